From an optimization exercise on the open Yosys and OpenROAD flow, aimed at small area, a short achievable clock period and few clock cycles; shortcuts taken in it are not production practice.
Where RTL was checked, it was by simulation tests only, not by an equivalence proof against the original.
The runs stand in the order in which they began. Some may have run side by side, so a run need not build on the results above it, and the first need not be the original design.
Not every run is shown, and edits may drop behaviour that the tests do not exercise.
Only the layout flow was run in runs 2 to 4, 7, 9 to 13, 15, 18 to 20, 25, 26 and 30; the RTL was not checked for function there.

===== flow/run.sh =====
#!/bin/bash
# synth_recipe.tcl (not shown) runs the flow's synth.tcl, then flattens the netlist and writes it again
# the make line also repeats each setting of config.mk as NAME=value (left out here)
make -C /OpenROAD-flow-scripts/flow DESIGN_CONFIG=/design/flow/config.mk WORK_HOME=/design/flow/orfs CLKGATE_MAP_FILE= SYNTH_SCRIPT=/design/flow/synth_recipe.tcl finish

===== flow/config.mk =====
export PLATFORM = sky130hd
export DESIGN_NAME = tcpu_apply
export DESIGN_NICKNAME = tcpu_apply
export VERILOG_FILES = /design/flow/design.v
export SDC_FILE = /design/flow/constraint.sdc
export NUM_CORES = 4
export LEC_CHECK = 0
export CAP_MARGIN = 20
export CORE_MARGIN = 2
export CORE_UTILIZATION = 40
export SLEW_MARGIN = 20

===== flow/constraint.sdc =====
create_clock -name core_clock -period 8.0 [get_ports {clk}]
set_input_delay 1.6000 -clock core_clock [delete_from_list [all_inputs] [get_ports {clk}]]
set_output_delay 1.6000 -clock core_clock [all_outputs]
set_load 0.01 [all_outputs]

===== flow/design.v =====
module tcpu_apply (
    input  wire        clk,
    input  wire        rst,           
    input  wire        start,         
    input  wire [31:0] plen,          
    input  wire [24:0] tlen,          
    output reg         busy,
    output reg         done,          
    output reg  [3:0]  result,
    output reg  [3:0]  sub,
    output reg  [31:0] errinfo,
    output reg  [1:0]  pst,
    output reg  [31:0] psc,
    output reg  [31:0] applied,
    output reg         src_re,
    output reg  [29:0] src_addr,      
    input  wire [31:0] src_rdata,     
    output reg         tgt_we,
    output reg  [22:0] tgt_addr,      
    output reg  [3:0]  tgt_be,
    output reg  [31:0] tgt_wdata
);
    localparam [3:0] R_OK        = 4'd0;
    localparam [3:0] R_CORRUPT   = 4'd4;
    localparam [3:0] R_WRITEFAIL = 4'd5;
    localparam [1:0] PST_READY  = 2'd0;
    localparam [1:0] PST_DONE   = 2'd1;
    localparam [1:0] PST_FAILED = 2'd2;
    localparam [39:0] PATCH_MAGIC = 40'h5041544348;  
    localparam [23:0] EOF_MARK    = 24'h454F46;      
    localparam [3:0] S_IDLE = 4'd0,
                     S_HDR  = 4'd1,
                     S_OFF  = 4'd2,
                     S_SIZE = 4'd3,
                     S_RUN  = 4'd4,
                     S_LIT  = 4'd5,
                     S_LITW = 4'd6,
                     S_RLEW = 4'd7;
    reg [3:0]  state;
    reg [2:0]  cnt;           
    reg        hdr_bad;
    reg [31:0] plen_r;
    reg [24:0] tlen_r;
    reg [23:0] off;
    reg [15:0] len;           
    reg [7:0]  fill;
    reg [24:0] waddr;
    reg [15:0] remaining;
    reg [31:0] rec_end;
    reg [31:0] buf_data;
    reg [29:0] buf_addr;
    reg        buf_valid;
    reg        fetch_pending;
    wire [31:0] avail   = plen_r - psc;
    wire        buf_hit = buf_valid && (buf_addr == psc[31:2]);
    wire [7:0]  cur_byte = buf_data[8*psc[1:0] +: 8];
    wire need_byte = (state == S_HDR) || (state == S_OFF) || (state == S_SIZE) ||
                     (state == S_RUN) || (state == S_LITW);
    wire byte_rdy  = buf_hit;
    wire [23:0] off_next  = {off[15:0], cur_byte};
    wire [15:0] len_next  = {len[7:0], cur_byte};
    wire [7:0]  magic_byte = PATCH_MAGIC[8*(4 - cnt) +: 8];
    always @(*) begin
        src_re    = need_byte && !buf_hit && !fetch_pending;
        src_addr  = psc[31:2];
        tgt_we    = 1'b0;
        tgt_addr  = waddr[24:2];
        tgt_be    = 4'b0001 << waddr[1:0];
        tgt_wdata = {4{fill}};
        if (state == S_LITW && waddr < tlen_r && byte_rdy) begin
            tgt_we    = 1'b1;
            tgt_wdata = {4{cur_byte}};
        end else if (state == S_RLEW && remaining != 16'd0 && waddr < tlen_r) begin
            tgt_we    = 1'b1;
        end
    end
    task finish;
        input [3:0]  r;
        input [3:0]  s;
        input [31:0] info;
        input [1:0]  p;
        begin
            result  <= r;
            sub     <= s;
            errinfo <= info;
            pst     <= p;
            busy    <= 1'b0;
            done    <= 1'b1;
            state   <= S_IDLE;
        end
    endtask
    always @(posedge clk) begin
        if (rst) begin
            state         <= S_IDLE;
            busy          <= 1'b0;
            done          <= 1'b0;
            result        <= R_OK;
            sub           <= 4'd0;
            errinfo       <= 32'd0;
            pst           <= PST_READY;
            psc           <= 32'd0;
            applied       <= 32'd0;
            buf_valid     <= 1'b0;
            fetch_pending <= 1'b0;
            cnt           <= 3'd0;
            hdr_bad       <= 1'b0;
        end else begin
            done <= 1'b0;
            if (src_re)
                fetch_pending <= 1'b1;
            if (fetch_pending) begin
                fetch_pending <= 1'b0;
                buf_data      <= src_rdata;
                buf_addr      <= psc[31:2];
                buf_valid     <= 1'b1;
            end
            case (state)
            S_IDLE: begin
                if (start) begin
                    busy          <= 1'b1;
                    plen_r        <= plen;
                    tlen_r        <= tlen;
                    psc           <= 32'd0;
                    pst           <= PST_READY;
                    applied       <= 32'd0;
                    buf_valid     <= 1'b0;
                    fetch_pending <= 1'b0;
                    cnt           <= 3'd0;
                    hdr_bad       <= 1'b0;
                    state         <= S_HDR;
                end
            end
            S_HDR: begin
                if (cnt == 3'd0 && avail < 32'd5) begin
                    finish(R_CORRUPT, 4'd1, psc, PST_FAILED);
                end else if (byte_rdy) begin
                    psc <= psc + 32'd1;
                    if (cnt == 3'd4) begin
                        cnt <= 3'd0;
                        if (hdr_bad || cur_byte != magic_byte)
                            finish(R_CORRUPT, 4'd2, psc + 32'd1, PST_FAILED);
                        else
                            state <= S_OFF;
                    end else begin
                        cnt <= cnt + 3'd1;
                        if (cur_byte != magic_byte)
                            hdr_bad <= 1'b1;
                    end
                end
            end
            S_OFF: begin
                if (cnt == 3'd0 && avail == 32'd0) begin
                    finish(R_OK, 4'd1, applied, PST_DONE);
                end else if (cnt == 3'd0 && avail < 32'd3) begin
                    finish(R_CORRUPT, 4'd3, psc, PST_FAILED);
                end else if (byte_rdy) begin
                    psc <= psc + 32'd1;
                    off <= off_next;
                    if (cnt == 3'd2) begin
                        cnt <= 3'd0;
                        if (off_next == EOF_MARK)
                            finish(R_OK, 4'd0, applied, PST_DONE);
                        else
                            state <= S_SIZE;
                    end else begin
                        cnt <= cnt + 3'd1;
                    end
                end
            end
            S_SIZE: begin
                if (cnt == 3'd0 && avail < 32'd2) begin
                    finish(R_CORRUPT, 4'd4, psc, PST_FAILED);
                end else if (byte_rdy) begin
                    psc <= psc + 32'd1;
                    len <= len_next;
                    if (cnt == 3'd1) begin
                        cnt <= 3'd0;
                        if (len_next == 16'd0)
                            state <= S_RUN;
                        else
                            state <= S_LIT;
                    end else begin
                        cnt <= cnt + 3'd1;
                    end
                end
            end
            S_RUN: begin
                if (cnt == 3'd0 && avail < 32'd3) begin
                    finish(R_CORRUPT, 4'd5, psc, PST_FAILED);
                end else if (byte_rdy) begin
                    psc <= psc + 32'd1;
                    if (cnt == 3'd2) begin
                        cnt       <= 3'd0;
                        fill      <= cur_byte;
                        waddr     <= {1'b0, off};
                        remaining <= len;
                        state     <= S_RLEW;
                    end else begin
                        len <= len_next;
                        cnt <= cnt + 3'd1;
                    end
                end
            end
            S_LIT: begin
                if (avail < {16'd0, len}) begin
                    finish(R_CORRUPT, 4'd6, psc, PST_FAILED);
                end else begin
                    rec_end   <= psc + {16'd0, len};
                    waddr     <= {1'b0, off};
                    remaining <= len;
                    state     <= S_LITW;
                end
            end
            S_LITW: begin
                if (waddr >= tlen_r) begin
                    psc <= rec_end;
                    finish(R_WRITEFAIL, 4'd0, {7'd0, waddr}, PST_READY);
                end else if (byte_rdy) begin
                    psc       <= psc + 32'd1;
                    waddr     <= waddr + 25'd1;
                    remaining <= remaining - 16'd1;
                    if (remaining == 16'd1) begin
                        applied <= applied + 32'd1;
                        state   <= S_OFF;
                    end
                end
            end
            S_RLEW: begin
                if (remaining == 16'd0) begin
                    applied <= applied + 32'd1;
                    state   <= S_OFF;
                end else if (waddr >= tlen_r) begin
                    finish(R_WRITEFAIL, 4'd0, {7'd0, waddr}, PST_READY);
                end else begin
                    waddr     <= waddr + 25'd1;
                    remaining <= remaining - 16'd1;
                end
            end
            default: state <= S_IDLE;
            endcase
        end
    end
endmodule

==> run notes, run 1 <==
Area Overhead vs Synth=20.11%; Setup Fix Bufs, Post-CTS=0; Max FO, Critical Path=36; Synth Register Bits=354; routed vias=18,330; Final min period=6561 ps; Post-Syn Instances=2,216; CTS buffer count=42; Final Wtd Congestion=0.9017; Clock Path Buffers=3; Worst-Margin Slew=1067 ps; unrepaired setup endpoints after global routing=false; drt first-iter violations=1,551; largest net degree at the start of global routing=77; Buffers on Ports=287; Worst-Skew Late Latency=580 ps; Post-synth top cells=240 x edfxtp_1, 185 x nand2_1, 146 x a21oi_1; floorplan core area=53,710 sq um; max-slew violation count=0; sequential cell area=9489 sq um; Worst Skew=21.00 ps; Gates resized, CTS repair=0; FILL cells=4,889; Multi-input gate area=10,680 sq um; status=finished clean; vias in the first global route=17,430; sequential-to-total area share from yosys stat=43.77%; via/cell ratio=5.895; most frequent cell after synthesis=edfxtp_1; starting density of the core=40.37%; Final WS setup=1439 ps; CTS tree=done; Ys Warns=1; fin crit share=82.02%; total track usage=25.32%; Mapped Area=21,680 sq um; Post-synth top flop=edfxtp_1; Antenna Cells=0; share of cells above drive strength 1=7.954%; clk sinks=354; Detail Placement HPWL=54,280 um; Cells after DPL=3,034; final setup TNS=0 ps; final hold slack=486.4 ps; Max Cap Viol=0; die footprint=56,080 sq um; number of synthesized flops with an enable pin=240; # nets final=2,577; Peak Freq=152.4 MHz; num rows=85; Root Buffer=clkbuf_16; slew margin rel.=28.24%; Unique masters post-synth=99; Fin. Hold Viols=0; Yosys top cell area share=33.24%; first-pass GRT wire length=109,100 um; crit end category=flip-flop; Yosys top cell by area=edfxtp_1; Crit path arrival time=6980 ps; CP required=8420 ps; Worst setup SP type=flip-flop; initial antenna violation count=0; Avg Cell Area, Syn=9.784 sq um; synth top area cells=edfxtp_1 33%, dfxtp_1 11%, ha_1 5.8%; Detailed Route WL=72,840 um; Top Ports=291; endpoints failing setup=0; pre-CTS setup slack=1437 ps; WS Path Type=flip-flop to flip-flop; drt wl/cell=23.42 um; asr flop ratio synth=0%; post-route antenna net violation count=0; GR Overflow Total=0; post-cts hold buffer count=0; H-tree Lvls=2; Detailed Routing Iterations Pass 1=8; HP Class=flip-flop to flip-flop; final cell count without fillers=3,110; DRC Markers=0; die span in x=236.8 um; DIE HEIGHT=236.8 um; Worst-path clk slew=60 ps
==> metal layers <==
| metal | global-route usage, % | wire length, um |
|---|---|---|
| met5 | 0 | 0 |
| met4 | 10.43 | 2755 |
| met3 | 3.066 | 4872 |
| met2 | 40.03 | 33260 |
| met1 | 35.21 | 31950 |
==> cell usage in the layout, fill, tap and decap left out, types with 14 or more instances in the layout <==
cell type and count:
dfxtp_1 114, a211oi_1 26, nand3_1 62, nand2_1 184, xor2_1 52, and3_1 51
inv_1 117, nor2_1 124, clkdlybuf4s50_1 286, a21oi_1 145, edfxtp_1 240, a311oi_1 17
xnor2_1 120, nand3b_1 35, or3_1 18, a31oi_1 14, buf_4 38, ha_1 101
o211ai_1 21, a22oi_1 53, nand4_1 38, nor3_1 34, nor4_1 28, o31ai_1 40
clkbuf_16 44, o21bai_1 14, a21o_1 23, o21ai_0 103
==> registers in the layout, summed over array words and instances, names as in the netlist, 2 cells and up <==
signal,count
sub,3
off,24
state,3
plen_r,32
remaining,16
tlen_r,25
buf_addr,30
errinfo,32
psc,32
waddr,25
rec_end,32
applied,32
cnt,3
pst,2
result,2
buf_data,32
len,16
fill,8
==> layout make-up <==
class | count | area share (%)
clock buffer | 53 | 4.435
clock inverter | 23 | 0.9562
sequential | 354 | 36.44
inverter | 119 | 1.715
multi-input combinational | 1540 | 41.00
tap | 696 | 3.344
timing repair buffer | 325 | 12.11
==> worst max-delay path, cell delays in order, from the launching register on <==
cell      delay [ps]
dfxtp_1          760
inv_1            310
fa_1             550
a211oi_2         250
o21ai_1          210
o211ai_1         510
nand3_1          320
a21boi_0         290
xnor2_1          120
or4_4            440
nor2_4           520
nand3_2          640
a2111o_4         720
nor2_8           530
a311oi_2         200
==> through the flow <==
step	util [%]	area, sq um
after floorplan	-	21690
after detailed placement	45.86	24630
after global placement	45.86	24630
after CTS	48.47	26030
after global routing	48.48	26040
final	48.48	26040
==> final timing paths <==
check / slack [ps] / cells after the start / end / startpoint
max: 1440 / 14 / errinfo[19]$_SDFFE_PP0P_ / psc[1]$_SDFFE_PP0P_
min: 490 / 2 / hdr_bad$_SDFFE_PP0P_ / hdr_bad$_SDFFE_PP0P_
max reg2reg: 1440 / 14 / errinfo[19]$_SDFFE_PP0P_ / psc[1]$_SDFFE_PP0P_
min reg2reg: 490 / 2 / hdr_bad$_SDFFE_PP0P_ / hdr_bad$_SDFFE_PP0P_
==> cell families after synthesis <==
logic type      after synthesis  synth area share, %
mux                          22                1.547
xor+xnor                    173                7.023
flops                       354                43.77
compound gates              574                18.23
fa+ha+maj                   103                6.013
simple gates                665                16.02
buf+inv                     324                7.381
other cells                   1              0.01730
Testbench counts, summed over its fixed seeds: cycles 170,079.
Power of run 1 is not shown: the default activity estimate is doubtful for this run.
==> run 2, diff against run 1 <==
==> flow/design.v (replaced) <==
module tcpu_apply (
    input  wire        clk,
    input  wire        rst,           
    input  wire        start,         
    input  wire [31:0] plen,          
    input  wire [24:0] tlen,          
    output reg         busy,
    output reg         done,          
    output reg  [3:0]  result,
    output reg  [3:0]  sub,
    output reg  [31:0] errinfo,
    output reg  [1:0]  pst,
    output reg  [31:0] psc,
    output reg  [31:0] applied,
    output reg         src_re,
    output reg  [29:0] src_addr,      
    input  wire [31:0] src_rdata,     
    output reg         tgt_we,
    output reg  [22:0] tgt_addr,      
    output reg  [3:0]  tgt_be,
    output reg  [31:0] tgt_wdata
);
    localparam [3:0] R_OK        = 4'd0;
    localparam [3:0] R_CORRUPT   = 4'd4;
    localparam [3:0] R_WRITEFAIL = 4'd5;
    localparam [1:0] PST_READY  = 2'd0;
    localparam [1:0] PST_DONE   = 2'd1;
    localparam [1:0] PST_FAILED = 2'd2;
    localparam [39:0] PATCH_MAGIC = 40'h5041544348;  
    localparam [23:0] EOF_MARK    = 24'h454F46;      
    localparam [2:0] S_IDLE  = 3'd0,
                     S_HDR   = 3'd1,    
                     S_REC   = 3'd2,    
                     S_RUN   = 3'd3,    
                     S_LIT   = 3'd4,    
                     S_RLE   = 3'd5,    
                     S_SKIP  = 3'd6;    
    reg [2:0]  state;
    reg        q0v;           
    reg [31:0] q0;
    reg [22:0] wa;            
    reg [1:0]  lstart;        
    reg [15:0] nrem;          
    reg [7:0]  fill;
    reg [3:0]  tmask;         
    wire [1:0]  ls   = (state == S_LIT) ? lstart : 2'd0;
    wire [1:0]  e    = psc[1:0] - ls;
    wire        ewrap = psc[1:0] < ls;
    wire [31:0] hi   = ewrap ? q0 : src_rdata;
    wire [63:0] win  = {hi, q0} >> {e, 3'b000};
    wire [7:0]  b0 = win[7:0], b1 = win[15:8], b2 = win[23:16],
                b3 = win[31:24], b4 = win[39:32];
    wire [23:0] f_off  = {b0, b1, b2};
    wire [15:0] f_size = {b3, b4};
    wire [15:0] f_run  = {b0, b1};
    wire [31:0] avail = plen - psc;
    wire        av0   = avail == 32'd0;
    wire        av_lt3 = avail < 32'd3;
    wire        av_lt5 = avail < 32'd5;
    wire        av_ltsz = avail < ({16'd0, f_size} + 32'd5);
    wire        n_big  = |nrem[15:2];
    wire [3:0]  lane_ge = 4'b1111 << lstart;
    reg  [3:0]  lane_lt;      
    always @(*) begin
        case ({n_big, nrem[1:0]})
            3'b000: lane_lt = 4'b0000;
            3'b001: lane_lt = 4'b0001 << lstart;
            3'b010: lane_lt = 4'b0011 << lstart;
            3'b011: lane_lt = 4'b0111 << lstart;
            default: lane_lt = 4'b1111;
        endcase
    end
    wire [3:0]  inrange = lane_ge & (lane_lt | {4{n_big}});
    wire [3:0]  badl    = inrange & ~tmask;
    wire        wfail   = |badl;
    wire [1:0]  fail_lane = badl[0] ? 2'd0 : badl[1] ? 2'd1 : badl[2] ? 2'd2 : 2'd3;
    wire [2:0]  room  = 3'd4 - {1'b0, lstart};
    wire        last  = {1'b0, nrem} <= {14'd0, room};
    wire [2:0]  k     = last ? nrem[2:0] : room;
    wire        lpop  = ({1'b0, psc[1:0]} + k) >= 3'd4;
    wire        lit_go = (state == S_LIT) && q0v;
    wire        rle_go = (state == S_RLE);
    wire [22:0] wa_nx  = (state == S_REC) ? {1'b0, f_off[23:2]} : wa + 23'd1;
    wire [22:0] tw     = tlen[24:2];
    reg  [3:0]  tmask_nx;
    always @(*) begin
        if (wa_nx < tw)
            tmask_nx = 4'b1111;
        else if (wa_nx == tw)
            tmask_nx = (4'b0001 << tlen[1:0]) - 4'd1;
        else
            tmask_nx = 4'b0000;
    end
    reg [1:0] pop;
    always @(*) begin
        case (state)
            S_HDR:   pop = 2'd1;
            S_REC:   pop = (psc[1:0] == 2'd3) ? 2'd2 : 2'd1;
            S_RUN:   pop = (psc[1:0] != 2'd0) ? 2'd1 : 2'd0;
            S_LIT:   pop = lpop ? 2'd1 : 2'd0;
            default: pop = 2'd0;
        endcase
        if (!q0v) pop = 2'd0;
    end
    always @(*) begin
        src_re    = !busy || !q0v || (pop != 2'd0);
        src_addr  = busy ? psc[31:2] + (q0v ? 30'd2 : 30'd1) : 30'd0;
        tgt_addr  = wa;
        tgt_be    = (lit_go || rle_go) ? (inrange & tmask) : 4'b0000;
        tgt_we    = |tgt_be;
        tgt_wdata = rle_go ? {4{fill}} : win[31:0];
    end
    task finish;
        input [3:0]  r;
        input [3:0]  s;
        input [31:0] info;
        input [1:0]  p;
        begin
            result  <= r;
            sub     <= s;
            errinfo <= info;
            pst     <= p;
            busy    <= 1'b0;
            done    <= 1'b1;
            state   <= S_IDLE;
        end
    endtask
    always @(posedge clk) begin
        if (rst) begin
            state   <= S_IDLE;
            busy    <= 1'b0;
            done    <= 1'b0;
            result  <= R_OK;
            sub     <= 4'd0;
            errinfo <= 32'd0;
            pst     <= PST_READY;
            psc     <= 32'd0;
            applied <= 32'd0;
            q0v     <= 1'b0;
        end else begin
            done <= 1'b0;
            if (busy) begin
                if (!q0v) begin
                    q0  <= src_rdata;
                    q0v <= 1'b1;
                end else if (pop == 2'd1) begin
                    q0  <= src_rdata;
                end else if (pop == 2'd2) begin
                    q0v <= 1'b0;
                end
            end
            case (state)
            S_IDLE: begin
                if (start) begin
                    busy    <= 1'b1;
                    psc     <= 32'd0;
                    applied <= 32'd0;
                    pst     <= PST_READY;
                    q0v     <= 1'b0;
                    lstart  <= 2'd0;
                    state   <= S_HDR;
                end
            end
            S_HDR: if (q0v) begin
                if (plen < 32'd5) begin
                    finish(R_CORRUPT, 4'd1, 32'd0, PST_FAILED);
                end else begin
                    psc <= 32'd5;
                    if ({b0, b1, b2, b3, b4} != PATCH_MAGIC)
                        finish(R_CORRUPT, 4'd2, 32'd5, PST_FAILED);
                    else
                        state <= S_REC;
                end
            end
            S_REC: if (q0v) begin
                if (av0) begin
                    finish(R_OK, 4'd1, applied, PST_DONE);
                end else if (av_lt3) begin
                    finish(R_CORRUPT, 4'd3, psc, PST_FAILED);
                end else if (f_off == EOF_MARK) begin
                    psc <= psc + 32'd3;
                    finish(R_OK, 4'd0, applied, PST_DONE);
                end else if (av_lt5) begin
                    psc <= psc + 32'd3;
                    finish(R_CORRUPT, 4'd4, psc + 32'd3, PST_FAILED);
                end else begin
                    psc    <= psc + 32'd5;
                    wa     <= wa_nx;
                    tmask  <= tmask_nx;
                    lstart <= f_off[1:0];
                    nrem   <= f_size;
                    if (f_size == 16'd0)
                        state <= S_RUN;
                    else if (av_ltsz)
                        finish(R_CORRUPT, 4'd6, psc + 32'd5, PST_FAILED);
                    else
                        state <= S_LIT;
                end
            end
            S_RUN: if (q0v) begin
                if (av_lt3) begin
                    finish(R_CORRUPT, 4'd5, psc, PST_FAILED);
                end else begin
                    psc  <= psc + 32'd3;
                    nrem <= f_run;
                    fill <= b2;
                    if (f_run == 16'd0) begin
                        applied <= applied + 32'd1;
                        state   <= S_REC;
                    end else begin
                        state   <= S_RLE;
                    end
                end
            end
            S_LIT, S_RLE, S_SKIP: if (state != S_LIT || q0v) begin
                nrem   <= nrem - {13'd0, k};
                wa     <= wa_nx;
                tmask  <= tmask_nx;
                lstart <= 2'd0;
                if (state != S_RLE)
                    psc <= psc + {29'd0, k};
                if (state == S_SKIP) begin
                    if (last)
                        finish(R_WRITEFAIL, 4'd0, errinfo, PST_READY);
                end else if (wfail) begin
                    if (state == S_LIT && !last) begin
                        errinfo <= {7'd0, wa, fail_lane};
                        state   <= S_SKIP;
                    end else begin
                        finish(R_WRITEFAIL, 4'd0, {7'd0, wa, fail_lane}, PST_READY);
                    end
                end else if (last) begin
                    applied <= applied + 32'd1;
                    state   <= S_REC;
                end
            end
            default: state <= S_IDLE;
            endcase
        end
    end
endmodule
==> run 2 against run 1 <==
Against the previous run:
- maximum frequency fell by 9.4%
- critical path depth rose by 16
- routed wire length rose by 23%
- die area fell by 9.9%
- worst hold slack barely moved
- cell count rose by 9.5%
- clock skew fell by 8.0 ps
- non-clock buffer count rose by 40
- first-iteration DRC count rose by 61%
- utilization rose by 0.99 points
- count of clock-buffer cells in the layout fell by 33
- final area fell by 8.9%
==> run notes, run 2 <==
status=finished clean; commonest non-fill, non-tap cell in the layout=clkdlybuf4s50_1; crit path max-delay cell type=fa_2; fin crit share=90.50% (+8.5 points); DIE HEIGHT=224.8 um (-5.1%); FILL cells=4,770 (-2.4%); floorplan core area=47,950 sq um (-11%); most frequent cells in the layout=286 x clkdlybuf4s50_1, 283 x nand2_1, 242 x nor2_1; Yosys top cell area share=13.09% (-20 points); Worst-Skew Late Latency=500 ps (-80 ps); Gates resized, CTS repair=0 (unchanged); most frequent cell after synthesis=nand2_1; Worst setup SP type=flip-flop; Final Wtd Congestion=1.017 (+13%); Final min period=7240 ps (+678.3 ps); sequential cell area=4736 sq um (-50%); Hold EP=errinfo[22]$_SDFFE_PP0P_; Multi-input gate area=13,730 sq um (+29%); Worst Skew=12.95 ps (-8.048 ps); HP Class=flip-flop to flip-flop; GRT met3 Usage=6.793% (+3.7 points); number of synthesized flops with an enable pin=85 (-65%); asr flop ratio synth=0% (unchanged); Detailed Route WL=89,900 um (+23%); sequential-to-total area share from yosys stat=24.28% (-19 points); Worst-path clk slew=80 ps (+20 ps); hold path depth=2 (unchanged); WS Path Type=flip-flop to flip-flop; H-tree Lvls=4 (+2); endpoints failing setup=0 (unchanged); drt first-iter violations=2,493 (+61%); vias in the first global route=20,850 (+20%); post-cts hold buffer count=0 (unchanged); total track usage=34.74% (+9.4 points); GRT busiest layer=met2; GR Overflow Total=0 (unchanged); Root Buffer=clkbuf_16; Buffers on Ports=287 (unchanged); Mapped Area=19,500 sq um (-10%); crit end category=flip-flop; starting density of the core=40.67% (+0.30 points); largest net degree at the start of global routing=62 (-19%); Yosys top cell by area=edfxtp_1; CTS buffer count=17 (-60%); final hold slack=486.6 ps (+0.1510 ps); Antenna Cells=0 (unchanged); via/cell ratio=6.492 (+10%); CTS tree=done; Post-synth top flop=dfxtp_1; post-route antenna net violation count=0 (unchanged); Post-synth top cells=283 x nand2_1, 248 x nor2_1, 182 x a21oi_1, 182 x o21ai_0, 114 x clkbuf_1; worst r2r path cells=30 (+16); CP max stage delay=610 ps (-150 ps); die footprint=50,530 sq um (-9.9%); Setup Fix Bufs, Post-CTS=0 (unchanged); Post-Syn Instances=2,558 (+15%); first-pass GRT wire length=132,800 um (+22%); Ys Warns=1 (unchanged); max-slew violation count=0 (unchanged); Max FO, Critical Path=61 (+69%); Fin. Hold Viols=0 (unchanged); Area Overhead vs Synth=21.65%; Reg2Reg Setup Slack=760 ps (-680 ps); num rows=80 (-5.9%); synth top area cells=edfxtp_1 13%, dfxtp_1 11%, ha_1 5.8%; drt wl/cell=26.39 um (+13%); Max Cap Viol=0 (unchanged); final core occ=49.47% (+0.99 points); Unique masters post-synth=103 (+4.0%); share of cells above drive strength 1=7.736% (-0.22 points); initial antenna violation count=0 (unchanged); unrepaired setup endpoints after global routing=false; Clock Path Buffers=2 (-1); routed vias=22,120 (+21%); final setup TNS=0 ps (unchanged); Peak Freq=138.1 MHz (-9.4%); DRC Markers=0 (unchanged); Avg Cell Area, Syn=7.622 sq um (-22%); CP required=8400 ps (-20 ps); met2 GRT Util=55.06% (+15 points); die span in x=224.8 um (-5.1%); CP delay by family, top=compound AO/OA/AOI/OAI gates; Detailed Routing Iterations Pass 1=5 (-3); Hold Startpoint=errinfo[22]$_SDFFE_PP0P_; Detail Placement HPWL=69,300 um (+28%); # nets final=2,966 (+15%); Top Ports=291 (unchanged); Worst-Margin Slew=1162 ps (+95.00 ps); met1 Use GR=44.43% (+9.2 points); Crit path arrival time=7640 ps (+660 ps); CP most frequent cell=nor2_1; Synth Register Bits=194 (-45%); reg2reg start=state[0]$_SDFFE_PP0P_; RR Endpoint=errinfo[11]$_SDFFE_PP0P_; WP buf/inv=3 (+2); clk sinks=194 (-45%); slew margin rel.=21.74% (-6.5 points)
run 2: worst max-delay path by stage:
stage	end	startpoint	slack, ps	depth (start not counted)
final	errinfo[11]$_SDFFE_PP0P_	state[0]$_SDFFE_PP0P_	760	30
after global routing	sub[0]$_SDFFE_PP0P_	state[0]$_SDFFE_PP0P_	280	29
after CTS	errinfo[11]$_SDFFE_PP0P_	state[0]$_SDFFE_PP0P_	920	30
after detailed placement	errinfo[11]$_SDFFE_PP0P_	src_rdata[3]	930	25
after global placement	errinfo[11]$_SDFFE_PP0P_	src_rdata[6]	990	25
after floorplan	errinfo[19]$_SDFFE_PP0P_	state[2]$_SDFFE_PP0P_	370	31
run 2: layout make-up:
class | count | area share (%)
clock buffers | 20 | 2.020
flip-flops and latches | 194 | 19.97
inverters | 108 | 1.709
clock inverters | 12 | 0.5961
repair buffers | 365 | 14.56
well taps | 615 | 3.244
multi-input cells | 2093 | 57.90
run 2: logic make-up (layout without fill, tap and decap cells):
logic type	count (synthesis)	in the layout	synth area share (%)
AO/OA/AOI/OAI	737	737	24.93
XOR/XNOR	121	121	5.435
adder cells (fa/ha/maj)	96	96	6.340
buffers and inverters	273	505	5.634
flip-flops	194	194	24.28
multiplexers	110	110	7.508
other	1	3	0.01923
AND/OR/NAND/NOR	1026	1026	25.85
run 2: through the flow:
| stage | cell area (sq um) | setup slack (ps) | std cells |
|---|---|---|---|
| floorplan | 19510 | 371.3 | 2560 |
| global placement | 23100 | 993.9 | 3375 |
| detailed placement | 23100 | 933.0 | 3375 |
| CTS | 23720 | 920.5 | 3407 |
| global route | 23720 | 284.4 | 3407 |
| finish | 23720 | 760.2 | 3407 |
run 2: routing by layer:
metal | vias to the layer above | part of all wire (%)
met5 | - | 0
met4 | 0 | 5.5
met3 | 234 | 8.9
met2 | 1289 | 45
met1 | 10600 | 40
li1 | 9999 | -
run 2: worst register-to-register path, delay by kind of cell, from the launching register on:
family                     cells  cell delay [ps]
muxes                          2              610
DFF                            1              320
adders and majority gates      3             1110
AOI/OAI and AO/OA             13             2470
buffers and inverters          3              570
and+or+nand+nor                9             2060
Power of run 2 is not shown: the default activity estimate is doubtful for this run.
==> run 3, diff against run 2 <==
==> flow/design.v (replaced) <==
module tcpu_apply (
    input  wire        clk,
    input  wire        rst,           
    input  wire        start,         
    input  wire [31:0] plen,          
    input  wire [24:0] tlen,          
    output wire        busy,
    output reg         done,          
    output wire [3:0]  result,
    output wire [3:0]  sub,
    output wire [31:0] errinfo,
    output wire [1:0]  pst,
    output reg  [31:0] psc,
    output wire [31:0] applied,
    output wire        src_re,
    output wire [29:0] src_addr,      
    input  wire [31:0] src_rdata,     
    output wire        tgt_we,
    output wire [22:0] tgt_addr,      
    output wire [3:0]  tgt_be,
    output wire [31:0] tgt_wdata
);
    localparam [39:0] PATCH_MAGIC = 40'h5041544348;  
    localparam [23:0] EOF_MARK    = 24'h454F46;      
    localparam [2:0] S_IDLE  = 3'd0,
                     S_HDR   = 3'd1,    
                     S_REC   = 3'd2,    
                     S_RUN   = 3'd3,    
                     S_LIT   = 3'd4,    
                     S_RLE   = 3'd5,    
                     S_SKIP  = 3'd6;    
    localparam [1:0] OC_NONE = 2'd0,    
                     OC_OK   = 2'd1,    
                     OC_CORR = 2'd2,    
                     OC_WF   = 2'd3;    
    function [31:0] inc32;
        input [31:0] a;
        integer i;
        reg c;
        begin
            c = 1'b1;
            for (i = 0; i < 32; i = i + 1) begin
                inc32[i] = a[i] ^ c;
                c = c & a[i];
            end
        end
    endfunction
    function [31:0] dec32;
        input [31:0] a;
        integer i;
        reg b;
        begin
            b = 1'b1;
            for (i = 0; i < 32; i = i + 1) begin
                dec32[i] = a[i] ^ b;
                b = b & ~a[i];
            end
        end
    endfunction
    function lt32;                
        input [31:0] a;
        input [31:0] b;
        integer i;
        reg l;
        begin
            l = 1'b0;
            for (i = 0; i < 32; i = i + 1)
                l = (~a[i] & b[i]) | (~(a[i] ^ b[i]) & l);
            lt32 = l;
        end
    endfunction
    reg [2:0]  state;
    reg [1:0]  oc;
    reg [2:0]  subc;
    reg [29:0] apc;           
    reg [31:0] av;            
    reg        q0v;           
    reg [31:0] q0;
    reg [22:0] wa;            
    reg [1:0]  lstart;        
    reg [15:0] nrem;          
    reg [7:0]  fill;
    reg [3:0]  tmask;         
    assign busy    = state != S_IDLE;
    assign result  = {1'b0, oc[1], 1'b0, oc[1] & oc[0]};
    assign sub     = {1'b0, subc};
    assign pst     = {oc == OC_CORR, oc == OC_OK};
    assign applied = {2'd0, apc};
    assign errinfo = (oc == OC_CORR) ? psc :
                     (oc == OC_WF)   ? {7'd0, wa, lstart} : {2'd0, apc};
    wire [1:0]  ls    = (state == S_LIT) ? lstart : 2'd0;
    wire [1:0]  e     = psc[1:0] - ls;
    wire        ewrap = psc[1:0] < ls;
    wire [31:0] hi    = ewrap ? q0 : src_rdata;
    wire [63:0] win   = {hi, q0} >> {e, 3'b000};
    wire [7:0]  b0 = win[7:0], b1 = win[15:8], b2 = win[23:16],
                b3 = win[31:24], b4 = win[39:32];
    wire [23:0] f_off  = {b0, b1, b2};
    wire [15:0] f_size = {b3, b4};
    wire [15:0] f_run  = {b0, b1};
    wire        av_hi0  = ~|av[31:17];
    wire        av0     = av_hi0 && av[16:0] == 17'd0;
    wire        av_lt3  = av_hi0 && av[16:0] < 17'd3;
    wire        av_lt5  = av_hi0 && av[16:0] < 17'd5;
    wire [31:0] av_m5   = {15'd0, av[16:0]} - 32'd5;
    wire        av_ltsz = av_hi0 && lt32({15'd0, av_m5[16:0]}, {16'd0, f_size});
    wire        skip   = state == S_SKIP;
    wire        n_big  = |nrem[15:2];
    wire [3:0]  lane_ge = 4'b1111 << lstart;
    reg  [3:0]  lane_lt;      
    always @(*) begin
        case ({n_big, nrem[1:0]})
            3'b000: lane_lt = 4'b0000;
            3'b001: lane_lt = 4'b0001 << lstart;
            3'b010: lane_lt = 4'b0011 << lstart;
            3'b011: lane_lt = 4'b0111 << lstart;
            default: lane_lt = 4'b1111;
        endcase
    end
    wire [3:0]  inrange = lane_ge & lane_lt;
    wire [3:0]  badl    = inrange & ~tmask;
    wire        wfail   = |badl;
    wire [1:0]  fail_lane = badl[0] ? 2'd0 : badl[1] ? 2'd1 : badl[2] ? 2'd2 : 2'd3;
    wire [2:0]  room  = skip ? 3'd4 : 3'd4 - {1'b0, lstart};
    wire        last  = {1'b0, nrem} <= {14'd0, room};
    wire [2:0]  k     = last ? nrem[2:0] : room;
    wire [3:0]  nlo   = {1'b0, nrem[2:0]} - {1'b0, k};
    wire [31:0] nrem_dec = dec32({19'd0, nrem[15:3]});
    wire [15:0] nrem_nx = {nlo[3] ? nrem_dec[12:0] : nrem[15:3], nlo[2:0]};
    wire        lpop  = ({1'b0, psc[1:0]} + k) >= 3'd4;
    wire        lit_go = (state == S_LIT) && q0v;
    wire        rle_go = (state == S_RLE);
    wire [22:0] wa_nx  = (state == S_REC) ? {1'b0, f_off[23:2]} : inc32({9'd0, wa});
    wire [22:0] tw     = tlen[24:2];
    reg  [3:0]  tmask_nx;
    always @(*) begin
        if (lt32({9'd0, wa_nx}, {9'd0, tw}))
            tmask_nx = 4'b1111;
        else if (wa_nx == tw)
            tmask_nx = (4'b0001 << tlen[1:0]) - 4'd1;
        else
            tmask_nx = 4'b0000;
    end
    reg [2:0] inc;
    always @(*) begin
        inc = 3'd0;
        case (state)
            S_HDR:  if (q0v && !av_lt5) inc = 3'd5;
            S_REC:  if (q0v && !av_lt3) inc = (f_off == EOF_MARK || av_lt5) ? 3'd3 : 3'd5;
            S_RUN:  if (q0v && !av_lt3) inc = 3'd3;
            S_LIT:  if (q0v) inc = k;
            S_SKIP: inc = k;
            default: inc = 3'd0;
        endcase
    end
    wire [28:0] pinc   = inc32({3'd0, psc[31:3]});
    wire [3:0]  plo    = {1'b0, psc[2:0]} + {1'b0, inc};
    wire [31:0] psc_nx = {plo[3] ? pinc : psc[31:3], plo[2:0]};
    wire [28:0] adec   = dec32({3'd0, av[31:3]});
    wire [3:0]  alo    = {1'b0, av[2:0]} - {1'b0, inc};
    wire [31:0] av_nx  = {alo[3] ? adec : av[31:3], alo[2:0]};
    reg [1:0] pop;
    always @(*) begin
        case (state)
            S_HDR:   pop = 2'd1;
            S_REC:   pop = (psc[1:0] == 2'd3) ? 2'd2 : 2'd1;
            S_RUN:   pop = (psc[1:0] != 2'd0) ? 2'd1 : 2'd0;
            S_LIT:   pop = lpop ? 2'd1 : 2'd0;
            default: pop = 2'd0;
        endcase
        if (!q0v) pop = 2'd0;
    end
    assign src_re    = !busy || !q0v || (pop != 2'd0);
    assign src_addr  = !busy ? 30'd0 :
                       {(q0v || psc[2]) ? pinc : psc[31:3], ~(q0v ^ psc[2])};
    assign tgt_addr  = wa;
    assign tgt_be    = (lit_go || rle_go) ? (inrange & tmask) : 4'b0000;
    assign tgt_we    = |tgt_be;
    assign tgt_wdata = rle_go ? {4{fill}} : win[31:0];
    task finish;
        input [1:0] c;
        input [2:0] s;
        begin
            oc    <= c;
            subc  <= s;
            done  <= 1'b1;
            state <= S_IDLE;
        end
    endtask
    always @(posedge clk) begin
        if (rst) begin
            state <= S_IDLE;
            done  <= 1'b0;
            oc    <= OC_NONE;
            subc  <= 3'd0;
            psc   <= 32'd0;
            apc   <= 30'd0;
            q0v   <= 1'b0;
        end else begin
            done <= 1'b0;
            psc  <= psc_nx;
            av   <= av_nx;
            if (busy) begin
                if (!q0v) begin
                    q0  <= src_rdata;
                    q0v <= 1'b1;
                end else if (pop == 2'd1) begin
                    q0  <= src_rdata;
                end else if (pop == 2'd2) begin
                    q0v <= 1'b0;
                end
            end
            case (state)
            S_IDLE: begin
                if (start) begin
                    psc    <= 32'd0;
                    av     <= plen;
                    apc    <= 30'd0;
                    q0v    <= 1'b0;
                    lstart <= 2'd0;
                    state  <= S_HDR;
                end
            end
            S_HDR: if (q0v) begin
                if (av_lt5)
                    finish(OC_CORR, 3'd1);
                else if ({b0, b1, b2, b3, b4} != PATCH_MAGIC)
                    finish(OC_CORR, 3'd2);
                else
                    state <= S_REC;
            end
            S_REC: if (q0v) begin
                wa     <= wa_nx;
                tmask  <= tmask_nx;
                lstart <= f_off[1:0];
                nrem   <= f_size;
                if (av0)
                    finish(OC_OK, 3'd1);
                else if (av_lt3)
                    finish(OC_CORR, 3'd3);
                else if (f_off == EOF_MARK)
                    finish(OC_OK, 3'd0);
                else if (av_lt5)
                    finish(OC_CORR, 3'd4);
                else if (f_size == 16'd0)
                    state <= S_RUN;
                else if (av_ltsz)
                    finish(OC_CORR, 3'd6);
                else
                    state <= S_LIT;
            end
            S_RUN: if (q0v) begin
                nrem <= f_run;
                fill <= b2;
                if (av_lt3) begin
                    finish(OC_CORR, 3'd5);
                end else if (f_run == 16'd0) begin
                    apc   <= inc32({2'd0, apc});
                    state <= S_REC;
                end else begin
                    state <= S_RLE;
                end
            end
            S_LIT, S_RLE: if (state == S_RLE || q0v) begin
                nrem <= nrem_nx;
                if (wfail) begin
                    lstart <= fail_lane;
                    if (state == S_LIT && !last)
                        state <= S_SKIP;
                    else
                        finish(OC_WF, 3'd0);
                end else begin
                    wa     <= wa_nx;
                    tmask  <= tmask_nx;
                    lstart <= 2'd0;
                    if (last) begin
                        apc   <= inc32({2'd0, apc});
                        state <= S_REC;
                    end
                end
            end
            S_SKIP: begin
                nrem <= nrem_nx;
                if (last)
                    finish(OC_WF, 3'd0);
            end
            default: state <= S_IDLE;
            endcase
        end
    end
endmodule
==> run 3 against run 2 <==
Against the previous run:
- utilization increased by 1.2 points
- final area decreased by 20%
- sequential cell count decreased by 5
- sequential share of layout area increased by 6.2 points
- critical path depth decreased by 2
- critical path type is now flip-flop to output pin
- critical endpoint is now src_addr[26]
==> run notes, run 3 <==
starting density of the core=40.33% (-0.33 points); H-tree Lvls=4 (unchanged); Mapped Area=15,080 sq um (-23%); Buffers on Ports=285 (-0.70%); CTS tree=done; num rows=71 (-11%); Worst Skew=14.10 ps (+1.149 ps); WS Path Type=flip-flop to output pin; Worst-path clk slew=80 ps (about the same); DP Area=18,380 sq um (-20%); Fin. Hold Viols=0 (unchanged); slew margin rel.=28.32% (+6.6 points); endpoints failing setup=0 (unchanged); Avg Cell Area, Syn=8.837 sq um (+16%); Detailed Route WL=49,400 um (-45%); fin crit share=97.14% (+6.6 points); share of cells above drive strength 1=7.275% (-0.46 points); CP required=6400 ps (-2000 ps); Worst-Margin Slew=1075 ps (-86.43 ps); unrepaired setup endpoints after global routing=false; crit end category=output pin; first-pass GRT wire length=74,680 um (-44%); Post-synth top flop=edfxtp_1; crit path max-delay cell type=clkdlybuf4s50_1; commonest non-fill, non-tap cell in the layout=clkdlybuf4s50_1; status=finished clean; GR Overflow Total=0 (unchanged); Yosys top cell area share=23.29% (+10 points); Ys Warns=1 (unchanged); floorplan core area=37,400 sq um (-22%); Worst setup SP type=flip-flop; Post-Syn Instances=1,707 (-33%); asr flop ratio synth=0% (unchanged); CP most frequent cell=ha_1; post-route antenna net violation count=0 (unchanged); Final Wtd Congestion=0.8880 (-13%); Crit path arrival time=6170 ps (-1470 ps); Post-synth top cells=218 x nor2_1, 206 x nand2_1, 171 x ha_1; DIE HEIGHT=198.2 um (-12%); design area=18,940 sq um (-20%); die footprint=39,280 sq um (-22%); FILL cells=3,565 (-25%); Top Ports=291 (unchanged); DRC Markers=0 (unchanged); final setup TNS=0 ps (unchanged); clk sinks=189 (-2.6%); Peak Freq=128.7 MHz (-6.8%); Max FO, Critical Path=2 (-97%); Area Overhead vs Synth=25.56%; initial antenna violation count=3 (+3); Yosys top cell by area=edfxtp_1; CTS buffer count=17 (unchanged); Worst-Skew Late Latency=460 ps (-40 ps); total track usage=25.05% (-9.7 points); Root Buffer=clkbuf_16; synth top area cells=edfxtp_1 23%, ha_1 14%, dfxtp_1 9.6%; post-cts hold buffer count=0 (unchanged); sequential-to-total area share from yosys stat=32.85% (+8.6 points); number of synthesized flops with an enable pin=117 (+38%); Synth Register Bits=189 (-2.6%); vias in the first global route=12,970 (-38%); Reg2Reg Setup Slack=1380 ps (+620 ps); CP max stage delay=540 ps (-70 ps); HP Class=flip-flop to flip-flop; drt wl/cell=20.05 um (-24%); final hold slack=504.9 ps (+18.35 ps); drt first-iter violations=988 (-60%); Detail Placement HPWL=38,220 um (-45%); via/cell ratio=5.532 (-15%); Unique masters post-synth=81 (-21%); registers with the most flip-flops=av (32), psc (32), q0 (32); most frequent cell after synthesis=nor2_1; largest net degree at the start of global routing=65 (+4.8%); max-slew violation count=0 (unchanged); Final min period=7771 ps (+531.2 ps); die span in x=198.2 um (-12%); Clock Path Buffers=2 (unchanged); # nets final=2,206 (-26%); Detailed Routing Iterations Pass 1=8 (+3); Max Cap Viol=0 (unchanged); most frequent cells in the layout=282 x clkdlybuf4s50_1, 217 x nor2_1, 206 x nand2_1; routed vias=13,630 (-38%)
[run 3: final timing paths]
path	from	endpoint	depth (start not counted)
hold reg to reg	psc[12]$_SDFF_PP0_	psc[12]$_SDFF_PP0_	2
setup / recovery	psc[3]$_SDFF_PP0_	src_addr[26]	28
setup reg to reg	state[0]$_SDFFE_PP0P_	tmask[0]$_SDFFCE_PP1P_	22
hold / removal	psc[12]$_SDFF_PP0_	psc[12]$_SDFF_PP0_	2
[run 3: layout make-up]
type | instances | area, sq um | share of cell area (%)
diodes | 1 | 2.502 | 0.01321
clock buffers | 19 | 442.9 | 2.338
clock inverters | 13 | 116.4 | 0.6143
inverters | 108 | 405.4 | 2.140
multi-input cells | 1310 | 9313 | 49.17
flip-flops and latches | 189 | 4957 | 26.17
well taps | 511 | 639.4 | 3.376
repair buffers | 313 | 3064 | 16.18
[run 3: worst max-delay path: cells and delay by family (launching register included)]
kind / cells / cell delay (ps)
adders and majority gates: 25 / 4670
buffers and inverters: 1 / 540
DFF: 1 / 320
muxes: 1 / 70
and+or+nand+nor: 1 / 120
[run 3: logic make-up after synthesis]
kind of cell	synth area share, %
simple gates	16.66
xor+xnor	1.626
compound gates	14.34
buf+inv	6.022
mux	13.76
flops	32.85
other cells	0.02486
fa+ha+maj	14.71
[run 3: repair_timing]
item | in CTS | in global routing
endpoints found under the hold margin | 0 | 0
setup endpoints to repair | 3 | 4
setup buffers | 0 | 0
pin swaps | 0 | 1
gates cloned | 0 | 0
resized for setup | 6 | 8
[run 3: metal layers]
metal	vias to the layer above	part of all wire, %	global-route usage (%)
li1	6568	-	-
met1	6434	43	32.51
met5	-	0.026	0
met2	529	46	40.88
met4	2	3.4	9.858
met3	99	7.7	5.093
[run 3: through the flow]
stage	utilization (%)	std cells	setup slack (ps)
after floorplan	-	1711	947.2
after global placement	49.12	2431	125.7
after detailed placement	49.13	2431	156.8
after CTS	50.61	2463	6.271
after global routing	50.64	2464	3.189
final	50.64	2464	229.1
Power of run 3 is not shown: the default activity estimate is doubtful for this run.
==> run 4, diff against run 3 <==
--- a/flow/design.v
+++ b/flow/design.v
@@ -35,38 +35,2 @@
                      OC_WF   = 2'd3;    
-    function [31:0] inc32;
-        input [31:0] a;
-        integer i;
-        reg c;
-        begin
-            c = 1'b1;
-            for (i = 0; i < 32; i = i + 1) begin
-                inc32[i] = a[i] ^ c;
-                c = c & a[i];
-            end
-        end
-    endfunction
-    function [31:0] dec32;
-        input [31:0] a;
-        integer i;
-        reg b;
-        begin
-            b = 1'b1;
-            for (i = 0; i < 32; i = i + 1) begin
-                dec32[i] = a[i] ^ b;
-                b = b & ~a[i];
-            end
-        end
-    endfunction
-    function lt32;                
-        input [31:0] a;
-        input [31:0] b;
-        integer i;
-        reg l;
-        begin
-            l = 1'b0;
-            for (i = 0; i < 32; i = i + 1)
-                l = (~a[i] & b[i]) | (~(a[i] ^ b[i]) & l);
-            lt32 = l;
-        end
-    endfunction
     reg [2:0]  state;
@@ -104,4 +68,3 @@
     wire        av_lt5  = av_hi0 && av[16:0] < 17'd5;
-    wire [31:0] av_m5   = {15'd0, av[16:0]} - 32'd5;
-    wire        av_ltsz = av_hi0 && lt32({15'd0, av_m5[16:0]}, {16'd0, f_size});
+    wire        av_ltsz = av_hi0 && (av[16:0] < {1'b0, f_size} + 17'd5);
     wire        skip   = state == S_SKIP;
@@ -126,5 +89,2 @@
     wire [2:0]  k     = last ? nrem[2:0] : room;
-    wire [3:0]  nlo   = {1'b0, nrem[2:0]} - {1'b0, k};
-    wire [31:0] nrem_dec = dec32({19'd0, nrem[15:3]});
-    wire [15:0] nrem_nx = {nlo[3] ? nrem_dec[12:0] : nrem[15:3], nlo[2:0]};
     wire        lpop  = ({1'b0, psc[1:0]} + k) >= 3'd4;
@@ -132,3 +92,3 @@
     wire        rle_go = (state == S_RLE);
-    wire [22:0] wa_nx  = (state == S_REC) ? {1'b0, f_off[23:2]} : inc32({9'd0, wa});
+    wire [22:0] wa_nx  = (state == S_REC) ? {1'b0, f_off[23:2]} : wa + 23'd1;
     wire [22:0] tw     = tlen[24:2];
@@ -136,3 +96,3 @@
     always @(*) begin
-        if (lt32({9'd0, wa_nx}, {9'd0, tw}))
+        if (wa_nx < tw)
             tmask_nx = 4'b1111;
@@ -155,6 +115,6 @@
     end
-    wire [28:0] pinc   = inc32({3'd0, psc[31:3]});
+    wire [28:0] pinc   = psc[31:3] + 29'd1;
     wire [3:0]  plo    = {1'b0, psc[2:0]} + {1'b0, inc};
     wire [31:0] psc_nx = {plo[3] ? pinc : psc[31:3], plo[2:0]};
-    wire [28:0] adec   = dec32({3'd0, av[31:3]});
+    wire [28:0] adec   = av[31:3] - 29'd1;
     wire [3:0]  alo    = {1'b0, av[2:0]} - {1'b0, inc};
@@ -257,3 +217,3 @@
                 end else if (f_run == 16'd0) begin
-                    apc   <= inc32({2'd0, apc});
+                    apc   <= apc + 30'd1;
                     state <= S_REC;
@@ -264,3 +224,3 @@
             S_LIT, S_RLE: if (state == S_RLE || q0v) begin
-                nrem <= nrem_nx;
+                nrem <= nrem - {13'd0, k};
                 if (wfail) begin
@@ -276,3 +236,3 @@
                     if (last) begin
-                        apc   <= inc32({2'd0, apc});
+                        apc   <= apc + 30'd1;
                         state <= S_REC;
@@ -282,3 +242,3 @@
             S_SKIP: begin
-                nrem <= nrem_nx;
+                nrem <= nrem - {13'd0, k};
                 if (last)
==> run 4 against run 3 <==
Against the previous run:
- synthesized area increased by 0.58%
- first-iteration DRC count grew 12%
- still clean on timing, DRC and antenna
- clock skew up 3.2 ps
- utilization grew 0.36 points
- global-route usage is 2.3 points higher
- critical endpoint is now av[30]$_DFFE_PN_
==> run notes, run 4 <==
Top Ports=291 (unchanged); registers with the most flip-flops=av (32), psc (32), q0 (32); via/cell ratio=5.748 (+3.9%); synth top area cells=edfxtp_1 23%, dfxtp_1 9.5%, nand2_1 5.6%; num rows=71 (unchanged); final core occ=51.00% (+0.36 points); CP required=8190 ps (+1790 ps); CTS tree=done; sequential-to-total area share from yosys stat=32.66% (-0.19 points); Post-synth top cells=227 x nand2_1, 205 x nor2_1, 150 x a21oi_1; starting density of the core=40.47% (+0.14 points); die span in x=198.8 um (+0.28%); initial antenna violation count=1 (-2); asr flop ratio synth=0% (unchanged); Post-Syn Instances=1,839 (+7.7%); GR Overflow Total=0 (unchanged); unrepaired setup endpoints after global routing=false; Cells after DPL=2,563 (+5.4%); Peak Freq=144.5 MHz (+12%); commonest non-fill, non-tap cell in the layout=clkdlybuf4s50_1; Detail Placement HPWL=42,530 um (+11%); Avg Cell Area, Syn=8.250 sq um (-6.6%); Detailed Routing Iterations Pass 1=7 (-1); Max Cap Viol=0 (unchanged); Worst setup SP type=flip-flop; Fin. Hold Viols=0 (unchanged); most frequent cells in the layout=285 x clkdlybuf4s50_1, 227 x nand2_1, 204 x nor2_1; Final Wtd Congestion=0.9387 (+5.7%); Area Overhead vs Synth=26.03%; drt wl/cell=21.06 um (+5.1%); Hold Startpoint=subc[1]$_SDFFE_PP0P_; clk sinks=189 (unchanged); Antenna Cells=0 (-1); final setup TNS=0 ps (unchanged); first-pass GRT wire length=82,160 um (+10%); drt first-iter violations=1,105 (+12%); Final min period=6921 ps (-850.1 ps); largest net degree at the start of global routing=67 (+3.1%); Buffers on Ports=285 (unchanged); Worst Skew=17.34 ps (+3.244 ps); Clock Path Buffers=2 (unchanged); endpoints failing setup=0 (unchanged); post-cts hold buffer count=0 (unchanged); Critical Path Source=state[1]$_SDFFE_PP0P_; Ys Warns=1 (unchanged); fin crit share=86.51% (-11 points); Gates resized, CTS repair=0 (-6); Max FO, Critical Path=28 (+26); HP Class=flip-flop to flip-flop; total track usage=27.33% (+2.3 points); Unique masters post-synth=84 (+3.7%); number of synthesized flops with an enable pin=117 (unchanged); # nets final=2,229 (+1.0%); max-slew violation count=0 (unchanged); H-tree Lvls=4 (unchanged); status=finished clean; final cell count without fillers=2,595 (+5.3%); DRC Markers=0 (unchanged); DIE HEIGHT=198.8 um (+0.28%); Root Buffer=clkbuf_16; Worst-Skew Late Latency=470 ps (about the same); most frequent cell after synthesis=nand2_1; Yosys top cell area share=23.16% (-0.13 points); Synth Register Bits=189 (unchanged); floorplan core area=37,490 sq um (+0.24%); WS Path Type=flip-flop to flip-flop; crit end category=flip-flop; DP Area=18,510 sq um (+0.76%); design area=19,120 sq um (+0.95%); post-route antenna net violation count=0 (unchanged); Yosys top cell by area=edfxtp_1; Mapped Area=15,170 sq um (+0.58%); vias in the first global route=13,960 (+7.7%); reg2reg start=state[1]$_SDFFE_PP0P_; Post-synth top flop=edfxtp_1; share of cells above drive strength 1=7.869% (+0.59 points); Setup Fix Bufs, Post-CTS=0 (unchanged); Crit path arrival time=7110 ps (+940 ps); CTS buffer count=17 (unchanged); routed vias=14,920 (+9.4%); slew margin rel.=30.36% (+2.0 points); FILL cells=3,656 (+2.6%); Worst-Margin Slew=1045 ps (-30.49 ps); Worst-path clk slew=70 ps (about the same); Detailed Route WL=54,650 um (+11%); die footprint=39,500 sq um (+0.57%)
## run 4: cell families (layout without fill, tap and decap cells)
kind of cell | after synthesis | count (layout) | synth area share (%)
buffers and inverters | 183 | 424 | 4.948
AND/OR/NAND/NOR | 751 | 751 | 23.93
XOR/XNOR | 109 | 109 | 6.292
adder cells (fa/ha/maj) | 66 | 66 | 5.641
other | 1 | 5 | 0.02472
flip-flops | 189 | 189 | 32.66
multiplexers | 110 | 110 | 9.624
AO/OA/AOI/OAI | 430 | 430 | 16.88
## run 4: layout make-up
class	count	area (sq um)	area share, %
clock buffer	19	464.2	2.428
clock inverter	13	137.6	0.7198
inverter	71	266.5	1.394
multi-input combinational	1471	9520	49.79
sequential	189	4957	25.93
tap	511	639.4	3.344
timing repair buffer	321	3136	16.40
## run 4: final timing paths
kind                               end  slack (ps)  cells after the start
setup reg to reg      av[30]$_DFFE_PN_        1080                     20
hold / removal    subc[1]$_SDFFE_PP0P_         460                      2
hold reg to reg   subc[1]$_SDFFE_PP0P_         460                      2
setup / recovery      av[30]$_DFFE_PN_        1080                     20
## run 4: routing by layer
| metal | vias up | GRT usage (%) | share of wire, % |
|---|---|---|---|
| met5 | - | 0 | 0.024 |
| met4 | 2 | 10.78 | 3.6 |
| met3 | 86 | 4.476 | 6.1 |
| met2 | 545 | 43.25 | 46 |
| met1 | 7139 | 37.29 | 44 |
| li1 | 7143 | - | - |
## run 4: critical path, cell delays in order, from the launching register on
cell and delay, ps:
dfxtp_1 310, nand2b_1 270, nor2_1 390, nand2_1 150, fa_2 1000, buf_4 350
mux4_2 630, nand3_1 130, nor3_1 50, a31oi_1 420, a21oi_1 170, a31oi_1 190
ha_1 240, nor2b_1 120, o21ai_0 270, nand4_1 250, or4_1 560, or3b_2 520
nor4b_1 360, xnor2_1 170, o21ai_1 70
## run 4: stage by stage
stage,hold slack [ps],setup WS [ps]
after floorplan,482.3,1453
after global placement,455.6,1199
after detailed placement,459.4,1133
after CTS,469.8,1153
after global routing,509.0,591.8
final,464.3,1079
Power of run 4 is not shown: the default activity estimate is doubtful for this run.
==> run 5, diff against run 4 <==
--- a/flow/design.v
+++ b/flow/design.v
@@ -47,2 +47,4 @@
     reg [3:0]  tmask;         
+    reg [1:0]  rot;           
+    reg        rwrap;         
     assign busy    = state != S_IDLE;
@@ -54,7 +56,4 @@
                      (oc == OC_WF)   ? {7'd0, wa, lstart} : {2'd0, apc};
-    wire [1:0]  ls    = (state == S_LIT) ? lstart : 2'd0;
-    wire [1:0]  e     = psc[1:0] - ls;
-    wire        ewrap = psc[1:0] < ls;
-    wire [31:0] hi    = ewrap ? q0 : src_rdata;
-    wire [63:0] win   = {hi, q0} >> {e, 3'b000};
+    wire [31:0] hi    = rwrap ? q0 : src_rdata;
+    wire [63:0] win   = {hi, q0} >> {rot, 3'b000};
     wire [7:0]  b0 = win[7:0], b1 = win[15:8], b2 = win[23:16],
@@ -108,3 +107,3 @@
             S_HDR:  if (q0v && !av_lt5) inc = 3'd5;
-            S_REC:  if (q0v && !av_lt3) inc = (f_off == EOF_MARK || av_lt5) ? 3'd3 : 3'd5;
+            S_REC:  if (q0v && !av_lt3) inc = av_lt5 ? 3'd3 : 3'd5;
             S_RUN:  if (q0v && !av_lt3) inc = 3'd3;
@@ -115,5 +114,10 @@
     end
+    wire [1:0]  p5     = psc[1:0] + 2'd1;      
     wire [28:0] pinc   = psc[31:3] + 29'd1;
     wire [3:0]  plo    = {1'b0, psc[2:0]} + {1'b0, inc};
-    wire [31:0] psc_nx = {plo[3] ? pinc : psc[31:3], plo[2:0]};
+    wire [31:0] psc_ad = {plo[3] ? pinc : psc[31:3], plo[2:0]};
+    wire [3:0]  p3lo   = {1'b0, psc[2:0]} + 4'd3;
+    wire [31:0] psc_3  = {p3lo[3] ? pinc : psc[31:3], p3lo[2:0]};
+    wire        eofx   = (state == S_REC) && q0v && !av_lt3 && (f_off == EOF_MARK);
+    wire [31:0] psc_nx = eofx ? psc_3 : psc_ad;
     wire [28:0] adec   = av[31:3] - 29'd1;
@@ -162,2 +166,6 @@
             av   <= av_nx;
+            if (!(state == S_LIT && !q0v)) begin
+                rot   <= plo[1:0];
+                rwrap <= 1'b0;
+            end
             if (busy) begin
@@ -180,2 +188,4 @@
                     lstart <= 2'd0;
+                    rot    <= 2'd0;
+                    rwrap  <= 1'b0;
                     state  <= S_HDR;
@@ -210,2 +220,6 @@
                     state <= S_LIT;
+                if (f_size != 16'd0) begin
+                    rot   <= p5 - f_off[1:0];
+                    rwrap <= p5 < f_off[1:0];
+                end
             end
==> run 5 against run 4 <==
Against the previous run:
- still clean
- synthesized cell count increased by 1.8%
- register-to-register slack improved by 620 ps
- die area rose by 2.8%
- non-clock buffer count fell by 9
- cell count grew 1.0%
- setup slack better by 92 ps
- via count is 3.8% higher
- routed wire length increased by 4.6%
- utilization fell by 0.46 points
- synthesized area grew 2.8%
- sequential cell count is 3 higher
- highest routed layer is now met4
==> run notes, run 5 <==
status=finished clean; Worst setup SP type=flip-flop; Crit path arrival time=5230 ps (-1880 ps); routed vias=15,490 (+3.8%); CP delay by family, top=simple AND/OR/NAND/NOR gates; num rows=72 (+1.4%); Area Overhead vs Synth=24.93%; Worst Skew=10.45 ps (-6.896 ps); registers with the most flip-flops=av (32), psc (32), q0 (32); sequential-to-total area share from yosys stat=32.34% (-0.32 points); H-tree Lvls=4 (unchanged); Final min period=6829 ps (-91.93 ps); Buffers on Ports=285 (unchanged); Avg Cell Area, Syn=8.333 sq um (+1.0%); via/cell ratio=5.909 (+2.8%); Worst-path clk slew=80 ps (about the same); Clock Path Buffers=2 (unchanged); number of synthesized flops with an enable pin=120 (+2.6%); Synth Register Bits=192 (+1.6%); DRC Markers=0 (unchanged); Top Ports=291 (unchanged); Mapped Area=15,600 sq um (+2.8%); HP Class=flip-flop to flip-flop; starting density of the core=40.46% (about the same); initial antenna violation count=0 (-1); drt wl/cell=21.81 um (+3.6%); # nets final=2,250 (+0.94%); most frequent cell after synthesis=nand2_1; max-slew violation count=0 (unchanged); unrepaired setup endpoints after global routing=false; Max FO, Critical Path=24 (-14%); CTS buffer count=17 (unchanged); Yosys top cell by area=edfxtp_1; Detail Placement HPWL=43,350 um (+1.9%); largest net degree at the start of global routing=66 (-1.5%); Post-synth top cells=239 x nand2_1, 178 x nor2_1, 145 x a21oi_1; GR Overflow Total=0 (unchanged); share of cells above drive strength 1=6.752% (-1.1 points); most frequent cells in the layout=285 x clkdlybuf4s50_1, 239 x nand2_1, 176 x nor2_1; CTS tree=done; fin crit share=85.36% (-1.1 points); Worst-Skew Late Latency=470 ps (about the same); Yosys top cell area share=23.10% (-0.058 points); Detailed Routing Iterations Pass 1=5 (-2); Root Buffer=clkbuf_16; FILL cells=3,730 (+2.0%); WP buf/inv=2 (+1); CP required=6400 ps (-1790 ps); clk sinks=192 (+1.6%); endpoints failing setup=0 (unchanged); asr flop ratio synth=0% (unchanged); DIE HEIGHT=201.5 um (+1.4%); Detailed Route WL=57,160 um (+4.6%); Setup Fix Bufs, Post-CTS=0 (unchanged); post-route antenna net violation count=0 (unchanged); critical path, cell by cell=nand2_1, o21ai_0, ha_1, nor2b_1, o21a_1, o21ai_0, and2_1, nor2_1, a21oi_1, inv_1, ha_1, nand2_1, a21oi_1, nor3_1, nand3b_1, nand4_1, clkdlybuf4s50_1; post-cts hold buffer count=0 (unchanged); Post-synth top flop=edfxtp_1; Fin. Hold Viols=0 (unchanged); Max Cap Viol=0 (unchanged); synth top area cells=edfxtp_1 23%, dfxtp_1 9.2%, nand2_1 5.8%; floorplan core area=38,560 sq um (+2.9%); vias in the first global route=14,650 (+4.9%); Gates resized, CTS repair=0 (unchanged); Peak Freq=146.4 MHz (+1.3%); die span in x=201.5 um (+1.4%); drt first-iter violations=1,301 (+18%); Final Wtd Congestion=0.9155 (-2.5%); slew margin rel.=24.61% (-5.7 points); Ys Warns=1 (unchanged); total track usage=27.81% (+0.47 points); commonest non-fill, non-tap cell in the layout=clkdlybuf4s50_1; Antenna Cells=0 (unchanged); die footprint=40,600 sq um (+2.8%); WS Path Type=flip-flop to output pin; Worst-Margin Slew=1131 ps (+86.21 ps); first-pass GRT wire length=87,640 um (+6.7%); CP max stage delay=920 ps (-80 ps); Post-Syn Instances=1,872 (+1.8%); final setup TNS=0 ps (unchanged); crit end category=output pin; crit path max-delay cell type=dfxtp_1; Unique masters post-synth=73 (-13%)
## run 5: cell types whose count changed after synthesis, moves of 12 or more
cell      delta
xnor2_1     +17
o21a_1      +12
nand2_1     +12
nor2_1      -27
o31ai_1     +14
o211ai_1    -15
or4_1       +17
xor2_1      -29
## run 5: area by class of cell
type                       count  area, sq um  area share [%]
clock buffer                  18        450.4           2.311
clock inverter                14        117.6          0.6035
inverter                      80        300.3           1.541
multi-input combinational   1487         9849           50.54
sequential                   192         5047           25.90
tap                          518        648.1           3.326
timing repair buffer         312         3075           15.78
## run 5: final timing paths
check	from	endpoint	slack (ps)	depth (start not counted)
setup reg to reg	state[1]$_SDFFE_PP0P_	av[30]$_DFFE_PN_	1700	20
setup / recovery	state[1]$_SDFFE_PP0P_	src_re	1170	17
hold reg to reg	apc[27]$_SDFFE_PP0P_	apc[27]$_SDFFE_PP0P_	500	2
hold / removal	apc[27]$_SDFFE_PP0P_	apc[27]$_SDFFE_PP0P_	500	2
## run 5: kinds of logic after synthesis
family / after synthesis / synth area share, %
DFF: 192 / 32.34
adders and majority gates: 68 / 5.646
other: 1 / 0.02404
and+or+nand+nor: 754 / 23.67
buffers and inverters: 197 / 5.053
AOI/OAI and AO/OA: 441 / 16.96
xor gates and xnor gates: 97 / 5.446
muxes: 122 / 10.86
## run 5: stage by stage
| step | area (sq um) | setup slack [ps] | hold slack, ps | utilization [%] | instances |
|---|---|---|---|---|---|
| 2_1_floorplan | 15620 | 1421 | 508.2 | - | 1876 |
| 3_3_place_gp | 18890 | 1718 | 476.9 | 49.00 | 2588 |
| 3_5_place_dp | 18920 | 1711 | 494.9 | 49.07 | 2589 |
| 4_1_cts | 19490 | 1183 | 512.4 | 50.55 | 2621 |
| 5_1_grt | 19490 | 763.4 | 540.5 | 50.55 | 2621 |
| 6_report | 19490 | 1171 | 504.0 | 50.55 | 2621 |
## run 5: worst min-delay path, stage by stage (launching register included)
cell     delay [ps]
dfxtp_1         340
o31ai_1          70
a21oi_1          50
## run 5: metal layers
metal  vias up  share of wire [%]  track usage (%)
met2       572                 45            43.55
met4         0                2.5            8.561
met5         -                  0                0
met3        77                6.3            4.487
li1       7311                  -                -
met1      7527                 46            39.36
Testbench counts for the RTL of run 5, summed over its fixed seeds: cycles 37,175.
Power of run 5 is not shown: the default activity estimate is doubtful for this run.
==> run 6, diff against run 5 <==
--- a/flow/config.mk
+++ b/flow/config.mk
@@ -10,2 +10,3 @@
 export CORE_UTILIZATION = 40
+export SETUP_SLACK_MARGIN = 4
 export SLEW_MARGIN = 20
==> run 6 against run 5 <==
Against the previous run:
- highest routed layer is now met5
- critical path depth down 3
- sequential share of layout area down 5.0 points
- utilization up 13 points
- synthesized area unchanged
- non-clock buffer count up 318
- routed wire length up 19%
- still clean
==> run notes, run 6 <==
GR Overflow Total=0 (unchanged); Clock Path Buffers=2 (unchanged); Top Ports=291 (unchanged); unrepaired setup endpoints after global routing=true; Fin. Hold Viols=0 (unchanged); most frequent cell after synthesis=nand2_1; fin crit share=62.80% (-23 points); Root Buffer=clkbuf_16; total track usage=31.19% (+3.4 points); post-cts hold buffer count=0 (unchanged); HP Class=flip-flop to flip-flop; sequential-to-total area share from yosys stat=32.34% (unchanged); hold path depth=2 (unchanged); endpoints failing setup=0 (unchanged); clk sinks=192 (unchanged); Ys Warns=1 (unchanged); synth top area cells=edfxtp_1 23%, dfxtp_1 9.2%, nand2_1 5.8%; Yosys top cell by area=edfxtp_1; Synth Register Bits=192 (unchanged); Reg2Reg Setup Slack=3270 ps (+1570 ps); slew margin rel.=39.78% (+15 points); WS Path Type=flip-flop to output pin; final setup TNS=0 ps (unchanged); reg2reg start=nrem[7]$_DFFE_PP_; Avg Cell Area, Syn=8.333 sq um (unchanged); final cell count without fillers=2,940 (+12%); registers with the most flip-flops=av (32), psc (32), q0 (32); Crit path arrival time=3420 ps (-1810 ps); CTS buffer count=17 (unchanged); Worst Skew=15.19 ps (+4.749 ps); largest net degree at the start of global routing=65 (-1.5%); Detail Placement HPWL=43,410 um (+0.13%); Unique masters post-synth=73 (unchanged); DIE HEIGHT=201.5 um (unchanged); status=finished clean; floorplan core area=38,560 sq um (unchanged); DRC Markers=0 (unchanged); Post-synth top cells=239 x nand2_1, 178 x nor2_1, 145 x a21oi_1; via/cell ratio=6.053 (+2.4%); Max FO, Critical Path=4 (-83%); die span in x=201.5 um (unchanged); Post-synth top flop=edfxtp_1; number of synthesized flops with an enable pin=120 (unchanged); most frequent cells in the layout=246 x buf_4, 207 x nand2_1, 189 x clkdlybuf4s50_1; Worst-Margin Slew=896.3 ps (-234.5 ps); num rows=72 (unchanged); Worst-path clk slew=80 ps (about the same); crit end category=output pin; max-slew violation count=0 (unchanged); drt first-iter violations=1,594 (+23%); share of cells above drive strength 1=34.90% (+28 points); Worst-Skew Late Latency=470 ps (about the same); Final min period=5024 ps (-1805 ps); H-tree Lvls=4 (unchanged); initial antenna violation count=2 (+2); routed vias=17,800 (+15%); post-route antenna net violation count=0 (unchanged); Post-Syn Instances=1,872 (unchanged); Cells after DPL=2,588 (-0.039%); Final Wtd Congestion=0.9139 (-0.17%); worst r2r path cells=22 (+10%); CP required=6400 ps (about the same); Detailed Route WL=68,200 um (+19%); # nets final=2,568 (+14%); first-pass GRT wire length=98,280 um (+12%); drt wl/cell=23.20 um (+6.4%); Hold Startpoint=oc[1]$_SDFFE_PP0P_; CTS tree=done; Detailed Routing Iterations Pass 1=6 (+1); Yosys top cell area share=23.10% (unchanged); Peak Freq=199.1 MHz (+36%); die footprint=40,600 sq um (unchanged); Mapped Area=15,600 sq um (unchanged); starting density of the core=40.46% (unchanged); asr flop ratio synth=0% (unchanged); RR Endpoint=av[19]$_DFFE_PN_; Worst setup SP type=flip-flop; commonest non-fill, non-tap cell in the layout=buf_4; Hold EP=oc[1]$_SDFFE_PP0P_; Area Overhead vs Synth=57.64%; Max Cap Viol=0 (unchanged); Buffers on Ports=285 (unchanged); vias in the first global route=16,550 (+13%)
-- run 6: cell counts after synthesis --
Identical to the previous run, type by type.
-- run 6: worst max-delay path: stages (launching register included) --
cell	delay, ps
edfxtp_1	400
or4_4	590
nor4_4	260
nor3b_4	260
and2_4	200
nor2_2	50
a21oi_4	120
inv_2	80
ha_4	260
nand2_2	50
a21oi_2	140
nor3_1	50
nand3b_1	200
nand4_1	130
buf_2	160
-- run 6: how the worst max path moves through the flow --
stage                     startpoint                 end  slack (ps)  cells past startpoint
6_report           nrem[7]$_DFFE_PP_              src_re        2980                     14
5_1_grt            nrem[7]$_DFFE_PP_              src_re        2830                     14
4_1_cts           nrem[10]$_DFFE_PP_              src_re        3010                     14
3_5_place_dp   state[1]$_SDFFE_PP0P_              src_re        2060                     17
3_3_place_gp   state[1]$_SDFFE_PP0P_              src_re        2150                     17
2_1_floorplan           src_rdata[8]  oc[0]$_SDFFE_PP0P_        3360                     18
-- run 6: cell type report --
class | instances | area [sq um]
Clock buffer | 17 | 425.4
Clock inverter | 15 | 153.9
Fill cell | 3110 | 13970
Antenna cell | 1 | 2.502
Tap cell | 518 | 648.1
Timing Repair Buffer | 630 | 6157
Sequential cell | 192 | 5136
Multi-Input combinational cell | 1487 | 11750
Inverter | 80 | 317.8
-- run 6: metal layers --
layer | track usage [%] | vias to the layer above | wire (um)
met5 | 0 | - | 20
met4 | 14.26 | 2 | 4024
met3 | 5.685 | 246 | 5591
met2 | 51.24 | 1037 | 31720
met1 | 39.93 | 8543 | 26840
li1 | - | 7969 | -
-- run 6: per-stage QoR --
step	hold WS [ps]	instance area (sq um)	utilization (%)	setup WS [ps]
floorplan	508.2	16020	-	3359
global placement	454.0	19190	49.77	2153
detailed placement	450.9	19220	49.84	2063
CTS	463.8	22970	59.57	3011
global route	504.4	24590	63.78	2826
finish	476.3	24590	63.78	2976
-- run 6: kinds of logic (layout without fill, tap and decap cells) --
group                    count (synthesis)  after routing  synth area share (%)
AO/OA/AOI/OAI                          441            441                 16.96
XOR/XNOR                                97             97                 5.446
adder cells (fa/ha/maj)                 68             68                 5.646
buffers and inverters                  197            742                 5.053
flip-flops                             192            192                 32.34
multiplexers                           122            122                 10.86
other                                    1              6               0.02404
AND/OR/NAND/NOR                        754            754                 23.67
-- run 6: repair_timing --
action,in CTS,in global routing
setup buffers,207,95
gates cloned,13,4
hold endpoints to repair,0,0
endpoints found under the setup margin,254,212
pin swaps,137,123
gates resized for setup,672,238
Power of run 6 is not shown: the default activity estimate is doubtful for this run.
==> run 7, diff against run 6 <==
--- a/flow/design.v
+++ b/flow/design.v
@@ -45,2 +45,3 @@
     reg [15:0] nrem;          
+    reg        lastr;         
     reg [7:0]  fill;
@@ -69,3 +70,2 @@
     wire        skip   = state == S_SKIP;
-    wire        n_big  = |nrem[15:2];
     wire [3:0]  lane_ge = 4'b1111 << lstart;
@@ -73,3 +73,3 @@
     always @(*) begin
-        case ({n_big, nrem[1:0]})
+        case ({!lastr || nrem[2], nrem[1:0]})
             3'b000: lane_lt = 4'b0000;
@@ -86,4 +86,6 @@
     wire [2:0]  room  = skip ? 3'd4 : 3'd4 - {1'b0, lstart};
-    wire        last  = {1'b0, nrem} <= {14'd0, room};
+    wire        last  = lastr;
     wire [2:0]  k     = last ? nrem[2:0] : room;
+    wire [3:0]  room4 = {1'b0, room} + 4'd4;
+    wire        last_nx = (nrem[15:4] == 12'd0) && (nrem[3:0] <= room4);
     wire        lpop  = ({1'b0, psc[1:0]} + k) >= 3'd4;
@@ -206,2 +208,3 @@
                 nrem   <= f_size;
+                lastr  <= {14'd0, f_size} <= 16'd4 - {14'd0, f_off[1:0]};
                 if (av0)
@@ -227,2 +230,3 @@
                 nrem <= f_run;
+                lastr <= {14'd0, f_run} <= 16'd4 - {14'd0, lstart};
                 fill <= b2;
@@ -238,3 +242,4 @@
             S_LIT, S_RLE: if (state == S_RLE || q0v) begin
-                nrem <= nrem - {13'd0, k};
+                nrem  <= nrem - {13'd0, k};
+                lastr <= last_nx;
                 if (wfail) begin
@@ -256,3 +261,4 @@
             S_SKIP: begin
-                nrem <= nrem - {13'd0, k};
+                nrem  <= nrem - {13'd0, k};
+                lastr <= last_nx;
                 if (last)
==> run 7 against run 6 <==
Against the previous run:
- still clean on timing, DRC and antenna
- via count down 6.7%
- sequential cell count grew 1
- maximum frequency increased by 6.4%
- worst hold slack better by 6.8 ps
- critical path type is now primary input to flip-flop
- critical endpoint is now done$_SDFF_PP0_
- highest routed layer is now met4
==> run notes, run 7 <==
synth top area cells=edfxtp_1 24%, dfxtp_1 9.4%, ha_1 6.0%; CP required=8370 ps (+1970 ps); sequential-to-total area share from yosys stat=33.07% (+0.73 points); max-slew violation count=0 (unchanged); fin crit share=59.04% (-3.8 points); critical path, cell by cell=buf_6, mux4_2, and2_4, a31oi_4, inv_2, ha_4, nand2b_4, nand2_4, nor4_4, nand2_2, buf_4, nor2_1, xor2_1, ha_1, a21o_1, a21o_1, a21oi_1, o211ai_1, o211ai_1, nand2_2, buf_6, nor4_2; number of synthesized flops with an enable pin=121 (+0.83%); HP Class=flip-flop to flip-flop; met2 GRT Util=51.34% (+0.094 points); Peak Freq=211.7 MHz (+6.4%); floorplan core area=37,760 sq um (-2.1%); Fin. Hold Viols=0 (unchanged); crit path max-delay cell type=mux4_2; die footprint=39,940 sq um (-1.6%); Clock Path Buffers=2 (unchanged); initial antenna violation count=0 (-2); CP delay by family, top=compound AO/OA/AOI/OAI gates; Multi-input gate area=11,270 sq um (-4.1%); CTS buffer count=17 (unchanged); Post-Syn Instances=1,811 (-3.3%); DRC Markers=0 (unchanged); Unique masters post-synth=80 (+9.6%); GRT busiest layer=met2; Final Wtd Congestion=0.9469 (+3.6%); Detailed Route WL=63,730 um (-6.6%); Top Ports=291 (unchanged); GR Overflow Total=0 (unchanged); met1 Use GR=38.11% (-1.8 points); Post-synth top flop=edfxtp_1; Avg Cell Area, Syn=8.473 sq um (+1.7%); Crit path arrival time=5090 ps (+1670 ps); Buffers on Ports=285 (unchanged); final setup TNS=0 ps (unchanged); Ys Warns=1 (unchanged); routed vias=16,600 (-6.7%); CP max stage delay=470 ps (-120 ps); share of cells above drive strength 1=31.08% (-3.8 points); most frequent cell after synthesis=nand2_1; GRT met3 Usage=5.511% (-0.17 points); endpoints failing setup=0 (unchanged); post-route antenna net violation count=0 (unchanged); Worst-Skew Late Latency=480 ps (about the same); WS Path Type=primary input to flip-flop; H-tree Lvls=4 (unchanged); Synth Register Bits=193 (+0.52%); unrepaired setup endpoints after global routing=true; Final min period=4723 ps (-300.7 ps); asr flop ratio synth=0% (unchanged); FILL cells=3,266 (+5.0%); Worst-Margin Slew=1259 ps (+362.9 ps); status=finished clean; # nets final=2,453 (-4.5%); crit end category=flip-flop; Worst-path clk slew=80 ps (about the same); commonest non-fill, non-tap cell in the layout=buf_4; vias in the first global route=15,300 (-7.5%); slew margin rel.=15.17% (-25 points); Detailed Routing Iterations Pass 1=5 (-1); Antenna Cells=0 (-1); total track usage=30.31% (-0.88 points); drt first-iter violations=1,646 (+3.3%); Yosys top cell by area=edfxtp_1; first-pass GRT wire length=91,890 um (-6.5%); Worst setup SP type=primary input; CTS tree=done; die span in x=199.9 um (-0.81%); Reg2Reg Setup Slack=3620 ps (+350 ps); registers with the most flip-flops=av (32), psc (32), q0 (32); num rows=71 (-1.4%); Mapped Area=15,340 sq um (-1.6%); starting density of the core=40.64% (+0.18 points); Root Buffer=clkbuf_16; Worst Skew=18.79 ps (+3.592 ps); Max Cap Viol=0 (unchanged); sequential cell area=5141 sq um (about the same); drt wl/cell=22.69 um (-2.2%); Max FO, Critical Path=5 (+1); Area Overhead vs Synth=50.68%; via/cell ratio=5.911 (-2.4%); DIE HEIGHT=199.9 um (-0.81%); most frequent cells in the layout=195 x buf_4, 192 x clkdlybuf4s50_1, 183 x nand2_1; Post-synth top cells=214 x nand2_1, 184 x nor2_1, 138 x o21ai_0; WP buf/inv=4 (+2); Yosys top cell area share=23.68% (+0.58 points); clk sinks=193 (+0.52%); Detail Placement HPWL=42,350 um (-2.4%); largest net degree at the start of global routing=61 (-6.2%)
-- run 7: cell count changes after synthesis, moves of 9 or more --
| cell | before | now |
|---|---|---|
| a21o_1 | 12 | 22 |
| mux2_2 | 28 | 17 |
| o21a_1 | 19 | 7 |
| clkbuf_1 | 83 | 71 |
| nand3_1 | 53 | 44 |
| a21oi_1 | 145 | 135 |
| or4_1 | 45 | 26 |
| nand2_1 | 239 | 214 |
| o31ai_1 | 34 | 21 |
| ha_1 | 64 | 73 |
| inv_1 | 79 | 88 |
-- run 7: worst paths after layout --
path	from	endpoint	cells after the start
worst max-delay path	src_rdata[9]	done$_SDFF_PP0_	22
worst min-delay path	subc[2]$_SDFFE_PP0P_	subc[2]$_SDFFE_PP0P_	2
worst max register to register	rwrap$_DFFE_PN_	done$_SDFF_PP0_	19
worst min register to register	subc[2]$_SDFFE_PP0P_	subc[2]$_SDFFE_PP0P_	2
-- run 7: cell type report --
class / count / area share, %
clock inverters: 15 / 0.6656
clock buffers: 17 / 1.840
well taps: 511 / 2.765
inverters: 90 / 1.580
flip-flops and latches: 193 / 22.24
repair buffers: 546 / 22.18
multi-input cells: 1436 / 48.73
-- run 7: logic make-up (layout without fill, tap and decap cells) --
family / after synthesis / in the layout / share of synthesized area (%)
XOR/XNOR: 107 / 107 / 6.107
multiplexers: 112 / 119 / 10.06
AO/OA/AOI/OAI: 414 / 414 / 16.09
buffers and inverters: 194 / 668 / 5.325
other: 1 / 5 / 0.02444
flip-flops: 193 / 193 / 33.07
adder cells (fa/ha/maj): 77 / 77 / 6.474
AND/OR/NAND/NOR: 713 / 714 / 22.85
-- run 7: worst min-delay path, cell delays in order, from the launching register on --
cell and delay (ps):
dfxtp_1 320, inv_1 60, a221oi_2 50
-- run 7: routing by layer --
| layer | wire, um | share of wire (%) |
|---|---|---|
| met3 | 5724 | 9.0 |
| met4 | 2990 | 4.7 |
| met2 | 30530 | 48 |
| met5 | 0 | 0 |
| met1 | 24480 | 38 |
-- run 7: per-stage QoR --
stage          std cells  utilization [%]  setup slack [ps]  instance area [sq um]  hold slack (ps)
5_1_grt             2808            61.24              3130                  23120            509.3
2_1_floorplan       1815                -              3190                  15600            494.4
4_1_cts             2737            57.63              3269                  21760            471.6
3_5_place_dp        2532            49.79              2081                  18800            474.6
3_3_place_gp        2532            49.79              2187                  18800            474.2
6_report            2808            61.24              3277                  23120            483.0
-- run 7: what timing repair did --
item                                    CTS  global route
gates resized for setup                 551           248
setup buffers                           163            67
pin swaps                               105           108
endpoints found under the hold margin     0             0
gates cloned                             10             4
endpoints found under the setup margin  190           127
hold buffers                              0             0
Power of run 7 is not shown: the default activity estimate is doubtful for this run.
==> run 8, diff against run 7 <==
--- a/flow/design.v
+++ b/flow/design.v
@@ -45,3 +45,2 @@
     reg [15:0] nrem;          
-    reg        lastr;         
     reg [7:0]  fill;
@@ -70,2 +69,3 @@
     wire        skip   = state == S_SKIP;
+    wire        n_big  = |nrem[15:2];
     wire [3:0]  lane_ge = 4'b1111 << lstart;
@@ -73,3 +73,3 @@
     always @(*) begin
-        case ({!lastr || nrem[2], nrem[1:0]})
+        case ({n_big, nrem[1:0]})
             3'b000: lane_lt = 4'b0000;
@@ -86,6 +86,4 @@
     wire [2:0]  room  = skip ? 3'd4 : 3'd4 - {1'b0, lstart};
-    wire        last  = lastr;
+    wire        last  = {1'b0, nrem} <= {14'd0, room};
     wire [2:0]  k     = last ? nrem[2:0] : room;
-    wire [3:0]  room4 = {1'b0, room} + 4'd4;
-    wire        last_nx = (nrem[15:4] == 12'd0) && (nrem[3:0] <= room4);
     wire        lpop  = ({1'b0, psc[1:0]} + k) >= 3'd4;
@@ -208,3 +206,2 @@
                 nrem   <= f_size;
-                lastr  <= {14'd0, f_size} <= 16'd4 - {14'd0, f_off[1:0]};
                 if (av0)
@@ -230,3 +227,2 @@
                 nrem <= f_run;
-                lastr <= {14'd0, f_run} <= 16'd4 - {14'd0, lstart};
                 fill <= b2;
@@ -242,4 +238,3 @@
             S_LIT, S_RLE: if (state == S_RLE || q0v) begin
-                nrem  <= nrem - {13'd0, k};
-                lastr <= last_nx;
+                nrem <= nrem - {13'd0, k};
                 if (wfail) begin
@@ -261,4 +256,3 @@
             S_SKIP: begin
-                nrem  <= nrem - {13'd0, k};
-                lastr <= last_nx;
+                nrem <= nrem - {13'd0, k};
                 if (last)
--- a/flow/config.mk
+++ b/flow/config.mk
@@ -10,3 +10,3 @@
 export CORE_UTILIZATION = 40
-export SETUP_SLACK_MARGIN = 4
+export SETUP_SLACK_MARGIN = 2.5
 export SLEW_MARGIN = 20
==> run 8 against run 7 <==
Against the previous run:
- synthesized area rose by 1.7%
- critical path type is now primary input to output pin
- utilization is 9.9 points lower
- still clean
- final area is 14% lower
- worst hold slack gained 31 ps
- non-clock buffer count down 220
- die area up 1.6%
==> run notes, run 8 <==
most frequent cell after synthesis=nand2_1; endpoints failing setup=0 (unchanged); design area=19,790 sq um (-14%); Yosys top cell by area=edfxtp_1; most frequent cells in the layout=284 x clkdlybuf4s50_1, 238 x nand2_1, 173 x nor2_1; Fin. Hold Viols=0 (unchanged); Post-synth top flop=edfxtp_1; registers with the most flip-flops=av (32), psc (32), q0 (32); CTS tree=done; Unique masters post-synth=73 (-8.8%); unrepaired setup endpoints after global routing=true; Worst Skew=15.82 ps (-2.969 ps); routed vias=15,560 (-6.2%); Final min period=5542 ps (+819.2 ps); post-route antenna net violation count=0 (unchanged); slew margin rel.=25.02% (+9.9 points); Yosys top cell area share=23.10% (-0.58 points); sequential-to-total area share from yosys stat=32.34% (-0.73 points); asr flop ratio synth=0% (unchanged); # nets final=2,264 (-7.7%); synth top area cells=edfxtp_1 23%, dfxtp_1 9.2%, nand2_1 5.8%; floorplan core area=38,560 sq um (+2.1%); largest family of logic cells by synthesized area=simple AND/OR/NAND/NOR gates; Detailed Route WL=57,270 um (-10%); Ys Warns=1 (unchanged); die span in x=201.5 um (+0.81%); vias in the first global route=14,650 (-4.3%); Post-Syn Instances=1,872 (+3.4%); Area Overhead vs Synth=26.88%; number of synthesized flops with an enable pin=120 (-0.83%); FILL cells=3,807 (+17%); WS Path Type=primary input to output pin; Worst-Margin Slew=1125 ps (-134.4 ps); simple-gate portion of the synthesized area=23.67% (+0.82 points); complex-gate fraction of the synthesized area=16.96% (+0.88 points); H-tree Lvls=4 (unchanged); DIE HEIGHT=201.5 um (+0.81%); max-slew violation count=0 (unchanged); via/cell ratio=5.904 (-0.12%); CTS buffer count=17 (unchanged); largest net degree at the start of global routing=88 (+44%); Clock Path Buffers=2 (unchanged); Detail Placement HPWL=42,910 um (+1.3%); Worst setup SP type=primary input; final hold slack=514.0 ps (+31.00 ps); status=finished clean; Peak Freq=180.4 MHz (-15%); HP Class=flip-flop to flip-flop; Max Cap Viol=0 (unchanged); starting density of the core=40.46% (-0.18 points); clk sinks=192 (-0.52%); DP Area=18,930 sq um (+0.72%); sequential cell area=5052 sq um (-1.7%); commonest non-fill, non-tap cell in the layout=clkdlybuf4s50_1; Crit path arrival time=3940 ps (-1150 ps); crit end category=output pin; die footprint=40,600 sq um (+1.6%); Synth Register Bits=192 (-0.52%); Max FO, Critical Path=4 (-1); DRC Markers=0 (unchanged); Top Ports=291 (unchanged); initial antenna violation count=2 (+2); Final Wtd Congestion=0.9354 (-1.2%); post-synthesis xor/xnor area fraction=5.446% (-0.66 points); Post-synth top cells=239 x nand2_1, 178 x nor2_1, 145 x a21oi_1; post-cts hold buffer count=0 (unchanged); Avg Cell Area, Syn=8.333 sq um (-1.6%); adder-cell area share of the yosys netlist=5.646% (-0.83 points); Worst-Skew Late Latency=470 ps (about the same); total track usage=27.70% (-2.6 points); Multi-input gate area=10,010 sq um (-11%); CP required=6400 ps (-1970 ps); final setup TNS=0 ps (unchanged); GR Overflow Total=0 (unchanged); Mapped Area=15,600 sq um (+1.7%); Worst-path clk slew=70 ps (about the same); drt wl/cell=21.73 um (-4.3%); first-pass GRT wire length=87,170 um (-5.1%); Detailed Routing Iterations Pass 1=5 (unchanged); num rows=72 (+1.4%); mux contribution to synthesized area=10.86% (+0.80 points); share of cells above drive strength 1=9.022% (-22 points); Buffers on Ports=285 (unchanged); Root Buffer=clkbuf_16; fin crit share=69.28% (+10 points); drt first-iter violations=1,529 (-7.1%)
[run 8: cell types whose count changed in the layout (fill, tap and decap cells not counted), sizes merged, moves of 10 or more]
cell / previous run / this run
or4: 26 / 46
buf: 319 / 42
o31ai: 21 / 34
nand2: 214 / 239
o21a: 7 / 19
clkdlybuf4s50: 192 / 284
inv: 93 / 82
dlygate4sd2: 15 / 0
a21o: 22 / 12
[run 8: logic make-up after synthesis]
family,after synthesis
XOR/XNOR,97
AO/OA/AOI/OAI,441
buffers and inverters,197
flip-flops,192
AND/OR/NAND/NOR,754
other,1
multiplexers,122
adder cells (fa/ha/maj),68
[run 8: layout make-up]
type / instances / share of cell area, %
multi-input cells: 1487 / 50.58
flip-flops and latches: 192 / 25.52
repair buffers: 326 / 16.16
well taps: 518 / 3.274
clock buffers: 20 / 2.257
inverters: 80 / 1.517
clock inverters: 12 / 0.6700
diodes: 1 / 0.01264
[run 8: stage by stage]
stage               util, %  setup slack, ps  cells
detailed placement    49.10             1702   2588
global route          51.33             2418   2635
global placement      49.03             1762   2586
floorplan                 -             2655   1876
CTS                   50.87             2372   2623
finish                51.34             2458   2636
[run 8: worst max-delay path: stages]
cell and delay [ps]:
clkdlybuf4s50_1 540, mux2_2 190, mux2i_1 90, o21ai_1 460, buf_4 250, nor2_1 50
nor2_1 170, clkdlybuf4s50_1 590
[run 8: routing by layer]
metal	track usage, %	vias up	part of all wire (%)	wire [um]
li1	-	7322	-	-
met3	6.090	91	7.8	4483
met1	38.02	7506	44	25400
met4	9.533	2	3.0	1707
met2	43.10	641	45	25660
met5	0	-	0.026	15
[run 8: path summary, 6_finish.rpt]
| kind | from | slack (ps) | cells after the start | end |
|---|---|---|---|---|
| worst max-delay path | src_rdata[5] | 2460 | 8 | tgt_wdata[29] |
| worst min register to register | apc[25]$_SDFFE_PP0P_ | 510 | 2 | apc[25]$_SDFFE_PP0P_ |
| worst max register to register | av[11]$_DFFE_PN_ | 2880 | 16 | av[30]$_DFFE_PN_ |
| worst min-delay path | apc[25]$_SDFFE_PP0P_ | 510 | 2 | apc[25]$_SDFFE_PP0P_ |
[run 8: what timing repair did]
item                                    4_1_cts  5_1_grt
gates resized for setup                      25       31
pin swaps                                     1        8
cloned                                        0        0
endpoints found under the setup margin       54       34
setup buffers                                 3       12
Testbench counts for the RTL of run 8, summed over its fixed seeds: cycles 37,175.
Power of run 8 is not shown: the default activity estimate is doubtful for this run.
==> run 9, diff against run 8 <==
--- a/flow/design.v
+++ b/flow/design.v
@@ -45,2 +45,3 @@
     reg [15:0] nrem;          
+    reg        lastr;         
     reg [7:0]  fill;
@@ -49,2 +50,7 @@
     reg        rwrap;         
+    reg        c6r;           
+    reg        we_r;
+    reg [3:0]  be_r;
+    reg [22:0] addr_r;
+    reg [31:0] wdata_r;
     assign busy    = state != S_IDLE;
@@ -69,3 +75,2 @@
     wire        skip   = state == S_SKIP;
-    wire        n_big  = |nrem[15:2];
     wire [3:0]  lane_ge = 4'b1111 << lstart;
@@ -73,3 +78,3 @@
     always @(*) begin
-        case ({n_big, nrem[1:0]})
+        case ({!lastr || nrem[2], nrem[1:0]})
             3'b000: lane_lt = 4'b0000;
@@ -86,6 +91,8 @@
     wire [2:0]  room  = skip ? 3'd4 : 3'd4 - {1'b0, lstart};
-    wire        last  = {1'b0, nrem} <= {14'd0, room};
+    wire        last  = lastr;
     wire [2:0]  k     = last ? nrem[2:0] : room;
+    wire [3:0]  room4 = {1'b0, room} + 4'd4;
+    wire        last_nx = (nrem[15:4] == 12'd0) && (nrem[3:0] <= room4);
     wire        lpop  = ({1'b0, psc[1:0]} + k) >= 3'd4;
-    wire        lit_go = (state == S_LIT) && q0v;
+    wire        lit_go = (state == S_LIT) && q0v && !c6r;
     wire        rle_go = (state == S_RLE);
@@ -109,3 +116,3 @@
             S_RUN:  if (q0v && !av_lt3) inc = 3'd3;
-            S_LIT:  if (q0v) inc = k;
+            S_LIT:  if (q0v && !c6r) inc = k;
             S_SKIP: inc = k;
@@ -139,6 +146,18 @@
                        {(q0v || psc[2]) ? pinc : psc[31:3], ~(q0v ^ psc[2])};
-    assign tgt_addr  = wa;
-    assign tgt_be    = (lit_go || rle_go) ? (inrange & tmask) : 4'b0000;
-    assign tgt_we    = |tgt_be;
-    assign tgt_wdata = rle_go ? {4{fill}} : win[31:0];
+    wire [3:0]  be_c     = (lit_go || rle_go) ? (inrange & tmask) : 4'b0000;
+    assign tgt_addr  = addr_r;
+    assign tgt_be    = be_r;
+    assign tgt_we    = we_r;
+    assign tgt_wdata = wdata_r;
+    always @(posedge clk) begin
+        if (rst) begin
+            we_r <= 1'b0;
+            be_r <= 4'b0000;
+        end else begin
+            we_r <= |be_c;
+            be_r <= be_c;
+        end
+        addr_r  <= wa;
+        wdata_r <= rle_go ? {4{fill}} : win[31:0];
+    end
     task finish;
@@ -206,2 +225,3 @@
                 nrem   <= f_size;
+                lastr  <= {14'd0, f_size} <= 16'd4 - {14'd0, f_off[1:0]};
                 if (av0)
@@ -216,6 +236,5 @@
                     state <= S_RUN;
-                else if (av_ltsz)
-                    finish(OC_CORR, 3'd6);
                 else
-                    state <= S_LIT;
+                    state <= S_LIT;    
+                c6r <= av_ltsz;
                 if (f_size != 16'd0) begin
@@ -227,2 +246,3 @@
                 nrem <= f_run;
+                lastr <= {14'd0, f_run} <= 16'd4 - {14'd0, lstart};
                 fill <= b2;
@@ -237,10 +257,14 @@
             end
-            S_LIT, S_RLE: if (state == S_RLE || q0v) begin
-                nrem <= nrem - {13'd0, k};
+            S_LIT, S_RLE: if (state == S_LIT && c6r) begin
+                finish(OC_CORR, 3'd6);
+            end else if (state == S_RLE || q0v) begin
+                nrem  <= nrem - {13'd0, k};
+                lastr <= last_nx;
                 if (wfail) begin
                     lstart <= fail_lane;
-                    if (state == S_LIT && !last)
-                        state <= S_SKIP;
-                    else
-                        finish(OC_WF, 3'd0);
+                    state  <= S_SKIP;
+                    if (!(state == S_LIT && !last)) begin
+                        nrem  <= 16'd0;
+                        lastr <= 1'b1;
+                    end
                 end else begin
@@ -256,3 +280,4 @@
             S_SKIP: begin
-                nrem <= nrem - {13'd0, k};
+                nrem  <= nrem - {13'd0, k};
+                lastr <= last_nx;
                 if (last)
--- a/flow/config.mk
+++ b/flow/config.mk
@@ -10,3 +10,3 @@
 export CORE_UTILIZATION = 40
-export SETUP_SLACK_MARGIN = 2.5
+export SETUP_SLACK_MARGIN = 3
 export SLEW_MARGIN = 20
==> run 9 against run 8 <==
Against the previous run:
- utilization up 1.4 points
- die area up 5.2%
- sequential share of layout area up 4.1 points
- setup slack better by 520 ps
- clock skew up 15 ps
- count of clock-buffer cells in the layout up 21
- non-clock buffer count up 25
- cell count up 3.7%
- final area up 8.2%
- critical endpoint is now c6r$_DFFE_PP_
- largest cell class unchanged
==> run notes, run 9 <==
status=finished clean; initial antenna violation count=0 (-2); HP Class=flip-flop to flip-flop; Area Overhead vs Synth=30.39%; CP required=8360 ps (+1960 ps); num rows=74 (+2.8%); first-pass GRT wire length=87,860 um (+0.78%); Mapped Area=16,430 sq um (+5.3%); drt first-iter violations=1,163 (-24%); fin crit share=62.79% (-6.5 points); Worst Skew=30.64 ps (+14.83 ps); die span in x=206.7 um (+2.6%); DIE HEIGHT=206.7 um (+2.6%); commonest non-fill, non-tap cell in the layout=clkdlybuf4s50_1; total track usage=26.77% (-0.93 points); Buffers on Ports=285 (unchanged); unrepaired setup endpoints after global routing=true; met1 Use GR=36.56% (-1.5 points); Post-synth top flop=dfxtp_1; Worst-Skew Late Latency=600 ps (+130 ps); GRT busiest layer=met2; slew margin rel.=20.57% (-4.4 points); Fin. Hold Viols=0 (unchanged); Ys Warns=1 (unchanged); most frequent cell after synthesis=nor2_1; Root Buffer=clkbuf_16; Worst setup SP type=primary input; Max Cap Viol=0 (unchanged); GR Overflow Total=0 (unchanged); Post-synth top cells=252 x nor2_1, 192 x nand2_1, 151 x a21oi_1; floorplan core area=40,650 sq um (+5.4%); starting density of the core=40.43% (about the same); Final Wtd Congestion=0.9134 (-2.4%); routed vias=15,580 (+0.12%); Crit path arrival time=5380 ps (+1440 ps); post-route antenna net violation count=0 (unchanged); GRT met3 Usage=3.014% (-3.1 points); most frequent cells in the layout=275 x clkdlybuf4s50_1, 246 x nor2_1, 188 x nand2_1; Antenna Cells=0 (-1); DRC Markers=0 (unchanged); # nets final=2,346 (+3.6%); Yosys top cell by area=edfxtp_1; Top Ports=291 (unchanged); largest net degree at the start of global routing=70 (-20%); share of cells above drive strength 1=10.72% (+1.7 points); clk sinks=254 (+32%); post-cts hold buffer count=0 (unchanged); Post-Syn Instances=1,889 (+0.91%); number of synthesized flops with an enable pin=122 (+1.7%); Final min period=5023 ps (-519.1 ps); Avg Cell Area, Syn=8.699 sq um (+4.4%); Cells after DPL=2,641 (+2.0%); Final WS setup=2977 ps (+519.1 ps); sequential-to-total area share from yosys stat=38.38% (+6.0 points); Unique masters post-synth=74 (+1.4%); CTS buffer count=31 (+14); asr flop ratio synth=0% (unchanged); met2 GRT Util=44.09% (+0.98 points); pre-CTS setup slack=2049 ps (+346.5 ps); WS Path Type=primary input to flip-flop; Yosys top cell area share=22.29% (-0.80 points); final cell count without fillers=2,734 (+3.7%); max-slew violation count=0 (unchanged); Detailed Routing Iterations Pass 1=7 (+2); crit end category=flip-flop; Clock Path Buffers=3 (+1); CTS tree=done; Detailed Route WL=59,190 um (+3.3%); synth top area cells=edfxtp_1 22%, dfxtp_1 16%, nor2_1 5.8%; final setup TNS=0 ps (unchanged); Worst-Margin Slew=1179 ps (+54.23 ps); Peak Freq=199.1 MHz (+10%); H-tree Lvls=1 (-3); Worst-path clk slew=60 ps (about the same); vias in the first global route=14,520 (-0.84%); Detail Placement HPWL=44,230 um (+3.1%); die footprint=42,720 sq um (+5.2%); drt wl/cell=21.65 um (-0.36%); endpoints failing setup=0 (unchanged); Synth Register Bits=254 (+32%); Max FO, Critical Path=4 (unchanged); via/cell ratio=5.699 (-3.5%)
[run 9: cell types whose count changed after synthesis, sizes merged, moves of 10 or more]
cell,previous run,this run
o21ai,133,99
clkbuf,83,66
xor2,32,57
o31ai,34,7
a211oi,22,10
mux4,35,19
xnor2,65,80
nand2,239,192
dfxtp,72,132
mux2,28,15
nor2,178,252
or4,46,11
nand4,21,31
[run 9: layout make-up]
type | count | area (sq um)
timing repair buffer | 351 | 3364
fill | 3807 | 19220
sequential | 254 | 6341
multi-input combinational | 1460 | 9656
clock buffer | 41 | 953.4
inverter | 80 | 311.5
tap | 532 | 665.6
clock inverter | 16 | 133.9
[run 9: path summary, 6_finish.rpt]
path,start,endpoint,slack [ps],cells after the start
hold / removal,fill[4]$_DFFE_PP_,wdata_r[4]$_DFF_P_,470,2
setup reg to reg,rot[1]$_DFFE_PN_,c6r$_DFFE_PP_,3170,17
setup / recovery,src_rdata[6],c6r$_DFFE_PP_,2980,17
hold reg to reg,fill[4]$_DFFE_PP_,wdata_r[4]$_DFF_P_,470,2
[run 9: timing repair]
item,CTS,global route
setup buffers,18,17
cloned,0,1
setup endpoints to repair,25,59
gates resized for setup,64,27
endpoints found under the hold margin,0,0
pin swaps,6,9
[run 9: critical path: stages]
cell and delay, ps:
clkdlybuf4s50_1 460, mux4_2 540, and2_1 180, a31oi_1 410, inv_1 110, and2_1 190, and4b_1 230, nand2_1 120
nor2_1 60, xnor2_1 220, ha_1 280, a21oi_1 150, nor2b_1 60, o21ai_0 180, o211a_1 180, a21oi_1 60
a2111oi_0 370
[run 9: cells by family after synthesis]
family	Yosys count	synth area share [%]
simple gates	760	22.37
compound gates	381	13.90
flops	254	38.38
buf+inv	179	4.348
xor+xnor	137	7.302
mux	101	7.713
fa+ha+maj	76	5.970
other cells	1	0.02282
[run 9: through the flow]
stage               hold WS [ps]  instance area, sq um  utilization, %
finish                     473.9                 21430           52.71
global placement           444.4                 19820           48.76
CTS                        479.0                 21180           52.11
floorplan                  383.4                 16450               -
detailed placement         466.5                 19820           48.76
global route               499.5                 21430           52.71
[run 9: per-layer routing]
| metal | vias up | wire, um |
|---|---|---|
| met1 | 7538 | 25640 |
| met3 | 95 | 3903 |
| met5 | - | 0 |
| met4 | 0 | 1879 |
| li1 | 7344 | - |
| met2 | 603 | 27760 |
Power of run 9 is not shown: the default activity estimate is doubtful for this run.
==> run 10, diff against run 9 <==
--- a/flow/design.v
+++ b/flow/design.v
@@ -50,3 +50,2 @@
     reg        rwrap;         
-    reg        c6r;           
     reg        we_r;
@@ -73,3 +72,3 @@
     wire        av_lt5  = av_hi0 && av[16:0] < 17'd5;
-    wire        av_ltsz = av_hi0 && (av[16:0] < {1'b0, f_size} + 17'd5);
+    wire        c6r     = av_hi0 && !av[16] && (av[15:0] < nrem);
     wire        skip   = state == S_SKIP;
@@ -124,7 +123,6 @@
     wire [3:0]  plo    = {1'b0, psc[2:0]} + {1'b0, inc};
-    wire [31:0] psc_ad = {plo[3] ? pinc : psc[31:3], plo[2:0]};
     wire [3:0]  p3lo   = {1'b0, psc[2:0]} + 4'd3;
-    wire [31:0] psc_3  = {p3lo[3] ? pinc : psc[31:3], p3lo[2:0]};
     wire        eofx   = (state == S_REC) && q0v && !av_lt3 && (f_off == EOF_MARK);
-    wire [31:0] psc_nx = eofx ? psc_3 : psc_ad;
+    wire [3:0]  pnlo   = eofx ? p3lo : plo;
+    wire [31:0] psc_nx = {pnlo[3] ? pinc : psc[31:3], pnlo[2:0]};
     wire [28:0] adec   = av[31:3] - 29'd1;
@@ -238,3 +236,2 @@
                     state <= S_LIT;    
-                c6r <= av_ltsz;
                 if (f_size != 16'd0) begin
--- a/flow/config.mk
+++ b/flow/config.mk
@@ -10,3 +10,3 @@
 export CORE_UTILIZATION = 40
-export SETUP_SLACK_MARGIN = 3
+export SETUP_SLACK_MARGIN = 2
 export SLEW_MARGIN = 20
==> run 10 against run 9 <==
Against the previous run:
- sequential cell count shrank 1
- utilization down 1.9 points
- die area up 0.22%
- synthesized cell count shrank 0.53%
- critical path type is now flip-flop to output pin
- critical endpoint is now src_re
- largest cell class unchanged
==> run notes, run 10 <==
Crit path arrival time=4070 ps (-1310 ps); drt first-iter violations=1,338 (+15%); die span in x=206.9 um (+0.11%); floorplan core area=40,740 sq um (+0.23%); Top Ports=291 (unchanged); routed vias=15,410 (-1.1%); Yosys top cell area share=22.06% (-0.23 points); Detail Placement HPWL=45,080 um (+1.9%); endpoints failing setup=0 (unchanged); Post-Syn Instances=1,879 (-0.53%); number of synthesized flops with an enable pin=121 (-0.82%); Worst setup SP type=flip-flop; Area Overhead vs Synth=25.69%; first-pass GRT wire length=88,460 um (+0.69%); via/cell ratio=5.755 (+0.99%); status=finished clean; Unique masters post-synth=89 (+20%); Multi-input gate area=9370 sq um (-3.0%); WS Path Type=flip-flop to output pin; worst r2r path cells=16 (-1); # nets final=2,288 (-2.5%); unrepaired setup endpoints after global routing=false; Worst-Margin Slew=1086 ps (-93.02 ps); fin crit share=70.85% (+8.1 points); Worst-path clk slew=60 ps (about the same); post-route antenna net violation count=0 (unchanged); Root Buffer=clkbuf_16; CP required=6400 ps (-1960 ps); DIE HEIGHT=206.9 um (+0.11%); Final min period=5668 ps (+644.9 ps); Hold EP=addr_r[1]$_DFF_P_; Final Wtd Congestion=0.9517 (+4.2%); largest net degree at the start of global routing=78 (+11%); Avg Cell Area, Syn=8.764 sq um (+0.75%); Reg2Reg Setup Slack=2560 ps (-610 ps); Buffers on Ports=285 (unchanged); sequential cell area=6279 sq um (-0.99%); total track usage=27.01% (+0.24 points); Mapped Area=16,470 sq um (+0.22%); Fin. Hold Viols=0 (unchanged); GR Overflow Total=0 (unchanged); Cells after DPL=2,619 (-0.83%); drt wl/cell=22.00 um (+1.6%); CTS tree=done; Worst Skew=10.94 ps (-19.70 ps); CTS buffer count=31 (unchanged); HP Class=flip-flop to flip-flop; FILL cells=3,838 (+0.81%); DRC Markers=0 (unchanged); Gates resized, CTS repair=0 (-100%); Yosys top cell by area=edfxtp_1; most frequent cell after synthesis=nor2_1; max-slew violation count=0 (unchanged); share of cells above drive strength 1=6.760% (-4.0 points); H-tree Lvls=1 (unchanged); sequential-to-total area share from yosys stat=38.11% (-0.27 points); Hold Startpoint=wa[1]$_DFFE_PP_; die footprint=42,810 sq um (+0.22%); Worst-Skew Late Latency=580 ps (-20 ps); Max FO, Critical Path=19 (+15); num rows=74 (unchanged); Setup Fix Bufs, Post-CTS=0 (-18); clk sinks=253 (-0.39%); Post-synth top flop=dfxtp_1; Detailed Routing Iterations Pass 1=5 (-2); initial antenna violation count=0 (unchanged); hold path depth=0 (-2); final setup TNS=0 ps (unchanged); Synth Register Bits=253 (-0.39%); reg2reg start=av[13]$_DFFE_PN_; synth top area cells=edfxtp_1 22%, dfxtp_1 16%, ha_1 5.4%; Ys Warns=1 (unchanged); final cell count without fillers=2,678 (-2.0%); Max Cap Viol=0 (unchanged); asr flop ratio synth=0% (unchanged); Post-synth top cells=226 x nor2_1, 206 x nand2_1, 132 x dfxtp_1; commonest non-fill, non-tap cell in the layout=clkdlybuf4s50_1; vias in the first global route=14,660 (+0.94%); crit end category=output pin; Critical Path Source=state[1]$_SDFFE_PP0P_; Peak Freq=176.4 MHz (-11%); Clock Path Buffers=3 (unchanged); most frequent cells in the layout=285 x clkdlybuf4s50_1, 223 x nor2_1, 206 x nand2_1; RR Endpoint=av[31]$_DFFE_PN_; post-cts hold buffer count=0 (unchanged); Detailed Route WL=58,920 um (-0.45%); starting density of the core=40.42% (about the same); slew margin rel.=27.38% (+6.8 points)
-- run 10: changes by cell type in the layout (fill, tap and decap cells not counted), moves of 9 or more --
cell	change
or3_1	-20
clkdlybuf4s50_1	+10
nand3_1	+10
nor2_1	-23
xnor2_1	-11
o21ai_0	+30
clkbuf_1	+11
buf_4	-39
dfxtp_1	+12
a21oi_1	-23
inv_1	+17
nand2_1	+18
nand2b_1	-9
-- run 10: kinds of logic (layout without fill, tap and decap cells) --
family                   Yosys count  after routing  synth area share [%]
AND/OR/NAND/NOR                  718            718                 21.11
AO/OA/AOI/OAI                    406            406                 15.13
flip-flops                       253            253                 38.11
buffers and inverters            202            464                 5.257
XOR/XNOR                         120            120                 6.382
multiplexers                     104            104                 8.099
adder cells (fa/ha/maj)           75             75                 5.881
other                              1              6               0.02277
-- run 10: worst max-delay path by stage --
stage,end,slack (ps),cells after the start
after global routing,src_re,2080,12
after global placement,psc[15]$_SDFF_PP0_,2600,9
final,src_re,2330,12
after CTS,src_re,2330,12
after detailed placement,psc[21]$_SDFF_PP0_,2540,9
after floorplan,q0[0]$_DFFE_PP_,3190,12
-- run 10: stage by stage --
step / cell area (sq um) / util (%) / hold slack, ps / setup slack (ps)
global route: 20700 / 50.80 / 502.9 / 2080
finish: 20700 / 50.81 / 483.3 / 2332
CTS: 20680 / 50.77 / 487.2 / 2327
detailed placement: 19700 / 48.37 / 469.5 / 2542
global placement: 19700 / 48.37 / 460.4 / 2596
floorplan: 16480 / - / 346.2 / 3192
-- run 10: worst max-delay path, cell delays in order, from the launching register on --
cell,delay [ps]
dfxtp_1,780
nor2b_1,360
nand2_1,190
nand2_1,140
nor2_1,50
a21oi_1,440
inv_1,90
ha_1,280
a31oi_1,160
xor2_1,160
a31oi_1,130
nand2b_1,160
clkdlybuf4s50_1,540
-- run 10: layout make-up --
cell class / instances / area share (%)
Inverter: 98 / 1.777
Clock buffer: 52 / 4.618
Sequential cell: 253 / 30.33
Antenna cell: 1 / 0.01209
Timing Repair Buffer: 309 / 14.65
Clock inverter: 5 / 0.1209
Multi-Input combinational cell: 1428 / 45.27
Tap cell: 532 / 3.216
-- run 10: per-layer routing --
layer | part of all wire, % | vias up | routed length [um] | GRT usage (%)
met5 | 0 | - | 0 | 0
met4 | 3.6 | 0 | 2126 | 9.676
met3 | 7.4 | 117 | 4350 | 3.579
met2 | 46 | 660 | 27140 | 44.05
met1 | 43 | 7399 | 25300 | 36.74
li1 | - | 7236 | - | -
Power of run 10 is not shown: the default activity estimate is doubtful for this run.
==> run 11, diff against run 10 <==
--- a/flow/config.mk
+++ b/flow/config.mk
@@ -10,3 +10,3 @@
 export CORE_UTILIZATION = 40
-export SETUP_SLACK_MARGIN = 2
+export SETUP_SLACK_MARGIN = 3
 export SLEW_MARGIN = 20
==> run 11 against run 10 <==
Against the previous run:
- cell count increased by 0.93%
- still clean
- largest cell class unchanged
- via count increased by 1.0%
- routed wire length increased by 0.87%
- sequential share of layout area down 0.39 points
- utilization up 0.84 points
==> run notes, run 11 <==
status=finished clean; via/cell ratio=5.759 (about the same); floorplan core area=40,740 sq um (unchanged); DRC Markers=0 (unchanged); Worst setup SP type=primary input; Clock Path Buffers=3 (unchanged); largest family of logic cells by synthesized area=simple AND/OR/NAND/NOR gates; num rows=74 (unchanged); CTS tree=done; Max Cap Viol=0 (unchanged); Top Ports=291 (unchanged); met1 Use GR=36.92% (+0.18 points); Root Buffer=clkbuf_16; H-tree Lvls=1 (unchanged); mux contribution to synthesized area=8.099% (unchanged); HP Class=flip-flop to flip-flop; complex-gate fraction of the synthesized area=15.13% (unchanged); routed vias=15,570 (+1.0%); fin crit share=60.51% (-10 points); post-cts hold buffer count=0 (unchanged); total track usage=27.14% (+0.12 points); Post-Syn Instances=1,879 (unchanged); Ys Warns=1 (unchanged); endpoints failing setup=0 (unchanged); Post-synth top flop=dfxtp_1; Unique masters post-synth=89 (unchanged); final core occ=51.65% (+0.84 points); Multi-input gate area=9495 sq um (+1.3%); WS Path Type=primary input to flip-flop; Crit path arrival time=5350 ps (+1280 ps); post-route antenna net violation count=0 (unchanged); most frequent cells in the layout=283 x clkdlybuf4s50_1, 221 x nor2_1, 206 x nand2_1; Buffers on Ports=285 (unchanged); sequential cell area=6301 sq um (+0.36%); Mapped Area=16,470 sq um (unchanged); Cells after DPL=2,619 (unchanged); Yosys top cell area share=22.06% (unchanged); crit end category=flip-flop; CP required=8510 ps (+2110 ps); die footprint=42,810 sq um (unchanged); Worst Skew=14.17 ps (+3.233 ps); GRT busiest layer=met2; Peak Freq=206.6 MHz (+17%); Synth Register Bits=253 (unchanged); Area Overhead vs Synth=27.78%; Detail Placement HPWL=45,080 um (unchanged); Worst-Margin Slew=1097 ps (+10.90 ps); die span in x=206.9 um (unchanged); # nets final=2,313 (+1.1%); largest net degree at the start of global routing=78 (unchanged); final cell count without fillers=2,703 (+0.93%); synth top area cells=edfxtp_1 22%, dfxtp_1 16%, ha_1 5.4%; DIE HEIGHT=206.9 um (unchanged); simple-gate portion of the synthesized area=21.11% (unchanged); Worst-Skew Late Latency=580 ps (about the same); drt wl/cell=21.99 um (about the same); asr flop ratio synth=0% (unchanged); CP max stage delay=760 ps (-20 ps); GRT met3 Usage=3.642% (+0.063 points); crit path max-delay cell type=o41a_1; clk sinks=253 (unchanged); max-slew violation count=0 (unchanged); vias in the first global route=14,700 (+0.28%); GR Overflow Total=0 (unchanged); Post-synth top cells=226 x nor2_1, 206 x nand2_1, 132 x dfxtp_1; first-pass GRT wire length=88,820 um (+0.40%); adder-cell area share of the yosys netlist=5.881% (unchanged); met2 GRT Util=44.14% (+0.095 points); slew margin rel.=26.65% (-0.73 points); Detailed Route WL=59,430 um (+0.87%); FILL cells=3,813 (-0.65%); critical path, cell by cell=clkdlybuf4s50_1, mux2_1, mux4_2, nor4b_2, nand4b_1, o41a_1, or2_1, or3_1, a21oi_1; Final min period=4840 ps (-827.4 ps); commonest non-fill, non-tap cell in the layout=clkdlybuf4s50_1; Yosys top cell by area=edfxtp_1; Fin. Hold Viols=0 (unchanged); Detailed Routing Iterations Pass 1=5 (unchanged); sequential-to-total area share from yosys stat=38.11% (unchanged); initial antenna violation count=0 (unchanged); Worst-path clk slew=60 ps (about the same); share of cells above drive strength 1=9.263% (+2.5 points); CTS buffer count=31 (unchanged); final setup TNS=0 ps (unchanged); Max FO, Critical Path=17 (-2); unrepaired setup endpoints after global routing=false; drt first-iter violations=1,460 (+9.1%); post-synthesis xor/xnor area fraction=6.382% (unchanged); starting density of the core=40.42% (unchanged); Final Wtd Congestion=0.9517 (unchanged); number of synthesized flops with an enable pin=121 (unchanged); Avg Cell Area, Syn=8.764 sq um (unchanged); most frequent cell after synthesis=nor2_1
[run 11: cell counts after synthesis]
Identical to the previous run, type by type.
[run 11: worst paths after layout]
check | from | slack, ps | end | cells past startpoint
max | src_rdata[3] | 3160 | apc[16]$_SDFFE_PP0P_ | 9
min | wa[1]$_DFFE_PP_ | 490 | addr_r[1]$_DFF_P_ | 0
max reg2reg | av[13]$_DFFE_PN_ | 3220 | av[18]$_DFFE_PN_ | 15
min reg2reg | wa[1]$_DFFE_PP_ | 490 | addr_r[1]$_DFF_P_ | 0
[run 11: critical path, delay by kind of cell]
family                 cells  cell delay (ps)
buffers and inverters      1              480
muxes                      2              920
AOI/OAI and AO/OA          2              900
and+or+nand+nor            4             1460
[run 11: routing by layer]
layer / up-vias / share of wire (%)
met5: - / 0
met4: 0 / 3.5
met3: 112 / 7.9
met2: 711 / 46
met1: 7451 / 42
li1: 7292 / -
[run 11: metrics by stage]
stage                     instance area (sq um)  setup slack (ps)  hold slack [ps]
after CTS                                 20800              2884            487.2
after floorplan                           16480              3192            346.2
after global placement                    19700              2596            460.4
final                                     21040              3160            485.9
after detailed placement                  19700              2542            469.5
after global routing                      21040              2974            503.6
[run 11: final cells by class]
class / count / share of cell area (%)
Antenna cell: 1 / 0.01189
Clock buffer: 52 / 4.543
Clock inverter: 5 / 0.1189
Inverter: 98 / 1.748
Multi-Input combinational cell: 1428 / 45.12
Sequential cell: 253 / 29.94
Tap cell: 532 / 3.163
Timing Repair Buffer: 334 / 15.35
[run 11: timing repair]
action                                  CTS  global route
setup buffers                             5            21
endpoints found under the hold margin     0             0
pin swaps                                 3             5
endpoints found under the setup margin   43            40
resized for setup                        19            25
[run 11: cell families after synthesis]
| group | count (synthesis) |
|---|---|
| compound gates | 406 |
| simple gates | 718 |
| buf+inv | 202 |
| mux | 104 |
| xor+xnor | 120 |
| other cells | 1 |
| fa+ha+maj | 75 |
| flops | 253 |
Power of run 11 is not shown: the default activity estimate is doubtful for this run.
==> run 12, diff against run 11 <==
--- a/flow/config.mk
+++ b/flow/config.mk
@@ -10,3 +10,3 @@
 export CORE_UTILIZATION = 40
-export SETUP_SLACK_MARGIN = 3
+export SETUP_SLACK_MARGIN = 4
 export SLEW_MARGIN = 20
==> run 12 against run 11 <==
Against the previous run:
- setup slack gained 170 ps
- worst hold slack lost 3.1 ps
- global-route usage grew 1.9 points
- critical path type is now flip-flop to flip-flop
- critical path depth grew 7
- routed wire length grew 10%
==> run notes, run 12 <==
Detailed Routing Iterations Pass 1=5 (unchanged); number of synthesized flops with an enable pin=121 (unchanged); Cells after DPL=2,619 (unchanged); Hold Startpoint=wa[5]$_DFFE_PP_; Avg Cell Area, Syn=8.764 sq um (unchanged); vias in the first global route=15,730 (+7.0%); die span in x=206.9 um (unchanged); Worst Skew=22.62 ps (+8.444 ps); floorplan core area=40,740 sq um (unchanged); WS Path Type=flip-flop to flip-flop; post-route antenna net violation count=0 (unchanged); Detailed Route WL=65,670 um (+10%); crit end category=flip-flop; Hold EP=addr_r[5]$_DFF_P_; CP max stage delay=560 ps (-200 ps); commonest non-fill, non-tap cell in the layout=clkdlybuf4s50_1; via/cell ratio=5.859 (+1.7%); # nets final=2,457 (+6.2%); Max FO, Critical Path=4 (-13); endpoints failing setup=0 (unchanged); Worst-Margin Slew=1013 ps (-84.17 ps); Unique masters post-synth=89 (unchanged); Post-synth top flop=dfxtp_1; num rows=74 (unchanged); Clock Path Buffers=3 (unchanged); initial antenna violation count=2 (+2); unrepaired setup endpoints after global routing=true; Antenna Cells=0 (-1); WP buf/inv=1 (unchanged); Worst-path clk slew=60 ps (about the same); Worst-Skew Late Latency=590 ps (about the same); Yosys top cell by area=edfxtp_1; RR Endpoint=av[18]$_DFFE_PN_; DIE HEIGHT=206.9 um (unchanged); die footprint=42,810 sq um (unchanged); final cell count without fillers=2,847 (+5.3%); most frequent cells in the layout=235 x clkdlybuf4s50_1, 210 x nor2_1, 194 x nand2_1; final core occ=58.57% (+6.9 points); Fin. Hold Viols=0 (unchanged); Crit path arrival time=4990 ps (-360 ps); CP delay by family, top=simple AND/OR/NAND/NOR gates; drt wl/cell=23.07 um (+4.9%); Buffers on Ports=285 (unchanged); Root Buffer=clkbuf_16; Ys Warns=1 (unchanged); final setup TNS=0 ps (unchanged); worst r2r path cells=16 (+1); synth top area cells=edfxtp_1 22%, dfxtp_1 16%, ha_1 5.4%; most frequent cell after synthesis=nor2_1; max-slew violation count=0 (unchanged); drt first-iter violations=1,682 (+15%); Reg2Reg Setup Slack=3330 ps (+110 ps); Max Cap Viol=0 (unchanged); slew margin rel.=32.24% (+5.6 points); crit path max-delay cell type=or4_4; H-tree Lvls=1 (unchanged); Final min period=4670 ps (-170.7 ps); clk sinks=253 (unchanged); CTS buffer count=31 (unchanged); share of cells above drive strength 1=23.80% (+15 points); CP required=8330 ps (-180 ps); Post-Syn Instances=1,879 (unchanged); Area Overhead vs Synth=44.90%; GR Overflow Total=0 (unchanged); sequential-to-total area share from yosys stat=38.11% (unchanged); Yosys top cell area share=22.06% (unchanged); hold path depth=0 (unchanged); Synth Register Bits=253 (unchanged); Final WS setup=3330 ps (+170.7 ps); CTS tree=done; fin crit share=58.37% (-2.1 points); total track usage=29.06% (+1.9 points); first-pass GRT wire length=94,650 um (+6.6%); Final Wtd Congestion=0.9581 (+0.67%); HP Class=flip-flop to flip-flop; Worst setup SP type=flip-flop; Top Ports=291 (unchanged); largest net degree at the start of global routing=78 (unchanged); DRC Markers=0 (unchanged); asr flop ratio synth=0% (unchanged); Peak Freq=214.1 MHz (+3.7%); critical path, cell by cell=ha_4, nand4_1, or4_4, o31a_1, a31oi_4, o211ai_1, o32a_1, ha_1, nor2b_4, o21a_1, or4b_4, buf_6, or2_4, o41a_1, o21ai_1, nand2_1; Post-synth top cells=226 x nor2_1, 206 x nand2_1, 132 x dfxtp_1; Detail Placement HPWL=45,150 um (+0.15%); routed vias=16,680 (+7.2%); status=finished clean; starting density of the core=40.42% (unchanged); pre-CTS setup slack=2577 ps (+34.79 ps); Crit path depth=16 (+7); Mapped Area=16,470 sq um (unchanged); reg2reg start=av[13]$_DFFE_PN_
-- run 12: metrics by stage --
| stage | area, sq um | hold WS [ps] |
|---|---|---|
| finish | 23860 | 482.8 |
| global route | 23860 | 503.2 |
| floorplan | 16580 | 346.2 |
| detailed placement | 19780 | 469.1 |
| CTS | 22750 | 482.0 |
| global placement | 19780 | 464.1 |
-- run 12: kinds of logic (layout without fill, tap and decap cells) --
group | Yosys count | count (layout) | synth area share [%]
AND/OR/NAND/NOR | 718 | 719 | 21.11
AO/OA/AOI/OAI | 406 | 406 | 15.13
flip-flops | 253 | 253 | 38.11
buffers and inverters | 202 | 633 | 5.257
XOR/XNOR | 120 | 120 | 6.382
multiplexers | 104 | 104 | 8.099
adder cells (fa/ha/maj) | 75 | 75 | 5.881
other | 1 | 5 | 0.02277
-- run 12: timing repair --
item,in CTS,in global routing
hold buffers,0,0
endpoints found under the setup margin,171,150
cloned,8,1
pin swaps,109,78
setup buffers,94,67
gates resized for setup,360,163
-- run 12: layout make-up --
cell class / count / area (sq um)
clock buffer: 41 / 854.6
inverter: 98 / 380.4
tap: 532 / 665.6
timing repair buffer: 477 / 4588
fill: 3497 / 16880
sequential: 253 / 6347
multi-input combinational: 1429 / 10760
clock inverter: 17 / 262.8
-- run 12: worst max path at each step --
| stage | from | slack [ps] | endpoint |
|---|---|---|---|
| floorplan | av[13]$_DFFE_PN_ | 3740 | av[18]$_DFFE_PN_ |
| finish | av[13]$_DFFE_PN_ | 3330 | av[18]$_DFFE_PN_ |
| detailed placement | src_rdata[0] | 2580 | psc[21]$_SDFF_PP0_ |
| CTS | av[13]$_DFFE_PN_ | 3270 | av[26]$_DFFE_PN_ |
| global placement | src_rdata[10] | 2570 | done$_SDFF_PP0_ |
| global route | av[15]$_DFFE_PN_ | 3230 | av[18]$_DFFE_PN_ |
-- run 12: routing by layer --
layer  global-route usage [%]  wire, um  vias to the layer above
li1                         -         -                     7602
met1                    37.64     26340                     8052
met2                    48.15     30550                      835
met3                    4.537      5298                      191
met4                    12.44      3480                        0
met5                        0         0                        -
Power of run 12 is not shown: the default activity estimate is doubtful for this run.
==> run 13, diff against run 12 <==
--- a/flow/config.mk
+++ b/flow/config.mk
@@ -9,4 +9,4 @@
 export CORE_MARGIN = 2
-export CORE_UTILIZATION = 40
-export SETUP_SLACK_MARGIN = 4
+export CORE_UTILIZATION = 60
+export SETUP_SLACK_MARGIN = 3.5
 export SLEW_MARGIN = 20
==> run 13 against run 12 <==
Against the previous run:
- synthesized cell count stayed put
- global-route usage is 8.0 points higher
- critical path type unchanged
- sequential cell count stayed put
- via count is 2.9% lower
- worst hold slack better by 2.3 ps
- highest routed layer unchanged
- sequential share of layout area is 3.1 points higher
==> run notes, run 13 <==
Ys Warns=1 (unchanged); CTS tree=done; CP required=8260 ps (-70 ps); endpoints failing setup=0 (unchanged); final hold slack=485.1 ps (+2.324 ps); share of cells above drive strength 1=12.27% (-12 points); initial antenna violation count=2 (unchanged); Final min period=4533 ps (-137.0 ps); unrepaired setup endpoints after global routing=true; via/cell ratio=6.412 (+9.4%); Post-synth top flop=dfxtp_1; Unique masters post-synth=89 (unchanged); CTS buffer count=27 (-13%); Max Cap Viol=0 (unchanged); total track usage=37.07% (+8.0 points); num rows=60 (-19%); Synth Register Bits=253 (unchanged); Yosys top cell area share=22.06% (unchanged); sequential-to-total area share from yosys stat=38.11% (unchanged); starting density of the core=61.10% (+21 points); post-route antenna net violation count=0 (unchanged); Final Wtd Congestion=0.9718 (+1.4%); DIE HEIGHT=169.7 um (-18%); asr flop ratio synth=0% (unchanged); HP Class=flip-flop to flip-flop; die footprint=28,790 sq um (-33%); largest net degree at the start of global routing=78 (unchanged); Worst Skew=22.27 ps (-0.3503 ps); Hold Startpoint=wa[10]$_DFFE_PP_; drt wl/cell=22.18 um (-3.8%); slew margin rel.=19.96% (-12 points); Peak Freq=220.6 MHz (+3.0%); Clock Path Buffers=3 (unchanged); Top Ports=291 (unchanged); Critical Path Source=av[14]$_DFFE_PN_; H-tree Lvls=1 (unchanged); status=finished clean; final core occ=78.90% (+20 points); final setup TNS=0 ps (unchanged); first-pass GRT wire length=84,090 um (-11%); Area Overhead vs Synth=29.12%; reg2reg start=av[14]$_DFFE_PN_; WS Path Type=flip-flop to flip-flop; fin crit share=56.66% (-1.7 points); most frequent cells in the layout=274 x clkdlybuf4s50_1, 220 x nor2_1, 205 x nand2_1; Crit path arrival time=4800 ps (-190 ps); die span in x=169.7 um (-18%); DRC Markers=0 (unchanged); vias in the first global route=15,120 (-3.8%); floorplan core area=26,950 sq um (-34%); number of synthesized flops with an enable pin=121 (unchanged); Buffers on Ports=285 (unchanged); DP Area=19,470 sq um (-1.6%); clk sinks=253 (unchanged); Detail Placement HPWL=39,760 um (-12%); most frequent cell after synthesis=nor2_1; Post-Syn Instances=1,879 (unchanged); routed vias=16,200 (-2.9%); Fin. Hold Viols=0 (unchanged); Root Buffer=clkbuf_16; synth top area cells=edfxtp_1 22%, dfxtp_1 16%, ha_1 5.4%; GR Overflow Total=0 (unchanged); crit end category=flip-flop; Mapped Area=16,470 sq um (unchanged); Worst-Margin Slew=1201 ps (+188.0 ps); Max FO, Critical Path=4 (unchanged); max-slew violation count=0 (unchanged); Avg Cell Area, Syn=8.764 sq um (unchanged); Worst-Skew Late Latency=560 ps (-30 ps); # nets final=2,330 (-5.2%); Worst setup SP type=flip-flop; drt first-iter violations=1,926 (+15%); design area=21,260 sq um (-11%); Detailed Routing Iterations Pass 1=6 (+1); Detailed Route WL=56,050 um (-15%); FILL cells=1,857 (-47%); Post-synth top cells=226 x nor2_1, 206 x nand2_1, 132 x dfxtp_1; commonest non-fill, non-tap cell in the layout=clkdlybuf4s50_1; Worst-path clk slew=60 ps (about the same); Yosys top cell by area=edfxtp_1
[run 13: cell counts after synthesis]
No cell type changed its count.
[run 13: cells by family after synthesis]
| logic type | Yosys count | synth area share [%] |
|---|---|---|
| compound gates | 406 | 15.13 |
| xor+xnor | 120 | 6.382 |
| fa+ha+maj | 75 | 5.881 |
| buf+inv | 202 | 5.257 |
| flops | 253 | 38.11 |
| mux | 104 | 8.099 |
| other cells | 1 | 0.02277 |
| simple gates | 718 | 21.11 |
[run 13: what timing repair did]
action                                  in CTS  in global routing
endpoints found under the setup margin      92                 68
gates resized for setup                     69                 64
gates cloned                                 0                  1
hold endpoints to repair                     0                  0
hold buffers                                 0                  0
setup buffers                               28                 20
pin swaps                                   19                 24
[run 13: layer usage]
layer / global-route usage (%) / routed length (um) / vias up
li1: - / - / 7303
met1: 50.87 / 22130 / 7653
met2: 57.66 / 25120 / 1053
met3: 5.690 / 5859 / 193
met4: 17.76 / 2939 / 0
met5: 0 / 0 / -
[run 13: final cells by class]
class | count | area, sq um | area share (%)
multi-input cells | 1429 | 9843 | 46.29
clock buffers | 40 | 805.8 | 3.789
inverters | 98 | 372.9 | 1.753
diodes | 2 | 5.005 | 0.02354
clock inverters | 10 | 115.1 | 0.5413
flip-flops and latches | 253 | 6320 | 29.72
well taps | 341 | 426.7 | 2.006
repair buffers | 354 | 3376 | 15.88
[run 13: final timing paths]
check                  endpoint  slack, ps  depth (start not counted)
max            av[26]$_DFFE_PN_       3470                         16
min          addr_r[10]$_DFF_P_        490                          0
max reg2reg    av[26]$_DFFE_PN_       3470                         16
min reg2reg  addr_r[10]$_DFF_P_        490                          0
[run 13: metrics by stage]
stage	worst slack (ps)	std cells
2_1_floorplan	3535	1883
3_3_place_gp	2696	2426
5_1_grt	3281	2527
6_report	3467	2527
4_1_cts	3318	2504
3_5_place_dp	2551	2426
[run 13: worst max-delay path: stages (launching register included)]
cell and delay, ps:
edfxtp_1 480, ha_4 310, nand4_1 100, or4_1 530
o31a_1 310, a31oi_4 190, o211ai_1 140, o32a_1 250
ha_1 300, nor2b_4 120, o21a_1 180, or4b_4 540
nor4_4 210, nand2b_1 160, nor3_2 200, xnor2_1 140
o21ai_1 80
Power of run 13 is not shown: the default activity estimate is doubtful for this run.
==> run 14, diff against run 13 <==
--- a/flow/design.v
+++ b/flow/design.v
@@ -69,5 +69,6 @@
     wire        av_hi0  = ~|av[31:17];
-    wire        av0     = av_hi0 && av[16:0] == 17'd0;
-    wire        av_lt3  = av_hi0 && av[16:0] < 17'd3;
-    wire        av_lt5  = av_hi0 && av[16:0] < 17'd5;
+    wire        av_hi2  = av_hi0 && ~|av[16:3];
+    wire        av0     = av_hi2 && ~|av[2:0];
+    wire        av_lt3  = av_hi2 && !av[2] && !(av[1] && av[0]);
+    wire        av_lt5  = av_hi2 && !(av[2] && (av[1] || av[0]));
     wire        c6r     = av_hi0 && !av[16] && (av[15:0] < nrem);
@@ -128,3 +129,15 @@
     wire [28:0] adec   = av[31:3] - 29'd1;
-    wire [3:0]  alo    = {1'b0, av[2:0]} - {1'b0, inc};
+    reg [2:0] ainc;
+    always @(*) begin
+        ainc = 3'd0;
+        case (state)
+            S_HDR:  if (q0v) ainc = 3'd5;
+            S_REC:  if (q0v) ainc = 3'd5;
+            S_RUN:  if (q0v) ainc = 3'd3;
+            S_LIT:  if (q0v) ainc = k;
+            S_SKIP: ainc = k;
+            default: ainc = 3'd0;
+        endcase
+    end
+    wire [3:0]  alo    = {1'b0, av[2:0]} - {1'b0, ainc};
     wire [31:0] av_nx  = {alo[3] ? adec : av[31:3], alo[2:0]};
@@ -245,10 +258,6 @@
                 fill <= b2;
-                if (av_lt3) begin
+                if (av_lt3)
                     finish(OC_CORR, 3'd5);
-                end else if (f_run == 16'd0) begin
-                    apc   <= apc + 30'd1;
-                    state <= S_REC;
-                end else begin
+                else
                     state <= S_RLE;
-                end
             end
--- a/flow/config.mk
+++ b/flow/config.mk
@@ -9,4 +9,4 @@
 export CORE_MARGIN = 2
-export CORE_UTILIZATION = 60
-export SETUP_SLACK_MARGIN = 3.5
+export CORE_UTILIZATION = 40
+export SETUP_SLACK_MARGIN = 3
 export SLEW_MARGIN = 20
==> run 14 against run 13 <==
Against the previous run:
- utilization decreased by 28 points
- non-clock buffer count decreased by 36
- cell count increased by 6.5%
- largest cell class unchanged
- routed wire length increased by 2.0%
- highest routed layer unchanged
- critical endpoint is now psc[30]$_SDFF_PP0_
- setup slack got worse by 330 ps
- sequential cell count unchanged
- still clean
- final area decreased by 1.8%
==> run notes, run 14 <==
unrepaired setup endpoints after global routing=true; Crit path depth=14 (-2); Post-synth top flop=dfxtp_1; CP required=8470 ps (+210 ps); final setup TNS=0 ps (unchanged); Detail Placement HPWL=42,800 um (+7.6%); Antenna Cells=0 (-2); drt wl/cell=21.24 um (-4.2%); Final min period=4861 ps (+328.3 ps); Worst-Skew Late Latency=580 ps (+20 ps); synth top area cells=edfxtp_1 22%, dfxtp_1 16%, ha_1 5.4%; Worst setup SP type=primary input; fin crit share=60.76% (+4.1 points); most frequent cell after synthesis=nand2_1; Final Wtd Congestion=0.9125 (-6.1%); critical path, cell by cell=clkdlybuf4s50_1, mux2i_1, nor2_1, a21oi_1, o21a_1, inv_1, ha_1, nand2_1, or4_1, nor4_4, buf_4, mux2_8, or4_1, a21oi_1; most frequent cells in the layout=283 x clkdlybuf4s50_1, 204 x nand2_1, 200 x nor2_1; Synth Register Bits=253 (unchanged); asr flop ratio synth=0% (unchanged); Mapped Area=16,460 sq um (about the same); DIE HEIGHT=206.9 um (+22%); max-slew violation count=0 (unchanged); Worst-path clk slew=60 ps (about the same); GR Overflow Total=0 (unchanged); share of cells above drive strength 1=8.106% (-4.2 points); clk sinks=253 (unchanged); routed vias=15,360 (-5.2%); H-tree Lvls=1 (unchanged); Post-Syn Instances=1,894 (+0.80%); sequential cell area=6307 sq um (-0.20%); Detailed Routing Iterations Pass 1=7 (+1); die span in x=206.9 um (+22%); status=finished clean; commonest non-fill, non-tap cell in the layout=clkdlybuf4s50_1; Area Overhead vs Synth=26.81%; sequential-to-total area share from yosys stat=38.12% (about the same); DRC Markers=0 (unchanged); worst r2r path cells=10 (-6); Worst Skew=29.32 ps (+7.049 ps); Detailed Route WL=57,150 um (+2.0%); Top Ports=291 (unchanged); Yosys top cell by area=edfxtp_1; Max FO, Critical Path=56 (+52); hold path depth=2 (+2); drt first-iter violations=1,289 (-33%); total track usage=26.15% (-11 points); Yosys top cell area share=22.07% (about the same); CTS tree=done; endpoints failing setup=0 (unchanged); crit path max-delay cell type=or4_1; die footprint=42,790 sq um (+49%); starting density of the core=40.41% (-21 points); FILL cells=3,892 (+110%); WS Path Type=primary input to flip-flop; vias in the first global route=14,490 (-4.2%); Peak Freq=205.7 MHz (-6.8%); floorplan core area=40,740 sq um (+51%); Multi-input gate area=9458 sq um (-3.9%); Post-synth top cells=205 x nand2_1, 203 x nor2_1, 133 x a21oi_1; Max Cap Viol=0 (unchanged); num rows=74 (+23%); WP buf/inv=3 (+3); crit end category=flip-flop; Avg Cell Area, Syn=8.692 sq um (-0.83%); Unique masters post-synth=77 (-13%); first-pass GRT wire length=86,580 um (+3.0%); Crit path arrival time=5330 ps (+530 ps); CP delay by family, top=simple AND/OR/NAND/NOR gates; CTS buffer count=30 (+11%); DP Area=19,740 sq um (+1.4%); Buffers on Ports=285 (unchanged); HP Class=flip-flop to flip-flop; design area=20,880 sq um (-1.8%); Root Buffer=clkbuf_16; Worst-Margin Slew=1081 ps (-119.7 ps); CP max stage delay=590 ps (+50 ps); Ys Warns=1 (unchanged); post-route antenna net violation count=0 (unchanged); largest net degree at the start of global routing=61 (-22%); # nets final=2,302 (-1.2%); Fin. Hold Viols=0 (unchanged); via/cell ratio=5.709 (-11%); initial antenna violation count=0 (-2); Clock Path Buffers=3 (unchanged); number of synthesized flops with an enable pin=121 (unchanged); slew margin rel.=27.67% (+7.7 points)
==> run 14: cell types whose count changed in the layout (fill, tap and decap cells not counted), sizes merged, moves of 8 or more <==
cell | before | now
nand3b | 10 | 2
nor3 | 45 | 27
a2111oi | 5 | 20
nand2b | 5 | 17
inv | 94 | 108
or3 | 18 | 38
o31ai | 1 | 16
and3 | 23 | 13
nor2 | 226 | 203
or4 | 7 | 22
clkdlybuf4s50 | 274 | 283
xnor2 | 69 | 77
buf | 70 | 33
xor2 | 51 | 34
==> run 14: final cells by class <==
| class | instances | area share, % |
|---|---|---|
| Timing Repair Buffer | 318 | 14.88 |
| Sequential cell | 253 | 30.21 |
| Multi-Input combinational cell | 1426 | 45.31 |
| Clock inverter | 17 | 0.4975 |
| Inverter | 106 | 1.906 |
| Tap cell | 532 | 3.189 |
| Clock buffer | 39 | 4.010 |
==> run 14: worst paths after layout <==
check	end	start	slack (ps)
worst max register to register	psc[30]$_SDFF_PP0_	rot[1]$_DFFE_PN_	3180
worst min-delay path	subc[1]$_SDFFE_PP0P_	subc[1]$_SDFFE_PP0P_	460
worst max-delay path	psc[30]$_SDFF_PP0_	src_rdata[1]	3140
worst min register to register	subc[1]$_SDFFE_PP0P_	subc[1]$_SDFFE_PP0P_	460
==> run 14: per-layer routing <==
layer / share of wire, % / vias up / global-route usage [%]
met5: 0 / - / 0
met4: 3.4 / 0 / 8.460
met3: 7.1 / 85 / 3.909
met2: 45 / 586 / 41.61
met1: 45 / 7354 / 36.49
li1: - / 7339 / -
==> run 14: logic make-up (layout without fill, tap and decap cells) <==
group                      Yosys count  count (layout)  synth area share (%)
other                                1               5               0.02278
and+or+nand+nor                    698             698                 20.40
adders and majority gates           75              75                 5.883
AOI/OAI and AO/OA                  433             433                 16.22
buffers and inverters              219             480                 5.343
DFF                                253             253                 38.12
muxes                              104             104                 8.102
xor gates and xnor gates           111             111                 5.906
==> run 14: per-stage QoR <==
step | hold slack [ps] | utilization, % | worst slack [ps] | std cells
CTS | 465.4 | 50.99 | 3013 | 2686
global placement | 447.5 | 48.43 | 2470 | 2626
detailed placement | 451.7 | 48.44 | 2440 | 2626
global route | 490.0 | 51.24 | 2994 | 2691
finish | 461.6 | 51.24 | 3139 | 2691
floorplan | 389.4 | - | 3198 | 1898
==> run 14: tightest hold or removal path, cell delays in order, from the launching register on <==
cell     delay (ps)
dfxtp_1         310
nand2_1          50
o21ai_0          60
==> run 14: repair_timing <==
action | 4_1_cts | 5_1_grt
resized for setup | 19 | 18
setup endpoints to repair | 18 | 46
setup buffers | 4 | 5
hold buffers | 0 | 0
pin swaps | 1 | 5
Testbench counts for the RTL of run 14, summed over its fixed seeds: cycles 37,175.
Power of run 14 is not shown: the default activity estimate is doubtful for this run.
==> run 15, diff against run 14 <==
--- a/flow/design.v
+++ b/flow/design.v
@@ -41,3 +41,6 @@
     reg        q0v;           
+    reg        q1v;           
     reg [31:0] q0;
+    reg [31:0] q1;
+    wire       wrdy = q0v && q1v;
     reg [22:0] wa;            
@@ -61,3 +64,3 @@
                      (oc == OC_WF)   ? {7'd0, wa, lstart} : {2'd0, apc};
-    wire [31:0] hi    = rwrap ? q0 : src_rdata;
+    wire [31:0] hi    = rwrap ? q0 : q1;
     wire [63:0] win   = {hi, q0} >> {rot, 3'b000};
@@ -96,3 +99,3 @@
     wire        lpop  = ({1'b0, psc[1:0]} + k) >= 3'd4;
-    wire        lit_go = (state == S_LIT) && q0v && !c6r;
+    wire        lit_go = (state == S_LIT) && wrdy && !c6r;
     wire        rle_go = (state == S_RLE);
@@ -113,6 +116,6 @@
         case (state)
-            S_HDR:  if (q0v && !av_lt5) inc = 3'd5;
-            S_REC:  if (q0v && !av_lt3) inc = av_lt5 ? 3'd3 : 3'd5;
-            S_RUN:  if (q0v && !av_lt3) inc = 3'd3;
-            S_LIT:  if (q0v && !c6r) inc = k;
+            S_HDR:  if (wrdy && !av_lt5) inc = 3'd5;
+            S_REC:  if (wrdy && !av_lt3) inc = av_lt5 ? 3'd3 : 3'd5;
+            S_RUN:  if (wrdy && !av_lt3) inc = 3'd3;
+            S_LIT:  if (wrdy && !c6r) inc = k;
             S_SKIP: inc = k;
@@ -122,6 +125,8 @@
     wire [1:0]  p5     = psc[1:0] + 2'd1;      
-    wire [28:0] pinc   = psc[31:3] + 29'd1;
+    wire [27:0] i4     = psc[31:4] + 28'd1;
+    wire [28:0] pinc   = psc[3] ? {i4, 1'b0} : {psc[31:4], 1'b1};   
+    wire [28:0] pinc2  = {i4, psc[3]};                             
     wire [3:0]  plo    = {1'b0, psc[2:0]} + {1'b0, inc};
     wire [3:0]  p3lo   = {1'b0, psc[2:0]} + 4'd3;
-    wire        eofx   = (state == S_REC) && q0v && !av_lt3 && (f_off == EOF_MARK);
+    wire        eofx   = (state == S_REC) && wrdy && !av_lt3 && (f_off == EOF_MARK);
     wire [3:0]  pnlo   = eofx ? p3lo : plo;
@@ -133,6 +138,6 @@
         case (state)
-            S_HDR:  if (q0v) ainc = 3'd5;
-            S_REC:  if (q0v) ainc = 3'd5;
-            S_RUN:  if (q0v) ainc = 3'd3;
-            S_LIT:  if (q0v) ainc = k;
+            S_HDR:  if (wrdy) ainc = 3'd5;
+            S_REC:  if (wrdy) ainc = 3'd5;
+            S_RUN:  if (wrdy) ainc = 3'd3;
+            S_LIT:  if (wrdy) ainc = k;
             S_SKIP: ainc = k;
@@ -152,7 +157,18 @@
         endcase
-        if (!q0v) pop = 2'd0;
+        if (!wrdy) pop = 2'd0;
     end
-    assign src_re    = !busy || !q0v || (pop != 2'd0);
-    assign src_addr  = !busy ? 30'd0 :
-                       {(q0v || psc[2]) ? pinc : psc[31:3], ~(q0v ^ psc[2])};
+    assign src_re    = !busy || !q1v || (pop != 2'd0);
+    reg [29:0] raddr;
+    always @(*) begin
+        case ({q1v, q0v, psc[2]})
+            3'b000: raddr = {psc[31:3], 1'b1};
+            3'b001: raddr = {pinc, 1'b0};
+            3'b010: raddr = {pinc, 1'b0};
+            3'b011: raddr = {pinc, 1'b1};
+            3'b110: raddr = {pinc, 1'b1};
+            3'b111: raddr = {pinc2, 1'b0};
+            default: raddr = {pinc, 1'b0};
+        endcase
+    end
+    assign src_addr  = busy ? raddr : 30'd0;
     wire [3:0]  be_c     = (lit_go || rle_go) ? (inrange & tmask) : 4'b0000;
@@ -192,2 +208,3 @@
             q0v   <= 1'b0;
+            q1v   <= 1'b0;
         end else begin
@@ -196,3 +213,3 @@
             av   <= av_nx;
-            if (!(state == S_LIT && !q0v)) begin
+            if (!(state == S_LIT && !wrdy)) begin
                 rot   <= plo[1:0];
@@ -204,6 +221,11 @@
                     q0v <= 1'b1;
+                end else if (!q1v) begin
+                    q1  <= src_rdata;
+                    q1v <= 1'b1;
                 end else if (pop == 2'd1) begin
-                    q0  <= src_rdata;
+                    q0  <= q1;
+                    q1  <= src_rdata;
                 end else if (pop == 2'd2) begin
-                    q0v <= 1'b0;
+                    q0  <= src_rdata;
+                    q1v <= 1'b0;
                 end
@@ -217,2 +239,3 @@
                     q0v    <= 1'b0;
+                    q1v    <= 1'b0;
                     lstart <= 2'd0;
@@ -223,3 +246,3 @@
             end
-            S_HDR: if (q0v) begin
+            S_HDR: if (wrdy) begin
                 if (av_lt5)
@@ -231,3 +254,3 @@
             end
-            S_REC: if (q0v) begin
+            S_REC: if (wrdy) begin
                 wa     <= wa_nx;
@@ -254,3 +277,3 @@
             end
-            S_RUN: if (q0v) begin
+            S_RUN: if (wrdy) begin
                 nrem <= f_run;
@@ -265,3 +288,3 @@
                 finish(OC_CORR, 3'd6);
-            end else if (state == S_RLE || q0v) begin
+            end else if (state == S_RLE || wrdy) begin
                 nrem  <= nrem - {13'd0, k};
--- a/flow/config.mk
+++ b/flow/config.mk
@@ -9,4 +9,4 @@
 export CORE_MARGIN = 2
-export CORE_UTILIZATION = 40
-export SETUP_SLACK_MARGIN = 3
+export CORE_UTILIZATION = 60
+export SETUP_SLACK_MARGIN = 3.5
 export SLEW_MARGIN = 20
==> run 15 against run 14 <==
Against the previous run:
- sequential cell count rose by 33
- clock skew fell by 7.1 ps
- first-iteration DRC count rose by 70%
- final area rose by 7.3%
- critical path type is now flip-flop to output pin
- sequential share of layout area rose by 2.3 points
- synthesized cell count rose by 1.0%
- worst hold slack improved by 18 ps
- global-route usage rose by 9.9 points
- non-clock buffer count rose by 22
- die area fell by 28%
- still clean on timing, DRC and antenna
- critical path depth did not move
==> run notes, run 15 <==
status=finished clean; HP Class=flip-flop to flip-flop; Peak Freq=221.4 MHz (+7.6%); Clock Path Buffers=3 (unchanged); fin crit share=56.47% (-4.3 points); Max Cap Viol=0 (unchanged); wire length on met2=25,530 um (-0.78%); synth top area cells=edfxtp_1 26%, dfxtp_1 15%, ha_1 4.9%; Final min period=4517 ps (-343.7 ps); vias in the first global route=15,270 (+5.4%); Post-synth top flop=edfxtp_1; Detailed Routing Iterations Pass 1=5 (-2); Worst setup SP type=flip-flop; Yosys top cell area share=25.89% (+3.8 points); share of cells above drive strength 1=12.02% (+3.9 points); endpoints failing setup=0 (unchanged); reg2reg start=rot[0]$_DFFE_PN_; routed vias=16,570 (+7.8%); Buffers on Ports=285 (unchanged); Final Wtd Congestion=0.9705 (+6.4%); Hold Startpoint=oc[0]$_SDFFE_PP0P_; first-pass GRT wire length=87,420 um (+0.96%); number of synthesized flops with an enable pin=153 (+26%); Unique masters post-synth=81 (+5.2%); Mapped Area=17,740 sq um (+7.8%); clk sinks=286 (+13%); drt first-iter violations=2,186 (+70%); CTS tree=done; asr flop ratio synth=0% (unchanged); WS Path Type=flip-flop to output pin; via/cell ratio=6.396 (+12%); Post-synth top cells=216 x nand2_1, 178 x nor2_1, 153 x edfxtp_1; CTS buffer count=30 (unchanged); post-route antenna net violation count=0 (unchanged); Top Metal Used=met4; crit end category=output pin; Worst-Skew Late Latency=580 ps (about the same); H-tree Lvls=1 (unchanged); Avg Cell Area, Syn=9.275 sq um (+6.7%); die footprint=30,960 sq um (-28%); DRC Markers=0 (unchanged); Worst-Margin Slew=1054 ps (-26.52 ps); Yosys top cell by area=edfxtp_1; Ys Warns=1 (unchanged); Critical Path Source=state[0]$_SDFFE_PP0P_; total track usage=36.07% (+9.9 points); hold path depth=2 (unchanged); Area Overhead vs Synth=26.29%; Detailed Route WL=57,380 um (+0.39%); starting density of the core=61.32% (+21 points); GR Overflow Total=0 (unchanged); Max FO, Critical Path=13 (-77%); unrepaired setup endpoints after global routing=true; FILL cells=1,964 (-50%); met1 WL=23,200 um (-8.9%); Top Ports=291 (unchanged); initial antenna violation count=1 (+1); Root Buffer=clkbuf_16; max-slew violation count=0 (unchanged); final setup TNS=0 ps (unchanged); num rows=62 (-16%); Crit path arrival time=2920 ps (-2410 ps); # nets final=2,347 (+2.0%); floorplan core area=28,940 sq um (-29%); commonest non-fill, non-tap cell in the layout=clkdlybuf4s50_1; largest net degree at the start of global routing=75 (+23%); met3 routed WL=5986 um (+48%); slew margin rel.=29.49% (+1.8 points); most frequent cell after synthesis=nand2_1; post-cts hold buffer count=0 (unchanged); most frequent cells in the layout=276 x clkdlybuf4s50_1, 212 x nand2_1, 172 x nor2_1; Worst Skew=22.24 ps (-7.078 ps); Post-Syn Instances=1,913 (+1.0%); Fin. Hold Viols=0 (unchanged); Detail Placement HPWL=41,260 um (-3.6%); worst r2r path cells=13 (+3); CP required=6400 ps (-2070 ps); sequential-to-total area share from yosys stat=40.90% (+2.8 points); drt wl/cell=22.15 um (+4.3%); Synth Register Bits=286 (+13%); Worst-path clk slew=70 ps (about the same); DIE HEIGHT=176.0 um (-15%); die span in x=176.0 um (-15%)
## run 15: changes by cell type after synthesis, sizes merged, moves of 11 or more
cell     before  now
mux2         11   58
a21oi       133  101
or3          38   24
edfxtp      121  153
nor2        203  178
nor3         27   51
mux2i        71   59
nand2       205  216
or2          14    3
and3         13   28
a2111oi      20    1
and2         10   22
nand3        54   40
## run 15: final cells by class
type,count,area [sq um],area share (%)
diodes,1,2.502,0.01117
clock buffers,38,810.8,3.618
clock inverters,18,215.2,0.9604
inverters,95,360.3,1.608
multi-input cells,1428,9928,44.31
flip-flops and latches,286,7287,32.52
well taps,384,480.5,2.144
repair buffers,340,3323,14.83
## run 15: routing by layer
metal  GRT usage, %  up-vias
li1               -     7466
met1          51.26     7886
met2          55.92     1047
met3          5.254      167
met4          14.33        0
met5              0        -
## run 15: kinds of logic (layout without fill, tap and decap cells)
| kind of cell | count (synthesis) | after routing | share of synthesized area [%] |
|---|---|---|---|
| XOR/XNOR | 124 | 124 | 6.121 |
| flip-flops | 286 | 286 | 40.90 |
| adder cells (fa/ha/maj) | 74 | 74 | 5.388 |
| AND/OR/NAND/NOR | 704 | 704 | 19.25 |
| buffers and inverters | 203 | 491 | 4.562 |
| multiplexers | 146 | 146 | 10.69 |
| other | 1 | 6 | 0.02113 |
| AO/OA/AOI/OAI | 375 | 375 | 13.07 |
## run 15: stage by stage
stage / hold WS [ps] / setup slack, ps / util [%] / area [sq um] / std cells
3_5_place_dp: 467.1 / 2892 / 72.21 / 20890 / 2504
5_1_grt: 510.4 / 3341 / 77.43 / 22410 / 2589
3_3_place_gp: 458.4 / 3049 / 72.21 / 20890 / 2504
2_1_floorplan: 389.4 / 3556 / - / 17780 / 1917
6_report: 479.7 / 3483 / 77.44 / 22410 / 2590
4_1_cts: 476.3 / 3278 / 76.39 / 22100 / 2571
## run 15: worst paths after layout
kind | end | slack, ps
setup / recovery | src_re | 3480
hold / removal | oc[0]$_SDFFE_PP0P_ | 480
setup reg to reg | tmask[1]$_SDFFCE_PN1P_ | 3610
hold reg to reg | oc[0]$_SDFFE_PP0P_ | 480
## run 15: worst max-delay path, cell delays in order, from the launching register on
cell and delay [ps]:
dfxtp_4 360, buf_12 140, nand3b_1 230, nand2_1 120
nor2_1 50, a21oi_2 170, inv_1 70, ha_1 270
a31oi_1 190, xor2_1 80, a31oi_1 170, nor2_2 70
nor2b_2 170, o31ai_2 100, buf_2 150
## run 15: what timing repair did
action,4_1_cts,5_1_grt
pin swaps,3,12
gates resized for setup,44,49
setup buffers,11,16
endpoints found under the setup margin,59,63
gates cloned,0,2
Power of run 15 is not shown: the default activity estimate is doubtful for this run.
==> run 16, diff against run 15 <==
==> flow/design.v: back to that of run 14 <==
==> flow/flow/run.sh (new file) <==
#!/bin/bash
# The standard layout (standard.sh: ORFS from synthesis to finish), except that each
# port gets the smallest plain buffer, sky130_fd_sc_hd__buf_1, where buffer_ports would
# otherwise pick the delay cell clkdlybuf4s50_1. Every port is still buffered, and the
# timing repair that follows may resize these buffers as it does any other cell.
set -euo pipefail
export BUFFER_PORTS_ARGS="-buffer_cell sky130_fd_sc_hd__buf_1"
bash standard.sh > standard.log 2>&1
==> flow/standard.sh (new file) <==
#!/bin/bash
# synth_recipe.tcl (not shown) runs the flow's synth.tcl, then flattens the netlist and writes it again
# the make line also repeats each setting of config.mk as NAME=value (left out here)
make -C /OpenROAD-flow-scripts/flow DESIGN_CONFIG=/design/flow/config.mk WORK_HOME=/design/flow/orfs CLKGATE_MAP_FILE= SYNTH_SCRIPT=/design/flow/synth_recipe.tcl "${@:-finish}"
removed: flow/run.sh
==> run 16 against run 15 <==
Against the previous run:
- global-route usage fell by 1.6 points
- cell count fell by 3.1%
- critical endpoint unchanged
- via count decreased by 4.8%
==> run notes, run 16 <==
Detailed Routing Iterations Pass 1=5 (unchanged); Fin. Hold Viols=0 (unchanged); H-tree Lvls=1 (unchanged); adder-cell area share of the yosys netlist=5.883% (+0.50 points); Worst-path clk slew=60 ps (about the same); clk sinks=253 (-12%); Peak Freq=226.5 MHz (+2.3%); most frequent cell after synthesis=nand2_1; CTS tree=done; HP Class=flip-flop to flip-flop; Avg Cell Area, Syn=8.692 sq um (-6.3%); Root Buffer=clkbuf_16; Post-synth top cells=205 x nand2_1, 203 x nor2_1, 133 x a21oi_1; CP required=6400 ps (about the same); drt wl/cell=20.91 um (-5.6%); die span in x=169.6 um (-3.6%); CP max stage delay=290 ps (-70 ps); drt first-iter violations=1,777 (-19%); Reg2Reg Setup Slack=3620 ps (about the same); FILL cells=2,204 (+12%); DRC Markers=0 (unchanged); first-pass GRT wire length=77,930 um (-11%); Top Ports=291 (unchanged); Max FO, Critical Path=23 (+10); crit path max-delay cell type=dfxtp_1; endpoints failing setup=0 (unchanged); Worst Skew=17.58 ps (-4.657 ps); fin crit share=55.18% (-1.3 points); GR Overflow Total=0 (unchanged); Worst-Margin Slew=1102 ps (+47.30 ps); Worst setup SP type=flip-flop; sequential-to-total area share from yosys stat=38.12% (-2.8 points); Final Wtd Congestion=0.9383 (-3.3%); DIE HEIGHT=169.6 um (-3.6%); share of cells above drive strength 1=9.636% (-2.4 points); Ys Warns=1 (unchanged); final setup TNS=0 ps (unchanged); Clock Path Buffers=3 (unchanged); critical path, cell by cell=buf_4, nor2b_4, nand2_1, nand2_1, nor2_1, a21oi_2, inv_1, ha_1, a31oi_1, xor2_1, a21oi_2, nand3_1, clkbuf_2; Post-Syn Instances=1,894 (-0.99%); WP buf/inv=3 (unchanged); complex-gate fraction of the synthesized area=16.22% (+3.2 points); routed vias=15,770 (-4.8%); most frequent cells in the layout=283 x buf_1, 204 x nand2_1, 199 x nor2_1; num rows=60 (-3.2%); Final min period=4414 ps (-103.1 ps); Yosys top cell by area=edfxtp_1; starting density of the core=61.08% (-0.24 points); Detailed Route WL=52,500 um (-8.5%); Detail Placement HPWL=37,700 um (-8.6%); Yosys top cell area share=22.07% (-3.8 points); Synth Register Bits=253 (-12%); unrepaired setup endpoints after global routing=true; status=finished clean; synth top area cells=edfxtp_1 22%, dfxtp_1 16%, ha_1 5.4%; post-synthesis xor/xnor area fraction=5.906% (-0.22 points); Buffers on Ports=285 (unchanged); max-slew violation count=0 (unchanged); post-route antenna net violation count=0 (unchanged); mux contribution to synthesized area=8.102% (-2.6 points); Mapped Area=16,460 sq um (-7.2%); commonest non-fill, non-tap cell in the layout=buf_1; total track usage=34.43% (-1.6 points); vias in the first global route=14,070 (-7.9%); initial antenna violation count=2 (+1); WS Path Type=flip-flop to output pin; floorplan core area=26,950 sq um (-6.9%); die footprint=28,780 sq um (-7.1%); Worst-Skew Late Latency=560 ps (-20 ps); crit end category=output pin; # nets final=2,314 (-1.4%); number of synthesized flops with an enable pin=121 (-21%); CP delay by family, top=simple AND/OR/NAND/NOR gates; slew margin rel.=26.28% (-3.2 points); Post-synth top flop=dfxtp_1; Crit path arrival time=2810 ps (-110 ps); post-cts hold buffer count=0 (unchanged); largest family of logic cells by synthesized area=simple AND/OR/NAND/NOR gates; simple-gate portion of the synthesized area=20.40% (+1.1 points); asr flop ratio synth=0% (unchanged); Unique masters post-synth=77 (-4.9%); via/cell ratio=6.280 (-1.8%); CTS buffer count=28 (-6.7%); largest net degree at the start of global routing=61 (-19%); Max Cap Viol=0 (unchanged); Area Overhead vs Synth=16.20%
## run 16: cell types whose count changed in the layout (fill, tap and decap cells not counted), moves of 11 or more
cell | previous run | this run
nor4_1 | 30 | 18
a21oi_1 | 99 | 130
nor3_1 | 48 | 23
mux2i_1 | 59 | 71
or3_1 | 22 | 37
a2111oi_0 | 1 | 20
edfxtp_1 | 153 | 121
buf_1 | 0 | 283
mux2_2 | 54 | 10
or2_2 | 2 | 14
nor2_1 | 172 | 199
and3_1 | 24 | 13
clkdlybuf4s50_1 | 276 | 0
## run 16: cell families after synthesis
kind of cell / after synthesis
buffers and inverters: 219
adders and majority gates: 75
other: 1
AOI/OAI and AO/OA: 433
and+or+nand+nor: 698
muxes: 104
xor gates and xnor gates: 111
DFF: 253
## run 16: stage by stage
| stage | hold WS [ps] | cells | area, sq um | util, % | setup slack, ps |
|---|---|---|---|---|---|
| after floorplan | 389.4 | 1898 | 16490 | - | 3521 |
| after global placement | 439.3 | 2430 | 17680 | 65.61 | 2971 |
| after detailed placement | 460.7 | 2431 | 17700 | 65.69 | 2962 |
| after CTS | 471.8 | 2488 | 18800 | 69.77 | 3501 |
| after global routing | 490.1 | 2510 | 19130 | 70.97 | 3467 |
| final | 468.6 | 2511 | 19130 | 70.97 | 3586 |
## run 16: routing by layer
metal  wire, um  track usage, %  up-vias
met4       2578           15.20        2
met2      24580           56.73      835
met5         11               0        -
li1           -               -     7371
met1      20970           45.62     7417
met3       4350           4.478      145
## run 16: worst reg2reg max path, cell delays in order, from the launching register on
cell and delay [ps]:
edfxtp_1 450, or4_1 590, nor4_2 240, nand2_1 180, nand4b_1 350, or2_2 380, and3_1 220, a21oi_1 160
o21ai_1 150, ha_1 310, a21o_1 100, a21oi_1 150, mux2_4 390, or4_1 430, a21oi_1 210
## run 16: area by class of cell
type	instances	area, sq um	share of cell area, %
flip-flops and latches	253	6309	32.98
inverters	106	399.1	2.087
multi-input cells	1429	9588	50.12
repair buffers	329	1419	7.418
clock inverters	19	212.7	1.112
clock buffers	33	772.0	4.036
well taps	341	426.7	2.231
diodes	1	2.502	0.01308
## run 16: final timing paths
path / from / endpoint / cells past startpoint
hold / removal: subc[1]$_SDFFE_PP0P_ / subc[1]$_SDFFE_PP0P_ / 2
hold reg to reg: subc[1]$_SDFFE_PP0P_ / subc[1]$_SDFFE_PP0P_ / 2
setup reg to reg: av[28]$_DFFE_PN_ / psc[15]$_SDFF_PP0_ / 14
setup / recovery: state[0]$_SDFFE_PP0P_ / src_re / 13
## run 16: repair_timing
item	in CTS	in global routing
gates cloned	0	3
resized for setup	22	38
pin swaps	2	6
setup buffers	5	19
setup endpoints to repair	40	50
Testbench counts for the RTL of run 16, summed over its fixed seeds: cycles 37,175.
Power of run 16 is not shown: the default activity estimate is doubtful for this run.
==> run 17, diff against run 16 <==
--- a/flow/config.mk
+++ b/flow/config.mk
@@ -9,4 +9,4 @@
 export CORE_MARGIN = 2
-export CORE_UTILIZATION = 60
-export SETUP_SLACK_MARGIN = 3.5
+export CORE_UTILIZATION = 65
+export SETUP_SLACK_MARGIN = 4
 export SLEW_MARGIN = 20
==> run 17 against run 16 <==
Against the previous run:
- highest routed layer unchanged
- still clean
- largest cell class unchanged
- register-to-register slack gained 110 ps
- count of clock-buffer cells in the layout grew 9
- final area grew 7.0%
- sequential cell count is the same
- routed wire length grew 10%
- utilization grew 11 points
==> run notes, run 17 <==
status=finished clean; clk sinks=253 (unchanged); most frequent cell after synthesis=nand2_1; Fin. Hold Viols=0 (unchanged); Yosys top cell by area=edfxtp_1; GR Overflow Total=0 (unchanged); asr flop ratio synth=0% (unchanged); slew margin rel.=11.30% (-15 points); number of synthesized flops with an enable pin=121 (unchanged); post-cts hold buffer count=0 (unchanged); Root Buffer=clkbuf_16; Worst-Margin Slew=1331 ps (+228.8 ps); Final Wtd Congestion=0.9818 (+4.6%); via/cell ratio=6.564 (+4.5%); met3 routed WL=6000 um (+38%); Yosys top cell area share=22.07% (unchanged); total track usage=40.07% (+5.6 points); Max Cap Viol=0 (unchanged); post-route antenna net violation count=0 (unchanged); Post-synth top flop=dfxtp_1; Avg Cell Area, Syn=8.692 sq um (unchanged); commonest non-fill, non-tap cell in the layout=buf_1; floorplan core area=25,040 sq um (-7.1%); Worst-path clk slew=70 ps (about the same); starting density of the core=65.75% (+4.7 points); Worst setup SP type=flip-flop; die span in x=163.1 um (-3.8%); share of cells above drive strength 1=17.96% (+8.3 points); Detail Placement HPWL=37,770 um (+0.18%); Max FO, Critical Path=11 (-52%); Buffers on Ports=285 (unchanged); Unique masters post-synth=77 (unchanged); Crit path arrival time=2690 ps (-120 ps); die footprint=26,610 sq um (-7.5%); synth top area cells=edfxtp_1 22%, dfxtp_1 16%, ha_1 5.4%; Clock Path Buffers=3 (unchanged); Ys Warns=1 (unchanged); first-pass GRT wire length=83,950 um (+7.7%); fin crit share=53.60% (-1.6 points); final setup TNS=0 ps (unchanged); H-tree Lvls=1 (unchanged); Post-Syn Instances=1,894 (unchanged); sequential-to-total area share from yosys stat=38.12% (unchanged); DRC Markers=0 (unchanged); most frequent cells in the layout=271 x buf_1, 200 x nand2_1, 190 x nor2_1; Final min period=4288 ps (-125.7 ps); CTS tree=done; Area Overhead vs Synth=24.32%; Top Ports=291 (unchanged); Detailed Routing Iterations Pass 1=8 (+3); CP required=6400 ps (about the same); max-slew violation count=0 (unchanged); drt first-iter violations=2,403 (+35%); DIE HEIGHT=163.1 um (-3.8%); met1 WL=21,110 um (+0.67%); Peak Freq=233.2 MHz (+2.9%); Top Metal Used=met5; vias in the first global route=15,410 (+9.5%); wire length on met2=26,770 um (+8.9%); Synth Register Bits=253 (unchanged); num rows=58 (-3.3%); drt wl/cell=22.27 um (+6.5%); Mapped Area=16,460 sq um (unchanged); WS Path Type=flip-flop to output pin; Post-synth top cells=205 x nand2_1, 203 x nor2_1, 133 x a21oi_1; Detailed Route WL=57,730 um (+10%); initial antenna violation count=2 (unchanged); crit end category=output pin; CTS buffer count=28 (unchanged); routed vias=17,010 (+7.9%); # nets final=2,406 (+4.0%); endpoints failing setup=0 (unchanged); Worst-Skew Late Latency=560 ps (about the same); Worst Skew=12.56 ps (-5.024 ps); HP Class=flip-flop to flip-flop; unrepaired setup endpoints after global routing=true; largest net degree at the start of global routing=61 (unchanged)
## run 17: repair_timing
action,in CTS,in global routing
resized for setup,121,120
setup buffers,72,41
gates cloned,5,3
pin swaps,25,41
hold endpoints to repair,0,0
endpoints found under the setup margin,103,90
## run 17: per-layer routing
layer  vias to the layer above  GRT usage, %
li1                       7558             -
met1                      8020         50.78
met2                      1181         65.46
met3                       253         6.882
met4                         2         21.68
met5                         -             0
## run 17: cells by family (layout without fill, tap and decap cells)
kind of cell	count (synthesis)	count (layout)	share of synthesized area (%)
DFF	253	253	38.12
xor gates and xnor gates	111	111	5.906
AOI/OAI and AO/OA	433	433	16.22
and+or+nand+nor	698	698	20.40
adders and majority gates	75	75	5.883
buffers and inverters	219	575	5.343
other	1	6	0.02278
muxes	104	111	8.102
## run 17: cell type report
class | instances | area (sq um)
inverters | 106 | 406.6
diodes | 1 | 2.502
well taps | 330 | 412.9
multi-input cells | 1433 | 10160
fillers | 1610 | 4571
flip-flops and latches | 253 | 6346
clock buffers | 42 | 823.3
repair buffers | 417 | 2167
clock inverters | 10 | 145.1
## run 17: critical path, stage by stage (launching register included)
cell	delay [ps]
dfxtp_2	340
buf_12	140
nor2b_4	160
nand2_4	80
nand2_4	100
nor2_4	40
a21oi_2	160
inv_2	60
ha_4	270
a31oi_4	90
xor2_2	190
a21oi_2	210
nand3_2	130
buf_6	140
## run 17: per-stage QoR
| stage | cells | setup slack (ps) | hold WS (ps) | util [%] | instance area, sq um |
|---|---|---|---|---|---|
| floorplan | 1898 | 3555 | 389.4 | - | 16540 |
| global placement | 2418 | 3024 | 451.1 | 70.64 | 17690 |
| detailed placement | 2418 | 2941 | 455.4 | 70.64 | 17690 |
| CTS | 2547 | 3804 | 468.0 | 78.48 | 19650 |
| global route | 2592 | 3586 | 476.3 | 81.74 | 20470 |
| finish | 2592 | 3712 | 480.1 | 81.74 | 20470 |
## run 17: path summary, 6_finish.rpt
kind | start | endpoint | slack, ps | cells past startpoint
max | state[0]$_SDFFE_PP0P_ | src_re | 3710 | 13
min | wa[20]$_DFFE_PP_ | addr_r[20]$_DFF_P_ | 480 | 0
max reg2reg | lstart[0]$_DFFE_PP_ | lastr$_DFFE_PP_ | 3730 | 29
min reg2reg | wa[20]$_DFFE_PP_ | addr_r[20]$_DFF_P_ | 480 | 0
Power of run 17 is not shown: the default activity estimate is doubtful for this run.
==> run 18, diff against run 17 <==
--- a/flow/design.v
+++ b/flow/design.v
@@ -40,2 +40,4 @@
     reg [31:0] av;            
+    reg        avz17;         
+    reg        avz3;          
     reg        q0v;           
@@ -43,2 +45,3 @@
     reg [22:0] wa;            
+    reg        first;         
     reg [1:0]  lstart;        
@@ -47,3 +50,2 @@
     reg [7:0]  fill;
-    reg [3:0]  tmask;         
     reg [1:0]  rot;           
@@ -52,3 +54,2 @@
     reg [3:0]  be_r;
-    reg [22:0] addr_r;
     reg [31:0] wdata_r;
@@ -68,4 +69,4 @@
     wire [15:0] f_run  = {b0, b1};
-    wire        av_hi0  = ~|av[31:17];
-    wire        av_hi2  = av_hi0 && ~|av[16:3];
+    wire        av_hi0  = avz17;
+    wire        av_hi2  = avz3;
     wire        av0     = av_hi2 && ~|av[2:0];
@@ -87,3 +88,3 @@
     wire [3:0]  inrange = lane_ge & lane_lt;
-    wire [3:0]  badl    = inrange & ~tmask;
+    wire [3:0]  badl    = inrange & ~tmask;      
     wire        wfail   = |badl;
@@ -95,15 +96,16 @@
     wire        last_nx = (nrem[15:4] == 12'd0) && (nrem[3:0] <= room4);
-    wire        lpop  = ({1'b0, psc[1:0]} + k) >= 3'd4;
+    wire [2:0]  lend  = {1'b0, psc[1:0]} + nrem[2:0];
+    wire        lpop  = lastr ? lend[2] : !rwrap;
     wire        lit_go = (state == S_LIT) && q0v && !c6r;
     wire        rle_go = (state == S_RLE);
-    wire [22:0] wa_nx  = (state == S_REC) ? {1'b0, f_off[23:2]} : wa + 23'd1;
+    wire [22:0] wd     = first ? wa : wa + 23'd1;
     wire [22:0] tw     = tlen[24:2];
-    reg  [3:0]  tmask_nx;
-    always @(*) begin
-        if (wa_nx < tw)
-            tmask_nx = 4'b1111;
-        else if (wa_nx == tw)
-            tmask_nx = (4'b0001 << tlen[1:0]) - 4'd1;
+    reg  [3:0]  tmask;
+    always @(*) begin
+        if (wd < tw)
+            tmask = 4'b1111;
+        else if (wd == tw)
+            tmask = (4'b0001 << tlen[1:0]) - 4'd1;
         else
-            tmask_nx = 4'b0000;
+            tmask = 4'b0000;
     end
@@ -143,2 +145,3 @@
     wire [31:0] av_nx  = {alo[3] ? adec : av[31:3], alo[2:0]};
+    wire [31:0] av_d   = (state == S_IDLE) ? plen : av_nx;
     reg [1:0] pop;
@@ -158,3 +161,3 @@
     wire [3:0]  be_c     = (lit_go || rle_go) ? (inrange & tmask) : 4'b0000;
-    assign tgt_addr  = addr_r;
+    assign tgt_addr  = wa;
     assign tgt_be    = be_r;
@@ -170,3 +173,2 @@
         end
-        addr_r  <= wa;
         wdata_r <= rle_go ? {4{fill}} : win[31:0];
@@ -195,3 +197,5 @@
             psc  <= psc_nx;
-            av   <= av_nx;
+            av    <= av_d;
+            avz17 <= ~|av_d[31:17];
+            avz3  <= ~|av_d[31:3];
             if (!(state == S_LIT && !q0v)) begin
@@ -214,4 +218,2 @@
                     psc    <= 32'd0;
-                    av     <= plen;
-                    apc    <= 30'd0;
                     q0v    <= 1'b0;
@@ -223,13 +225,16 @@
             end
-            S_HDR: if (q0v) begin
-                if (av_lt5)
-                    finish(OC_CORR, 3'd1);
-                else if ({b0, b1, b2, b3, b4} != PATCH_MAGIC)
-                    finish(OC_CORR, 3'd2);
-                else
-                    state <= S_REC;
+            S_HDR: begin
+                apc <= 30'd0;          
+                if (q0v) begin
+                    if (av_lt5)
+                        finish(OC_CORR, 3'd1);
+                    else if ({b0, b1, b2, b3, b4} != PATCH_MAGIC)
+                        finish(OC_CORR, 3'd2);
+                    else
+                        state <= S_REC;
+                end
             end
             S_REC: if (q0v) begin
-                wa     <= wa_nx;
-                tmask  <= tmask_nx;
+                wa     <= {1'b0, f_off[23:2]};
+                first  <= 1'b1;
                 lstart <= f_off[1:0];
@@ -268,2 +273,4 @@
                 lastr <= last_nx;
+                wa    <= wd;
+                first <= 1'b0;
                 if (wfail) begin
@@ -276,4 +283,2 @@
                 end else begin
-                    wa     <= wa_nx;
-                    tmask  <= tmask_nx;
                     lstart <= 2'd0;
--- a/flow/config.mk
+++ b/flow/config.mk
@@ -9,4 +9,4 @@
 export CORE_MARGIN = 2
-export CORE_UTILIZATION = 65
-export SETUP_SLACK_MARGIN = 4
+export CORE_UTILIZATION = 60
+export SETUP_SLACK_MARGIN = 3.5
 export SLEW_MARGIN = 20
==> run 18 against run 17 <==
Against the previous run:
- utilization down 8.7 points
- critical endpoint is now src_addr[27]
- largest cell class unchanged
- still clean on timing, DRC and antenna
- register-to-register slack got worse by 330 ps
- highest routed layer is now met4
- final area fell by 4.3%
- synthesized cell count is 0.16% lower
==> run notes, run 18 <==
status=finished clean; crit end category=output pin; drt first-iter violations=1,836 (-24%); unrepaired setup endpoints after global routing=true; Yosys top cell by area=edfxtp_1; WS Path Type=flip-flop to output pin; FILL cells=2,080 (+29%); Cells after DPL=2,423 (+0.21%); GR Overflow Total=0 (unchanged); Worst Skew=17.59 ps (+5.031 ps); Max FO, Critical Path=4 (-7); asr flop ratio synth=0% (unchanged); first-pass GRT wire length=81,270 um (-3.2%); Multi-input gate area=10,120 sq um (-0.42%); total track usage=36.19% (-3.9 points); CP required=6400 ps (about the same); Buffers on Ports=285 (unchanged); fin crit share=57.93% (+4.3 points); clk sinks=229 (-9.5%); Final min period=4634 ps (+345.8 ps); Peak Freq=215.8 MHz (-7.5%); vias in the first global route=14,660 (-4.8%); # nets final=2,371 (-1.5%); post-cts hold buffer count=0 (unchanged); final cell count without fillers=2,565 (-1.0%); num rows=60 (+3.4%); Detailed Routing Iterations Pass 1=7 (-1); most frequent cell after synthesis=nand2_1; Unique masters post-synth=76 (-1.3%); sequential cell area=5838 sq um (-8.0%); Worst-Margin Slew=1140 ps (-190.8 ps); Area Overhead vs Synth=20.31%; Worst-path clk slew=60 ps (about the same); share of cells above drive strength 1=15.56% (-2.4 points); commonest non-fill, non-tap cell in the layout=buf_1; Crit path arrival time=3030 ps (+340 ps); Worst-Skew Late Latency=550 ps (about the same); Detailed Route WL=54,650 um (-5.3%); DIE HEIGHT=168.7 um (+3.4%); number of synthesized flops with an enable pin=120 (-0.83%); H-tree Lvls=1 (unchanged); CTS buffer count=25 (-11%); Top Ports=291 (unchanged); Synth Register Bits=229 (-9.5%); Yosys top cell area share=22.14% (+0.068 points); Max Cap Viol=0 (unchanged); drt wl/cell=21.31 um (-4.3%); Root Buffer=clkbuf_16; Ys Warns=1 (unchanged); initial antenna violation count=1 (-1); synth top area cells=edfxtp_1 22%, dfxtp_1 13%, ha_1 5.4%; largest net degree at the start of global routing=69 (+13%); Post-Syn Instances=1,891 (-0.16%); die footprint=28,460 sq um (+6.9%); Final Wtd Congestion=0.9383 (-4.4%); Post-synth top flop=edfxtp_1; CTS tree=done; sequential-to-total area share from yosys stat=35.55% (-2.6 points); Post-synth top cells=230 x nand2_1, 176 x nor2_1, 143 x a21oi_1; routed vias=16,210 (-4.7%); Avg Cell Area, Syn=8.607 sq um (-0.98%); Fin. Hold Viols=0 (unchanged); max-slew violation count=0 (unchanged); slew margin rel.=23.05% (+12 points); DRC Markers=0 (unchanged); final setup TNS=0 ps (unchanged); starting density of the core=60.73% (-5.0 points); die span in x=168.7 um (+3.4%); endpoints failing setup=0 (unchanged); Clock Path Buffers=3 (unchanged); post-route antenna net violation count=0 (unchanged); floorplan core area=26,800 sq um (+7.0%); Detail Placement HPWL=37,980 um (+0.55%); Mapped Area=16,280 sq um (-1.1%); Worst setup SP type=flip-flop; most frequent cells in the layout=279 x buf_1, 228 x nand2_1, 168 x nor2_1; HP Class=flip-flop to flip-flop; via/cell ratio=6.318 (-3.7%)
run 18: cells by family after synthesis:
family / after synthesis / synth area share (%)
AND/OR/NAND/NOR: 752 / 22.97
AO/OA/AOI/OAI: 410 / 15.21
flip-flops: 229 / 35.55
buffers and inverters: 216 / 5.412
multiplexers: 121 / 10.22
XOR/XNOR: 88 / 4.736
adder cells (fa/ha/maj): 74 / 5.873
other: 1 / 0.02304
run 18: metal layers:
| metal | share of wire [%] | up-vias | GRT usage [%] |
|---|---|---|---|
| met5 | 0 | - | 0 |
| met4 | 4.1 | 0 | 15.10 |
| met3 | 8.9 | 134 | 5.682 |
| met2 | 47 | 840 | 58.96 |
| met1 | 40 | 7686 | 48.33 |
| li1 | - | 7546 | - |
run 18: through the flow:
step                      utilization (%)  hold slack (ps)  setup slack (ps)  area, sq um
after floorplan                         -            452.2              3604        16300
after global placement              65.19            465.4              2515        17470
after detailed placement            65.19            473.7              2350        17470
after CTS                           70.31            482.3              3387        18840
after global routing                73.05            507.2              3234        19580
final                               73.06            478.7              3366        19580
run 18: what timing repair did:
action	CTS	global route
endpoints found under the setup margin	89	82
cloned	2	3
setup buffers	43	48
resized for setup	73	82
pin swaps	19	31
run 18: final cells by class:
cell class	count	area share [%]
Antenna cell	1	0.01278
Clock buffer	37	3.719
Clock inverter	8	0.2556
Inverter	96	1.911
Multi-Input combinational cell	1451	51.68
Sequential cell	229	29.81
Tap cell	341	2.179
Timing Repair Buffer	401	10.40
Timing Repair inverter	1	0.02556
run 18: path summary, 6_finish.rpt:
kind	startpoint	endpoint	slack (ps)	cells past startpoint
max reg2reg	wa[9]$_DFFE_PP_	apc[15]$_SDFFE_PP0P_	3400	17
min	subc[0]$_SDFFE_PP0P_	subc[0]$_SDFFE_PP0P_	480	2
min reg2reg	subc[0]$_SDFFE_PP0P_	subc[0]$_SDFFE_PP0P_	480	2
max	psc[13]$_SDFF_PP0_	src_addr[27]	3370	9
run 18: worst max-delay path: stages, from the launching register on:
cell and delay, ps:
dfxtp_4 360, buf_6 90, nand4_1 190, or3_4 420
nor4_4 310, nand3_2 150, nand4bb_4 280, or3_4 370
a21oi_4 190, buf_6 120
Power of run 18 is not shown: the default activity estimate is doubtful for this run.
==> run 19, diff against run 18 <==
--- a/flow/config.mk
+++ b/flow/config.mk
@@ -10,2 +10,3 @@
 export CORE_UTILIZATION = 60
+export CTS_BUF_LIST = sky130_fd_sc_hd__clkbuf_8
 export SETUP_SLACK_MARGIN = 3.5
==> run 19 against run 18 <==
Against the previous run:
- global-route usage grew 0.39 points
- worst hold slack improved by 2.6 ps
- still clean on timing, DRC and antenna
- largest cell class unchanged
- synthesized cell count did not move
- highest routed layer is now met5
- critical path type is now flip-flop to flip-flop
- register-to-register slack is essentially flat
- final area shrank 0.13%
- utilization fell by 0.098 points
==> run notes, run 19 <==
status=finished clean; RR Endpoint=apc[15]$_SDFFE_PP0P_; max-slew violation count=0 (unchanged); fin crit share=57.49% (-0.44 points); num rows=60 (unchanged); WS Path Type=flip-flop to flip-flop; first-pass GRT wire length=81,830 um (+0.70%); Fin. Hold Viols=0 (unchanged); Detail Placement HPWL=37,980 um (unchanged); drt wl/cell=21.22 um (-0.42%); asr flop ratio synth=0% (unchanged); CTS buffer count=40 (+60%); Clock Path Buffers=3 (unchanged); hold path depth=2 (unchanged); # nets final=2,381 (+0.42%); Top Ports=291 (unchanged); drt first-iter violations=1,936 (+5.4%); largest net degree at the start of global routing=69 (unchanged); total track usage=36.59% (+0.39 points); reg2reg start=wa[10]$_DFFE_PP_; Unique masters post-synth=76 (unchanged); Final Wtd Congestion=0.9383 (unchanged); Worst-path clk slew=60 ps (about the same); Synth Register Bits=229 (unchanged); crit end category=flip-flop; endpoints failing setup=0 (unchanged); CP required=8470 ps (+2070 ps); Post-synth top flop=edfxtp_1; Ys Warns=1 (unchanged); die footprint=28,460 sq um (unchanged); CTS tree=done; DIE HEIGHT=168.7 um (unchanged); slew margin rel.=18.93% (-4.1 points); clk sinks=229 (unchanged); Reg2Reg Setup Slack=3400 ps (about the same); Post-Syn Instances=1,891 (unchanged); HP Class=flip-flop to flip-flop; DRC Markers=0 (unchanged); Buffers on Ports=285 (unchanged); share of cells above drive strength 1=15.44% (-0.12 points); Avg Cell Area, Syn=8.607 sq um (unchanged); Mapped Area=16,280 sq um (unchanged); sequential-to-total area share from yosys stat=35.55% (unchanged); most frequent cells in the layout=278 x buf_1, 226 x nand2_1, 168 x nor2_1; Hold Startpoint=subc[0]$_SDFFE_PP0P_; Worst Skew=28.19 ps (+10.60 ps); vias in the first global route=14,790 (+0.83%); commonest non-fill, non-tap cell in the layout=buf_1; Post-synth top cells=230 x nand2_1, 176 x nor2_1, 143 x a21oi_1; Yosys top cell by area=edfxtp_1; routed vias=16,340 (+0.80%); floorplan core area=26,800 sq um (unchanged); synth top area cells=edfxtp_1 22%, dfxtp_1 13%, ha_1 5.4%; Worst-Margin Slew=1201 ps (+61.05 ps); post-route antenna net violation count=0 (unchanged); most frequent cell after synthesis=nand2_1; initial antenna violation count=1 (unchanged); Area Overhead vs Synth=20.15%; via/cell ratio=6.312 (about the same); design area=19,560 sq um (-0.13%); Yosys top cell area share=22.14% (unchanged); final setup TNS=0 ps (unchanged); starting density of the core=60.73% (unchanged); Crit path arrival time=5070 ps (+2040 ps); Detailed Route WL=54,910 um (+0.47%); die span in x=168.7 um (unchanged); Max FO, Critical Path=30 (+26); worst r2r path cells=17 (unchanged); Antenna Cells=0 (-1); DP Area=17,470 sq um (unchanged); Root Buffer=clkbuf_8; H-tree Lvls=2 (+1); unrepaired setup endpoints after global routing=true; Detailed Routing Iterations Pass 1=8 (+1); Worst setup SP type=flip-flop; Final min period=4599 ps (-34.92 ps); Worst-Skew Late Latency=570 ps (+20 ps); Hold EP=subc[0]$_SDFFE_PP0P_; Max Cap Viol=0 (unchanged); GR Overflow Total=0 (unchanged); number of synthesized flops with an enable pin=120 (unchanged); Peak Freq=217.4 MHz (+0.76%)
## run 19: cell counts after synthesis
Identical to the previous run, type by type.
## run 19: worst max path at each step
stage	from	endpoint	slack, ps
5_1_grt	wa[8]$_DFFE_PP_	apc[5]$_SDFFE_PP0P_	3210
2_1_floorplan	state[1]$_SDFFE_PP0P_	avz3$_DFFE_PN_	3600
3_5_place_dp	state[1]$_SDFFE_PP0P_	avz3$_DFFE_PN_	2350
4_1_cts	state[1]$_SDFFE_PP0P_	avz3$_DFFE_PN_	3390
6_report	wa[10]$_DFFE_PP_	apc[15]$_SDFFE_PP0P_	3400
3_3_place_gp	state[1]$_SDFFE_PP0P_	avz3$_DFFE_PN_	2520
## run 19: routing by layer
layer | share of wire [%] | vias up | global-route usage [%] | wire length [um]
met3 | 9.4 | 156 | 5.798 | 5155
met4 | 4.4 | 2 | 15.55 | 2425
met1 | 40 | 7681 | 48.40 | 21830
met5 | 0.022 | - | 0 | 12
li1 | - | 7565 | - | -
met2 | 46 | 931 | 59.96 | 25480
## run 19: kinds of logic after synthesis
group                      after synthesis  synth area share (%)
xor gates and xnor gates                88                 4.736
AOI/OAI and AO/OA                      410                 15.21
buffers and inverters                  216                 5.412
other                                    1               0.02304
adders and majority gates               74                 5.873
DFF                                    229                 35.55
and+or+nand+nor                        752                 22.97
muxes                                  121                 10.22
## run 19: cell type report
cell class              instances  area, sq um
clock buffers                  47        646.9
repair buffers                396         1994
inverters                      96        374.1
multi-input cells            1451        10070
repair inverters                1        5.005
well taps                     341        426.7
fillers                      2099         7246
clock inverters                27        190.2
flip-flops and latches        229         5846
## run 19: per-stage QoR
step	util (%)	cells	hold WS (ps)	setup WS [ps]
finish	72.96	2588	481.3	3401
global route	72.96	2588	506.2	3213
CTS	70.56	2541	481.3	3394
detailed placement	65.19	2423	473.7	2350
global placement	65.19	2423	465.4	2515
floorplan	-	1895	452.2	3604
## run 19: critical path, stage by stage (launching register included)
cell	delay, ps
edfxtp_1	370
and4_4	250
nand4_1	150
or4_4	570
nor3_4	170
nand2_2	120
nor2_4	120
xor2_2	90
ha_1	330
nand4_1	220
nor4_4	420
nand4_1	200
a21oi_2	240
a32oi_4	120
o21a_4	280
buf_12	150
or4_1	520
a21oi_1	160
## run 19: repair_timing
action                                  4_1_cts  5_1_grt
hold buffers                                  0        0
gates cloned                                  2        1
setup buffers                                42       46
endpoints found under the setup margin       89       85
gates resized for setup                      74       71
pin swaps                                    19       21
Power of run 19 is not shown: the default activity estimate is doubtful for this run.
==> run 20, diff against run 19 <==
--- a/flow/design.v
+++ b/flow/design.v
@@ -45,3 +45,2 @@
     reg [22:0] wa;            
-    reg        first;         
     reg [1:0]  lstart;        
@@ -50,2 +49,3 @@
     reg [7:0]  fill;
+    reg [3:0]  tmask;         
     reg [1:0]  rot;           
@@ -54,2 +54,3 @@
     reg [3:0]  be_r;
+    reg [22:0] addr_r;
     reg [31:0] wdata_r;
@@ -88,3 +89,3 @@
     wire [3:0]  inrange = lane_ge & lane_lt;
-    wire [3:0]  badl    = inrange & ~tmask;      
+    wire [3:0]  badl    = inrange & ~tmask;
     wire        wfail   = |badl;
@@ -100,12 +101,12 @@
     wire        rle_go = (state == S_RLE);
-    wire [22:0] wd     = first ? wa : wa + 23'd1;
+    wire [22:0] wa_nx  = (state == S_REC) ? {1'b0, f_off[23:2]} : wa + 23'd1;
     wire [22:0] tw     = tlen[24:2];
-    reg  [3:0]  tmask;
+    reg  [3:0]  tmask_nx;
     always @(*) begin
-        if (wd < tw)
-            tmask = 4'b1111;
-        else if (wd == tw)
-            tmask = (4'b0001 << tlen[1:0]) - 4'd1;
+        if (wa_nx < tw)
+            tmask_nx = 4'b1111;
+        else if (wa_nx == tw)
+            tmask_nx = (4'b0001 << tlen[1:0]) - 4'd1;
         else
-            tmask = 4'b0000;
+            tmask_nx = 4'b0000;
     end
@@ -161,3 +162,3 @@
     wire [3:0]  be_c     = (lit_go || rle_go) ? (inrange & tmask) : 4'b0000;
-    assign tgt_addr  = wa;
+    assign tgt_addr  = addr_r;
     assign tgt_be    = be_r;
@@ -173,2 +174,3 @@
         end
+        addr_r  <= wa;
         wdata_r <= rle_go ? {4{fill}} : win[31:0];
@@ -237,4 +239,4 @@
             S_REC: if (q0v) begin
-                wa     <= {1'b0, f_off[23:2]};
-                first  <= 1'b1;
+                wa     <= wa_nx;
+                tmask  <= tmask_nx;
                 lstart <= f_off[1:0];
@@ -273,4 +275,2 @@
                 lastr <= last_nx;
-                wa    <= wd;
-                first <= 1'b0;
                 if (wfail) begin
@@ -283,2 +283,4 @@
                 end else begin
+                    wa     <= wa_nx;
+                    tmask  <= tmask_nx;
                     lstart <= 2'd0;
--- a/flow/config.mk
+++ b/flow/config.mk
@@ -10,3 +10,2 @@
 export CORE_UTILIZATION = 60
-export CTS_BUF_LIST = sky130_fd_sc_hd__clkbuf_8
 export SETUP_SLACK_MARGIN = 3.5
==> run 20 against run 19 <==
Against the previous run:
- setup slack gained 160 ps
- utilization decreased by 3.3 points
- via count decreased by 1.7%
- cell count is 1.2% lower
- synthesized area rose by 2.8%
- critical path type is now primary input to flip-flop
==> run notes, run 20 <==
Root Buffer=clkbuf_16; FILL cells=2,232 (+6.3%); Worst setup SP type=primary input; CTS buffer count=28 (-30%); Peak Freq=225.4 MHz (+3.7%); Final min period=4437 ps (-162.0 ps); Worst-path clk slew=60 ps (about the same); CTS tree=done; Area Overhead vs Synth=15.11%; post-route antenna net violation count=0 (unchanged); Yosys top cell area share=22.09% (-0.054 points); largest net degree at the start of global routing=74 (+7.2%); GR Overflow Total=0 (unchanged); worst r2r path cells=13 (-4); # nets final=2,322 (-2.5%); sequential-to-total area share from yosys stat=37.89% (+2.3 points); Ys Warns=1 (unchanged); Post-synth top flop=dfxtp_1; most frequent cell after synthesis=nor2_1; Buffers on Ports=285 (unchanged); Crit path arrival time=4850 ps (-220 ps); total track usage=35.24% (-1.3 points); H-tree Lvls=1 (-1); Unique masters post-synth=79 (+3.9%); fin crit share=55.47% (-2.0 points); via/cell ratio=6.281 (-0.48%); design area=19,250 sq um (-1.6%); HP Class=flip-flop to flip-flop; DP Area=17,980 sq um (+2.9%); Antenna Cells=0 (unchanged); Detailed Route WL=53,630 um (-2.3%); hold path depth=2 (unchanged); Hold Startpoint=fill[4]$_DFFE_PP_; drt first-iter violations=1,672 (-14%); routed vias=16,060 (-1.7%); Max FO, Critical Path=24 (-20%); slew margin rel.=26.45% (+7.5 points); DIE HEIGHT=171.0 um (+1.3%); crit end category=flip-flop; Worst-Skew Late Latency=560 ps (about the same); CP required=8410 ps (-60 ps); endpoints failing setup=0 (unchanged); Max Cap Viol=0 (unchanged); WS Path Type=primary input to flip-flop; Final Wtd Congestion=0.9656 (+2.9%); floorplan core area=27,630 sq um (+3.1%); initial antenna violation count=1 (unchanged); Reg2Reg Setup Slack=3720 ps (+320 ps); final setup TNS=0 ps (unchanged); Top Ports=291 (unchanged); num rows=61 (+1.7%); Worst Skew=13.90 ps (-14.28 ps); max-slew violation count=0 (unchanged); Mapped Area=16,720 sq um (+2.8%); Hold EP=wdata_r[4]$_DFF_P_; reg2reg start=rwrap$_DFFE_PN_; commonest non-fill, non-tap cell in the layout=buf_1; synth top area cells=edfxtp_1 22%, dfxtp_1 16%, ha_1 5.2%; Post-synth top cells=213 x nor2_1, 191 x nand2_1, 144 x o21ai_0; DRC Markers=0 (unchanged); Yosys top cell by area=edfxtp_1; first-pass GRT wire length=80,840 um (-1.2%); Detailed Routing Iterations Pass 1=6 (-2); Fin. Hold Viols=0 (unchanged); Avg Cell Area, Syn=8.742 sq um (+1.6%); RR Endpoint=psc[29]$_SDFF_PP0_; status=finished clean; final hold slack=493.4 ps (+12.12 ps); share of cells above drive strength 1=9.045% (-6.4 points); Synth Register Bits=255 (+11%); die footprint=29,220 sq um (+2.7%); drt wl/cell=20.98 um (-1.1%); number of synthesized flops with an enable pin=123 (+2.5%); Clock Path Buffers=3 (unchanged); die span in x=171.0 um (+1.3%); Detail Placement HPWL=38,410 um (+1.1%); unrepaired setup endpoints after global routing=true; Critical Path Source=src_rdata[5]; most frequent cells in the layout=285 x buf_1, 210 x nor2_1, 188 x nand2_1; asr flop ratio synth=0% (unchanged); starting density of the core=60.53% (-0.20 points); vias in the first global route=14,660 (-0.87%); Worst-Margin Slew=1103 ps (-97.50 ps); Post-Syn Instances=1,913 (+1.2%); clk sinks=255 (+11%)
-- run 20: cell count changes after synthesis, sizes merged, moves of 11 or more --
cell / change
xor2: +21
nand2: -40
nor2: +38
o31ai: -11
dfxtp: +23
o21ai: +35
xnor2: -13
nand4: -15
-- run 20: kinds of logic (layout without fill, tap and decap cells) --
logic type	after synthesis	in the layout	share of synthesized area, %
buf+inv	208	468	5.028
flops	255	255	37.89
simple gates	709	710	20.57
fa+ha+maj	74	74	5.716
compound gates	450	450	16.33
mux	120	120	9.412
xor+xnor	96	96	5.028
other cells	1	5	0.02242
-- run 20: how the worst max path moves through the flow --
stage	end	slack [ps]	cells after the start
final	psc[27]$_SDFF_PP0_	3560	11
after global placement	avz3$_DFFE_PN_	2780	18
after floorplan	psc[24]$_SDFF_PP0_	3720	9
after detailed placement	avz3$_DFFE_PN_	2620	18
after CTS	src_addr[29]	3470	9
after global routing	src_addr[29]	3460	9
-- run 20: timing repair --
action	in CTS	in global routing
setup endpoints to repair	56	17
hold buffers	0	0
gates cloned	0	1
resized for setup	21	22
pin swaps	3	7
setup buffers	8	12
endpoints found under the hold margin	0	0
-- run 20: through the flow --
stage          instances  utilization, %  setup slack [ps]
2_1_floorplan       1917               -              3719
3_3_place_gp        2483           65.06              2783
3_5_place_dp        2483           65.07              2624
4_1_cts             2543           69.06              3473
5_1_grt             2556           69.68              3459
6_report            2556           69.68              3563
-- run 20: worst max-delay path, stage by stage --
cell       delay [ps]
buf_1             100
mux2_4            270
mux4_2            520
or4_4             600
a2111oi_4         560
buf_4             250
a31oi_2           100
buf_4             250
o2111ai_1         350
xor2_1            180
nor2_1             50
-- run 20: layer usage --
metal / global-route usage (%) / wire [um]
met3: 5.367 / 4636
met4: 13.71 / 2172
met2: 56.40 / 24450
met5: 0 / 14
met1: 48.31 / 22360
-- run 20: layout make-up --
| type | instances | area [sq um] | share of cell area (%) |
|---|---|---|---|
| Multi-Input combinational cell | 1455 | 9712 | 50.45 |
| Sequential cell | 255 | 6362 | 33.05 |
| Timing Repair Buffer | 326 | 1389 | 7.214 |
| Clock buffer | 33 | 729.5 | 3.789 |
| Tap cell | 378 | 473.0 | 2.457 |
| Inverter | 90 | 342.8 | 1.781 |
| Clock inverter | 19 | 242.7 | 1.261 |
Power of run 20 is not shown: the default activity estimate is doubtful for this run.
==> run 21, diff against run 20 <==
--- a/flow/design.v
+++ b/flow/design.v
@@ -40,4 +40,2 @@
     reg [31:0] av;            
-    reg        avz17;         
-    reg        avz3;          
     reg        q0v;           
@@ -70,4 +68,4 @@
     wire [15:0] f_run  = {b0, b1};
-    wire        av_hi0  = avz17;
-    wire        av_hi2  = avz3;
+    wire        av_hi0  = ~|av[31:17];
+    wire        av_hi2  = av_hi0 && ~|av[16:3];
     wire        av0     = av_hi2 && ~|av[2:0];
@@ -97,4 +95,3 @@
     wire        last_nx = (nrem[15:4] == 12'd0) && (nrem[3:0] <= room4);
-    wire [2:0]  lend  = {1'b0, psc[1:0]} + nrem[2:0];
-    wire        lpop  = lastr ? lend[2] : !rwrap;
+    wire        lpop  = ({1'b0, psc[1:0]} + k) >= 3'd4;
     wire        lit_go = (state == S_LIT) && q0v && !c6r;
@@ -146,3 +143,2 @@
     wire [31:0] av_nx  = {alo[3] ? adec : av[31:3], alo[2:0]};
-    wire [31:0] av_d   = (state == S_IDLE) ? plen : av_nx;
     reg [1:0] pop;
@@ -199,5 +195,3 @@
             psc  <= psc_nx;
-            av    <= av_d;
-            avz17 <= ~|av_d[31:17];
-            avz3  <= ~|av_d[31:3];
+            av   <= av_nx;
             if (!(state == S_LIT && !q0v)) begin
@@ -220,2 +214,4 @@
                     psc    <= 32'd0;
+                    av     <= plen;
+                    apc    <= 30'd0;
                     q0v    <= 1'b0;
@@ -227,12 +223,9 @@
             end
-            S_HDR: begin
-                apc <= 30'd0;          
-                if (q0v) begin
-                    if (av_lt5)
-                        finish(OC_CORR, 3'd1);
-                    else if ({b0, b1, b2, b3, b4} != PATCH_MAGIC)
-                        finish(OC_CORR, 3'd2);
-                    else
-                        state <= S_REC;
-                end
+            S_HDR: if (q0v) begin
+                if (av_lt5)
+                    finish(OC_CORR, 3'd1);
+                else if ({b0, b1, b2, b3, b4} != PATCH_MAGIC)
+                    finish(OC_CORR, 3'd2);
+                else
+                    state <= S_REC;
             end
--- a/flow/config.mk
+++ b/flow/config.mk
@@ -10,3 +10,3 @@
 export CORE_UTILIZATION = 60
-export SETUP_SLACK_MARGIN = 3.5
+export SETUP_SLACK_MARGIN = 3
 export SLEW_MARGIN = 20
==> run 21 against run 20 <==
Against the previous run:
- largest cell class unchanged
- cell count is 2.9% lower
- via count fell by 3.7%
- non-clock buffer count is 21 lower
- final area down 3.2%
- sequential cell count is 2 lower
- synthesized area decreased by 1.6%
==> run notes, run 21 <==
Crit path arrival time=3170 ps (-1680 ps); Buffers on Ports=285 (unchanged); synth top area cells=edfxtp_1 22%, dfxtp_1 16%, ha_1 5.4%; largest net degree at the start of global routing=60 (-19%); first-pass GRT wire length=78,540 um (-2.8%); post-route antenna net violation count=0 (unchanged); slew margin rel.=26.91% (+0.46 points); num rows=60 (-1.6%); Yosys top cell by area=edfxtp_1; Area Overhead vs Synth=13.24%; total track usage=34.63% (-0.61 points); Worst-Skew Late Latency=570 ps (about the same); Worst-path clk slew=70 ps (about the same); CTS tree=done; most frequent cell after synthesis=nand2_1; Reg2Reg Setup Slack=3340 ps (-380 ps); status=finished clean; starting density of the core=61.08% (+0.55 points); drt first-iter violations=2,038 (+22%); die span in x=169.6 um (-0.77%); final setup TNS=0 ps (unchanged); commonest non-fill, non-tap cell in the layout=buf_1; Post-synth top flop=dfxtp_1; final core occ=69.17% (-0.51 points); Top Ports=291 (unchanged); unrepaired setup endpoints after global routing=false; Max FO, Critical Path=24 (unchanged); HP Class=flip-flop to flip-flop; Mapped Area=16,460 sq um (-1.6%); Post-Syn Instances=1,894 (-0.99%); final hold slack=481.1 ps (-12.33 ps); initial antenna violation count=0 (-1); sequential cell area=6285 sq um (-1.2%); Multi-input gate area=9387 sq um (-3.3%); post-cts hold buffer count=0 (unchanged); Hold Startpoint=fill[7]$_DFFE_PP_; Worst setup SP type=flip-flop; asr flop ratio synth=0% (unchanged); worst r2r path cells=16 (+3); clk sinks=253 (-0.78%); Ys Warns=1 (unchanged); Hold EP=wdata_r[7]$_DFF_P_; number of synthesized flops with an enable pin=121 (-1.6%); CTS buffer count=28 (unchanged); Detail Placement HPWL=37,670 um (-1.9%); final cell count without fillers=2,483 (-2.9%); Setup Fix Bufs, Post-CTS=0 (-8); Detailed Routing Iterations Pass 1=8 (+2); Avg Cell Area, Syn=8.692 sq um (-0.58%); H-tree Lvls=1 (unchanged); Peak Freq=209.8 MHz (-6.9%); Clock Path Buffers=3 (unchanged); # nets final=2,287 (-1.5%); WS Path Type=flip-flop to output pin; vias in the first global route=14,260 (-2.7%); hold path depth=2 (unchanged); CP required=6400 ps (-2010 ps); Antenna Cells=0 (unchanged); Yosys top cell area share=22.07% (about the same); Root Buffer=clkbuf_16; Max Cap Viol=0 (unchanged); GR Overflow Total=0 (unchanged); Gates resized, CTS repair=1 (-95%); share of cells above drive strength 1=6.583% (-2.5 points); via/cell ratio=6.228 (-0.86%); sequential-to-total area share from yosys stat=38.12% (+0.24 points); Cells after DPL=2,431 (-2.1%); drt wl/cell=20.51 um (-2.3%); Unique masters post-synth=77 (-2.5%); DRC Markers=0 (unchanged); Synth Register Bits=253 (-0.78%); routed vias=15,460 (-3.7%); crit end category=output pin; die footprint=28,780 sq um (-1.5%); floorplan core area=26,950 sq um (-2.5%); most frequent cells in the layout=285 x buf_1, 204 x nand2_1, 201 x nor2_1; endpoints failing setup=0 (unchanged); reg2reg start=state[0]$_SDFFE_PP0P_; Final min period=4767 ps (+329.8 ps); Final Wtd Congestion=0.9081 (-6.0%); Post-synth top cells=205 x nand2_1, 203 x nor2_1, 133 x a21oi_1; Fin. Hold Viols=0 (unchanged); fin crit share=59.59% (+4.1 points); Worst Skew=21.13 ps (+7.224 ps); DIE HEIGHT=169.6 um (-0.77%); FILL cells=2,240 (+0.36%); RR Endpoint=av[30]$_DFFE_PN_; Detailed Route WL=50,930 um (-5.0%); Worst-Margin Slew=1089 ps (-14.24 ps); max-slew violation count=0 (unchanged)
## run 21: how the worst max path moves through the flow
stage | slack, ps | end | start | cells after the start
final | 3230 | src_re | state[1]$_SDFFE_PP0P_ | 12
after global routing | 3010 | src_re | state[1]$_SDFFE_PP0P_ | 12
after CTS | 3020 | src_re | state[1]$_SDFFE_PP0P_ | 12
after detailed placement | 2830 | psc[30]$_SDFF_PP0_ | src_rdata[0] | 12
after global placement | 2880 | psc[30]$_SDFF_PP0_ | src_rdata[0] | 12
after floorplan | 3200 | q0[0]$_DFFE_PP_ | lstart[0]$_DFFE_PP_ | 12
## run 21: layout make-up
class / instances / share of cell area [%]
flip-flops and latches: 253 / 33.71
well taps: 341 / 2.289
multi-input cells: 1426 / 50.35
repair buffers: 305 / 6.544
clock inverters: 7 / 0.2551
inverters: 106 / 2.134
clock buffers: 45 / 4.712
## run 21: stage by stage
stage               cell area [sq um]  setup slack (ps)
detailed placement              17680              2834
finish                          18640              3233
global route                    18640              3007
floorplan                       16480              3198
global placement                17680              2885
CTS                             18610              3020
## run 21: worst max-delay path: stages, from the launching register on
cell     delay (ps)
dfxtp_4         500
nor2b_1         300
nand2_1         160
nand2_1         130
nor2_1           80
a21oi_2         240
inv_1            70
ha_1            270
a31oi_1         190
xor2_1          100
a21oi_1         260
nand3_1         150
buf_1           150
## run 21: cell families (layout without fill, tap and decap cells)
group | count (synthesis) | in the layout | share of synthesized area [%]
xor+xnor | 111 | 111 | 5.906
mux | 104 | 104 | 8.102
compound gates | 433 | 433 | 16.22
buf+inv | 219 | 463 | 5.343
simple gates | 698 | 698 | 20.40
other cells | 1 | 5 | 0.02278
flops | 253 | 253 | 38.12
fa+ha+maj | 75 | 75 | 5.883
## run 21: metal layers
layer  GRT usage [%]  wire [um]  up-vias
met5               0          0        -
met4           15.50       2519        0
met3           3.708       3714      129
met2           56.40      23700      724
met1           46.90      20990     7306
li1                -          -     7304
Testbench counts for the RTL of run 21, summed over its fixed seeds: cycles 37,175.
Power of run 21 is not shown: the default activity estimate is doubtful for this run.
==> run 22, diff against run 21 <==
--- a/flow/config.mk
+++ b/flow/config.mk
@@ -9,4 +9,4 @@
 export CORE_MARGIN = 2
-export CORE_UTILIZATION = 60
-export SETUP_SLACK_MARGIN = 3
+export CORE_UTILIZATION = 70
+export SETUP_SLACK_MARGIN = 3.5
 export SLEW_MARGIN = 20
==> run 22 against run 21 <==
Against the previous run:
- still clean on timing, DRC and antenna
- sequential cell count unchanged
- count of clock-buffer cells in the layout down 1
- synthesized area unchanged
- utilization up 13 points
- critical endpoint is now apc[15]$_SDFFE_PP0P_
==> run notes, run 22 <==
status=finished clean; starting density of the core=70.77% (+9.7 points); Worst-Margin Slew=1023 ps (-65.91 ps); Top Ports=291 (unchanged); Area Overhead vs Synth=15.55%; FILL cells=1,588 (-29%); unrepaired setup endpoints after global routing=true; share of cells above drive strength 1=9.275% (+2.7 points); Ys Warns=1 (unchanged); clk sinks=253 (unchanged); RR Endpoint=psc[30]$_SDFF_PP0_; # nets final=2,312 (+1.1%); routed vias=16,430 (+6.3%); Max Cap Viol=0 (unchanged); Hold Startpoint=wa[6]$_DFFE_PP_; drt first-iter violations=1,966 (-3.5%); Worst-path clk slew=60 ps (about the same); Post-synth top cells=205 x nand2_1, 203 x nor2_1, 133 x a21oi_1; most frequent cells in the layout=283 x buf_1, 202 x nand2_1, 198 x nor2_1; asr flop ratio synth=0% (unchanged); Root Buffer=clkbuf_16; largest net degree at the start of global routing=60 (unchanged); slew margin rel.=31.33% (+4.4 points); via/cell ratio=6.609 (+6.1%); most frequent cell after synthesis=nand2_1; commonest non-fill, non-tap cell in the layout=buf_1; HP Class=flip-flop to flip-flop; Final Wtd Congestion=0.9824 (+8.2%); max-slew violation count=0 (unchanged); final setup TNS=0 ps (unchanged); final hold slack=453.3 ps (-27.80 ps); Hold EP=addr_r[6]$_DFF_P_; CTS buffer count=28 (unchanged); CP required=8410 ps (+2010 ps); DRC Markers=0 (unchanged); fin crit share=55.60% (-4.0 points); endpoints failing setup=0 (unchanged); Mapped Area=16,460 sq um (unchanged); floorplan core area=23,260 sq um (-14%); initial antenna violation count=0 (unchanged); first-pass GRT wire length=79,190 um (+0.83%); Yosys top cell area share=22.07% (unchanged); Final min period=4448 ps (-319.4 ps); Post-Syn Instances=1,894 (unchanged); Synth Register Bits=253 (unchanged); total track usage=40.80% (+6.2 points); die span in x=157.4 um (-7.2%); num rows=56 (-6.7%); Clock Path Buffers=3 (unchanged); vias in the first global route=14,580 (+2.2%); Worst Skew=17.66 ps (-3.470 ps); Multi-input gate area=9569 sq um (+1.9%); hold path depth=0 (-2); Antenna Cells=0 (unchanged); WS Path Type=primary input to flip-flop; Post-synth top flop=dfxtp_1; H-tree Lvls=1 (unchanged); Max FO, Critical Path=18 (-25%); drt wl/cell=21.52 um (+4.9%); GR Overflow Total=0 (unchanged); Yosys top cell by area=edfxtp_1; sequential cell area=6304 sq um (+0.30%); number of synthesized flops with an enable pin=121 (unchanged); Worst setup SP type=primary input; worst r2r path cells=10 (-6); reg2reg start=rot[1]$_DFFE_PN_; crit end category=flip-flop; Detailed Route WL=53,490 um (+5.0%); Critical Path Source=start; Detailed Routing Iterations Pass 1=6 (-2); Reg2Reg Setup Slack=3630 ps (+290 ps); CTS tree=done; post-route antenna net violation count=0 (unchanged); Avg Cell Area, Syn=8.692 sq um (unchanged); Detail Placement HPWL=37,510 um (-0.43%); die footprint=24,760 sq um (-14%); sequential-to-total area share from yosys stat=38.12% (unchanged); Crit path arrival time=4860 ps (+1690 ps); Fin. Hold Viols=0 (unchanged); Peak Freq=224.8 MHz (+7.2%); Unique masters post-synth=77 (unchanged); Worst-Skew Late Latency=550 ps (-20 ps); synth top area cells=edfxtp_1 22%, dfxtp_1 16%, ha_1 5.4%; Buffers on Ports=285 (unchanged); DIE HEIGHT=157.4 um (-7.2%)
## run 22: stage by stage
stage	cells	cell area (sq um)	setup WS (ps)	utilization, %
floorplan	1898	16490	3521	-
global placement	2410	17670	3017	75.96
detailed placement	2410	17670	2899	75.96
CTS	2467	18740	3474	80.56
global route	2486	19020	3416	81.77
finish	2486	19020	3552	81.77
## run 22: cell families after synthesis
family / synth area share [%]
flops: 38.12
buf+inv: 5.343
compound gates: 16.22
fa+ha+maj: 5.883
simple gates: 20.40
xor+xnor: 5.906
mux: 8.102
other cells: 0.02278
## run 22: area by class of cell
type / instances / share of cell area [%]
Multi-Input combinational cell: 1429 / 50.31
Sequential cell: 253 / 33.14
Clock buffer: 44 / 4.631
Inverter: 106 / 2.111
Timing Repair Buffer: 327 / 7.374
Tap cell: 319 / 2.098
Clock inverter: 8 / 0.3420
## run 22: worst max-delay path, stage by stage
cell,delay (ps)
buf_1,210
or3b_2,480
a21oi_1,520
and4_1,340
and3_1,190
nand3_1,460
a2111oi_0,790
xnor2_1,210
nor2_1,50
## run 22: how the worst max path moves through the flow
stage / to / depth (start not counted)
after floorplan: psc[28]$_SDFF_PP0_ / 12
after global placement: psc[28]$_SDFF_PP0_ / 12
after detailed placement: psc[30]$_SDFF_PP0_ / 12
after CTS: src_re / 13
after global routing: av[30]$_DFFE_PN_ / 14
final: apc[15]$_SDFFE_PP0P_ / 9
## run 22: timing repair
item / 4_1_cts / 5_1_grt
setup buffers: 5 / 16
pin swaps: 1 / 8
cloned: 0 / 3
gates resized for setup: 23 / 34
hold buffers: 0 / 0
endpoints found under the setup margin: 51 / 56
## run 22: layer usage
| layer | wire length [um] | share of wire [%] | track usage (%) |
|---|---|---|---|
| met5 | 0 | 0 | 0 |
| met4 | 3675 | 6.9 | 26.28 |
| met3 | 5576 | 10 | 6.580 |
| met2 | 24770 | 46 | 65.21 |
| met1 | 19470 | 36 | 51.53 |
Power of run 22 is not shown: the default activity estimate is doubtful for this run.
==> run 23, diff against run 22 <==
--- a/flow/config.mk
+++ b/flow/config.mk
@@ -9,3 +9,4 @@
 export CORE_MARGIN = 2
-export CORE_UTILIZATION = 70
+export CORE_UTILIZATION = 60
+export GPL_ROUTABILITY_DRIVEN = 0
 export SETUP_SLACK_MARGIN = 3.5
==> run 23 against run 22 <==
Against the previous run:
- largest cell class unchanged
- sequential cell count stayed put
- cell count grew 0.88%
- setup slack better by 38 ps
- clock skew shrank 1.5 ps
==> run notes, run 23 <==
status=finished clean; slew margin rel.=32.75% (+1.4 points); Hold EP=addr_r[6]$_DFF_P_; Max Cap Viol=0 (unchanged); Top Metal Used=met5; Mapped Area=16,460 sq um (unchanged); Peak Freq=226.8 MHz (+0.87%); Worst setup SP type=flip-flop; unrepaired setup endpoints after global routing=true; post-cts hold buffer count=0 (unchanged); pre-CTS setup slack=2938 ps (+38.82 ps); reg2reg start=av[27]$_DFFE_PN_; vias in the first global route=14,220 (-2.5%); CTS buffer count=28 (unchanged); synth top area cells=edfxtp_1 22%, dfxtp_1 16%, ha_1 5.4%; floorplan core area=26,950 sq um (+16%); Multi-input gate area=9542 sq um (-0.29%); post-route antenna net violation count=0 (unchanged); HP Class=flip-flop to flip-flop; via/cell ratio=6.271 (-5.1%); Buffers on Ports=285 (unchanged); total track usage=34.11% (-6.7 points); initial antenna violation count=2 (+2); final setup TNS=0 ps (unchanged); Yosys top cell by area=edfxtp_1; sequential cell area=6305 sq um (about the same); fin crit share=55.12% (-0.48 points); max-slew violation count=0 (unchanged); sequential-to-total area share from yosys stat=38.12% (unchanged); GR Overflow Total=0 (unchanged); DRC Markers=0 (unchanged); endpoints failing setup=0 (unchanged); final hold slack=479.2 ps (+25.93 ps); Worst Skew=16.16 ps (-1.494 ps); met1 WL=20,440 um (+5.0%); commonest non-fill, non-tap cell in the layout=buf_1; CP required=6400 ps (-2010 ps); met3 routed WL=4422 um (-21%); Worst-path clk slew=60 ps (about the same); routed vias=15,730 (-4.3%); die span in x=169.6 um (+7.8%); Worst-Margin Slew=1006 ps (-16.79 ps); Synth Register Bits=253 (unchanged); Fin. Hold Viols=0 (unchanged); Hold Startpoint=wa[6]$_DFFE_PP_; Detailed Route WL=51,650 um (-3.4%); Post-Syn Instances=1,894 (unchanged); Clock Path Buffers=3 (unchanged); Root Buffer=clkbuf_16; number of synthesized flops with an enable pin=121 (unchanged); Detail Placement HPWL=37,440 um (-0.17%); crit end category=output pin; Post-synth top flop=dfxtp_1; drt first-iter violations=1,860 (-5.4%); Worst-Skew Late Latency=560 ps (about the same); hold path depth=0 (unchanged); WS Path Type=flip-flop to output pin; H-tree Lvls=1 (unchanged); num rows=60 (+7.1%); wire length on met2=24,210 um (-2.2%); asr flop ratio synth=0% (unchanged); Unique masters post-synth=77 (unchanged); final core occ=70.78% (-11 points); Ys Warns=1 (unchanged); Max FO, Critical Path=9 (-9); first-pass GRT wire length=77,000 um (-2.8%); FILL cells=2,198 (+38%); largest net degree at the start of global routing=61 (+1.7%); # nets final=2,312 (unchanged); die footprint=28,780 sq um (+16%); Final min period=4409 ps (-38.36 ps); most frequent cells in the layout=283 x buf_1, 202 x nand2_1, 198 x nor2_1; clk sinks=253 (unchanged); Avg Cell Area, Syn=8.692 sq um (unchanged); Yosys top cell area share=22.07% (unchanged); Antenna Cells=0 (unchanged); share of cells above drive strength 1=9.506% (+0.23 points); RR Endpoint=psc[30]$_SDFF_PP0_; DIE HEIGHT=169.6 um (+7.8%); CTS tree=done; Post-synth top cells=205 x nand2_1, 203 x nor2_1, 133 x a21oi_1; Detailed Routing Iterations Pass 1=6 (unchanged); most frequent cell after synthesis=nand2_1; Reg2Reg Setup Slack=3680 ps (+50 ps); Crit path arrival time=2810 ps (-2050 ps); Top Ports=291 (unchanged); Final WS setup=3591 ps (+38.36 ps); starting density of the core=61.08% (-9.7 points); drt wl/cell=20.60 um (-4.3%); Area Overhead vs Synth=15.88%; worst r2r path cells=14 (+4)
-- run 23: cell count changes in the layout (fill, tap and decap cells not counted), sizes merged --
cell	delta
clkinv	+4
inv	+2
clkbuf	-5
clkinvlp	-1
-- run 23: timing repair --
item                       in CTS  in global routing
pin swaps                       1                  8
setup buffers                   5                 17
resized for setup              25                 31
cloned                          0                  3
setup endpoints to repair      50                 46
-- run 23: worst max path at each step --
stage	startpoint	to	slack, ps
final	psc[14]$_SDFF_PP0_	src_addr[26]	3590
after global routing	state[1]$_SDFFE_PP0P_	av[30]$_DFFE_PN_	3420
after CTS	state[0]$_SDFFE_PP0P_	src_re	3450
after global placement	src_rdata[0]	psc[28]$_SDFF_PP0_	2980
after floorplan	src_rdata[0]	psc[28]$_SDFF_PP0_	3520
after detailed placement	src_rdata[0]	psc[30]$_SDFF_PP0_	2940
-- run 23: logic make-up after synthesis --
| logic type | Yosys count | synth area share (%) |
|---|---|---|
| and+or+nand+nor | 698 | 20.40 |
| AOI/OAI and AO/OA | 433 | 16.22 |
| DFF | 253 | 38.12 |
| buffers and inverters | 219 | 5.343 |
| xor gates and xnor gates | 111 | 5.906 |
| muxes | 104 | 8.102 |
| adders and majority gates | 75 | 5.883 |
| other | 1 | 0.02278 |
-- run 23: worst max-delay path, stage by stage, from the launching register on --
cell,delay [ps]
dfxtp_2,430
and4_1,260
and3_2,250
and2_1,170
nand4_1,170
nor4_2,420
nand3_1,140
xor2_1,160
nor2_1,90
buf_1,150
-- run 23: metal layers --
| metal | vias up | global-route usage (%) |
|---|---|---|
| met3 | 141 | 6.297 |
| li1 | 7355 | - |
| met2 | 779 | 56.66 |
| met5 | - | 0 |
| met1 | 7449 | 43.24 |
| met4 | 4 | 15.98 |
-- run 23: through the flow --
| step | area [sq um] | cells |
|---|---|---|
| 5_1_grt | 19080 | 2508 |
| 3_3_place_gp | 17680 | 2430 |
| 4_1_cts | 18810 | 2488 |
| 3_5_place_dp | 17710 | 2431 |
| 6_report | 19080 | 2508 |
| 2_1_floorplan | 16490 | 1898 |
-- run 23: layout make-up --
cell class / instances / area share, %
Clock buffer: 39 / 4.545
Inverter: 106 / 2.092
Tap cell: 341 / 2.237
Timing Repair Buffer: 327 / 7.477
Clock inverter: 13 / 0.5772
Multi-Input combinational cell: 1429 / 50.02
Sequential cell: 253 / 33.05
Power of run 23 is not shown: the default activity estimate is doubtful for this run.
==> run 24, diff against run 23 <==
--- a/flow/config.mk
+++ b/flow/config.mk
@@ -10,4 +10,3 @@
 export CORE_UTILIZATION = 60
-export GPL_ROUTABILITY_DRIVEN = 0
-export SETUP_SLACK_MARGIN = 3.5
+export SETUP_SLACK_MARGIN = 3.75
 export SLEW_MARGIN = 20
==> run 24 against run 23 <==
Against the previous run:
- sequential cell count did not move
- worst hold slack got worse by 18 ps
- non-clock buffer count rose by 45
- global-route usage up 0.86 points
- cell count up 2.0%
- maximum frequency rose by 3.2%
- synthesized area did not move
- critical path depth down 1
==> run notes, run 24 <==
number of synthesized flops with an enable pin=121 (unchanged); num rows=60 (unchanged); die span in x=169.6 um (unchanged); clk sinks=253 (unchanged); pre-CTS setup slack=3003 ps (+64.51 ps); initial antenna violation count=2 (unchanged); # nets final=2,360 (+2.1%); share of cells above drive strength 1=13.23% (+3.7 points); via/cell ratio=6.259 (-0.20%); drt wl/cell=20.86 um (+1.3%); Post-Syn Instances=1,894 (unchanged); fin crit share=53.42% (-1.7 points); endpoints failing setup=0 (unchanged); post-cts hold buffer count=0 (unchanged); Worst Skew=9.536 ps (-6.626 ps); Avg Cell Area, Syn=8.692 sq um (unchanged); max-slew violation count=0 (unchanged); Multi-input gate area=9739 sq um (+2.1%); commonest non-fill, non-tap cell in the layout=buf_1; design area=19,680 sq um (+3.1%); Detailed Routing Iterations Pass 1=6 (unchanged); Yosys top cell by area=edfxtp_1; total track usage=34.97% (+0.86 points); Area Overhead vs Synth=19.53%; Worst setup SP type=flip-flop; DIE HEIGHT=169.6 um (unchanged); unrepaired setup endpoints after global routing=true; first-pass GRT wire length=79,320 um (+3.0%); asr flop ratio synth=0% (unchanged); Worst-Skew Late Latency=550 ps (about the same); Mapped Area=16,460 sq um (unchanged); most frequent cells in the layout=277 x buf_1, 202 x nand2_1, 195 x nor2_1; Max Cap Viol=0 (unchanged); routed vias=16,000 (+1.7%); Buffers on Ports=285 (unchanged); Synth Register Bits=253 (unchanged); Top Ports=291 (unchanged); Final WS setup=3726 ps (+135.3 ps); Clock Path Buffers=3 (unchanged); Final min period=4274 ps (-135.3 ps); most frequent cell after synthesis=nand2_1; Peak Freq=234.0 MHz (+3.2%); Detailed Route WL=53,350 um (+3.3%); HP Class=flip-flop to flip-flop; post-route antenna net violation count=0 (unchanged); FILL cells=2,123 (-3.4%); starting density of the core=61.08% (unchanged); Worst-path clk slew=60 ps (about the same); Worst-Margin Slew=1103 ps (+96.28 ps); Final Wtd Congestion=0.9584; vias in the first global route=14,250 (+0.18%); Max FO, Critical Path=6 (-3); slew margin rel.=26.00% (-6.7 points); Yosys top cell area share=22.07% (unchanged); Crit path arrival time=2670 ps (-140 ps); die footprint=28,780 sq um (unchanged); CTS tree=done; H-tree Lvls=1 (unchanged); DRC Markers=0 (unchanged); largest net degree at the start of global routing=61 (unchanged); final setup TNS=0 ps (unchanged); sequential-to-total area share from yosys stat=38.12% (unchanged); Detail Placement HPWL=37,570 um (+0.35%); Post-synth top flop=dfxtp_1; sequential cell area=6332 sq um (+0.44%); DP Area=17,690 sq um (-0.14%); WS Path Type=flip-flop to output pin; Fin. Hold Viols=0 (unchanged); crit end category=output pin; CP required=6400 ps (about the same); floorplan core area=26,950 sq um (unchanged); CTS buffer count=28 (unchanged); drt first-iter violations=1,719 (-7.6%); GR Overflow Total=0 (unchanged); synth top area cells=edfxtp_1 22%, dfxtp_1 16%, ha_1 5.4%; Unique masters post-synth=77 (unchanged); Post-synth top cells=205 x nand2_1, 203 x nor2_1, 133 x a21oi_1; Ys Warns=1 (unchanged); status=finished clean; Root Buffer=clkbuf_16
run 24: cell count changes in the layout (fill, tap and decap cells not counted), sizes merged:
cell	delta
inv	-3
mux2	+3
bufinv	+1
diode	+1
clkinv	+2
buf	+44
clkinvlp	+1
run 24: worst paths after layout:
kind	startpoint	endpoint	slack, ps	cells after the start
worst min-delay path	wa[6]$_DFFE_PP_	addr_r[6]$_DFF_P_	460	0
worst min register to register	wa[6]$_DFFE_PP_	addr_r[6]$_DFF_P_	460	0
worst max register to register	av[22]$_DFFE_PN_	psc[28]$_SDFF_PP0_	3800	11
worst max-delay path	psc[4]$_SDFF_PP0_	src_addr[23]	3730	8
run 24: final cells by class:
type / instances / area share, %
tap: 341 / 2.168
timing repair buffer: 372 / 9.163
clock buffer: 38 / 4.229
antenna: 1 / 0.01272
multi-input combinational: 1432 / 49.50
sequential: 253 / 32.18
clock inverter: 14 / 0.6740
inverter: 106 / 2.073
run 24: cell families (layout without fill, tap and decap cells):
family / count (synthesis) / in the layout / share of synthesized area [%]
and+or+nand+nor: 698 / 698 / 20.40
AOI/OAI and AO/OA: 433 / 433 / 16.22
DFF: 253 / 253 / 38.12
buffers and inverters: 219 / 530 / 5.343
xor gates and xnor gates: 111 / 111 / 5.906
muxes: 104 / 110 / 8.102
adders and majority gates: 75 / 75 / 5.883
other: 1 / 6 / 0.02278
run 24: what timing repair did:
| action | CTS | global route |
|---|---|---|
| gates resized for setup | 58 | 79 |
| cloned | 3 | 4 |
| setup buffers | 18 | 49 |
| endpoints found under the setup margin | 84 | 78 |
| pin swaps | 8 | 21 |
| endpoints found under the hold margin | 0 | 0 |
run 24: per-layer routing:
metal / global-route usage [%] / vias up / wire length (um)
met5: 0 / - / 15
li1: - / 7466 / -
met4: 16.87 / 2 / 2963
met3: 4.921 / 156 / 4249
met2: 56.43 / 854 / 24730
met1: 46.52 / 7525 / 21390
run 24: through the flow:
step	hold slack [ps]	utilization, %	std cells
floorplan	389.4	-	1898
global placement	452.1	65.62	2430
detailed placement	446.1	65.62	2430
CTS	461.3	70.56	2503
global route	473.0	73.00	2556
finish	461.5	73.01	2557
run 24: worst max-delay path: stages, from the launching register on:
cell     delay (ps)
dfxtp_4         390
ha_4            150
nand3_4         100
nor4_4          330
nand4_1         230
or2_4           330
or3_1           320
a21oi_1         130
buf_2           150
Power of run 24 is not shown: the default activity estimate is doubtful for this run.
==> run 25, diff against run 24 <==
--- a/flow/design.v
+++ b/flow/design.v
@@ -40,2 +40,4 @@
     reg [31:0] av;            
+    reg        avz17;         
+    reg        avz3;          
     reg        q0v;           
@@ -66,6 +68,31 @@
     wire [23:0] f_off  = {b0, b1, b2};
+    wire [7:0]  q0b0 = q0[7:0],   q0b1 = q0[15:8],  q0b2 = q0[23:16], q0b3 = q0[31:24];
+    wire [7:0]  rdb0 = src_rdata[7:0],   rdb1 = src_rdata[15:8],
+                rdb2 = src_rdata[23:16], rdb3 = src_rdata[31:24];
+    reg         is_eof, size0;
+    always @(*) begin
+        case (rot)
+            2'd0: begin
+                is_eof = {q0b0, q0b1, q0b2} == EOF_MARK;
+                size0  = q0b3 == 8'd0 && rdb0 == 8'd0;
+            end
+            2'd1: begin
+                is_eof = {q0b1, q0b2, q0b3} == EOF_MARK;
+                size0  = rdb0 == 8'd0 && rdb1 == 8'd0;
+            end
+            2'd2: begin
+                is_eof = {q0b2, q0b3, rdb0} == EOF_MARK;
+                size0  = rdb1 == 8'd0 && rdb2 == 8'd0;
+            end
+            default: begin
+                is_eof = {q0b3, rdb0, rdb1} == EOF_MARK;
+                size0  = rdb2 == 8'd0 && rdb3 == 8'd0;
+            end
+        endcase
+    end
+    wire        is_magic = {q0b0, q0b1, q0b2, q0b3, rdb0} == PATCH_MAGIC;
     wire [15:0] f_size = {b3, b4};
     wire [15:0] f_run  = {b0, b1};
-    wire        av_hi0  = ~|av[31:17];
-    wire        av_hi2  = av_hi0 && ~|av[16:3];
+    wire        av_hi0  = avz17;
+    wire        av_hi2  = avz3;
     wire        av0     = av_hi2 && ~|av[2:0];
@@ -95,3 +122,4 @@
     wire        last_nx = (nrem[15:4] == 12'd0) && (nrem[3:0] <= room4);
-    wire        lpop  = ({1'b0, psc[1:0]} + k) >= 3'd4;
+    wire [2:0]  lend  = {1'b0, psc[1:0]} + nrem[2:0];
+    wire        lpop  = lastr ? lend[2] : !rwrap;
     wire        lit_go = (state == S_LIT) && q0v && !c6r;
@@ -125,3 +153,3 @@
     wire [3:0]  p3lo   = {1'b0, psc[2:0]} + 4'd3;
-    wire        eofx   = (state == S_REC) && q0v && !av_lt3 && (f_off == EOF_MARK);
+    wire        eofx   = (state == S_REC) && q0v && !av_lt3 && is_eof;
     wire [3:0]  pnlo   = eofx ? p3lo : plo;
@@ -143,2 +171,3 @@
     wire [31:0] av_nx  = {alo[3] ? adec : av[31:3], alo[2:0]};
+    wire [31:0] av_d   = (state == S_IDLE) ? plen : av_nx;
     reg [1:0] pop;
@@ -195,3 +224,5 @@
             psc  <= psc_nx;
-            av   <= av_nx;
+            av    <= av_d;
+            avz17 <= ~|av_d[31:17];
+            avz3  <= ~|av_d[31:3];
             if (!(state == S_LIT && !q0v)) begin
@@ -214,4 +245,2 @@
                     psc    <= 32'd0;
-                    av     <= plen;
-                    apc    <= 30'd0;
                     q0v    <= 1'b0;
@@ -223,9 +252,12 @@
             end
-            S_HDR: if (q0v) begin
-                if (av_lt5)
-                    finish(OC_CORR, 3'd1);
-                else if ({b0, b1, b2, b3, b4} != PATCH_MAGIC)
-                    finish(OC_CORR, 3'd2);
-                else
-                    state <= S_REC;
+            S_HDR: begin
+                apc <= 30'd0;          
+                if (q0v) begin
+                    if (av_lt5)
+                        finish(OC_CORR, 3'd1);
+                    else if (!is_magic)
+                        finish(OC_CORR, 3'd2);
+                    else
+                        state <= S_REC;
+                end
             end
@@ -241,3 +273,3 @@
                     finish(OC_CORR, 3'd3);
-                else if (f_off == EOF_MARK)
+                else if (is_eof)
                     finish(OC_OK, 3'd0);
@@ -245,3 +277,3 @@
                     finish(OC_CORR, 3'd4);
-                else if (f_size == 16'd0)
+                else if (size0)
                     state <= S_RUN;
@@ -249,3 +281,3 @@
                     state <= S_LIT;    
-                if (f_size != 16'd0) begin
+                if (!size0) begin
                     rot   <= p5 - f_off[1:0];
--- a/flow/config.mk
+++ b/flow/config.mk
@@ -10,3 +10,3 @@
 export CORE_UTILIZATION = 60
-export SETUP_SLACK_MARGIN = 3.75
+export SETUP_SLACK_MARGIN = 3.9
 export SLEW_MARGIN = 20
==> run 25 against run 24 <==
Against the previous run:
- still clean on timing, DRC and antenna
- clock skew up 15 ps
- maximum frequency down 6.1%
- global-route usage up 2.9 points
- non-clock buffer count up 38
- synthesized cell count up 6.2%
- routed wire length up 15%
- critical endpoint is now src_addr[27]
- largest cell class unchanged
==> run notes, run 25 <==
post-cts hold buffer count=0 (unchanged); total track usage=37.91% (+2.9 points); commonest non-fill, non-tap cell in the layout=buf_1; Buffers on Ports=285 (unchanged); vias in the first global route=15,330 (+7.6%); Area Overhead vs Synth=21.79%; DIE HEIGHT=171.1 um (+0.84%); Max FO, Critical Path=3 (-3); Post-Syn Instances=2,012 (+6.2%); asr flop ratio synth=0% (unchanged); max-slew violation count=0 (unchanged); # nets final=2,504 (+6.1%); most frequent cells in the layout=271 x buf_1, 246 x nand2_1, 208 x nor2_1; DRC Markers=0 (unchanged); fin crit share=56.91% (+3.5 points); Peak Freq=219.7 MHz (-6.1%); CP most frequent cell=or3_4; slew margin rel.=18.35% (-7.6 points); number of synthesized flops with an enable pin=123 (+1.7%); endpoints failing setup=0 (unchanged); Crit path arrival time=2950 ps (+280 ps); status=finished clean; crit path max-delay cell type=or4_4; Final min period=4552 ps (+278.5 ps); H-tree Lvls=1 (unchanged); floorplan core area=27,630 sq um (+2.5%); final hold slack=414.2 ps (-47.29 ps); unrepaired setup endpoints after global routing=true; Worst setup SP type=flip-flop; Unique masters post-synth=80 (+3.9%); Top Ports=291 (unchanged); num rows=61 (+1.7%); WS Path Type=flip-flop to output pin; Post-synth top flop=dfxtp_1; CP required=6400 ps (about the same); post-route antenna net violation count=0 (unchanged); synth top area cells=edfxtp_1 22%, dfxtp_1 16%, nand2_1 5.6%; Detailed Route WL=61,260 um (+15%); first-pass GRT wire length=85,890 um (+8.3%); share of cells above drive strength 1=15.02% (+1.8 points); largest net degree at the start of global routing=87 (+43%); crit end category=output pin; via/cell ratio=6.416 (+2.5%); Ys Warns=1 (unchanged); HP Class=flip-flop to flip-flop; die span in x=171.1 um (+0.84%); Worst-Margin Slew=1222 ps (+119.1 ps); Max Cap Viol=0 (unchanged); Mapped Area=16,750 sq um (+1.7%); Antenna Cells=0 (-1); Root Buffer=clkbuf_16; drt first-iter violations=2,351 (+37%); Yosys top cell area share=22.06% (about the same); initial antenna violation count=2 (unchanged); GR Overflow Total=0 (unchanged); CP max stage delay=480 ps (+90 ps); sequential-to-total area share from yosys stat=37.84% (-0.29 points); Detailed Routing Iterations Pass 1=10 (+4); starting density of the core=60.61% (-0.47 points); Avg Cell Area, Syn=8.323 sq um (-4.2%); final setup TNS=0 ps (unchanged); die footprint=29,260 sq um (+1.7%); Synth Register Bits=255 (+0.79%); most frequent cell after synthesis=nand2_1; CTS buffer count=28 (unchanged); CTS tree=done; Final Wtd Congestion=1.024 (+6.8%); Clock Path Buffers=3 (unchanged); Worst Skew=24.74 ps (+15.20 ps); clk sinks=255 (+0.79%); Detail Placement HPWL=41,410 um (+10%); Yosys top cell by area=edfxtp_1; critical path, cell by cell=nand4_1, or4_4, or3_4, nor2_4, nand3_2, or3_4, o21ai_1, a21oi_2, buf_2; routed vias=17,550 (+9.7%); Worst-Skew Late Latency=580 ps (+30 ps); Fin. Hold Viols=0 (unchanged); drt wl/cell=22.40 um (+7.4%); Worst-path clk slew=80 ps (+20 ps); Post-synth top cells=250 x nand2_1, 217 x nor2_1, 165 x o21ai_0
-- run 25: area by class of cell --
type,count,area [sq um]
inverter,103,399.1
tap,378,473.0
clock inverter,14,176.4
fill,2104,7234
multi-input combinational,1537,10050
timing repair buffer,410,2103
sequential,255,6416
clock buffer,38,778.2
-- run 25: cells by family (layout without fill, tap and decap cells) --
kind of cell	Yosys count	in the layout	synth area share [%]
AOI/OAI and AO/OA	441	441	15.91
xor gates and xnor gates	103	103	5.387
adders and majority gates	77	77	5.932
buffers and inverters	225	565	5.297
DFF	255	255	37.84
muxes	90	91	6.142
other	1	5	0.02239
and+or+nand+nor	820	820	23.48
-- run 25: metrics by stage --
step | setup WS (ps) | instance area [sq um] | utilization [%] | std cells
final | 3448 | 20390 | 73.82 | 2735
after global routing | 3338 | 20390 | 73.82 | 2735
after detailed placement | 2960 | 17960 | 65.02 | 2573
after global placement | 3095 | 17960 | 65.00 | 2573
after CTS | 3536 | 19810 | 71.71 | 2697
after floorplan | 3906 | 16780 | - | 2016
-- run 25: timing repair --
| action | 4_1_cts | 5_1_grt |
|---|---|---|
| pin swaps | 27 | 25 |
| endpoints found under the setup margin | 91 | 61 |
| cloned | 0 | 1 |
| gates resized for setup | 116 | 70 |
| setup buffers | 72 | 37 |
-- run 25: metal layers --
layer  wire [um]  share of wire, %  track usage (%)
met5          72              0.12                0
met4        3868               6.3            17.76
met3        6739                11            6.963
met2       27350                45            60.36
met1       23230                38            50.11
-- run 25: critical path, delay by kind of cell (launching register included) --
| kind | cells | cell delay [ps] |
|---|---|---|
| and+or+nand+nor | 6 | 1620 |
| DFF | 1 | 370 |
| AOI/OAI and AO/OA | 2 | 220 |
| buffers and inverters | 1 | 160 |
-- run 25: worst paths after layout --
path	endpoint	cells past startpoint	start	slack [ps]
min reg2reg	addr_r[11]$_DFF_P_	0	wa[11]$_DFFE_PP_	410
max	src_addr[27]	9	psc[11]$_SDFF_PP0_	3450
min	addr_r[11]$_DFF_P_	0	wa[11]$_DFFE_PP_	410
max reg2reg	psc[22]$_SDFF_PP0_	10	rot[0]$_DFFE_PN_	3890
Power of run 25 is not shown: the default activity estimate is doubtful for this run.
==> run 26, diff against run 25 <==
--- a/flow/config.mk
+++ b/flow/config.mk
@@ -10,3 +10,3 @@
 export CORE_UTILIZATION = 60
-export SETUP_SLACK_MARGIN = 3.9
+export SETUP_SLACK_MARGIN = 3.5
 export SLEW_MARGIN = 20
==> run 26 against run 25 <==
Against the previous run:
- first-iteration DRC count shrank 8.8%
- critical path depth is 4 higher
- worst hold slack improved by 74 ps
- critical path type unchanged
- critical endpoint is now src_addr[23]
==> run notes, run 26 <==
Worst-Margin Slew=1096 ps (-126.1 ps); Worst-path clk slew=70 ps (about the same); DIE HEIGHT=171.1 um (unchanged); asr flop ratio synth=0% (unchanged); initial antenna violation count=0 (-2); CP max stage delay=360 ps (-120 ps); # nets final=2,431 (-2.9%); slew margin rel.=26.95% (+8.6 points); drt wl/cell=21.39 um (-4.5%); CP required=6400 ps (about the same); CP most frequent cell=buf_4; final hold slack=488.1 ps (+73.91 ps); sequential cell area=6401 sq um (-0.23%); commonest non-fill, non-tap cell in the layout=buf_1; Peak Freq=219.8 MHz (about the same); Unique masters post-synth=80 (unchanged); most frequent cells in the layout=280 x buf_1, 249 x nand2_1, 213 x nor2_1; fin crit share=56.88% (about the same); Final Wtd Congestion=1.001 (-2.2%); Ys Warns=1 (unchanged); WP buf/inv=5 (+4); status=finished clean; crit path max-delay cell type=dfxtp_4; Top Ports=291 (unchanged); Detail Placement HPWL=41,710 um (+0.73%); HP Class=flip-flop to flip-flop; clk sinks=255 (unchanged); number of synthesized flops with an enable pin=123 (unchanged); Worst-Skew Late Latency=570 ps (about the same); Detailed Route WL=56,950 um (-7.0%); DRC Markers=0 (unchanged); Synth Register Bits=255 (unchanged); crit end category=output pin; CTS buffer count=28 (unchanged); H-tree Lvls=1 (unchanged); Crit path arrival time=2950 ps (about the same); Buffers on Ports=285 (unchanged); Area Overhead vs Synth=16.01%; die span in x=171.1 um (unchanged); Yosys top cell area share=22.06% (unchanged); max-slew violation count=0 (unchanged); Detailed Routing Iterations Pass 1=8 (-2); Post-synth top flop=dfxtp_1; CP delay by family, top=simple AND/OR/NAND/NOR gates; Fin. Hold Viols=0 (unchanged); GR Overflow Total=0 (unchanged); starting density of the core=60.61% (unchanged); routed vias=16,880 (-3.8%); Worst Skew=18.14 ps (-6.600 ps); die footprint=29,260 sq um (unchanged); Root Buffer=clkbuf_16; Avg Cell Area, Syn=8.323 sq um (unchanged); total track usage=37.62% (-0.29 points); most frequent cell after synthesis=nand2_1; Final min period=4550 ps (-2.390 ps); FILL cells=2,353 (+12%); Max Cap Viol=0 (unchanged); Worst setup SP type=flip-flop; WS Path Type=flip-flop to output pin; floorplan core area=27,630 sq um (unchanged); CTS tree=done; first-pass GRT wire length=85,470 um (-0.49%); post-route antenna net violation count=0 (unchanged); Yosys top cell by area=edfxtp_1; synth top area cells=edfxtp_1 22%, dfxtp_1 16%, nand2_1 5.6%; design area=19,430 sq um (-4.7%); num rows=61 (unchanged); via/cell ratio=6.338 (-1.2%); drt first-iter violations=2,143 (-8.8%); Post-synth top cells=250 x nand2_1, 217 x nor2_1, 165 x o21ai_0; Multi-input gate area=9733 sq um (-3.1%); Post-Syn Instances=2,012 (unchanged); Mapped Area=16,750 sq um (unchanged); vias in the first global route=15,200 (-0.85%); largest net degree at the start of global routing=87 (unchanged); unrepaired setup endpoints after global routing=true; share of cells above drive strength 1=9.720% (-5.3 points); Max FO, Critical Path=4 (+1); final setup TNS=0 ps (unchanged); Clock Path Buffers=3 (unchanged); endpoints failing setup=0 (unchanged); critical path, cell by cell=ha_2, nand3_2, or2_4, nor4_4, nand3_1, buf_4, buf_4, buf_4, buf_4, nor2_2, xnor2_1, nor2_1, buf_2; DP Area=17,970 sq um (about the same); sequential-to-total area share from yosys stat=37.84% (unchanged)
==> run 26: metrics by stage <==
step	worst slack (ps)	std cells	util [%]
after floorplan	3811	2016	-
after global placement	2976	2576	65.05
final	3450	2663	70.32
after global routing	3345	2662	70.31
after CTS	3447	2656	69.72
after detailed placement	2802	2576	65.05
==> run 26: what timing repair did <==
action / 4_1_cts / 5_1_grt
resized for setup: 60 / 27
setup endpoints to repair: 67 / 45
setup buffers: 28 / 6
hold buffers: 0 / 0
pin swaps: 10 / 5
==> run 26: cells by family after synthesis <==
logic type      synth area share [%]
xor+xnor                       5.387
other cells                  0.02239
compound gates                 15.91
simple gates                   23.48
fa+ha+maj                      5.932
flops                          37.84
mux                            6.142
buf+inv                        5.297
==> run 26: cell type report <==
type                       instances  area share [%]
multi-input combinational       1536           50.10
sequential                       255           32.95
timing repair buffer             338           7.683
clock buffer                      37           4.103
tap                              378           2.434
inverter                         103           2.009
clock inverter                    15          0.7084
antenna                            1         0.01288
==> run 26: final timing paths <==
kind                             from           endpoint  slack [ps]  cells after the start
setup / recovery    psc[4]$_SDFF_PP0_       src_addr[23]        3450                     13
hold / removal        wa[3]$_DFFE_PP_  addr_r[3]$_DFF_P_         490                      0
setup reg to reg  lstart[0]$_DFFE_PP_     avz3$_DFFE_PN_        3570                     15
hold reg to reg       wa[3]$_DFFE_PP_  addr_r[3]$_DFF_P_         490                      0
==> run 26: routing by layer <==
layer | part of all wire [%] | track usage [%] | vias up
li1 | - | - | 7718
met1 | 39 | 50.27 | 7960
met2 | 45 | 59.36 | 1016
met3 | 10 | 5.714 | 185
met4 | 5.9 | 19.27 | 0
met5 | 0 | 0 | -
Power of run 26 is not shown: the default activity estimate is doubtful for this run.
==> run 27, diff against run 26 <==
--- a/flow/design.v
+++ b/flow/design.v
@@ -40,4 +40,2 @@
     reg [31:0] av;            
-    reg        avz17;         
-    reg        avz3;          
     reg        q0v;           
@@ -52,6 +50,2 @@
     reg        rwrap;         
-    reg        we_r;
-    reg [3:0]  be_r;
-    reg [22:0] addr_r;
-    reg [31:0] wdata_r;
     assign busy    = state != S_IDLE;
@@ -68,31 +62,6 @@
     wire [23:0] f_off  = {b0, b1, b2};
-    wire [7:0]  q0b0 = q0[7:0],   q0b1 = q0[15:8],  q0b2 = q0[23:16], q0b3 = q0[31:24];
-    wire [7:0]  rdb0 = src_rdata[7:0],   rdb1 = src_rdata[15:8],
-                rdb2 = src_rdata[23:16], rdb3 = src_rdata[31:24];
-    reg         is_eof, size0;
-    always @(*) begin
-        case (rot)
-            2'd0: begin
-                is_eof = {q0b0, q0b1, q0b2} == EOF_MARK;
-                size0  = q0b3 == 8'd0 && rdb0 == 8'd0;
-            end
-            2'd1: begin
-                is_eof = {q0b1, q0b2, q0b3} == EOF_MARK;
-                size0  = rdb0 == 8'd0 && rdb1 == 8'd0;
-            end
-            2'd2: begin
-                is_eof = {q0b2, q0b3, rdb0} == EOF_MARK;
-                size0  = rdb1 == 8'd0 && rdb2 == 8'd0;
-            end
-            default: begin
-                is_eof = {q0b3, rdb0, rdb1} == EOF_MARK;
-                size0  = rdb2 == 8'd0 && rdb3 == 8'd0;
-            end
-        endcase
-    end
-    wire        is_magic = {q0b0, q0b1, q0b2, q0b3, rdb0} == PATCH_MAGIC;
     wire [15:0] f_size = {b3, b4};
     wire [15:0] f_run  = {b0, b1};
-    wire        av_hi0  = avz17;
-    wire        av_hi2  = avz3;
+    wire        av_hi0  = ~|av[31:17];
+    wire        av_hi2  = av_hi0 && ~|av[16:3];
     wire        av0     = av_hi2 && ~|av[2:0];
@@ -122,4 +91,3 @@
     wire        last_nx = (nrem[15:4] == 12'd0) && (nrem[3:0] <= room4);
-    wire [2:0]  lend  = {1'b0, psc[1:0]} + nrem[2:0];
-    wire        lpop  = lastr ? lend[2] : !rwrap;
+    wire        lpop  = ({1'b0, psc[1:0]} + k) >= 3'd4;
     wire        lit_go = (state == S_LIT) && q0v && !c6r;
@@ -153,3 +121,3 @@
     wire [3:0]  p3lo   = {1'b0, psc[2:0]} + 4'd3;
-    wire        eofx   = (state == S_REC) && q0v && !av_lt3 && is_eof;
+    wire        eofx   = (state == S_REC) && q0v && !av_lt3 && (f_off == EOF_MARK);
     wire [3:0]  pnlo   = eofx ? p3lo : plo;
@@ -171,3 +139,2 @@
     wire [31:0] av_nx  = {alo[3] ? adec : av[31:3], alo[2:0]};
-    wire [31:0] av_d   = (state == S_IDLE) ? plen : av_nx;
     reg [1:0] pop;
@@ -187,17 +154,6 @@
     wire [3:0]  be_c     = (lit_go || rle_go) ? (inrange & tmask) : 4'b0000;
-    assign tgt_addr  = addr_r;
-    assign tgt_be    = be_r;
-    assign tgt_we    = we_r;
-    assign tgt_wdata = wdata_r;
-    always @(posedge clk) begin
-        if (rst) begin
-            we_r <= 1'b0;
-            be_r <= 4'b0000;
-        end else begin
-            we_r <= |be_c;
-            be_r <= be_c;
-        end
-        addr_r  <= wa;
-        wdata_r <= rle_go ? {4{fill}} : win[31:0];
-    end
+    assign tgt_addr  = wa;
+    assign tgt_be    = be_c;
+    assign tgt_we    = |be_c;
+    assign tgt_wdata = rle_go ? {4{fill}} : win[31:0];
     task finish;
@@ -224,5 +180,3 @@
             psc  <= psc_nx;
-            av    <= av_d;
-            avz17 <= ~|av_d[31:17];
-            avz3  <= ~|av_d[31:3];
+            av   <= av_nx;
             if (!(state == S_LIT && !q0v)) begin
@@ -245,2 +199,4 @@
                     psc    <= 32'd0;
+                    av     <= plen;
+                    apc    <= 30'd0;
                     q0v    <= 1'b0;
@@ -252,12 +208,9 @@
             end
-            S_HDR: begin
-                apc <= 30'd0;          
-                if (q0v) begin
-                    if (av_lt5)
-                        finish(OC_CORR, 3'd1);
-                    else if (!is_magic)
-                        finish(OC_CORR, 3'd2);
-                    else
-                        state <= S_REC;
-                end
+            S_HDR: if (q0v) begin
+                if (av_lt5)
+                    finish(OC_CORR, 3'd1);
+                else if ({b0, b1, b2, b3, b4} != PATCH_MAGIC)
+                    finish(OC_CORR, 3'd2);
+                else
+                    state <= S_REC;
             end
@@ -273,3 +226,3 @@
                     finish(OC_CORR, 3'd3);
-                else if (is_eof)
+                else if (f_off == EOF_MARK)
                     finish(OC_OK, 3'd0);
@@ -277,3 +230,3 @@
                     finish(OC_CORR, 3'd4);
-                else if (size0)
+                else if (f_size == 16'd0)
                     state <= S_RUN;
@@ -281,3 +234,3 @@
                     state <= S_LIT;    
-                if (!size0) begin
+                if (f_size != 16'd0) begin
                     rot   <= p5 - f_off[1:0];
--- a/flow/config.mk
+++ b/flow/config.mk
@@ -10,3 +10,3 @@
 export CORE_UTILIZATION = 60
-export SETUP_SLACK_MARGIN = 3.5
+export SETUP_SLACK_MARGIN = 3
 export SLEW_MARGIN = 20
==> run 27 against run 26 <==
Against the previous run:
- still clean on timing, DRC and antenna
- worst hold slack got worse by 21 ps
- utilization shrank 1.2 points
- synthesized cell count decreased by 15%
- cell count down 14%
- global-route usage is 2.1 points lower
- synthesized area decreased by 11%
==> run notes, run 27 <==
status=finished clean; Peak Freq=205.5 MHz (-6.5%); Max FO, Critical Path=5 (+1); met3 routed WL=3628 um (-36%); max-slew violation count=0 (unchanged); Fin. Hold Viols=0 (unchanged); endpoints failing setup=0 (unchanged); Cells after DPL=2,251 (-13%); Worst-path clk slew=80 ps (about the same); design area=16,800 sq um (-13%); Unique masters post-synth=79 (-1.3%); final cell count without fillers=2,288 (-14%); largest net degree at the start of global routing=70 (-20%); Root Buffer=clkbuf_16; Post-synth top cells=215 x nor2_1, 206 x nand2_1, 121 x edfxtp_1; total track usage=35.49% (-2.1 points); num rows=57 (-6.6%); post-cts hold buffer count=0 (unchanged); sequential cell area=5081 sq um (-21%); die footprint=26,070 sq um (-11%); Post-synth top flop=edfxtp_1; clk sinks=193 (-24%); Detail Placement HPWL=35,850 um (-14%); routed vias=14,180 (-16%); Area Overhead vs Synth=12.94%; crit end category=output pin; CTS buffer count=17 (-39%); slew margin rel.=25.29% (-1.7 points); Detailed Routing Iterations Pass 1=6 (-2); initial antenna violation count=1 (+1); Antenna Cells=0 (-1); DP Area=16,070 sq um (-11%); number of synthesized flops with an enable pin=121 (-1.6%); drt first-iter violations=1,370 (-36%); share of cells above drive strength 1=7.790% (-1.9 points); DIE HEIGHT=161.5 um (-5.6%); floorplan core area=24,320 sq um (-12%); Worst-Margin Slew=1090 ps (-6.189 ps); HP Class=flip-flop to flip-flop; Top Metal Used=met5; Worst Skew=13.83 ps (-4.305 ps); Buffers on Ports=285 (unchanged); DRC Markers=0 (unchanged); sequential-to-total area share from yosys stat=34.11% (-3.7 points); starting density of the core=61.18% (+0.57 points); Top Ports=291 (unchanged); met1 WL=18,740 um (-16%); GR Overflow Total=0 (unchanged); first-pass GRT wire length=72,340 um (-15%); WS Path Type=primary input to output pin; registers with the most flip-flops=av (32), psc (32), q0 (32); unrepaired setup endpoints after global routing=true; final setup TNS=0 ps (unchanged); post-route antenna net violation count=0 (unchanged); Final Wtd Congestion=0.9503 (-5.1%); Max Cap Viol=0 (unchanged); via/cell ratio=6.195 (-2.3%); Worst setup SP type=primary input; FILL cells=2,066 (-12%); Mapped Area=14,880 sq um (-11%); Yosys top cell area share=24.42% (+2.4 points); fin crit share=60.83% (+4.0 points); Detailed Route WL=47,040 um (-17%); synth top area cells=edfxtp_1 24%, dfxtp_1 9.7%, ha_1 6.0%; Avg Cell Area, Syn=8.666 sq um (+4.1%); drt wl/cell=20.56 um (-3.9%); # nets final=2,118 (-13%); Final min period=4867 ps (+316.5 ps); most frequent cells in the layout=285 x buf_1, 214 x nor2_1, 205 x nand2_1; Yosys top cell by area=edfxtp_1; vias in the first global route=12,990 (-14%); Crit path arrival time=3270 ps (+320 ps); CTS tree=done; Clock Path Buffers=2 (-1); H-tree Lvls=4 (+3); die span in x=161.5 um (-5.6%); Post-Syn Instances=1,717 (-15%); Ys Warns=1 (unchanged); wire length on met2=22,650 um (-11%); CP required=6400 ps (about the same); Worst-Skew Late Latency=450 ps (-120 ps); asr flop ratio synth=0% (unchanged); Multi-input gate area=9071 sq um (-6.8%); most frequent cell after synthesis=nor2_1; Synth Register Bits=193 (-24%); commonest non-fill, non-tap cell in the layout=buf_1
run 27: routing by layer:
| layer | vias to the layer above | GRT usage [%] |
|---|---|---|
| met5 | - | 0 |
| met1 | 6753 | 45.90 |
| met4 | 2 | 16.11 |
| met3 | 129 | 5.213 |
| met2 | 688 | 59.13 |
| li1 | 6603 | - |
run 27: final timing paths:
path	start	end	slack, ps	depth (start not counted)
setup / recovery	src_rdata[0]	tgt_wdata[16]	3130	6
hold / removal	subc[2]$_SDFFE_PP0P_	subc[2]$_SDFFE_PP0P_	470	2
setup reg to reg	state[1]$_SDFFE_PP0P_	av[30]$_DFFE_PN_	3150	18
hold reg to reg	subc[2]$_SDFFE_PP0P_	subc[2]$_SDFFE_PP0P_	470	2
run 27: cell families after synthesis:
kind of cell               synth area share (%)
and+or+nand+nor                           21.39
AOI/OAI and AO/OA                         12.90
DFF                                       34.11
buffers and inverters                     5.441
xor gates and xnor gates                  8.123
muxes                                     11.50
adders and majority gates                 6.509
other                                   0.02520
run 27: cell type report:
type,count,share of cell area (%)
clock buffers,20,2.978
inverters,89,2.010
well taps,324,2.412
multi-input cells,1340,53.98
flip-flops and latches,193,30.24
clock inverters,12,0.8786
repair buffers,310,7.505
run 27: per-stage QoR:
| step | setup slack, ps | hold slack (ps) | utilization, % |
|---|---|---|---|
| floorplan | 3170 | 465.1 | - |
| global placement | 2975 | 451.8 | 66.09 |
| detailed placement | 2778 | 458.7 | 66.09 |
| CTS | 3016 | 469.9 | 68.78 |
| global route | 2871 | 486.2 | 69.10 |
| finish | 3133 | 467.3 | 69.10 |
run 27: what timing repair did:
item | in CTS | in global routing
setup buffers | 0 | 5
setup endpoints to repair | 6 | 19
gates resized for setup | 3 | 8
run 27: worst max-delay path, cell delays in order:
cell and delay [ps]:
buf_1 100, mux2_2 300, mux2_2 300, mux2i_1 480, o21ai_0 300, buf_1 190
Testbench counts for the RTL of run 27, summed over its fixed seeds: cycles 37,175.
Power of run 27 is not shown: the default activity estimate is doubtful for this run.
==> run 28, diff against run 27 <==
--- a/flow/config.mk
+++ b/flow/config.mk
@@ -10,3 +10,3 @@
 export CORE_UTILIZATION = 60
-export SETUP_SLACK_MARGIN = 3
+export SETUP_SLACK_MARGIN = 3.5
 export SLEW_MARGIN = 20
==> run 28 against run 27 <==
Against the previous run:
- cell count is 1.4% higher
- routed wire length grew 3.1%
- die area is the same
- via count is 0.96% higher
- final area is 2.7% higher
- clock skew increased by 3.6 ps
- non-clock buffer count rose by 33
- worst hold slack got worse by 9.8 ps
- maximum frequency up 7.7%
- sequential cell count unchanged
- setup slack improved by 350 ps
- first-iteration DRC count rose by 9.7%
- highest routed layer is now met4
==> run notes, run 28 <==
status=finished clean; Worst-Skew Late Latency=450 ps (about the same); sequential-to-total area share from yosys stat=34.11% (unchanged); most frequent cells in the layout=276 x buf_1, 208 x nor2_1, 204 x nand2_1; Worst-Margin Slew=860.6 ps (-229.0 ps); largest net degree at the start of global routing=61 (-13%); unrepaired setup endpoints after global routing=true; post-route antenna net violation count=0 (unchanged); share of cells above drive strength 1=12.07% (+4.3 points); Crit path arrival time=2920 ps (-350 ps); Mapped Area=14,880 sq um (unchanged); final setup TNS=0 ps (unchanged); Final min period=4519 ps (-348.0 ps); fin crit share=56.48% (-4.3 points); Critical Path Source=nrem[2]$_DFFE_PP_; slew margin rel.=42.63% (+17 points); Worst-path clk slew=80 ps (about the same); Yosys top cell area share=24.42% (unchanged); Max Cap Viol=0 (unchanged); total track usage=36.56% (+1.1 points); Top Ports=291 (unchanged); asr flop ratio synth=0% (unchanged); Clock Path Buffers=2 (unchanged); CTS tree=done; max-slew violation count=0 (unchanged); final cell count without fillers=2,321 (+1.4%); DIE HEIGHT=161.5 um (unchanged); registers with the most flip-flops=av (32), psc (32), q0 (32); synth top area cells=edfxtp_1 24%, dfxtp_1 9.7%, ha_1 6.0%; drt wl/cell=20.90 um (+1.6%); initial antenna violation count=0 (-1); # nets final=2,151 (+1.6%); Unique masters post-synth=79 (unchanged); die footprint=26,070 sq um (unchanged); Detailed Routing Iterations Pass 1=8 (+2); commonest non-fill, non-tap cell in the layout=buf_1; GR Overflow Total=0 (unchanged); hold path depth=2 (unchanged); Root Buffer=clkbuf_16; reg2reg start=state[0]$_SDFFE_PP0P_; Peak Freq=221.3 MHz (+7.7%); WS Path Type=flip-flop to output pin; most frequent cell after synthesis=nor2_1; Buffers on Ports=285 (unchanged); Avg Cell Area, Syn=8.666 sq um (unchanged); WP buf/inv=3 (+1); via/cell ratio=6.166 (-0.48%); CTS buffer count=17 (unchanged); Post-synth top cells=215 x nor2_1, 206 x nand2_1, 121 x edfxtp_1; Final Wtd Congestion=0.9841 (+3.6%); post-cts hold buffer count=0 (unchanged); FILL cells=1,985 (-3.9%); CP required=6400 ps (about the same); Cells after DPL=2,248 (-0.13%); routed vias=14,310 (+0.96%); drt first-iter violations=1,503 (+9.7%); crit end category=output pin; Max FO, Critical Path=5 (unchanged); Yosys top cell by area=edfxtp_1; die span in x=161.5 um (unchanged); Worst Skew=17.39 ps (+3.554 ps); Detail Placement HPWL=35,900 um (+0.14%); Post-synth top flop=edfxtp_1; Antenna Cells=0 (unchanged); number of synthesized flops with an enable pin=121 (unchanged); HP Class=flip-flop to flip-flop; endpoints failing setup=0 (unchanged); clk sinks=193 (unchanged); crit path max-delay cell type=edfxtp_1; Area Overhead vs Synth=15.99%; Fin. Hold Viols=0 (unchanged); Hold Startpoint=subc[2]$_SDFFE_PP0P_; critical path, cell by cell=inv_2, ha_2, a2111o_1, a31oi_1, nor4b_2, or3_4, nand3_4, inv_4, nor2_4, a41oi_2, buf_2; worst r2r path cells=16 (-2); H-tree Lvls=4 (unchanged); Ys Warns=1 (unchanged); CP delay by family, top=simple AND/OR/NAND/NOR gates; first-pass GRT wire length=74,160 um (+2.5%); Worst setup SP type=flip-flop; CP max stage delay=470 ps (about the same); floorplan core area=24,320 sq um (unchanged); Post-Syn Instances=1,717 (unchanged); Detailed Route WL=48,500 um (+3.1%); vias in the first global route=13,090 (+0.74%); Synth Register Bits=193 (unchanged); num rows=57 (unchanged); starting density of the core=61.18% (unchanged); Crit path depth=11 (+5); DRC Markers=0 (unchanged)
## run 28: cell counts after synthesis
Identical to the previous run, type by type.
## run 28: stage by stage
stage / util [%] / hold WS, ps / cell area (sq um) / setup slack [ps]
5_1_grt: 70.97 / 474.7 / 17260 / 3396
3_5_place_dp: 66.07 / 450.0 / 16070 / 2778
6_report: 70.97 / 457.4 / 17260 / 3481
2_1_floorplan: - / 465.1 / 14900 / 3664
3_3_place_gp: 66.02 / 450.0 / 16060 / 2995
4_1_cts: 69.25 / 461.8 / 16840 / 3389
## run 28: kinds of logic (layout without fill, tap and decap cells)
group                      count (synthesis)  count (layout)  synth area share (%)
AOI/OAI and AO/OA                        318             318                 12.90
muxes                                    133             133                 11.50
and+or+nand+nor                          671             671                 21.39
buffers and inverters                    188             464                 5.441
other                                      1               5               0.02520
xor gates and xnor gates                 138             138                 8.123
adders and majority gates                 75              75                 6.509
DFF                                      193             193                 34.11
## run 28: worst register-to-register path, delay by kind of cell (launching register included)
family	cells	cell delay [ps]
AO/OA/AOI/OAI	5	1040
XOR/XNOR	1	110
adder cells (fa/ha/maj)	1	230
flip-flops	1	570
AND/OR/NAND/NOR	9	2070
## run 28: final timing paths
path,endpoint,slack (ps)
max,tgt_we,3480
min,subc[2]$_SDFFE_PP0P_,460
max reg2reg,av[30]$_DFFE_PN_,3730
min reg2reg,subc[2]$_SDFFE_PP0P_,460
## run 28: per-layer routing
layer  vias up  track usage, %  wire length (um)
li1       6671               -                 -
met1      6747           47.63             19330
met2       750           60.26             23110
met3       143           6.446              3987
met4         0           15.46              2072
met5         -               0                 0
## run 28: layout make-up
class	count	area, sq um	share of cell area, %
clock buffer	20	456.7	2.646
sequential	193	5089	29.48
tap	324	405.4	2.349
multi-input combinational	1340	9308	53.93
clock inverter	12	111.4	0.6452
timing repair buffer	343	1548	8.968
inverter	89	341.6	1.979
## run 28: timing repair
action,CTS,global route
setup buffers,14,26
resized for setup,35,75
endpoints found under the setup margin,88,46
pin swaps,3,13
Power of run 28 is not shown: the default activity estimate is doubtful for this run.
==> run 29, diff against run 28 <==
--- a/flow/config.mk
+++ b/flow/config.mk
@@ -10,3 +10,3 @@
 export CORE_UTILIZATION = 60
-export SETUP_SLACK_MARGIN = 3.5
+export SETUP_SLACK_MARGIN = 3.8
 export SLEW_MARGIN = 20
==> run 29 against run 28 <==
Against the previous run:
- routed wire length up 8.5%
- critical path type is now primary input to output pin
- die area unchanged
- first-iteration DRC count up 32%
- still clean on timing, DRC and antenna
- utilization up 5.4 points
- synthesized cell count unchanged
- via count up 5.5%
==> run notes, run 29 <==
Worst Skew=16.87 ps (-0.5234 ps); synth top area cells=edfxtp_1 24%, dfxtp_1 9.7%, ha_1 6.0%; Fin. Hold Viols=0 (unchanged); asr flop ratio synth=0% (unchanged); Ys Warns=1 (unchanged); worst r2r path cells=17 (+1); DIE HEIGHT=161.5 um (unchanged); drt first-iter violations=1,991 (+32%); routed vias=15,100 (+5.5%); Worst-Skew Late Latency=460 ps (about the same); initial antenna violation count=2 (+2); CP most frequent cell=nor2_1; CP delay by family, top=multiplexers; critical path, cell by cell=buf_6, mux2_4, mux4_2, nor2_1, nor2_1, buf_2; Root Buffer=clkbuf_16; Mapped Area=14,880 sq um (unchanged); met3 routed WL=5004 um (+26%); drt wl/cell=21.92 um (+4.9%); DRC Markers=0 (unchanged); CP max stage delay=530 ps (+60 ps); die span in x=161.5 um (unchanged); number of synthesized flops with an enable pin=121 (unchanged); Worst-Margin Slew=1019 ps (+158.2 ps); die footprint=26,070 sq um (unchanged); registers with the most flip-flops=av (32), psc (32), q0 (32); total track usage=37.79% (+1.2 points); sequential cell area=5117 sq um (+0.57%); Max Cap Viol=0 (unchanged); Worst-path clk slew=70 ps (about the same); max-slew violation count=0 (unchanged); met1 WL=19,590 um (+1.3%); CTS tree=done; post-route antenna net violation count=0 (unchanged); unrepaired setup endpoints after global routing=true; Clock Path Buffers=2 (unchanged); wire length on met2=24,910 um (+7.8%); RR Endpoint=av[30]$_DFFE_PN_; most frequent cells in the layout=234 x buf_1, 204 x nor2_1, 191 x nand2_1; reg2reg start=lstart[0]$_DFFE_PP_; WP buf/inv=2 (-1); num rows=57 (unchanged); H-tree Lvls=4 (unchanged); fin crit share=56.71% (+0.23 points); final setup TNS=0 ps (unchanged); Max FO, Critical Path=4 (-1); vias in the first global route=13,590 (+3.8%); Avg Cell Area, Syn=8.666 sq um (unchanged); Area Overhead vs Synth=24.80%; Critical Path Source=src_rdata[1]; Yosys top cell area share=24.42% (unchanged); # nets final=2,231 (+3.7%); post-cts hold buffer count=0 (unchanged); Worst setup SP type=primary input; commonest non-fill, non-tap cell in the layout=buf_1; Crit path arrival time=2940 ps (+20 ps); WS Path Type=primary input to output pin; endpoints failing setup=0 (unchanged); largest net degree at the start of global routing=71 (+16%); Multi-input gate area=9746 sq um (+4.7%); CP required=6400 ps (about the same); starting density of the core=61.18% (unchanged); Antenna Cells=0 (unchanged); FILL cells=1,756 (-12%); share of cells above drive strength 1=20.37% (+8.3 points); Reg2Reg Setup Slack=3790 ps (+60 ps); Final Wtd Congestion=0.9256 (-5.9%); Post-Syn Instances=1,717 (unchanged); slew margin rel.=32.08% (-11 points); Detail Placement HPWL=35,830 um (-0.18%); Top Metal Used=met5; first-pass GRT wire length=76,540 um (+3.2%); Synth Register Bits=193 (unchanged); GR Overflow Total=0 (unchanged); CTS buffer count=17 (unchanged); Final min period=4537 ps (+18.05 ps); clk sinks=193 (unchanged); Hold Startpoint=subc[2]$_SDFFE_PP0P_; most frequent cell after synthesis=nor2_1; Unique masters post-synth=79 (unchanged); Hold EP=subc[2]$_SDFFE_PP0P_; Yosys top cell by area=edfxtp_1; Post-synth top cells=215 x nor2_1, 206 x nand2_1, 121 x edfxtp_1; crit path max-delay cell type=mux4_2; status=finished clean; via/cell ratio=6.289 (+2.0%); Buffers on Ports=285 (unchanged); Detailed Routing Iterations Pass 1=9 (+1); Post-synth top flop=edfxtp_1; hold path depth=2 (unchanged); crit end category=output pin; floorplan core area=24,320 sq um (unchanged); sequential-to-total area share from yosys stat=34.11% (unchanged); Detailed Route WL=52,630 um (+8.5%); HP Class=flip-flop to flip-flop; Top Ports=291 (unchanged); Peak Freq=220.4 MHz (-0.40%)
==> run 29: cell types whose count changed in the layout (fill, tap and decap cells not counted), moves of 8 or more <==
cell,change
buf_1,-42
buf_2,+19
buf_4,+71
buf_6,+21
dfxtp_4,+8
mux2_2,-8
mux2_4,+8
mux2i_4,+8
nand2_1,-13
nand2_2,+13
==> run 29: layout make-up <==
class	count	area share, %
repair buffers	422	12.83
well taps	324	2.183
clock inverters	14	0.7412
inverters	89	1.839
multi-input cells	1341	52.48
flip-flops and latches	193	27.56
clock buffers	18	2.365
==> run 29: timing repair <==
item / 4_1_cts / 5_1_grt
gates resized for setup: 178 / 115
setup endpoints to repair: 123 / 92
setup buffers: 63 / 55
gates cloned: 0 / 1
pin swaps: 40 / 34
==> run 29: logic make-up (layout without fill, tap and decap cells) <==
kind of cell    count (synthesis)  count (layout)  share of synthesized area, %
fa+ha+maj                      75              75                         6.509
buf+inv                       188             543                         5.441
simple gates                  671             671                         21.39
other cells                     1               5                       0.02520
flops                         193             193                         34.11
xor+xnor                      138             138                         8.123
compound gates                318             319                         12.90
mux                           133             133                         11.50
==> run 29: metal layers <==
layer	up-vias	track usage (%)
met5	-	0
met4	4	18.59
met3	253	6.805
met2	978	63.38
met1	7033	47.13
li1	6832	-
==> run 29: worst max path at each step <==
stage                                   to  slack, ps  cells past startpoint
final                        tgt_wdata[25]       3460                      6
after global placement    av[30]$_DFFE_PN_       3020                     18
after CTS                    tgt_wdata[30]       3500                      5
after detailed placement  av[30]$_DFFE_PN_       2780                     18
after global routing             tgt_be[0]       3430                     12
after floorplan              tgt_wdata[30]       3780                      3
==> run 29: worst reg2reg max path, cell delays in order, from the launching register on <==
cell	delay [ps]
edfxtp_1	370
inv_1	60
ha_1	300
nand2_1	80
o21a_2	240
inv_1	80
a2bb2oi_1	70
o22a_1	230
ha_1	290
nor2b_1	130
o21ai_1	220
nand4b_1	240
or4_4	500
or4_4	480
nor4_4	180
and4bb_2	270
xnor2_1	100
o21ai_0	90
==> run 29: metrics by stage <==
stage | setup WS (ps) | cell area, sq um | utilization [%] | instances | hold slack, ps
floorplan | 3779 | 14910 | - | 1721 | 465.1
global placement | 3017 | 16080 | 66.11 | 2250 | 454.4
detailed placement | 2780 | 16080 | 66.11 | 2250 | 453.8
CTS | 3502 | 17710 | 72.84 | 2345 | 465.0
global route | 3427 | 18570 | 76.35 | 2401 | 494.8
finish | 3463 | 18570 | 76.35 | 2401 | 462.0
Power of run 29 is not shown: the default activity estimate is doubtful for this run.
==> run 30, diff against run 29 <==
--- a/flow/design.v
+++ b/flow/design.v
@@ -40,2 +40,4 @@
     reg [31:0] av;            
+    reg        avz17;         
+    reg        avz3;          
     reg        q0v;           
@@ -64,4 +66,4 @@
     wire [15:0] f_run  = {b0, b1};
-    wire        av_hi0  = ~|av[31:17];
-    wire        av_hi2  = av_hi0 && ~|av[16:3];
+    wire        av_hi0  = avz17;
+    wire        av_hi2  = avz3;
     wire        av0     = av_hi2 && ~|av[2:0];
@@ -91,3 +93,4 @@
     wire        last_nx = (nrem[15:4] == 12'd0) && (nrem[3:0] <= room4);
-    wire        lpop  = ({1'b0, psc[1:0]} + k) >= 3'd4;
+    wire [2:0]  lend  = {1'b0, psc[1:0]} + nrem[2:0];
+    wire        lpop  = lastr ? lend[2] : !rwrap;
     wire        lit_go = (state == S_LIT) && q0v && !c6r;
@@ -139,2 +142,3 @@
     wire [31:0] av_nx  = {alo[3] ? adec : av[31:3], alo[2:0]};
+    wire [31:0] av_d   = (state == S_IDLE) ? plen : av_nx;
     reg [1:0] pop;
@@ -180,3 +184,5 @@
             psc  <= psc_nx;
-            av   <= av_nx;
+            av    <= av_d;
+            avz17 <= ~|av_d[31:17];
+            avz3  <= ~|av_d[31:3];
             if (!(state == S_LIT && !q0v)) begin
@@ -199,4 +205,2 @@
                     psc    <= 32'd0;
-                    av     <= plen;
-                    apc    <= 30'd0;
                     q0v    <= 1'b0;
@@ -208,9 +212,12 @@
             end
-            S_HDR: if (q0v) begin
-                if (av_lt5)
-                    finish(OC_CORR, 3'd1);
-                else if ({b0, b1, b2, b3, b4} != PATCH_MAGIC)
-                    finish(OC_CORR, 3'd2);
-                else
-                    state <= S_REC;
+            S_HDR: begin
+                apc <= 30'd0;          
+                if (q0v) begin
+                    if (av_lt5)
+                        finish(OC_CORR, 3'd1);
+                    else if ({b0, b1, b2, b3, b4} != PATCH_MAGIC)
+                        finish(OC_CORR, 3'd2);
+                    else
+                        state <= S_REC;
+                end
             end
--- a/flow/config.mk
+++ b/flow/config.mk
@@ -10,3 +10,3 @@
 export CORE_UTILIZATION = 60
-export SETUP_SLACK_MARGIN = 3.8
+export SETUP_SLACK_MARGIN = 3.5
 export SLEW_MARGIN = 20
==> run 30 against run 29 <==
Against the previous run:
- still clean on timing, DRC and antenna
- synthesized cell count increased by 9.7%
- die area increased by 4.4%
- cell count increased by 3.1%
- sequential share of layout area increased by 1.3 points
- maximum frequency increased by 0.88%
- sequential cell count increased by 2
==> run notes, run 30 <==
Antenna Cells=0 (unchanged); worst r2r path cells=10 (-7); DIE HEIGHT=165.0 um (+2.2%); CTS tree=done; final setup TNS=0 ps (unchanged); complex-gate fraction of the synthesized area=16.84% (+3.9 points); Max Cap Viol=0 (unchanged); WS Path Type=primary input to output pin; sequential-to-total area share from yosys stat=33.01% (-1.1 points); hold path depth=2 (unchanged); largest family of logic cells by synthesized area=simple AND/OR/NAND/NOR gates; Synth Register Bits=195 (+1.0%); largest net degree at the start of global routing=86 (+21%); die span in x=165.0 um (+2.2%); Buffers on Ports=285 (unchanged); Peak Freq=222.4 MHz (+0.88%); Post-synth top cells=226 x nor2_1, 216 x nand2_1, 131 x a21oi_1; Post-synth top flop=edfxtp_1; adder-cell area share of the yosys netlist=6.145% (-0.36 points); Yosys top cell area share=23.75% (-0.67 points); simple-gate portion of the synthesized area=23.43% (+2.0 points); Mapped Area=15,550 sq um (+4.5%); drt wl/cell=20.77 um (-5.3%); GR Overflow Total=0 (unchanged); asr flop ratio synth=0% (unchanged); Detailed Routing Iterations Pass 1=5 (-4); floorplan core area=25,330 sq um (+4.1%); Worst Skew=18.60 ps (+1.734 ps); Reg2Reg Setup Slack=3730 ps (-60 ps); share of cells above drive strength 1=10.81% (-9.6 points); Ys Warns=1 (unchanged); fin crit share=56.21% (-0.49 points); via/cell ratio=6.377 (+1.4%); Max FO, Critical Path=3 (-1); FILL cells=2,061 (+17%); Worst-Skew Late Latency=450 ps (about the same); sequential cell area=5174 sq um (+1.1%); Root Buffer=clkbuf_16; unrepaired setup endpoints after global routing=true; most frequent cells in the layout=277 x buf_1, 215 x nor2_1, 212 x nand2_1; registers with the most flip-flops=av (32), psc (32), q0 (32); vias in the first global route=13,870 (+2.1%); Final Wtd Congestion=0.9549 (+3.2%); status=finished clean; clk sinks=195 (+1.0%); Area Overhead vs Synth=15.24%; slew margin rel.=29.29% (-2.8 points); post-synthesis xor/xnor area fraction=6.532% (-1.6 points); Worst-Margin Slew=1061 ps (+41.88 ps); H-tree Lvls=4 (unchanged); Worst-path clk slew=80 ps (about the same); endpoints failing setup=0 (unchanged); mux contribution to synthesized area=8.631% (-2.9 points); Clock Path Buffers=2 (unchanged); Multi-input gate area=9921 sq um (+1.8%); max-slew violation count=0 (unchanged); post-cts hold buffer count=0 (unchanged); crit end category=output pin; commonest non-fill, non-tap cell in the layout=buf_1; Post-Syn Instances=1,884 (+9.7%); Fin. Hold Viols=0 (unchanged); Unique masters post-synth=78 (-1.3%); CP required=6400 ps (about the same); HP Class=flip-flop to flip-flop; starting density of the core=61.42% (+0.23 points); routed vias=15,790 (+4.6%); post-route antenna net violation count=0 (unchanged); die footprint=27,230 sq um (+4.4%); drt first-iter violations=1,975 (-0.80%); Yosys top cell by area=edfxtp_1; Worst setup SP type=primary input; DRC Markers=0 (unchanged); CTS buffer count=17 (unchanged); Top Ports=291 (unchanged); Crit path arrival time=2900 ps (-40 ps); Avg Cell Area, Syn=8.256 sq um (-4.7%); synth top area cells=edfxtp_1 24%, dfxtp_1 9.3%, ha_1 5.6%; num rows=58 (+1.8%); # nets final=2,299 (+3.0%); initial antenna violation count=0 (-2); total track usage=36.64% (-1.2 points); number of synthesized flops with an enable pin=123 (+1.7%); Detailed Route WL=51,420 um (-2.3%); first-pass GRT wire length=77,180 um (+0.83%); Final min period=4497 ps (-39.58 ps); most frequent cell after synthesis=nor2_1; Detail Placement HPWL=37,760 um (+5.4%)
run 30: changes by cell type after synthesis, moves of 11 or more:
cell / change
xor2_1: -48
a21oi_1: +44
nor3_1: +33
xnor2_1: +26
a211oi_1: +17
or4_1: +17
or3_1: +16
mux2_2: -15
clkbuf_1: +12
nor2_1: +11
run 30: per-layer routing:
metal	GRT usage (%)	routed length [um]	vias to the layer above	part of all wire, %
met4	11.50	1574	0	3.1
met2	56.08	22980	916	45
met3	5.173	4927	106	9.6
met5	0	0	-	0
met1	53.57	21940	7428	43
li1	-	-	7339	-
run 30: path summary, 6_finish.rpt:
check	start	to
hold reg to reg	apc[19]$_SDFFE_PP0P_	apc[19]$_SDFFE_PP0P_
hold / removal	apc[19]$_SDFFE_PP0P_	apc[19]$_SDFFE_PP0P_
setup / recovery	src_rdata[12]	tgt_wdata[20]
setup reg to reg	rwrap$_DFFE_PN_	psc[30]$_SDFF_PP0_
run 30: what timing repair did:
item,CTS,global route
endpoints found under the setup margin,48,59
endpoints found under the hold margin,0,0
gates resized for setup,43,74
setup buffers,11,18
pin swaps,7,9
cloned,1,0
run 30: stage by stage:
stage	std cells	instance area (sq um)	hold slack (ps)	setup WS [ps]	utilization, %
finish	2476	17930	503.1	3503	70.78
global route	2476	17930	537.7	3446	70.78
CTS	2458	17580	505.8	3470	69.43
detailed placement	2414	16780	492.6	2966	66.27
global placement	2414	16780	467.3	3045	66.27
floorplan	1888	15580	480.5	3586	-
run 30: worst max-delay path, stage by stage:
cell	delay [ps]
buf_1	100
mux2_2	290
mux4_2	570
nor2_2	150
nor2_1	50
clkbuf_2	130
run 30: cell type report:
type	count	area share, %
multi-input combinational	1485	55.34
clock buffer	19	2.471
tap	330	2.303
timing repair buffer	336	8.313
clock inverter	13	0.6421
sequential	195	28.86
inverter	98	2.066
run 30: cells by family after synthesis:
| kind of cell | Yosys count |
|---|---|
| adder cells (fa/ha/maj) | 74 |
| AND/OR/NAND/NOR | 755 |
| AO/OA/AOI/OAI | 426 |
| multiplexers | 108 |
| XOR/XNOR | 116 |
| buffers and inverters | 209 |
| flip-flops | 195 |
| other | 1 |
Power of run 30 is not shown: the default activity estimate is doubtful for this run.
==> run 31, diff against run 30 <==
--- a/flow/design.v
+++ b/flow/design.v
@@ -40,4 +40,2 @@
     reg [31:0] av;            
-    reg        avz17;         
-    reg        avz3;          
     reg        q0v;           
@@ -66,4 +64,4 @@
     wire [15:0] f_run  = {b0, b1};
-    wire        av_hi0  = avz17;
-    wire        av_hi2  = avz3;
+    wire        av_hi0  = ~|av[31:17];
+    wire        av_hi2  = av_hi0 && ~|av[16:3];
     wire        av0     = av_hi2 && ~|av[2:0];
@@ -93,4 +91,3 @@
     wire        last_nx = (nrem[15:4] == 12'd0) && (nrem[3:0] <= room4);
-    wire [2:0]  lend  = {1'b0, psc[1:0]} + nrem[2:0];
-    wire        lpop  = lastr ? lend[2] : !rwrap;
+    wire        lpop  = ({1'b0, psc[1:0]} + k) >= 3'd4;
     wire        lit_go = (state == S_LIT) && q0v && !c6r;
@@ -142,3 +139,2 @@
     wire [31:0] av_nx  = {alo[3] ? adec : av[31:3], alo[2:0]};
-    wire [31:0] av_d   = (state == S_IDLE) ? plen : av_nx;
     reg [1:0] pop;
@@ -184,5 +180,3 @@
             psc  <= psc_nx;
-            av    <= av_d;
-            avz17 <= ~|av_d[31:17];
-            avz3  <= ~|av_d[31:3];
+            av   <= av_nx;
             if (!(state == S_LIT && !q0v)) begin
@@ -205,2 +199,4 @@
                     psc    <= 32'd0;
+                    av     <= plen;
+                    apc    <= 30'd0;
                     q0v    <= 1'b0;
@@ -212,12 +208,9 @@
             end
-            S_HDR: begin
-                apc <= 30'd0;          
-                if (q0v) begin
-                    if (av_lt5)
-                        finish(OC_CORR, 3'd1);
-                    else if ({b0, b1, b2, b3, b4} != PATCH_MAGIC)
-                        finish(OC_CORR, 3'd2);
-                    else
-                        state <= S_REC;
-                end
+            S_HDR: if (q0v) begin
+                if (av_lt5)
+                    finish(OC_CORR, 3'd1);
+                else if ({b0, b1, b2, b3, b4} != PATCH_MAGIC)
+                    finish(OC_CORR, 3'd2);
+                else
+                    state <= S_REC;
             end
--- a/flow/config.mk
+++ b/flow/config.mk
@@ -9,3 +9,3 @@
 export CORE_MARGIN = 2
-export CORE_UTILIZATION = 60
+export CORE_UTILIZATION = 70
 export SETUP_SLACK_MARGIN = 3.5
==> run 31 against run 30 <==
Against the previous run:
- final area is 3.4% lower
- cell count is 7.9% lower
- sequential share of layout area is 0.61 points higher
- synthesized area is 4.3% lower
- first-iteration DRC count is 4.8% lower
- register-to-register slack hardly changed
- setup slack worse by 23 ps
- clock skew is 6.2 ps lower
- worst hold slack worse by 40 ps
- sequential cell count is 2 lower
==> run notes, run 31 <==
num rows=53 (-8.6%); Worst-Skew Late Latency=450 ps (about the same); die span in x=149.8 um (-9.2%); via/cell ratio=6.550 (+2.7%); Max Cap Viol=0 (unchanged); Final Wtd Congestion=0.9854 (+3.2%); Final min period=4520 ps (+22.86 ps); sequential-to-total area share from yosys stat=34.11% (+1.1 points); unrepaired setup endpoints after global routing=true; simple-gate portion of the synthesized area=21.39% (-2.0 points); die footprint=22,440 sq um (-18%); Crit path arrival time=2920 ps (+20 ps); Worst-path clk slew=80 ps (about the same); Root Buffer=clkbuf_16; Peak Freq=221.2 MHz (-0.51%); Area Overhead vs Synth=16.41%; fin crit share=56.50% (+0.29 points); post-cts hold buffer count=0 (unchanged); GR Overflow Total=0 (unchanged); Post-synth top cells=215 x nor2_1, 206 x nand2_1, 121 x edfxtp_1; Ys Warns=1 (unchanged); DIE HEIGHT=149.8 um (-9.2%); CTS buffer count=17 (unchanged); complex-gate fraction of the synthesized area=12.90% (-3.9 points); Critical Path Source=src_rdata[7]; drt wl/cell=21.25 um (+2.3%); H-tree Lvls=4 (unchanged); largest family of logic cells by synthesized area=simple AND/OR/NAND/NOR gates; drt first-iter violations=1,881 (-4.8%); # nets final=2,159 (-6.1%); slew margin rel.=34.48% (+5.2 points); CTS tree=done; critical path, cell by cell=buf_1, mux2i_2, a21oi_1, mux2i_2, a21oi_1, buf_1; Yosys top cell by area=edfxtp_1; WP buf/inv=2 (unchanged); Hold Startpoint=subc[2]$_SDFFE_PP0P_; asr flop ratio synth=0% (unchanged); crit path max-delay cell type=mux2i_2; crit end category=output pin; Clock Path Buffers=2 (unchanged); Antenna Cells=0 (unchanged); initial antenna violation count=0 (unchanged); CP required=6400 ps (about the same); Unique masters post-synth=79 (+1.3%); Synth Register Bits=193 (-1.0%); commonest non-fill, non-tap cell in the layout=buf_1; synth top area cells=edfxtp_1 24%, dfxtp_1 9.7%, ha_1 6.0%; final setup TNS=0 ps (unchanged); Top Ports=291 (unchanged); starting density of the core=71.01% (+9.6 points); post-synthesis xor/xnor area fraction=8.123% (+1.6 points); first-pass GRT wire length=71,570 um (-7.3%); CP delay by family, top=multiplexers; post-route antenna net violation count=0 (unchanged); Worst-Margin Slew=977.1 ps (-83.50 ps); Worst Skew=12.38 ps (-6.224 ps); CP max stage delay=370 ps (-200 ps); Detail Placement HPWL=34,370 um (-9.0%); Worst setup SP type=primary input; most frequent cells in the layout=275 x buf_1, 208 x nor2_1, 204 x nand2_1; floorplan core area=20,960 sq um (-17%); DRC Markers=0 (unchanged); Post-Syn Instances=1,717 (-8.9%); clk sinks=193 (-1.0%); number of synthesized flops with an enable pin=121 (-1.6%); HP Class=flip-flop to flip-flop; Max FO, Critical Path=4 (+1); endpoints failing setup=0 (unchanged); routed vias=14,930 (-5.4%); Post-synth top flop=edfxtp_1; Avg Cell Area, Syn=8.666 sq um (+5.0%); Fin. Hold Viols=0 (unchanged); vias in the first global route=13,480 (-2.8%); share of cells above drive strength 1=12.52% (+1.7 points); WS Path Type=primary input to output pin; Yosys top cell area share=24.42% (+0.67 points); Mapped Area=14,880 sq um (-4.3%); largest net degree at the start of global routing=69 (-20%); most frequent cell after synthesis=nor2_1; mux contribution to synthesized area=11.50% (+2.9 points); Detailed Route WL=48,450 um (-5.8%); total track usage=41.05% (+4.4 points); adder-cell area share of the yosys netlist=6.509% (+0.36 points); max-slew violation count=0 (unchanged); reg2reg start=state[1]$_SDFFE_PP0P_; Buffers on Ports=285 (unchanged); status=finished clean; registers with the most flip-flops=av (32), psc (32), q0 (32); Detailed Routing Iterations Pass 1=9 (+4)
==> run 31: cells by family (layout without fill, tap and decap cells) <==
kind of cell,after synthesis,in the layout
AO/OA/AOI/OAI,318,318
XOR/XNOR,138,138
adder cells (fa/ha/maj),75,75
buffers and inverters,188,472
flip-flops,193,193
multiplexers,133,133
other,1,5
AND/OR/NAND/NOR,671,671
==> run 31: path summary, 6_finish.rpt <==
kind | to | slack (ps) | cells after the start
worst max-delay path | tgt_wdata[31] | 3480 | 6
worst min-delay path | subc[2]$_SDFFE_PP0P_ | 460 | 2
worst max register to register | av[30]$_DFFE_PN_ | 3730 | 18
worst min register to register | subc[2]$_SDFFE_PP0P_ | 460 | 2
==> run 31: repair_timing <==
action | CTS | global route
setup endpoints to repair | 40 | 52
hold endpoints to repair | 0 | 0
pin swaps | 6 | 11
gates resized for setup | 48 | 61
setup buffers | 15 | 33
==> run 31: layout make-up <==
| cell class | count | area [sq um] |
|---|---|---|
| clock inverter | 13 | 127.6 |
| fill | 1385 | 3633 |
| sequential | 193 | 5105 |
| clock buffer | 19 | 475.5 |
| inverter | 89 | 341.6 |
| multi-input combinational | 1340 | 9294 |
| timing repair buffer | 351 | 1634 |
| tap | 275 | 344.1 |
==> run 31: routing by layer <==
metal / wire length [um] / vias to the layer above / share of wire, % / global-route usage (%)
met5: 0 / - / 0 / 0
met4: 2803 / 0 / 5.8 / 22.17
met3: 4922 / 249 / 10 / 8.323
met2: 22940 / 1062 / 47 / 67.29
met1: 17790 / 6950 / 37 / 51.15
li1: - / 6672 / - / -
==> run 31: worst reg2reg max path, cell delays in order (launching register included) <==
cell and delay [ps]:
dfxtp_4 390, clkinvlp_4 110, nor2_2 160, nand2_1 150
nand2_1 120, o21a_1 210, inv_1 90, a2bb2oi_1 170
o22a_1 180, ha_1 230, nor2b_1 130, o21ai_1 210
nand4b_1 220, or4_4 490, or4_4 480, nor4_4 180
and4bb_2 270, xnor2_1 120, o21ai_0 100
==> run 31: per-stage QoR <==
step / setup WS [ps] / instances / hold slack, ps / instance area [sq um] / utilization (%)
global route: 3411 / 2280 / 493.8 / 17320 / 82.66
floorplan: 3664 / 1721 / 465.1 / 14900 / -
CTS: 3498 / 2247 / 459.4 / 16900 / 80.62
global placement: 3076 / 2198 / 449.1 / 15990 / 76.31
detailed placement: 2862 / 2200 / 447.6 / 16030 / 76.48
finish: 3480 / 2280 / 463.4 / 17320 / 82.66
Testbench counts for the RTL of run 31, summed over its fixed seeds: cycles 37,175.
Power of run 31 is not shown: the default activity estimate is doubtful for this run.
==> run 32, diff against run 31 <==
--- a/flow/config.mk
+++ b/flow/config.mk
@@ -9,4 +9,4 @@
 export CORE_MARGIN = 2
-export CORE_UTILIZATION = 70
-export SETUP_SLACK_MARGIN = 3.5
+export CORE_UTILIZATION = 60
+export SETUP_SLACK_MARGIN = 3.3
 export SLEW_MARGIN = 20
==> run 32 against run 31 <==
Against the previous run:
- still clean
- sequential share of layout area increased by 0.81 points
- worst hold slack got worse by 5.3 ps
- via count decreased by 5.9%
- die area increased by 16%
- cell count increased by 0.22%
- routed wire length decreased by 1.7%
- register-to-register slack got worse by 160 ps
- count of clock-buffer cells in the layout increased by 1
- synthesized area unchanged
- clock skew increased by 4.7 ps
==> run notes, run 32 <==
status=finished clean; HP Class=flip-flop to flip-flop; Final min period=4649 ps (+128.8 ps); Detail Placement HPWL=35,900 um (+4.4%); share of cells above drive strength 1=8.516% (-4.0 points); most frequent cell after synthesis=nor2_1; final cell count without fillers=2,285 (+0.22%); floorplan core area=24,320 sq um (+16%); Buffers on Ports=285 (unchanged); commonest non-fill, non-tap cell in the layout=buf_1; post-route antenna net violation count=0 (unchanged); critical path, cell by cell=buf_1, mux2_2, mux4_2, inv_1, o21ai_0, buf_1; unrepaired setup endpoints after global routing=true; final setup TNS=0 ps (unchanged); Worst-path clk slew=70 ps (about the same); registers with the most flip-flops=av (32), psc (32), q0 (32); Yosys top cell area share=24.42% (unchanged); CTS buffer count=17 (unchanged); largest net degree at the start of global routing=61 (-12%); Worst Skew=17.04 ps (+4.663 ps); Worst setup SP type=primary input; initial antenna violation count=0 (unchanged); vias in the first global route=13,000 (-3.6%); sequential-to-total area share from yosys stat=34.11% (unchanged); crit path max-delay cell type=mux4_2; Max Cap Viol=0 (unchanged); DIE HEIGHT=161.5 um (+7.8%); Worst-Margin Slew=1159 ps (+181.6 ps); CP required=6400 ps (about the same); Post-synth top cells=215 x nor2_1, 206 x nand2_1, 121 x edfxtp_1; crit end category=output pin; Detailed Routing Iterations Pass 1=9 (unchanged); Antenna Cells=0 (unchanged); CP max stage delay=570 ps (+200 ps); Reg2Reg Setup Slack=3570 ps (-160 ps); endpoints failing setup=0 (unchanged); CP most frequent cell=buf_1; Detailed Route WL=47,630 um (-1.7%); die footprint=26,070 sq um (+16%); WS Path Type=primary input to output pin; post-cts hold buffer count=0 (unchanged); Cells after DPL=2,248 (+2.2%); Final Wtd Congestion=0.9841 (-0.13%); first-pass GRT wire length=73,710 um (+3.0%); WP buf/inv=3 (+1); DP Area=16,070 sq um (+0.27%); synth top area cells=edfxtp_1 24%, dfxtp_1 9.7%, ha_1 6.0%; Worst-Skew Late Latency=450 ps (about the same); Synth Register Bits=193 (unchanged); Fin. Hold Viols=0 (unchanged); clk sinks=193 (unchanged); Area Overhead vs Synth=12.86%; Top Ports=291 (unchanged); Clock Path Buffers=2 (unchanged); asr flop ratio synth=0% (unchanged); design area=16,790 sq um (-3.1%); Peak Freq=215.1 MHz (-2.8%); most frequent cells in the layout=284 x buf_1, 213 x nor2_1, 205 x nand2_1; Root Buffer=clkbuf_16; drt wl/cell=20.85 um (-1.9%); starting density of the core=61.18% (-9.8 points); Avg Cell Area, Syn=8.666 sq um (unchanged); total track usage=36.27% (-4.8 points); slew margin rel.=20.54% (-14 points); num rows=57 (+7.5%); max-slew violation count=0 (unchanged); CTS tree=done; routed vias=14,060 (-5.9%); GR Overflow Total=0 (unchanged); Unique masters post-synth=79 (unchanged); Mapped Area=14,880 sq um (unchanged); fin crit share=58.11% (+1.6 points); Post-Syn Instances=1,717 (unchanged); CP delay by family, top=multiplexers; number of synthesized flops with an enable pin=121 (unchanged); DRC Markers=0 (unchanged); Yosys top cell by area=edfxtp_1; Ys Warns=1 (unchanged); Max FO, Critical Path=4 (unchanged); drt first-iter violations=1,428 (-24%); via/cell ratio=6.151 (-6.1%); Crit path arrival time=3050 ps (+130 ps); # nets final=2,115 (-2.0%); die span in x=161.5 um (+7.8%); H-tree Lvls=4 (unchanged); Post-synth top flop=edfxtp_1
## run 32: changes by cell type in the layout (fill, tap and decap cells not counted), sizes merged
cell,before,now
inv,96,95
clkinvlp,2,3
clkbuf,21,20
buf,349,307
clkinv,4,3
## run 32: area by class of cell
cell class                 instances  area (sq um)
multi-input combinational       1340          9156
inverter                          89         341.6
clock inverter                    12         111.4
tap                              324         405.4
timing repair buffer             307          1236
fill                            2062          7527
clock buffer                      20         456.7
sequential                       193          5085
## run 32: logic make-up (layout without fill, tap and decap cells)
group                      after synthesis  count (layout)  synth area share [%]
AOI/OAI and AO/OA                      318             318                 12.90
buffers and inverters                  188             428                 5.441
muxes                                  133             133                 11.50
other                                    1               5               0.02520
and+or+nand+nor                        671             671                 21.39
DFF                                    193             193                 34.11
xor gates and xnor gates               138             138                 8.123
adders and majority gates               75              75                 6.509
## run 32: metal layers
metal / share of wire [%] / global-route usage [%] / wire, um / vias up
li1: - / - / - / 6594
met3: 7.1 / 6.369 / 3405 / 117
met1: 41 / 47.31 / 19440 / 6651
met5: 0 / 0 / 0 / -
met4: 3.8 / 14.33 / 1816 / 0
met2: 48 / 60.22 / 22980 / 694
## run 32: worst paths after layout
kind                             start                   end  cells after the start
setup / recovery          src_rdata[0]          tgt_wdata[8]                      6
setup reg to reg   lstart[0]$_DFFE_PP_      av[30]$_DFFE_PN_                     17
hold / removal    subc[2]$_SDFFE_PP0P_  subc[2]$_SDFFE_PP0P_                      2
hold reg to reg   subc[2]$_SDFFE_PP0P_  subc[2]$_SDFFE_PP0P_                      2
## run 32: metrics by stage
step	util [%]	setup slack (ps)	hold WS [ps]
detailed placement	66.07	2778	450.0
global placement	66.02	2995	450.0
global route	69.05	3208	474.7
CTS	68.73	3285	461.8
floorplan	-	3664	465.1
finish	69.05	3351	458.1
## run 32: timing repair
action / CTS / global route
endpoints found under the setup margin: 60 / 26
gates resized for setup: 16 / 19
setup buffers: 4 / 1
endpoints found under the hold margin: 0 / 0
pin swaps: 0 / 2
## run 32: worst reg2reg max path: stages (launching register included)
cell and delay [ps]:
edfxtp_1 570, inv_1 90, ha_1 210, inv_1 110, nand2_1 100, o21ai_1 380, o32a_1 240, nor2_1 40
a21oi_1 170, ha_1 280, o21ai_1 160, nand4b_1 230, or4_4 490, or4_4 480, nor4_4 180, and4bb_2 260
xnor2_1 110, o21ai_0 80
Power of run 32 is not shown: the default activity estimate is doubtful for this run.

-- static timing again, ports no longer ideal --
Ports are ideal in the flow. The routed layouts listed here were re-timed in OpenROAD. Step 1 sets driving cells, clkbuf_16 on the clock port and buf_2 on the other inputs (assumed; they add their load-dependent delay and slew). Step 2 times the ports against the registers' clock, not the clock port: input delays grow and output delays shrink by t, the midpoint of the rising clock arrivals with the driver on. a / b / c = ideal ports / drivers / drivers and shift; a / b = the first two.
run	t (ns)	setup slack, ns	cell pins on the clock port's net
run 1	0.634	1.439 / 1.439 / 1.439	1
run 2	0.554	0.760 / 0.760 / 0.756	1
run 3	0.504	0.229 / 0.174 / 0.679	1
run 4	0.512	1.079 / 1.079 / 1.079	1
run 5	0.526	1.171 / 1.114 / 1.640	1
run 6	0.512	2.976 / 2.922 / 2.932	1
run 7	0.520	3.277 / 3.291 / 2.771	1
run 8	0.522	2.458 / 2.429 / 2.202	1
run 9	0.642	2.977 / 3.009 / 2.367	1
run 10	0.629	2.332 / 2.279 / 2.441	1
run 11	0.627	3.160 / 3.161 / 2.556	1
run 12	0.633	3.330 / 3.330 / 3.240	1
run 13	0.605	3.467 / 3.467 / 2.982	1
run 14	0.613	3.139 / 3.137 / 2.551	1
run 15	0.621	3.483 / 3.427 / 3.606	1
run 16	0.605	3.586 / 3.532 / 3.081	1
run 17	0.607	3.712 / 3.661 / 3.303	1
run 18	0.591	3.366 / 3.314 / 3.011	1
run 19	0.600	3.401 / 3.401 / 3.078	1
run 20	0.606	3.563 / 3.533 / 2.990	1
run 21	0.609	3.233 / 3.180 / 2.770	1
run 22	0.589	3.552 / 3.516 / 2.991	1
run 23	0.609	3.591 / 3.539 / 3.054	1
run 24	0.599	3.726 / 3.675 / 3.271	1
run 25	0.621	3.448 / 3.396 / 3.405	1
run 26	0.614	3.450 / 3.400 / 3.080	1
run 27	0.495	3.133 / 3.112 / 2.962	1
run 28	0.497	3.481 / 3.430 / 3.124	1
run 29	0.502	3.463 / 3.421 / 3.063	1
run 30	0.496	3.503 / 3.480 / 3.150	1
run 31	0.494	3.480 / 3.435 / 3.158	1
run 32	0.495	3.351 / 3.330 / 3.192	1
After both steps every run listed still meets setup and hold. The setup slack of run 9, which loses most, moves by +0.032 ns with the drivers and by -0.610 ns with both steps.
